Context: an optimization exercise on an open-source flow, tuned for small area, a short achievable clock period and few clock cycles per item. The choices shown serve that exercise and are no tape-out recipe.
At most, simulation tests tie the RTL to the original design; equivalence was not proved.
Order is by start time. A run may have started before the one above it ended, and the first run may already hold edits.
Not every run is shown, and edits may drop behaviour that the tests do not exercise.
No functional check of the RTL was part of runs 6, 9 to 14, 16, 17, 19 and 20.

**flow/design.v**
```verilog
module dlink_rx #(
    parameter MAX_PAYLOAD = 4096,
    parameter DEF_W       = 8,
    parameter DEF_H       = 8,
    parameter DEF_FMT     = 0
) (
    input  wire        clk,
    input  wire        rst,
    input  wire        in_valid,
    input  wire [7:0]  in_data,
    output wire        in_ready,
    output reg         fb_we,
    output reg  [15:0] fb_addr,
    output reg  [7:0]  fb_wdata,
    output reg  [7:0]  fb_wmask,
    output reg         err_valid,
    output reg  [2:0]  err_code,
    output reg         ntf_params,
    output reg         ntf_frame,
    output reg         ss_enabled,
    output reg  [15:0] ss_width,
    output reg  [15:0] ss_height,
    output reg  [2:0]  ss_fmt,
    output reg  [1:0]  ss_rot,
    output reg  [7:0]  ss_indev,
    output reg  [15:0] drop_count
);
    localparam [2:0] E_LENGTH = 3'd2, E_WINDOW = 3'd3, E_FORMAT = 3'd4,
                     E_SHORT  = 3'd5, E_INIT   = 3'd6, E_POINT  = 3'd7;
    localparam [2:0] S_SEEK = 3'd0, S_HDR = 3'd1, S_PAY = 3'd2, S_INIT = 3'd3,
                     S_WIN  = 3'd4, S_PT  = 3'd5, S_PTWR = 3'd6;
    localparam [16:0] FB_MAX = 17'd65536;
    function [1:0] bpp;
        input [2:0] f;
        case (f)
            3'd0:    bpp = 2'd2;
            3'd1:    bpp = 2'd3;
            3'd4:    bpp = 2'd1;
            default: bpp = 2'd0;
        endcase
    endfunction
    reg [2:0]  state;
    reg        have_aa;
    reg [7:0]  hb [0:3];           
    reg [2:0]  hcnt;
    reg [7:0]  rp [0:4];           
    reg [2:0]  rcnt;
    reg [7:0]  ptype;
    reg [12:0] plen;
    reg [12:0] pcnt;
    reg [7:0]  arg [0:7];
    reg        exec_last;
    reg        win_ok;
    reg [16:0] stride;
    reg [16:0] win_front;
    reg [16:0] win_end;
    reg [16:0] win_wrap;
    reg [16:0] win_row;
    reg [16:0] cursor;
    reg [16:0] col;
    reg [16:0] pt_addr;
    reg [1:0]  pt_i;
    reg [1:0]  pt_n;
    reg [7:0]  pt_mask;
    reg [31:0] pt_color;
    wire       packed_fmt = (ss_fmt == 3'd2) || (ss_fmt == 3'd3);
    wire [1:0] cur_b      = bpp(ss_fmt);
    wire       take_port = (rcnt == 3'd0) && (state == S_SEEK || state == S_HDR || state == S_PAY);
    wire       take_rp   = (rcnt != 3'd0) && (state == S_SEEK || state == S_HDR);
    assign in_ready = take_port;
    wire       have_byte = take_rp || (take_port && in_valid);
    wire [7:0] b         = take_rp ? rp[0] : in_data;
    wire [31:0] hdr_len = {b, hb[3], hb[2], hb[1]};
    wire [15:0] a_x   = {arg[1], arg[0]};
    wire [15:0] a_y   = {arg[3], arg[2]};
    wire [15:0] a_w   = {arg[5], arg[4]};
    wire [15:0] a_h   = {arg[7], arg[6]};
    wire [31:0] a_col = {arg[7], arg[6], arg[5], arg[4]};
    wire [2:0]  i_fmt    = arg[4][2:0];
    wire        i_packed = (arg[4] == 8'd2) || (arg[4] == 8'd3);
    wire [17:0] i_row    = i_packed ? ({2'b0, a_x} + 18'd7) >> 3 : a_x * bpp(i_fmt);
    wire [33:0] i_cap    = i_row * a_y;
    wire [16:0] w_xe     = a_x + a_w;
    wire [16:0] w_ye     = a_y + a_h;
    wire        w_valid  = (a_w != 16'd0) && (a_h != 16'd0) &&
                           (w_xe <= {1'b0, ss_width}) && (w_ye <= {1'b0, ss_height}) &&
                           (!packed_fmt || (a_x[2:0] == 3'd0 &&
                                            (a_w[2:0] == 3'd0 || w_xe == {1'b0, ss_width})));
    wire [17:0] w_coloff = packed_fmt ? {5'b0, a_x[15:3]} : a_x * cur_b;
    wire [17:0] w_row    = packed_fmt ? ({2'b0, a_w} + 18'd7) >> 3 : a_w * cur_b;
    wire [32:0] w_top    = stride * a_y;
    wire [32:0] w_span   = stride * (a_h - 16'd1);
    wire [16:0] w_front  = w_top[16:0] + w_coloff[16:0];
    wire [16:0] w_end    = w_front + w_span[16:0] + w_row[16:0];
    wire        p_valid  = (a_x < ss_width) && (a_y < ss_height);
    wire [16:0] p_addr   = w_top[16:0] + w_coloff[16:0];
    wire [16:0] c_next   = cursor + 17'd1;
    integer i;
    always @(posedge clk) begin
        fb_we      <= 1'b0;
        err_valid  <= 1'b0;
        ntf_params <= 1'b0;
        ntf_frame  <= 1'b0;
        if (rst) begin
            state      <= S_SEEK;
            have_aa    <= 1'b0;
            hcnt       <= 3'd0;
            rcnt       <= 3'd0;
            ss_enabled <= 1'b0;
            ss_width   <= DEF_W;
            ss_height  <= DEF_H;
            ss_fmt     <= DEF_FMT;
            ss_rot     <= 2'd0;
            ss_indev   <= 8'd0;
            stride     <= DEF_W * bpp(DEF_FMT);
            win_front  <= 17'd0;
            win_end    <= DEF_W * DEF_H * bpp(DEF_FMT);
            win_wrap   <= 17'd0;
            win_row    <= DEF_W * bpp(DEF_FMT);
            cursor     <= 17'd0;
            col        <= 17'd0;
            drop_count <= 16'd0;
            err_code   <= 3'd0;
        end else begin
            if (take_rp) begin
                for (i = 0; i < 4; i = i + 1)
                    rp[i] <= rp[i+1];
                rcnt <= rcnt - 3'd1;
            end
            case (state)
            S_SEEK: if (have_byte) begin
                if (have_aa && b == 8'h55) begin
                    have_aa <= 1'b0;
                    hcnt    <= 3'd0;
                    state   <= S_HDR;
                end else if (b == 8'hAA) begin
                    if (have_aa) drop_count <= drop_count + 16'd1;
                    have_aa <= 1'b1;
                end else begin
                    drop_count <= drop_count + (have_aa ? 16'd2 : 16'd1);
                    have_aa    <= 1'b0;
                end
            end
            S_HDR: if (have_byte) begin
                if (hcnt != 3'd4) begin
                    hb[hcnt[1:0]] <= b;
                    hcnt <= hcnt + 3'd1;
                end else if (hdr_len > MAX_PAYLOAD) begin
                    err_valid <= 1'b1;
                    err_code  <= E_LENGTH;
                    rp[0] <= hb[0];
                    rp[1] <= hb[1];
                    rp[2] <= hb[2];
                    rp[3] <= hb[3];
                    rp[4] <= b;
                    rcnt  <= 3'd5;
                    state <= S_SEEK;
                end else if (hdr_len == 32'd0) begin
                    state <= S_SEEK;
                    if (hb[0] == 8'h01) begin
                        err_valid <= 1'b1;
                        err_code  <= E_SHORT;
                    end else if (ss_enabled && hb[0] == 8'h03) begin
                        ntf_frame <= 1'b1;
                    end else if (ss_enabled && (hb[0] == 8'h02 || hb[0] == 8'h04 || hb[0] == 8'h05)) begin
                        err_valid <= 1'b1;
                        err_code  <= E_SHORT;
                    end
                end else begin
                    ptype  <= hb[0];
                    plen   <= hdr_len[12:0];
                    pcnt   <= 13'd0;
                    win_ok <= 1'b0;
                    state  <= S_PAY;
                end
            end
            S_PAY: if (have_byte) begin
                pcnt <= pcnt + 13'd1;
                if (pcnt < 13'd8)
                    arg[pcnt[2:0]] <= b;
                exec_last <= (pcnt + 13'd1 == plen);
                if (ss_enabled && (ptype == 8'h03 || (ptype == 8'h04 && pcnt >= 13'd8 && win_ok))) begin
                    fb_we    <= 1'b1;
                    fb_addr  <= cursor[15:0];
                    fb_wdata <= b;
                    fb_wmask <= 8'hFF;
                    if (col + 17'd1 == win_row) begin
                        col    <= 17'd0;
                        cursor <= (c_next == win_end) ? win_front : c_next + win_wrap;
                    end else begin
                        col    <= col + 17'd1;
                        cursor <= c_next;
                    end
                end
                if (pcnt + 13'd1 == plen) begin
                    state <= S_SEEK;
                    case (ptype)
                    8'h01: if (plen < 13'd7) begin
                               err_valid <= 1'b1;
                               err_code  <= E_SHORT;
                           end else
                               state <= S_INIT;
                    8'h02: if (ss_enabled) begin
                               if (plen < 13'd8) begin
                                   err_valid <= 1'b1;
                                   err_code  <= E_SHORT;
                               end else
                                   state <= S_WIN;
                           end
                    8'h03: if (ss_enabled) ntf_frame <= 1'b1;
                    8'h04: if (ss_enabled) begin
                               if (plen < 13'd8) begin
                                   err_valid <= 1'b1;
                                   err_code  <= E_SHORT;
                               end else if (pcnt == 13'd7)
                                   state <= S_WIN;
                               else if (win_ok)
                                   ntf_frame <= 1'b1;
                               else begin
                                   err_valid <= 1'b1;
                                   err_code  <= E_WINDOW;
                               end
                           end
                    8'h05: if (ss_enabled) begin
                               if (plen < 13'd8) begin
                                   err_valid <= 1'b1;
                                   err_code  <= E_SHORT;
                               end else
                                   state <= S_PT;
                           end
                    default: ;
                    endcase
                end else if (ptype == 8'h04 && ss_enabled && pcnt == 13'd7) begin
                    state <= S_WIN;
                end
            end
            S_INIT: begin
                state <= S_SEEK;
                if (arg[4] > 8'd4) begin
                    err_valid  <= 1'b1;
                    err_code   <= E_FORMAT;
                    ss_enabled <= 1'b0;
                    ntf_params <= 1'b1;
                end else if (arg[5] > 8'd3 || a_x == 16'd0 || a_y == 16'd0 ||
                             i_cap > {17'd0, FB_MAX}) begin
                    err_valid  <= 1'b1;
                    err_code   <= E_INIT;
                    ss_enabled <= 1'b0;
                    ntf_params <= 1'b1;
                end else begin
                    ss_enabled <= 1'b1;
                    ss_width   <= a_x;
                    ss_height  <= a_y;
                    ss_fmt     <= i_fmt;
                    ss_rot     <= arg[5][1:0];
                    ss_indev   <= arg[6];
                    stride     <= i_row[16:0];
                    win_front  <= 17'd0;
                    win_end    <= i_cap[16:0];
                    win_wrap   <= 17'd0;
                    win_row    <= i_row[16:0];
                    cursor     <= 17'd0;
                    col        <= 17'd0;
                    ntf_params <= 1'b1;
                end
            end
            S_WIN: begin
                state <= exec_last ? S_SEEK : S_PAY;
                if (w_valid) begin
                    win_front <= w_front;
                    win_end   <= w_end;
                    win_wrap  <= stride - w_row[16:0];
                    win_row   <= w_row[16:0];
                    cursor    <= w_front;
                    col       <= 17'd0;
                    win_ok    <= 1'b1;
                    if (exec_last && ptype == 8'h04)
                        ntf_frame <= 1'b1;
                end else begin
                    if (exec_last) begin
                        err_valid <= 1'b1;
                        err_code  <= E_WINDOW;
                    end
                    win_ok    <= 1'b0;
                end
            end
            S_PT: begin
                if (!p_valid) begin
                    err_valid <= 1'b1;
                    err_code  <= E_POINT;
                    state     <= S_SEEK;
                end else begin
                    pt_addr  <= p_addr;
                    pt_i     <= 2'd0;
                    pt_n     <= packed_fmt ? 2'd1 : cur_b;
                    pt_mask  <= packed_fmt ? (8'h80 >> a_x[2:0]) : 8'hFF;
                    pt_color <= packed_fmt ? {32{arg[4][0]}} : a_col;
                    state    <= S_PTWR;
                end
            end
            S_PTWR: begin
                fb_we    <= 1'b1;
                fb_addr  <= pt_addr[15:0] + {14'd0, pt_i};
                fb_wdata <= pt_color[7:0];
                fb_wmask <= pt_mask;
                pt_color <= pt_color >> 8;
                pt_i     <= pt_i + 2'd1;
                if (pt_i + 2'd1 == pt_n) begin
                    ntf_frame <= 1'b1;
                    state     <= S_SEEK;
                end
            end
            default: state <= S_SEEK;
            endcase
        end
    end
endmodule
```
**flow/run.sh**
```bash
#!/bin/bash
# synth_recipe.tcl (not shown) runs the flow's synth.tcl, then flattens the netlist and writes it again
# the make line also repeats each setting of config.mk as NAME=value (left out here)
make -C /OpenROAD-flow-scripts/flow DESIGN_CONFIG=/design/flow/config.mk WORK_HOME=/design/flow/orfs CLKGATE_MAP_FILE= SYNTH_SCRIPT=/design/flow/synth_recipe.tcl finish
```
**flow/config.mk**
```make
export PLATFORM = sky130hd
export DESIGN_NAME = dlink_rx
export DESIGN_NICKNAME = dlink_rx
export VERILOG_FILES = /design/flow/design.v
export SDC_FILE = /design/flow/constraint.sdc
export NUM_CORES = 4
export LEC_CHECK = 0
export CAP_MARGIN = 20
export CORE_MARGIN = 2
export CORE_UTILIZATION = 40
export SLEW_MARGIN = 20
```
**flow/constraint.sdc**
```tcl
create_clock -name core_clock -period 12.0 [get_ports {clk}]
set_input_delay 2.4000 -clock core_clock [delete_from_list [all_inputs] [get_ports {clk}]]
set_output_delay 2.4000 -clock core_clock [all_outputs]
set_load 0.01 [all_outputs]
```
==> reports/qor.yml, run 1 <==
status: "finished clean"
synth_top_cell_by_area: "sky130_fd_sc_hd__fa_1"
cts.sinks: 462
track_usage_pct: 25.2
place_congestion: 0.942
post_synth_design_cell_area_um2: 48000
grt_start_max_net_pins: 160
synth-xor-area-share_pct: 6.23
detail-route-antenna-nets: 0
dpl.cell_count: 7053
finalHoldViolations: 0
yosys_register_bits: 462
gr-total-overflow: 0
num_io_pins: 113
post_route_cells_drive_above_1_share_pct: 5.11
yosys-mux-area-fraction_pct: 1.37
yosys.area_share.simple_pct: 19.3
rsz_0062_raised_after_global_routing: "no"
final.setup.tns_ps: 0
post_synthesis_sequential_area_ratio_pct: 24.8
yosys.cell_types.count: 77
fin_skew_ps: 39.3
layout.cells.most_common: "sky130_fd_sc_hd__nand2_1"
core_area_um2: 119000
dieArea_um2: 123000
drc_errors: 0
timing_worst_setup_path_type: "reg -> reg"
final_nets: 6375
placedInstanceArea_um2: 51100
period_needed_ps: 11340
timing.final.ws_setup_ps: 659
drt-pass1-iter-count: 6
drv_slew: 0
post_drt_wl_per_cell_um: 21.5
final_setup_violations: 0
syn-instance-count: 5471
worst-endpoint-required_ps: 12580
grt_first_pass_wirelength_um: 237000
yosysWarnings: 2
period_utilization_post_route_pct: 94.5
yosys_most_used_dff: "sky130_fd_sc_hd__edfxtp_1"
ys_async_rst_share_pct: 0
cp_common_cell: "sky130_fd_sc_hd__fa_1"
timing.hold.worst.class: "reg -> reg"
yosys.area.top_type_share_pct: 19.3
clk_pin_slew_ps: 60
post_synth_fa_ha_maj_area_fraction_pct: 29.9
synth_edf_count: 264
die_height_um: 350
syn-num-nets: 6349
worstPathArrival_ps: 11920
cp_max_fo: 58
drv.max_cap_violation_count: 0
floorplan.initialDensity_pct: 40.2
root_buffer: "sky130_fd_sc_hd__clkbuf_16"
post_route_standard_cell_area_excluding_fillers_um2: 53100
post-dp-hpwl_um: 117000
worst_slew_pin_slew_ps: 1120
preCtsSetupSlack_ps: 538
clockBufferDepth: 3
startpoint_class: "flop"
worst_skew_pair.late_latency_ps: 660
dominant_combinational_cell_family_by_area_after_synthesis: "adder cells"
synth-compound-area-share_pct: 11.0
num_vias: 38900
cts_tree: "done"
antenna_violations_before_repair: 5
hold_buffers: 0
timing.max_slew.rel_slack_pct: 24.9
cpMaxStageDelayCell: "sky130_fd_sc_hd__or4_4"
numCtsBuffers: 53
overall_die_width_um: 350
delay_contributed_by_the_slowest_stage_of_the_critical_path_ps: 650
first_global_vias: 38800
floorplan.rows: 127
layoutNonFillerInstCount: 7153
fmax_ghz: 0.0882
avgSynthCellArea_um2: 8.77
clock_tree.htree_level_count: 2
flow.area_growth_from_synthesis_pct: 10.7
commonest_cells_after_routing_fill_and_taps_aside: "sky130_fd_sc_hd__nand2_1, sky130_fd_sc_hd__inv_1, sky130_fd_sc_hd__fa_1, sky130_fd_sc_hd__ha_1, sky130_fd_sc_hd__nor2_1"
dr.first_iter.drc_count: 3173
yosys-top-cells-area: "sky130_fd_sc_hd__fa_1, sky130_fd_sc_hd__edfxtp_1, sky130_fd_sc_hd__ha_1"
buffer_ports.inserted: 112
via_per_inst: 5.43
worst_setup_path_end_kind: "flop"
detail_route.wirelength_um: 154000
antenna-diode-count: 0
==> cell families after synthesis <==
kind of cell,Yosys count
AOI/OAI and AO/OA,872
buffers and inverters,942
and+or+nand+nor,1935
adders and majority gates,867
DFF,462
xor gates and xnor gates,328
muxes,65
==> critical path, delay by kind of cell (launching register included) <==
family	cells	cell delay (ps)
adder cells (fa/ha/maj)	9	3920
AO/OA/AOI/OAI	15	3340
AND/OR/NAND/NOR	9	2680
buffers and inverters	5	480
flip-flops	1	460
XOR/XNOR	2	350
==> cells in the mapped netlist (15+ instances only) <==
cell	n
sky130_fd_sc_hd__ha_1	404
sky130_fd_sc_hd__and2_1	334
sky130_fd_sc_hd__dfxtp_1	198
sky130_fd_sc_hd__nor4_1	42
sky130_fd_sc_hd__nand4_1	36
sky130_fd_sc_hd__inv_1	675
sky130_fd_sc_hd__a21oi_1	363
sky130_fd_sc_hd__a211oi_1	45
sky130_fd_sc_hd__xnor2_1	198
sky130_fd_sc_hd__o21bai_1	26
sky130_fd_sc_hd__o21a_1	26
sky130_fd_sc_hd__or3_1	17
sky130_fd_sc_hd__clkbuf_1	243
sky130_fd_sc_hd__and3_1	42
sky130_fd_sc_hd__o21ai_0	187
sky130_fd_sc_hd__a31oi_1	15
sky130_fd_sc_hd__mux2i_1	61
sky130_fd_sc_hd__nor3_1	110
sky130_fd_sc_hd__edfxtp_1	264
sky130_fd_sc_hd__nand2_1	704
sky130_fd_sc_hd__nand3_1	110
sky130_fd_sc_hd__o211ai_1	20
sky130_fd_sc_hd__nor2_1	374
sky130_fd_sc_hd__xor2_1	122
sky130_fd_sc_hd__fa_1	463
sky130_fd_sc_hd__nand2b_1	36
sky130_fd_sc_hd__or2_2	16
sky130_fd_sc_hd__a21o_1	71
sky130_fd_sc_hd__nor2b_1	54
==> metal layers <==
| layer | GRT usage [%] | up-vias | routed length [µm] |
|---|---|---|---|
| met1 | 34.7 | 19200 | 67100 |
| li1 | - | 18100 | - |
| met4 | 8.69 | 4 | 5710 |
| met2 | 40.3 | 1290 | 69600 |
| met5 | 0 | - | 27 |
| met3 | 4.07 | 257 | 11300 |
==> path summary, 6_finish.rpt <==
check	start	end	slack (ps)	depth (start not counted)
setup / recovery	arg[4][0]$_DFFE_PP_	win_wrap[3]$_SDFFE_PP0P_	660	40
hold / removal	win_front[8]$_SDFFE_PP0P_	win_front[8]$_SDFFE_PP0P_	450	2
setup reg to reg	arg[4][0]$_DFFE_PP_	win_wrap[3]$_SDFFE_PP0P_	660	40
hold reg to reg	win_front[8]$_SDFFE_PP0P_	win_front[8]$_SDFFE_PP0P_	450	2
==> sequential cells by signal (all words and copies together), names as in the netlist, 16 cells and up <==
register,cells
ss_width,16
fb_addr,16
win_row,17
pt_color,32
pt_addr,16
col,17
stride,17
win_end,17
win_wrap,17
cursor,17
hb,32
rp,40
ss_height,16
win_front,17
drop_count,16
arg,64
==> metrics by stage <==
| step | utilization (%) | hold slack (ps) |
|---|---|---|
| detailed placement | 42.8 | 444 |
| global placement | 42.8 | 437 |
| floorplan | - | 428 |
| global route | 44.4 | 471 |
| CTS | 44.4 | 452 |
| finish | 44.4 | 451 |
==> timing repair <==
action                     4_1_cts  5_1_grt
setup endpoints to repair        0       85
resized for setup                0        8
setup buffers                    0        0
==> area by class of cell <==
| cell class | instances | area [µm²] |
|---|---|---|
| Clock buffer | 69 | 1470 |
| Clock inverter | 30 | 417 |
| Fill cell | 11800 | 66400 |
| Inverter | 676 | 2540 |
| Multi-Input combinational cell | 4067 | 32700 |
| Sequential cell | 462 | 11900 |
| Tap cell | 1612 | 2020 |
| Timing Repair Buffer | 237 | 2110 |
Testbench counts, summed over its fixed seeds: cycles 112,749, bytes 112,114.
Power of run 1 is not shown: the default activity estimate is doubtful for this run.
==> run 2, diff against run 1 <==
==> flow/design.v (replaced) <==
module dlink_rx #(
    parameter MAX_PAYLOAD = 4096,
    parameter DEF_W       = 8,
    parameter DEF_H       = 8,
    parameter DEF_FMT     = 0
) (
    input  wire        clk,
    input  wire        rst,
    input  wire        in_valid,
    input  wire [7:0]  in_data,
    output wire        in_ready,
    output reg         fb_we,
    output wire [15:0] fb_addr,
    output reg  [7:0]  fb_wdata,
    output reg  [7:0]  fb_wmask,
    output reg         err_valid,
    output reg  [2:0]  err_code,
    output reg         ntf_params,
    output reg         ntf_frame,
    output reg         ss_enabled,
    output reg  [15:0] ss_width,
    output reg  [15:0] ss_height,
    output reg  [2:0]  ss_fmt,
    output reg  [1:0]  ss_rot,
    output reg  [7:0]  ss_indev,
    output reg  [15:0] drop_count
);
    localparam [2:0] E_LENGTH = 3'd2, E_WINDOW = 3'd3, E_FORMAT = 3'd4,
                     E_SHORT  = 3'd5, E_INIT   = 3'd6, E_POINT  = 3'd7;
    localparam [1:0] S_SEEK = 2'd0, S_HDR = 2'd1, S_PAY = 2'd2, S_EXEC = 2'd3;
    localparam [3:0] X_ALIGN = 4'd0, X_INIT = 4'd1, X_ROW = 4'd2, X_CAP = 4'd3,
                     X_WIN   = 4'd4, X_COL  = 4'd5, X_Y   = 4'd6, X_H   = 4'd7,
                     X_PT    = 4'd8, X_PY   = 4'd9, X_PW  = 4'd10;
    reg [1:0]  st;
    reg        have_aa;
    reg [2:0]  hcnt;
    reg        pk;             
    reg        lbad, lzero;
    reg [2:0]  rcnt;           
    reg        pend_len;       
    reg [7:0]  A [0:7];        
    reg [12:0] rem;
    reg [3:0]  idx;
    reg [2:0]  cmd;            
    reg        fin;            
    reg        win_ok;
    reg [15:0] stride;
    reg [15:0] wf;             
    reg [15:0] we_;            
    reg [15:0] nrs;            
    reg [15:0] cursor;
    reg [15:0] col;            
    reg [15:0] wreg;           
    reg [1:0]  phase;          
    reg [3:0]  xs;
    reg [16:0] T;              
    reg [16:0] m;
    reg [15:0] Q;
    reg        ovf, movf, cinf;
    reg [1:0]  pw;             
    assign fb_addr = T[15:0];
    wire       pkd  = (ss_fmt == 3'd2) || (ss_fmt == 3'd3);
    wire [1:0] bsel = (ss_fmt == 3'd0) ? 2'd2 : (ss_fmt == 3'd1) ? 2'd3 : 2'd1;
    wire [15:0] a_x = {A[1], A[0]};
    wire [15:0] a_y = {A[3], A[2]};
    wire [15:0] a_w = {A[5], A[4]};
    wire [15:0] a_h = {A[7], A[6]};
    wire       i_pkd = (A[4] == 8'd2) || (A[4] == 8'd3);
    wire [1:0] i_b   = (A[4] == 8'd0) ? 2'd2 : (A[4] == 8'd1) ? 2'd3 : 2'd1;
    wire       rsc       = (rcnt != 3'd0);
    assign     in_ready  = !rsc && ((st == S_SEEK) || (st == S_PAY) ||
                                    (st == S_HDR && (hcnt != 3'd4 || (pk && !lbad))));
    wire       take      = in_valid && in_ready;
    wire       have_byte = rsc || take;
    wire [7:0] b         = rsc ? A[4] : in_data;
    wire        is_pt  = (cmd == 3'd5);
    wire [15:0] v_w    = is_pt ? 16'd1 : a_w;
    wire [15:0] v_h    = is_pt ? 16'd1 : a_h;
    wire [16:0] sx     = {1'b0, a_x} + {1'b0, v_w};
    wire [16:0] sy     = {1'b0, a_y} + {1'b0, v_h};
    wire        v_ok   = (v_w != 16'd0) && (v_h != 16'd0) &&
                         (sx <= {1'b0, ss_width}) && (sy <= {1'b0, ss_height}) &&
                         (!pkd || is_pt || (a_x[2:0] == 3'd0 &&
                                            (a_w[2:0] == 3'd0 || sx == {1'b0, ss_width})));
    wire        q_add  = Q[0];
    wire [17:0] t_sum  = {1'b0, T} + (q_add ? {1'b0, m} : 18'd0) + {17'd0, cinf};
    wire        q_last = (Q[15:1] == 15'd0);
    wire        pix_end = pkd || (phase == bsel - 2'd1);
    wire        row_end = pkd ? (col[15:4] == 12'd0 && !(col[3] && col[2:0] != 3'd0))
                              : (col == 16'd1 && pix_end);
    wire        last_row = (nrs == we_);
    wire [15:0] row_base = last_row ? wf : nrs;
    wire        wr_data = (cmd == 3'd3) || (cmd == 3'd4 && idx[3] && win_ok);
    wire        last    = (rem == 13'd1);
    integer i;
    always @(posedge clk) begin
        fb_we      <= 1'b0;
        err_valid  <= 1'b0;
        ntf_params <= 1'b0;
        ntf_frame  <= 1'b0;
        if (rst) begin
            st         <= S_SEEK;
            have_aa    <= 1'b0;
            hcnt       <= 3'd0;
            pk         <= 1'b0;
            rcnt       <= 3'd0;
            pend_len   <= 1'b0;
            ss_enabled <= 1'b0;
            ss_width   <= DEF_W;
            ss_height  <= DEF_H;
            ss_fmt     <= DEF_FMT;
            ss_rot     <= 2'd0;
            ss_indev   <= 8'd0;
            drop_count <= 16'd0;
        end else begin
            if (have_byte && st != S_PAY) begin
                for (i = 0; i < 7; i = i + 1)
                    A[i] <= A[i+1];
                A[7] <= b;
            end
            if (rsc)
                rcnt <= rcnt - 3'd1;
            if (have_byte && pend_len && !rsc) begin
                pend_len  <= 1'b0;
                err_valid <= 1'b1;
                err_code  <= E_LENGTH;
            end
            case (st)
            S_SEEK: if (have_byte) begin
                if (have_aa && b == 8'h55) begin
                    have_aa <= 1'b0;
                    hcnt    <= 3'd0;
                    st      <= S_HDR;
                end else if (b == 8'hAA) begin
                    if (have_aa) drop_count <= drop_count + 16'd1;
                    have_aa <= 1'b1;
                end else begin
                    drop_count <= drop_count + (have_aa ? 16'd2 : 16'd1);
                    have_aa    <= 1'b0;
                end
            end
            S_HDR: begin
                if (hcnt != 3'd4) begin
                    if (have_byte) hcnt <= hcnt + 3'd1;
                end else if (!pk) begin
                    if (in_valid) begin
                        pk    <= 1'b1;
                        lbad  <= (in_data != 8'd0) || (A[7] != 8'd0) || (A[6] > 8'd16) ||
                                 (A[6] == 8'd16 && A[5] != 8'd0);
                        lzero <= (in_data == 8'd0) && (A[7] == 8'd0) && (A[6] == 8'd0) &&
                                 (A[5] == 8'd0);
                    end
                end else if (lbad) begin
                    pk       <= 1'b0;
                    pend_len <= 1'b1;
                    rcnt     <= 3'd4;
                    st       <= S_SEEK;
                end else if (take) begin
                    pk   <= 1'b0;
                    rem  <= {A[6][4:0], A[5]};
                    idx  <= 4'd0;
                    fin  <= 1'b0;
                    cmd  <= 3'd0;
                    if (A[4] == 8'h01 || (ss_enabled && A[4] >= 8'h02 && A[4] <= 8'h05))
                        cmd <= A[4][2:0];
                    if (lzero) begin
                        st <= S_SEEK;
                        if (A[4] == 8'h01) begin
                            err_valid <= 1'b1;
                            err_code  <= E_SHORT;
                        end else if (ss_enabled && A[4] == 8'h03) begin
                            ntf_frame <= 1'b1;
                        end else if (ss_enabled && (A[4] == 8'h02 || A[4] == 8'h04 || A[4] == 8'h05)) begin
                            err_valid <= 1'b1;
                            err_code  <= E_SHORT;
                        end
                    end else
                        st <= S_PAY;
                end
            end
            S_PAY: if (take) begin
                rem <= rem - 13'd1;
                if (!idx[3]) begin
                    idx <= idx + 4'd1;
                    for (i = 0; i < 7; i = i + 1)
                        A[i] <= A[i+1];
                    A[7] <= b;
                end
                if (wr_data) begin
                    fb_we    <= 1'b1;
                    T[15:0]  <= cursor;
                    fb_wdata <= b;
                    fb_wmask <= 8'hFF;
                    if (row_end) begin
                        cursor <= row_base;
                        nrs    <= row_base + stride;
                        col    <= wreg;
                        phase  <= 2'd0;
                    end else begin
                        cursor <= cursor + 16'd1;
                        if (pix_end) begin
                            phase <= 2'd0;
                            col   <= col - (pkd ? 16'd8 : 16'd1);
                        end else
                            phase <= phase + 2'd1;
                    end
                end
                if (cmd == 3'd4 && idx == 4'd7) begin
                    fin <= last;
                    xs  <= X_WIN;
                    st  <= S_EXEC;
                end else if (last) begin
                    st <= S_SEEK;
                    case (cmd)
                    3'd1: if (idx < 4'd6) begin
                              err_valid <= 1'b1;
                              err_code  <= E_SHORT;
                          end else begin
                              xs <= (idx == 4'd6) ? X_ALIGN : X_INIT;
                              st <= S_EXEC;
                          end
                    3'd2, 3'd5:
                          if (idx < 4'd7) begin
                              err_valid <= 1'b1;
                              err_code  <= E_SHORT;
                          end else begin
                              xs <= (cmd == 3'd2) ? X_WIN : X_PT;
                              st <= S_EXEC;
                          end
                    3'd3: ntf_frame <= 1'b1;
                    3'd4: if (idx < 4'd7) begin
                              err_valid <= 1'b1;
                              err_code  <= E_SHORT;
                          end else if (win_ok)
                              ntf_frame <= 1'b1;
                          else begin
                              err_valid <= 1'b1;
                              err_code  <= E_WINDOW;
                          end
                    default: ;
                    endcase
                end
            end
            S_EXEC: begin
                T    <= t_sum[16:0];
                ovf  <= ovf | t_sum[17] | (q_add & movf);
                m    <= {m[15:0], 1'b0};
                movf <= movf | m[16];
                Q    <= {1'b0, Q[15:1]};
                cinf <= 1'b0;
                case (xs)
                X_ALIGN: begin
                    for (i = 0; i < 7; i = i + 1)
                        A[i] <= A[i+1];
                    xs <= X_INIT;
                end
                X_INIT: begin
                    if (A[4] > 8'd4) begin
                        err_valid  <= 1'b1;
                        err_code   <= E_FORMAT;
                        ss_enabled <= 1'b0;
                        ntf_params <= 1'b1;
                        st         <= S_SEEK;
                    end else if (A[5] > 8'd3 || a_x == 16'd0 || a_y == 16'd0) begin
                        err_valid  <= 1'b1;
                        err_code   <= E_INIT;
                        ss_enabled <= 1'b0;
                        ntf_params <= 1'b1;
                        st         <= S_SEEK;
                    end else begin
                        T    <= 17'd0;
                        m    <= i_pkd ? {4'd0, a_x[15:3]} : {1'b0, a_x};
                        Q    <= i_pkd ? 16'd1 : {14'd0, i_b};
                        cinf <= i_pkd && (a_x[2:0] != 3'd0);
                        ovf  <= 1'b0;
                        movf <= 1'b0;
                        xs   <= X_ROW;
                    end
                end
                X_ROW: if (q_last) begin
                    stride <= t_sum[15:0];
                    T      <= 17'd0;
                    m      <= t_sum[16:0];
                    movf   <= t_sum[17];
                    Q      <= a_y;
                    xs     <= X_CAP;
                end
                X_CAP: if (q_last) begin
                    st         <= S_SEEK;
                    ntf_params <= 1'b1;
                    if (ovf || t_sum[17] || (q_add && movf) ||
                        (t_sum[16] && t_sum[15:0] != 16'd0)) begin
                        err_valid  <= 1'b1;
                        err_code   <= E_INIT;
                        ss_enabled <= 1'b0;
                    end else begin
                        ss_enabled <= 1'b1;
                        ss_width   <= a_x;
                        ss_height  <= a_y;
                        ss_fmt     <= A[4][2:0];
                        ss_rot     <= A[5][1:0];
                        ss_indev   <= A[6];
                        wf         <= 16'd0;
                        cursor     <= 16'd0;
                        nrs        <= stride;
                        we_        <= t_sum[15:0];
                        col        <= a_x;
                        wreg       <= a_x;
                        phase      <= 2'd0;
                    end
                end
                X_WIN, X_PT: begin
                    if (!v_ok) begin
                        win_ok <= 1'b0;
                        if (cmd == 3'd4 && !fin)
                            st <= S_PAY;
                        else begin
                            st        <= S_SEEK;
                            err_valid <= 1'b1;
                            err_code  <= is_pt ? E_POINT : E_WINDOW;
                        end
                    end else begin
                        T  <= 17'd0;
                        m  <= pkd ? {4'd0, a_x[15:3]} : {1'b0, a_x};
                        Q  <= pkd ? 16'd1 : {14'd0, bsel};
                        xs <= X_COL;
                    end
                end
                X_COL: if (q_last) begin
                    m  <= {1'b0, stride};
                    Q  <= a_y;
                    xs <= is_pt ? X_PY : X_Y;
                end
                X_Y: if (q_last) begin
                    wf     <= t_sum[15:0];
                    cursor <= t_sum[15:0];
                    nrs    <= t_sum[15:0] + stride;
                    m      <= {1'b0, stride};
                    Q      <= a_h;
                    xs     <= X_H;
                end
                X_H: if (q_last) begin
                    we_    <= t_sum[15:0];
                    col    <= a_w;
                    wreg   <= a_w;
                    phase  <= 2'd0;
                    win_ok <= 1'b1;
                    if (cmd == 3'd4 && !fin)
                        st <= S_PAY;
                    else begin
                        st <= S_SEEK;
                        if (cmd == 3'd4) ntf_frame <= 1'b1;
                    end
                end
                X_PY: if (q_last) begin
                    fb_we    <= 1'b1;
                    fb_wdata <= pkd ? {8{A[4][0]}} : A[4];
                    fb_wmask <= pkd ? (8'h80 >> A[0][2:0]) : 8'hFF;
                    pw       <= pkd ? 2'd0 : bsel - 2'd1;
                    cinf     <= 1'b1;
                    if (pkd || bsel == 2'd1) begin
                        ntf_frame <= 1'b1;
                        st        <= S_SEEK;
                    end else
                        xs <= X_PW;
                end
                X_PW: begin
                    fb_we    <= 1'b1;
                    fb_wdata <= A[5];
                    A[5]     <= A[6];
                    pw       <= pw - 2'd1;
                    cinf     <= 1'b1;
                    if (pw == 2'd1) begin
                        ntf_frame <= 1'b1;
                        st        <= S_SEEK;
                    end
                end
                default: st <= S_SEEK;
                endcase
            end
            endcase
        end
    end
endmodule
==> run 2 against run 1 <==
Against the previous run: setup slack improved by 4500 ps; largest cell class unchanged; design area fell by 49%; clock-buffer cell count fell by 11; sequential cell count fell by 105; clock skew fell by 14 ps; highest routed layer is now met4; final cell count fell by 53%; synthesized cell count fell by 54%; utilization rose by 1.4 points; non-clock buffer count fell by 69; sequential share of layout area rose by 14 points.
==> reports/qor.yml, run 2 <==
period_needed_ps: 6810
crit_start: "cmd[2]$_SDFFCE_PN0P_"
post_cts.repair.setup_buffers: 0
root_buffer: "sky130_fd_sc_hd__clkbuf_16"
delay_contributed_by_the_slowest_stage_of_the_critical_path_ps: 520
yosys.area.top_type_share_pct: 35.5
worst-endpoint-required_ps: 12330
critPathBufInv: 2
core_area_um2: 58800
clock_tree.htree_level_count: 2
drc_errors: 0
buffer_ports.inserted: 112
hold_buffers: 0
worst_path_dominant_cell_family: "compound AO/OA/AOI/OAI gates"
timing.max_slew.rel_slack_pct: 25.5
ys_async_rst_share_pct: 0
timing_worst_setup_path_type: "reg -> reg"
drt-pass1-iter-count: 6
worst_slew_pin_slew_ps: 1100
die_height_um: 247
grt_first_pass_wirelength_um: 117000
post_synthesis_sequential_area_ratio_pct: 42.0
cts_tree: "done"
gr-total-overflow: 0
cts.repair.resized: 0
timing.final.ws_setup_ps: 5190
floorplan.rows: 89
grt_start_max_net_pins: 86
avgSynthCellArea_um2: 9.40
synth_edf_count: 280
yosys_most_used_dff: "sky130_fd_sc_hd__edfxtp_1"
worst_setup_path_end_kind: "flop"
dr.first_iter.drc_count: 1956
synth_common_cells: "sky130_fd_sc_hd__edfxtp_1, sky130_fd_sc_hd__nand2_1, sky130_fd_sc_hd__nor2_1"
yosysWarnings: 2
cts.sinks: 357
antenna-diode-count: 0
commonest_cells_after_routing_fill_and_taps_aside: "sky130_fd_sc_hd__edfxtp_1, sky130_fd_sc_hd__nand2_1, sky130_fd_sc_hd__nor2_1, sky130_fd_sc_hd__o21ai_0, sky130_fd_sc_hd__a21oi_1"
track_usage_pct: 25.0
post-dp-hpwl_um: 55200
post_drt_wl_per_cell_um: 22.9
yosys_register_bits: 357
overall_die_width_um: 247
cpMaxStageDelayCell: "sky130_fd_sc_hd__edfxtp_1"
fin_skew_ps: 25.0
final_setup_violations: 0
status: "finished clean"
clk_pin_slew_ps: 60
syn-instance-count: 2520
detail-route-antenna-nets: 0
post_synth_design_cell_area_um2: 23700
worst_skew_pair.late_latency_ps: 590
flow.area_growth_from_synthesis_pct: 13.8
syn-num-nets: 2663
antenna_violations_before_repair: 0
post_route_cells_drive_above_1_share_pct: 8.93
finalHoldViolations: 0
num_vias: 20100
clockBufferDepth: 3
first_global_vias: 19300
worstPathArrival_ps: 7140
cp_max_fo: 37
placedInstanceArea_um2: 25600
critical_path.reg2reg.startpoint: "cmd[2]$_SDFFCE_PN0P_"
layout.cells.most_common: "sky130_fd_sc_hd__edfxtp_1"
cp_common_cell: "sky130_fd_sc_hd__a21oi_1"
timing.hold.worst.class: "reg -> reg"
postLayoutCoreUtil_pct: 45.9
floorplan.initialDensity_pct: 40.3
place_congestion: 0.917
drv.max_cap_violation_count: 0
drv_slew: 0
num_io_pins: 113
fmax_ghz: 0.147
final.setup.tns_ps: 0
dieArea_um2: 61200
largest_reg_flops: 64
rsz_0062_raised_after_global_routing: "no"
nFillCells: 5633
synth_top_cell_by_area: "sky130_fd_sc_hd__edfxtp_1"
post_route_standard_cell_area_excluding_fillers_um2: 27000
preCtsSetupSlack_ps: 5360
yosys.cell_types.count: 82
synth_most_common_cell: "sky130_fd_sc_hd__edfxtp_1"
hold_path.startpoint: "drop_count[1]$_SDFFE_PP0P_"
detail_route.wirelength_um: 77600
via_per_inst: 5.93
yosys-top-cells-area: "sky130_fd_sc_hd__edfxtp_1, sky130_fd_sc_hd__ha_1, sky130_fd_sc_hd__dfxtp_1"
numCtsBuffers: 44
final_nets: 2716
startpoint_class: "flop"
period_utilization_post_route_pct: 56.7
## run 2: changes by cell type in the layout (fill, tap and decap cells not counted), sizes merged, moves of 64 or more
| cell | delta |
|---|---|
| mux2 | +64 |
| buf | -69 |
| nor2 | -150 |
| fa | -456 |
| xnor2 | -117 |
| nand2 | -449 |
| a21oi | -191 |
| ha | -279 |
| and2 | -277 |
| xor2 | -78 |
| inv | -574 |
| dfxtp | -121 |
## run 2: per-stage QoR
stage	instances	hold slack, ps
after floorplan	2520	480
after global placement	3300	481
after detailed placement	3300	491
after CTS	3382	504
after global routing	3382	527
final	3382	499
## run 2: worst reg2reg max path, delay by kind of cell (launching register included)
family | cells | cell delay (ps)
buf+inv | 2 | 430
compound gates | 14 | 3080
simple gates | 7 | 1940
flops | 1 | 520
xor+xnor | 1 | 90
fa+ha+maj | 2 | 520
## run 2: metal layers
layer | global-route usage [%] | up-vias | part of all wire, %
met5 | 0 | - | 0
met4 | 9.18 | 0 | 3.6
li1 | - | 9320 | -
met3 | 4.00 | 160 | 7.5
met2 | 40.8 | 898 | 46
met1 | 33.5 | 9674 | 43
## run 2: area by class of cell
class                      count  area, µm²  share of cell area [%]
inverter                     102        383                    1.42
sequential                   357       9950                    36.9
multi-input combinational   1900      12700                    47.2
timing repair buffer         168       1540                    5.70
tap                          773        967                    3.59
clock buffer                  58       1240                    4.58
clock inverter                24        179                   0.663
## run 2: cell families after synthesis
kind of cell    after synthesis  share of synthesized area, %
buf+inv                     263                          4.61
fa+ha+maj                   132                          7.19
simple gates                840                          16.9
compound gates              634                          17.2
flops                       357                          42.0
xor+xnor                    126                          4.66
mux                         168                          7.45
## run 2: path summary, 6_finish.rpt
kind / to / slack (ps) / cells after the start
worst max-delay path: m[1]$_DFFE_PP_ / 5190 / 26
worst min-delay path: drop_count[1]$_SDFFE_PP0P_ / 500 / 2
worst max register to register: m[1]$_DFFE_PP_ / 5190 / 26
worst min register to register: drop_count[1]$_SDFFE_PP0P_ / 500 / 2
Testbench counts for the RTL of run 2, summed over its fixed seeds: cycles 117,007, bytes 112,114.
Power of run 2 is not shown: the default activity estimate is doubtful for this run.
==> run 3, diff against run 2 <==
==> flow/design.v (replaced) <==
module dlink_rx #(
    parameter MAX_PAYLOAD = 4096,
    parameter DEF_W       = 8,
    parameter DEF_H       = 8,
    parameter DEF_FMT     = 0
) (
    input  wire        clk,
    input  wire        rst,
    input  wire        in_valid,
    input  wire [7:0]  in_data,
    output wire        in_ready,
    output reg         fb_we,
    output wire [15:0] fb_addr,
    output reg  [7:0]  fb_wdata,
    output reg  [7:0]  fb_wmask,
    output reg         err_valid,
    output reg  [2:0]  err_code,
    output reg         ntf_params,
    output reg         ntf_frame,
    output reg         ss_enabled,
    output reg  [15:0] ss_width,
    output reg  [15:0] ss_height,
    output reg  [2:0]  ss_fmt,
    output reg  [1:0]  ss_rot,
    output reg  [7:0]  ss_indev,
    output reg  [15:0] drop_count
);
    localparam [2:0] E_LENGTH = 3'd2, E_WINDOW = 3'd3, E_FORMAT = 3'd4,
                     E_SHORT  = 3'd5, E_INIT   = 3'd6, E_POINT  = 3'd7;
    localparam [1:0] S_SEEK = 2'd0, S_HDR = 2'd1, S_PAY = 2'd2, S_EXEC = 2'd3;
    localparam [3:0] X_IDLE = 4'd0, X_COL = 4'd1, X_Y   = 4'd2, X_YD  = 4'd3,
                     X_H    = 4'd4, X_PW  = 4'd5, X_INIT = 4'd6, X_ROW = 4'd7,
                     X_CAP  = 4'd8, X_FIN = 4'd9;
    reg [1:0]  st;
    reg        rdy;
    reg        have_aa;
    reg [2:0]  hcnt;
    reg        pk;             
    reg        lbad, lzero;
    reg        rsc;            
    reg [1:0]  rj;
    reg        pend_len;       
    reg [1:0]  dpend;          
    reg [7:0]  A [0:7];        
    reg [12:0] rem;
    reg [3:0]  idx;
    reg [2:0]  cmd;            
    reg        fin;            
    reg        win_ok;
    reg        ex1;            
    reg        vok;            
    reg        ibad;
    reg [15:0] stride;
    reg [15:0] wf;             
    reg [15:0] we_;            
    reg [15:0] nrs;            
    reg [15:0] cursor;
    reg [15:0] col;            
    reg [15:0] wreg;           
    reg [1:0]  phase;          
    reg [3:0]  xs;
    reg [16:0] T;              
    reg [16:0] m;
    reg [15:0] Q;
    reg        ql;             
    reg        ovf, movf, cinf;
    reg [1:0]  pw;             
    assign fb_addr  = T[15:0];
    assign in_ready = rdy;
    wire       pkd  = (ss_fmt == 3'd2) || (ss_fmt == 3'd3);
    wire [1:0] bsel = (ss_fmt == 3'd0) ? 2'd2 : (ss_fmt == 3'd1) ? 2'd3 : 2'd1;
    wire [15:0] a_x = {A[1], A[0]};
    wire [15:0] a_y = {A[3], A[2]};
    wire [15:0] a_w = {A[5], A[4]};
    wire [15:0] a_h = {A[7], A[6]};
    wire       i_pkd = (A[4] == 8'd2) || (A[4] == 8'd3);
    wire [1:0] i_b   = (A[4] == 8'd0) ? 2'd2 : (A[4] == 8'd1) ? 2'd3 : 2'd1;
    wire       take      = in_valid && rdy;
    wire       have_byte = rsc || take;
    wire [7:0] b         = rsc ? A[{1'b1, rj}] : in_data;
    wire        is_pt  = (cmd == 3'd5);
    wire [15:0] v_w    = is_pt ? 16'd1 : a_w;
    wire [15:0] v_h    = is_pt ? 16'd1 : a_h;
    wire [16:0] sx     = {1'b0, a_x} + {1'b0, v_w};
    wire [16:0] sy     = {1'b0, a_y} + {1'b0, v_h};
    wire        v_ok   = (v_w != 16'd0) && (v_h != 16'd0) &&
                         (sx <= {1'b0, ss_width}) && (sy <= {1'b0, ss_height}) &&
                         (!pkd || is_pt || (a_x[2:0] == 3'd0 &&
                                            (a_w[2:0] == 3'd0 || sx == {1'b0, ss_width})));
    wire        q_add  = Q[0];
    wire [17:0] t_sum  = {1'b0, T} + (q_add ? {1'b0, m} : 18'd0) + {17'd0, cinf};
    wire        step   = (xs == X_COL) || (xs == X_Y) || (xs == X_H) || (xs == X_PW) ||
                         (xs == X_ROW) || (xs == X_CAP);
    wire        y_done = ((xs == X_Y) && ql) || (xs == X_YD);
    wire        go     = (st == S_EXEC) && !ex1 && vok;
    wire        pix_end  = pkd || (phase == bsel - 2'd1);
    wire        row_end  = pkd ? (col[15:4] == 12'd0 && !(col[3] && col[2:0] != 3'd0))
                               : (col == 16'd1 && pix_end);
    wire        last_row = (nrs == we_);
    wire [15:0] nrs_in   = (st != S_PAY || last_row) ? wf : nrs;
    wire [15:0] nrs_sum  = nrs_in + stride;
    wire        wr_data = (cmd == 3'd3) || (cmd == 3'd4 && idx[3] && win_ok);
    wire        last    = (rem == 13'd1);
    wire        kill    = (st == S_PAY) && take && last && idx < 4'd7 &&
                          (cmd == 3'd2 || cmd == 3'd4 || cmd == 3'd5);
    integer i;
    always @(posedge clk) begin
        fb_we      <= 1'b0;
        err_valid  <= 1'b0;
        ntf_params <= 1'b0;
        ntf_frame  <= 1'b0;
        drop_count <= drop_count + {14'd0, dpend};
        dpend      <= 2'd0;
        vok        <= v_ok;
        ex1        <= 1'b0;
        if (step) begin
            T    <= t_sum[16:0];
            ovf  <= ovf | t_sum[17] | (q_add & movf);
            m    <= {m[15:0], 1'b0};
            movf <= movf | m[16];
            Q    <= {1'b0, Q[15:1]};
            ql   <= (Q[15:2] == 14'd0);
            cinf <= 1'b0;
        end
        if (rst) begin
            st         <= S_SEEK;
            rdy        <= 1'b1;
            have_aa    <= 1'b0;
            hcnt       <= 3'd0;
            pk         <= 1'b0;
            rsc        <= 1'b0;
            pend_len   <= 1'b0;
            dpend      <= 2'd0;
            xs         <= X_IDLE;
            ss_enabled <= 1'b0;
            ss_width   <= DEF_W;
            ss_height  <= DEF_H;
            ss_fmt     <= DEF_FMT;
            ss_rot     <= 2'd0;
            ss_indev   <= 8'd0;
            drop_count <= 16'd0;
        end else begin
            if (rsc) begin
                rj <= rj + 2'd1;
                if (rj == 2'd3) begin
                    rsc <= 1'b0;
                    rdy <= 1'b1;
                end
            end
            if (take && pend_len) begin
                pend_len  <= 1'b0;
                err_valid <= 1'b1;
                err_code  <= E_LENGTH;
            end
            case (st)
            S_SEEK: if (have_byte) begin
                if (have_aa && b == 8'h55) begin
                    have_aa <= 1'b0;
                    hcnt    <= 3'd0;
                    st      <= S_HDR;
                end else if (b == 8'hAA) begin
                    dpend   <= {1'b0, have_aa};
                    have_aa <= 1'b1;
                end else begin
                    dpend   <= have_aa ? 2'd2 : 2'd1;
                    have_aa <= 1'b0;
                end
            end
            S_HDR: begin
                if (hcnt != 3'd4) begin
                    if (have_byte) begin
                        A[{1'b1, hcnt[1:0]}] <= b;
                        hcnt <= hcnt + 3'd1;
                        if (hcnt == 3'd3) rdy <= 1'b0;
                    end
                end else if (!pk) begin
                    if (in_valid) begin
                        pk    <= 1'b1;
                        lbad  <= (in_data != 8'd0) || (A[7] != 8'd0) || (A[6] > 8'd16) ||
                                 (A[6] == 8'd16 && A[5] != 8'd0);
                        lzero <= (in_data == 8'd0) && (A[7] == 8'd0) && (A[6] == 8'd0) &&
                                 (A[5] == 8'd0);
                        rdy   <= !((in_data != 8'd0) || (A[7] != 8'd0) || (A[6] > 8'd16) ||
                                   (A[6] == 8'd16 && A[5] != 8'd0));
                    end
                end else if (lbad) begin
                    pk       <= 1'b0;
                    pend_len <= 1'b1;
                    rsc      <= 1'b1;
                    rj       <= 2'd0;
                    st       <= S_SEEK;
                end else if (take) begin
                    pk   <= 1'b0;
                    rem  <= {A[6][4:0], A[5]};
                    idx  <= 4'd0;
                    cmd  <= 3'd0;
                    if (A[4] == 8'h01 || (ss_enabled && A[4] >= 8'h02 && A[4] <= 8'h05))
                        cmd <= A[4][2:0];
                    if (lzero) begin
                        st <= S_SEEK;
                        if (A[4] == 8'h01) begin
                            err_valid <= 1'b1;
                            err_code  <= E_SHORT;
                        end else if (ss_enabled && A[4] == 8'h03) begin
                            ntf_frame <= 1'b1;
                        end else if (ss_enabled && (A[4] == 8'h02 || A[4] == 8'h04 || A[4] == 8'h05)) begin
                            err_valid <= 1'b1;
                            err_code  <= E_SHORT;
                        end
                    end else
                        st <= S_PAY;
                end
            end
            S_PAY: if (take) begin
                rem <= rem - 13'd1;
                if (!idx[3]) begin
                    idx        <= idx + 4'd1;
                    A[idx[2:0]] <= b;
                end
                if (wr_data) begin
                    fb_we    <= 1'b1;
                    T[15:0]  <= cursor;
                    fb_wdata <= b;
                    fb_wmask <= 8'hFF;
                    if (row_end) begin
                        cursor <= last_row ? wf : nrs;
                        nrs    <= nrs_sum;
                        col    <= wreg;
                        phase  <= 2'd0;
                    end else begin
                        cursor <= cursor + 16'd1;
                        if (pix_end) begin
                            phase <= 2'd0;
                            col   <= col - (pkd ? 16'd8 : 16'd1);
                        end else
                            phase <= phase + 2'd1;
                    end
                end
                if (idx == 4'd3 && (cmd == 3'd2 || cmd == 3'd4 || cmd == 3'd5)) begin
                    T    <= 17'd0;
                    m    <= pkd ? {4'd0, a_x[15:3]} : {1'b0, a_x};
                    Q    <= pkd ? 16'd1 : {14'd0, bsel};
                    ql   <= pkd || bsel == 2'd1;
                    cinf <= 1'b0;
                    xs   <= X_COL;
                end
                if (cmd == 3'd4 && idx == 4'd7) begin
                    fin <= last;
                    ex1 <= 1'b1;
                    rdy <= 1'b0;
                    st  <= S_EXEC;
                end else if (last) begin
                    st <= S_SEEK;
                    case (cmd)
                    3'd1: if (idx < 4'd6) begin
                              err_valid <= 1'b1;
                              err_code  <= E_SHORT;
                          end else begin
                              xs  <= X_INIT;
                              rdy <= 1'b0;
                              st  <= S_EXEC;
                          end
                    3'd2, 3'd5:
                          if (idx < 4'd7) begin
                              err_valid <= 1'b1;
                              err_code  <= E_SHORT;
                          end else begin
                              ex1 <= 1'b1;
                              rdy <= 1'b0;
                              st  <= S_EXEC;
                          end
                    3'd3: ntf_frame <= 1'b1;
                    3'd4: if (idx < 4'd7) begin
                              err_valid <= 1'b1;
                              err_code  <= E_SHORT;
                          end else if (win_ok)
                              ntf_frame <= 1'b1;
                          else begin
                              err_valid <= 1'b1;
                              err_code  <= E_WINDOW;
                          end
                    default: ;
                    endcase
                end
            end
            default: ;
            endcase
            case (xs)
            X_COL: if (ql) begin
                m  <= {1'b0, stride};
                Q  <= a_y;
                ql <= (a_y[15:1] == 15'd0);
                xs <= X_Y;
            end
            X_Y, X_YD: if (y_done) begin
                xs <= X_YD;
                if (go) begin
                    if (is_pt) begin
                        fb_we    <= 1'b1;
                        fb_wdata <= pkd ? {8{A[4][0]}} : A[4];
                        fb_wmask <= pkd ? (8'h80 >> A[0][2:0]) : 8'hFF;
                        pw       <= bsel - 2'd1;
                        cinf     <= 1'b1;
                        if (pkd || bsel == 2'd1) begin
                            ntf_frame <= 1'b1;
                            xs        <= X_IDLE;
                            rdy       <= 1'b1;
                            st        <= S_SEEK;
                        end else
                            xs <= X_PW;
                    end else begin
                        wf     <= t_sum[15:0];
                        cursor <= t_sum[15:0];
                        m      <= {1'b0, stride};
                        Q      <= a_h;
                        ql     <= (a_h[15:1] == 15'd0);
                        xs     <= X_H;
                    end
                end
            end
            X_H: begin
                nrs <= nrs_sum;
                if (ql) begin
                    we_    <= t_sum[15:0];
                    col    <= a_w;
                    wreg   <= a_w;
                    phase  <= 2'd0;
                    win_ok <= 1'b1;
                    xs     <= X_IDLE;
                    rdy    <= 1'b1;
                    if (cmd == 3'd4 && !fin)
                        st <= S_PAY;
                    else begin
                        st <= S_SEEK;
                        if (cmd == 3'd4) ntf_frame <= 1'b1;
                    end
                end
            end
            X_PW: begin
                fb_we    <= 1'b1;
                fb_wdata <= A[5];
                A[5]     <= A[6];
                pw       <= pw - 2'd1;
                cinf     <= 1'b1;
                if (pw == 2'd1) begin
                    ntf_frame <= 1'b1;
                    xs        <= X_IDLE;
                    rdy       <= 1'b1;
                    st        <= S_SEEK;
                end
            end
            X_INIT: begin
                if (A[4] > 8'd4) begin
                    err_valid  <= 1'b1;
                    err_code   <= E_FORMAT;
                    ss_enabled <= 1'b0;
                    ntf_params <= 1'b1;
                    xs         <= X_IDLE;
                    rdy        <= 1'b1;
                    st         <= S_SEEK;
                end else if (A[5] > 8'd3 || a_x == 16'd0 || a_y == 16'd0) begin
                    err_valid  <= 1'b1;
                    err_code   <= E_INIT;
                    ss_enabled <= 1'b0;
                    ntf_params <= 1'b1;
                    xs         <= X_IDLE;
                    rdy        <= 1'b1;
                    st         <= S_SEEK;
                end else begin
                    T    <= 17'd0;
                    m    <= i_pkd ? {4'd0, a_x[15:3]} : {1'b0, a_x};
                    Q    <= i_pkd ? 16'd1 : {14'd0, i_b};
                    ql   <= i_pkd || i_b == 2'd1;
                    cinf <= i_pkd && (a_x[2:0] != 3'd0);
                    ovf  <= 1'b0;
                    movf <= 1'b0;
                    wf   <= 16'd0;
                    xs   <= X_ROW;
                end
            end
            X_ROW: if (ql) begin
                stride <= t_sum[15:0];
                T      <= 17'd0;
                m      <= t_sum[16:0];
                movf   <= t_sum[17];
                Q      <= a_y;
                ql     <= (a_y[15:1] == 15'd0);
                xs     <= X_CAP;
            end
            X_CAP: begin
                nrs <= nrs_sum;
                if (ql) begin
                    ibad <= ovf || t_sum[17] || (q_add && movf) ||
                            (t_sum[16] && t_sum[15:0] != 16'd0);
                    we_  <= t_sum[15:0];
                    xs   <= X_FIN;
                end
            end
            X_FIN: begin
                ntf_params <= 1'b1;
                xs         <= X_IDLE;
                rdy        <= 1'b1;
                st         <= S_SEEK;
                if (ibad) begin
                    err_valid  <= 1'b1;
                    err_code   <= E_INIT;
                    ss_enabled <= 1'b0;
                end else begin
                    ss_enabled <= 1'b1;
                    ss_width   <= a_x;
                    ss_height  <= a_y;
                    ss_fmt     <= A[4][2:0];
                    ss_rot     <= A[5][1:0];
                    ss_indev   <= A[6];
                    cursor     <= 16'd0;
                    col        <= a_x;
                    wreg       <= a_x;
                    phase      <= 2'd0;
                end
            end
            default: ;
            endcase
            if (kill)
                xs <= X_IDLE;
            if (st == S_EXEC && !ex1 && !vok && cmd != 3'd1) begin
                xs     <= X_IDLE;
                win_ok <= 1'b0;
                rdy    <= 1'b1;
                if (cmd == 3'd4 && !fin)
                    st <= S_PAY;
                else begin
                    st        <= S_SEEK;
                    err_valid <= 1'b1;
                    err_code  <= is_pt ? E_POINT : E_WINDOW;
                end
            end
        end
    end
endmodule
==> run 3 against run 2 <==
Against the previous run: critical path type unchanged; final cell count fell by 0.77%; design area decreased by 2.8%; still clean on timing, DRC and antenna; largest cell class unchanged; clock-buffer cell count down 9; first-iteration DRC count increased by 28%; clock skew shrank 5.3 ps; area after synthesis shrank 3.6%.
==> reports/qor.yml, run 3 <==
cp_max_fo: 40
timing.final.ws_setup_ps: 6080
final_setup_violations: 0
clockBufferDepth: 3
layoutNonFillerInstCount: 3356
antenna_violations_before_repair: 0
root_buffer: "sky130_fd_sc_hd__clkbuf_16"
post_cts.repair.setup_buffers: 0
timing.max_slew.rel_slack_pct: 34.2
synth_common_cells: "sky130_fd_sc_hd__nand2_1, sky130_fd_sc_hd__nor2_1, sky130_fd_sc_hd__edfxtp_1"
worst-endpoint-required_ps: 12490
status: "finished clean"
buffer_ports.inserted: 112
cpMaxStageDelayCell: "sky130_fd_sc_hd__edfxtp_1"
syn-instance-count: 2504
worst_setup_path_end_kind: "flop"
period_needed_ps: 5920
critPathBufInv: 1
postLayoutCoreUtil_pct: 46.5
worst_path_dominant_cell_family: "compound AO/OA/AOI/OAI gates"
detail_route.wirelength_um: 81000
nFillCells: 5441
grt_first_pass_wirelength_um: 122000
ys_async_rst_share_pct: 0
layout.cells.most_common: "sky130_fd_sc_hd__nand2_1"
synth_most_common_cell: "sky130_fd_sc_hd__nand2_1"
yosys.cell_types.count: 91
yosys.area.top_type_share_pct: 29.7
avgSynthCellArea_um2: 9.12
final_nets: 2696
yosys_most_used_dff: "sky130_fd_sc_hd__edfxtp_1"
cts.repair.resized: 0
largest_reg_flops: 64
preCtsSetupSlack_ps: 6250
delay_contributed_by_the_slowest_stage_of_the_critical_path_ps: 520
via_per_inst: 6.06
worst_skew_pair.late_latency_ps: 590
core_area_um2: 56400
finalHoldViolations: 0
yosys-top-cells-area: "sky130_fd_sc_hd__edfxtp_1, sky130_fd_sc_hd__dfxtp_1, sky130_fd_sc_hd__ha_1"
rsz_0062_raised_after_global_routing: "no"
clk_pin_slew_ps: 60
startpoint_class: "flop"
die_height_um: 243
floorplan.rows: 87
track_usage_pct: 26.7
flow.area_growth_from_synthesis_pct: 14.9
antenna-diode-count: 0
grt_start_max_net_pins: 65
first_global_vias: 19700
post_synth_design_cell_area_um2: 22800
drc_errors: 0
path_cells: "nor2b_1 -> nand2_1 -> buf_4 -> nand2b_1 -> ha_1 -> fa_1 -> a21o_1 -> a21oi_1 -> nor2b_1 -> o41ai_1 -> o21ai_0 -> o211ai_1 -> nand2b_1 -> a21oi_1 -> xnor2_1 -> ha_1 -> nand4_1 -> nor4_1 -> o21ai_0 -> nand2_1 -> o221ai_1 -> a2111oi_0 -> o211ai_1 -> nor3_1"
gr-total-overflow: 0
period_utilization_post_route_pct: 49.3
worstPathArrival_ps: 6410
cts.sinks: 366
synth_edf_count: 226
post-dp-hpwl_um: 59200
num_vias: 20300
place_congestion: 0.993
commonest_cells_after_routing_fill_and_taps_aside: "sky130_fd_sc_hd__nand2_1, sky130_fd_sc_hd__nor2_1, sky130_fd_sc_hd__edfxtp_1, sky130_fd_sc_hd__a21oi_1, sky130_fd_sc_hd__dfxtp_1"
syn-num-nets: 2635
post_drt_wl_per_cell_um: 24.1
floorplan.initialDensity_pct: 40.5
timing_worst_setup_path_type: "reg -> reg"
dpl.cell_count: 3276
fmax_ghz: 0.169
synth_top_cell_by_area: "sky130_fd_sc_hd__edfxtp_1"
final.setup.tns_ps: 0
yosysWarnings: 1
dieArea_um2: 59000
drt-pass1-iter-count: 8
clock_tree.htree_level_count: 2
hold_buffers: 0
dr.first_iter.drc_count: 2512
numCtsBuffers: 43
drv.max_cap_violation_count: 0
drv_slew: 0
overall_die_width_um: 243
timing.hold.worst.class: "reg -> reg"
yosys_register_bits: 366
detail-route-antenna-nets: 0
post_route_cells_drive_above_1_share_pct: 8.15
cts_tree: "done"
fin_skew_ps: 19.7
worst_slew_pin_slew_ps: 983
num_io_pins: 113
post_synthesis_sequential_area_ratio_pct: 42.0
## run 3: layout make-up
| class | count | area, µm² | area share, % |
|---|---|---|---|
| multi-input cells | 1885 | 12300 | 46.8 |
| flip-flops and latches | 366 | 9590 | 36.6 |
| repair buffers | 160 | 1480 | 5.64 |
| clock buffers | 49 | 1140 | 4.35 |
| well taps | 756 | 946 | 3.61 |
| inverters | 109 | 409 | 1.56 |
| clock inverters | 31 | 384 | 1.46 |
## run 3: worst min-delay path, stage by stage, from the launching register on
cell and delay [ps]:
sky130_fd_sc_hd__dfxtp_1 320, sky130_fd_sc_hd__nand2_1 50, sky130_fd_sc_hd__a21oi_1 50
## run 3: metrics by stage
stage          hold WS (ps)  cell area, µm²
6_report                467           26200
5_1_grt                 498           26200
4_1_cts                 465           26200
3_3_place_gp            450           24700
3_5_place_dp            450           24700
2_1_floorplan           449           22800
## run 3: logic make-up (layout without fill, tap and decap cells)
| logic type | Yosys count | count (layout) | synth area share, % |
|---|---|---|---|
| AND/OR/NAND/NOR | 900 | 900 | 18.6 |
| AO/OA/AOI/OAI | 639 | 639 | 18.0 |
| flip-flops | 366 | 366 | 42.0 |
| buffers and inverters | 253 | 349 | 4.53 |
| multiplexers | 129 | 129 | 6.32 |
| adder cells (fa/ha/maj) | 121 | 121 | 6.82 |
| XOR/XNOR | 96 | 96 | 3.68 |
## run 3: path summary, 6_finish.rpt
kind	slack (ps)	from	endpoint	depth (start not counted)
max	6080	cmd[0]$_SDFFCE_PN0P_	vok$_DFF_P_	24
min	470	ss_indev[2]$_SDFFE_PP0P_	ss_indev[2]$_SDFFE_PP0P_	2
max reg2reg	6080	cmd[0]$_SDFFCE_PN0P_	vok$_DFF_P_	24
min reg2reg	470	ss_indev[2]$_SDFFE_PP0P_	ss_indev[2]$_SDFFE_PP0P_	2
## run 3: layer usage
layer	wire length (µm)	track usage, %	share of wire, %
met1	33100	35.6	41
met2	36800	42.7	45
met3	7210	4.40	8.9
met4	3890	11.9	4.8
met5	0	0	0
Testbench counts for the RTL of run 3, summed over its fixed seeds: cycles 115,210, bytes 112,114.
Power of run 3 is not shown: the default activity estimate is doubtful for this run.
==> run 4, diff against run 3 <==
--- a/flow/config.mk
+++ b/flow/config.mk
@@ -5,6 +5,7 @@
 export SDC_FILE = /design/flow/constraint.sdc
 export NUM_CORES = 4
 export LEC_CHECK = 0
+export ABC_CLOCK_PERIOD_IN_PS = 3000
 export CAP_MARGIN = 20
 export CORE_MARGIN = 2
 export CORE_UTILIZATION = 40
==> run 4 against run 3 <==
Against the previous run: still clean on timing, DRC and antenna; clock skew did not move; synthesized cell count did not move; via count unchanged; clock-buffer cell count stayed put; register-to-register slack about the same; area after synthesis stayed put; first-iteration DRC count is the same; non-clock buffer count stayed put; sequential share of layout area is the same; final cell count unchanged.
==> reports/qor.yml, run 4 <==
core_area_um2: 56400
yosys.cell_types.count: 91
antenna-diode-count: 0
clockBufferDepth: 3
final_setup_violations: 0
post_synth_fa_ha_maj_area_fraction_pct: 6.82
syn-instance-count: 2504
period_needed_ps: 5920
cts.sinks: 366
cpMaxStageDelayCell: "sky130_fd_sc_hd__edfxtp_1"
antenna_violations_before_repair: 0
grt_start_max_net_pins: 65
detail_route.wirelength_um: 81000
overall_die_width_um: 243
post_route_cells_drive_above_1_share_pct: 8.15
yosys_register_bits: 366
post_cts.repair.setup_buffers: 0
critPathBufInv: 1
floorplan.initialDensity_pct: 40.5
yosys-mux-area-fraction_pct: 6.32
fin_skew_ps: 19.7
root_buffer: "sky130_fd_sc_hd__clkbuf_16"
synth_top_cell_by_area: "sky130_fd_sc_hd__edfxtp_1"
rsz_0062_raised_after_global_routing: "no"
path_cells: "nor2b_1 -> nand2_1 -> buf_4 -> nand2b_1 -> ha_1 -> fa_1 -> a21o_1 -> a21oi_1 -> nor2b_1 -> o41ai_1 -> o21ai_0 -> o211ai_1 -> nand2b_1 -> a21oi_1 -> xnor2_1 -> ha_1 -> nand4_1 -> nor4_1 -> o21ai_0 -> nand2_1 -> o221ai_1 -> a2111oi_0 -> o211ai_1 -> nor3_1"
timing.hold.worst.class: "reg -> reg"
worst-endpoint-required_ps: 12490
drv_slew: 0
gr-total-overflow: 0
clock_tree.htree_level_count: 2
worst_skew_pair.late_latency_ps: 590
die_height_um: 243
yosysWarnings: 1
via_per_inst: 6.06
num_io_pins: 113
final_nets: 2696
synth-compound-area-share_pct: 18.0
finalHoldViolations: 0
layout.cells.most_common: "sky130_fd_sc_hd__nand2_1"
dominant_combinational_cell_family_by_area_after_synthesis: "simple AND/OR/NAND/NOR gates"
numCtsBuffers: 43
buffer_ports.inserted: 112
syn-num-nets: 2635
floorplan.rows: 87
cp_max_fo: 40
detail-route-antenna-nets: 0
timing.max_slew.rel_slack_pct: 34.2
first_global_vias: 19700
place_congestion: 0.993
nFillCells: 5441
drv.max_cap_violation_count: 0
yosys-top-cells-area: "sky130_fd_sc_hd__edfxtp_1, sky130_fd_sc_hd__dfxtp_1, sky130_fd_sc_hd__ha_1"
post_synthesis_sequential_area_ratio_pct: 42.0
worst_path_dominant_cell_family: "compound AO/OA/AOI/OAI gates"
yosys.area.top_type_share_pct: 29.7
yosys.area_share.simple_pct: 18.6
avgSynthCellArea_um2: 9.12
grt_first_pass_wirelength_um: 122000
fmax_ghz: 0.169
post_drt_wl_per_cell_um: 24.1
post_synth_design_cell_area_um2: 22800
period_utilization_post_route_pct: 49.3
drt-pass1-iter-count: 8
track_usage_pct: 26.7
yosys_most_used_dff: "sky130_fd_sc_hd__edfxtp_1"
worst_setup_path_end_kind: "flop"
ys_async_rst_share_pct: 0
cts_tree: "done"
dieArea_um2: 59000
post-dp-hpwl_um: 59200
synth_most_common_cell: "sky130_fd_sc_hd__nand2_1"
cts.repair.resized: 0
clk_pin_slew_ps: 60
num_vias: 20300
commonest_cells_after_routing_fill_and_taps_aside: "sky130_fd_sc_hd__nand2_1, sky130_fd_sc_hd__nor2_1, sky130_fd_sc_hd__edfxtp_1, sky130_fd_sc_hd__a21oi_1, sky130_fd_sc_hd__dfxtp_1"
delay_contributed_by_the_slowest_stage_of_the_critical_path_ps: 520
worstPathArrival_ps: 6410
startpoint_class: "flop"
status: "finished clean"
final.setup.tns_ps: 0
worst_slew_pin_slew_ps: 983
postLayoutCoreUtil_pct: 46.5
drc_errors: 0
synth-xor-area-share_pct: 3.68
hold_buffers: 0
dr.first_iter.drc_count: 2512
flow.area_growth_from_synthesis_pct: 14.9
synth_edf_count: 226
largest_reg_flops: 64
synth_common_cells: "sky130_fd_sc_hd__nand2_1, sky130_fd_sc_hd__nor2_1, sky130_fd_sc_hd__edfxtp_1"
timing_worst_setup_path_type: "reg -> reg"
-- run 4: tightest hold or removal path, delay by kind of cell (launching register included) --
kind	cells	cell delay [ps]
simple gates	1	50
flops	1	320
compound gates	1	50
-- run 4: routing by layer --
| metal | up-vias | GRT usage, % | routed length, µm | part of all wire [%] |
|---|---|---|---|---|
| met1 | 9717 | 35.6 | 33100 | 41 |
| met4 | 0 | 11.9 | 3890 | 4.8 |
| li1 | 9299 | - | - | - |
| met3 | 214 | 4.40 | 7210 | 8.9 |
| met2 | 1108 | 42.7 | 36800 | 45 |
| met5 | - | 0 | 0 | 0 |
-- run 4: worst paths after layout --
check / from / to / slack, ps / cells after the start
min reg2reg: ss_indev[2]$_SDFFE_PP0P_ / ss_indev[2]$_SDFFE_PP0P_ / 470 / 2
max: cmd[0]$_SDFFCE_PN0P_ / vok$_DFF_P_ / 6080 / 24
min: ss_indev[2]$_SDFFE_PP0P_ / ss_indev[2]$_SDFFE_PP0P_ / 470 / 2
max reg2reg: cmd[0]$_SDFFCE_PN0P_ / vok$_DFF_P_ / 6080 / 24
-- run 4: cells by family after synthesis --
| group | count (synthesis) |
|---|---|
| muxes | 129 |
| and+or+nand+nor | 900 |
| adders and majority gates | 121 |
| xor gates and xnor gates | 96 |
| buffers and inverters | 253 |
| AOI/OAI and AO/OA | 639 |
| DFF | 366 |
-- run 4: final cells by class --
cell class                      instances  area [µm²]  area share (%)
Timing Repair Buffer                  160        1480            5.64
Tap cell                              756         946            3.61
Clock inverter                         31         384            1.46
Sequential cell                       366        9590            36.6
Inverter                              109         409            1.56
Clock buffer                           49        1140            4.35
Multi-Input combinational cell       1885       12300            46.8
-- run 4: stage by stage --
step | worst slack [ps] | cell area (µm²) | std cells | hold WS [ps]
2_1_floorplan | 7030 | 22800 | 2504 | 449
3_3_place_gp | 6430 | 24700 | 3276 | 450
3_5_place_dp | 6250 | 24700 | 3276 | 450
4_1_cts | 6140 | 26200 | 3356 | 465
5_1_grt | 5600 | 26200 | 3356 | 498
6_report | 6080 | 26200 | 3356 | 467
Power of run 4 is not shown: the default activity estimate is doubtful for this run.
==> run 5, diff against run 4 <==
--- a/flow/design.v
+++ b/flow/design.v
@@ -29,17 +29,18 @@
                      E_SHORT  = 3'd5, E_INIT   = 3'd6, E_POINT  = 3'd7;
     localparam [1:0] S_SEEK = 2'd0, S_HDR = 2'd1, S_PAY = 2'd2, S_EXEC = 2'd3;
     localparam [3:0] X_IDLE = 4'd0, X_COL = 4'd1, X_Y   = 4'd2, X_YD  = 4'd3,
-                     X_H    = 4'd4, X_PW  = 4'd5, X_INIT = 4'd6, X_ROW = 4'd7,
-                     X_CAP  = 4'd8, X_FIN = 4'd9;
-    reg [1:0]  st;
+                     X_H    = 4'd4, X_LR  = 4'd5, X_PW  = 4'd6, X_INIT = 4'd7,
+                     X_ROW  = 4'd8, X_CAP = 4'd9, X_LRS = 4'd10, X_FIN = 4'd11;
     reg        rdy;
+    reg        vld;            
+    reg [7:0]  byte_r;
+    reg        spec;           
+    reg        lbad, lzero;    
+    reg [1:0]  st;
     reg        have_aa;
     reg [2:0]  hcnt;
-    reg        pk;             
-    reg        lbad, lzero;
     reg        rsc;            
     reg [1:0]  rj;
-    reg        pend_len;       
     reg [1:0]  dpend;          
     reg [7:0]  A [0:7];        
     reg [12:0] rem;
@@ -47,13 +48,17 @@
     reg [2:0]  cmd;            
     reg        fin;            
     reg        win_ok;
-    reg        ex1;            
-    reg        vok;            
+    reg [1:0]  exw;            
     reg        ibad;
+    reg        vcx, vlx, vex, vcy, vly;
+    reg        vok;
+    reg        pkd;
+    reg [1:0]  bsel;
     reg [15:0] stride;
     reg [15:0] wf;             
-    reg [15:0] we_;            
+    reg [15:0] lrs;            
     reg [15:0] nrs;            
+    reg        lr;             
     reg [15:0] cursor;
     reg [15:0] col;            
     reg [15:0] wreg;           
@@ -63,47 +68,60 @@
     reg [16:0] m;
     reg [15:0] Q;
     reg        ql;             
+    reg        bor;            
     reg        ovf, movf, cinf;
     reg [1:0]  pw;             
     assign fb_addr  = T[15:0];
     assign in_ready = rdy;
-    wire       pkd  = (ss_fmt == 3'd2) || (ss_fmt == 3'd3);
-    wire [1:0] bsel = (ss_fmt == 3'd0) ? 2'd2 : (ss_fmt == 3'd1) ? 2'd3 : 2'd1;
     wire [15:0] a_x = {A[1], A[0]};
     wire [15:0] a_y = {A[3], A[2]};
     wire [15:0] a_w = {A[5], A[4]};
     wire [15:0] a_h = {A[7], A[6]};
     wire       i_pkd = (A[4] == 8'd2) || (A[4] == 8'd3);
     wire [1:0] i_b   = (A[4] == 8'd0) ? 2'd2 : (A[4] == 8'd1) ? 2'd3 : 2'd1;
-    wire       take      = in_valid && rdy;
-    wire       have_byte = rsc || take;
-    wire [7:0] b         = rsc ? A[{1'b1, rj}] : in_data;
+    wire       take    = in_valid && rdy;
+    wire       l3_now  = (st == S_HDR) && (hcnt == 3'd4) && vld;       
+    wire       n_l3    = (st == S_HDR) && (vld ? hcnt == 3'd3 : hcnt == 3'd4);
+    wire       n_last  = ((st == S_PAY) && (vld ? rem == 13'd2 : rem == 13'd1)) ||
+                         (l3_now && A[5] == 8'd1 && A[6] == 8'd0) ||
+                         ((st == S_EXEC) && rem == 13'd1);
+    wire       n_i7    = (st == S_PAY) && (cmd == 3'd4) && (vld ? idx == 4'd6 : idx == 4'd7);
+    wire [7:0] l2      = vld ? byte_r : A[7];
+    wire       n_lbad  = (in_data != 8'd0) || (l2 != 8'd0) || (A[6] > 8'd16) ||
+                         (A[6] == 8'd16 && A[5] != 8'd0);
+    wire       n_lzero = (in_data == 8'd0) && (l2 == 8'd0) && (A[6] == 8'd0) && (A[5] == 8'd0);
+    wire       n_spec  = n_last || n_i7 || (n_l3 && (n_lbad || n_lzero));
+    wire       hold_l3 = (st == S_HDR) && (hcnt == 3'd4) && lbad;
+    wire       cons    = vld && !rsc && (st != S_EXEC) && !hold_l3;
+    wire       proc    = rsc || cons;
+    wire [7:0] b       = rsc ? A[{1'b1, rj}] : byte_r;
     wire        is_pt  = (cmd == 3'd5);
     wire [15:0] v_w    = is_pt ? 16'd1 : a_w;
     wire [15:0] v_h    = is_pt ? 16'd1 : a_h;
-    wire [16:0] sx     = {1'b0, a_x} + {1'b0, v_w};
-    wire [16:0] sy     = {1'b0, a_y} + {1'b0, v_h};
-    wire        v_ok   = (v_w != 16'd0) && (v_h != 16'd0) &&
-                         (sx <= {1'b0, ss_width}) && (sy <= {1'b0, ss_height}) &&
-                         (!pkd || is_pt || (a_x[2:0] == 3'd0 &&
-                                            (a_w[2:0] == 3'd0 || sx == {1'b0, ss_width})));
-    wire        q_add  = Q[0];
-    wire [17:0] t_sum  = {1'b0, T} + (q_add ? {1'b0, m} : 18'd0) + {17'd0, cinf};
+    wire [8:0]  sxl    = {1'b0, A[0]} + {1'b0, v_w[7:0]};
+    wire [8:0]  syl    = {1'b0, A[2]} + {1'b0, v_h[7:0]};
+    wire [8:0]  sxh    = {1'b0, A[1]} + {1'b0, v_w[15:8]} + {8'd0, vcx};
+    wire [8:0]  syh    = {1'b0, A[3]} + {1'b0, v_h[15:8]} + {8'd0, vcy};
+    wire        okx    = (sxh < {1'b0, ss_width[15:8]}) || (sxh == {1'b0, ss_width[15:8]} && vlx);
+    wire        eqx    = (sxh == {1'b0, ss_width[15:8]}) && vex;
+    wire        oky    = (syh < {1'b0, ss_height[15:8]}) || (syh == {1'b0, ss_height[15:8]} && vly);
+    wire        v_ok   = (v_w != 16'd0) && (v_h != 16'd0) && okx && oky &&
+                         (!pkd || is_pt || (A[0][2:0] == 3'd0 && (A[4][2:0] == 3'd0 || eqx)));
+    wire        q_bit  = Q[0] ^ bor;
+    wire [17:0] t_sum  = {1'b0, T} + (q_bit ? {1'b0, m} : 18'd0) + {17'd0, cinf};
     wire        step   = (xs == X_COL) || (xs == X_Y) || (xs == X_H) || (xs == X_PW) ||
-                         (xs == X_ROW) || (xs == X_CAP);
+                         (xs == X_ROW) || (xs == X_CAP) || (xs == X_LRS);
     wire        y_done = ((xs == X_Y) && ql) || (xs == X_YD);
-    wire        go     = (st == S_EXEC) && !ex1 && vok;
+    wire        go     = (st == S_EXEC) && exw[1] && vok;
     wire        pix_end  = pkd || (phase == bsel - 2'd1);
     wire        row_end  = pkd ? (col[15:4] == 12'd0 && !(col[3] && col[2:0] != 3'd0))
                                : (col == 16'd1 && pix_end);
-    wire        last_row = (nrs == we_);
-    wire [15:0] nrs_in   = (st != S_PAY || last_row) ? wf : nrs;
+    wire [15:0] nrs_in   = (st != S_PAY || lr) ? wf : nrs;
     wire [15:0] nrs_sum  = nrs_in + stride;
     wire        wr_data = (cmd == 3'd3) || (cmd == 3'd4 && idx[3] && win_ok);
     wire        last    = (rem == 13'd1);
-    wire        kill    = (st == S_PAY) && take && last && idx < 4'd7 &&
+    wire        kill    = (st == S_PAY) && cons && last && idx < 4'd7 &&
                           (cmd == 3'd2 || cmd == 3'd4 || cmd == 3'd5);
-    integer i;
     always @(posedge clk) begin
         fb_we      <= 1'b0;
         err_valid  <= 1'b0;
@@ -111,49 +129,57 @@
         ntf_frame  <= 1'b0;
         drop_count <= drop_count + {14'd0, dpend};
         dpend      <= 2'd0;
-        vok        <= v_ok;
-        ex1        <= 1'b0;
+        vcx <= sxl[8];
+        vlx <= sxl[7:0] <= ss_width[7:0];
+        vex <= sxl[7:0] == ss_width[7:0];
+        vcy <= syl[8];
+        vly <= syl[7:0] <= ss_height[7:0];
+        vok <= v_ok;
+        if (exw != 2'd3) exw <= exw + 2'd1;
+        if (take) begin
+            byte_r <= in_data;
+            spec   <= n_spec;
+            lbad   <= n_l3 && n_lbad;
+            lzero  <= n_lzero;
+        end
+        vld <= take || (vld && !cons);
         if (step) begin
             T    <= t_sum[16:0];
-            ovf  <= ovf | t_sum[17] | (q_add & movf);
+            ovf  <= ovf | t_sum[17] | (q_bit & movf);
             m    <= {m[15:0], 1'b0};
             movf <= movf | m[16];
             Q    <= {1'b0, Q[15:1]};
             ql   <= (Q[15:2] == 14'd0);
+            bor  <= bor & ~Q[0];
             cinf <= 1'b0;
         end
         if (rst) begin
             st         <= S_SEEK;
             rdy        <= 1'b1;
+            vld        <= 1'b0;
             have_aa    <= 1'b0;
             hcnt       <= 3'd0;
-            pk         <= 1'b0;
             rsc        <= 1'b0;
-            pend_len   <= 1'b0;
             dpend      <= 2'd0;
             xs         <= X_IDLE;
             ss_enabled <= 1'b0;
             ss_width   <= DEF_W;
             ss_height  <= DEF_H;
             ss_fmt     <= DEF_FMT;
+            pkd        <= 1'b0;
+            bsel       <= 2'd2;
             ss_rot     <= 2'd0;
             ss_indev   <= 8'd0;
             drop_count <= 16'd0;
         end else begin
+            if (cons && spec)
+                rdy <= 1'b1;
             if (rsc) begin
                 rj <= rj + 2'd1;
-                if (rj == 2'd3) begin
-                    rsc <= 1'b0;
-                    rdy <= 1'b1;
-                end
-            end
-            if (take && pend_len) begin
-                pend_len  <= 1'b0;
-                err_valid <= 1'b1;
-                err_code  <= E_LENGTH;
+                if (rj == 2'd3) rsc <= 1'b0;
             end
             case (st)
-            S_SEEK: if (have_byte) begin
+            S_SEEK: if (proc) begin
                 if (have_aa && b == 8'h55) begin
                     have_aa <= 1'b0;
                     hcnt    <= 3'd0;
@@ -168,29 +194,18 @@
             end
             S_HDR: begin
                 if (hcnt != 3'd4) begin
-                    if (have_byte) begin
+                    if (proc) begin
                         A[{1'b1, hcnt[1:0]}] <= b;
                         hcnt <= hcnt + 3'd1;
-                        if (hcnt == 3'd3) rdy <= 1'b0;
-                    end
-                end else if (!pk) begin
-                    if (in_valid) begin
-                        pk    <= 1'b1;
-                        lbad  <= (in_data != 8'd0) || (A[7] != 8'd0) || (A[6] > 8'd16) ||
-                                 (A[6] == 8'd16 && A[5] != 8'd0);
-                        lzero <= (in_data == 8'd0) && (A[7] == 8'd0) && (A[6] == 8'd0) &&
-                                 (A[5] == 8'd0);
-                        rdy   <= !((in_data != 8'd0) || (A[7] != 8'd0) || (A[6] > 8'd16) ||
-                                   (A[6] == 8'd16 && A[5] != 8'd0));
                     end
-                end else if (lbad) begin
-                    pk       <= 1'b0;
-                    pend_len <= 1'b1;
-                    rsc      <= 1'b1;
-                    rj       <= 2'd0;
-                    st       <= S_SEEK;
-                end else if (take) begin
-                    pk   <= 1'b0;
+                end else if (vld && lbad) begin
+                    err_valid <= 1'b1;
+                    err_code  <= E_LENGTH;
+                    lbad      <= 1'b0;
+                    rsc       <= 1'b1;
+                    rj        <= 2'd0;
+                    st        <= S_SEEK;
+                end else if (cons) begin
                     rem  <= {A[6][4:0], A[5]};
                     idx  <= 4'd0;
                     cmd  <= 3'd0;
@@ -211,10 +226,10 @@
                         st <= S_PAY;
                 end
             end
-            S_PAY: if (take) begin
+            S_PAY: if (cons) begin
                 rem <= rem - 13'd1;
                 if (!idx[3]) begin
-                    idx        <= idx + 4'd1;
+                    idx         <= idx + 4'd1;
                     A[idx[2:0]] <= b;
                 end
                 if (wr_data) begin
@@ -223,8 +238,9 @@
                     fb_wdata <= b;
                     fb_wmask <= 8'hFF;
                     if (row_end) begin
-                        cursor <= last_row ? wf : nrs;
+                        cursor <= nrs_in;
                         nrs    <= nrs_sum;
+                        lr     <= (nrs_in == lrs);
                         col    <= wreg;
                         phase  <= 2'd0;
                     end else begin
@@ -241,12 +257,13 @@
                     m    <= pkd ? {4'd0, a_x[15:3]} : {1'b0, a_x};
                     Q    <= pkd ? 16'd1 : {14'd0, bsel};
                     ql   <= pkd || bsel == 2'd1;
+                    bor  <= 1'b0;
                     cinf <= 1'b0;
                     xs   <= X_COL;
                 end
                 if (cmd == 3'd4 && idx == 4'd7) begin
                     fin <= last;
-                    ex1 <= 1'b1;
+                    exw <= 2'd0;
                     rdy <= 1'b0;
                     st  <= S_EXEC;
                 end else if (last) begin
@@ -265,7 +282,7 @@
                               err_valid <= 1'b1;
                               err_code  <= E_SHORT;
                           end else begin
-                              ex1 <= 1'b1;
+                              exw <= 2'd0;
                               rdy <= 1'b0;
                               st  <= S_EXEC;
                           end
@@ -314,26 +331,31 @@
                         m      <= {1'b0, stride};
                         Q      <= a_h;
                         ql     <= (a_h[15:1] == 15'd0);
+                        bor    <= 1'b1;
                         xs     <= X_H;
                     end
                 end
             end
-            X_H: begin
+            X_H: if (ql) begin
+                lrs    <= t_sum[15:0];
+                col    <= a_w;
+                wreg   <= a_w;
+                phase  <= 2'd0;
+                win_ok <= 1'b1;
+                xs     <= X_LR;
+                if (!(cmd == 3'd4 && fin))
+                    rdy <= 1'b1;
+            end
+            X_LR: begin
                 nrs <= nrs_sum;
-                if (ql) begin
-                    we_    <= t_sum[15:0];
-                    col    <= a_w;
-                    wreg   <= a_w;
-                    phase  <= 2'd0;
-                    win_ok <= 1'b1;
-                    xs     <= X_IDLE;
-                    rdy    <= 1'b1;
-                    if (cmd == 3'd4 && !fin)
-                        st <= S_PAY;
-                    else begin
-                        st <= S_SEEK;
-                        if (cmd == 3'd4) ntf_frame <= 1'b1;
-                    end
+                lr  <= (wf == lrs);
+                xs  <= X_IDLE;
+                if (cmd == 3'd4 && !fin)
+                    st <= S_PAY;
+                else begin
+                    st  <= S_SEEK;
+                    rdy <= 1'b1;
+                    if (cmd == 3'd4) ntf_frame <= 1'b1;
                 end
             end
             X_PW: begin
@@ -371,6 +393,7 @@
                     m    <= i_pkd ? {4'd0, a_x[15:3]} : {1'b0, a_x};
                     Q    <= i_pkd ? 16'd1 : {14'd0, i_b};
                     ql   <= i_pkd || i_b == 2'd1;
+                    bor  <= 1'b0;
                     cinf <= i_pkd && (a_x[2:0] != 3'd0);
                     ovf  <= 1'b0;
                     movf <= 1'b0;
@@ -387,13 +410,21 @@
                 ql     <= (a_y[15:1] == 15'd0);
                 xs     <= X_CAP;
             end
-            X_CAP: begin
+            X_CAP: if (ql) begin
+                ibad <= ovf || t_sum[17] || (q_bit && movf) ||
+                        (t_sum[16] && t_sum[15:0] != 16'd0);
+                T    <= 17'd0;
+                m    <= {1'b0, stride};
+                Q    <= a_y;
+                ql   <= (a_y[15:1] == 15'd0);
+                bor  <= 1'b1;
+                xs   <= X_LRS;
+            end
+            X_LRS: begin
                 nrs <= nrs_sum;
                 if (ql) begin
-                    ibad <= ovf || t_sum[17] || (q_add && movf) ||
-                            (t_sum[16] && t_sum[15:0] != 16'd0);
-                    we_  <= t_sum[15:0];
-                    xs   <= X_FIN;
+                    lrs <= t_sum[15:0];
+                    xs  <= X_FIN;
                 end
             end
             X_FIN: begin
@@ -410,9 +441,12 @@
                     ss_width   <= a_x;
                     ss_height  <= a_y;
                     ss_fmt     <= A[4][2:0];
+                    pkd        <= i_pkd;
+                    bsel       <= i_b;
                     ss_rot     <= A[5][1:0];
                     ss_indev   <= A[6];
                     cursor     <= 16'd0;
+                    lr         <= (lrs == 16'd0);
                     col        <= a_x;
                     wreg       <= a_x;
                     phase      <= 2'd0;
@@ -422,7 +456,7 @@
             endcase
             if (kill)
                 xs <= X_IDLE;
-            if (st == S_EXEC && !ex1 && !vok && cmd != 3'd1) begin
+            if (st == S_EXEC && exw[1] && !vok && cmd != 3'd1) begin
                 xs     <= X_IDLE;
                 win_ok <= 1'b0;
                 rdy    <= 1'b1;
@@ -434,6 +468,8 @@
                     err_code  <= is_pt ? E_POINT : E_WINDOW;
                 end
             end
+            if (take && n_spec)
+                rdy <= 1'b0;
         end
     end
 endmodule
--- a/flow/config.mk
+++ b/flow/config.mk
@@ -5,7 +5,6 @@
 export SDC_FILE = /design/flow/constraint.sdc
 export NUM_CORES = 4
 export LEC_CHECK = 0
-export ABC_CLOCK_PERIOD_IN_PS = 3000
 export CAP_MARGIN = 20
 export CORE_MARGIN = 2
 export CORE_UTILIZATION = 40
==> run 5 against run 4 <==
Against the previous run: setup slack better by 1000 ps; hold slack worse by 29 ps; first-iteration DRC count down 4.3%; critical endpoint is now m[14]$_DFF_P_; synthesized cell count up 5.0%; clock skew up 6.0 ps; register-to-register slack better by 1300 ps; utilization up 0.12 points; die area up 2.9%; final cell count up 4.1%; wire length up 3.0%; still clean on timing, DRC and antenna; sequential cell count up 19; largest cell class unchanged; highest routed layer unchanged.
==> reports/qor.yml, run 5 <==
post-dp-hpwl_um: 60000
post_synth_design_cell_area_um2: 23500
antenna-diode-count: 0
critPathBufInv: 3
yosys.cell_types.count: 87
cts.repair.resized: 0
numCtsBuffers: 47
yosys-top-cells-area: "sky130_fd_sc_hd__edfxtp_1, sky130_fd_sc_hd__dfxtp_1, sky130_fd_sc_hd__ha_1"
buffer_ports.inserted: 112
nFillCells: 5563
ys_async_rst_share_pct: 0
flow.area_growth_from_synthesis_pct: 14.9
rrSetupSlack_ps: 7370
timing_worst_setup_path_type: "in -> reg"
yosys_most_used_dff: "sky130_fd_sc_hd__edfxtp_1"
synth_top_cell_by_area: "sky130_fd_sc_hd__edfxtp_1"
critical_path.reg2reg.endpoint: "ibad$_DFFE_PP_"
worst_path_dominant_cell_family: "buffers and inverters"
synth_most_common_cell: "sky130_fd_sc_hd__nand2_1"
timing.hold.worst.class: "reg -> reg"
yosys_register_bits: 385
worst-endpoint-required_ps: 12440
yosysWarnings: 1
overall_die_width_um: 246
synth_edf_count: 235
cts.sinks: 385
preCtsSetupSlack_ps: 6530
place_congestion: 0.975
track_usage_pct: 27.1
timing.final.ws_setup_ps: 7120
floorplan.rows: 88
post_route_cells_drive_above_1_share_pct: 6.60
via_per_inst: 6.03
floorplan.initialDensity_pct: 40.6
cp_max_fo: 43
clock_tree.htree_level_count: 2
clockBufferDepth: 3
detail-route-antenna-nets: 0
synth_common_cells: "sky130_fd_sc_hd__nand2_1, sky130_fd_sc_hd__nor2_1, sky130_fd_sc_hd__a21oi_1"
final.setup.tns_ps: 0
largest_reg_flops: 64
core_area_um2: 57900
worst_skew_pair.late_latency_ps: 610
use_met1_pct: 35.5
drt-pass1-iter-count: 6
post_cts.repair.setup_buffers: 0
hold_path.startpoint: "exw[0]$_DFF_P_"
first_global_vias: 20100
drv_slew: 0
worstPathArrival_ps: 5320
antenna_violations_before_repair: 0
grt_first_pass_wirelength_um: 125000
period_needed_ps: 4880
worst_slew_pin_slew_ps: 1100
critical_path.reg2reg.startpoint: "Q[0]$_DFF_P_"
delay_contributed_by_the_slowest_stage_of_the_critical_path_ps: 730
cp_common_cell: "sky130_fd_sc_hd__buf_4"
startpoint_class: "input pin"
syn-instance-count: 2628
min_path_cells: 1
drc_errors: 0
met3_usage_pct: 3.66
cpMaxStageDelayCell: "sky130_fd_sc_hd__nand2_1"
syn-num-nets: 2764
rr_worst_depth: 15
worst_setup_path_end_kind: "flop"
clk_pin_slew_ps: 60
fmax_ghz: 0.205
grt_start_max_net_pins: 64
avgSynthCellArea_um2: 8.95
yosys.area.top_type_share_pct: 30.0
hold_buffers: 0
period_utilization_post_route_pct: 40.7
drv.max_cap_violation_count: 0
detail_route.wirelength_um: 83500
finalHoldViolations: 0
post_drt_wl_per_cell_um: 23.9
num_vias: 21100
final_setup_violations: 0
num_io_pins: 113
status: "finished clean"
global_route_track_usage_on_met2_pct: 44.0
path_cells: "buf_4 -> inv_2 -> buf_4 -> nand2_1 -> a221o_1 -> a221oi_1 -> a211oi_1"
layout.cells.most_common: "sky130_fd_sc_hd__nand2_1"
post_synthesis_sequential_area_ratio_pct: 42.8
dieArea_um2: 60700
final_nets: 2825
die_height_um: 246
fin_skew_ps: 25.6
timing.max_slew.rel_slack_pct: 25.9
root_buffer: "sky130_fd_sc_hd__clkbuf_16"
dr.first_iter.drc_count: 2404
min_delay_worst_endpoint: "exw[0]$_DFF_P_"
rsz_0062_raised_after_global_routing: "no"
gr-total-overflow: 0
cts_tree: "done"
commonest_cells_after_routing_fill_and_taps_aside: "sky130_fd_sc_hd__nand2_1, sky130_fd_sc_hd__nor2_1, sky130_fd_sc_hd__a21oi_1, sky130_fd_sc_hd__edfxtp_1, sky130_fd_sc_hd__dfxtp_1"
grt-busiest-layer: "met2"
-- run 5: cell count changes after synthesis, moves of 18 or more --
| cell | before | now |
|---|---|---|
| sky130_fd_sc_hd__clkbuf_1 | 97 | 115 |
| sky130_fd_sc_hd__inv_1 | 108 | 134 |
| sky130_fd_sc_hd__a21oi_1 | 220 | 238 |
| sky130_fd_sc_hd__nand2_1 | 288 | 336 |
| sky130_fd_sc_hd__nor2_1 | 252 | 272 |
| sky130_fd_sc_hd__mux2_2 | 41 | 18 |
| sky130_fd_sc_hd__and2_1 | 62 | 38 |
-- run 5: through the flow --
stage / utilization, % / cell area [µm²] / cells / hold slack [ps]
after detailed placement: 43.8 / 25400 / 3405 / 434
after floorplan: - / 23500 / 2628 / 413
final: 46.6 / 27000 / 3493 / 438
after global placement: 43.8 / 25400 / 3404 / 423
after global routing: 46.6 / 27000 / 3493 / 471
after CTS: 46.6 / 27000 / 3493 / 442
-- run 5: kinds of logic after synthesis --
family,count (synthesis),synth area share (%)
simple gates,961,18.9
compound gates,677,18.1
flops,385,42.8
buf+inv,281,4.78
fa+ha+maj,126,7.01
xor+xnor,107,4.02
mux,91,4.40
-- run 5: cell type report --
| cell class | instances | area (µm²) | area share [%] |
|---|---|---|---|
| multi-input combinational | 1962 | 12400 | 45.8 |
| sequential | 385 | 10100 | 37.2 |
| timing repair buffer | 158 | 1470 | 5.43 |
| clock buffer | 66 | 1350 | 5.00 |
| tap | 765 | 957 | 3.54 |
| inverter | 135 | 507 | 1.88 |
| clock inverter | 22 | 285 | 1.06 |
-- run 5: worst max path at each step --
stage          cells past startpoint       endpoint  start
2_1_floorplan                      4  m[12]$_DFF_P_    rst
3_3_place_gp                       7  m[14]$_DFF_P_    rst
3_5_place_dp                       7  m[14]$_DFF_P_    rst
4_1_cts                            7  m[14]$_DFF_P_    rst
5_1_grt                            7  m[14]$_DFF_P_    rst
6_report                           7  m[14]$_DFF_P_    rst
-- run 5: per-layer routing --
metal  share of wire, %  up-vias
met5                  0        -
met4                5.1        0
met3                7.7      222
met2                 46     1067
met1                 41    10100
li1                   -     9624
Testbench counts for the RTL of run 5, summed over its fixed seeds: cycles 115,608, bytes 112,114.
Power of run 5 is not shown: the default activity estimate is doubtful for this run.
==> run 6, diff against run 5 <==
--- a/flow/design.v
+++ b/flow/design.v
@@ -30,7 +30,8 @@
     localparam [1:0] S_SEEK = 2'd0, S_HDR = 2'd1, S_PAY = 2'd2, S_EXEC = 2'd3;
     localparam [3:0] X_IDLE = 4'd0, X_COL = 4'd1, X_Y   = 4'd2, X_YD  = 4'd3,
                      X_H    = 4'd4, X_LR  = 4'd5, X_PW  = 4'd6, X_INIT = 4'd7,
-                     X_ROW  = 4'd8, X_CAP = 4'd9, X_LRS = 4'd10, X_FIN = 4'd11;
+                     X_ROW  = 4'd8, X_CAP = 4'd9, X_LRS = 4'd10, X_FIN = 4'd11,
+                     X_CK   = 4'd12;
     reg        rdy;
     reg        vld;            
     reg [7:0]  byte_r;
@@ -116,7 +117,7 @@
     wire        pix_end  = pkd || (phase == bsel - 2'd1);
     wire        row_end  = pkd ? (col[15:4] == 12'd0 && !(col[3] && col[2:0] != 3'd0))
                                : (col == 16'd1 && pix_end);
-    wire [15:0] nrs_in   = (st != S_PAY || lr) ? wf : nrs;
+    wire [15:0] nrs_in   = lr ? wf : nrs;
     wire [15:0] nrs_sum  = nrs_in + stride;
     wire        wr_data = (cmd == 3'd3) || (cmd == 3'd4 && idx[3] && win_ok);
     wire        last    = (rem == 13'd1);
@@ -153,25 +154,7 @@
             bor  <= bor & ~Q[0];
             cinf <= 1'b0;
         end
-        if (rst) begin
-            st         <= S_SEEK;
-            rdy        <= 1'b1;
-            vld        <= 1'b0;
-            have_aa    <= 1'b0;
-            hcnt       <= 3'd0;
-            rsc        <= 1'b0;
-            dpend      <= 2'd0;
-            xs         <= X_IDLE;
-            ss_enabled <= 1'b0;
-            ss_width   <= DEF_W;
-            ss_height  <= DEF_H;
-            ss_fmt     <= DEF_FMT;
-            pkd        <= 1'b0;
-            bsel       <= 2'd2;
-            ss_rot     <= 2'd0;
-            ss_indev   <= 8'd0;
-            drop_count <= 16'd0;
-        end else begin
+        begin
             if (cons && spec)
                 rdy <= 1'b1;
             if (rsc) begin
@@ -332,6 +315,7 @@
                         Q      <= a_h;
                         ql     <= (a_h[15:1] == 15'd0);
                         bor    <= 1'b1;
+                        lr     <= 1'b1;
                         xs     <= X_H;
                     end
                 end
@@ -398,6 +382,7 @@
                     ovf  <= 1'b0;
                     movf <= 1'b0;
                     wf   <= 16'd0;
+                    lr   <= 1'b1;
                     xs   <= X_ROW;
                 end
             end
@@ -410,9 +395,10 @@
                 ql     <= (a_y[15:1] == 15'd0);
                 xs     <= X_CAP;
             end
-            X_CAP: if (ql) begin
-                ibad <= ovf || t_sum[17] || (q_bit && movf) ||
-                        (t_sum[16] && t_sum[15:0] != 16'd0);
+            X_CAP: if (ql)
+                xs <= X_CK;
+            X_CK: begin
+                ibad <= ovf || (T[16] && T[15:0] != 16'd0);
                 T    <= 17'd0;
                 m    <= {1'b0, stride};
                 Q    <= a_y;
@@ -471,5 +457,28 @@
             if (take && n_spec)
                 rdy <= 1'b0;
         end
+        if (rst) begin
+            st         <= S_SEEK;
+            rdy        <= 1'b1;
+            vld        <= 1'b0;
+            have_aa    <= 1'b0;
+            hcnt       <= 3'd0;
+            rsc        <= 1'b0;
+            dpend      <= 2'd0;
+            xs         <= X_IDLE;
+            ss_enabled <= 1'b0;
+            ss_width   <= DEF_W;
+            ss_height  <= DEF_H;
+            ss_fmt     <= DEF_FMT;
+            pkd        <= 1'b0;
+            bsel       <= 2'd2;
+            ss_rot     <= 2'd0;
+            ss_indev   <= 8'd0;
+            drop_count <= 16'd0;
+            fb_we      <= 1'b0;
+            err_valid  <= 1'b0;
+            ntf_params <= 1'b0;
+            ntf_frame  <= 1'b0;
+        end
     end
 endmodule
==> run 6 against run 5 <==
Against the previous run: still clean; critical path depth increased by 14; area after synthesis down 3.5%; die area fell by 3.4%; critical endpoint is now vok$_DFF_P_.
==> reports/qor.yml, run 6 <==
antenna-diode-count: 0
place_congestion: 0.927
finalHoldViolations: 0
syn-instance-count: 2570
post_route_cells_drive_above_1_share_pct: 6.08
period_needed_ps: 4670
yosysWarnings: 1
final.setup.tns_ps: 0
track_usage_pct: 25.9
synth_most_common_cell: "sky130_fd_sc_hd__nand2_1"
syn-num-nets: 2706
yosys-mux-area-fraction_pct: 4.47
drc_errors: 0
preCtsSetupSlack_ps: 7530
via_per_inst: 5.93
startpoint_class: "flop"
post_drt_wl_per_cell_um: 22.8
post_synthesis_sequential_area_ratio_pct: 41.6
cts.sinks: 383
post_synth_fa_ha_maj_area_fraction_pct: 7.27
flow.area_growth_from_synthesis_pct: 13.8
timing_worst_setup_path_type: "reg -> reg"
post_synth_design_cell_area_um2: 22700
cts_tree: "done"
clk_pin_slew_ps: 60
nFillCells: 5415
rsz_0062_raised_after_global_routing: "no"
yosys-top-cells-area: "sky130_fd_sc_hd__edfxtp_1, sky130_fd_sc_hd__dfxtp_1, sky130_fd_sc_hd__ha_1"
core_area_um2: 56300
detail_route.wirelength_um: 77700
register_area_um2: 9450
worst_skew_pair.late_latency_ps: 590
synth-compound-area-share_pct: 17.9
die_height_um: 242
synth-xor-area-share_pct: 3.94
worst-endpoint-required_ps: 12490
timing.hold.worst.class: "reg -> reg"
fmax_ghz: 0.214
yosys.area_share.simple_pct: 19.4
final_nets: 2749
synth_common_cells: "sky130_fd_sc_hd__nand2_1, sky130_fd_sc_hd__nor2_1, sky130_fd_sc_hd__a21oi_1, sky130_fd_sc_hd__dfxtp_1, sky130_fd_sc_hd__edfxtp_1"
gr-total-overflow: 0
post-dp-hpwl_um: 56300
use_met1_pct: 33.2
worst_setup_path_end_kind: "flop"
drv.max_cap_violation_count: 0
multiInputGateArea_um2: 12100
antenna_violations_before_repair: 0
drt-pass1-iter-count: 6
yosys.cell_types.count: 86
postLayoutCoreUtil_pct: 45.9
buffer_ports.inserted: 112
dieArea_um2: 58600
met3_usage_pct: 3.92
worstPathArrival_ps: 5160
drv_slew: 0
yosys.area.top_type_share_pct: 23.6
dominant_combinational_cell_family_by_area_after_synthesis: "simple AND/OR/NAND/NOR gates"
post_route_standard_cell_area_excluding_fillers_um2: 25800
yosys_register_bits: 383
cts.repair.resized: 0
synth_top_cell_by_area: "sky130_fd_sc_hd__edfxtp_1"
hold_buffers: 0
worst_slew_pin_slew_ps: 1100
timing.final.ws_setup_ps: 7330
largest_reg_flops: 64
fin_skew_ps: 28.1
num_vias: 20200
detail-route-antenna-nets: 0
root_buffer: "sky130_fd_sc_hd__clkbuf_16"
clock_tree.htree_level_count: 2
grt-busiest-layer: "met2"
placedInstanceArea_um2: 24400
global_route_track_usage_on_met2_pct: 43.3
floorplan.initialDensity_pct: 40.3
status: "finished clean"
layout.cells.most_common: "sky130_fd_sc_hd__nand2_1"
period_utilization_post_route_pct: 38.9
avgSynthCellArea_um2: 8.83
commonest_cells_after_routing_fill_and_taps_aside: "sky130_fd_sc_hd__nand2_1, sky130_fd_sc_hd__nor2_1, sky130_fd_sc_hd__dfxtp_1, sky130_fd_sc_hd__a21oi_1, sky130_fd_sc_hd__edfxtp_1"
post_cts.repair.setup_buffers: 0
final_setup_violations: 0
synth_edf_count: 178
ys_async_rst_share_pct: 0
first_global_vias: 19500
grt_start_max_net_pins: 71
cp_max_fo: 36
yosys_most_used_dff: "sky130_fd_sc_hd__dfxtp_1"
dr.first_iter.drc_count: 2124
clockBufferDepth: 3
numCtsBuffers: 43
grt_first_pass_wirelength_um: 118000
floorplan.rows: 87
timing.max_slew.rel_slack_pct: 26.6
num_io_pins: 113
overall_die_width_um: 242
==> run 6: cell types whose count changed after synthesis, moves of 10 or more <==
cell,delta
sky130_fd_sc_hd__a21oi_1,-33
sky130_fd_sc_hd__nor2_1,-44
sky130_fd_sc_hd__dfxtp_1,+55
sky130_fd_sc_hd__xnor2_1,-13
sky130_fd_sc_hd__o211ai_1,+13
sky130_fd_sc_hd__nand3_1,+24
sky130_fd_sc_hd__o22ai_1,-15
sky130_fd_sc_hd__edfxtp_1,-57
sky130_fd_sc_hd__a31oi_1,+10
sky130_fd_sc_hd__clkbuf_1,-10
==> run 6: area by class of cell <==
| type | count | area share [%] |
|---|---|---|
| Clock inverter | 20 | 0.668 |
| Multi-Input combinational cell | 1890 | 46.7 |
| Inverter | 143 | 2.08 |
| Clock buffer | 60 | 4.86 |
| Timing Repair Buffer | 152 | 5.48 |
| Tap cell | 756 | 3.66 |
| Sequential cell | 383 | 36.6 |
==> run 6: stage by stage <==
step	hold slack [ps]	instances
5_1_grt	457	3404
4_1_cts	442	3404
6_report	443	3404
3_3_place_gp	426	3324
3_5_place_dp	432	3324
2_1_floorplan	413	2570
==> run 6: worst paths after layout <==
check / end / from / slack [ps] / cells past startpoint
worst max-delay path: vok$_DFF_P_ / cmd[2]$_SDFFCE_PN0P_ / 7330 / 21
worst min-delay path: exw[0]$_DFF_P_ / exw[0]$_DFF_P_ / 440 / 1
worst max register to register: vok$_DFF_P_ / cmd[2]$_SDFFCE_PN0P_ / 7330 / 21
worst min register to register: exw[0]$_DFF_P_ / exw[0]$_DFF_P_ / 440 / 1
==> run 6: metal layers <==
metal  up-vias  part of all wire (%)
li1       9350                     -
met1      9704                    41
met4         0                   4.5
met5         -                     0
met2       943                    47
met3       193                   7.4
==> run 6: logic make-up (layout without fill, tap and decap cells) <==
| group | after synthesis | count (layout) |
|---|---|---|
| adders and majority gates | 126 | 126 |
| DFF | 383 | 383 |
| AOI/OAI and AO/OA | 641 | 641 |
| and+or+nand+nor | 936 | 936 |
| buffers and inverters | 297 | 375 |
| muxes | 85 | 85 |
| xor gates and xnor gates | 102 | 102 |
==> run 6: critical path: stages, from the launching register on <==
cell	delay, ps
sky130_fd_sc_hd__edfxtp_1	520
sky130_fd_sc_hd__nand3b_1	140
sky130_fd_sc_hd__buf_4	360
sky130_fd_sc_hd__and2_1	240
sky130_fd_sc_hd__ha_1	240
sky130_fd_sc_hd__nor2b_1	120
sky130_fd_sc_hd__o21ai_0	250
sky130_fd_sc_hd__a21boi_0	170
sky130_fd_sc_hd__o21ai_0	170
sky130_fd_sc_hd__nand2b_1	100
sky130_fd_sc_hd__a21o_1	180
sky130_fd_sc_hd__a21oi_1	180
sky130_fd_sc_hd__xnor2_1	90
sky130_fd_sc_hd__ha_1	310
sky130_fd_sc_hd__nand4_1	90
sky130_fd_sc_hd__nor2_1	160
sky130_fd_sc_hd__a21oi_1	90
sky130_fd_sc_hd__o41ai_1	320
sky130_fd_sc_hd__o221ai_1	180
sky130_fd_sc_hd__a211oi_1	280
sky130_fd_sc_hd__o211ai_1	130
sky130_fd_sc_hd__nor3_1	250
Power of run 6 is not shown: the default activity estimate is doubtful for this run.
==> run 7, diff against run 6 <==
--- a/flow/design.v
+++ b/flow/design.v
@@ -52,6 +52,7 @@
     reg [1:0]  exw;            
     reg        ibad;
     reg        vcx, vlx, vex, vcy, vly;
+    reg        vxl0, vxq0, vxq1, vyl0, vyq0, vyq1, vnz, vpa, vpb;
     reg        vok;
     reg        pkd;
     reg [1:0]  bsel;
@@ -101,15 +102,22 @@
     wire [15:0] v_h    = is_pt ? 16'd1 : a_h;
     wire [8:0]  sxl    = {1'b0, A[0]} + {1'b0, v_w[7:0]};
     wire [8:0]  syl    = {1'b0, A[2]} + {1'b0, v_h[7:0]};
-    wire [8:0]  sxh    = {1'b0, A[1]} + {1'b0, v_w[15:8]} + {8'd0, vcx};
-    wire [8:0]  syh    = {1'b0, A[3]} + {1'b0, v_h[15:8]} + {8'd0, vcy};
-    wire        okx    = (sxh < {1'b0, ss_width[15:8]}) || (sxh == {1'b0, ss_width[15:8]} && vlx);
-    wire        eqx    = (sxh == {1'b0, ss_width[15:8]}) && vex;
-    wire        oky    = (syh < {1'b0, ss_height[15:8]}) || (syh == {1'b0, ss_height[15:8]} && vly);
-    wire        v_ok   = (v_w != 16'd0) && (v_h != 16'd0) && okx && oky &&
-                         (!pkd || is_pt || (A[0][2:0] == 3'd0 && (A[4][2:0] == 3'd0 || eqx)));
+    wire [8:0]  sxh    = {1'b0, A[1]} + {1'b0, v_w[15:8]};
+    wire [8:0]  syh    = {1'b0, A[3]} + {1'b0, v_h[15:8]};
+    wire [8:0]  wh     = {1'b0, ss_width[15:8]};
+    wire [8:0]  hh     = {1'b0, ss_height[15:8]};
+    wire [8:0]  wh1    = wh - 9'd1;
+    wire [8:0]  hh1    = hh - 9'd1;
+    wire        x_lt   = vcx ? (vxl0 && !vxq1) : vxl0;
+    wire        x_eq   = vcx ? vxq1 : vxq0;
+    wire        y_lt   = vcy ? (vyl0 && !vyq1) : vyl0;
+    wire        y_eq   = vcy ? vyq1 : vyq0;
+    wire        eqx    = x_eq && vex;
+    wire        v_ok   = vnz && (x_lt || (x_eq && vlx)) && (y_lt || (y_eq && vly)) &&
+                         (!pkd || is_pt || (vpa && (vpb || eqx)));
     wire        q_bit  = Q[0] ^ bor;
-    wire [17:0] t_sum  = {1'b0, T} + (q_bit ? {1'b0, m} : 18'd0) + {17'd0, cinf};
+    wire [18:0] t_wide = {1'b0, T, cinf} + {1'b0, (q_bit ? m : 17'd0), cinf};
+    wire [17:0] t_sum  = t_wide[18:1];
     wire        step   = (xs == X_COL) || (xs == X_Y) || (xs == X_H) || (xs == X_PW) ||
                          (xs == X_ROW) || (xs == X_CAP) || (xs == X_LRS);
     wire        y_done = ((xs == X_Y) && ql) || (xs == X_YD);
@@ -135,6 +143,15 @@
         vex <= sxl[7:0] == ss_width[7:0];
         vcy <= syl[8];
         vly <= syl[7:0] <= ss_height[7:0];
+        vxl0 <= sxh < wh;
+        vxq0 <= sxh == wh;
+        vxq1 <= sxh == wh1;
+        vyl0 <= syh < hh;
+        vyq0 <= syh == hh;
+        vyq1 <= syh == hh1;
+        vnz  <= (v_w != 16'd0) && (v_h != 16'd0);
+        vpa  <= A[0][2:0] == 3'd0;
+        vpb  <= A[4][2:0] == 3'd0;
         vok <= v_ok;
         if (exw != 2'd3) exw <= exw + 2'd1;
         if (take) begin
==> run 7 against run 6 <==
Against the previous run: synthesized cell count up 1.6%; wire length up 0.26%; via count up 1.7%; clock-buffer cell count up 2; still clean; clock skew up 18 ps; sequential cell count up 9; final cell count up 1.3%; largest cell class unchanged; utilization up 0.43 points.
==> reports/qor.yml, run 7 <==
numCtsBuffers: 45
critPathBufInv: 1
period_utilization_post_route_pct: 34.5
finalHoldViolations: 0
die_height_um: 244
cpMaxStageDelayCell: "sky130_fd_sc_hd__clkdlybuf4s50_1"
rr_worst_depth: 14
status: "finished clean"
yosys.cell_types.count: 81
gr-total-overflow: 0
post-dp-hpwl_um: 56000
dpl.cell_count: 3366
layoutNonFillerInstCount: 3449
min_delay_worst_endpoint: "exw[0]$_DFF_P_"
cts.repair.resized: 0
delay_contributed_by_the_slowest_stage_of_the_critical_path_ps: 630
clk_pin_slew_ps: 60
core_area_um2: 56700
antenna_violations_before_repair: 1
post_drt_wl_per_cell_um: 22.6
floorplan.rows: 87
track_usage_pct: 25.6
dr_wl_met3_um: 6290
period_needed_ps: 4140
timing.hold.worst.class: "reg -> reg"
num_vias: 20500
nFillCells: 5450
final_nets: 2795
commonest_cells_after_routing_fill_and_taps_aside: "sky130_fd_sc_hd__nand2_1, sky130_fd_sc_hd__nor2_1, sky130_fd_sc_hd__a21oi_1, sky130_fd_sc_hd__dfxtp_1, sky130_fd_sc_hd__edfxtp_1"
timing_worst_setup_path_type: "reg -> out"
fin_skew_ps: 46.2
root_buffer: "sky130_fd_sc_hd__clkbuf_16"
worst_setup_path_end_kind: "output port"
grt_start_max_net_pins: 72
worst-endpoint-required_ps: 9600
startpoint_class: "flop"
highest-signal-layer: "met4"
syn-instance-count: 2610
floorplan.initialDensity_pct: 40.6
cts_tree: "done"
drt-pass1-iter-count: 7
buffer_ports.inserted: 112
syn-num-nets: 2748
synth_edf_count: 178
critical_path.reg2reg.startpoint: "cmd[2]$_SDFFCE_PN0P_"
worst_skew_pair.late_latency_ps: 610
clockBufferDepth: 3
wl_met1_um: 31100
post_route_cells_drive_above_1_share_pct: 5.68
clock_tree.htree_level_count: 2
dieArea_um2: 59600
yosys.area.top_type_share_pct: 23.2
drv.max_cap_violation_count: 0
rsz_0062_raised_after_global_routing: "no"
fmax_ghz: 0.241
worst_slew_pin_slew_ps: 1020
hold_buffers: 0
path_cells: "clkdlybuf4s50_1"
first_global_vias: 20000
yosys_most_used_dff: "sky130_fd_sc_hd__dfxtp_1"
num_io_pins: 113
placedInstanceArea_um2: 24800
rrSetupSlack_ps: 7940
dominant_combinational_cell_family_by_area_after_synthesis: "simple AND/OR/NAND/NOR gates"
post_synth_design_cell_area_um2: 23000
drv_slew: 0
final_setup_violations: 0
drc_errors: 0
detail-route-antenna-nets: 0
via_per_inst: 5.95
cts.sinks: 392
avgSynthCellArea_um2: 8.83
yosys-top-cells-area: "sky130_fd_sc_hd__edfxtp_1, sky130_fd_sc_hd__dfxtp_1, sky130_fd_sc_hd__ha_1"
cp_max_fo: 6
min_path_cells: 1
flow.area_growth_from_synthesis_pct: 14.0
hold_path.startpoint: "exw[0]$_DFF_P_"
post_synthesis_sequential_area_ratio_pct: 41.8
largest_reg_flops: 64
post_synth_fa_ha_maj_area_fraction_pct: 7.17
synth_top_cell_by_area: "sky130_fd_sc_hd__edfxtp_1"
ys_async_rst_share_pct: 0
worst_path_dominant_cell_family: "buffers and inverters"
synth-compound-area-share_pct: 18.0
worstPathArrival_ps: 1740
post_cts.repair.setup_buffers: 0
layout.cells.most_common: "sky130_fd_sc_hd__nand2_1"
yosysWarnings: 1
dr.first_iter.drc_count: 2064
yosys-mux-area-fraction_pct: 3.79
detail_route.wirelength_um: 77900
place_congestion: 0.933
synth-xor-area-share_pct: 4.75
wl_met2_um: 36800
critical_path.reg2reg.endpoint: "vxq1$_DFF_P_"
overall_die_width_um: 244
timing.max_slew.rel_slack_pct: 31.1
antenna-diode-count: 0
yosys.area_share.simple_pct: 19.8
timing.hold.ws_ps: 449
post_route_standard_cell_area_excluding_fillers_um2: 26300
synth_most_common_cell: "sky130_fd_sc_hd__nand2_1"
grt_first_pass_wirelength_um: 119000
final.setup.tns_ps: 0
yosys_register_bits: 392
synth_common_cells: "sky130_fd_sc_hd__nand2_1, sky130_fd_sc_hd__nor2_1, sky130_fd_sc_hd__a21oi_1"
==> run 7: cell count changes after synthesis, sizes merged, moves of 9 or more <==
cell,before,now
inv,142,120
xnor2,61,83
nand3,75,55
buf,49,34
o211ai,41,26
a21oi,206,220
nor3,55,67
and2,37,48
mux2i,60,49
o21a,21,31
dfxtp,205,214
==> run 7: layer usage <==
metal / up-vias / global-route usage (%)
li1: 9520 / -
met1: 9854 / 32.0
met2: 952 / 42.7
met3: 202 / 4.33
met4: 0 / 12.6
met5: - / 0
==> run 7: area by class of cell <==
type | count | area (µm²) | area share (%)
Inverter | 122 | 458 | 1.74
Tap cell | 756 | 946 | 3.60
Sequential cell | 392 | 9630 | 36.6
Multi-Input combinational cell | 1953 | 12400 | 47.2
Clock inverter | 21 | 254 | 0.967
Timing Repair Buffer | 143 | 1350 | 5.13
Clock buffer | 62 | 1250 | 4.76
==> run 7: cells by family (layout without fill, tap and decap cells) <==
family                   after synthesis  in the layout
XOR/XNOR                             125            125
AO/OA/AOI/OAI                        664            664
buffers and inverters                265            348
flip-flops                           392            392
AND/OR/NAND/NOR                      961            961
multiplexers                          75             75
adder cells (fa/ha/maj)              128            128
==> run 7: worst reg2reg max path, stage by stage (launching register included) <==
cell,delay [ps]
sky130_fd_sc_hd__edfxtp_1,490
sky130_fd_sc_hd__nor2b_1,370
sky130_fd_sc_hd__nand2_1,90
sky130_fd_sc_hd__buf_4,250
sky130_fd_sc_hd__and2_1,250
sky130_fd_sc_hd__ha_1,210
sky130_fd_sc_hd__fa_1,400
sky130_fd_sc_hd__a21o_1,170
sky130_fd_sc_hd__a21oi_1,250
sky130_fd_sc_hd__o21ai_0,160
sky130_fd_sc_hd__a221oi_1,530
sky130_fd_sc_hd__a31oi_1,120
sky130_fd_sc_hd__or2_2,320
sky130_fd_sc_hd__a211o_1,290
sky130_fd_sc_hd__a21oi_1,110
==> run 7: per-stage QoR <==
stage / worst slack, ps / utilization (%)
after floorplan: 8150 / -
after global placement: 7600 / 43.7
after detailed placement: 7590 / 43.7
after CTS: 7880 / 46.3
after global routing: 7640 / 46.3
final: 7860 / 46.3
==> run 7: worst max-delay path by stage <==
stage,from,end,depth (start not counted)
floorplan,col[6]$_DFF_P_,nrs[0]$_DFFE_PP_,7
global placement,in_data[1],rdy$_SDFF_PP1_,7
detailed placement,in_data[1],rdy$_SDFF_PP1_,7
CTS,ss_enabled$_SDFFE_PP0P_,ss_enabled,1
global route,cmd[2]$_SDFFCE_PN0P_,vxq1$_DFF_P_,14
finish,ss_enabled$_SDFFE_PP0P_,ss_enabled,1
Testbench counts for the RTL of run 7, summed over its fixed seeds: cycles 115,616, bytes 112,114.
Power of run 7 is not shown: the default activity estimate is doubtful for this run.
==> run 8, diff against run 7 <==
==> flow/flow/run.sh (new file) <==
#!/bin/bash
# Layout: the standard ORFS flow, with the port buffers made of
# sky130_fd_sc_hd__buf_2 cells instead of the default choice.
# Each tool's output goes to its own log file in this folder (ORFS also keeps
# its per-step logs under orfs/logs/).
set -euo pipefail
bash standard.sh BUFFER_PORTS_ARGS="-buffer_cell sky130_fd_sc_hd__buf_2" finish > orfs_make.log 2>&1
==> flow/standard.sh (new file) <==
#!/bin/bash
# synth_recipe.tcl (not shown) runs the flow's synth.tcl, then flattens the netlist and writes it again
# the make line also repeats each setting of config.mk as NAME=value (left out here)
make -C /OpenROAD-flow-scripts/flow DESIGN_CONFIG=/design/flow/config.mk WORK_HOME=/design/flow/orfs CLKGATE_MAP_FILE= SYNTH_SCRIPT=/design/flow/synth_recipe.tcl "${@:-finish}"
removed: flow/run.sh
==> run 8 against run 7 <==
Against the previous run: synthesized cell count unchanged; sequential cell count unchanged; clock-buffer cell count down 1; setup slack better by 58 ps; wire length up 1.4%; global-route usage up 0.12 points; sequential share of layout area up 0.73 points; via count up 0.11%.
==> reports/qor.yml, run 8 <==
worst_skew_pair.late_latency_ps: 610
drc_errors: 0
cts.sinks: 392
drt-pass1-iter-count: 6
clk_pin_slew_ps: 60
antenna_violations_before_repair: 0
die_height_um: 244
yosys_register_bits: 392
yosys-top-cells-area: "sky130_fd_sc_hd__edfxtp_1, sky130_fd_sc_hd__dfxtp_1, sky130_fd_sc_hd__ha_1"
grt_first_pass_wirelength_um: 119000
syn-instance-count: 2610
status: "finished clean"
post_drt_wl_per_cell_um: 22.9
synth_common_cells: "sky130_fd_sc_hd__nand2_1, sky130_fd_sc_hd__nor2_1, sky130_fd_sc_hd__a21oi_1"
dr.first_iter.drc_count: 2057
clock_tree.htree_level_count: 2
yosys.cell_types.count: 81
numCtsBuffers: 46
largest_reg_flops: 64
buffer_ports.inserted: 112
yosysWarnings: 1
worst_path_dominant_cell_family: "compound AO/OA/AOI/OAI gates"
first_global_vias: 19700
critPathBufInv: 1
yosys.area.top_type_share_pct: 23.2
grt_start_max_net_pins: 72
floorplan.rows: 87
final_setup_violations: 0
synth_top_cell_by_area: "sky130_fd_sc_hd__edfxtp_1"
gr-total-overflow: 0
commonest_cells_after_routing_fill_and_taps_aside: "sky130_fd_sc_hd__nand2_1, sky130_fd_sc_hd__nor2_1, sky130_fd_sc_hd__a21oi_1, sky130_fd_sc_hd__dfxtp_1, sky130_fd_sc_hd__edfxtp_1"
register_area_um2: 9630
hold_buffers: 0
worstPathArrival_ps: 4430
dieArea_um2: 59600
detail_route.wirelength_um: 79000
synth_edf_count: 178
timing_worst_setup_path_type: "reg -> reg"
cts.repair.resized: 0
period_utilization_post_route_pct: 34.0
post_synthesis_sequential_area_ratio_pct: 41.8
cts_tree: "done"
worst_slew_pin_slew_ps: 1020
overall_die_width_um: 244
delay_contributed_by_the_slowest_stage_of_the_critical_path_ps: 910
critical_path.reg2reg.startpoint: "lr$_DFF_P_"
core_area_um2: 56700
ys_async_rst_share_pct: 0
worst-endpoint-required_ps: 12350
post-dp-hpwl_um: 57100
timing.hold.worst.class: "reg -> reg"
final.setup.tns_ps: 0
num_io_pins: 113
nFillCells: 5560
drv_slew: 0
final_nets: 2795
track_usage_pct: 25.7
yosys_most_used_dff: "sky130_fd_sc_hd__dfxtp_1"
fin_skew_ps: 24.1
worst_setup_path_end_kind: "flop"
startpoint_class: "flop"
num_vias: 20600
fmax_ghz: 0.245
avgSynthCellArea_um2: 8.83
post_synth_design_cell_area_um2: 23000
path_cells: "mux2i_1 -> inv_1 -> ha_1 -> a211o_1 -> a211oi_1 -> o31ai_1 -> nor4_1 -> nor3_1 -> a211oi_1 -> a21oi_1 -> xnor2_1"
period_needed_ps: 4080
place_congestion: 0.925
via_per_inst: 5.95
drv.max_cap_violation_count: 0
floorplan.initialDensity_pct: 40.6
clockBufferDepth: 3
rsz_0062_raised_after_global_routing: "no"
post_route_cells_drive_above_1_share_pct: 10.3
detail-route-antenna-nets: 0
flow.area_growth_from_synthesis_pct: 11.8
hold_path.startpoint: "exw[0]$_DFF_P_"
synth_most_common_cell: "sky130_fd_sc_hd__nand2_1"
crit_start: "lr$_DFF_P_"
root_buffer: "sky130_fd_sc_hd__clkbuf_16"
layout.cells.most_common: "sky130_fd_sc_hd__nand2_1"
multiInputGateArea_um2: 12400
cp_common_cell: "sky130_fd_sc_hd__a211oi_1"
timing.max_slew.rel_slack_pct: 31.6
cp_max_fo: 17
syn-num-nets: 2748
post_cts.repair.setup_buffers: 0
finalHoldViolations: 0
cpMaxStageDelayCell: "sky130_fd_sc_hd__dfxtp_1"
## run 8: cell types whose count changed in the layout (fill, tap and decap cells not counted), sizes merged
cell and delta:
buf +110, bufinv -3, clkbuf -1, clkdlybuf4s50 -111
clkinv +2, clkinvlp +5, diode +2
## run 8: path summary, 6_finish.rpt
check / endpoint / slack (ps) / depth (start not counted)
worst max-delay path: nrs[15]$_DFFE_PP_ / 7920 / 11
worst min-delay path: exw[0]$_DFF_P_ / 440 / 1
worst max register to register: nrs[15]$_DFFE_PP_ / 7920 / 11
worst min register to register: exw[0]$_DFF_P_ / 440 / 1
## run 8: layer usage
layer	up-vias	part of all wire [%]	routed length (µm)	track usage, %
met2	934	48	38000	43.5
li1	9522	-	-	-
met1	9909	40	31600	32.5
met5	-	0	0	0
met3	186	7.7	6080	3.57
met4	0	4.2	3310	11.6
## run 8: logic make-up after synthesis
| group | Yosys count | share of synthesized area, % |
|---|---|---|
| and+or+nand+nor | 961 | 19.8 |
| DFF | 392 | 41.8 |
| xor gates and xnor gates | 125 | 4.75 |
| muxes | 75 | 3.79 |
| adders and majority gates | 128 | 7.17 |
| buffers and inverters | 265 | 4.68 |
| AOI/OAI and AO/OA | 664 | 18.0 |
## run 8: stage by stage
stage	utilization [%]	worst slack (ps)	hold WS (ps)	std cells	cell area, µm²
floorplan	-	8150	410	2610	23000
global placement	42.7	7770	423	3365	24200
detailed placement	42.7	7720	427	3365	24200
CTS	45.4	7720	441	3451	25700
global route	45.4	7550	449	3451	25800
finish	45.4	7920	439	3453	25800
## run 8: cell type report
type / instances / area share (%)
multi-input combinational: 1953 / 48.1
clock inverter: 25 / 0.937
antenna: 2 / 0.0194
clock buffer: 61 / 5.04
inverter: 122 / 1.78
timing repair buffer: 142 / 3.05
tap: 756 / 3.67
sequential: 392 / 37.4
Power of run 8 is not shown: the default activity estimate is doubtful for this run.
==> run 9, diff against run 8 <==
==> flow/design.v (replaced) <==
module dlink_rx #(
    parameter MAX_PAYLOAD = 4096,
    parameter DEF_W       = 8,
    parameter DEF_H       = 8,
    parameter DEF_FMT     = 0
) (
    input  wire        clk,
    input  wire        rst,
    input  wire        in_valid,
    input  wire [7:0]  in_data,
    output wire        in_ready,
    output reg         fb_we,
    output wire [15:0] fb_addr,
    output reg  [7:0]  fb_wdata,
    output reg  [7:0]  fb_wmask,
    output reg         err_valid,
    output reg  [2:0]  err_code,
    output reg         ntf_params,
    output reg         ntf_frame,
    output reg         ss_enabled,
    output reg  [15:0] ss_width,
    output reg  [15:0] ss_height,
    output reg  [2:0]  ss_fmt,
    output reg  [1:0]  ss_rot,
    output reg  [7:0]  ss_indev,
    output reg  [15:0] drop_count
);
    localparam [2:0] E_LENGTH = 3'd2, E_WINDOW = 3'd3, E_FORMAT = 3'd4,
                     E_SHORT  = 3'd5, E_INIT   = 3'd6, E_POINT  = 3'd7;
    localparam [1:0] S_SEEK = 2'd0, S_HDR = 2'd1, S_PAY = 2'd2, S_EXEC = 2'd3;
    localparam [3:0] X_IDLE = 4'd0, X_COL = 4'd1, X_Y   = 4'd2, X_YD  = 4'd3,
                     X_H    = 4'd4, X_LR  = 4'd5, X_PW  = 4'd6, X_INIT = 4'd7,
                     X_ROW  = 4'd8, X_CAP = 4'd9, X_LRS = 4'd10, X_FIN = 4'd11,
                     X_CK   = 4'd12;
    reg        rdy;
    reg        vld;            
    reg [7:0]  byte_r;
    reg        spec;           
    reg        lbad, lzero;    
    reg [1:0]  st;
    reg        have_aa;
    reg [2:0]  hcnt;
    reg        rsc;            
    reg [1:0]  rj;
    reg [1:0]  dpend;          
    reg [7:0]  A [0:7];        
    reg [12:0] rem;
    reg [3:0]  idx;
    reg        c1, c2, c3, c4, c5;    
    reg        fin;            
    reg        win_ok;
    reg [1:0]  exw;            
    reg        ibad;
    reg        vcx, vlx, vex, vcy, vly;
    reg        vxl0, vxq0, vxq1, vyl0, vyq0, vyq1, vnz, vpa, vpb;
    reg        vok;
    reg        pkd;
    reg [1:0]  bsel;
    reg [15:0] stride;
    reg [15:0] wf;             
    reg [15:0] lrs;            
    reg [15:0] nrs;            
    reg [15:0] cursor;
    reg [15:0] col;            
    reg [15:0] wreg;           
    reg [1:0]  phase;          
    reg [3:0]  xs;
    reg [16:0] T;              
    reg [16:0] m;
    reg [15:0] Q;
    reg        qb;             
    reg        ql;             
    reg        bor;            
    reg        ovf, movf, cinf;
    reg [1:0]  pw;             
    assign fb_addr  = T[15:0];
    assign in_ready = rdy;
    wire [15:0] a_x = {A[1], A[0]};
    wire [15:0] a_y = {A[3], A[2]};
    wire [15:0] a_w = {A[5], A[4]};
    wire [15:0] a_h = {A[7], A[6]};
    wire       i_pkd = (A[4] == 8'd2) || (A[4] == 8'd3);
    wire [1:0] i_b   = (A[4] == 8'd0) ? 2'd2 : (A[4] == 8'd1) ? 2'd3 : 2'd1;
    wire       take    = in_valid && rdy;
    wire       l3_now  = (st == S_HDR) && (hcnt == 3'd4) && vld;       
    wire       n_l3    = (st == S_HDR) && (vld ? hcnt == 3'd3 : hcnt == 3'd4);
    wire       n_last  = ((st == S_PAY) && (vld ? rem == 13'd2 : rem == 13'd1)) ||
                         (l3_now && A[5] == 8'd1 && A[6] == 8'd0) ||
                         ((st == S_EXEC) && rem == 13'd1);
    wire       n_i7    = (st == S_PAY) && c4 && (vld ? idx == 4'd6 : idx == 4'd7);
    wire [7:0] l2      = vld ? byte_r : A[7];
    wire       n_lbad  = (in_data != 8'd0) || (l2 != 8'd0) || (A[6] > 8'd16) ||
                         (A[6] == 8'd16 && A[5] != 8'd0);
    wire       n_lzero = (in_data == 8'd0) && (l2 == 8'd0) && (A[6] == 8'd0) && (A[5] == 8'd0);
    wire       n_spec  = n_last || n_i7 || (n_l3 && (n_lbad || n_lzero));
    wire       hold_l3 = (st == S_HDR) && (hcnt == 3'd4) && lbad;
    wire       cons    = vld && !rsc && (st != S_EXEC) && !hold_l3;
    wire       proc    = rsc || cons;
    wire [7:0] b       = rsc ? A[{1'b1, rj}] : byte_r;
    wire [15:0] v_w    = c5 ? 16'd1 : a_w;
    wire [15:0] v_h    = c5 ? 16'd1 : a_h;
    wire [8:0]  sxl    = {1'b0, A[0]} + {1'b0, v_w[7:0]};
    wire [8:0]  syl    = {1'b0, A[2]} + {1'b0, v_h[7:0]};
    wire [8:0]  sxh    = {1'b0, A[1]} + {1'b0, v_w[15:8]};
    wire [8:0]  syh    = {1'b0, A[3]} + {1'b0, v_h[15:8]};
    wire [8:0]  wh     = {1'b0, ss_width[15:8]};
    wire [8:0]  hh     = {1'b0, ss_height[15:8]};
    wire [8:0]  wh1    = wh - 9'd1;
    wire [8:0]  hh1    = hh - 9'd1;
    wire        x_lt   = vcx ? (vxl0 && !vxq1) : vxl0;
    wire        x_eq   = vcx ? vxq1 : vxq0;
    wire        y_lt   = vcy ? (vyl0 && !vyq1) : vyl0;
    wire        y_eq   = vcy ? vyq1 : vyq0;
    wire        eqx    = x_eq && vex;
    wire        v_ok   = vnz && (x_lt || (x_eq && vlx)) && (y_lt || (y_eq && vly)) &&
                         (!pkd || c5 || (vpa && (vpb || eqx)));
    wire [18:0] t_wide = {1'b0, T, cinf} + {1'b0, (qb ? m : 17'd0), cinf};
    wire [17:0] t_sum  = t_wide[18:1];
    wire        y_done = ((xs == X_Y) && ql) || (xs == X_YD);
    wire        go     = (st == S_EXEC) && exw[1] && vok;
    wire        pix_end  = pkd || (phase == bsel - 2'd1);
    wire        row_end  = pkd ? (col[15:4] == 12'd0 && !(col[3] && col[2:0] != 3'd0))
                               : (col == 16'd1 && pix_end);
    wire [15:0] nrs_sum  = nrs + stride;
    wire [15:0] nrs_next = (nrs == lrs) ? wf : nrs_sum;
    wire        wr_data = c3 || (c4 && idx[3] && win_ok);
    wire        last    = (rem == 13'd1);
    wire        kill    = (st == S_PAY) && cons && last && idx < 4'd7 && (c2 || c4 || c5);
    always @(posedge clk) begin
        fb_we      <= 1'b0;
        err_valid  <= 1'b0;
        ntf_params <= 1'b0;
        ntf_frame  <= 1'b0;
        drop_count <= drop_count + {14'd0, dpend};
        dpend      <= 2'd0;
        vcx  <= sxl[8];
        vlx  <= sxl[7:0] <= ss_width[7:0];
        vex  <= sxl[7:0] == ss_width[7:0];
        vcy  <= syl[8];
        vly  <= syl[7:0] <= ss_height[7:0];
        vxl0 <= sxh < wh;
        vxq0 <= sxh == wh;
        vxq1 <= sxh == wh1;
        vyl0 <= syh < hh;
        vyq0 <= syh == hh;
        vyq1 <= syh == hh1;
        vnz  <= (v_w != 16'd0) && (v_h != 16'd0);
        vpa  <= A[0][2:0] == 3'd0;
        vpb  <= A[4][2:0] == 3'd0;
        vok  <= v_ok;
        if (exw != 2'd3) exw <= exw + 2'd1;
        if (take) begin
            byte_r <= in_data;
            spec   <= n_spec;
            lbad   <= n_l3 && n_lbad;
            lzero  <= n_lzero;
        end
        vld <= take || (vld && !cons);
        T    <= t_sum[16:0];
        ovf  <= ovf | t_sum[17] | (qb & movf);
        m    <= {m[15:0], 1'b0};
        movf <= movf | m[16];
        Q    <= {1'b0, Q[15:1]};
        ql   <= (Q[15:2] == 14'd0);
        bor  <= bor & ~Q[0];
        qb   <= Q[1] ^ (bor & ~Q[0]);
        cinf <= 1'b0;
        if (cons && spec)
            rdy <= 1'b1;
        if (rsc) begin
            rj <= rj + 2'd1;
            if (rj == 2'd3) rsc <= 1'b0;
        end
        case (st)
        S_SEEK: if (proc) begin
            if (have_aa && b == 8'h55) begin
                have_aa <= 1'b0;
                hcnt    <= 3'd0;
                st      <= S_HDR;
            end else if (b == 8'hAA) begin
                dpend   <= {1'b0, have_aa};
                have_aa <= 1'b1;
            end else begin
                dpend   <= have_aa ? 2'd2 : 2'd1;
                have_aa <= 1'b0;
            end
        end
        S_HDR: begin
            if (hcnt != 3'd4) begin
                if (proc) begin
                    A[{1'b1, hcnt[1:0]}] <= b;
                    hcnt <= hcnt + 3'd1;
                end
            end else if (vld && lbad) begin
                err_valid <= 1'b1;
                err_code  <= E_LENGTH;
                lbad      <= 1'b0;
                rsc       <= 1'b1;
                rj        <= 2'd0;
                st        <= S_SEEK;
            end else if (cons) begin
                rem <= {A[6][4:0], A[5]};
                idx <= 4'd0;
                c1  <= (A[4] == 8'h01);
                c2  <= ss_enabled && (A[4] == 8'h02);
                c3  <= ss_enabled && (A[4] == 8'h03);
                c4  <= ss_enabled && (A[4] == 8'h04);
                c5  <= ss_enabled && (A[4] == 8'h05);
                if (lzero) begin
                    st <= S_SEEK;
                    if (A[4] == 8'h01) begin
                        err_valid <= 1'b1;
                        err_code  <= E_SHORT;
                    end else if (ss_enabled && A[4] == 8'h03) begin
                        ntf_frame <= 1'b1;
                    end else if (ss_enabled && (A[4] == 8'h02 || A[4] == 8'h04 || A[4] == 8'h05)) begin
                        err_valid <= 1'b1;
                        err_code  <= E_SHORT;
                    end
                end else
                    st <= S_PAY;
            end
        end
        S_PAY: if (cons) begin
            rem <= rem - 13'd1;
            if (!idx[3]) begin
                idx         <= idx + 4'd1;
                A[idx[2:0]] <= b;
            end
            if (wr_data) begin
                fb_we    <= 1'b1;
                T[15:0]  <= cursor;
                fb_wdata <= b;
                fb_wmask <= 8'hFF;
                if (row_end) begin
                    cursor <= nrs;
                    nrs    <= nrs_next;
                    col    <= wreg;
                    phase  <= 2'd0;
                end else begin
                    cursor <= cursor + 16'd1;
                    if (pix_end) begin
                        phase <= 2'd0;
                        col   <= col - (pkd ? 16'd8 : 16'd1);
                    end else
                        phase <= phase + 2'd1;
                end
            end
            if (idx == 4'd2 && (c2 || c4 || c5)) begin
                T    <= 17'd0;
                m    <= pkd ? {4'd0, a_x[15:3]} : {1'b0, a_x};
                Q    <= pkd ? 16'd1 : {14'd0, bsel};
                qb   <= pkd || bsel[0];
                ql   <= pkd || bsel == 2'd1;
                bor  <= 1'b0;
                cinf <= 1'b0;
                xs   <= X_COL;
            end
            if (c4 && idx == 4'd7) begin
                fin <= last;
                exw <= 2'd0;
                rdy <= 1'b0;
                st  <= S_EXEC;
            end else if (last) begin
                st <= S_SEEK;
                if (c1) begin
                    if (idx < 4'd6) begin
                        err_valid <= 1'b1;
                        err_code  <= E_SHORT;
                    end else begin
                        xs  <= X_INIT;
                        rdy <= 1'b0;
                        st  <= S_EXEC;
                    end
                end
                if (c2 || c5) begin
                    if (idx < 4'd7) begin
                        err_valid <= 1'b1;
                        err_code  <= E_SHORT;
                    end else begin
                        exw <= 2'd0;
                        rdy <= 1'b0;
                        st  <= S_EXEC;
                    end
                end
                if (c3)
                    ntf_frame <= 1'b1;
                if (c4) begin
                    if (idx < 4'd7) begin
                        err_valid <= 1'b1;
                        err_code  <= E_SHORT;
                    end else if (win_ok)
                        ntf_frame <= 1'b1;
                    else begin
                        err_valid <= 1'b1;
                        err_code  <= E_WINDOW;
                    end
                end
            end
        end
        default: ;
        endcase
        case (xs)
        X_COL: if (ql && idx[3:2] != 2'd0) begin
            m  <= {1'b0, stride};
            Q  <= a_y;
            qb <= A[2][0];
            ql <= (a_y[15:1] == 15'd0);
            xs <= X_Y;
        end
        X_Y, X_YD: if (y_done) begin
            xs <= X_YD;
            if (go) begin
                if (c5) begin
                    fb_we    <= 1'b1;
                    fb_wdata <= pkd ? {8{A[4][0]}} : A[4];
                    fb_wmask <= pkd ? (8'h80 >> A[0][2:0]) : 8'hFF;
                    pw       <= bsel - 2'd1;
                    cinf     <= 1'b1;
                    if (pkd || bsel == 2'd1) begin
                        ntf_frame <= 1'b1;
                        xs        <= X_IDLE;
                        rdy       <= 1'b1;
                        st        <= S_SEEK;
                    end else
                        xs <= X_PW;
                end else begin
                    wf     <= t_sum[15:0];
                    cursor <= t_sum[15:0];
                    nrs    <= t_sum[15:0];
                    wreg   <= a_w;
                    m      <= {1'b0, stride};
                    Q      <= a_h;
                    qb     <= ~A[6][0];
                    ql     <= (a_h[15:1] == 15'd0);
                    bor    <= 1'b1;
                    xs     <= X_H;
                end
            end
        end
        X_H: if (ql) begin
            lrs    <= t_sum[15:0];
            win_ok <= 1'b1;
            xs     <= X_LR;
            if (!(c4 && fin))
                rdy <= 1'b1;
        end
        X_LR: begin
            nrs   <= nrs_next;
            col   <= wreg;
            phase <= 2'd0;
            xs    <= X_IDLE;
            if (c4 && !fin)
                st <= S_PAY;
            else begin
                st  <= S_SEEK;
                rdy <= 1'b1;
                if (c4) ntf_frame <= 1'b1;
            end
        end
        X_PW: begin
            fb_we    <= 1'b1;
            fb_wdata <= A[5];
            A[5]     <= A[6];
            pw       <= pw - 2'd1;
            cinf     <= 1'b1;
            if (pw == 2'd1) begin
                ntf_frame <= 1'b1;
                xs        <= X_IDLE;
                rdy       <= 1'b1;
                st        <= S_SEEK;
            end
        end
        X_INIT: begin
            if (A[4] > 8'd4) begin
                err_valid  <= 1'b1;
                err_code   <= E_FORMAT;
                ss_enabled <= 1'b0;
                ntf_params <= 1'b1;
                xs         <= X_IDLE;
                rdy        <= 1'b1;
                st         <= S_SEEK;
            end else if (A[5] > 8'd3 || a_x == 16'd0 || a_y == 16'd0) begin
                err_valid  <= 1'b1;
                err_code   <= E_INIT;
                ss_enabled <= 1'b0;
                ntf_params <= 1'b1;
                xs         <= X_IDLE;
                rdy        <= 1'b1;
                st         <= S_SEEK;
            end else begin
                T    <= 17'd0;
                m    <= i_pkd ? {4'd0, a_x[15:3]} : {1'b0, a_x};
                Q    <= i_pkd ? 16'd1 : {14'd0, i_b};
                qb   <= i_pkd || i_b[0];
                ql   <= i_pkd || i_b == 2'd1;
                bor  <= 1'b0;
                cinf <= i_pkd && (a_x[2:0] != 3'd0);
                ovf  <= 1'b0;
                movf <= 1'b0;
                wf   <= 16'd0;
                nrs  <= 16'd0;
                wreg <= a_x;
                xs   <= X_ROW;
            end
        end
        X_ROW: if (ql) begin
            stride <= t_sum[15:0];
            T      <= 17'd0;
            m      <= t_sum[16:0];
            movf   <= t_sum[17];
            Q      <= a_y;
            qb     <= A[2][0];
            ql     <= (a_y[15:1] == 15'd0);
            xs     <= X_CAP;
        end
        X_CAP: if (ql)
            xs <= X_CK;
        X_CK: begin
            ibad <= ovf || (T[16] && T[15:0] != 16'd0);
            T    <= 17'd0;
            m    <= {1'b0, stride};
            Q    <= a_y;
            qb   <= ~A[2][0];
            ql   <= (a_y[15:1] == 15'd0);
            bor  <= 1'b1;
            xs   <= X_LRS;
        end
        X_LRS: if (ql) begin
            lrs <= t_sum[15:0];
            xs  <= X_FIN;
        end
        X_FIN: begin
            ntf_params <= 1'b1;
            xs         <= X_IDLE;
            rdy        <= 1'b1;
            st         <= S_SEEK;
            if (ibad) begin
                err_valid  <= 1'b1;
                err_code   <= E_INIT;
                ss_enabled <= 1'b0;
            end else begin
                ss_enabled <= 1'b1;
                ss_width   <= a_x;
                ss_height  <= a_y;
                ss_fmt     <= A[4][2:0];
                pkd        <= i_pkd;
                bsel       <= i_b;
                ss_rot     <= A[5][1:0];
                ss_indev   <= A[6];
                cursor     <= 16'd0;
                nrs        <= nrs_next;
                col        <= wreg;
                phase      <= 2'd0;
            end
        end
        default: ;
        endcase
        if (kill)
            xs <= X_IDLE;
        if (st == S_EXEC && exw[1] && !vok && !c1) begin
            xs     <= X_IDLE;
            win_ok <= 1'b0;
            rdy    <= 1'b1;
            if (c4 && !fin)
                st <= S_PAY;
            else begin
                st        <= S_SEEK;
                err_valid <= 1'b1;
                err_code  <= c5 ? E_POINT : E_WINDOW;
            end
        end
        if (take && n_spec)
            rdy <= 1'b0;
        if (rst) begin
            st         <= S_SEEK;
            rdy        <= 1'b1;
            vld        <= 1'b0;
            have_aa    <= 1'b0;
            hcnt       <= 3'd0;
            rsc        <= 1'b0;
            dpend      <= 2'd0;
            xs         <= X_IDLE;
            ss_enabled <= 1'b0;
            ss_width   <= DEF_W;
            ss_height  <= DEF_H;
            ss_fmt     <= DEF_FMT;
            pkd        <= 1'b0;
            bsel       <= 2'd2;
            ss_rot     <= 2'd0;
            ss_indev   <= 8'd0;
            drop_count <= 16'd0;
            fb_we      <= 1'b0;
            err_valid  <= 1'b0;
            ntf_params <= 1'b0;
            ntf_frame  <= 1'b0;
        end
    end
endmodule
==> flow/run.sh (new file) <==
#!/bin/bash
# synth_recipe.tcl (not shown) runs the flow's synth.tcl, then flattens the netlist and writes it again
# the make line also repeats each setting of config.mk as NAME=value (left out here)
make -C /OpenROAD-flow-scripts/flow DESIGN_CONFIG=/design/flow/config.mk WORK_HOME=/design/flow/orfs CLKGATE_MAP_FILE= SYNTH_SCRIPT=/design/flow/synth_recipe.tcl finish
removed: flow/flow/run.sh
removed: flow/standard.sh
==> run 9 against run 8 <==
Against the previous run: still clean on timing, DRC and antenna; utilization rose by 0.59 points; via count fell by 2.4%; die area decreased by 2.1%; setup slack improved by 18 ps; hold slack lost 7.6 ps; first-iteration DRC count rose by 15%; final cell count down 1.7%; wire length fell by 3.5%; sequential cell count is 2 higher; register-to-register slack improved by 80 ps; fmax up 0.45%; highest routed layer is now met5.
==> reports/qor.yml, run 9 <==
ys_async_rst_share_pct: 0
buffer_ports.inserted: 112
fin_skew_ps: 19.6
worst_skew_pair.late_latency_ps: 580
fmax_ghz: 0.246
worst-endpoint-required_ps: 9600
drc_errors: 0
delay_contributed_by_the_slowest_stage_of_the_critical_path_ps: 600
critical_path.reg2reg.endpoint: "Q[8]$_DFF_P_"
drv_slew: 0
antenna-diode-count: 0
timing_worst_setup_path_type: "reg -> out"
drt-pass1-iter-count: 8
min_delay_worst_endpoint: "exw[0]$_DFF_P_"
die_height_um: 241
worst_path_dominant_cell_family: "buffers and inverters"
layout.cells.most_common: "sky130_fd_sc_hd__nand2_1"
final_setup_violations: 0
multiInputGateArea_um2: 12100
numCtsBuffers: 45
period_needed_ps: 4060
layoutNonFillerInstCount: 3394
detail-route-antenna-nets: 0
flow.area_growth_from_synthesis_pct: 14.4
clockBufferDepth: 3
core_area_um2: 56100
post_synthesis_sequential_area_ratio_pct: 42.3
rsz_0062_raised_after_global_routing: "no"
post_route_cells_drive_above_1_share_pct: 6.14
syn-instance-count: 2544
antenna_violations_before_repair: 2
grt_first_pass_wirelength_um: 116000
cts.repair.resized: 0
synth_edf_count: 164
path_cells: "clkdlybuf4s50_1"
rrSetupSlack_ps: 8000
post-dp-hpwl_um: 55400
hold_buffers: 0
startpoint_class: "flop"
floorplan.rows: 87
worst_setup_path_end_kind: "output port"
avgSynthCellArea_um2: 8.87
clk_pin_slew_ps: 60
clock_tree.htree_level_count: 2
yosys.cell_types.count: 95
largest_reg_flops: 64
num_io_pins: 113
critPathBufInv: 1
synth_common_cells: "sky130_fd_sc_hd__nand2_1, sky130_fd_sc_hd__nor2_1, sky130_fd_sc_hd__dfxtp_1"
yosys_most_used_dff: "sky130_fd_sc_hd__dfxtp_1"
worstPathArrival_ps: 1660
register_area_um2: 9530
met3_usage_pct: 3.91
hold_path.startpoint: "exw[0]$_DFF_P_"
worst_slew_pin_slew_ps: 1090
num_vias: 20100
gr-total-overflow: 0
use_met1_pct: 33.1
post_cts.repair.setup_buffers: 0
min_path_cells: 1
synth_top_cell_by_area: "sky130_fd_sc_hd__edfxtp_1"
critical_path.reg2reg.startpoint: "xs[1]$_SDFF_PP0_"
yosysWarnings: 1
dpl.cell_count: 3314
status: "finished clean"
cp_max_fo: 4
grt_start_max_net_pins: 76
timing.hold.worst.class: "reg -> reg"
yosys_register_bits: 394
root_buffer: "sky130_fd_sc_hd__clkbuf_16"
finalHoldViolations: 0
global_route_track_usage_on_met2_pct: 43.0
drv.max_cap_violation_count: 0
yosys-top-cells-area: "sky130_fd_sc_hd__edfxtp_1, sky130_fd_sc_hd__dfxtp_1, sky130_fd_sc_hd__ha_1"
cpMaxStageDelayCell: "sky130_fd_sc_hd__clkdlybuf4s50_1"
via_per_inst: 5.91
rr_worst_depth: 9
synth_most_common_cell: "sky130_fd_sc_hd__nand2_1"
grt-busiest-layer: "met2"
period_utilization_post_route_pct: 33.9
timing.max_slew.rel_slack_pct: 27.0
post_drt_wl_per_cell_um: 22.5
place_congestion: 0.937
floorplan.initialDensity_pct: 40.2
first_global_vias: 19500
yosys.area.top_type_share_pct: 21.8
nFillCells: 5411
dieArea_um2: 58300
post_synth_design_cell_area_um2: 22600
overall_die_width_um: 241
detail_route.wirelength_um: 76200
cts_tree: "done"
dr.first_iter.drc_count: 2365
commonest_cells_after_routing_fill_and_taps_aside: "sky130_fd_sc_hd__nand2_1, sky130_fd_sc_hd__nor2_1, sky130_fd_sc_hd__dfxtp_1, sky130_fd_sc_hd__a21oi_1, sky130_fd_sc_hd__edfxtp_1"
syn-num-nets: 2681
cts.sinks: 394
track_usage_pct: 25.8
final_nets: 2742
final.setup.tns_ps: 0
-- run 9: cell count changes in the layout (fill, tap and decap cells not counted), sizes merged, moves of 14 or more --
cell	previous run	this run
edfxtp	178	164
and2	48	34
nor2	232	257
buf	142	33
nand3	55	41
dfxtp	214	230
a22oi	24	8
xnor2	83	60
clkdlybuf4s50	0	111
-- run 9: how the worst max path moves through the flow --
stage | startpoint | cells past startpoint | endpoint | slack (ps)
global placement | in_data[1] | 5 | spec$_DFFE_PP_ | 7800
detailed placement | in_data[1] | 5 | spec$_DFFE_PP_ | 7750
finish | T[0]$_DFF_P_ | 1 | fb_addr[0] | 7940
CTS | T[0]$_DFF_P_ | 1 | fb_addr[0] | 7920
floorplan | in_data[0] | 4 | spec$_DFFE_PP_ | 8420
global route | xs[1]$_SDFF_PP0_ | 9 | Q[10]$_DFF_P_ | 7810
-- run 9: kinds of logic (layout without fill, tap and decap cells) --
group / after synthesis / after routing / synth area share [%]
AO/OA/AOI/OAI: 653 / 653 / 18.4
buffers and inverters: 240 / 334 / 4.52
XOR/XNOR: 115 / 115 / 4.47
AND/OR/NAND/NOR: 955 / 955 / 20.0
adder cells (fa/ha/maj): 126 / 126 / 7.22
flip-flops: 394 / 394 / 42.3
multiplexers: 61 / 61 / 3.19
-- run 9: metrics by stage --
| step | cell area, µm² | util, % | setup WS, ps | hold slack, ps |
|---|---|---|---|---|
| floorplan | 22600 | - | 8420 | 413 |
| global placement | 24300 | 43.3 | 7800 | 423 |
| detailed placement | 24300 | 43.3 | 7750 | 426 |
| CTS | 25800 | 46.0 | 7920 | 435 |
| global route | 25800 | 46.0 | 7810 | 477 |
| finish | 25800 | 46.0 | 7940 | 431 |
-- run 9: final cells by class --
class                      instances  area share [%]
clock buffer                      56            4.72
sequential                       394            36.9
inverter                         110            1.60
clock inverter                    24            1.06
multi-input combinational       1910            46.8
timing repair buffer             144            5.26
tap                              756            3.67
-- run 9: per-layer routing --
metal	share of wire [%]	vias up
met2	47	889
li1	-	9302
met5	0.024	-
met1	41	9680
met4	4.5	2
met3	7.5	192
Power of run 9 is not shown: the default activity estimate is doubtful for this run.
==> run 10, diff against run 9 <==
==> flow/flow/run.sh (new file) <==
#!/bin/bash
# Layout: the standard ORFS flow, with the port buffers made of
# sky130_fd_sc_hd__buf_2 cells instead of the default choice.
# Each tool's output goes to its own log file in this folder (ORFS also keeps
# its per-step logs under orfs/logs/).
set -euo pipefail
bash standard.sh BUFFER_PORTS_ARGS="-buffer_cell sky130_fd_sc_hd__buf_2" finish > orfs_make.log 2>&1
==> flow/standard.sh (new file) <==
#!/bin/bash
# synth_recipe.tcl (not shown) runs the flow's synth.tcl, then flattens the netlist and writes it again
# the make line also repeats each setting of config.mk as NAME=value (left out here)
make -C /OpenROAD-flow-scripts/flow DESIGN_CONFIG=/design/flow/config.mk WORK_HOME=/design/flow/orfs CLKGATE_MAP_FILE= SYNTH_SCRIPT=/design/flow/synth_recipe.tcl "${@:-finish}"
removed: flow/run.sh
==> run 10 against run 9 <==
Against the previous run: sequential cell count unchanged; clock-buffer cell count increased by 10; non-clock buffer count increased by 2; first-iteration DRC count decreased by 19%; die area unchanged; synthesized cell count unchanged; setup slack improved by 13 ps; wire length increased by 0.65%; fmax increased by 0.32%; design area decreased by 2.2%; sequential share of layout area increased by 0.85 points.
==> reports/qor.yml, run 10 <==
status: "finished clean"
gr-total-overflow: 0
clk_pin_slew_ps: 60
cpMaxStageDelayCell: "sky130_fd_sc_hd__dfxtp_1"
synth_edf_count: 164
overall_die_width_um: 241
antenna_violations_before_repair: 2
avgSynthCellArea_um2: 8.87
yosys_most_used_dff: "sky130_fd_sc_hd__dfxtp_1"
post_route_standard_cell_area_excluding_fillers_um2: 25200
critical_path.reg2reg.startpoint: "xs[1]$_SDFF_PP0_"
final_setup_violations: 0
rsz_0062_raised_after_global_routing: "no"
post_cts.repair.setup_buffers: 0
cts_tree: "done"
timing_worst_setup_path_type: "reg -> reg"
syn-num-nets: 2681
grt_start_max_net_pins: 77
drc_errors: 0
finalHoldViolations: 0
clockBufferDepth: 3
flow.area_growth_from_synthesis_pct: 11.8
dr_wl_met3_um: 5460
dr.first_iter.drc_count: 1908
final.setup.tns_ps: 0
startpoint_class: "flop"
timing.hold.ws_ps: 436
cts.sinks: 394
worst_skew_pair.late_latency_ps: 600
cts.repair.resized: 0
worst-endpoint-required_ps: 12460
numCtsBuffers: 45
synth_top_cell_by_area: "sky130_fd_sc_hd__edfxtp_1"
final_nets: 2744
placedInstanceArea_um2: 23700
highest-signal-layer: "met5"
place_congestion: 0.971
period_utilization_post_route_pct: 33.8
wl_met1_um: 31400
post_synthesis_sequential_area_ratio_pct: 42.3
synth_common_cells: "sky130_fd_sc_hd__nand2_1, sky130_fd_sc_hd__nor2_1, sky130_fd_sc_hd__dfxtp_1"
worstPathArrival_ps: 4520
core_area_um2: 56100
yosys_register_bits: 394
crit_start: "xs[1]$_SDFF_PP0_"
track_usage_pct: 26.2
cp_max_fo: 24
drt-pass1-iter-count: 8
period_needed_ps: 4050
num_vias: 20000
floorplan.rows: 87
detail-route-antenna-nets: 0
wl_met2_um: 36300
num_io_pins: 113
post-dp-hpwl_um: 55800
layout.cells.most_common: "sky130_fd_sc_hd__nand2_1"
first_global_vias: 19500
clock_tree.htree_level_count: 2
commonest_cells_after_routing_fill_and_taps_aside: "sky130_fd_sc_hd__nand2_1, sky130_fd_sc_hd__nor2_1, sky130_fd_sc_hd__dfxtp_1, sky130_fd_sc_hd__a21oi_1, sky130_fd_sc_hd__edfxtp_1"
timing.max_slew.rel_slack_pct: 27.2
yosys.area.top_type_share_pct: 21.8
post_drt_wl_per_cell_um: 22.6
delay_contributed_by_the_slowest_stage_of_the_critical_path_ps: 760
drv_slew: 0
buffer_ports.inserted: 112
dieArea_um2: 58300
hold_buffers: 0
grt_first_pass_wirelength_um: 117000
via_per_inst: 5.88
largest_reg_flops: 64
post_synth_design_cell_area_um2: 22600
fmax_ghz: 0.247
root_buffer: "sky130_fd_sc_hd__clkbuf_16"
yosys-top-cells-area: "sky130_fd_sc_hd__edfxtp_1, sky130_fd_sc_hd__dfxtp_1, sky130_fd_sc_hd__ha_1"
yosysWarnings: 1
fin_skew_ps: 20.0
antenna-diode-count: 0
path_cells: "nor2b_1 -> nand2_1 -> or3_1 -> buf_4 -> a211oi_2 -> and2b_2 -> nor2_2 -> a222oi_1 -> inv_1"
timing.hold.worst.class: "reg -> reg"
post_route_cells_drive_above_1_share_pct: 10.1
syn-instance-count: 2544
ys_async_rst_share_pct: 0
hold_path.startpoint: "exw[0]$_DFF_P_"
synth_most_common_cell: "sky130_fd_sc_hd__nand2_1"
worst_setup_path_end_kind: "flop"
yosys.cell_types.count: 95
detail_route.wirelength_um: 76700
floorplan.initialDensity_pct: 40.2
worst_slew_pin_slew_ps: 1090
drv.max_cap_violation_count: 0
die_height_um: 241
## run 10: cell counts after synthesis
Identical to the previous run, type by type.
## run 10: worst max-delay path: cells and delay by family (launching register included)
kind / cells / cell delay [ps]
buf+inv: 2 / 380
simple gates: 5 / 1920
flops: 1 / 760
compound gates: 2 / 850
## run 10: worst paths after layout
| check | to | slack (ps) | cells past startpoint |
|---|---|---|---|
| worst max register to register | Q[3]$_DFF_P_ | 7950 | 9 |
| worst min-delay path | exw[0]$_DFF_P_ | 440 | 1 |
| worst max-delay path | Q[3]$_DFF_P_ | 7950 | 9 |
| worst min register to register | exw[0]$_DFF_P_ | 440 | 1 |
## run 10: cell type report
type	instances	area (µm²)
clock inverters	18	165
well taps	756	946
fillers	5467	30800
flip-flops and latches	394	9530
multi-input cells	1910	12000
repair buffers	146	816
inverters	110	413
clock buffers	66	1300
## run 10: routing by layer
layer	track usage, %	vias up
li1	-	9327
met3	4.33	206
met2	44.0	839
met4	11.7	2
met5	0	-
met1	33.1	9619
## run 10: per-stage QoR
step	worst slack, ps	instances	utilization, %
2_1_floorplan	8420	2544	-
3_3_place_gp	8040	3316	42.4
3_5_place_dp	8030	3316	42.4
4_1_cts	8110	3400	45.0
5_1_grt	7730	3400	45.0
6_report	7950	3400	45.0
## run 10: cell families after synthesis
| kind of cell | count (synthesis) | synth area share (%) |
|---|---|---|
| AO/OA/AOI/OAI | 653 | 18.4 |
| XOR/XNOR | 115 | 4.47 |
| AND/OR/NAND/NOR | 955 | 20.0 |
| buffers and inverters | 240 | 4.52 |
| flip-flops | 394 | 42.3 |
| multiplexers | 61 | 3.19 |
| adder cells (fa/ha/maj) | 126 | 7.22 |
Power of run 10 is not shown: the default activity estimate is doubtful for this run.
==> run 11, diff against run 10 <==
--- a/flow/design.v
+++ b/flow/design.v
@@ -28,10 +28,10 @@
     localparam [2:0] E_LENGTH = 3'd2, E_WINDOW = 3'd3, E_FORMAT = 3'd4,
                      E_SHORT  = 3'd5, E_INIT   = 3'd6, E_POINT  = 3'd7;
     localparam [1:0] S_SEEK = 2'd0, S_HDR = 2'd1, S_PAY = 2'd2, S_EXEC = 2'd3;
-    localparam [3:0] X_IDLE = 4'd0, X_COL = 4'd1, X_Y   = 4'd2, X_YD  = 4'd3,
-                     X_H    = 4'd4, X_LR  = 4'd5, X_PW  = 4'd6, X_INIT = 4'd7,
-                     X_ROW  = 4'd8, X_CAP = 4'd9, X_LRS = 4'd10, X_FIN = 4'd11,
-                     X_CK   = 4'd12;
+    localparam integer X_COL = 0, X_Y   = 1, X_YD  = 2, X_H   = 3, X_LR  = 4,
+                       X_PW  = 5, X_INIT = 6, X_ROW = 7, X_CAP = 8, X_LRS = 9,
+                       X_FIN = 10, X_CK  = 11;
+    localparam [11:0] XN = 12'd0;
     reg        rdy;
     reg        vld;            
     reg [7:0]  byte_r;
@@ -64,7 +64,7 @@
     reg [15:0] col;            
     reg [15:0] wreg;           
     reg [1:0]  phase;          
-    reg [3:0]  xs;
+    reg [11:0] xs;
     reg [16:0] T;              
     reg [16:0] m;
     reg [15:0] Q;
@@ -93,8 +93,7 @@
                          (A[6] == 8'd16 && A[5] != 8'd0);
     wire       n_lzero = (in_data == 8'd0) && (l2 == 8'd0) && (A[6] == 8'd0) && (A[5] == 8'd0);
     wire       n_spec  = n_last || n_i7 || (n_l3 && (n_lbad || n_lzero));
-    wire       hold_l3 = (st == S_HDR) && (hcnt == 3'd4) && lbad;
-    wire       cons    = vld && !rsc && (st != S_EXEC) && !hold_l3;
+    wire       cons    = vld && !rsc && !lbad;
     wire       proc    = rsc || cons;
     wire [7:0] b       = rsc ? A[{1'b1, rj}] : byte_r;
     wire [15:0] v_w    = c5 ? 16'd1 : a_w;
@@ -116,7 +115,7 @@
                          (!pkd || c5 || (vpa && (vpb || eqx)));
     wire [18:0] t_wide = {1'b0, T, cinf} + {1'b0, (qb ? m : 17'd0), cinf};
     wire [17:0] t_sum  = t_wide[18:1];
-    wire        y_done = ((xs == X_Y) && ql) || (xs == X_YD);
+    wire        y_done = (xs[X_Y] && ql) || xs[X_YD];
     wire        go     = (st == S_EXEC) && exw[1] && vok;
     wire        pix_end  = pkd || (phase == bsel - 2'd1);
     wire        row_end  = pkd ? (col[15:4] == 12'd0 && !(col[3] && col[2:0] != 3'd0))
@@ -254,7 +253,7 @@
                 ql   <= pkd || bsel == 2'd1;
                 bor  <= 1'b0;
                 cinf <= 1'b0;
-                xs   <= X_COL;
+                xs   <= XN | (12'd1 << X_COL);
             end
             if (c4 && idx == 4'd7) begin
                 fin <= last;
@@ -268,7 +267,7 @@
                         err_valid <= 1'b1;
                         err_code  <= E_SHORT;
                     end else begin
-                        xs  <= X_INIT;
+                        xs  <= XN | (12'd1 << X_INIT);
                         rdy <= 1'b0;
                         st  <= S_EXEC;
                     end
@@ -300,16 +299,15 @@
         end
         default: ;
         endcase
-        case (xs)
-        X_COL: if (ql && idx[3:2] != 2'd0) begin
+        if (xs[X_COL] && ql && idx[3:2] != 2'd0) begin
             m  <= {1'b0, stride};
             Q  <= a_y;
             qb <= A[2][0];
             ql <= (a_y[15:1] == 15'd0);
-            xs <= X_Y;
+            xs <= XN | (12'd1 << X_Y);
         end
-        X_Y, X_YD: if (y_done) begin
-            xs <= X_YD;
+        if (y_done) begin
+            xs <= XN | (12'd1 << X_YD);
             if (go) begin
                 if (c5) begin
                     fb_we    <= 1'b1;
@@ -319,11 +317,11 @@
                     cinf     <= 1'b1;
                     if (pkd || bsel == 2'd1) begin
                         ntf_frame <= 1'b1;
-                        xs        <= X_IDLE;
+                        xs        <= XN;
                         rdy       <= 1'b1;
                         st        <= S_SEEK;
                     end else
-                        xs <= X_PW;
+                        xs <= XN | (12'd1 << X_PW);
                 end else begin
                     wf     <= t_sum[15:0];
                     cursor <= t_sum[15:0];
@@ -334,22 +332,22 @@
                     qb     <= ~A[6][0];
                     ql     <= (a_h[15:1] == 15'd0);
                     bor    <= 1'b1;
-                    xs     <= X_H;
+                    xs     <= XN | (12'd1 << X_H);
                 end
             end
         end
-        X_H: if (ql) begin
+        if (xs[X_H] && ql) begin
             lrs    <= t_sum[15:0];
             win_ok <= 1'b1;
-            xs     <= X_LR;
+            xs     <= XN | (12'd1 << X_LR);
             if (!(c4 && fin))
                 rdy <= 1'b1;
         end
-        X_LR: begin
+        if (xs[X_LR]) begin
             nrs   <= nrs_next;
             col   <= wreg;
             phase <= 2'd0;
-            xs    <= X_IDLE;
+            xs    <= XN;
             if (c4 && !fin)
                 st <= S_PAY;
             else begin
@@ -358,7 +356,7 @@
                 if (c4) ntf_frame <= 1'b1;
             end
         end
-        X_PW: begin
+        if (xs[X_PW]) begin
             fb_we    <= 1'b1;
             fb_wdata <= A[5];
             A[5]     <= A[6];
@@ -366,18 +364,18 @@
             cinf     <= 1'b1;
             if (pw == 2'd1) begin
                 ntf_frame <= 1'b1;
-                xs        <= X_IDLE;
+                xs        <= XN;
                 rdy       <= 1'b1;
                 st        <= S_SEEK;
             end
         end
-        X_INIT: begin
+        if (xs[X_INIT]) begin
             if (A[4] > 8'd4) begin
                 err_valid  <= 1'b1;
                 err_code   <= E_FORMAT;
                 ss_enabled <= 1'b0;
                 ntf_params <= 1'b1;
-                xs         <= X_IDLE;
+                xs         <= XN;
                 rdy        <= 1'b1;
                 st         <= S_SEEK;
             end else if (A[5] > 8'd3 || a_x == 16'd0 || a_y == 16'd0) begin
@@ -385,7 +383,7 @@
                 err_code   <= E_INIT;
                 ss_enabled <= 1'b0;
                 ntf_params <= 1'b1;
-                xs         <= X_IDLE;
+                xs         <= XN;
                 rdy        <= 1'b1;
                 st         <= S_SEEK;
             end else begin
@@ -401,10 +399,10 @@
                 wf   <= 16'd0;
                 nrs  <= 16'd0;
                 wreg <= a_x;
-                xs   <= X_ROW;
+                xs   <= XN | (12'd1 << X_ROW);
             end
         end
-        X_ROW: if (ql) begin
+        if (xs[X_ROW] && ql) begin
             stride <= t_sum[15:0];
             T      <= 17'd0;
             m      <= t_sum[16:0];
@@ -412,11 +410,11 @@
             Q      <= a_y;
             qb     <= A[2][0];
             ql     <= (a_y[15:1] == 15'd0);
-            xs     <= X_CAP;
+            xs     <= XN | (12'd1 << X_CAP);
         end
-        X_CAP: if (ql)
-            xs <= X_CK;
-        X_CK: begin
+        if (xs[X_CAP] && ql)
+            xs <= XN | (12'd1 << X_CK);
+        if (xs[X_CK]) begin
             ibad <= ovf || (T[16] && T[15:0] != 16'd0);
             T    <= 17'd0;
             m    <= {1'b0, stride};
@@ -424,15 +422,15 @@
             qb   <= ~A[2][0];
             ql   <= (a_y[15:1] == 15'd0);
             bor  <= 1'b1;
-            xs   <= X_LRS;
+            xs   <= XN | (12'd1 << X_LRS);
         end
-        X_LRS: if (ql) begin
+        if (xs[X_LRS] && ql) begin
             lrs <= t_sum[15:0];
-            xs  <= X_FIN;
+            xs  <= XN | (12'd1 << X_FIN);
         end
-        X_FIN: begin
+        if (xs[X_FIN]) begin
             ntf_params <= 1'b1;
-            xs         <= X_IDLE;
+            xs         <= XN;
             rdy        <= 1'b1;
             st         <= S_SEEK;
             if (ibad) begin
@@ -454,12 +452,10 @@
                 phase      <= 2'd0;
             end
         end
-        default: ;
-        endcase
         if (kill)
-            xs <= X_IDLE;
+            xs <= XN;
         if (st == S_EXEC && exw[1] && !vok && !c1) begin
-            xs     <= X_IDLE;
+            xs     <= XN;
             win_ok <= 1'b0;
             rdy    <= 1'b1;
             if (c4 && !fin)
@@ -480,7 +476,7 @@
             hcnt       <= 3'd0;
             rsc        <= 1'b0;
             dpend      <= 2'd0;
-            xs         <= X_IDLE;
+            xs         <= XN;
             ss_enabled <= 1'b0;
             ss_width   <= DEF_W;
             ss_height  <= DEF_H;
==> flow/run.sh (new file) <==
#!/bin/bash
# synth_recipe.tcl (not shown) runs the flow's synth.tcl, then flattens the netlist and writes it again
# the make line also repeats each setting of config.mk as NAME=value (left out here)
make -C /OpenROAD-flow-scripts/flow DESIGN_CONFIG=/design/flow/config.mk WORK_HOME=/design/flow/orfs CLKGATE_MAP_FILE= SYNTH_SCRIPT=/design/flow/synth_recipe.tcl finish
removed: flow/flow/run.sh
removed: flow/standard.sh
==> run 11 against run 10 <==
Against the previous run: still clean; first-iteration DRC count down 6.7%; design area up 2.2%; utilization up 1.6 points; hold slack worse by 2.2 ps; clock-buffer cell count up 1; critical path depth down 8; fmax down 1.3%; setup slack worse by 54 ps; sequential cell count up 8; highest routed layer is now met4.
==> reports/qor.yml, run 11 <==
ys_async_rst_share_pct: 0
yosys.cell_types.count: 84
layoutNonFillerInstCount: 3404
worst_path_dominant_cell_family: "buffers and inverters"
critPathBufInv: 1
dpl.cell_count: 3313
nFillCells: 5359
overall_die_width_um: 241
hold_path.startpoint: "exw[0]$_DFF_P_"
num_io_pins: 113
avgSynthCellArea_um2: 8.76
detail_route.wirelength_um: 72600
post_cts.repair.setup_buffers: 0
yosys-top-cells-area: "sky130_fd_sc_hd__dfxtp_1, sky130_fd_sc_hd__edfxtp_1, sky130_fd_sc_hd__ha_1"
antenna_violations_before_repair: 1
worst-endpoint-required_ps: 9600
yosysWarnings: 1
drc_errors: 0
register_area_um2: 9370
critical_path.reg2reg.endpoint: "m[13]$_DFF_P_"
final_nets: 2752
delay_contributed_by_the_slowest_stage_of_the_critical_path_ps: 640
worst_slew_pin_slew_ps: 1040
flow.area_growth_from_synthesis_pct: 14.5
min_delay_worst_endpoint: "exw[0]$_DFF_P_"
cp_max_fo: 7
core_area_um2: 55300
preCtsSetupSlack_ps: 7710
fmax_ghz: 0.244
period_utilization_post_route_pct: 34.2
final_setup_violations: 0
fin_skew_ps: 36.6
floorplan.rows: 86
post_route_cells_drive_above_1_share_pct: 5.31
via_per_inst: 5.83
dieArea_um2: 58200
num_vias: 19900
cpMaxStageDelayCell: "sky130_fd_sc_hd__clkdlybuf4s50_1"
worst_setup_path_end_kind: "output port"
status: "finished clean"
yosys_register_bits: 402
path_cells: "clkdlybuf4s50_1"
synth_most_common_cell: "sky130_fd_sc_hd__nand2_1"
synth_edf_count: 132
numCtsBuffers: 48
clock_tree.htree_level_count: 2
timing.final.ws_setup_ps: 7890
cts.repair.resized: 0
critical_path.reg2reg.startpoint: "A[1][2]$_DFFE_PP_"
grt_start_max_net_pins: 80
cts_tree: "done"
place_congestion: 0.916
post-dp-hpwl_um: 51400
buffer_ports.inserted: 112
synth_common_cells: "sky130_fd_sc_hd__nand2_1, sky130_fd_sc_hd__dfxtp_1, sky130_fd_sc_hd__a21oi_1"
rr_worst_depth: 9
clockBufferDepth: 3
synth_top_cell_by_area: "sky130_fd_sc_hd__dfxtp_1"
floorplan.initialDensity_pct: 40.7
cts.sinks: 402
grt_first_pass_wirelength_um: 112000
drv.max_cap_violation_count: 0
post_synth_design_cell_area_um2: 22500
timing.hold.worst.class: "reg -> reg"
track_usage_pct: 25.0
syn-num-nets: 2707
post_synthesis_sequential_area_ratio_pct: 41.6
worstPathArrival_ps: 1710
multiInputGateArea_um2: 12200
detail-route-antenna-nets: 0
gr-total-overflow: 0
first_global_vias: 19500
period_needed_ps: 4110
startpoint_class: "flop"
timing.max_slew.rel_slack_pct: 30.6
drv_slew: 0
yosys_most_used_dff: "sky130_fd_sc_hd__dfxtp_1"
rsz_0062_raised_after_global_routing: "no"
worst_skew_pair.late_latency_ps: 610
drt-pass1-iter-count: 5
layout.cells.most_common: "sky130_fd_sc_hd__nand2_1"
timing_worst_setup_path_type: "reg -> out"
finalHoldViolations: 0
root_buffer: "sky130_fd_sc_hd__clkbuf_16"
dr.first_iter.drc_count: 1781
min_path_cells: 1
largest_reg_flops: 64
syn-instance-count: 2570
post_drt_wl_per_cell_um: 21.3
hold_buffers: 0
yosys.area.top_type_share_pct: 24.0
die_height_um: 241
clk_pin_slew_ps: 60
final.setup.tns_ps: 0
rrSetupSlack_ps: 8180
commonest_cells_after_routing_fill_and_taps_aside: "sky130_fd_sc_hd__nand2_1, sky130_fd_sc_hd__dfxtp_1, sky130_fd_sc_hd__a21oi_1, sky130_fd_sc_hd__nor2_1, sky130_fd_sc_hd__edfxtp_1"
## run 11: layer usage
layer	GRT usage [%]	wire length [µm]	share of wire (%)
met1	31.7	30300	42
met2	41.9	34200	47
met3	3.83	5000	6.9
met4	11.3	3110	4.3
met5	0	0	0
## run 11: through the flow
stage	cell area [µm²]	util [%]	hold WS (ps)
CTS	25800	46.6	435
finish	25800	46.6	434
detailed placement	24200	43.7	427
floorplan	22500	-	413
global route	25800	46.6	448
global placement	24200	43.7	422
## run 11: logic make-up after synthesis
kind of cell	Yosys count	synth area share, %
xor+xnor	133	5.24
compound gates	641	17.4
buf+inv	238	4.32
fa+ha+maj	126	7.24
flops	402	41.6
mux	79	4.20
simple gates	951	20.0
## run 11: area by class of cell
cell class	count	area share, %
inverter	94	1.37
timing repair buffer	139	5.12
clock inverter	23	0.952
sequential	402	36.4
tap	748	3.63
clock buffer	67	5.17
multi-input combinational	1930	47.4
antenna	1	0.00971
## run 11: worst max path at each step
stage | startpoint | cells after the start | end | slack (ps)
after floorplan | rst | 7 | xs[1]$_SDFF_PP0_ | 8160
after global placement | in_data[0] | 7 | spec$_DFFE_PP_ | 7680
after detailed placement | in_data[1] | 7 | spec$_DFFE_PP_ | 7710
after CTS | ss_enabled$_SDFFE_PP0P_ | 1 | ss_enabled | 7900
after global routing | ss_enabled$_SDFFE_PP0P_ | 1 | ss_enabled | 7840
final | ss_enabled$_SDFFE_PP0P_ | 1 | ss_enabled | 7890
Power of run 11 is not shown: the default activity estimate is doubtful for this run.
==> run 12, diff against run 11 <==
==> flow/flow/run.sh (new file) <==
#!/bin/bash
# Layout: the standard ORFS flow, with the port buffers made of
# sky130_fd_sc_hd__buf_2 cells instead of the default choice.
# Each tool's output goes to its own log file in this folder (ORFS also keeps
# its per-step logs under orfs/logs/).
set -euo pipefail
bash standard.sh BUFFER_PORTS_ARGS="-buffer_cell sky130_fd_sc_hd__buf_2" finish > orfs_make.log 2>&1
==> flow/standard.sh (new file) <==
#!/bin/bash
# synth_recipe.tcl (not shown) runs the flow's synth.tcl, then flattens the netlist and writes it again
# the make line also repeats each setting of config.mk as NAME=value (left out here)
make -C /OpenROAD-flow-scripts/flow DESIGN_CONFIG=/design/flow/config.mk WORK_HOME=/design/flow/orfs CLKGATE_MAP_FILE= SYNTH_SCRIPT=/design/flow/synth_recipe.tcl "${@:-finish}"
removed: flow/run.sh
==> run 12 against run 11 <==
Against the previous run: first-iteration DRC count up 10%; global-route usage down 0.074 points; clock-buffer cell count down 3; largest cell class unchanged; utilization down 1.1 points; critical path depth up 11; critical endpoint is now nrs[10]$_DFF_P_.
==> reports/qor.yml, run 12 <==
place_congestion: 0.931
hold_path.startpoint: "exw[0]$_DFF_P_"
postLayoutCoreUtil_pct: 45.5
timing.hold.worst.class: "reg -> reg"
overall_die_width_um: 241
fmax_ghz: 0.246
startpoint_class: "flop"
yosys_most_used_dff: "sky130_fd_sc_hd__dfxtp_1"
yosys-top-cells-area: "sky130_fd_sc_hd__dfxtp_1, sky130_fd_sc_hd__edfxtp_1, sky130_fd_sc_hd__ha_1"
yosys.cell_types.count: 84
num_vias: 19900
clk_pin_slew_ps: 60
floorplan.rows: 86
gr-total-overflow: 0
antenna-diode-count: 0
worst_slew_pin_slew_ps: 1220
commonest_cells_after_routing_fill_and_taps_aside: "sky130_fd_sc_hd__nand2_1, sky130_fd_sc_hd__dfxtp_1, sky130_fd_sc_hd__a21oi_1, sky130_fd_sc_hd__nor2_1, sky130_fd_sc_hd__edfxtp_1"
flow.area_growth_from_synthesis_pct: 11.9
num_io_pins: 113
crit_start: "st[0]$_SDFF_PP0_"
cpMaxStageDelayCell: "sky130_fd_sc_hd__o21ai_2"
period_needed_ps: 4060
drv.max_cap_violation_count: 0
syn-num-nets: 2707
final_setup_violations: 0
grt_first_pass_wirelength_um: 112000
cp_max_fo: 45
yosys_register_bits: 402
critical_path.reg2reg.startpoint: "st[0]$_SDFF_PP0_"
delay_contributed_by_the_slowest_stage_of_the_critical_path_ps: 690
timing_worst_setup_path_type: "reg -> reg"
cts.repair.resized: 0
drc_errors: 0
rr_worst_depth: 12
post_route_cells_drive_above_1_share_pct: 9.57
synth_edf_count: 132
buffer_ports.inserted: 112
worst_setup_path_end_kind: "flop"
dpl.cell_count: 3316
period_utilization_post_route_pct: 33.9
core_area_um2: 55300
drv_slew: 0
root_buffer: "sky130_fd_sc_hd__clkbuf_16"
finalHoldViolations: 0
layoutNonFillerInstCount: 3402
final.setup.tns_ps: 0
drt-pass1-iter-count: 6
post_synthesis_sequential_area_ratio_pct: 41.6
floorplan.initialDensity_pct: 40.7
dieArea_um2: 58200
synth_most_common_cell: "sky130_fd_sc_hd__nand2_1"
dr.first_iter.drc_count: 1963
clockBufferDepth: 3
hold_buffers: 0
grt_start_max_net_pins: 59
status: "finished clean"
antenna_violations_before_repair: 2
synth_top_cell_by_area: "sky130_fd_sc_hd__dfxtp_1"
worstPathArrival_ps: 4590
syn-instance-count: 2570
post_drt_wl_per_cell_um: 21.4
cts.sinks: 402
numCtsBuffers: 46
die_height_um: 241
cp_common_cell: "sky130_fd_sc_hd__buf_4"
rsz_0062_raised_after_global_routing: "no"
first_global_vias: 19000
path_cells: "inv_1 -> ha_1 -> buf_4 -> nor4bb_1 -> buf_4 -> nand2_1 -> buf_4 -> nor2_1 -> nand2_1 -> o21ai_2 -> o21ai_1 -> o22ai_1"
yosys.area.top_type_share_pct: 24.0
cts_tree: "done"
layout.cells.most_common: "sky130_fd_sc_hd__nand2_1"
via_per_inst: 5.86
post_synth_design_cell_area_um2: 22500
nFillCells: 5463
track_usage_pct: 24.9
fin_skew_ps: 53.5
avgSynthCellArea_um2: 8.76
detail_route.wirelength_um: 72700
clock_tree.htree_level_count: 2
synth_common_cells: "sky130_fd_sc_hd__nand2_1, sky130_fd_sc_hd__dfxtp_1, sky130_fd_sc_hd__a21oi_1"
timing.max_slew.rel_slack_pct: 17.7
detail-route-antenna-nets: 0
min_path_cells: 1
worst-endpoint-required_ps: 12520
ys_async_rst_share_pct: 0
post-dp-hpwl_um: 52800
post_route_standard_cell_area_excluding_fillers_um2: 25200
worst_skew_pair.late_latency_ps: 630
placedInstanceArea_um2: 23700
final_nets: 2753
largest_reg_flops: 64
post_cts.repair.setup_buffers: 0
yosysWarnings: 1
run 12: cell types whose count changed in the layout (fill, tap and decap cells not counted), moves of 2 or more:
| cell | delta |
|---|---|
| sky130_fd_sc_hd__clkbuf_8 | -3 |
| sky130_fd_sc_hd__clkdlybuf4s50_1 | -111 |
| sky130_fd_sc_hd__clkbuf_16 | -2 |
| sky130_fd_sc_hd__buf_4 | +3 |
| sky130_fd_sc_hd__buf_2 | +111 |
| sky130_fd_sc_hd__clkinv_4 | +4 |
| sky130_fd_sc_hd__clkinv_2 | -2 |
| sky130_fd_sc_hd__clkinv_1 | -5 |
run 12: cell type report:
| type | instances | area [µm²] | area share (%) |
|---|---|---|---|
| Sequential cell | 402 | 9370 | 37.2 |
| Inverter | 94 | 353 | 1.40 |
| Tap cell | 748 | 936 | 3.72 |
| Clock buffer | 64 | 1250 | 4.97 |
| Multi-Input combinational cell | 1930 | 12200 | 48.5 |
| Timing Repair Buffer | 142 | 786 | 3.12 |
| Clock inverter | 22 | 279 | 1.11 |
run 12: path summary, 6_finish.rpt:
check | to | slack [ps]
setup / recovery | nrs[10]$_DFF_P_ | 7940
hold / removal | exw[0]$_DFF_P_ | 430
setup reg to reg | nrs[10]$_DFF_P_ | 7940
hold reg to reg | exw[0]$_DFF_P_ | 430
run 12: critical path, delay by kind of cell (launching register included):
family,cells,cell delay [ps]
buffers and inverters,4,990
flip-flops,1,350
AO/OA/AOI/OAI,3,1390
adder cells (fa/ha/maj),1,160
AND/OR/NAND/NOR,4,1050
run 12: per-layer routing:
| layer | up-vias | GRT usage (%) | routed length [µm] |
|---|---|---|---|
| met5 | - | 0 | 10 |
| met4 | 2 | 11.1 | 3170 |
| met3 | 169 | 3.44 | 5080 |
| met2 | 880 | 41.1 | 33900 |
| met1 | 9574 | 32.4 | 30500 |
| li1 | 9304 | - | - |
run 12: logic make-up (layout without fill, tap and decap cells):
kind of cell | after synthesis | in the layout | synth area share, %
multiplexers | 79 | 79 | 4.20
flip-flops | 402 | 402 | 41.6
adder cells (fa/ha/maj) | 126 | 126 | 7.24
buffers and inverters | 238 | 322 | 4.32
AND/OR/NAND/NOR | 951 | 951 | 20.0
XOR/XNOR | 133 | 133 | 5.24
AO/OA/AOI/OAI | 641 | 641 | 17.4
run 12: stage by stage:
step,hold slack (ps),setup WS [ps]
2_1_floorplan,413,8160
3_3_place_gp,424,7960
3_5_place_dp,427,7810
4_1_cts,435,8030
5_1_grt,442,7680
6_report,435,7940
Power of run 12 is not shown: the default activity estimate is doubtful for this run.
==> run 13, diff against run 12 <==
--- a/flow/design.v
+++ b/flow/design.v
@@ -27,7 +27,7 @@
 );
     localparam [2:0] E_LENGTH = 3'd2, E_WINDOW = 3'd3, E_FORMAT = 3'd4,
                      E_SHORT  = 3'd5, E_INIT   = 3'd6, E_POINT  = 3'd7;
-    localparam [1:0] S_SEEK = 2'd0, S_HDR = 2'd1, S_PAY = 2'd2, S_EXEC = 2'd3;
+    localparam integer S_SEEK = 0, S_HDR = 1, S_PAY = 2, S_EXEC = 3;
     localparam integer X_COL = 0, X_Y   = 1, X_YD  = 2, X_H   = 3, X_LR  = 4,
                        X_PW  = 5, X_INIT = 6, X_ROW = 7, X_CAP = 8, X_LRS = 9,
                        X_FIN = 10, X_CK  = 11;
@@ -37,7 +37,8 @@
     reg [7:0]  byte_r;
     reg        spec;           
     reg        lbad, lzero;    
-    reg [1:0]  st;
+    reg [3:0]  st;
+    reg        wrd;            
     reg        have_aa;
     reg [2:0]  hcnt;
     reg        rsc;            
@@ -47,6 +48,7 @@
     reg [12:0] rem;
     reg [3:0]  idx;
     reg        c1, c2, c3, c4, c5;    
+    reg        cw;             
     reg        fin;            
     reg        win_ok;
     reg [1:0]  exw;            
@@ -82,12 +84,12 @@
     wire       i_pkd = (A[4] == 8'd2) || (A[4] == 8'd3);
     wire [1:0] i_b   = (A[4] == 8'd0) ? 2'd2 : (A[4] == 8'd1) ? 2'd3 : 2'd1;
     wire       take    = in_valid && rdy;
-    wire       l3_now  = (st == S_HDR) && (hcnt == 3'd4) && vld;       
-    wire       n_l3    = (st == S_HDR) && (vld ? hcnt == 3'd3 : hcnt == 3'd4);
-    wire       n_last  = ((st == S_PAY) && (vld ? rem == 13'd2 : rem == 13'd1)) ||
+    wire       l3_now  = (st[S_HDR]) && (hcnt == 3'd4) && vld;       
+    wire       n_l3    = (st[S_HDR]) && (vld ? hcnt == 3'd3 : hcnt == 3'd4);
+    wire       n_last  = ((st[S_PAY]) && (vld ? rem == 13'd2 : rem == 13'd1)) ||
                          (l3_now && A[5] == 8'd1 && A[6] == 8'd0) ||
-                         ((st == S_EXEC) && rem == 13'd1);
-    wire       n_i7    = (st == S_PAY) && c4 && (vld ? idx == 4'd6 : idx == 4'd7);
+                         ((st[S_EXEC]) && rem == 13'd1);
+    wire       n_i7    = (st[S_PAY]) && c4 && (vld ? idx == 4'd6 : idx == 4'd7);
     wire [7:0] l2      = vld ? byte_r : A[7];
     wire       n_lbad  = (in_data != 8'd0) || (l2 != 8'd0) || (A[6] > 8'd16) ||
                          (A[6] == 8'd16 && A[5] != 8'd0);
@@ -116,15 +118,14 @@
     wire [18:0] t_wide = {1'b0, T, cinf} + {1'b0, (qb ? m : 17'd0), cinf};
     wire [17:0] t_sum  = t_wide[18:1];
     wire        y_done = (xs[X_Y] && ql) || xs[X_YD];
-    wire        go     = (st == S_EXEC) && exw[1] && vok;
+    wire        go     = (st[S_EXEC]) && exw[1] && vok;
     wire        pix_end  = pkd || (phase == bsel - 2'd1);
     wire        row_end  = pkd ? (col[15:4] == 12'd0 && !(col[3] && col[2:0] != 3'd0))
                                : (col == 16'd1 && pix_end);
     wire [15:0] nrs_sum  = nrs + stride;
     wire [15:0] nrs_next = (nrs == lrs) ? wf : nrs_sum;
-    wire        wr_data = c3 || (c4 && idx[3] && win_ok);
     wire        last    = (rem == 13'd1);
-    wire        kill    = (st == S_PAY) && cons && last && idx < 4'd7 && (c2 || c4 || c5);
+    wire        kill    = (st[S_PAY]) && vld && last && idx < 4'd7 && cw;
     always @(posedge clk) begin
         fb_we      <= 1'b0;
         err_valid  <= 1'b0;
@@ -170,12 +171,11 @@
             rj <= rj + 2'd1;
             if (rj == 2'd3) rsc <= 1'b0;
         end
-        case (st)
-        S_SEEK: if (proc) begin
+        if (st[S_SEEK] && proc) begin
             if (have_aa && b == 8'h55) begin
                 have_aa <= 1'b0;
                 hcnt    <= 3'd0;
-                st      <= S_HDR;
+                st      <= 4'd1 << S_HDR;
             end else if (b == 8'hAA) begin
                 dpend   <= {1'b0, have_aa};
                 have_aa <= 1'b1;
@@ -184,7 +184,7 @@
                 have_aa <= 1'b0;
             end
         end
-        S_HDR: begin
+        if (st[S_HDR]) begin
             if (hcnt != 3'd4) begin
                 if (proc) begin
                     A[{1'b1, hcnt[1:0]}] <= b;
@@ -196,7 +196,7 @@
                 lbad      <= 1'b0;
                 rsc       <= 1'b1;
                 rj        <= 2'd0;
-                st        <= S_SEEK;
+                st        <= 4'd1 << S_SEEK;
             end else if (cons) begin
                 rem <= {A[6][4:0], A[5]};
                 idx <= 4'd0;
@@ -205,8 +205,10 @@
                 c3  <= ss_enabled && (A[4] == 8'h03);
                 c4  <= ss_enabled && (A[4] == 8'h04);
                 c5  <= ss_enabled && (A[4] == 8'h05);
+                cw  <= ss_enabled && (A[4] == 8'h02 || A[4] == 8'h04 || A[4] == 8'h05);
+                wrd <= !lzero && ss_enabled && (A[4] == 8'h03);
                 if (lzero) begin
-                    st <= S_SEEK;
+                    st <= 4'd1 << S_SEEK;
                     if (A[4] == 8'h01) begin
                         err_valid <= 1'b1;
                         err_code  <= E_SHORT;
@@ -217,35 +219,16 @@
                         err_code  <= E_SHORT;
                     end
                 end else
-                    st <= S_PAY;
+                    st <= 4'd1 << S_PAY;
             end
         end
-        S_PAY: if (cons) begin
+        if (st[S_PAY] && vld) begin
             rem <= rem - 13'd1;
             if (!idx[3]) begin
                 idx         <= idx + 4'd1;
-                A[idx[2:0]] <= b;
+                A[idx[2:0]] <= byte_r;
             end
-            if (wr_data) begin
-                fb_we    <= 1'b1;
-                T[15:0]  <= cursor;
-                fb_wdata <= b;
-                fb_wmask <= 8'hFF;
-                if (row_end) begin
-                    cursor <= nrs;
-                    nrs    <= nrs_next;
-                    col    <= wreg;
-                    phase  <= 2'd0;
-                end else begin
-                    cursor <= cursor + 16'd1;
-                    if (pix_end) begin
-                        phase <= 2'd0;
-                        col   <= col - (pkd ? 16'd8 : 16'd1);
-                    end else
-                        phase <= phase + 2'd1;
-                end
-            end
-            if (idx == 4'd2 && (c2 || c4 || c5)) begin
+            if (idx == 4'd2 && cw) begin
                 T    <= 17'd0;
                 m    <= pkd ? {4'd0, a_x[15:3]} : {1'b0, a_x};
                 Q    <= pkd ? 16'd1 : {14'd0, bsel};
@@ -259,9 +242,10 @@
                 fin <= last;
                 exw <= 2'd0;
                 rdy <= 1'b0;
-                st  <= S_EXEC;
+                st  <= 4'd1 << S_EXEC;
             end else if (last) begin
-                st <= S_SEEK;
+                st  <= 4'd1 << S_SEEK;
+                wrd <= 1'b0;
                 if (c1) begin
                     if (idx < 4'd6) begin
                         err_valid <= 1'b1;
@@ -269,7 +253,7 @@
                     end else begin
                         xs  <= XN | (12'd1 << X_INIT);
                         rdy <= 1'b0;
-                        st  <= S_EXEC;
+                        st  <= 4'd1 << S_EXEC;
                     end
                 end
                 if (c2 || c5) begin
@@ -279,7 +263,7 @@
                     end else begin
                         exw <= 2'd0;
                         rdy <= 1'b0;
-                        st  <= S_EXEC;
+                        st  <= 4'd1 << S_EXEC;
                     end
                 end
                 if (c3)
@@ -297,8 +281,25 @@
                 end
             end
         end
-        default: ;
-        endcase
+        if (vld && wrd) begin
+            fb_we    <= 1'b1;
+            T[15:0]  <= cursor;
+            fb_wdata <= byte_r;
+            fb_wmask <= 8'hFF;
+            if (row_end) begin
+                cursor <= nrs;
+                nrs    <= nrs_next;
+                col    <= wreg;
+                phase  <= 2'd0;
+            end else begin
+                cursor <= cursor + 16'd1;
+                if (pix_end) begin
+                    phase <= 2'd0;
+                    col   <= col - (pkd ? 16'd8 : 16'd1);
+                end else
+                    phase <= phase + 2'd1;
+            end
+        end
         if (xs[X_COL] && ql && idx[3:2] != 2'd0) begin
             m  <= {1'b0, stride};
             Q  <= a_y;
@@ -319,13 +320,11 @@
                         ntf_frame <= 1'b1;
                         xs        <= XN;
                         rdy       <= 1'b1;
-                        st        <= S_SEEK;
+                        st        <= 4'd1 << S_SEEK;
                     end else
                         xs <= XN | (12'd1 << X_PW);
                 end else begin
                     wf     <= t_sum[15:0];
-                    cursor <= t_sum[15:0];
-                    nrs    <= t_sum[15:0];
                     wreg   <= a_w;
                     m      <= {1'b0, stride};
                     Q      <= a_h;
@@ -336,6 +335,8 @@
                 end
             end
         end
+        if (xs[X_H])
+            nrs <= wf;
         if (xs[X_H] && ql) begin
             lrs    <= t_sum[15:0];
             win_ok <= 1'b1;
@@ -344,14 +345,16 @@
                 rdy <= 1'b1;
         end
         if (xs[X_LR]) begin
+            cursor <= wf;
             nrs   <= nrs_next;
             col   <= wreg;
             phase <= 2'd0;
             xs    <= XN;
-            if (c4 && !fin)
-                st <= S_PAY;
-            else begin
-                st  <= S_SEEK;
+            if (c4 && !fin) begin
+                st  <= 4'd1 << S_PAY;
+                wrd <= 1'b1;
+            end else begin
+                st  <= 4'd1 << S_SEEK;
                 rdy <= 1'b1;
                 if (c4) ntf_frame <= 1'b1;
             end
@@ -366,7 +369,7 @@
                 ntf_frame <= 1'b1;
                 xs        <= XN;
                 rdy       <= 1'b1;
-                st        <= S_SEEK;
+                st        <= 4'd1 << S_SEEK;
             end
         end
         if (xs[X_INIT]) begin
@@ -377,7 +380,7 @@
                 ntf_params <= 1'b1;
                 xs         <= XN;
                 rdy        <= 1'b1;
-                st         <= S_SEEK;
+                st         <= 4'd1 << S_SEEK;
             end else if (A[5] > 8'd3 || a_x == 16'd0 || a_y == 16'd0) begin
                 err_valid  <= 1'b1;
                 err_code   <= E_INIT;
@@ -385,7 +388,7 @@
                 ntf_params <= 1'b1;
                 xs         <= XN;
                 rdy        <= 1'b1;
-                st         <= S_SEEK;
+                st         <= 4'd1 << S_SEEK;
             end else begin
                 T    <= 17'd0;
                 m    <= i_pkd ? {4'd0, a_x[15:3]} : {1'b0, a_x};
@@ -432,7 +435,7 @@
             ntf_params <= 1'b1;
             xs         <= XN;
             rdy        <= 1'b1;
-            st         <= S_SEEK;
+            st         <= 4'd1 << S_SEEK;
             if (ibad) begin
                 err_valid  <= 1'b1;
                 err_code   <= E_INIT;
@@ -454,14 +457,14 @@
         end
         if (kill)
             xs <= XN;
-        if (st == S_EXEC && exw[1] && !vok && !c1) begin
+        if (st[S_EXEC] && exw[1] && !vok && !c1) begin
             xs     <= XN;
             win_ok <= 1'b0;
             rdy    <= 1'b1;
             if (c4 && !fin)
-                st <= S_PAY;
+                st <= 4'd1 << S_PAY;
             else begin
-                st        <= S_SEEK;
+                st        <= 4'd1 << S_SEEK;
                 err_valid <= 1'b1;
                 err_code  <= c5 ? E_POINT : E_WINDOW;
             end
@@ -469,7 +472,8 @@
         if (take && n_spec)
             rdy <= 1'b0;
         if (rst) begin
-            st         <= S_SEEK;
+            st         <= 4'd1 << S_SEEK;
+            wrd        <= 1'b0;
             rdy        <= 1'b1;
             vld        <= 1'b0;
             have_aa    <= 1'b0;
==> flow/run.sh (new file) <==
#!/bin/bash
# synth_recipe.tcl (not shown) runs the flow's synth.tcl, then flattens the netlist and writes it again
# the make line also repeats each setting of config.mk as NAME=value (left out here)
make -C /OpenROAD-flow-scripts/flow DESIGN_CONFIG=/design/flow/config.mk WORK_HOME=/design/flow/orfs CLKGATE_MAP_FILE= SYNTH_SCRIPT=/design/flow/synth_recipe.tcl finish
removed: flow/flow/run.sh
removed: flow/standard.sh
==> run 13 against run 12 <==
Against the previous run: fmax down 0.22%; clock-buffer cell count rose by 1; register-to-register slack better by 210 ps; still clean on timing, DRC and antenna; largest cell class unchanged; clock skew decreased by 28 ps; hold slack got worse by 14 ps; sequential cell count is 4 higher; non-clock buffer count up 3; synthesized cell count is 4.0% higher.
==> reports/qor.yml, run 13 <==
num_io_pins: 113
drv_slew: 0
drc_errors: 0
dr.first_iter.drc_count: 2044
nFillCells: 5603
synth_common_cells: "sky130_fd_sc_hd__nand2_1, sky130_fd_sc_hd__dfxtp_1, sky130_fd_sc_hd__nor2_1"
post-dp-hpwl_um: 55600
final_nets: 2838
worst_setup_path_end_kind: "output port"
floorplan.initialDensity_pct: 40.4
cpMaxStageDelayCell: "sky130_fd_sc_hd__clkdlybuf4s50_1"
grt_start_max_net_pins: 81
crit_start: "T[1]$_SDFF_PP0_"
post_route_cells_drive_above_1_share_pct: 6.06
detail-route-antenna-nets: 0
timing.hold.worst.class: "reg -> reg"
clockBufferDepth: 3
post_synth_design_cell_area_um2: 23200
highest-signal-layer: "met5"
synth-compound-area-share_pct: 19.9
detail_route.wirelength_um: 78600
hold_buffers: 0
wl_met2_um: 35400
final_setup_violations: 0
final.setup.tns_ps: 0
place_congestion: 0.928
root_buffer: "sky130_fd_sc_hd__clkbuf_16"
grt_first_pass_wirelength_um: 119000
synth_most_common_cell: "sky130_fd_sc_hd__nand2_1"
avgSynthCellArea_um2: 8.68
layout.cells.most_common: "sky130_fd_sc_hd__nand2_1"
core_area_um2: 57500
rsz_0062_raised_after_global_routing: "no"
gr-total-overflow: 0
yosys.area.top_type_share_pct: 23.9
synth_top_cell_by_area: "sky130_fd_sc_hd__dfxtp_1"
path_cells: "clkdlybuf4s50_1"
period_utilization_post_route_pct: 33.9
synth_edf_count: 129
status: "finished clean"
dominant_combinational_cell_family_by_area_after_synthesis: "simple AND/OR/NAND/NOR gates"
yosysWarnings: 1
cts.sinks: 406
floorplan.rows: 88
register_area_um2: 9420
yosys_most_used_dff: "sky130_fd_sc_hd__dfxtp_1"
yosys.cell_types.count: 91
worst_slew_pin_slew_ps: 1020
commonest_cells_after_routing_fill_and_taps_aside: "sky130_fd_sc_hd__nand2_1, sky130_fd_sc_hd__dfxtp_1, sky130_fd_sc_hd__nor2_1, sky130_fd_sc_hd__a21oi_1, sky130_fd_sc_hd__o21ai_0"
via_per_inst: 5.97
cts.repair.resized: 0
clock_tree.htree_level_count: 2
buffer_ports.inserted: 112
yosys-top-cells-area: "sky130_fd_sc_hd__dfxtp_1, sky130_fd_sc_hd__edfxtp_1, sky130_fd_sc_hd__ha_1"
clk_pin_slew_ps: 60
dieArea_um2: 59900
yosys-mux-area-fraction_pct: 3.48
timing.max_slew.rel_slack_pct: 32.0
yosys.area_share.simple_pct: 20.4
drv.max_cap_violation_count: 0
post_synth_fa_ha_maj_area_fraction_pct: 6.91
antenna_violations_before_repair: 4
finalHoldViolations: 0
syn-num-nets: 2808
syn-instance-count: 2673
track_usage_pct: 25.7
timing_worst_setup_path_type: "reg -> out"
ys_async_rst_share_pct: 0
worst_path_dominant_cell_family: "buffers and inverters"
overall_die_width_um: 245
preCtsSetupSlack_ps: 7660
hold_path.startpoint: "vnz$_DFF_P_"
critical_path.reg2reg.startpoint: "A[0][1]$_DFFE_PP_"
post_synthesis_sequential_area_ratio_pct: 40.6
cp_max_fo: 3
post_drt_wl_per_cell_um: 22.4
yosys_register_bits: 406
flow.area_growth_from_synthesis_pct: 13.5
postLayoutCoreUtil_pct: 45.8
multiInputGateArea_um2: 12800
period_needed_ps: 4070
worst-endpoint-required_ps: 9600
delay_contributed_by_the_slowest_stage_of_the_critical_path_ps: 600
worst_skew_pair.late_latency_ps: 590
wl_met1_um: 34600
die_height_um: 245
numCtsBuffers: 46
num_vias: 20900
timing.final.ws_setup_ps: 7930
fin_skew_ps: 25.3
post_cts.repair.setup_buffers: 0
largest_reg_flops: 64
cts_tree: "done"
startpoint_class: "flop"
synth-xor-area-share_pct: 4.15
fmax_ghz: 0.245
first_global_vias: 19900
dr_wl_met3_um: 5840
drt-pass1-iter-count: 6
critPathBufInv: 1
worstPathArrival_ps: 1670
run 13: changes by cell type in the layout (fill, tap and decap cells not counted), moves of 12 or more:
| cell | before | now |
|---|---|---|
| sky130_fd_sc_hd__o21ai_0 | 96 | 142 |
| sky130_fd_sc_hd__nor2_1 | 248 | 215 |
| sky130_fd_sc_hd__nand2_1 | 324 | 370 |
| sky130_fd_sc_hd__a21oi_1 | 252 | 213 |
| sky130_fd_sc_hd__o221ai_1 | 6 | 18 |
| sky130_fd_sc_hd__clkdlybuf4s50_1 | 0 | 111 |
| sky130_fd_sc_hd__mux2i_1 | 59 | 42 |
| sky130_fd_sc_hd__buf_2 | 112 | 1 |
| sky130_fd_sc_hd__o21ai_1 | 21 | 1 |
| sky130_fd_sc_hd__a31oi_1 | 23 | 55 |
| sky130_fd_sc_hd__and3_1 | 13 | 27 |
| sky130_fd_sc_hd__xor2_1 | 61 | 44 |
run 13: logic make-up (layout without fill, tap and decap cells):
kind of cell             after synthesis  count (layout)
flip-flops                           406             406
other                                  0               1
buffers and inverters                257             325
AND/OR/NAND/NOR                      990             990
AO/OA/AOI/OAI                        718             718
adder cells (fa/ha/maj)              124             124
multiplexers                          68              68
XOR/XNOR                             110             110
run 13: final timing paths:
kind / endpoint / slack (ps) / cells past startpoint
setup reg to reg: T[16]$_SDFF_PP0_ / 8150 / 7
hold reg to reg: vok$_DFF_P_ / 420 / 1
setup / recovery: fb_addr[1] / 7930 / 1
hold / removal: vok$_DFF_P_ / 420 / 1
run 13: final cells by class:
class                      instances  share of cell area, %
clock buffer                      65                   4.87
tap                              765                   3.64
inverter                          94                   1.34
sequential                       406                   35.8
clock inverter                    21                  0.632
multi-input combinational       2010                   48.5
timing repair buffer             145                   5.26
antenna                            1                0.00950
run 13: per-stage QoR:
step                hold slack [ps]  cell area (µm²)  cells
global placement                424            24800   3419
finish                          421            26300   3507
CTS                             436            26300   3505
floorplan                       414            23200   2673
detailed placement              425            24800   3419
global route                    443            26300   3506
run 13: metal layers:
layer / track usage, % / up-vias
li1: - / 9756
met1: 35.3 / 10200
met2: 40.5 / 871
met3: 4.20 / 141
met4: 9.54 / 2
met5: 0 / -
Power of run 13 is not shown: the default activity estimate is doubtful for this run.
==> run 14, diff against run 13 <==
==> flow/flow/run.sh (new file) <==
#!/bin/bash
# Layout: the standard ORFS flow, with the port buffers made of
# sky130_fd_sc_hd__buf_2 cells instead of the default choice.
# Each tool's output goes to its own log file in this folder (ORFS also keeps
# its per-step logs under orfs/logs/).
set -euo pipefail
bash standard.sh BUFFER_PORTS_ARGS="-buffer_cell sky130_fd_sc_hd__buf_2" finish > orfs_make.log 2>&1
==> flow/standard.sh (new file) <==
#!/bin/bash
# synth_recipe.tcl (not shown) runs the flow's synth.tcl, then flattens the netlist and writes it again
# the make line also repeats each setting of config.mk as NAME=value (left out here)
make -C /OpenROAD-flow-scripts/flow DESIGN_CONFIG=/design/flow/config.mk WORK_HOME=/design/flow/orfs CLKGATE_MAP_FILE= SYNTH_SCRIPT=/design/flow/synth_recipe.tcl "${@:-finish}"
removed: flow/run.sh
==> run 14 against run 13 <==
Against the previous run: global-route usage is 0.33 points lower; hold slack improved by 26 ps; die area is the same; register-to-register slack better by 30 ps; clock skew is 9.5 ps higher; first-iteration DRC count shrank 13%; final cell count stayed put; setup slack improved by 83 ps; critical path type is now in -> reg; critical endpoint is now xs[1]$_SDFF_PP0_.
==> reports/qor.yml, run 14 <==
yosys.area_share.simple_pct: 20.4
yosysWarnings: 1
clock_tree.htree_level_count: 2
fin_skew_ps: 34.8
worstPathArrival_ps: 4530
dpl.cell_count: 3419
clk_pin_slew_ps: 60
synth-xor-area-share_pct: 4.15
post_route_standard_cell_area_excluding_fillers_um2: 25800
drv.max_cap_violation_count: 0
ys_async_rst_share_pct: 0
rsz_0062_raised_after_global_routing: "no"
detail_route.wirelength_um: 77100
cpMaxStageDelayCell: "sky130_fd_sc_hd__or3b_2"
synth_common_cells: "sky130_fd_sc_hd__nand2_1, sky130_fd_sc_hd__dfxtp_1, sky130_fd_sc_hd__nor2_1"
cp_max_fo: 30
antenna-diode-count: 0
hold_buffers: 0
drv_slew: 0
synth-compound-area-share_pct: 19.9
yosys_register_bits: 406
buffer_ports.inserted: 112
postLayoutCoreUtil_pct: 45.0
detail-route-antenna-nets: 0
via_per_inst: 5.91
yosys-top-cells-area: "sky130_fd_sc_hd__dfxtp_1, sky130_fd_sc_hd__edfxtp_1, sky130_fd_sc_hd__ha_1"
timing.max_slew.rel_slack_pct: 27.5
nFillCells: 5634
synth_most_common_cell: "sky130_fd_sc_hd__nand2_1"
num_vias: 20700
grt_start_max_net_pins: 64
commonest_cells_after_routing_fill_and_taps_aside: "sky130_fd_sc_hd__nand2_1, sky130_fd_sc_hd__dfxtp_1, sky130_fd_sc_hd__nor2_1, sky130_fd_sc_hd__a21oi_1, sky130_fd_sc_hd__o21ai_0"
final.setup.tns_ps: 0
yosys-mux-area-fraction_pct: 3.48
post_cts.repair.setup_buffers: 0
cts.sinks: 406
dr.first_iter.drc_count: 1785
worst_skew_pair.late_latency_ps: 620
final_setup_violations: 0
post_synthesis_sequential_area_ratio_pct: 40.6
core_area_um2: 57500
track_usage_pct: 25.3
layout.cells.most_common: "sky130_fd_sc_hd__nand2_1"
worst_path_dominant_cell_family: "simple AND/OR/NAND/NOR gates"
synth_edf_count: 129
yosys.area.top_type_share_pct: 23.9
post-dp-hpwl_um: 55700
path_cells: "buf_2 -> or3_1 -> a311o_1 -> or3b_2 -> nand2b_1 -> nor3_1"
post_route_cells_drive_above_1_share_pct: 10.2
grt_first_pass_wirelength_um: 119000
drc_errors: 0
critPathBufInv: 1
dieArea_um2: 59900
yosys.cell_types.count: 91
fmax_ghz: 0.251
yosys_most_used_dff: "sky130_fd_sc_hd__dfxtp_1"
overall_die_width_um: 245
startpoint_class: "input pin"
post_synth_design_cell_area_um2: 23200
cts.repair.resized: 0
worst_setup_path_end_kind: "flop"
largest_reg_flops: 64
dominant_combinational_cell_family_by_area_after_synthesis: "simple AND/OR/NAND/NOR gates"
post_drt_wl_per_cell_um: 22.0
finalHoldViolations: 0
place_congestion: 0.942
delay_contributed_by_the_slowest_stage_of_the_critical_path_ps: 490
period_utilization_post_route_pct: 33.3
root_buffer: "sky130_fd_sc_hd__clkbuf_16"
timing_worst_setup_path_type: "in -> reg"
antenna_violations_before_repair: 1
floorplan.rows: 88
num_io_pins: 113
status: "finished clean"
worst_slew_pin_slew_ps: 1080
numCtsBuffers: 47
syn-num-nets: 2808
drt-pass1-iter-count: 8
cts_tree: "done"
synth_top_cell_by_area: "sky130_fd_sc_hd__dfxtp_1"
first_global_vias: 20100
layoutNonFillerInstCount: 3507
die_height_um: 245
gr-total-overflow: 0
flow.area_growth_from_synthesis_pct: 11.4
avgSynthCellArea_um2: 8.68
clockBufferDepth: 3
placedInstanceArea_um2: 24300
period_needed_ps: 3990
floorplan.initialDensity_pct: 40.4
syn-instance-count: 2673
post_synth_fa_ha_maj_area_fraction_pct: 6.91
timing.hold.worst.class: "reg -> reg"
worst-endpoint-required_ps: 12540
final_nets: 2840
## run 14: cell types whose count changed in the layout (fill, tap and decap cells not counted), sizes merged, moves of 2 or more
cell	previous run	this run
clkdlybuf4s50	111	0
buf	34	146
inv	96	98
clkinv	17	12
clkbuf	65	68
## run 14: routing by layer
metal  vias up  track usage (%)  routed length, µm
met4         2             10.3               3000
met1     10000             34.0              33200
met3       161             3.94               5520
li1       9734                -                  -
met5         -                0                 13
met2       789             40.7              35300
## run 14: worst reg2reg max path: stages (launching register included)
cell and delay [ps]:
sky130_fd_sc_hd__dfxtp_1 600, sky130_fd_sc_hd__inv_1 740, sky130_fd_sc_hd__nand2_1 680, sky130_fd_sc_hd__a21oi_1 680, sky130_fd_sc_hd__nand2b_1 520, sky130_fd_sc_hd__o221a_2 400
sky130_fd_sc_hd__o21a_1 90
## run 14: through the flow
stage                     hold WS [ps]  setup slack (ps)
after floorplan                    414              7800
after global placement             443              7440
after detailed placement           437              7390
after CTS                          431              8030
after global routing               444              7900
final                              447              8010
## run 14: logic make-up (layout without fill, tap and decap cells)
family | count (synthesis) | in the layout
buffers and inverters | 257 | 326
xor gates and xnor gates | 110 | 110
muxes | 68 | 68
DFF | 406 | 406
adders and majority gates | 124 | 124
and+or+nand+nor | 990 | 990
AOI/OAI and AO/OA | 718 | 718
## run 14: final cells by class
cell class | count | area [µm²] | share of cell area [%]
Clock inverter | 18 | 174 | 0.673
Inverter | 94 | 353 | 1.37
Clock buffer | 68 | 1320 | 5.09
Tap cell | 765 | 957 | 3.70
Timing Repair Buffer | 146 | 863 | 3.34
Multi-Input combinational cell | 2010 | 12800 | 49.4
Sequential cell | 406 | 9420 | 36.5
## run 14: path summary, 6_finish.rpt
check / start / to / cells after the start / slack, ps
min: vnz$_DFF_P_ / vok$_DFF_P_ / 1 / 450
max reg2reg: xs[4]$_SDFF_PP0_ / nrs[11]$_DFF_P_ / 6 / 8180
min reg2reg: vnz$_DFF_P_ / vok$_DFF_P_ / 1 / 450
max: rst / xs[1]$_SDFF_PP0_ / 6 / 8010
Power of run 14 is not shown: the default activity estimate is doubtful for this run.
==> run 15, diff against run 14 <==
--- a/flow/design.v
+++ b/flow/design.v
@@ -33,6 +33,7 @@
                        X_FIN = 10, X_CK  = 11;
     localparam [11:0] XN = 12'd0;
     reg        rdy;
+    reg        rst_r;          
     reg        vld;            
     reg [7:0]  byte_r;
     reg        spec;           
@@ -471,7 +472,8 @@
         end
         if (take && n_spec)
             rdy <= 1'b0;
-        if (rst) begin
+        rst_r <= rst;
+        if (rst_r) begin
             st         <= 4'd1 << S_SEEK;
             wrd        <= 1'b0;
             rdy        <= 1'b1;
@@ -493,6 +495,13 @@
             fb_we      <= 1'b0;
             err_valid  <= 1'b0;
             ntf_params <= 1'b0;
+            ntf_frame  <= 1'b0;
+        end
+        if (rst) begin
+            rdy        <= 1'b0;
+            fb_we      <= 1'b0;
+            err_valid  <= 1'b0;
+            ntf_params <= 1'b0;
             ntf_frame  <= 1'b0;
         end
     end
==> flow/run.sh (new file) <==
#!/bin/bash
# synth_recipe.tcl (not shown) runs the flow's synth.tcl, then flattens the netlist and writes it again
# the make line also repeats each setting of config.mk as NAME=value (left out here)
make -C /OpenROAD-flow-scripts/flow DESIGN_CONFIG=/design/flow/config.mk WORK_HOME=/design/flow/orfs CLKGATE_MAP_FILE= SYNTH_SCRIPT=/design/flow/synth_recipe.tcl finish
removed: flow/flow/run.sh
removed: flow/standard.sh
==> run 15 against run 14 <==
Against the previous run: sequential cell count increased by 1; register-to-register slack about the same; final cell count decreased by 0.23%; critical endpoint is now ss_enabled; first-iteration DRC count increased by 8.1%; sequential share of layout area decreased by 0.18 points; fmax decreased by 2.7%; wire length decreased by 0.12%; area after synthesis decreased by 1.6%; clock skew decreased by 11 ps; still clean.
==> reports/qor.yml, run 15 <==
status: "finished clean"
post-dp-hpwl_um: 54600
post_drt_wl_per_cell_um: 22.0
largest_reg_flops: 64
synth_common_cells: "sky130_fd_sc_hd__nand2_1, sky130_fd_sc_hd__dfxtp_1, sky130_fd_sc_hd__nor2_1"
yosys-top-cells-area: "sky130_fd_sc_hd__dfxtp_1, sky130_fd_sc_hd__edfxtp_1, sky130_fd_sc_hd__nand2_1"
clk_pin_slew_ps: 60
yosysWarnings: 1
critical_path.reg2reg.startpoint: "A[0][1]$_DFFE_PP_"
period_needed_ps: 4100
startpoint_class: "flop"
period_utilization_post_route_pct: 34.2
worst_slew_pin_slew_ps: 1190
die_height_um: 243
overall_die_width_um: 243
worst_skew_pair.late_latency_ps: 600
post_synth_design_cell_area_um2: 22800
fmax_ghz: 0.244
drv_slew: 0
yosys_register_bits: 407
synth_edf_count: 129
detail-route-antenna-nets: 0
nFillCells: 5527
gr-total-overflow: 0
timing.max_slew.rel_slack_pct: 20.5
core_area_um2: 56400
cpMaxStageDelayCell: "sky130_fd_sc_hd__clkdlybuf4s50_1"
avgSynthCellArea_um2: 8.51
floorplan.rows: 87
ys_async_rst_share_pct: 0
timing.hold.worst.class: "reg -> reg"
drt-pass1-iter-count: 6
post_synthesis_sequential_area_ratio_pct: 41.4
cts.repair.resized: 0
worstPathArrival_ps: 1700
buffer_ports.inserted: 112
worst_setup_path_end_kind: "output port"
num_io_pins: 113
grt_first_pass_wirelength_um: 118000
dieArea_um2: 59000
syn-instance-count: 2683
synth_most_common_cell: "sky130_fd_sc_hd__nand2_1"
worst_path_dominant_cell_family: "buffers and inverters"
final.setup.tns_ps: 0
grt_start_max_net_pins: 66
critPathBufInv: 1
antenna_violations_before_repair: 0
track_usage_pct: 25.6
hold_buffers: 0
via_per_inst: 5.88
cts.sinks: 407
timing_worst_setup_path_type: "reg -> out"
final_setup_violations: 0
hold_path.startpoint: "ss_fmt[0]$_SDFFE_PP0P_"
yosys.cell_types.count: 82
flow.area_growth_from_synthesis_pct: 14.1
layoutNonFillerInstCount: 3499
finalHoldViolations: 0
syn-num-nets: 2818
place_congestion: 0.918
crit_start: "ss_enabled$_SDFFE_PP0P_"
dr.first_iter.drc_count: 1930
yosys.area.top_type_share_pct: 24.4
commonest_cells_after_routing_fill_and_taps_aside: "sky130_fd_sc_hd__nand2_1, sky130_fd_sc_hd__dfxtp_1, sky130_fd_sc_hd__nor2_1, sky130_fd_sc_hd__a21oi_1, sky130_fd_sc_hd__edfxtp_1"
cp_max_fo: 5
rsz_0062_raised_after_global_routing: "no"
detail_route.wirelength_um: 77000
drv.max_cap_violation_count: 0
post_route_cells_drive_above_1_share_pct: 5.40
cts_tree: "done"
fin_skew_ps: 23.4
timing.hold.ws_ps: 454
floorplan.initialDensity_pct: 40.5
numCtsBuffers: 47
delay_contributed_by_the_slowest_stage_of_the_critical_path_ps: 640
drc_errors: 0
yosys_most_used_dff: "sky130_fd_sc_hd__dfxtp_1"
clockBufferDepth: 3
num_vias: 20600
dpl.cell_count: 3411
path_cells: "clkdlybuf4s50_1"
worst-endpoint-required_ps: 9600
post_cts.repair.setup_buffers: 0
final_nets: 2841
root_buffer: "sky130_fd_sc_hd__clkbuf_16"
layout.cells.most_common: "sky130_fd_sc_hd__nand2_1"
clock_tree.htree_level_count: 2
first_global_vias: 20000
synth_top_cell_by_area: "sky130_fd_sc_hd__dfxtp_1"
## run 15: changes by cell type in the layout (fill, tap and decap cells not counted), moves of 21 or more
cell	delta
sky130_fd_sc_hd__nand2_1	+46
sky130_fd_sc_hd__nor2_1	+31
sky130_fd_sc_hd__clkdlybuf4s50_1	+112
sky130_fd_sc_hd__nand3_1	+22
sky130_fd_sc_hd__a211oi_1	-21
sky130_fd_sc_hd__o21ai_0	-33
sky130_fd_sc_hd__buf_2	-112
sky130_fd_sc_hd__o211ai_1	-26
sky130_fd_sc_hd__o21ai_1	+21
## run 15: cell type report
class                   instances  area (µm²)  share of cell area, %
diodes                          1        2.50                0.00961
clock buffers                  58        1260                   4.84
clock inverters                27         335                   1.29
inverters                      96         360                   1.38
multi-input cells            2014       12300                   47.4
flip-flops and latches        407        9440                   36.3
well taps                     756         946                   3.63
repair buffers                140        1350                   5.17
## run 15: layer usage
layer	wire length [µm]	up-vias	GRT usage (%)
li1	-	9621	-
met1	31200	9917	32.3
met2	37600	878	44.3
met3	5670	165	3.93
met4	2510	0	8.97
met5	0	-	0
## run 15: cells by family (layout without fill, tap and decap cells)
kind of cell	after synthesis	in the layout	share of synthesized area, %
buf+inv	262	321	4.69
compound gates	666	666	18.4
flops	407	407	41.4
other cells	0	1	0
simple gates	1064	1064	21.7
xor+xnor	117	117	4.49
mux	43	43	2.29
fa+ha+maj	124	124	7.03
## run 15: worst register-to-register path: stages, from the launching register on
cell and delay [ps]:
sky130_fd_sc_hd__edfxtp_1 680, sky130_fd_sc_hd__nor3_1 500, sky130_fd_sc_hd__nand4_1 260, sky130_fd_sc_hd__o22ai_1 520
sky130_fd_sc_hd__or4_2 230, sky130_fd_sc_hd__buf_4 520, sky130_fd_sc_hd__nand2_1 680, sky130_fd_sc_hd__nor3_1 340
## run 15: through the flow
| stage | area [µm²] | util, % | worst slack [ps] |
|---|---|---|---|
| 2_1_floorplan | 22800 | - | 8390 |
| 3_3_place_gp | 24400 | 43.3 | 7690 |
| 3_5_place_dp | 24400 | 43.3 | 7660 |
| 4_1_cts | 26000 | 46.1 | 7850 |
| 5_1_grt | 26000 | 46.2 | 7840 |
| 6_report | 26000 | 46.2 | 7900 |
## run 15: worst paths after layout
path              slack (ps)                      to  cells after the start
hold / removal           450  ss_fmt[0]$_SDFFE_PP0P_                      2
setup reg to reg        8170        T[16]$_SDFF_PP0_                      7
setup / recovery        7900              ss_enabled                      1
hold reg to reg          450  ss_fmt[0]$_SDFFE_PP0P_                      2
Testbench counts for the RTL of run 15, summed over its fixed seeds: cycles 115,524, bytes 112,114.
Power of run 15 is not shown: the default activity estimate is doubtful for this run.
==> run 16, diff against run 15 <==
--- a/flow/design.v
+++ b/flow/design.v
@@ -52,11 +52,10 @@
     reg        cw;             
     reg        fin;            
     reg        win_ok;
-    reg [1:0]  exw;            
     reg        ibad;
-    reg        vcx, vlx, vex, vcy, vly;
-    reg        vxl0, vxq0, vxq1, vyl0, vyq0, vyq1, vnz, vpa, vpb;
-    reg        vok;
+    reg        vc, vle, veq;   
+    reg        okx, eqx, oky;  
+    reg        nzw, nzh;       
     reg        pkd;
     reg [1:0]  bsel;
     reg [15:0] stride;
@@ -99,27 +98,21 @@
     wire       cons    = vld && !rsc && !lbad;
     wire       proc    = rsc || cons;
     wire [7:0] b       = rsc ? A[{1'b1, rj}] : byte_r;
-    wire [15:0] v_w    = c5 ? 16'd1 : a_w;
-    wire [15:0] v_h    = c5 ? 16'd1 : a_h;
-    wire [8:0]  sxl    = {1'b0, A[0]} + {1'b0, v_w[7:0]};
-    wire [8:0]  syl    = {1'b0, A[2]} + {1'b0, v_h[7:0]};
-    wire [8:0]  sxh    = {1'b0, A[1]} + {1'b0, v_w[15:8]};
-    wire [8:0]  syh    = {1'b0, A[3]} + {1'b0, v_h[15:8]};
-    wire [8:0]  wh     = {1'b0, ss_width[15:8]};
-    wire [8:0]  hh     = {1'b0, ss_height[15:8]};
-    wire [8:0]  wh1    = wh - 9'd1;
-    wire [8:0]  hh1    = hh - 9'd1;
-    wire        x_lt   = vcx ? (vxl0 && !vxq1) : vxl0;
-    wire        x_eq   = vcx ? vxq1 : vxq0;
-    wire        y_lt   = vcy ? (vyl0 && !vyq1) : vyl0;
-    wire        y_eq   = vcy ? vyq1 : vyq0;
-    wire        eqx    = x_eq && vex;
-    wire        v_ok   = vnz && (x_lt || (x_eq && vlx)) && (y_lt || (y_eq && vly)) &&
-                         (!pkd || c5 || (vpa && (vpb || eqx)));
+    wire [7:0]  v_a    = A[idx[1:0]];
+    wire [7:0]  v_b    = c5 ? {7'd0, ~idx[0]} : byte_r;
+    wire [7:0]  v_l    = idx[1] ? (idx[0] ? ss_height[15:8] : ss_height[7:0])
+                                : (idx[0] ? ss_width[15:8]  : ss_width[7:0]);
+    wire [8:0]  v_s    = {1'b0, v_a} + {1'b0, v_b} + {8'd0, idx[0] & vc};
+    wire        v_lt8  = v_s[7:0] < v_l;
+    wire        v_eq8  = v_s[7:0] == v_l;
+    wire        v_lt   = !v_s[8] && v_lt8;       
+    wire        v_eq   = !v_s[8] && v_eq8;
+    wire        vok    = okx && oky && nzw && nzh &&
+                         (!pkd || c5 || (A[0][2:0] == 3'd0 && (A[4][2:0] == 3'd0 || eqx)));
     wire [18:0] t_wide = {1'b0, T, cinf} + {1'b0, (qb ? m : 17'd0), cinf};
     wire [17:0] t_sum  = t_wide[18:1];
     wire        y_done = (xs[X_Y] && ql) || xs[X_YD];
-    wire        go     = (st[S_EXEC]) && exw[1] && vok;
+    wire        go     = (st[S_EXEC]) && vok;
     wire        pix_end  = pkd || (phase == bsel - 2'd1);
     wire        row_end  = pkd ? (col[15:4] == 12'd0 && !(col[3] && col[2:0] != 3'd0))
                                : (col == 16'd1 && pix_end);
@@ -134,22 +127,6 @@
         ntf_frame  <= 1'b0;
         drop_count <= drop_count + {14'd0, dpend};
         dpend      <= 2'd0;
-        vcx  <= sxl[8];
-        vlx  <= sxl[7:0] <= ss_width[7:0];
-        vex  <= sxl[7:0] == ss_width[7:0];
-        vcy  <= syl[8];
-        vly  <= syl[7:0] <= ss_height[7:0];
-        vxl0 <= sxh < wh;
-        vxq0 <= sxh == wh;
-        vxq1 <= sxh == wh1;
-        vyl0 <= syh < hh;
-        vyq0 <= syh == hh;
-        vyq1 <= syh == hh1;
-        vnz  <= (v_w != 16'd0) && (v_h != 16'd0);
-        vpa  <= A[0][2:0] == 3'd0;
-        vpb  <= A[4][2:0] == 3'd0;
-        vok  <= v_ok;
-        if (exw != 2'd3) exw <= exw + 2'd1;
         if (take) begin
             byte_r <= in_data;
             spec   <= n_spec;
@@ -229,6 +206,21 @@
                 idx         <= idx + 4'd1;
                 A[idx[2:0]] <= byte_r;
             end
+            if (idx[3:2] == 2'b01) begin
+                if (!idx[0]) begin
+                    vc  <= v_s[8];
+                    vle <= v_lt8 || v_eq8;
+                    veq <= v_eq8;
+                end else if (!idx[1]) begin
+                    okx <= v_lt || (v_eq && vle);
+                    eqx <= v_eq && veq;
+                end else
+                    oky <= v_lt || (v_eq && vle);
+                if (idx[1])
+                    nzh <= (idx[0] && nzh) || v_b != 8'd0;
+                else
+                    nzw <= (idx[0] && nzw) || v_b != 8'd0;
+            end
             if (idx == 4'd2 && cw) begin
                 T    <= 17'd0;
                 m    <= pkd ? {4'd0, a_x[15:3]} : {1'b0, a_x};
@@ -241,7 +233,6 @@
             end
             if (c4 && idx == 4'd7) begin
                 fin <= last;
-                exw <= 2'd0;
                 rdy <= 1'b0;
                 st  <= 4'd1 << S_EXEC;
             end else if (last) begin
@@ -262,8 +253,7 @@
                         err_valid <= 1'b1;
                         err_code  <= E_SHORT;
                     end else begin
-                        exw <= 2'd0;
-                        rdy <= 1'b0;
+                                rdy <= 1'b0;
                         st  <= 4'd1 << S_EXEC;
                     end
                 end
@@ -458,7 +448,7 @@
         end
         if (kill)
             xs <= XN;
-        if (st[S_EXEC] && exw[1] && !vok && !c1) begin
+        if (st[S_EXEC] && !vok && !c1) begin
             xs     <= XN;
             win_ok <= 1'b0;
             rdy    <= 1'b1;
==> run 16 against run 15 <==
Against the previous run: sequential share of layout area grew 2.0 points; design area shrank 6.4%; synthesized cell count shrank 11%; non-clock buffer count grew 6; global-route usage grew 0.14 points; area after synthesis shrank 7.0%; clock-buffer cell count grew 6; utilization grew 0.21 points; critical endpoint is now okx$_DFFE_PP_.
==> reports/qor.yml, run 16 <==
core_area_um2: 52600
yosys.cell_types.count: 86
dr.first_iter.drc_count: 2136
clockBufferDepth: 3
yosys.area.top_type_share_pct: 24.6
place_congestion: 0.934
post_synthesis_sequential_area_ratio_pct: 44.0
first_global_vias: 17800
critical_path.reg2reg.startpoint: "idx[0]$_DFF_P_"
hold_path.startpoint: "ss_indev[3]$_SDFFE_PP0P_"
drv_slew: 0
layout.cells.most_common: "sky130_fd_sc_hd__nand2_1"
fin_skew_ps: 39.5
rrSetupSlack_ps: 7680
drv.max_cap_violation_count: 0
grt_start_max_net_pins: 82
worstPathArrival_ps: 4740
period_needed_ps: 4320
synth_top_cell_by_area: "sky130_fd_sc_hd__dfxtp_1"
buffer_ports.inserted: 112
met3_usage_pct: 4.75
cts.repair.resized: 0
yosys_register_bits: 398
global_route_track_usage_on_met2_pct: 40.5
numCtsBuffers: 45
timing_worst_setup_path_type: "reg -> reg"
post_cts.repair.setup_buffers: 0
preCtsSetupSlack_ps: 7410
min_path_cells: 2
synth_most_common_cell: "sky130_fd_sc_hd__nand2_1"
cts.sinks: 398
grt_first_pass_wirelength_um: 108000
multiInputGateArea_um2: 11000
flow.area_growth_from_synthesis_pct: 14.9
period_utilization_post_route_pct: 36.0
post_drt_wl_per_cell_um: 22.8
post-dp-hpwl_um: 51100
clk_pin_slew_ps: 60
synth_common_cells: "sky130_fd_sc_hd__nand2_1, sky130_fd_sc_hd__dfxtp_1, sky130_fd_sc_hd__a21oi_1"
critPathBufInv: 1
use_met1_pct: 35.3
commonest_cells_after_routing_fill_and_taps_aside: "sky130_fd_sc_hd__nand2_1, sky130_fd_sc_hd__dfxtp_1, sky130_fd_sc_hd__a21oi_1, sky130_fd_sc_hd__nor2_1, sky130_fd_sc_hd__o21ai_0"
final_setup_violations: 0
clock_tree.htree_level_count: 2
root_buffer: "sky130_fd_sc_hd__clkbuf_16"
avgSynthCellArea_um2: 8.90
timing.hold.worst.class: "reg -> reg"
detail_route.wirelength_um: 71600
hold_buffers: 0
timing.hold.ws_ps: 455
die_height_um: 234
syn-instance-count: 2385
track_usage_pct: 25.7
worst_skew_pair.late_latency_ps: 610
timing.max_slew.rel_slack_pct: 29.2
final.setup.tns_ps: 0
cp_max_fo: 22
worst_setup_path_end_kind: "flop"
largest_reg_flops: 64
syn-num-nets: 2468
yosysWarnings: 1
fmax_ghz: 0.231
status: "finished clean"
ys_async_rst_share_pct: 0
nFillCells: 5133
cpMaxStageDelayCell: "sky130_fd_sc_hd__mux4_2"
rr_worst_depth: 15
yosys_most_used_dff: "sky130_fd_sc_hd__dfxtp_1"
register_area_um2: 9340
overall_die_width_um: 234
delay_contributed_by_the_slowest_stage_of_the_critical_path_ps: 580
yosys-top-cells-area: "sky130_fd_sc_hd__dfxtp_1, sky130_fd_sc_hd__edfxtp_1, sky130_fd_sc_hd__nand2_1"
critical_path.reg2reg.endpoint: "okx$_DFFE_PP_"
timing.final.ws_setup_ps: 7680
cp_common_cell: "sky130_fd_sc_hd__a21oi_1"
rsz_0062_raised_after_global_routing: "no"
path_cells: "buf_4 -> mux4_2 -> fa_1 -> a21o_1 -> a21oi_1 -> o21ai_0 -> a21oi_1 -> o21bai_1 -> a21oi_1 -> xnor2_1 -> ha_1 -> nand4_1 -> nor2_1 -> nand2_1 -> a21oi_1"
post_synth_design_cell_area_um2: 21200
drc_errors: 0
drt-pass1-iter-count: 6
floorplan.rows: 84
final_nets: 2497
antenna_violations_before_repair: 1
startpoint_class: "flop"
finalHoldViolations: 0
num_io_pins: 113
antenna-diode-count: 0
dieArea_um2: 54900
via_per_inst: 6.03
postLayoutCoreUtil_pct: 46.4
post_route_cells_drive_above_1_share_pct: 6.98
num_vias: 18900
worst_slew_pin_slew_ps: 1050
detail-route-antenna-nets: 0
synth_edf_count: 137
grt-busiest-layer: "met2"
worst_path_dominant_cell_family: "compound AO/OA/AOI/OAI gates"
gr-total-overflow: 0
worst-endpoint-required_ps: 12420
cts_tree: "done"
floorplan.initialDensity_pct: 40.4
min_delay_worst_endpoint: "ss_indev[3]$_SDFFE_PP0P_"
[run 16: layer usage]
metal	vias up	share of wire, %
li1	8706	-
met1	9165	43
met2	885	45
met4	2	3.4
met3	157	8.2
met5	-	0.032
[run 16: kinds of logic (layout without fill, tap and decap cells)]
group           after synthesis  after routing  share of synthesized area (%)
simple gates                883            883                           19.5
compound gates              620            620                           17.9
flops                       398            398                           44.0
buf+inv                     226            292                           4.32
mux                         108            108                           6.60
xor+xnor                     78             78                           3.22
fa+ha+maj                    72             72                           4.42
[run 16: tightest hold or removal path: stages (launching register included)]
cell,delay [ps]
sky130_fd_sc_hd__dfxtp_1,310
sky130_fd_sc_hd__nand2_1,50
sky130_fd_sc_hd__a21oi_1,50
[run 16: through the flow]
step,instances,instance area (µm²)
after floorplan,2385,21200
after global placement,3055,22800
after detailed placement,3055,22800
after CTS,3139,24400
after global routing,3139,24400
final,3139,24400
[run 16: worst max-delay path by stage]
stage / startpoint / endpoint / slack [ps] / cells past startpoint
2_1_floorplan: idx[0]$_DFF_P_ / okx$_DFFE_PP_ / 8170 / 16
3_3_place_gp: in_data[0] / rdy$_SDFF_PP0_ / 7520 / 7
3_5_place_dp: in_data[3] / rdy$_SDFF_PP0_ / 7410 / 7
4_1_cts: idx[0]$_DFF_P_ / okx$_DFFE_PP_ / 7790 / 15
5_1_grt: idx[0]$_DFF_P_ / okx$_DFFE_PP_ / 7450 / 16
6_report: idx[0]$_DFF_P_ / okx$_DFFE_PP_ / 7680 / 15
[run 16: layout make-up]
class	instances	share of cell area, %
timing repair buffer	146	5.65
inverter	62	0.955
clock buffer	64	5.42
multi-input combinational	1761	45.1
tap	688	3.53
sequential	398	38.3
clock inverter	20	1.05
Power of run 16 is not shown: the default activity estimate is doubtful for this run.
==> run 17, diff against run 16 <==
==> flow/flow/run.sh (new file) <==
#!/bin/bash
# Layout: the standard ORFS flow, with the port buffers made of
# sky130_fd_sc_hd__buf_2 cells instead of the default choice.
# Each tool's output goes to its own log file in this folder (ORFS also keeps
# its per-step logs under orfs/logs/).
set -euo pipefail
bash standard.sh BUFFER_PORTS_ARGS="-buffer_cell sky130_fd_sc_hd__buf_2" finish > orfs_make.log 2>&1
==> flow/standard.sh (new file) <==
#!/bin/bash
# synth_recipe.tcl (not shown) runs the flow's synth.tcl, then flattens the netlist and writes it again
# the make line also repeats each setting of config.mk as NAME=value (left out here)
make -C /OpenROAD-flow-scripts/flow DESIGN_CONFIG=/design/flow/config.mk WORK_HOME=/design/flow/orfs CLKGATE_MAP_FILE= SYNTH_SCRIPT=/design/flow/synth_recipe.tcl "${@:-finish}"
removed: flow/run.sh
==> run 17 against run 16 <==
Against the previous run: sequential share of layout area up 0.83 points; final cell count up 0.16%; area after synthesis unchanged; sequential cell count unchanged; design area down 2.1%; global-route usage up 0.20 points; hold slack worse by 5.2 ps; utilization down 0.98 points; clock-buffer cell count up 5.
==> reports/qor.yml, run 17 <==
first_global_vias: 17600
gr-total-overflow: 0
use_met1_pct: 36.3
floorplan.initialDensity_pct: 40.4
via_per_inst: 6.02
yosys.cell_types.count: 86
period_utilization_post_route_pct: 35.6
fin_skew_ps: 36.3
period_needed_ps: 4270
flow.area_growth_from_synthesis_pct: 12.4
timing.max_slew.rel_slack_pct: 22.2
clockBufferDepth: 3
yosys.area_share.simple_pct: 19.5
largest_reg_flops: 64
root_buffer: "sky130_fd_sc_hd__clkbuf_16"
num_io_pins: 113
layoutNonFillerInstCount: 3144
post_drt_wl_per_cell_um: 22.9
status: "finished clean"
cp_max_fo: 21
commonest_cells_after_routing_fill_and_taps_aside: "sky130_fd_sc_hd__nand2_1, sky130_fd_sc_hd__dfxtp_1, sky130_fd_sc_hd__a21oi_1, sky130_fd_sc_hd__nor2_1, sky130_fd_sc_hd__o21ai_0"
place_congestion: 0.951
cts.sinks: 398
hold_buffers: 0
grt_first_pass_wirelength_um: 109000
avgSynthCellArea_um2: 8.90
cts.repair.resized: 0
dominant_combinational_cell_family_by_area_after_synthesis: "simple AND/OR/NAND/NOR gates"
dieArea_um2: 54900
num_vias: 18900
yosys_most_used_dff: "sky130_fd_sc_hd__dfxtp_1"
detail-route-antenna-nets: 0
core_area_um2: 52600
dr.first_iter.drc_count: 2147
floorplan.rows: 84
critical_path.reg2reg.endpoint: "oky$_DFFE_PP_"
synth_common_cells: "sky130_fd_sc_hd__nand2_1, sky130_fd_sc_hd__dfxtp_1, sky130_fd_sc_hd__a21oi_1"
rr_worst_depth: 16
numCtsBuffers: 48
yosysWarnings: 1
ys_async_rst_share_pct: 0
grt-busiest-layer: "met2"
met3_usage_pct: 4.45
final_nets: 2500
syn-instance-count: 2385
post_synth_design_cell_area_um2: 21200
global_route_track_usage_on_met2_pct: 40.7
drt-pass1-iter-count: 5
critical_path.reg2reg.startpoint: "idx[0]$_DFF_P_"
timing_worst_setup_path_type: "reg -> reg"
post_route_cells_drive_above_1_share_pct: 11.5
yosys-top-cells-area: "sky130_fd_sc_hd__dfxtp_1, sky130_fd_sc_hd__edfxtp_1, sky130_fd_sc_hd__nand2_1"
post_synth_fa_ha_maj_area_fraction_pct: 4.42
worst-endpoint-required_ps: 12430
syn-num-nets: 2468
worstPathArrival_ps: 4700
antenna-diode-count: 0
post_cts.repair.setup_buffers: 0
buffer_ports.inserted: 112
grt_start_max_net_pins: 82
timing.hold.worst.class: "reg -> reg"
nFillCells: 5039
yosys-mux-area-fraction_pct: 6.60
final_setup_violations: 0
hold_path.startpoint: "ss_indev[4]$_SDFFE_PP0P_"
clock_tree.htree_level_count: 2
antenna_violations_before_repair: 2
worst_slew_pin_slew_ps: 1170
min_path_cells: 2
fmax_ghz: 0.234
clk_pin_slew_ps: 60
startpoint_class: "flop"
synth_edf_count: 137
finalHoldViolations: 0
rrSetupSlack_ps: 7730
drv.max_cap_violation_count: 0
post_synthesis_sequential_area_ratio_pct: 44.0
synth_most_common_cell: "sky130_fd_sc_hd__nand2_1"
synth-xor-area-share_pct: 3.22
final.setup.tns_ps: 0
cts_tree: "done"
synth-compound-area-share_pct: 17.9
yosys.area.top_type_share_pct: 24.6
die_height_um: 234
dpl.cell_count: 3055
layout.cells.most_common: "sky130_fd_sc_hd__nand2_1"
worst_setup_path_end_kind: "flop"
yosys_register_bits: 398
drv_slew: 0
synth_top_cell_by_area: "sky130_fd_sc_hd__dfxtp_1"
post-dp-hpwl_um: 51400
track_usage_pct: 25.9
overall_die_width_um: 234
drc_errors: 0
worst_skew_pair.late_latency_ps: 600
rsz_0062_raised_after_global_routing: "no"
min_delay_worst_endpoint: "ss_indev[4]$_SDFFE_PP0P_"
detail_route.wirelength_um: 72000
==> run 17: cell counts after synthesis <==
No cell type changed its count.
==> run 17: cells by family (layout without fill, tap and decap cells) <==
| family | after synthesis | count (layout) |
|---|---|---|
| flip-flops | 398 | 398 |
| adder cells (fa/ha/maj) | 72 | 72 |
| XOR/XNOR | 78 | 78 |
| multiplexers | 108 | 108 |
| AND/OR/NAND/NOR | 883 | 883 |
| buffers and inverters | 226 | 297 |
| AO/OA/AOI/OAI | 620 | 620 |
==> run 17: how the worst max path moves through the flow <==
stage | end | slack, ps | cells after the start | from
floorplan | okx$_DFFE_PP_ | 8170 | 16 | idx[0]$_DFF_P_
global placement | spec$_DFFE_PP_ | 7800 | 6 | in_data[0]
detailed placement | rdy$_SDFF_PP0_ | 7730 | 7 | in_data[0]
CTS | oky$_DFFE_PP_ | 7770 | 15 | idx[0]$_DFF_P_
global route | oky$_DFFE_PP_ | 7420 | 16 | idx[0]$_DFF_P_
finish | oky$_DFFE_PP_ | 7730 | 16 | idx[0]$_DFF_P_
==> run 17: stage by stage <==
stage | util (%) | hold slack, ps | instance area (µm²) | setup WS, ps
finish | 45.4 | 449 | 23900 | 7730
global placement | 42.3 | 442 | 22200 | 7800
detailed placement | 42.3 | 445 | 22200 | 7730
global route | 45.4 | 472 | 23900 | 7420
CTS | 45.4 | 453 | 23900 | 7770
floorplan | - | 425 | 21200 | 8170
==> run 17: final cells by class <==
type	instances	area [µm²]	area share (%)
multi-input cells	1761	11000	46.0
repair buffers	146	816	3.42
inverters	62	233	0.976
clock inverters	20	268	1.12
flip-flops and latches	398	9340	39.2
well taps	688	861	3.61
clock buffers	69	1350	5.68
==> run 17: critical path, cell delays in order (launching register included) <==
cell and delay, ps:
sky130_fd_sc_hd__dfxtp_1 580, sky130_fd_sc_hd__buf_4 430, sky130_fd_sc_hd__mux4_2 580, sky130_fd_sc_hd__fa_1 450, sky130_fd_sc_hd__inv_1 80, sky130_fd_sc_hd__fa_1 210
sky130_fd_sc_hd__nor2b_1 60, sky130_fd_sc_hd__o21ai_0 200, sky130_fd_sc_hd__a21boi_0 150, sky130_fd_sc_hd__o21a_1 200, sky130_fd_sc_hd__nor2_1 110, sky130_fd_sc_hd__xnor2_1 150
sky130_fd_sc_hd__ha_1 280, sky130_fd_sc_hd__a21o_1 160, sky130_fd_sc_hd__a21oi_1 120, sky130_fd_sc_hd__o21ai_0 120, sky130_fd_sc_hd__a21oi_1 210
==> run 17: metal layers <==
metal | vias up | part of all wire, % | wire length, µm
met1 | 9190 | 43 | 31200
met3 | 128 | 8.3 | 5980
met4 | 0 | 2.8 | 2020
met2 | 898 | 46 | 32800
li1 | 8702 | - | -
met5 | - | 0 | 0
Power of run 17 is not shown: the default activity estimate is doubtful for this run.
==> run 18, diff against run 17 <==
==> flow/design.v: back to that of run 15 <==
==> run 18 against run 17 <==
Against the previous run: utilization decreased by 0.31 points; die area increased by 7.4%; final cell count increased by 11%; global-route usage decreased by 0.58 points; hold slack about the same; non-clock buffer count decreased by 8; clock skew decreased by 18 ps; fmax increased by 11%; register-to-register slack improved by 430 ps; still clean on timing, DRC and antenna; sequential cell count increased by 9.
==> reports/qor.yml, run 18 <==
path_cells: "nor3_1 -> nand4_1 -> o22ai_1 -> or4_2 -> buf_4 -> nand2_1 -> nor3_1"
cp_max_fo: 58
min_path_cells: 2
final.setup.tns_ps: 0
syn-num-nets: 2818
avgSynthCellArea_um2: 8.51
layout.cells.most_common: "sky130_fd_sc_hd__nand2_1"
fin_skew_ps: 18.5
rsz_0062_raised_after_global_routing: "no"
place_congestion: 0.916
yosys_most_used_dff: "sky130_fd_sc_hd__dfxtp_1"
num_vias: 20500
drt-pass1-iter-count: 5
via_per_inst: 5.86
worst-endpoint-required_ps: 12500
syn-instance-count: 2683
final_nets: 2840
worstPathArrival_ps: 4340
floorplan.rows: 87
timing.hold.worst.class: "reg -> reg"
flow.area_growth_from_synthesis_pct: 11.4
post_drt_wl_per_cell_um: 21.9
yosysWarnings: 1
detail-route-antenna-nets: 0
numCtsBuffers: 48
post_route_cells_drive_above_1_share_pct: 9.69
buffer_ports.inserted: 112
post_synthesis_sequential_area_ratio_pct: 41.4
commonest_cells_after_routing_fill_and_taps_aside: "sky130_fd_sc_hd__nand2_1, sky130_fd_sc_hd__dfxtp_1, sky130_fd_sc_hd__nor2_1, sky130_fd_sc_hd__a21oi_1, sky130_fd_sc_hd__edfxtp_1"
drv_slew: 0
critPathBufInv: 1
worst_setup_path_end_kind: "flop"
worst_path_dominant_cell_family: "simple AND/OR/NAND/NOR gates"
cts.repair.resized: 0
overall_die_width_um: 243
dieArea_um2: 59000
post_synth_design_cell_area_um2: 22800
worst_slew_pin_slew_ps: 1190
largest_reg_flops: 64
rr_worst_depth: 7
yosys_register_bits: 407
drc_errors: 0
synth_top_cell_by_area: "sky130_fd_sc_hd__dfxtp_1"
hold_buffers: 0
crit_start: "A[0][1]$_DFFE_PP_"
detail_route.wirelength_um: 76800
first_global_vias: 19700
post_cts.repair.setup_buffers: 0
ys_async_rst_share_pct: 0
period_needed_ps: 3840
track_usage_pct: 25.3
antenna_violations_before_repair: 2
grt_start_max_net_pins: 82
yosys-top-cells-area: "sky130_fd_sc_hd__dfxtp_1, sky130_fd_sc_hd__edfxtp_1, sky130_fd_sc_hd__nand2_1"
clk_pin_slew_ps: 60
rrSetupSlack_ps: 8160
period_utilization_post_route_pct: 32.0
final_setup_violations: 0
yosys.cell_types.count: 82
num_io_pins: 113
dr.first_iter.drc_count: 1853
grt_first_pass_wirelength_um: 117000
cts.sinks: 407
die_height_um: 243
root_buffer: "sky130_fd_sc_hd__clkbuf_16"
floorplan.initialDensity_pct: 40.5
clock_tree.htree_level_count: 2
core_area_um2: 56400
synth_common_cells: "sky130_fd_sc_hd__nand2_1, sky130_fd_sc_hd__dfxtp_1, sky130_fd_sc_hd__nor2_1"
post-dp-hpwl_um: 54800
finalHoldViolations: 0
status: "finished clean"
synth_edf_count: 129
gr-total-overflow: 0
delay_contributed_by_the_slowest_stage_of_the_critical_path_ps: 650
synth_most_common_cell: "sky130_fd_sc_hd__nand2_1"
critical_path.reg2reg.startpoint: "A[0][1]$_DFFE_PP_"
cp_common_cell: "sky130_fd_sc_hd__nor3_1"
critical_path_cell_count: 7
timing.max_slew.rel_slack_pct: 20.5
cpMaxStageDelayCell: "sky130_fd_sc_hd__edfxtp_1"
yosys.area.top_type_share_pct: 24.4
timing_worst_setup_path_type: "reg -> reg"
critical_path.reg2reg.endpoint: "T[16]$_SDFF_PP0_"
cts_tree: "done"
fmax_ghz: 0.260
drv.max_cap_violation_count: 0
clockBufferDepth: 3
worst_skew_pair.late_latency_ps: 600
startpoint_class: "flop"
crit_path_end: "T[16]$_SDFF_PP0_"
run 18: cell count changes in the layout (fill, tap and decap cells not counted), sizes merged, moves of 22 or more:
cell,before,now
a31oi,24,60
ha,67,117
inv,63,96
mux2i,69,27
nand2,327,417
nor2,206,245
nor2b,29,51
o21ai,156,132
xnor2,32,71
run 18: cell type report:
class,count,area [µm²]
clock buffers,62,1330
flip-flops and latches,407,9440
multi-input cells,2014,12300
diodes,1,2.50
well taps,756,946
fillers,5619,31000
clock inverters,27,238
inverters,96,360
repair buffers,138,756
run 18: cells by family after synthesis:
| family | share of synthesized area, % |
|---|---|
| buf+inv | 4.69 |
| flops | 41.4 |
| compound gates | 18.4 |
| simple gates | 21.7 |
| mux | 2.29 |
| fa+ha+maj | 7.03 |
| xor+xnor | 4.49 |
run 18: worst min-delay path by stage:
| stage | startpoint | to | slack, ps |
|---|---|---|---|
| after floorplan | vnz$_DFF_P_ | vok$_DFF_P_ | 410 |
| after global placement | vnz$_DFF_P_ | vok$_DFF_P_ | 430 |
| after detailed placement | vnz$_DFF_P_ | vok$_DFF_P_ | 430 |
| after CTS | vnz$_DFF_P_ | vok$_DFF_P_ | 450 |
| after global routing | vnz$_DFF_P_ | vok$_DFF_P_ | 460 |
| final | ss_rot[1]$_SDFFE_PP0P_ | ss_rot[1]$_SDFFE_PP0P_ | 450 |
run 18: worst min-delay path, stage by stage, from the launching register on:
cell,delay [ps]
sky130_fd_sc_hd__dfxtp_1,300
sky130_fd_sc_hd__nand2_1,50
sky130_fd_sc_hd__a21oi_1,50
run 18: per-layer routing:
layer | wire [µm] | global-route usage, % | vias up
met1 | 31100 | 31.7 | 9890
met5 | 10 | 0 | -
met2 | 37000 | 43.2 | 833
met3 | 5910 | 4.74 | 177
li1 | - | - | 9631
met4 | 2880 | 9.65 | 2
run 18: stage by stage:
stage,hold slack (ps),instance area [µm²],instances,util [%],worst slack (ps)
after floorplan,414,22800,2683,-,8390
after global placement,428,23800,3410,42.3,8010
after detailed placement,427,23800,3410,42.3,7970
after CTS,449,25400,3499,45.1,8220
after global routing,458,25400,3500,45.1,7990
final,449,25400,3501,45.1,8160
Testbench counts for the RTL of run 18, summed over its fixed seeds: cycles 115,524, bytes 112,114.
Power of run 18 is not shown: the default activity estimate is doubtful for this run.
==> run 19, diff against run 18 <==
--- a/flow/design.v
+++ b/flow/design.v
@@ -52,11 +52,11 @@
     reg        cw;             
     reg        fin;            
     reg        win_ok;
-    reg [1:0]  exw;            
     reg        ibad;
-    reg        vcx, vlx, vex, vcy, vly;
-    reg        vxl0, vxq0, vxq1, vyl0, vyq0, vyq1, vnz, vpa, vpb;
-    reg        vok;
+    reg        vc, vle, veq;   
+    reg        okx, eqx, oky;  
+    reg        nzw, nzh;       
+    reg [3:0]  vsel;           
     reg        pkd;
     reg [1:0]  bsel;
     reg [15:0] stride;
@@ -99,27 +99,22 @@
     wire       cons    = vld && !rsc && !lbad;
     wire       proc    = rsc || cons;
     wire [7:0] b       = rsc ? A[{1'b1, rj}] : byte_r;
-    wire [15:0] v_w    = c5 ? 16'd1 : a_w;
-    wire [15:0] v_h    = c5 ? 16'd1 : a_h;
-    wire [8:0]  sxl    = {1'b0, A[0]} + {1'b0, v_w[7:0]};
-    wire [8:0]  syl    = {1'b0, A[2]} + {1'b0, v_h[7:0]};
-    wire [8:0]  sxh    = {1'b0, A[1]} + {1'b0, v_w[15:8]};
-    wire [8:0]  syh    = {1'b0, A[3]} + {1'b0, v_h[15:8]};
-    wire [8:0]  wh     = {1'b0, ss_width[15:8]};
-    wire [8:0]  hh     = {1'b0, ss_height[15:8]};
-    wire [8:0]  wh1    = wh - 9'd1;
-    wire [8:0]  hh1    = hh - 9'd1;
-    wire        x_lt   = vcx ? (vxl0 && !vxq1) : vxl0;
-    wire        x_eq   = vcx ? vxq1 : vxq0;
-    wire        y_lt   = vcy ? (vyl0 && !vyq1) : vyl0;
-    wire        y_eq   = vcy ? vyq1 : vyq0;
-    wire        eqx    = x_eq && vex;
-    wire        v_ok   = vnz && (x_lt || (x_eq && vlx)) && (y_lt || (y_eq && vly)) &&
-                         (!pkd || c5 || (vpa && (vpb || eqx)));
+    wire [7:0]  v_a    = ({8{vsel[0]}} & A[0]) | ({8{vsel[1]}} & A[1]) |
+                         ({8{vsel[2]}} & A[2]) | ({8{vsel[3]}} & A[3]);
+    wire [7:0]  v_b    = c5 ? {7'd0, vsel[0] | vsel[2]} : byte_r;
+    wire [7:0]  v_l    = ({8{vsel[0]}} & ss_width[7:0])  | ({8{vsel[1]}} & ss_width[15:8]) |
+                         ({8{vsel[2]}} & ss_height[7:0]) | ({8{vsel[3]}} & ss_height[15:8]);
+    wire [8:0]  v_s    = {1'b0, v_a} + {1'b0, v_b} + {8'd0, (vsel[1] | vsel[3]) & vc};
+    wire        v_lt8  = v_s[7:0] < v_l;
+    wire        v_eq8  = v_s[7:0] == v_l;
+    wire        v_lt   = !v_s[8] && v_lt8;       
+    wire        v_eq   = !v_s[8] && v_eq8;
+    wire        vok    = okx && oky && nzw && nzh &&
+                         (!pkd || c5 || (A[0][2:0] == 3'd0 && (A[4][2:0] == 3'd0 || eqx)));
     wire [18:0] t_wide = {1'b0, T, cinf} + {1'b0, (qb ? m : 17'd0), cinf};
     wire [17:0] t_sum  = t_wide[18:1];
     wire        y_done = (xs[X_Y] && ql) || xs[X_YD];
-    wire        go     = (st[S_EXEC]) && exw[1] && vok;
+    wire        go     = (st[S_EXEC]) && vok;
     wire        pix_end  = pkd || (phase == bsel - 2'd1);
     wire        row_end  = pkd ? (col[15:4] == 12'd0 && !(col[3] && col[2:0] != 3'd0))
                                : (col == 16'd1 && pix_end);
@@ -134,22 +129,6 @@
         ntf_frame  <= 1'b0;
         drop_count <= drop_count + {14'd0, dpend};
         dpend      <= 2'd0;
-        vcx  <= sxl[8];
-        vlx  <= sxl[7:0] <= ss_width[7:0];
-        vex  <= sxl[7:0] == ss_width[7:0];
-        vcy  <= syl[8];
-        vly  <= syl[7:0] <= ss_height[7:0];
-        vxl0 <= sxh < wh;
-        vxq0 <= sxh == wh;
-        vxq1 <= sxh == wh1;
-        vyl0 <= syh < hh;
-        vyq0 <= syh == hh;
-        vyq1 <= syh == hh1;
-        vnz  <= (v_w != 16'd0) && (v_h != 16'd0);
-        vpa  <= A[0][2:0] == 3'd0;
-        vpb  <= A[4][2:0] == 3'd0;
-        vok  <= v_ok;
-        if (exw != 2'd3) exw <= exw + 2'd1;
         if (take) begin
             byte_r <= in_data;
             spec   <= n_spec;
@@ -226,9 +205,25 @@
         if (st[S_PAY] && vld) begin
             rem <= rem - 13'd1;
             if (!idx[3]) begin
+                vsel        <= {vsel[2:0], idx == 4'd3};
                 idx         <= idx + 4'd1;
                 A[idx[2:0]] <= byte_r;
             end
+            if (idx[3:2] == 2'b01) begin
+                if (!idx[0]) begin
+                    vc  <= v_s[8];
+                    vle <= v_lt8 || v_eq8;
+                    veq <= v_eq8;
+                end else if (!idx[1]) begin
+                    okx <= v_lt || (v_eq && vle);
+                    eqx <= v_eq && veq;
+                end else
+                    oky <= v_lt || (v_eq && vle);
+                if (idx[1])
+                    nzh <= (idx[0] && nzh) || v_b != 8'd0;
+                else
+                    nzw <= (idx[0] && nzw) || v_b != 8'd0;
+            end
             if (idx == 4'd2 && cw) begin
                 T    <= 17'd0;
                 m    <= pkd ? {4'd0, a_x[15:3]} : {1'b0, a_x};
@@ -241,7 +236,6 @@
             end
             if (c4 && idx == 4'd7) begin
                 fin <= last;
-                exw <= 2'd0;
                 rdy <= 1'b0;
                 st  <= 4'd1 << S_EXEC;
             end else if (last) begin
@@ -262,8 +256,7 @@
                         err_valid <= 1'b1;
                         err_code  <= E_SHORT;
                     end else begin
-                        exw <= 2'd0;
-                        rdy <= 1'b0;
+                                rdy <= 1'b0;
                         st  <= 4'd1 << S_EXEC;
                     end
                 end
@@ -374,6 +367,19 @@
             end
         end
         if (xs[X_INIT]) begin
+            T    <= 17'd0;
+            m    <= i_pkd ? {4'd0, a_x[15:3]} : {1'b0, a_x};
+            Q    <= i_pkd ? 16'd1 : {14'd0, i_b};
+            qb   <= i_pkd || i_b[0];
+            ql   <= i_pkd || i_b == 2'd1;
+            bor  <= 1'b0;
+            cinf <= i_pkd && (a_x[2:0] != 3'd0);
+            ovf  <= 1'b0;
+            movf <= 1'b0;
+            wf   <= 16'd0;
+            nrs  <= 16'd0;
+            wreg <= a_x;
+            xs   <= XN | (12'd1 << X_ROW);
             if (A[4] > 8'd4) begin
                 err_valid  <= 1'b1;
                 err_code   <= E_FORMAT;
@@ -390,20 +396,6 @@
                 xs         <= XN;
                 rdy        <= 1'b1;
                 st         <= 4'd1 << S_SEEK;
-            end else begin
-                T    <= 17'd0;
-                m    <= i_pkd ? {4'd0, a_x[15:3]} : {1'b0, a_x};
-                Q    <= i_pkd ? 16'd1 : {14'd0, i_b};
-                qb   <= i_pkd || i_b[0];
-                ql   <= i_pkd || i_b == 2'd1;
-                bor  <= 1'b0;
-                cinf <= i_pkd && (a_x[2:0] != 3'd0);
-                ovf  <= 1'b0;
-                movf <= 1'b0;
-                wf   <= 16'd0;
-                nrs  <= 16'd0;
-                wreg <= a_x;
-                xs   <= XN | (12'd1 << X_ROW);
             end
         end
         if (xs[X_ROW] && ql) begin
@@ -458,7 +450,7 @@
         end
         if (kill)
             xs <= XN;
-        if (st[S_EXEC] && exw[1] && !vok && !c1) begin
+        if (st[S_EXEC] && !vok && !c1) begin
             xs     <= XN;
             win_ok <= 1'b0;
             rdy    <= 1'b1;
==> run 19 against run 18 <==
Against the previous run: critical path depth is 8 higher; fmax decreased by 5.6%; register-to-register slack worse by 230 ps; clock skew up 11 ps; synthesized cell count fell by 11%; sequential cell count fell by 5; hold slack improved by 5.9 ps; area after synthesis down 7.1%; utilization is 0.069 points higher; first-iteration DRC count rose by 26%; via count decreased by 7.8%.
==> reports/qor.yml, run 19 <==
yosys-top-cells-area: "sky130_fd_sc_hd__dfxtp_1, sky130_fd_sc_hd__edfxtp_1, sky130_fd_sc_hd__nand2_1"
hold_path.startpoint: "wreg[1]$_DFFE_PP_"
grt_first_pass_wirelength_um: 111000
critical_path.reg2reg.endpoint: "okx$_DFFE_PP_"
dieArea_um2: 54900
flow.area_growth_from_synthesis_pct: 11.6
period_utilization_post_route_pct: 33.9
antenna-diode-count: 0
rsz_0062_raised_after_global_routing: "no"
cts.repair.resized: 0
hold_buffers: 0
overall_die_width_um: 234
track_usage_pct: 26.6
cp_max_fo: 18
detail-route-antenna-nets: 0
synth_edf_count: 157
commonest_cells_after_routing_fill_and_taps_aside: "sky130_fd_sc_hd__nand2_1, sky130_fd_sc_hd__dfxtp_1, sky130_fd_sc_hd__a21oi_1, sky130_fd_sc_hd__nor2_1, sky130_fd_sc_hd__edfxtp_1"
avgSynthCellArea_um2: 8.93
synth_most_common_cell: "sky130_fd_sc_hd__nand2_1"
post_drt_wl_per_cell_um: 23.7
worst_skew_pair.late_latency_ps: 600
worst-endpoint-required_ps: 12420
synth_top_cell_by_area: "sky130_fd_sc_hd__dfxtp_1"
synth_common_cells: "sky130_fd_sc_hd__nand2_1, sky130_fd_sc_hd__dfxtp_1, sky130_fd_sc_hd__a21oi_1"
buffer_ports.inserted: 112
gr-total-overflow: 0
die_height_um: 234
cp_common_cell: "sky130_fd_sc_hd__a21oi_1"
detail_route.wirelength_um: 74100
post_route_standard_cell_area_excluding_fillers_um2: 23700
fin_skew_ps: 29.7
timing.max_slew.rel_slack_pct: 30.4
finalHoldViolations: 0
timing_worst_setup_path_type: "reg -> reg"
final_nets: 2480
antenna_violations_before_repair: 2
drc_errors: 0
path_cells: "a22oi_1 -> nand2_1 -> fa_1 -> fa_1 -> a21oi_1 -> nor2_1 -> nor2_1 -> o21bai_1 -> a21oi_1 -> xnor2_1 -> ha_1 -> nand4_1 -> nor2_1 -> a21oi_1 -> a21oi_1"
place_congestion: 0.956
cpMaxStageDelayCell: "sky130_fd_sc_hd__edfxtp_1"
post_cts.repair.setup_buffers: 0
period_needed_ps: 4070
layout.cells.most_common: "sky130_fd_sc_hd__nand2_1"
rrSetupSlack_ps: 7930
yosys.area.top_type_share_pct: 23.1
worstPathArrival_ps: 4500
worst_path_dominant_cell_family: "compound AO/OA/AOI/OAI gates"
drv.max_cap_violation_count: 0
first_global_vias: 17900
num_vias: 18900
core_area_um2: 52400
drv_slew: 0
rr_worst_depth: 15
critPathBufInv: 0
min_path_cells: 2
cts.sinks: 402
critical_path.reg2reg.startpoint: "vsel[2]$_DFFE_PP_"
floorplan.rows: 84
clock_tree.htree_level_count: 2
dr.first_iter.drc_count: 2340
startpoint_class: "flop"
cts_tree: "done"
syn-instance-count: 2375
num_io_pins: 113
clockBufferDepth: 3
yosys.cell_types.count: 81
clk_pin_slew_ps: 60
largest_reg_flops: 64
yosys_register_bits: 402
drt-pass1-iter-count: 6
yosysWarnings: 1
floorplan.initialDensity_pct: 40.4
ys_async_rst_share_pct: 0
numCtsBuffers: 47
root_buffer: "sky130_fd_sc_hd__clkbuf_16"
status: "finished clean"
placedInstanceArea_um2: 22200
post_synth_design_cell_area_um2: 21200
fmax_ghz: 0.246
post_route_cells_drive_above_1_share_pct: 11.7
via_per_inst: 6.06
yosys_most_used_dff: "sky130_fd_sc_hd__dfxtp_1"
final.setup.tns_ps: 0
worst_setup_path_end_kind: "flop"
post_synthesis_sequential_area_ratio_pct: 45.4
post-dp-hpwl_um: 52600
worst_slew_pin_slew_ps: 1040
delay_contributed_by_the_slowest_stage_of_the_critical_path_ps: 660
grt_start_max_net_pins: 77
syn-num-nets: 2458
final_setup_violations: 0
min_delay_worst_endpoint: "col[1]$_DFF_P_"
timing.hold.worst.class: "reg -> reg"
-- run 19: cell types whose count changed after synthesis, moves of 21 or more --
cell                       before  now
sky130_fd_sc_hd__a31oi_1       60   25
sky130_fd_sc_hd__nand3_1       81   60
sky130_fd_sc_hd__ha_1         117   67
sky130_fd_sc_hd__edfxtp_1     129  157
sky130_fd_sc_hd__nor2b_1       51   20
sky130_fd_sc_hd__mux2_2         9   38
sky130_fd_sc_hd__dfxtp_1      278  245
sky130_fd_sc_hd__nand2_1      417  347
sky130_fd_sc_hd__nor2_1       245  189
sky130_fd_sc_hd__o21ai_0      109  135
sky130_fd_sc_hd__inv_1         95   59
-- run 19: worst max-delay path by stage --
stage,startpoint,endpoint,depth (start not counted)
6_report,vsel[2]$_DFFE_PP_,okx$_DFFE_PP_,15
5_1_grt,vsel[2]$_DFFE_PP_,okx$_DFFE_PP_,15
4_1_cts,vsel[2]$_DFFE_PP_,okx$_DFFE_PP_,15
3_5_place_dp,vsel[2]$_DFFE_PP_,oky$_DFFE_PP_,15
3_3_place_gp,in_data[1],rdy$_SDFF_PP0_,7
2_1_floorplan,in_data[0],rdy$_SDFF_PP0_,6
-- run 19: stage by stage --
| stage | setup WS (ps) | hold slack, ps | utilization, % | std cells |
|---|---|---|---|---|
| after global placement | 8110 | 434 | 42.3 | 3036 |
| final | 7930 | 455 | 45.1 | 3124 |
| after floorplan | 8500 | 418 | - | 2375 |
| after detailed placement | 8040 | 446 | 42.3 | 3036 |
| after CTS | 8040 | 459 | 45.1 | 3124 |
| after global routing | 7740 | 471 | 45.1 | 3124 |
-- run 19: logic make-up after synthesis --
family	after synthesis	share of synthesized area, %
AOI/OAI and AO/OA	644	18.9
xor gates and xnor gates	79	3.26
adders and majority gates	72	4.42
buffers and inverters	234	4.57
DFF	402	45.4
muxes	88	4.87
and+or+nand+nor	856	18.6
-- run 19: per-layer routing --
layer | routed length (µm) | track usage (%) | vias to the layer above | part of all wire (%)
met5 | 28 | 0 | - | 0.038
met1 | 31900 | 37.0 | 9209 | 43
met4 | 2270 | 9.18 | 4 | 3.1
met2 | 33700 | 41.8 | 922 | 45
li1 | - | - | 8655 | -
met3 | 6240 | 4.45 | 151 | 8.4
-- run 19: layout make-up --
| type | count | area, µm² |
|---|---|---|
| fill | 5154 | 28800 |
| multi-input combinational | 1739 | 10700 |
| sequential | 402 | 9620 |
| clock buffer | 75 | 1360 |
| tap | 688 | 861 |
| timing repair buffer | 148 | 831 |
| inverter | 59 | 221 |
| clock inverter | 13 | 131 |
-- run 19: worst register-to-register path, cell delays in order, from the launching register on --
cell and delay [ps]:
sky130_fd_sc_hd__edfxtp_1 660, sky130_fd_sc_hd__a22oi_1 410, sky130_fd_sc_hd__nand2_1 140, sky130_fd_sc_hd__fa_1 480, sky130_fd_sc_hd__fa_1 430, sky130_fd_sc_hd__a21oi_1 160
sky130_fd_sc_hd__nor2_1 60, sky130_fd_sc_hd__nor2_1 170, sky130_fd_sc_hd__o21bai_1 100, sky130_fd_sc_hd__a21oi_1 220, sky130_fd_sc_hd__xnor2_1 100, sky130_fd_sc_hd__ha_1 310
sky130_fd_sc_hd__nand4_1 140, sky130_fd_sc_hd__nor2_1 220, sky130_fd_sc_hd__a21oi_1 100, sky130_fd_sc_hd__a21oi_1 230
Power of run 19 is not shown: the default activity estimate is doubtful for this run.
==> run 20, diff against run 19 <==
--- a/flow/design.v
+++ b/flow/design.v
@@ -67,6 +67,8 @@
     reg [15:0] col;            
     reg [15:0] wreg;           
     reg [1:0]  phase;          
+    reg        wpk;            
+    reg [1:0]  wbm1;           
     reg [11:0] xs;
     reg [16:0] T;              
     reg [16:0] m;
@@ -115,8 +117,8 @@
     wire [17:0] t_sum  = t_wide[18:1];
     wire        y_done = (xs[X_Y] && ql) || xs[X_YD];
     wire        go     = (st[S_EXEC]) && vok;
-    wire        pix_end  = pkd || (phase == bsel - 2'd1);
-    wire        row_end  = pkd ? (col[15:4] == 12'd0 && !(col[3] && col[2:0] != 3'd0))
+    wire        pix_end  = (phase == 2'd0);
+    wire        row_end  = wpk ? (col[15:4] == 12'd0 && !(col[3] && col[2:0] != 3'd0))
                                : (col == 16'd1 && pix_end);
     wire [15:0] nrs_sum  = nrs + stride;
     wire [15:0] nrs_next = (nrs == lrs) ? wf : nrs_sum;
@@ -284,14 +286,14 @@
                 cursor <= nrs;
                 nrs    <= nrs_next;
                 col    <= wreg;
-                phase  <= 2'd0;
+                phase  <= wbm1;
             end else begin
                 cursor <= cursor + 16'd1;
                 if (pix_end) begin
-                    phase <= 2'd0;
-                    col   <= col - (pkd ? 16'd8 : 16'd1);
+                    phase <= wbm1;
+                    col   <= col - (wpk ? 16'd8 : 16'd1);
                 end else
-                    phase <= phase + 2'd1;
+                    phase <= phase - 2'd1;
             end
         end
         if (xs[X_COL] && ql && idx[3:2] != 2'd0) begin
@@ -342,7 +344,7 @@
             cursor <= wf;
             nrs   <= nrs_next;
             col   <= wreg;
-            phase <= 2'd0;
+            phase <= wbm1;
             xs    <= XN;
             if (c4 && !fin) begin
                 st  <= 4'd1 << S_PAY;
@@ -440,12 +442,14 @@
                 ss_fmt     <= A[4][2:0];
                 pkd        <= i_pkd;
                 bsel       <= i_b;
+                wpk        <= i_pkd;
+                wbm1       <= i_b - 2'd1;
                 ss_rot     <= A[5][1:0];
                 ss_indev   <= A[6];
                 cursor     <= 16'd0;
                 nrs        <= nrs_next;
                 col        <= wreg;
-                phase      <= 2'd0;
+                phase      <= i_b - 2'd1;
             end
         end
         if (kill)
==> run 20 against run 19 <==
Against the previous run: still clean on timing, DRC and antenna; critical path depth stayed put; utilization is 0.31 points higher; fmax is 4.5% higher; clock skew is 8.7 ps lower; critical path type unchanged; largest cell class unchanged.
==> reports/qor.yml, run 20 <==
yosys.cell_types.count: 85
cpMaxStageDelayCell: "sky130_fd_sc_hd__edfxtp_1"
synth_most_common_cell: "sky130_fd_sc_hd__nand2_1"
antenna_violations_before_repair: 1
yosysWarnings: 1
worst_skew_pair.late_latency_ps: 590
worst_slew_pin_slew_ps: 1040
num_vias: 19100
worstPathArrival_ps: 4320
grt_start_max_net_pins: 90
post_cts.repair.setup_buffers: 0
post_route_standard_cell_area_excluding_fillers_um2: 24000
cts.repair.resized: 0
drv_slew: 0
die_height_um: 236
numCtsBuffers: 47
synth_common_cells: "sky130_fd_sc_hd__nand2_1, sky130_fd_sc_hd__dfxtp_1, sky130_fd_sc_hd__nor2_1"
placedInstanceArea_um2: 22400
num_io_pins: 113
worst_path_dominant_cell_family: "adder cells"
detail-route-antenna-nets: 0
post_synthesis_sequential_area_ratio_pct: 45.2
largest_reg_flops: 64
rrSetupSlack_ps: 8100
timing_worst_setup_path_type: "reg -> reg"
place_congestion: 0.911
via_per_inst: 6.04
synth_top_cell_by_area: "sky130_fd_sc_hd__dfxtp_1"
final_nets: 2524
finalHoldViolations: 0
yosys_register_bits: 405
yosys-top-cells-area: "sky130_fd_sc_hd__dfxtp_1, sky130_fd_sc_hd__edfxtp_1, sky130_fd_sc_hd__nand2_1"
min_delay_worst_endpoint: "col[2]$_DFF_P_"
cts_tree: "done"
clock_tree.htree_level_count: 2
status: "finished clean"
layout.cells.most_common: "sky130_fd_sc_hd__nand2_1"
gr-total-overflow: 0
track_usage_pct: 25.3
critical_path.reg2reg.endpoint: "oky$_DFFE_PP_"
timing.max_slew.rel_slack_pct: 30.9
detail_route.wirelength_um: 72800
avgSynthCellArea_um2: 8.86
path_cells: "a22oi_1 -> nand2_1 -> fa_1 -> fa_1 -> a21oi_1 -> nor2_1 -> nor2_1 -> o21bai_1 -> a21oi_1 -> xnor2_1 -> ha_1 -> nand4_1 -> nor2_1 -> a21oi_1 -> a21oi_1"
post_drt_wl_per_cell_um: 23.0
antenna-diode-count: 0
critical_path_cell_count: 15
commonest_cells_after_routing_fill_and_taps_aside: "sky130_fd_sc_hd__nand2_1, sky130_fd_sc_hd__dfxtp_1, sky130_fd_sc_hd__nor2_1, sky130_fd_sc_hd__a21oi_1, sky130_fd_sc_hd__edfxtp_1"
synth_edf_count: 160
ys_async_rst_share_pct: 0
cp_common_cell: "sky130_fd_sc_hd__a21oi_1"
drt-pass1-iter-count: 6
worst-endpoint-required_ps: 12420
final.setup.tns_ps: 0
delay_contributed_by_the_slowest_stage_of_the_critical_path_ps: 630
timing.hold.worst.class: "reg -> reg"
worst_setup_path_end_kind: "flop"
critPathBufInv: 0
drc_errors: 0
post_synth_design_cell_area_um2: 21500
root_buffer: "sky130_fd_sc_hd__clkbuf_16"
critical_path.reg2reg.startpoint: "vsel[0]$_DFFE_PP_"
dieArea_um2: 55600
buffer_ports.inserted: 112
overall_die_width_um: 236
fin_skew_ps: 21.1
cp_max_fo: 18
flow.area_growth_from_synthesis_pct: 11.8
yosys.area.top_type_share_pct: 22.8
grt_first_pass_wirelength_um: 110000
cts.sinks: 405
syn-instance-count: 2426
timing.hold.ws_ps: 444
rsz_0062_raised_after_global_routing: "no"
min_path_cells: 2
syn-num-nets: 2509
clk_pin_slew_ps: 60
post_route_cells_drive_above_1_share_pct: 11.7
rr_worst_depth: 15
floorplan.initialDensity_pct: 40.7
hold_path.startpoint: "wreg[2]$_DFFE_PP_"
dr.first_iter.drc_count: 2009
post-dp-hpwl_um: 51300
period_utilization_post_route_pct: 32.5
fmax_ghz: 0.257
floorplan.rows: 84
yosys_most_used_dff: "sky130_fd_sc_hd__dfxtp_1"
first_global_vias: 17900
clockBufferDepth: 3
core_area_um2: 52900
period_needed_ps: 3900
final_setup_violations: 0
startpoint_class: "flop"
hold_buffers: 0
drv.max_cap_violation_count: 0
-- run 20: logic make-up after synthesis --
logic type,count (synthesis),synth area share [%]
simple gates,904,19.4
compound gates,650,18.9
flops,405,45.2
buf+inv,237,4.54
mux,80,4.40
xor+xnor,78,3.18
fa+ha+maj,72,4.37
-- run 20: routing by layer --
layer,vias up,track usage (%),share of wire (%)
met3,156,3.43,7.6
met5,-,0,0
li1,8815,-,-
met1,9330,34.7,43
met2,826,41.2,47
met4,0,8.32,3.1
-- run 20: tightest hold or removal path: stages (launching register included) --
cell,delay (ps)
sky130_fd_sc_hd__edfxtp_1,320
sky130_fd_sc_hd__nand2_1,40
sky130_fd_sc_hd__o21ai_0,60
-- run 20: how the worst max path moves through the flow --
stage | startpoint | to
6_report | vsel[0]$_DFFE_PP_ | oky$_DFFE_PP_
5_1_grt | vsel[0]$_DFFE_PP_ | oky$_DFFE_PP_
4_1_cts | vsel[0]$_DFFE_PP_ | oky$_DFFE_PP_
3_5_place_dp | in_data[1] | rdy$_SDFF_PP0_
3_3_place_gp | in_data[1] | rdy$_SDFF_PP0_
2_1_floorplan | in_data[0] | rdy$_SDFF_PP0_
-- run 20: per-stage QoR --
step                      utilization, %  std cells  setup slack, ps
final                               45.5       3168             8100
after global routing                45.5       3168             7820
after CTS                           45.5       3168             8180
after detailed placement            42.4       3080             8020
after global placement              42.4       3080             8040
after floorplan                        -       2426             8480
-- run 20: final cells by class --
class	count	area [µm²]
Fill cell	5108	28800
Sequential cell	405	9710
Clock inverter	23	238
Multi-Input combinational cell	1784	10800
Inverter	58	218
Clock buffer	65	1360
Timing Repair Buffer	145	808
Tap cell	688	861
Power of run 20 is not shown: the default activity estimate is doubtful for this run.
==> run 21, diff against run 20 <==
--- a/flow/design.v
+++ b/flow/design.v
@@ -57,6 +57,9 @@
     reg        okx, eqx, oky;  
     reg        nzw, nzh;       
     reg [3:0]  vsel;           
+    reg [8:0]  vs;             
+    reg [3:0]  vk;             
+    reg        ex1;            
     reg        pkd;
     reg [1:0]  bsel;
     reg [15:0] stride;
@@ -104,19 +107,19 @@
     wire [7:0]  v_a    = ({8{vsel[0]}} & A[0]) | ({8{vsel[1]}} & A[1]) |
                          ({8{vsel[2]}} & A[2]) | ({8{vsel[3]}} & A[3]);
     wire [7:0]  v_b    = c5 ? {7'd0, vsel[0] | vsel[2]} : byte_r;
-    wire [7:0]  v_l    = ({8{vsel[0]}} & ss_width[7:0])  | ({8{vsel[1]}} & ss_width[15:8]) |
-                         ({8{vsel[2]}} & ss_height[7:0]) | ({8{vsel[3]}} & ss_height[15:8]);
     wire [8:0]  v_s    = {1'b0, v_a} + {1'b0, v_b} + {8'd0, (vsel[1] | vsel[3]) & vc};
-    wire        v_lt8  = v_s[7:0] < v_l;
-    wire        v_eq8  = v_s[7:0] == v_l;
-    wire        v_lt   = !v_s[8] && v_lt8;       
-    wire        v_eq   = !v_s[8] && v_eq8;
+    wire [7:0]  v_l    = ({8{vk[0]}} & ss_width[7:0])  | ({8{vk[1]}} & ss_width[15:8]) |
+                         ({8{vk[2]}} & ss_height[7:0]) | ({8{vk[3]}} & ss_height[15:8]);
+    wire        v_lt8  = vs[7:0] < v_l;
+    wire        v_eq8  = vs[7:0] == v_l;
+    wire        v_lt   = !vs[8] && v_lt8;        
+    wire        v_eq   = !vs[8] && v_eq8;
     wire        vok    = okx && oky && nzw && nzh &&
                          (!pkd || c5 || (A[0][2:0] == 3'd0 && (A[4][2:0] == 3'd0 || eqx)));
     wire [18:0] t_wide = {1'b0, T, cinf} + {1'b0, (qb ? m : 17'd0), cinf};
     wire [17:0] t_sum  = t_wide[18:1];
     wire        y_done = (xs[X_Y] && ql) || xs[X_YD];
-    wire        go     = (st[S_EXEC]) && vok;
+    wire        go     = (st[S_EXEC]) && !ex1 && vok;
     wire        pix_end  = (phase == 2'd0);
     wire        row_end  = wpk ? (col[15:4] == 12'd0 && !(col[3] && col[2:0] != 3'd0))
                                : (col == 16'd1 && pix_end);
@@ -138,6 +141,18 @@
             lzero  <= n_lzero;
         end
         vld <= take || (vld && !cons);
+        vk  <= 4'd0;
+        ex1 <= 1'b0;
+        if (vk[0] || vk[2]) begin
+            vle <= v_lt8 || v_eq8;
+            veq <= v_eq8;
+        end
+        if (vk[1]) begin
+            okx <= v_lt || (v_eq && vle);
+            eqx <= v_eq && veq;
+        end
+        if (vk[3])
+            oky <= v_lt || (v_eq && vle);
         T    <= t_sum[16:0];
         ovf  <= ovf | t_sum[17] | (qb & movf);
         m    <= {m[15:0], 1'b0};
@@ -212,15 +227,10 @@
                 A[idx[2:0]] <= byte_r;
             end
             if (idx[3:2] == 2'b01) begin
-                if (!idx[0]) begin
-                    vc  <= v_s[8];
-                    vle <= v_lt8 || v_eq8;
-                    veq <= v_eq8;
-                end else if (!idx[1]) begin
-                    okx <= v_lt || (v_eq && vle);
-                    eqx <= v_eq && veq;
-                end else
-                    oky <= v_lt || (v_eq && vle);
+                vs <= v_s;
+                vk <= vsel;
+                if (!idx[0])
+                    vc <= v_s[8];
                 if (idx[1])
                     nzh <= (idx[0] && nzh) || v_b != 8'd0;
                 else
@@ -238,6 +248,7 @@
             end
             if (c4 && idx == 4'd7) begin
                 fin <= last;
+                ex1 <= 1'b1;
                 rdy <= 1'b0;
                 st  <= 4'd1 << S_EXEC;
             end else if (last) begin
@@ -258,7 +269,8 @@
                         err_valid <= 1'b1;
                         err_code  <= E_SHORT;
                     end else begin
-                                rdy <= 1'b0;
+                        ex1 <= 1'b1;
+                        rdy <= 1'b0;
                         st  <= 4'd1 << S_EXEC;
                     end
                 end
@@ -454,7 +466,7 @@
         end
         if (kill)
             xs <= XN;
-        if (st[S_EXEC] && !vok && !c1) begin
+        if (st[S_EXEC] && !ex1 && !vok && !c1) begin
             xs     <= XN;
             win_ok <= 1'b0;
             rdy    <= 1'b1;
==> run 21 against run 20 <==
Against the previous run: register-to-register slack gained 240 ps; area after synthesis rose by 1.1%; wire length rose by 0.36%; via count is 0.42% lower; setup slack better by 180 ps; non-clock buffer count shrank 4.
==> reports/qor.yml, run 21 <==
status: "finished clean"
rrSetupSlack_ps: 8340
floorplan.rows: 85
drv_slew: 0
gr-total-overflow: 0
num_vias: 19000
period_utilization_post_route_pct: 30.9
place_congestion: 0.911
period_needed_ps: 3710
core_area_um2: 53800
worstPathArrival_ps: 1310
overall_die_width_um: 237
post_cts.repair.setup_buffers: 0
timing_worst_setup_path_type: "reg -> out"
timing.max_slew.rel_slack_pct: 26.0
post-dp-hpwl_um: 51300
floorplan.initialDensity_pct: 40.4
post_route_cells_drive_above_1_share_pct: 12.0
first_global_vias: 17800
post_synthesis_sequential_area_ratio_pct: 46.4
synth_top_cell_by_area: "sky130_fd_sc_hd__edfxtp_1"
fin_skew_ps: 21.0
root_buffer: "sky130_fd_sc_hd__clkbuf_16"
worst-endpoint-required_ps: 9600
final_nets: 2495
drt-pass1-iter-count: 5
dpl.cell_count: 3060
clk_pin_slew_ps: 70
flow.area_growth_from_synthesis_pct: 12.2
worst_path_dominant_cell_family: "flip-flops"
buffer_ports.inserted: 112
rsz_0062_raised_after_global_routing: "no"
cts.repair.resized: 0
yosys_register_bits: 419
grt_start_max_net_pins: 79
track_usage_pct: 25.3
final.setup.tns_ps: 0
avgSynthCellArea_um2: 9.09
yosysWarnings: 1
detail_route.wirelength_um: 73100
syn-instance-count: 2392
antenna_violations_before_repair: 0
layoutNonFillerInstCount: 3148
yosys_most_used_dff: "sky130_fd_sc_hd__dfxtp_1"
cpMaxStageDelayCell: "sky130_fd_sc_hd__dfxtp_1"
dieArea_um2: 56200
die_height_um: 237
clock_tree.htree_level_count: 2
critPathBufInv: 1
grt_first_pass_wirelength_um: 110000
dr.first_iter.drc_count: 2169
synth_common_cells: "sky130_fd_sc_hd__nand2_1, sky130_fd_sc_hd__dfxtp_1, sky130_fd_sc_hd__a21oi_1"
startpoint_class: "flop"
syn-num-nets: 2474
worst_setup_path_end_kind: "output port"
numCtsBuffers: 47
delay_contributed_by_the_slowest_stage_of_the_critical_path_ps: 520
yosys.cell_types.count: 91
largest_reg_flops: 64
yosys-top-cells-area: "sky130_fd_sc_hd__edfxtp_1, sky130_fd_sc_hd__dfxtp_1, sky130_fd_sc_hd__nand2_1"
post_drt_wl_per_cell_um: 23.2
cp_max_fo: 7
synth_most_common_cell: "sky130_fd_sc_hd__nand2_1"
final_setup_violations: 0
antenna-diode-count: 0
num_io_pins: 113
timing.hold.worst.class: "reg -> reg"
commonest_cells_after_routing_fill_and_taps_aside: "sky130_fd_sc_hd__nand2_1, sky130_fd_sc_hd__dfxtp_1, sky130_fd_sc_hd__a21oi_1, sky130_fd_sc_hd__nor2_1, sky130_fd_sc_hd__edfxtp_1"
clockBufferDepth: 3
worst_slew_pin_slew_ps: 1100
post_synth_design_cell_area_um2: 21700
detail-route-antenna-nets: 0
synth_edf_count: 169
timing.final.ws_setup_ps: 8290
path_cells: "buf_2"
finalHoldViolations: 0
drv.max_cap_violation_count: 0
preCtsSetupSlack_ps: 7880
drc_errors: 0
layout.cells.most_common: "sky130_fd_sc_hd__nand2_1"
cts_tree: "done"
cts.sinks: 419
worst_skew_pair.late_latency_ps: 600
ys_async_rst_share_pct: 0
hold_buffers: 0
fmax_ghz: 0.269
via_per_inst: 6.05
yosys.area.top_type_share_pct: 23.3
==> run 21: changes by cell type after synthesis, sizes merged, moves of 13 or more <==
cell / delta
nor4: -13
clkbuf: -16
nor2: -50
nand2: +14
==> run 21: layout make-up <==
cell class                      count  area [µm²]
Fill cell                        5168       29400
Tap cell                          696         871
Sequential cell                   419       10100
Clock inverter                     23         360
Inverter                           53         199
Timing Repair Buffer              141         778
Multi-Input combinational cell   1751       10800
Clock buffer                       65        1330
==> run 21: worst paths after layout <==
kind | cells past startpoint | startpoint | endpoint
worst min register to register | 2 | wreg[4]$_DFFE_PP_ | col[4]$_DFF_P_
worst max-delay path | 1 | ss_enabled$_SDFFE_PP0P_ | ss_enabled
worst min-delay path | 2 | wreg[4]$_DFFE_PP_ | col[4]$_DFF_P_
worst max register to register | 10 | qb$_DFF_P_ | m[16]$_SDFF_PP0_
==> run 21: routing by layer <==
metal	wire (µm)	vias to the layer above	track usage, %
met5	0	-	0
met4	2020	0	8.16
met3	5610	131	4.08
met2	33700	790	40.7
met1	31700	9364	35.0
li1	-	8761	-
==> run 21: cells by family after synthesis <==
kind of cell,synth area share (%)
AND/OR/NAND/NOR,18.7
XOR/XNOR,3.14
adder cells (fa/ha/maj),4.26
multiplexers,4.12
flip-flops,46.4
buffers and inverters,4.28
AO/OA/AOI/OAI,19.1
==> run 21: metrics by stage <==
step / hold WS (ps) / cell area, µm² / utilization, %
global route: 475 / 24400 / 45.3
detailed placement: 437 / 22700 / 42.2
floorplan: 418 / 21700 / -
global placement: 430 / 22700 / 42.2
finish: 444 / 24400 / 45.3
CTS: 450 / 24400 / 45.3
Testbench counts for the RTL of run 21, summed over its fixed seeds: cycles 115,338, bytes 112,114.
Power of run 21 is not shown: the default activity estimate is doubtful for this run.
==> run 22, diff against run 21 <==
--- a/flow/config.mk
+++ b/flow/config.mk
@@ -7,5 +7,5 @@
 export LEC_CHECK = 0
 export CAP_MARGIN = 20
 export CORE_MARGIN = 2
-export CORE_UTILIZATION = 40
+export CORE_UTILIZATION = 65
 export SLEW_MARGIN = 20
==> run 22 against run 21 <==
Against the previous run: setup slack got worse by 160 ps; fmax fell by 4.1%; area after synthesis did not move; critical path depth rose by 7; synthesized cell count did not move; via count rose by 3.0%; utilization rose by 27 points; register-to-register slack got worse by 210 ps; sequential cell count did not move; sequential share of layout area rose by 1.0 points.
==> reports/qor.yml, run 22 <==
grt_start_max_net_pins: 79
largest_reg_flops: 64
drv.max_cap_violation_count: 0
drv_slew: 0
dieArea_um2: 34900
overall_die_width_um: 187
floorplan.rows: 66
first_global_vias: 18200
post-dp-hpwl_um: 48700
period_needed_ps: 3870
fin_skew_ps: 24.8
synth_most_common_cell: "sky130_fd_sc_hd__nand2_1"
gr-total-overflow: 0
yosys.cell_types.count: 91
cts.repair.resized: 0
track_usage_pct: 39.2
numCtsBuffers: 44
register_area_um2: 10100
die_height_um: 187
cts.sinks: 419
final.setup.tns_ps: 0
core_area_um2: 32700
yosys_most_used_dff: "sky130_fd_sc_hd__dfxtp_1"
hold_buffers: 0
timing_worst_setup_path_type: "reg -> reg"
avgSynthCellArea_um2: 9.09
preCtsSetupSlack_ps: 7980
rsz_0062_raised_after_global_routing: "no"
antenna_violations_before_repair: 0
num_io_pins: 113
grt_first_pass_wirelength_um: 107000
final_nets: 2491
worst-endpoint-required_ps: 12400
syn-instance-count: 2392
worstPathArrival_ps: 4270
worst_slew_pin_slew_ps: 1040
ys_async_rst_share_pct: 0
synth_edf_count: 169
synth_common_cells: "sky130_fd_sc_hd__nand2_1, sky130_fd_sc_hd__dfxtp_1, sky130_fd_sc_hd__a21oi_1"
layout.cells.most_common: "sky130_fd_sc_hd__nand2_1"
post_route_cells_drive_above_1_share_pct: 11.6
root_buffer: "sky130_fd_sc_hd__clkbuf_16"
syn-num-nets: 2474
antenna-diode-count: 0
yosys_register_bits: 419
synth_top_cell_by_area: "sky130_fd_sc_hd__edfxtp_1"
post_drt_wl_per_cell_um: 24.3
fmax_ghz: 0.258
drt-pass1-iter-count: 6
nFillCells: 2544
worst_setup_path_end_kind: "flop"
dpl.cell_count: 2805
buffer_ports.inserted: 112
yosys.area.top_type_share_pct: 23.3
final_setup_violations: 0
finalHoldViolations: 0
timing.hold.worst.class: "reg -> reg"
worst_skew_pair.late_latency_ps: 580
multiInputGateArea_um2: 10800
detail-route-antenna-nets: 0
flow.area_growth_from_synthesis_pct: 9.56
clock_tree.htree_level_count: 2
dr.first_iter.drc_count: 2654
period_utilization_post_route_pct: 32.2
post_cts.repair.setup_buffers: 0
clockBufferDepth: 3
yosys-top-cells-area: "sky130_fd_sc_hd__edfxtp_1, sky130_fd_sc_hd__dfxtp_1, sky130_fd_sc_hd__nand2_1"
via_per_inst: 6.80
timing.final.ws_setup_ps: 8130
place_congestion: 0.958
cts_tree: "done"
clk_pin_slew_ps: 60
drc_errors: 0
startpoint_class: "flop"
yosysWarnings: 1
floorplan.initialDensity_pct: 66.5
post_synthesis_sequential_area_ratio_pct: 46.4
commonest_cells_after_routing_fill_and_taps_aside: "sky130_fd_sc_hd__nand2_1, sky130_fd_sc_hd__dfxtp_1, sky130_fd_sc_hd__a21oi_1, sky130_fd_sc_hd__nor2_1, sky130_fd_sc_hd__edfxtp_1"
layoutNonFillerInstCount: 2886
cp_max_fo: 22
status: "finished clean"
detail_route.wirelength_um: 70200
timing.max_slew.rel_slack_pct: 30.6
num_vias: 19600
post_synth_design_cell_area_um2: 21700
==> run 22: cell counts after synthesis <==
Identical to the previous run, type by type.
==> run 22: final cells by class <==
| type | count | share of cell area, % |
|---|---|---|
| well taps | 442 | 2.32 |
| flip-flops and latches | 419 | 42.3 |
| clock inverters | 20 | 0.888 |
| clock buffers | 61 | 5.15 |
| repair buffers | 140 | 3.23 |
| inverters | 53 | 0.835 |
| multi-input cells | 1751 | 45.2 |
==> run 22: worst paths after layout <==
path	from	endpoint	slack, ps	cells after the start
worst max-delay path	A[4][0]$_DFFE_PP_	m[2]$_DFF_P_	8130	8
worst min-delay path	ss_rot[0]$_SDFFE_PP0P_	ss_rot[0]$_SDFFE_PP0P_	450	2
worst max register to register	A[4][0]$_DFFE_PP_	m[2]$_DFF_P_	8130	8
worst min register to register	ss_rot[0]$_SDFFE_PP0P_	ss_rot[0]$_SDFFE_PP0P_	450	2
==> run 22: metal layers <==
layer,up-vias,track usage (%),wire (µm)
met2,1302,58.3,30500
li1,8750,-,-
met5,-,0,0
met3,229,7.52,8500
met4,0,17.6,3380
met1,9331,55.7,27900
==> run 22: cells by family after synthesis <==
kind of cell | count (synthesis) | synth area share, %
and+or+nand+nor | 863 | 18.7
DFF | 419 | 46.4
buffers and inverters | 222 | 4.28
xor gates and xnor gates | 78 | 3.14
AOI/OAI and AO/OA | 664 | 19.1
adders and majority gates | 71 | 4.26
muxes | 75 | 4.12
==> run 22: critical path, stage by stage, from the launching register on <==
cell,delay (ps)
sky130_fd_sc_hd__edfxtp_1,850
sky130_fd_sc_hd__nor3_1,180
sky130_fd_sc_hd__o21ai_0,650
sky130_fd_sc_hd__a21bo_2,710
sky130_fd_sc_hd__nand2_1,530
sky130_fd_sc_hd__a211oi_1,400
sky130_fd_sc_hd__a311oi_1,80
sky130_fd_sc_hd__a21oi_1,180
sky130_fd_sc_hd__o21ai_0,100
==> run 22: per-stage QoR <==
stage | utilization [%] | hold WS [ps] | area [µm²]
2_1_floorplan | - | 418 | 21700
3_3_place_gp | 68.4 | 430 | 22400
3_5_place_dp | 68.4 | 431 | 22400
4_1_cts | 72.8 | 455 | 23800
5_1_grt | 72.8 | 478 | 23800
6_report | 72.8 | 452 | 23800
Power of run 22 is not shown: the default activity estimate is doubtful for this run.
==> run 23, diff against run 22 <==
--- a/flow/config.mk
+++ b/flow/config.mk
@@ -7,5 +7,6 @@
 export LEC_CHECK = 0
 export CAP_MARGIN = 20
 export CORE_MARGIN = 2
-export CORE_UTILIZATION = 65
+export CORE_UTILIZATION = 40
+export CTS_BUF_LIST = sky130_fd_sc_hd__clkbuf_8
 export SLEW_MARGIN = 20
==> run 23 against run 22 <==
Against the previous run: clock-buffer cell count increased by 22; register-to-register slack improved by 160 ps; critical path depth shrank 7; die area rose by 61%; design area rose by 1.7%; largest cell class unchanged; global-route usage shrank 14 points; setup slack better by 75 ps; sequential cell count unchanged; synthesized cell count stayed put.
==> reports/qor.yml, run 23 <==
yosysWarnings: 1
first_global_vias: 18000
fmax_ghz: 0.264
period_utilization_post_route_pct: 31.6
drv.max_cap_violation_count: 0
antenna_violations_before_repair: 0
post_route_cells_drive_above_1_share_pct: 13.0
detail-route-antenna-nets: 0
cts.repair.resized: 0
floorplan.initialDensity_pct: 40.4
final.setup.tns_ps: 0
clockBufferDepth: 3
final_nets: 2524
dieArea_um2: 56200
grt_first_pass_wirelength_um: 110000
worst_path_dominant_cell_family: "flip-flops"
worstPathArrival_ps: 1390
buffer_ports.inserted: 112
worst_slew_pin_slew_ps: 1140
critical_path_cell_count: 1
timing.max_slew.rel_slack_pct: 23.3
cp_max_fo: 7
yosys_most_used_dff: "sky130_fd_sc_hd__dfxtp_1"
synth_top_cell_by_area: "sky130_fd_sc_hd__edfxtp_1"
overall_die_width_um: 237
drv_slew: 0
synth_common_cells: "sky130_fd_sc_hd__nand2_1, sky130_fd_sc_hd__dfxtp_1, sky130_fd_sc_hd__a21oi_1"
grt_start_max_net_pins: 79
yosys-top-cells-area: "sky130_fd_sc_hd__edfxtp_1, sky130_fd_sc_hd__dfxtp_1, sky130_fd_sc_hd__nand2_1"
period_needed_ps: 3790
synth_edf_count: 169
num_vias: 19300
rr_worst_depth: 10
cts_tree: "done"
core_area_um2: 53800
die_height_um: 237
clk_pin_slew_ps: 70
cts.sinks: 419
commonest_cells_after_routing_fill_and_taps_aside: "sky130_fd_sc_hd__nand2_1, sky130_fd_sc_hd__dfxtp_1, sky130_fd_sc_hd__a21oi_1, sky130_fd_sc_hd__nor2_1, sky130_fd_sc_hd__edfxtp_1"
worst_setup_path_end_kind: "output port"
path_cells: "buf_2"
worst_skew_pair.late_latency_ps: 680
nFillCells: 5247
detail_route.wirelength_um: 73600
track_usage_pct: 25.6
dr.first_iter.drc_count: 2021
layout.cells.most_common: "sky130_fd_sc_hd__nand2_1"
avgSynthCellArea_um2: 9.09
rsz_0062_raised_after_global_routing: "no"
synth_most_common_cell: "sky130_fd_sc_hd__nand2_1"
post_route_standard_cell_area_excluding_fillers_um2: 24200
numCtsBuffers: 76
rrSetupSlack_ps: 8290
clock_tree.htree_level_count: 3
post-dp-hpwl_um: 51300
drc_errors: 0
fin_skew_ps: 41.7
delay_contributed_by_the_slowest_stage_of_the_critical_path_ps: 530
drt-pass1-iter-count: 8
post_drt_wl_per_cell_um: 23.0
timing.hold.worst.class: "reg -> reg"
ys_async_rst_share_pct: 0
num_io_pins: 113
syn-num-nets: 2474
finalHoldViolations: 0
status: "finished clean"
post_synthesis_sequential_area_ratio_pct: 46.4
floorplan.rows: 85
startpoint_class: "flop"
placedInstanceArea_um2: 22700
place_congestion: 0.911
hold_buffers: 0
via_per_inst: 6.01
flow.area_growth_from_synthesis_pct: 11.5
worst-endpoint-required_ps: 9600
min_path_cells: 2
yosys.area.top_type_share_pct: 23.3
yosys.cell_types.count: 91
critPathBufInv: 1
post_cts.repair.setup_buffers: 0
post_synth_design_cell_area_um2: 21700
final_setup_violations: 0
cpMaxStageDelayCell: "sky130_fd_sc_hd__dfxtp_1"
syn-instance-count: 2392
timing_worst_setup_path_type: "reg -> out"
yosys_register_bits: 419
root_buffer: "sky130_fd_sc_hd__clkbuf_8"
gr-total-overflow: 0
largest_reg_flops: 64
## run 23: cell counts after synthesis
No cell type changed its count.
## run 23: logic make-up (layout without fill, tap and decap cells)
group | Yosys count | in the layout | share of synthesized area [%]
simple gates | 863 | 863 | 18.7
compound gates | 664 | 664 | 19.1
flops | 419 | 419 | 46.4
buf+inv | 222 | 336 | 4.28
xor+xnor | 78 | 78 | 3.14
mux | 75 | 75 | 4.12
fa+ha+maj | 71 | 71 | 4.26
other cells | 0 | 1 | 0
## run 23: stage by stage
| stage | std cells | util, % | hold slack (ps) | setup WS, ps |
|---|---|---|---|---|
| after floorplan | 2392 | - | 418 | 8350 |
| after global placement | 3060 | 42.2 | 430 | 7910 |
| after detailed placement | 3060 | 42.2 | 437 | 7880 |
| after CTS | 3202 | 45.0 | 450 | 8180 |
| after global routing | 3202 | 45.0 | 474 | 8120 |
| final | 3203 | 45.0 | 445 | 8210 |
## run 23: layout make-up
type                            instances  area [µm²]  share of cell area [%]
Sequential cell                       419       10100                    41.6
Timing Repair Buffer                  141         778                    3.21
Tap cell                              696         871                    3.59
Clock inverter                         59         379                    1.56
Clock buffer                           83        1140                    4.71
Inverter                               53         199                   0.821
Multi-Input combinational cell       1751       10800                    44.5
Antenna cell                            1        2.50                  0.0103
## run 23: layer usage
layer / wire length [µm] / global-route usage (%) / part of all wire [%]
met1: 31800 / 35.0 / 43
met2: 33700 / 40.2 / 46
met3: 5790 / 4.65 / 7.9
met4: 2370 / 9.87 / 3.2
met5: 0 / 0 / 0
## run 23: final timing paths
| kind | start | end |
|---|---|---|
| min reg2reg | wreg[4]$_DFFE_PP_ | col[4]$_DFF_P_ |
| max reg2reg | qb$_DFF_P_ | m[16]$_SDFF_PP0_ |
| min | wreg[4]$_DFFE_PP_ | col[4]$_DFF_P_ |
| max | ss_enabled$_SDFFE_PP0P_ | ss_enabled |
Power of run 23 is not shown: the default activity estimate is doubtful for this run.
==> run 24, diff against run 23 <==
==> flow/run.sh (new file) <==
#!/bin/bash
# synth_recipe.tcl (not shown) runs the flow's synth.tcl, then flattens the netlist and writes it again
# the make line also repeats each setting of config.mk as NAME=value (left out here)
make -C /OpenROAD-flow-scripts/flow DESIGN_CONFIG=/design/flow/config.mk WORK_HOME=/design/flow/orfs CLKGATE_MAP_FILE= SYNTH_SCRIPT=/design/flow/synth_recipe.tcl finish
--- a/flow/config.mk
+++ b/flow/config.mk
@@ -8,5 +8,4 @@
 export CAP_MARGIN = 20
 export CORE_MARGIN = 2
 export CORE_UTILIZATION = 40
-export CTS_BUF_LIST = sky130_fd_sc_hd__clkbuf_8
 export SLEW_MARGIN = 20
removed: flow/flow/run.sh
removed: flow/standard.sh
==> run 24 against run 23 <==
Against the previous run: setup slack worse by 290 ps; critical endpoint unchanged; utilization up 1.1 points; final cell count down 1.8%; fmax down 7.0%; design area up 2.5%; clock skew down 18 ps; clock-buffer cell count down 20; wire length down 1.2%; via count down 1.6%; critical path depth unchanged; die area unchanged.
==> reports/qor.yml, run 24 <==
drt-pass1-iter-count: 5
cts.repair.resized: 0
fin_skew_ps: 23.8
flow.area_growth_from_synthesis_pct: 14.3
numCtsBuffers: 46
multiInputGateArea_um2: 10800
layout.cells.most_common: "sky130_fd_sc_hd__nand2_1"
antenna_violations_before_repair: 3
detail_route.wirelength_um: 72800
commonest_cells_after_routing_fill_and_taps_aside: "sky130_fd_sc_hd__nand2_1, sky130_fd_sc_hd__dfxtp_1, sky130_fd_sc_hd__a21oi_1, sky130_fd_sc_hd__nor2_1, sky130_fd_sc_hd__edfxtp_1"
yosys-top-cells-area: "sky130_fd_sc_hd__edfxtp_1, sky130_fd_sc_hd__dfxtp_1, sky130_fd_sc_hd__nand2_1"
grt_start_max_net_pins: 71
post_drt_wl_per_cell_um: 23.1
synth_edf_count: 169
synth_most_common_cell: "sky130_fd_sc_hd__nand2_1"
startpoint_class: "flop"
post_synth_design_cell_area_um2: 21700
crit_start: "ss_enabled$_SDFFE_PP0P_"
num_vias: 18900
clk_pin_slew_ps: 60
floorplan.initialDensity_pct: 40.4
syn-instance-count: 2392
cts.sinks: 419
dr.first_iter.drc_count: 1865
cts_tree: "done"
nFillCells: 5166
floorplan.rows: 85
timing.max_slew.rel_slack_pct: 32.3
hold_buffers: 0
final.setup.tns_ps: 0
detail-route-antenna-nets: 0
period_needed_ps: 4080
drv.max_cap_violation_count: 0
clock_tree.htree_level_count: 2
critical_path.reg2reg.startpoint: "A[0][0]$_DFFE_PP_"
status: "finished clean"
period_utilization_post_route_pct: 34.0
post_route_cells_drive_above_1_share_pct: 7.35
yosys_most_used_dff: "sky130_fd_sc_hd__dfxtp_1"
yosys.area.top_type_share_pct: 23.3
worst-endpoint-required_ps: 9600
largest_reg_flops: 64
yosys.cell_types.count: 91
num_io_pins: 113
post-dp-hpwl_um: 51200
cp_max_fo: 7
worst_skew_pair.late_latency_ps: 590
dieArea_um2: 56200
ys_async_rst_share_pct: 0
delay_contributed_by_the_slowest_stage_of_the_critical_path_ps: 610
grt_first_pass_wirelength_um: 109000
root_buffer: "sky130_fd_sc_hd__clkbuf_16"
timing_worst_setup_path_type: "reg -> out"
core_area_um2: 53800
finalHoldViolations: 0
drc_errors: 0
gr-total-overflow: 0
worst_path_dominant_cell_family: "buffers and inverters"
timing.final.ws_setup_ps: 7920
via_per_inst: 6.02
overall_die_width_um: 237
preCtsSetupSlack_ps: 7450
final_setup_violations: 0
first_global_vias: 18100
hold_path.startpoint: "wreg[6]$_DFFE_PP_"
min_path_cells: 2
drv_slew: 0
track_usage_pct: 25.3
critical_path_cell_count: 1
antenna-diode-count: 0
worstPathArrival_ps: 1680
die_height_um: 237
yosys_register_bits: 419
cpMaxStageDelayCell: "sky130_fd_sc_hd__clkdlybuf4s50_1"
place_congestion: 0.927
path_cells: "clkdlybuf4s50_1"
critPathBufInv: 1
timing.hold.worst.class: "reg -> reg"
syn-num-nets: 2474
clockBufferDepth: 3
yosysWarnings: 1
rrSetupSlack_ps: 8220
post_cts.repair.setup_buffers: 0
worst_slew_pin_slew_ps: 1010
avgSynthCellArea_um2: 9.09
rsz_0062_raised_after_global_routing: "no"
synth_top_cell_by_area: "sky130_fd_sc_hd__edfxtp_1"
register_area_um2: 10100
synth_common_cells: "sky130_fd_sc_hd__nand2_1, sky130_fd_sc_hd__dfxtp_1, sky130_fd_sc_hd__a21oi_1"
buffer_ports.inserted: 112
post_synthesis_sequential_area_ratio_pct: 46.4
rr_worst_depth: 8
final_nets: 2493
fmax_ghz: 0.245
worst_setup_path_end_kind: "output port"
-- run 24: per-layer routing --
layer / part of all wire [%] / vias up / track usage (%)
li1: - / 8775 / -
met4: 4.0 / 0 / 10.5
met1: 42 / 9212 / 33.8
met3: 8.4 / 158 / 5.04
met2: 45 / 802 / 40.1
met5: 0 / - / 0
-- run 24: kinds of logic after synthesis --
logic type               after synthesis  share of synthesized area [%]
XOR/XNOR                              78                           3.14
buffers and inverters                222                           4.28
AO/OA/AOI/OAI                        664                           19.1
flip-flops                           419                           46.4
adder cells (fa/ha/maj)               71                           4.26
AND/OR/NAND/NOR                      863                           18.7
multiplexers                          75                           4.12
-- run 24: worst paths after layout --
check / to
setup / recovery: ss_enabled
hold / removal: col[6]$_DFF_P_
setup reg to reg: m[11]$_DFF_P_
hold reg to reg: col[6]$_DFF_P_
-- run 24: through the flow --
stage | utilization (%) | hold WS [ps] | instance area [µm²] | instances
after floorplan | - | 418 | 21700 | 2392
after global placement | 43.2 | 436 | 23300 | 3059
after detailed placement | 43.2 | 437 | 23300 | 3059
after CTS | 46.1 | 449 | 24800 | 3145
after global routing | 46.2 | 477 | 24800 | 3145
final | 46.2 | 451 | 24800 | 3145
-- run 24: layout make-up --
cell class              instances  share of cell area (%)
clock buffers                  63                    5.26
inverters                      53                   0.801
well taps                     696                    3.51
multi-input cells            1751                    43.4
clock inverters                23                    1.08
flip-flops and latches        419                    40.6
repair buffers                140                    5.36
Power of run 24 is not shown: the default activity estimate is doubtful for this run.
==> run 25, diff against run 24 <==
==> flow/flow/run.sh (new file) <==
#!/bin/bash
# Layout: the standard ORFS flow, with the port buffers made of
# sky130_fd_sc_hd__buf_2 cells instead of the default choice.
# Each tool's output goes to its own log file in this folder (ORFS also keeps
# its per-step logs under orfs/logs/).
set -euo pipefail
bash standard.sh BUFFER_PORTS_ARGS="-buffer_cell sky130_fd_sc_hd__buf_2" finish > orfs_make.log 2>&1
==> flow/standard.sh (new file) <==
#!/bin/bash
# synth_recipe.tcl (not shown) runs the flow's synth.tcl, then flattens the netlist and writes it again
# the make line also repeats each setting of config.mk as NAME=value (left out here)
make -C /OpenROAD-flow-scripts/flow DESIGN_CONFIG=/design/flow/config.mk WORK_HOME=/design/flow/orfs CLKGATE_MAP_FILE= SYNTH_SCRIPT=/design/flow/synth_recipe.tcl "${@:-finish}"
--- a/flow/config.mk
+++ b/flow/config.mk
@@ -8,4 +8,6 @@
 export CAP_MARGIN = 20
 export CORE_MARGIN = 2
 export CORE_UTILIZATION = 40
+export CTS_CLUSTER_DIAMETER = 60
+export CTS_CLUSTER_SIZE = 25
 export SLEW_MARGIN = 20
removed: flow/run.sh
==> run 25 against run 24 <==
Against the previous run: utilization shrank 1.6 points; first-iteration DRC count grew 12%; critical path depth is the same; largest cell class unchanged; critical path type unchanged.
==> reports/qor.yml, run 25 <==
status: "finished clean"
ys_async_rst_share_pct: 0
dieArea_um2: 56200
final_nets: 2484
place_congestion: 0.911
worstPathArrival_ps: 1280
worst_path_dominant_cell_family: "flip-flops"
yosys.cell_types.count: 91
yosysWarnings: 1
detail_route.wirelength_um: 72800
cpMaxStageDelayCell: "sky130_fd_sc_hd__dfxtp_1"
largest_reg_flops: 64
post_synth_design_cell_area_um2: 21700
met3_usage_pct: 4.05
num_io_pins: 113
worst-endpoint-required_ps: 9600
buffer_ports.inserted: 112
worst_slew_pin_slew_ps: 1110
yosys_register_bits: 419
timing.hold.worst.class: "reg -> reg"
first_global_vias: 17600
antenna_violations_before_repair: 0
path_cells: "buf_2"
clock_tree.htree_level_count: 2
post-dp-hpwl_um: 51300
nFillCells: 5215
drv_slew: 0
grt_first_pass_wirelength_um: 109000
synth_edf_count: 169
cts_tree: "done"
core_area_um2: 53800
numCtsBuffers: 36
clockBufferDepth: 3
yosys.area.top_type_share_pct: 23.3
final.setup.tns_ps: 0
grt-busiest-layer: "met2"
synth_top_cell_by_area: "sky130_fd_sc_hd__edfxtp_1"
critPathBufInv: 1
antenna-diode-count: 0
post_cts.repair.setup_buffers: 0
detail-route-antenna-nets: 0
worst_skew_pair.late_latency_ps: 590
via_per_inst: 6.04
rsz_0062_raised_after_global_routing: "no"
overall_die_width_um: 237
synth_most_common_cell: "sky130_fd_sc_hd__nand2_1"
post_synthesis_sequential_area_ratio_pct: 46.4
drc_errors: 0
layout.cells.most_common: "sky130_fd_sc_hd__nand2_1"
commonest_cells_after_routing_fill_and_taps_aside: "sky130_fd_sc_hd__nand2_1, sky130_fd_sc_hd__dfxtp_1, sky130_fd_sc_hd__a21oi_1, sky130_fd_sc_hd__nor2_1, sky130_fd_sc_hd__edfxtp_1"
final_setup_violations: 0
fmax_ghz: 0.271
timing.hold.ws_ps: 454
timing.max_slew.rel_slack_pct: 25.8
worst_setup_path_end_kind: "output port"
grt_start_max_net_pins: 79
gr-total-overflow: 0
root_buffer: "sky130_fd_sc_hd__clkbuf_16"
yosys_most_used_dff: "sky130_fd_sc_hd__dfxtp_1"
cts.sinks: 419
die_height_um: 237
period_utilization_post_route_pct: 30.7
synth_common_cells: "sky130_fd_sc_hd__nand2_1, sky130_fd_sc_hd__dfxtp_1, sky130_fd_sc_hd__a21oi_1"
hold_buffers: 0
syn-num-nets: 2474
post_route_cells_drive_above_1_share_pct: 11.7
floorplan.initialDensity_pct: 40.4
drt-pass1-iter-count: 6
timing_worst_setup_path_type: "reg -> out"
dr.first_iter.drc_count: 2092
flow.area_growth_from_synthesis_pct: 10.3
finalHoldViolations: 0
fin_skew_ps: 42.0
floorplan.rows: 85
avgSynthCellArea_um2: 9.09
delay_contributed_by_the_slowest_stage_of_the_critical_path_ps: 530
startpoint_class: "flop"
post_drt_wl_per_cell_um: 23.3
period_needed_ps: 3680
clk_pin_slew_ps: 90
syn-instance-count: 2392
num_vias: 18900
global_route_track_usage_on_met2_pct: 40.2
use_met1_pct: 34.7
cp_max_fo: 7
track_usage_pct: 25.1
drv.max_cap_violation_count: 0
cts.repair.resized: 0
yosys-top-cells-area: "sky130_fd_sc_hd__edfxtp_1, sky130_fd_sc_hd__dfxtp_1, sky130_fd_sc_hd__nand2_1"
[run 25: worst paths after layout]
path / to / cells past startpoint / slack (ps) / startpoint
max: ss_enabled / 1 / 8320 / ss_enabled$_SDFFE_PP0P_
min: col[4]$_DFF_P_ / 2 / 450 / wreg[4]$_DFFE_PP_
max reg2reg: m[16]$_SDFF_PP0_ / 10 / 8360 / qb$_DFF_P_
min reg2reg: col[4]$_DFF_P_ / 2 / 450 / wreg[4]$_DFFE_PP_
[run 25: logic make-up (layout without fill, tap and decap cells)]
family                   Yosys count  count (layout)  share of synthesized area (%)
AO/OA/AOI/OAI                    664             664                           19.1
multiplexers                      75              75                           4.12
flip-flops                       419             419                           46.4
AND/OR/NAND/NOR                  863             863                           18.7
XOR/XNOR                          78              78                           3.14
buffers and inverters            222             260                           4.28
adder cells (fa/ha/maj)           71              71                           4.26
[run 25: area by class of cell]
type	instances	area [µm²]	area share (%)
timing repair buffer	141	778	3.25
sequential	419	10100	42.1
tap	696	871	3.63
inverter	53	199	0.830
multi-input combinational	1751	10800	45.0
clock inverter	25	294	1.23
clock buffer	41	971	4.05
[run 25: per-stage QoR]
step                worst slack (ps)  utilization [%]  cells  instance area [µm²]
floorplan                       8350                -   2392                21700
global placement                7910             42.2   3060                22700
detailed placement              7880             42.2   3060                22700
CTS                             8310             44.5   3126                24000
global route                    8120             44.5   3126                24000
finish                          8320             44.5   3126                24000
[run 25: per-layer routing]
| layer | vias to the layer above | part of all wire [%] | wire (µm) |
|---|---|---|---|
| met5 | - | 0 | 0 |
| met4 | 0 | 3.0 | 2170 |
| met3 | 127 | 7.6 | 5550 |
| met2 | 738 | 46 | 33600 |
| met1 | 9302 | 43 | 31500 |
| li1 | 8728 | - | - |
Power of run 25 is not shown: the default activity estimate is doubtful for this run.
==> run 26, diff against run 25 <==
--- a/flow/config.mk
+++ b/flow/config.mk
@@ -8,6 +8,6 @@
 export CAP_MARGIN = 20
 export CORE_MARGIN = 2
 export CORE_UTILIZATION = 40
-export CTS_CLUSTER_DIAMETER = 60
-export CTS_CLUSTER_SIZE = 25
+export CTS_CLUSTER_DIAMETER = 45
+export CTS_CLUSTER_SIZE = 32
 export SLEW_MARGIN = 20
==> run 26 against run 25 <==
Against the previous run: die area is the same; setup slack got worse by 39 ps; utilization grew 1.4 points; synthesized cell count unchanged; fmax shrank 1.0%; area after synthesis stayed put; via count rose by 1.8%; sequential cell count unchanged; critical endpoint unchanged; global-route usage up 0.22 points; largest cell class unchanged; first-iteration DRC count up 1.5%.
==> reports/qor.yml, run 26 <==
hold_buffers: 0
yosys-top-cells-area: "sky130_fd_sc_hd__edfxtp_1, sky130_fd_sc_hd__dfxtp_1, sky130_fd_sc_hd__nand2_1"
fin_skew_ps: 66.8
track_usage_pct: 25.4
via_per_inst: 6.08
place_congestion: 0.911
floorplan.rows: 85
timing.max_slew.rel_slack_pct: 24.4
yosys.cell_types.count: 91
clk_pin_slew_ps: 70
preCtsSetupSlack_ps: 7880
cp_max_fo: 7
period_needed_ps: 3720
rsz_0062_raised_after_global_routing: "no"
worstPathArrival_ps: 1320
final_setup_violations: 0
cts_tree: "done"
antenna-diode-count: 0
dieArea_um2: 56200
numCtsBuffers: 56
critPathBufInv: 1
flow.area_growth_from_synthesis_pct: 13.8
first_global_vias: 17900
clock_tree.htree_level_count: 2
cts.repair.resized: 0
post_synth_design_cell_area_um2: 21700
startpoint_class: "flop"
post_synthesis_sequential_area_ratio_pct: 46.4
detail-route-antenna-nets: 0
drt-pass1-iter-count: 6
nFillCells: 5179
cpMaxStageDelayCell: "sky130_fd_sc_hd__dfxtp_1"
overall_die_width_um: 237
yosys_most_used_dff: "sky130_fd_sc_hd__dfxtp_1"
status: "finished clean"
worst_slew_pin_slew_ps: 1130
final_nets: 2504
syn-instance-count: 2392
synth_most_common_cell: "sky130_fd_sc_hd__nand2_1"
dr.first_iter.drc_count: 2124
timing.final.ws_setup_ps: 8280
finalHoldViolations: 0
post-dp-hpwl_um: 51300
synth_common_cells: "sky130_fd_sc_hd__nand2_1, sky130_fd_sc_hd__dfxtp_1, sky130_fd_sc_hd__a21oi_1"
gr-total-overflow: 0
period_utilization_post_route_pct: 31.0
cts.sinks: 419
drv_slew: 0
worst_setup_path_end_kind: "output port"
yosys_register_bits: 419
post_route_standard_cell_area_excluding_fillers_um2: 24700
num_io_pins: 113
worst_skew_pair.late_latency_ps: 650
largest_reg_flops: 64
worst-endpoint-required_ps: 9600
timing.hold.worst.class: "reg -> reg"
detail_route.wirelength_um: 73200
final.setup.tns_ps: 0
num_vias: 19200
post_cts.repair.setup_buffers: 0
delay_contributed_by_the_slowest_stage_of_the_critical_path_ps: 530
path_cells: "buf_2"
post_drt_wl_per_cell_um: 23.1
commonest_cells_after_routing_fill_and_taps_aside: "sky130_fd_sc_hd__nand2_1, sky130_fd_sc_hd__dfxtp_1, sky130_fd_sc_hd__a21oi_1, sky130_fd_sc_hd__nor2_1, sky130_fd_sc_hd__edfxtp_1"
placedInstanceArea_um2: 22700
fmax_ghz: 0.269
ys_async_rst_share_pct: 0
yosysWarnings: 1
die_height_um: 237
synth_edf_count: 169
syn-num-nets: 2474
post_route_cells_drive_above_1_share_pct: 13.2
grt_start_max_net_pins: 79
yosys.area.top_type_share_pct: 23.3
avgSynthCellArea_um2: 9.09
synth_top_cell_by_area: "sky130_fd_sc_hd__edfxtp_1"
layout.cells.most_common: "sky130_fd_sc_hd__nand2_1"
floorplan.initialDensity_pct: 40.4
drv.max_cap_violation_count: 0
core_area_um2: 53800
timing_worst_setup_path_type: "reg -> out"
buffer_ports.inserted: 112
root_buffer: "sky130_fd_sc_hd__clkbuf_16"
antenna_violations_before_repair: 0
grt_first_pass_wirelength_um: 110000
postLayoutCoreUtil_pct: 46.0
drc_errors: 0
clockBufferDepth: 3
worst_path_dominant_cell_family: "flip-flops"
run 26: cell counts after synthesis:
Identical to the previous run, type by type.
run 26: cell type report:
type / instances / area (µm²) / share of cell area (%)
clock inverter: 45 / 556 / 2.25
timing repair buffer: 141 / 778 / 3.15
multi-input combinational: 1751 / 10800 / 43.6
sequential: 419 / 10100 / 40.8
clock buffer: 61 / 1470 / 5.95
tap: 696 / 871 / 3.52
inverter: 53 / 199 / 0.804
run 26: logic make-up after synthesis:
family / after synthesis / synth area share (%)
compound gates: 664 / 19.1
xor+xnor: 78 / 3.14
fa+ha+maj: 71 / 4.26
buf+inv: 222 / 4.28
flops: 419 / 46.4
mux: 75 / 4.12
simple gates: 863 / 18.7
run 26: tightest hold or removal path, delay by kind of cell, from the launching register on:
family	cells	cell delay [ps]
AO/OA/AOI/OAI	1	60
flip-flops	1	320
AND/OR/NAND/NOR	1	40
run 26: final timing paths:
check	cells past startpoint	slack (ps)	to	start
worst max-delay path	1	8280	ss_enabled	ss_enabled$_SDFFE_PP0P_
worst min-delay path	2	440	col[5]$_DFF_P_	wreg[5]$_DFFE_PP_
worst max register to register	8	8290	m[10]$_DFF_P_	A[0][0]$_DFFE_PP_
worst min register to register	2	440	col[5]$_DFF_P_	wreg[5]$_DFFE_PP_
run 26: through the flow:
step,instances,hold WS [ps]
2_1_floorplan,2392,418
3_3_place_gp,3060,430
3_5_place_dp,3060,437
4_1_cts,3166,448
5_1_grt,3166,476
6_report,3166,444
run 26: per-layer routing:
layer | share of wire [%] | global-route usage (%) | vias to the layer above
met5 | 0 | 0 | -
met2 | 46 | 40.3 | 827
met4 | 3.3 | 8.61 | 0
li1 | - | - | 8791
met1 | 43 | 34.9 | 9470
met3 | 7.5 | 4.43 | 153
Power of run 26 is not shown: the default activity estimate is doubtful for this run.
==> run 27, diff against run 26 <==
--- a/flow/config.mk
+++ b/flow/config.mk
@@ -8,6 +8,6 @@
 export CAP_MARGIN = 20
 export CORE_MARGIN = 2
 export CORE_UTILIZATION = 40
-export CTS_CLUSTER_DIAMETER = 45
-export CTS_CLUSTER_SIZE = 32
+export CTS_CLUSTER_DIAMETER = 85
+export CTS_CLUSTER_SIZE = 36
 export SLEW_MARGIN = 20
==> run 27 against run 26 <==
Against the previous run: still clean; design area shrank 3.9%; sequential share of layout area up 1.6 points; synthesized cell count did not move; non-clock buffer count unchanged; hold slack better by 7.7 ps; die area unchanged; clock-buffer cell count decreased by 33.
==> reports/qor.yml, run 27 <==
grt_first_pass_wirelength_um: 109000
period_needed_ps: 3740
timing.final.ws_setup_ps: 8260
num_vias: 18900
register_area_um2: 10100
timing.hold.worst.class: "reg -> reg"
num_io_pins: 113
drt-pass1-iter-count: 6
grt_start_max_net_pins: 79
synth_top_cell_by_area: "sky130_fd_sc_hd__edfxtp_1"
largest_reg_flops: 64
post-dp-hpwl_um: 51300
dr.first_iter.drc_count: 2079
yosys.cell_types.count: 91
drc_errors: 0
clockBufferDepth: 3
cts_tree: "done"
rsz_0062_raised_after_global_routing: "no"
post_synthesis_sequential_area_ratio_pct: 46.4
drv_slew: 0
timing_worst_setup_path_type: "reg -> out"
final_setup_violations: 0
yosys_most_used_dff: "sky130_fd_sc_hd__dfxtp_1"
synth_common_cells: "sky130_fd_sc_hd__nand2_1, sky130_fd_sc_hd__dfxtp_1, sky130_fd_sc_hd__a21oi_1"
floorplan.initialDensity_pct: 40.4
status: "finished clean"
flow.area_growth_from_synthesis_pct: 9.38
post_cts.repair.setup_buffers: 0
clock_tree.htree_level_count: 1
cts.sinks: 419
worst_slew_pin_slew_ps: 1130
track_usage_pct: 24.9
worst-endpoint-required_ps: 9600
drv.max_cap_violation_count: 0
avgSynthCellArea_um2: 9.09
post_route_cells_drive_above_1_share_pct: 11.2
worstPathArrival_ps: 1340
preCtsSetupSlack_ps: 7880
delay_contributed_by_the_slowest_stage_of_the_critical_path_ps: 540
worst_path_dominant_cell_family: "flip-flops"
clk_pin_slew_ps: 90
worst_setup_path_end_kind: "output port"
cp_max_fo: 7
syn-instance-count: 2392
multiInputGateArea_um2: 10800
syn-num-nets: 2474
ys_async_rst_share_pct: 0
cpMaxStageDelayCell: "sky130_fd_sc_hd__dfxtp_1"
dpl.cell_count: 3060
cts.repair.resized: 0
detail-route-antenna-nets: 0
core_area_um2: 53800
overall_die_width_um: 237
path_cells: "buf_2"
timing.max_slew.rel_slack_pct: 24.1
via_per_inst: 6.08
layoutNonFillerInstCount: 3111
die_height_um: 237
place_congestion: 0.911
critPathBufInv: 1
gr-total-overflow: 0
layout.cells.most_common: "sky130_fd_sc_hd__nand2_1"
fmax_ghz: 0.267
startpoint_class: "flop"
post_drt_wl_per_cell_um: 23.2
buffer_ports.inserted: 112
detail_route.wirelength_um: 72300
first_global_vias: 17500
antenna_violations_before_repair: 0
post_synth_design_cell_area_um2: 21700
root_buffer: "sky130_fd_sc_hd__clkbuf_16"
synth_edf_count: 169
hold_buffers: 0
worst_skew_pair.late_latency_ps: 620
dieArea_um2: 56200
period_utilization_post_route_pct: 31.2
synth_most_common_cell: "sky130_fd_sc_hd__nand2_1"
yosys-top-cells-area: "sky130_fd_sc_hd__edfxtp_1, sky130_fd_sc_hd__dfxtp_1, sky130_fd_sc_hd__nand2_1"
yosys_register_bits: 419
yosys.area.top_type_share_pct: 23.3
fin_skew_ps: 39.6
finalHoldViolations: 0
final_nets: 2475
commonest_cells_after_routing_fill_and_taps_aside: "sky130_fd_sc_hd__nand2_1, sky130_fd_sc_hd__dfxtp_1, sky130_fd_sc_hd__a21oi_1, sky130_fd_sc_hd__nor2_1, sky130_fd_sc_hd__edfxtp_1"
final.setup.tns_ps: 0
numCtsBuffers: 27
floorplan.rows: 85
yosysWarnings: 1
nFillCells: 5239
-- run 27: area by class of cell --
class	count	share of cell area [%]
clock inverter	22	1.59
clock buffer	28	2.90
inverter	53	0.837
sequential	419	42.4
antenna	1	0.0105
tap	696	3.66
timing repair buffer	141	3.27
multi-input combinational	1751	45.3
-- run 27: metal layers --
metal	global-route usage (%)	routed length, µm
met4	7.19	2020
met3	3.82	5640
met5	0	0
met2	40.1	33300
met1	34.7	31400
-- run 27: final timing paths --
path | end | cells after the start | slack (ps) | startpoint
setup reg to reg | m[16]$_SDFF_PP0_ | 10 | 8320 | qb$_DFF_P_
hold reg to reg | col[5]$_DFF_P_ | 2 | 450 | wreg[5]$_DFFE_PP_
setup / recovery | ss_enabled | 1 | 8260 | ss_enabled$_SDFFE_PP0P_
hold / removal | col[5]$_DFF_P_ | 2 | 450 | wreg[5]$_DFFE_PP_
-- run 27: per-stage QoR --
step,util (%),hold slack (ps),instance area [µm²]
detailed placement,42.2,437,22700
CTS,44.2,458,23800
finish,44.2,452,23800
floorplan,-,418,21700
global route,44.2,480,23800
global placement,42.2,430,22700
-- run 27: logic make-up after synthesis --
group                    after synthesis  share of synthesized area (%)
flip-flops                           419                           46.4
multiplexers                          75                           4.12
AO/OA/AOI/OAI                        664                           19.1
XOR/XNOR                              78                           3.14
adder cells (fa/ha/maj)               71                           4.26
buffers and inverters                222                           4.28
AND/OR/NAND/NOR                      863                           18.7
Power of run 27 is not shown: the default activity estimate is doubtful for this run.
==> run 28, diff against run 27 <==
--- a/flow/config.mk
+++ b/flow/config.mk
@@ -8,6 +8,6 @@
 export CAP_MARGIN = 20
 export CORE_MARGIN = 2
 export CORE_UTILIZATION = 40
-export CTS_CLUSTER_DIAMETER = 85
-export CTS_CLUSTER_SIZE = 36
+export CTS_CLUSTER_DIAMETER = 75
+export CTS_CLUSTER_SIZE = 30
 export SLEW_MARGIN = 20
==> run 28 against run 27 <==
Against the previous run: critical path depth is the same; global-route usage fell by 0.069 points; utilization barely moved; still clean; die area unchanged; area after synthesis unchanged; highest routed layer unchanged; register-to-register slack better by 30 ps.
==> reports/qor.yml, run 28 <==
yosys_register_bits: 419
numCtsBuffers: 29
gr-total-overflow: 0
timing_worst_setup_path_type: "reg -> out"
synth_most_common_cell: "sky130_fd_sc_hd__nand2_1"
cts.sinks: 419
drv_slew: 0
yosys_most_used_dff: "sky130_fd_sc_hd__dfxtp_1"
overall_die_width_um: 237
rsz_0062_raised_after_global_routing: "no"
grt-busiest-layer: "met2"
layout.cells.most_common: "sky130_fd_sc_hd__nand2_1"
drv.max_cap_violation_count: 0
place_congestion: 0.911
worst_slew_pin_slew_ps: 1140
clockBufferDepth: 3
yosys-top-cells-area: "sky130_fd_sc_hd__edfxtp_1, sky130_fd_sc_hd__dfxtp_1, sky130_fd_sc_hd__nand2_1"
post_synth_design_cell_area_um2: 21700
cts_tree: "done"
hold_path.startpoint: "wreg[5]$_DFFE_PP_"
post-dp-hpwl_um: 51300
antenna_violations_before_repair: 0
cts.repair.resized: 0
critical_path.reg2reg.startpoint: "qb$_DFF_P_"
worst_setup_path_end_kind: "output port"
clk_pin_slew_ps: 100
post_synthesis_sequential_area_ratio_pct: 46.4
timing.hold.ws_ps: 441
grt_start_max_net_pins: 79
floorplan.rows: 85
period_utilization_post_route_pct: 31.2
floorplan.initialDensity_pct: 40.4
yosysWarnings: 1
min_delay_worst_endpoint: "col[5]$_DFF_P_"
grt_first_pass_wirelength_um: 108000
hold_buffers: 0
commonest_cells_after_routing_fill_and_taps_aside: "sky130_fd_sc_hd__nand2_1, sky130_fd_sc_hd__dfxtp_1, sky130_fd_sc_hd__a21oi_1, sky130_fd_sc_hd__nor2_1, sky130_fd_sc_hd__edfxtp_1"
timing.max_slew.rel_slack_pct: 23.3
worst-endpoint-required_ps: 9600
final_nets: 2477
status: "finished clean"
yosys.area.top_type_share_pct: 23.3
critical_path.reg2reg.endpoint: "m[16]$_SDFF_PP0_"
preCtsSetupSlack_ps: 7880
detail-route-antenna-nets: 0
met3_usage_pct: 4.10
rr_worst_depth: 10
finalHoldViolations: 0
path_cells: "buf_2"
global_route_track_usage_on_met2_pct: 39.8
fmax_ghz: 0.267
layoutNonFillerInstCount: 3115
syn-num-nets: 2474
worst_skew_pair.late_latency_ps: 630
post_cts.repair.setup_buffers: 0
drc_errors: 0
fin_skew_ps: 42.8
post_drt_wl_per_cell_um: 23.2
buffer_ports.inserted: 112
num_vias: 18900
synth_edf_count: 169
min_path_cells: 2
dpl.cell_count: 3060
drt-pass1-iter-count: 7
first_global_vias: 17500
cp_max_fo: 7
ys_async_rst_share_pct: 0
detail_route.wirelength_um: 72200
synth_top_cell_by_area: "sky130_fd_sc_hd__edfxtp_1"
timing.final.ws_setup_ps: 8250
critPathBufInv: 1
synth_common_cells: "sky130_fd_sc_hd__nand2_1, sky130_fd_sc_hd__dfxtp_1, sky130_fd_sc_hd__a21oi_1"
yosys.cell_types.count: 91
dieArea_um2: 56200
flow.area_growth_from_synthesis_pct: 9.36
period_needed_ps: 3750
largest_reg_flops: 64
cpMaxStageDelayCell: "sky130_fd_sc_hd__dfxtp_1"
use_met1_pct: 34.6
core_area_um2: 53800
avgSynthCellArea_um2: 9.09
die_height_um: 237
final.setup.tns_ps: 0
dr.first_iter.drc_count: 2006
clock_tree.htree_level_count: 1
syn-instance-count: 2392
via_per_inst: 6.07
track_usage_pct: 24.8
final_setup_violations: 0
startpoint_class: "flop"
rrSetupSlack_ps: 8350
root_buffer: "sky130_fd_sc_hd__clkbuf_16"
delay_contributed_by_the_slowest_stage_of_the_critical_path_ps: 550
num_io_pins: 113
worstPathArrival_ps: 1350
worst_path_dominant_cell_family: "flip-flops"
post_route_cells_drive_above_1_share_pct: 11.3
timing.hold.worst.class: "reg -> reg"
-- run 28: logic make-up after synthesis --
logic type / count (synthesis) / share of synthesized area, %
xor+xnor: 78 / 3.14
simple gates: 863 / 18.7
mux: 75 / 4.12
buf+inv: 222 / 4.28
compound gates: 664 / 19.1
fa+ha+maj: 71 / 4.26
flops: 419 / 46.4
-- run 28: worst max path at each step --
stage	startpoint	end	slack [ps]	cells past startpoint
2_1_floorplan	in_data[1]	rdy$_SDFF_PP0_	8350	5
3_3_place_gp	in_data[1]	rdy$_SDFF_PP0_	7910	6
3_5_place_dp	in_data[1]	rdy$_SDFF_PP0_	7880	6
4_1_cts	ss_enabled$_SDFFE_PP0P_	ss_enabled	8260	1
5_1_grt	qb$_DFF_P_	m[16]$_SDFF_PP0_	8120	10
6_report	ss_enabled$_SDFFE_PP0P_	ss_enabled	8250	1
-- run 28: tightest hold or removal path: cells and delay by family (launching register included) --
kind	cells	cell delay, ps
DFF	1	330
and+or+nand+nor	1	40
AOI/OAI and AO/OA	1	50
-- run 28: metal layers --
metal	vias up	wire length, µm
li1	8715	-
met4	0	1900
met3	126	5600
met5	-	0
met1	9263	31500
met2	801	33100
-- run 28: layout make-up --
| cell class | count | area [µm²] |
|---|---|---|
| fill | 5251 | 30000 |
| multi-input combinational | 1751 | 10800 |
| sequential | 419 | 10100 |
| tap | 696 | 871 |
| timing repair buffer | 141 | 778 |
| clock buffer | 31 | 733 |
| clock inverter | 23 | 330 |
| inverter | 53 | 199 |
| antenna | 1 | 2.50 |
-- run 28: through the flow --
stage,utilization [%],area (µm²)
global placement,42.2,22700
global route,44.2,23800
detailed placement,42.2,22700
finish,44.2,23800
CTS,44.2,23800
floorplan,-,21700
Power of run 28 is not shown: the default activity estimate is doubtful for this run.

re-timing with driven ports:
The results above use ideal ports. As a check the final layouts listed here were re-extracted and re-timed, cells and wires unchanged.
Step 1: set_driving_cell puts a clkbuf_16 on clk and a buf_2 on each other input, an assumption about the parent block.
Step 2 moves the port delays by t, midway between the first and last clock arrival at a register: inputs arrive t later, outputs are due t later. That takes back most of the time a late clock gives input paths.
Three values: ideal ports, drivers, drivers and shift; two values: the first two.
run | t, ns | setup WS [ns] | worst slew at a driven data input, ns | cell pins on the clock port's net
run 1 | 0.712 | 0.659 / 0.659 / 0.659 | 0.05 | 1
run 2 | 0.639 | 5.191 / 5.191 / 5.191 | 0.05 | 1
run 3 | 0.641 | 6.078 / 6.078 / 6.078 | 0.04 | 1
run 4 | 0.641 | 6.078 / 6.078 / 6.078 | 0.04 | 1
run 5 | 0.659 | 7.118 / 7.152 / 6.493 | 0.04 | 1
run 6 | 0.637 | 7.331 / 7.331 / 7.331 | 0.05 | 1
run 7 | 0.646 | 7.859 / 7.798 / 7.562 | 0.03 | 1
run 8 | 0.661 | 7.917 / 7.917 / 7.886 | 0.03 | 1
run 9 | 0.630 | 7.935 / 7.872 / 7.709 | 0.03 | 1
run 10 | 0.653 | 7.948 / 7.948 / 7.948 | 0.03 | 1
run 11 | 0.653 | 7.894 / 7.834 / 7.701 | 0.09 | 1
run 12 | 0.661 | 7.936 / 7.936 / 7.822 | 0.04 | 1
run 13 | 0.644 | 7.926 / 7.863 / 7.661 | 0.03 | 1
run 14 | 0.665 | 8.010 / 8.050 / 7.385 | 0.03 | 1
run 15 | 0.641 | 7.899 / 7.842 / 7.617 | 0.07 | 1
run 16 | 0.653 | 7.676 / 7.676 / 7.401 | 0.03 | 1
run 17 | 0.647 | 7.726 / 7.726 / 7.726 | 0.03 | 1
run 18 | 0.647 | 8.156 / 8.156 / 7.942 | 0.04 | 1
run 19 | 0.645 | 7.927 / 7.927 / 7.927 | 0.03 | 1
run 20 | 0.639 | 8.103 / 8.103 / 7.993 | 0.03 | 1
run 21 | 0.657 | 8.287 / 8.222 / 7.869 | 0.03 | 1
run 22 | 0.623 | 8.130 / 8.130 / 7.887 | 0.03 | 1
run 23 | 0.716 | 8.205 / 8.149 / 7.884 | 0.03 | 1
run 24 | 0.643 | 7.920 / 7.859 / 7.419 | 0.03 | 1
run 25 | 0.636 | 8.316 / 8.249 / 7.886 | 0.03 | 1
run 26 | 0.674 | 8.277 / 8.214 / 7.942 | 0.03 | 1
run 27 | 0.666 | 8.256 / 8.191 / 7.855 | 0.03 | 1
run 28 | 0.673 | 8.254 / 8.188 / 7.920 | 0.03 | 1
After both steps setup and hold are still met in every run listed.
